What follows belongs to an exercise in optimizing a design on an open flow for small area, a short achievable clock period and few clock cycles per item; a production flow would make more cautious choices.
Where RTL was checked, it was by simulation tests only, not by an equivalence proof against the original.
Order is by start time. A run may have started before the one above it ended, and the first run may already hold edits.
The series may have gaps, and a smaller design here may also do less where the tests do not look.
No functional check of the RTL was part of runs 2 to 6, 10, 11, 19 to 21, 24, 25 and 27.
Power and IR drop assume default switching activity.

==> design/flow/config.mk <==
export PLATFORM = sky130hd
export DESIGN_NAME = freq_counter
export DESIGN_NICKNAME = freq_counter
export VERILOG_FILES = /design/flow/design.v
export SDC_FILE = /design/flow/constraint.sdc
export NUM_CORES = 8
export LEC_CHECK = 0
export CAP_MARGIN = 20
export CORE_MARGIN = 2
export CORE_UTILIZATION = 30
export PLACE_DENSITY = 0.35
export SLEW_MARGIN = 20
==> design/flow/constraint.sdc <==
create_clock -name core_clock -period 8.0 [get_ports {clk}]
set_input_delay 1.6000 -clock core_clock [delete_from_list [all_inputs] [get_ports {clk}]]
set_output_delay 1.6000 -clock core_clock [all_outputs]
set_load 0.01 [all_outputs]
==> design/flow/design.v <==
module freq_counter (
    input  wire        clk,
    input  wire        rst,           
    input  wire        cmd_valid,
    output wire        cmd_ready,
    input  wire [7:0]  cmd_opc,
    input  wire [7:0]  cmd_sym,
    input  wire        in_valid,
    output wire        in_ready,
    input  wire [31:0] in_data,       
    input  wire [2:0]  in_nbytes,     
    input  wire        in_last,       
    input  wire        in_err,        
    output reg         done,
    output reg  [3:0]  err,
    output reg  [15:0] result,
    output reg         freq_valid
);
    localparam [7:0] OPC_NOP   = 8'h00;
    localparam [7:0] OPC_CLEAR = 8'h30;
    localparam [7:0] OPC_COUNT = 8'h31;
    localparam [7:0] OPC_READ  = 8'h32;
    localparam [7:0] OPC_TOTAL = 8'h33;
    localparam [3:0] ERR_NONE     = 4'd0;
    localparam [3:0] ERR_IO       = 4'd1;
    localparam [3:0] ERR_ILLEGAL  = 4'd4;
    localparam [3:0] ERR_OVERFLOW = 4'd7;
    localparam S_IDLE  = 1'b0;
    localparam S_COUNT = 1'b1;
    reg        state;
    wire [16*256-1:0] freq;    
    reg [15:0] total;           
    reg [16:0] accepted;        
    reg [31:0] buf_data;
    reg [2:0]  buf_n;
    reg        ending;          
    reg [3:0]  end_err;
    wire cmd_fire = cmd_valid && cmd_ready;
    wire in_fire  = in_valid && in_ready;
    assign cmd_ready = (state == S_IDLE);
    assign in_ready  = (state == S_COUNT) && !ending && (buf_n <= 3'd1);
    wire        counting  = (state == S_COUNT) && (buf_n != 3'd0);
    wire [7:0]  cur_byte  = buf_data[7:0];
    wire [16:0] acc_next  = accepted + {14'd0, in_nbytes};
    wire        finishing = (state == S_COUNT) && ending && (buf_n == 3'd0);
    wire legal = (cmd_opc == OPC_READ) ||
                 (cmd_sym == 8'd0 && (cmd_opc == OPC_NOP   || cmd_opc == OPC_CLEAR ||
                                      cmd_opc == OPC_COUNT || cmd_opc == OPC_TOTAL));
    wire start_clear = cmd_fire && legal && (cmd_opc == OPC_CLEAR || cmd_opc == OPC_COUNT);
    wire fail_clear  = finishing && (end_err != ERR_NONE);
    wire [15:0] cur_count = freq[16*cur_byte +: 16];
    wire [15:0] cur_next  = cur_count + 16'd1;
    wire [15:0] rd_count  = freq[16*cmd_sym +: 16];
    wire        clear_all = rst || start_clear || fail_clear;
    genvar g;
    generate
        for (g = 0; g < 256; g = g + 1) begin : bin
            reg [15:0] count;
            always @(posedge clk) begin
                if (clear_all)
                    count <= 16'd0;
                else if (counting && cur_byte == g)
                    count <= cur_next;
            end
            assign freq[16*g +: 16] = count;
        end
    endgenerate
    always @(posedge clk) begin
        if (rst) begin
            state      <= S_IDLE;
            total      <= 16'd0;
            accepted   <= 17'd0;
            buf_data   <= 32'd0;
            buf_n      <= 3'd0;
            ending     <= 1'b0;
            end_err    <= ERR_NONE;
            done       <= 1'b0;
            err        <= ERR_NONE;
            result     <= 16'd0;
            freq_valid <= 1'b0;
        end else begin
            done <= 1'b0;
            if (cmd_fire) begin
                done   <= 1'b1;
                err    <= ERR_NONE;
                result <= 16'd0;
                if (!legal) begin
                    err <= ERR_ILLEGAL;
                end else begin
                    case (cmd_opc)
                        OPC_CLEAR: begin
                            total      <= 16'd0;
                            freq_valid <= 1'b0;
                        end
                        OPC_COUNT: begin
                            done       <= 1'b0;
                            state      <= S_COUNT;
                            total      <= 16'd0;
                            freq_valid <= 1'b0;
                            accepted   <= 17'd0;
                            buf_n      <= 3'd0;
                            ending     <= 1'b0;
                            end_err    <= ERR_NONE;
                        end
                        OPC_READ:  result <= rd_count;
                        OPC_TOTAL: result <= total;
                        default: ;
                    endcase
                end
            end
            if (state == S_COUNT) begin
                if (counting) begin
                    buf_data <= {8'd0, buf_data[31:8]};
                    buf_n    <= buf_n - 3'd1;
                end
                if (in_fire) begin
                    if (in_err) begin
                        ending  <= 1'b1;
                        end_err <= ERR_IO;
                    end else if (acc_next > 17'd65535) begin
                        ending  <= 1'b1;
                        end_err <= ERR_OVERFLOW;
                    end else begin
                        buf_data <= in_data;
                        buf_n    <= in_nbytes;
                        accepted <= acc_next;
                        ending   <= in_last;
                    end
                end
                if (finishing) begin
                    state  <= S_IDLE;
                    done   <= 1'b1;
                    err    <= end_err;
                    if (end_err == ERR_NONE) begin
                        result     <= accepted[15:0];
                        total      <= accepted[15:0];
                        freq_valid <= 1'b1;
                    end else begin
                        result     <= 16'd0;
                        total      <= 16'd0;
                        freq_valid <= 1'b0;
                    end
                end
            end
        end
    end
endmodule
==> design/flow/run.sh <==
#!/bin/bash
# synth_recipe.tcl (not shown) runs the flow's synth.tcl, then flattens the netlist and writes it again
# the make line also repeats each setting of config.mk as NAME=value (left out here)
make -C /OpenROAD-flow-scripts/flow DESIGN_CONFIG=/design/flow/config.mk WORK_HOME=/design/flow/orfs CLKGATE_MAP_FILE= SYNTH_SCRIPT=/design/flow/synth_recipe.tcl finish
==> Flow_metrics.wiki, run 1 <==
{| class="wikitable"
! Metric !! Value
|-
| Result of the run || timing/DRC/antenna clean
|-
| Final nets || 22400
|-
| PostCTS Resize Cnt || 0
|-
| Sequential share of power || 42.9%
|-
| Max_slew headroom || approximately 6.7%
|-
| Number of buffers created by CTS || 552
|-
| Floorplan die area || 704000 um^2
|-
| CTS hold repair buffers || 0
|-
| Final routed wirelength across all metal layers || between 1000 and 1500 mm
|-
| Met1 Use GR || ~48%
|-
| Part of the power in combinational logic || between 4 and 5%
|-
| DR vias || around 200k
|-
| Worst Path Max Fanout || 39
|-
| CTS clk-pin slew, worst paths || 0.06 ns
|-
| Wire length of the first global-routing pass || about 1700 mm
|-
| FFs w/ async S/R, synth || 0%
|-
| Worst Hold Slack || 0.451 ns
|-
| Yosys warning total || 1
|-
| Die height || 839 um
|-
| Starting DRT DRC Count || 26600
|-
| Port-buffer cells || 80
|-
| Core Box Area || roughly 700000 um^2
|-
| Synth top area share || ~40%
|-
| Cell type contributing the most total cell area after synthesis || sky130_fd_sc_hd__dfxtp_1
|-
| Growth of design area from synthesis to finish || 16.1%
|-
| Met2 track demand over resource || between 50% and 60%
|-
| Most common cell in the synthesized netlist || sky130_fd_sc_hd__nand2_1
|-
| Instance area after placement || 224000 um^2
|-
| Max H-tree Level || 6
|-
| Die W || ~840 um
|-
| Number of nets with antenna violations after detailed routing || 0
|-
| Commonest cells in the netlist || sky130_fd_sc_hd__nand2_1 (4595), sky130_fd_sc_hd__dfxtp_1 (4192), sky130_fd_sc_hd__a21oi_1 (2859)
|-
| Number of storage elements in the synthesis netlist || 4192
|-
| Final core utilization || approximately a third
|-
| Final Instance Area || between 200000 and 250000 um^2
|-
| Internal power of the cells || 36.3 mW
|-
| Total negative slack for setup checks || 0 ns
|-
| Via count normalized by instance count || 6.11
|-
| Syn Nets || 23000
|-
| Ranking of synthesized cells by area || sky130_fd_sc_hd__dfxtp_1 (40%), sky130_fd_sc_hd__mux4_2 (20%), sky130_fd_sc_hd__nand2_1 (8.2%), sky130_fd_sc_hd__a21oi_1 (6.8%), sky130_fd_sc_hd__o21ai_0 (4.5%)
|-
| Share of power burned in the clock network || 52.8%
|-
| Highest Clock Rate || 140 MHz
|-
| Number of maximum-capacitance constraint violations || 0
|-
| Total GRT Usage || 35.1%
|-
| Overflow left after global routing || 0
|-
| Clock latency of the later-clocked register in the worst-skew pair || 1.17 ns
|-
| Effective utilization at floorplan || a little under a third
|-
| Final RePlAce weighted congestion || 0.966
|-
| Number of enable flip-flop cells after synthesis || 0
|-
| Core Rows || around 310
|-
| First-pass detailed-route iteration total || 6
|-
| Count of mapped cells out of synthesis || 22900
|-
| Worst-case vdd ir drop || between 0.2 and 0.3 mV
|-
| Post-synthesis average cell area || 9.12 um^2
|-
| Transition at the pin with the smallest max-transition slack || 1.40 ns
|-
| Antenna violations before repair || 180
|-
| Max-slew violation count || 0
|-
| Number of placed I/O pins || 81
|-
| Number of global-route vias before repair || 180000
|-
| Fin. Hold Viols || 0
|-
| Critical Path AT || 8.19 ns
|-
| Root buf cell || sky130_fd_sc_hd__clkbuf_16
|-
| Buffers inserted during post-CTS setup optimization || 0
|-
| Fraction of layout cells with a size suffix above 1 || 18.1%
|-
| Setup violations, final || 0
|-
| Worst Path Class, Setup || reg -> reg
|-
| Sequential share of the synthesized area || 40.1%
|-
| RSZ-0062 raised after global routing || no
|-
| Final period demand of the worst path || 7.16 ns
|-
| Class of the tightest hold or removal check || reg -> reg
|-
| Flop-to-flop setup slack || 0.84 ns
|-
| TritonCTS clock tree || built
|-
| Global route hottest layer || met2
|-
| Ys flop type || sky130_fd_sc_hd__dfxtp_1
|-
| Critical path launch point type || flip-flop
|-
| Count of clock tree sinks || 4192
|-
| Pin count of the biggest net entering global routing || 217
|-
| Sw frac || 25.4%
|-
| Wire length per cell || around 40 um
|-
| Pwr Density || 200 nW/um^2
|-
| Period Utilization, post-route || 89.5%
|-
| CTS max path bufs || 4
|-
| Fill cell count || 71000
|-
| Net Sw Power || approximately 12 mW
|-
| Clock Skew || 0.0927 ns
|-
| Met3 Usage GRT || 7.54%
|-
| Post-route total power || around 50 mW
|-
| Leakage dissipation || 78.9 nW
|-
| Post-detailed-route DRC marker count || 0
|-
| Count of cell types in the netlist || 85
|-
| Combined area of all synthesized cells || 209000 um^2
|-
| Critical Path Sink Type || flip-flop
|-
| HPWL Detailed || a little under 900 mm
|-
| Data required time at the worst endpoint || 9.02 ns
|}
==> power groups by stage <==
stage | clock, mW | sequential, mW | combinational [mW]
final | 25.7 | 20.9 | 2.06
after global routing | 26.7 | 20.9 | 2.07
after CTS | 26.0 | 20.9 | 2.01
after detailed placement | 0 | 21.3 | 2.01
after global placement | 0 | 21.3 | 2.01
after floorplan | 0 | 21.3 | 0.977
==> worst max-delay path, cell delays in order (launching register included) <==
cell,delay (ns)
sky130_fd_sc_hd__dfxtp_4,1.02
sky130_fd_sc_hd__buf_12,0.29
sky130_fd_sc_hd__buf_12,0.35
sky130_fd_sc_hd__mux4_2,0.60
sky130_fd_sc_hd__mux2i_1,0.78
sky130_fd_sc_hd__o32ai_1,0.39
sky130_fd_sc_hd__a211o_1,0.51
sky130_fd_sc_hd__nor4_1,0.53
sky130_fd_sc_hd__buf_4,0.25
sky130_fd_sc_hd__and4b_1,0.38
sky130_fd_sc_hd__nor4_1,0.19
sky130_fd_sc_hd__nor4b_1,0.24
sky130_fd_sc_hd__xnor2_2,0.33
sky130_fd_sc_hd__buf_12,0.38
sky130_fd_sc_hd__buf_4,0.33
sky130_fd_sc_hd__nand2_1,0.08
sky130_fd_sc_hd__a21oi_1,0.15
==> kinds of logic after synthesis <==
kind of cell               synth area share [%]
and+or+nand+nor                            14.9
AOI/OAI and AO/OA                          15.9
DFF                                        40.1
muxes                                      24.0
buffers and inverters                      4.97
xor gates and xnor gates                 0.0742
adders and majority gates                0.0515
==> flip-flops by register name (all words and copies together), names as in the netlist <==
register    cells
bin.count    4096
buf_data       32
accepted       17
result         16
total          16
end_err         4
err             4
buf_n           3
done            1
ending          1
freq_valid      1
state           1
==> cell type report <==
cell class                 instances  area (um^2)  area share [%]
sequential                      4192        84000            34.6
tap                             9240        11600            4.76
inverter                          25          146          0.0603
clock buffer                     845        16600            6.84
antenna                          105          263           0.108
multi-input combinational      16300       116000            47.7
clock inverter                   133         1530           0.630
timing repair buffer            1256        12800            5.28
==> final timing paths <==
| check | cells past startpoint | start | to |
|---|---|---|---|
| worst min register to register | 1 | freq_valid | freq_valid |
| worst max-delay path | 16 | buf_data[0] | bin[225].count[10] |
| worst min-delay path | 1 | freq_valid | freq_valid |
| worst max register to register | 16 | buf_data[0] | bin[225].count[10] |
==> metrics by stage <==
stage,setup slack [ns],std cells
global route,0.915,32100
global placement,0.868,31000
detailed placement,1.15,31100
finish,0.838,32100
floorplan,2.84,22900
CTS,1.15,32000
==> layer usage <==
layer  wire (um)  vias to the layer above  part of all wire, %
met1      536000                   102000                   42
met2      554000                    10300                   43
li1            -                    82100                    -
met5         467                        -                0.036
met3      114000                     2118                  8.9
met4       79100                       62                  6.2
==> layout by cell type, fill, tap and decap left out, drive strengths merged, types with 71 or more instances in the layout <==
cell type	synthesis	final
a211oi	300	300
a21oi	2859	2859
a22oi	261	261
a31oi	77	77
buf	680	1183
clkbuf	1669	847
clkdlybuf4s50	0	71
clkinv	4	91
dfxtp	4192	4192
diode	0	105
mux2i	760	760
mux4	1884	1884
nand2	4595	4595
nand3	1173	1173
nor2	1673	1673
nor3	76	76
o21ai	1883	1883
o221ai	192	192
o22ai	100	100
Testbench counts, summed over its fixed seeds: cycles 75,331, bytes 62,843.
==> run 2, diff against run 1 <==
==> design/flow/design.v (replaced) <==
module freq_counter (
    input  wire        clk,
    input  wire        rst,           
    input  wire        cmd_valid,
    output wire        cmd_ready,
    input  wire [7:0]  cmd_opc,
    input  wire [7:0]  cmd_sym,
    input  wire        in_valid,
    output wire        in_ready,
    input  wire [31:0] in_data,       
    input  wire [2:0]  in_nbytes,     
    input  wire        in_last,       
    input  wire        in_err,        
    output reg         done,
    output reg  [3:0]  err,
    output reg  [15:0] result,
    output reg         freq_valid
);
    localparam [7:0] OPC_NOP   = 8'h00;
    localparam [7:0] OPC_CLEAR = 8'h30;
    localparam [7:0] OPC_COUNT = 8'h31;
    localparam [7:0] OPC_READ  = 8'h32;
    localparam [7:0] OPC_TOTAL = 8'h33;
    localparam [3:0] ERR_NONE     = 4'd0;
    localparam [3:0] ERR_IO       = 4'd1;
    localparam [3:0] ERR_ILLEGAL  = 4'd4;
    localparam [3:0] ERR_OVERFLOW = 4'd7;
    localparam NR = 32;    
    localparam S  = 8;     
    localparam LW = 5;     
    localparam HW = 11;    
    reg  [2:0]  t;             
    reg  [3:0]  clr_cnt;       
    reg         streaming;     
    reg         ending;        
    reg  [3:0]  end_err;
    reg  [16:0] acc;           
    reg  [15:0] total;
    reg         in_ready_q;
    reg         cmd_ready_q;
    reg         slot_v;
    reg         slot_ill, slot_clear, slot_count, slot_read, slot_total;
    reg  [7:0]  slot_sym;
    reg  [3:0]  lv;            
    reg  [4:0]  lg [0:3];      
    reg  [2:0]  lp [0:3];      
    assign cmd_ready = cmd_ready_q;
    assign in_ready  = in_ready_q;
    wire cmd_fire = cmd_valid && cmd_ready_q;
    wire in_fire  = in_valid && in_ready_q;
    wire        c_read  = (cmd_opc == OPC_READ);
    wire        c_zsym  = (cmd_sym == 8'd0);
    wire        c_clear = c_zsym && (cmd_opc == OPC_CLEAR);
    wire        c_count = c_zsym && (cmd_opc == OPC_COUNT);
    wire        c_total = c_zsym && (cmd_opc == OPC_TOTAL);
    wire        c_nop   = c_zsym && (cmd_opc == OPC_NOP);
    wire        c_ill   = !(c_read || c_clear || c_count || c_total || c_nop);
    wire [16:0] acc_next = acc + {14'd0, in_nbytes};
    wire        ovf_in   = acc_next[16];
    wire        beat_ok  = in_fire && !in_err && !ovf_in;
    wire        end_now  = in_fire && (in_err || ovf_in || in_last);
    wire [HW-1:0]   tap_hi   [0:NR-1];
    wire            tap_pend [0:NR-1];
    wire [LW-1:0]   tap_low  [0:NR-1];
    wire            clearing = (clr_cnt != 4'd0);
    genvar g, j, l;
    generate
        for (g = 0; g < NR; g = g + 1) begin : ring
            reg  [S*LW-1:0] low;      
            reg  [S-1:0]    pend;
            reg  [S*HW-1:0] hi;
            wire [3:0]      hit   [0:S-1];
            wire [2:0]      delta [0:S-1];
            wire [LW:0]     sum   [0:S-1];
            for (j = 0; j < S; j = j + 1) begin : pos
                for (l = 0; l < 4; l = l + 1) begin : lane
                    assign hit[j][l] = lv[l] && (lg[l] == g) && (lp[l] == j);
                end
                assign delta[j] = {2'd0, hit[j][0]} + {2'd0, hit[j][1]} +
                                  {2'd0, hit[j][2]} + {2'd0, hit[j][3]};
                if (j < S - 1) begin : mid
                    assign sum[j] = {pend[j], low[j*LW +: LW]} + {{(LW-2){1'b0}}, delta[j]};
                end else begin : head
                    assign sum[j] = {1'b0, low[j*LW +: LW]} + {{(LW-2){1'b0}}, delta[j]};
                end
            end
            wire [HW-1:0] head_hi = hi[(S-1)*HW +: HW] + {{(HW-1){1'b0}}, pend[S-1]};
            integer m;
            always @(posedge clk) begin
                for (m = 1; m < S; m = m + 1) begin
                    low[m*LW +: LW] <= sum[m-1][LW-1:0];
                    pend[m]         <= sum[m-1][LW];
                    hi[m*HW +: HW]  <= hi[(m-1)*HW +: HW];
                end
                if (clearing) begin
                    low[0 +: LW] <= {LW{1'b0}};
                    pend[0]      <= 1'b0;
                    hi[0 +: HW]  <= {HW{1'b0}};
                end else begin
                    low[0 +: LW] <= sum[S-1][LW-1:0];
                    pend[0]      <= sum[S-1][LW];
                    hi[0 +: HW]  <= head_hi;
                end
            end
            assign tap_hi[g]   = hi[0 +: HW];
            assign tap_pend[g] = pend[0];
            assign tap_low[g]  = low[0 +: LW];
        end
    endgenerate
    wire aligned = (slot_sym[2:0] == t);
    wire idle    = !streaming && !ending && !clearing;
    wire exec    = slot_v && idle && (!slot_read || aligned);
    wire [HW-1:0] rd_hi  = tap_hi[slot_sym[7:3]] + {{(HW-1){1'b0}}, tap_pend[slot_sym[7:3]]};
    wire [15:0]   rd_val = {rd_hi, tap_low[slot_sym[7:3]]};
    wire fail = ending && (end_err != ERR_NONE);
    wire       streaming_n = rst ? 1'b0 : (streaming ? !end_now : (exec && slot_count));
    wire       busy_n      = !rst && (streaming || (exec && slot_count));
    wire [3:0] clr_cnt_n   = rst ? S[3:0] :
                             ((exec && (slot_count || slot_clear)) || fail) ? S[3:0] :
                             clearing ? clr_cnt - 4'd1 : 4'd0;
    wire [2:0] t_n         = rst ? 3'd0 : t + 3'd1;
    wire       slot_v_n    = !rst && (cmd_fire || (slot_v && !exec));
    wire       slot_read_n = cmd_fire ? c_read : slot_read;
    wire [2:0] slot_sym_n  = cmd_fire ? cmd_sym[2:0] : slot_sym[2:0];
    wire       exec_n      = slot_v_n && !busy_n && (clr_cnt_n == 4'd0) &&
                             (!slot_read_n || (slot_sym_n == t_n));
    always @(posedge clk) begin
        t           <= t_n;
        clr_cnt     <= clr_cnt_n;
        streaming   <= streaming_n;
        slot_v      <= slot_v_n;
        cmd_ready_q <= !slot_v_n || exec_n;
        in_ready_q  <= streaming_n && (clr_cnt_n <= 4'd1) && !end_now;
        if (cmd_fire) begin
            slot_ill   <= c_ill;
            slot_clear <= c_clear;
            slot_count <= c_count;
            slot_read  <= c_read;
            slot_total <= c_total;
            slot_sym   <= cmd_sym;
        end
    end
    integer k;
    always @(posedge clk) begin
        for (k = 0; k < 4; k = k + 1) begin
            lv[k] <= !rst && beat_ok && (in_nbytes > k);
            lg[k] <= in_data[8*k+3 +: 5];
            lp[k] <= t + 3'd1 - in_data[8*k +: 3];
        end
    end
    always @(posedge clk) begin
        if (rst) begin
            ending     <= 1'b0;
            end_err    <= ERR_NONE;
            acc        <= 17'd0;
            total      <= 16'd0;
            done       <= 1'b0;
            err        <= ERR_NONE;
            result     <= 16'd0;
            freq_valid <= 1'b0;
        end else begin
            done   <= 1'b0;
            ending <= end_now;
            if (end_now)
                end_err <= in_err ? ERR_IO : ovf_in ? ERR_OVERFLOW : ERR_NONE;
            if (beat_ok)
                acc <= acc_next;
            if (ending) begin
                done <= 1'b1;
                err  <= end_err;
                if (end_err == ERR_NONE) begin
                    result     <= acc[15:0];
                    total      <= acc[15:0];
                    freq_valid <= 1'b1;
                end else begin
                    result     <= 16'd0;
                    total      <= 16'd0;
                    freq_valid <= 1'b0;
                end
            end
            if (exec) begin
                done   <= !slot_count;
                err    <= slot_ill ? ERR_ILLEGAL : ERR_NONE;
                result <= 16'd0;
                if (!slot_ill) begin
                    if (slot_clear || slot_count) begin
                        total      <= 16'd0;
                        freq_valid <= 1'b0;
                    end
                    if (slot_count)
                        acc <= 17'd0;
                    if (slot_read)
                        result <= rd_val;
                    if (slot_total)
                        result <= total;
                end
            end
        end
    end
endmodule
==> Flow_metrics.wiki, run 2 <==
{| class="wikitable"
! Metric !! Value
|-
| HPWL Detailed || 366 mm
|-
| Post-detailed-route DRC marker count || 0
|-
| Yosys warning total || 3
|-
| Syn Nets || ~14000
|-
| Setup violations, final || 0
|-
| Class of the tightest hold or removal check || reg -> reg
|-
| Number of buffers created by CTS || 477
|-
| Biggest registers after layout || ring.hi x2816, ring.low x1280, ring.pend x256
|-
| RSZ-0062 raised after global routing || no
|-
| Cell type contributing the most total cell area after synthesis || sky130_fd_sc_hd__dfxtp_1
|-
| Starting DRT DRC Count || 5084
|-
| PostCTS Resize Cnt || 0
|-
| Commonest cells in the netlist || sky130_fd_sc_hd__dfxtp_1 (4457), sky130_fd_sc_hd__nor2_1 (1720), sky130_fd_sc_hd__inv_1 (1054)
|-
| Sequential Area || roughly 90000 um^2
|-
| Sequential share of the synthesized area || 61.2%
|-
| Max-slew violation count || 0
|-
| Via count normalized by instance count || 4.35
|-
| Number of placed I/O pins || between 80 and 90
|-
| Critical Path Sink Type || flip-flop
|-
| Met3 Usage GRT || 2.90%
|-
| Clock Skew || 0.0709 ns
|-
| Root buf cell || sky130_fd_sc_hd__clkbuf_16
|-
| TritonCTS clock tree || built
|-
| Combined area of the multi-input logic cells || between 50000 and 60000 um^2
|-
| Fraction of layout cells with a size suffix above 1 || 7.46%
|-
| Clock latency of the later-clocked register in the worst-skew pair || 1.06 ns
|-
| Final period demand of the worst path || 5.21 ns
|-
| Final RePlAce weighted congestion || 0.849
|-
| Part of the power in combinational logic || about 4.7%
|-
| Ranking of synthesized cells by area || sky130_fd_sc_hd__dfxtp_1 (61%), sky130_fd_sc_hd__fa_1 (11%), sky130_fd_sc_hd__nor2_1 (4.4%), sky130_fd_sc_hd__xor2_1 (4.0%), sky130_fd_sc_hd__xnor2_1 (3.8%)
|-
| Synth top area share || 60.9%
|-
| Sw frac || 23.9%
|-
| Wire length per cell || ~26 um
|-
| Max_slew headroom || around a fifth
|-
| CTS max path bufs || 4
|-
| Internal power of the cells || 36.2 mW
|-
| Most common cell in the synthesized netlist || sky130_fd_sc_hd__dfxtp_1
|-
| Final routed wirelength across all metal layers || 511 mm
|-
| HP Start || ring[18].hi[19]
|-
| Share of power burned in the clock network || 48.3%
|-
| Post-synthesis average cell area || 11.8 um^2
|-
| Reg2reg start || slot_sym[6]
|-
| Total GRT Usage || around a fifth
|-
| Global route hottest layer || met2
|-
| DR vias || 85500
|-
| Data required time at the worst endpoint || 8.92 ns
|-
| Critical Path AT || 6.12 ns
|-
| Port-buffer cells || 79
|-
| Total negative slack for setup checks || 0 ns
|-
| Transition at the pin with the smallest max-transition slack || 1.20 ns
|-
| Number of maximum-capacitance constraint violations || 0
|-
| Result of the run || timing/DRC/antenna clean
|-
| Met2 track demand over resource || 36.5%
|-
| Highest Clock Rate || 192 MHz
|-
| Number of enable flip-flop cells after synthesis || 12
|-
| Core Rows || 256
|-
| Number of nets with antenna violations after detailed routing || 0
|-
| Pin count of the biggest net entering global routing || 139
|-
| Ys flop type || sky130_fd_sc_hd__dfxtp_1
|-
| Leakage dissipation || 70.8 nW
|-
| Pwr Density || 277 nW/um^2
|-
| Growth of design area from synthesis to finish || 17.5%
|-
| CTS hold repair buffers || 0
|-
| Worst-case vdd ir drop || 0.221 mV
|-
| Final nets || roughly 14000
|-
| Worst Path Class, Setup || reg -> reg
|-
| Critical path launch point type || flip-flop
|-
| Wire length of the first global-routing pass || between 700 and 800 mm
|-
| Combined area of all synthesized cells || between 100000 and 150000 um^2
|-
| Sequential share of power || 47.0%
|-
| Core Box Area || between 400000 and 500000 um^2
|-
| Instance area after placement || 155000 um^2
|-
| Fin. Hold Viols || 0
|-
| Met1 Use GR || 25.4%
|-
| FFs w/ async S/R, synth || 0%
|-
| Worst Path Max Fanout || 30
|-
| Leading cell type in the layout, fill and taps excluded || sky130_fd_sc_hd__dfxtp_1
|-
| Count of cell types in the netlist || 89
|-
| Die W || 703 um
|-
| Count of clock tree sinks || 4469
|-
| Max FFs per register || roughly 2800
|-
| Max H-tree Level || 5
|-
| Number of global-route vias before repair || 89200
|-
| Commonest cells after routing, fill and taps aside || sky130_fd_sc_hd__dfxtp_1 (4457), sky130_fd_sc_hd__nor2_1 (1683), sky130_fd_sc_hd__inv_1 (1054)
|-
| Buffers inserted during post-CTS setup optimization || 0
|-
| Final Instance Area || 172000 um^2
|-
| Reg with most FFs || ring.hi
|-
| Floorplan die area || between 400000 and 500000 um^2
|-
| Count of mapped cells out of synthesis || 12400
|-
| Antenna violations before repair || 43
|-
| Die height || 703 um
|-
| Period Utilization, post-route || approximately two thirds
|-
| Start point of the critical path || slot_sym[6]
|-
| First-pass detailed-route iteration total || 6
|-
| CTS clk-pin slew, worst paths || 0.06 ns
|-
| Number of storage elements in the synthesis netlist || approximately 4500
|-
| Overflow left after global routing || 0
|-
| Effective utilization at floorplan || 30.1%
|-
| Fill cell count || 47600
|-
| Net Sw Power || approximately 11 mW
|}
[run 2: worst max-delay path, cell delays in order (launching register included)]
cell,delay (ns)
sky130_fd_sc_hd__edfxtp_1,0.79
sky130_fd_sc_hd__buf_4,0.44
sky130_fd_sc_hd__nand3b_2,0.38
sky130_fd_sc_hd__nor2_2,0.88
sky130_fd_sc_hd__a22oi_1,0.26
sky130_fd_sc_hd__nand2_1,0.12
sky130_fd_sc_hd__nor3_1,0.07
sky130_fd_sc_hd__a31oi_1,0.33
sky130_fd_sc_hd__ha_1,0.47
sky130_fd_sc_hd__ha_1,0.23
sky130_fd_sc_hd__inv_1,0.07
sky130_fd_sc_hd__a211oi_2,0.22
sky130_fd_sc_hd__and4bb_4,0.31
sky130_fd_sc_hd__nand4_1,0.12
sky130_fd_sc_hd__xor2_1,0.27
sky130_fd_sc_hd__o22ai_1,0.12
[run 2: cell type report]
cell class	count	area share, %
Inverter	1054	2.30
Clock buffer	711	8.20
Timing Repair Buffer	193	1.01
Multi-Input combinational cell	6580	30.3
Tap cell	6450	4.69
Antenna cell	23	0.0335
Sequential cell	4469	52.1
Clock inverter	162	1.40
[run 2: cell families (layout without fill, tap and decap cells)]
kind of cell	count (synthesis)	count (layout)	synth area share [%]
compound gates	679	679	3.20
mux	23	23	0.162
xor+xnor	1295	1295	7.75
fa+ha+maj	1104	1104	13.4
buf+inv	1323	2120	3.49
flops	4469	4469	61.2
other cells	1	24	0.00256
simple gates	3478	3478	10.8
[run 2: power by group through the flow]
stage	sequential [mW]	combinational (mW)	clock (mW)
floorplan	22.8	0.715	0
global placement	22.9	2.33	0
detailed placement	22.9	2.33	0
CTS	22.4	2.33	23.7
global route	22.4	2.29	24.6
finish	22.4	2.25	23.0
[run 2: metal layers]
metal / up-vias / wire length (um)
li1: 39800 / -
met1: 43100 / 215000
met2: 1826 / 255000
met3: 794 / 20800
met4: 2 / 21100
met5: - / 9
[run 2: metrics by stage]
stage	setup slack, ns	hold slack, ns	std cells	total power [mW]	utilization [%]
2_1_floorplan	4.06	0.310	12400	23.5	-
3_3_place_gp	2.84	0.310	18700	25.2	31.9
3_5_place_dp	2.78	0.312	18700	25.2	32.0
4_1_cts	2.81	0.242	19600	48.4	35.4
5_1_grt	2.62	0.248	19600	49.2	35.4
6_report	2.79	0.264	19600	47.6	35.4
[run 2: path summary, 6_finish.rpt]
kind | endpoint | slack, ns | depth (start not counted)
setup / recovery | result[15] | 2.79 | 15
hold / removal | ring[18].hi[30] | 0.26 | 0
setup reg to reg | result[15] | 2.79 | 15
hold reg to reg | ring[18].hi[30] | 0.26 | 0
==> run 3, diff against run 2 <==
--- a/design/flow/design.v
+++ b/design/flow/design.v
@@ -32,9 +32,7 @@
     reg  [2:0]  t;             
     reg  [3:0]  clr_cnt;       
     reg         streaming;     
-    reg         ending;        
-    reg  [3:0]  end_err;
-    reg  [16:0] acc;           
+    reg  [15:0] acc;           
     reg  [15:0] total;
     reg         in_ready_q;
     reg         cmd_ready_q;
@@ -44,6 +42,10 @@
     reg  [3:0]  lv;            
     reg  [4:0]  lg [0:3];      
     reg  [2:0]  lp [0:3];      
+    reg         bq_v;          
+    reg  [2:0]  bq_n;
+    reg         bq_last, bq_err;
+    reg         settle;        
     assign cmd_ready = cmd_ready_q;
     assign in_ready  = in_ready_q;
     wire cmd_fire = cmd_valid && cmd_ready_q;
@@ -55,12 +57,13 @@
     wire        c_total = c_zsym && (cmd_opc == OPC_TOTAL);
     wire        c_nop   = c_zsym && (cmd_opc == OPC_NOP);
     wire        c_ill   = !(c_read || c_clear || c_count || c_total || c_nop);
-    wire [16:0] acc_next = acc + {14'd0, in_nbytes};
-    wire        ovf_in   = acc_next[16];
-    wire        beat_ok  = in_fire && !in_err && !ovf_in;
-    wire        end_now  = in_fire && (in_err || ovf_in || in_last);
+    wire        near     = &acc[15:3];
+    wire [16:0] acc_sum  = {1'b0, acc} + {14'd0, bq_n};
+    wire        bq_cnt   = bq_v && !bq_err;
+    wire        bq_ovf   = bq_cnt && acc_sum[16];
+    wire        bq_end   = bq_v && (bq_err || bq_last || acc_sum[16]);
+    wire        fail     = bq_v && (bq_err || acc_sum[16]);
     wire [HW-1:0]   tap_hi   [0:NR-1];
-    wire            tap_pend [0:NR-1];
     wire [LW-1:0]   tap_low  [0:NR-1];
     wire            clearing = (clr_cnt != 4'd0);
     genvar g, j, l;
@@ -70,18 +73,31 @@
             reg  [S-1:0]    pend;
             reg  [S*HW-1:0] hi;
             wire [3:0]      hit   [0:S-1];
-            wire [2:0]      delta [0:S-1];
             wire [LW:0]     sum   [0:S-1];
             for (j = 0; j < S; j = j + 1) begin : pos
                 for (l = 0; l < 4; l = l + 1) begin : lane
                     assign hit[j][l] = lv[l] && (lg[l] == g) && (lp[l] == j);
                 end
-                assign delta[j] = {2'd0, hit[j][0]} + {2'd0, hit[j][1]} +
-                                  {2'd0, hit[j][2]} + {2'd0, hit[j][3]};
+                wire [LW:0] v;
                 if (j < S - 1) begin : mid
-                    assign sum[j] = {pend[j], low[j*LW +: LW]} + {{(LW-2){1'b0}}, delta[j]};
+                    assign v = {pend[j], low[j*LW +: LW]};
                 end else begin : head
-                    assign sum[j] = {1'b0, low[j*LW +: LW]} + {{(LW-2){1'b0}}, delta[j]};
+                    assign v = {1'b0, low[j*LW +: LW]};
+                end
+                wire [3:0] h  = hit[j];
+                wire       sa = h[0] ^ h[1] ^ h[2];
+                wire       ca = (h[0] & h[1]) | (h[0] & h[2]) | (h[1] & h[2]);
+                wire       cb = (v[0] & h[3]) | (v[0] & sa) | (h[3] & sa);
+                wire [LW:0] cy;
+                assign sum[j][0] = v[0] ^ h[3] ^ sa;
+                assign sum[j][1] = v[1] ^ ca ^ cb;
+                assign cy[2]     = (v[1] & ca) | (v[1] & cb) | (ca & cb);
+                genvar q;
+                for (q = 2; q <= LW; q = q + 1) begin : rip
+                    assign sum[j][q] = v[q] ^ cy[q];
+                    if (q < LW) begin : c
+                        assign cy[q+1] = v[q] & cy[q];
+                    end
                 end
             end
             wire [HW-1:0] head_hi = hi[(S-1)*HW +: HW] + {{(HW-1){1'b0}}, pend[S-1]};
@@ -103,18 +119,16 @@
                 end
             end
             assign tap_hi[g]   = hi[0 +: HW];
-            assign tap_pend[g] = pend[0];
             assign tap_low[g]  = low[0 +: LW];
         end
     endgenerate
     wire aligned = (slot_sym[2:0] == t);
-    wire idle    = !streaming && !ending && !clearing;
+    wire idle    = !streaming && !bq_v && !settle && !clearing;
     wire exec    = slot_v && idle && (!slot_read || aligned);
-    wire [HW-1:0] rd_hi  = tap_hi[slot_sym[7:3]] + {{(HW-1){1'b0}}, tap_pend[slot_sym[7:3]]};
-    wire [15:0]   rd_val = {rd_hi, tap_low[slot_sym[7:3]]};
-    wire fail = ending && (end_err != ERR_NONE);
-    wire       streaming_n = rst ? 1'b0 : (streaming ? !end_now : (exec && slot_count));
-    wire       busy_n      = !rst && (streaming || (exec && slot_count));
+    wire [15:0] rd_val = {tap_hi[slot_sym[7:3]], tap_low[slot_sym[7:3]]};
+    wire       streaming_n = !rst && (streaming ? !(in_fire && (in_last || in_err)) && !bq_end
+                                                : (exec && slot_count));
+    wire       busy_n      = !rst && (streaming || bq_v || (exec && slot_count));
     wire [3:0] clr_cnt_n   = rst ? S[3:0] :
                              ((exec && (slot_count || slot_clear)) || fail) ? S[3:0] :
                              clearing ? clr_cnt - 4'd1 : 4'd0;
@@ -130,7 +144,7 @@
         streaming   <= streaming_n;
         slot_v      <= slot_v_n;
         cmd_ready_q <= !slot_v_n || exec_n;
-        in_ready_q  <= streaming_n && (clr_cnt_n <= 4'd1) && !end_now;
+        in_ready_q  <= streaming_n && (clr_cnt_n <= 4'd1) && !(in_fire && near);
         if (cmd_fire) begin
             slot_ill   <= c_ill;
             slot_clear <= c_clear;
@@ -142,35 +156,35 @@
     end
     integer k;
     always @(posedge clk) begin
+        bq_v    <= !rst && in_fire;
+        bq_n    <= in_nbytes;
+        bq_last <= in_last;
+        bq_err  <= in_err;
+        settle  <= !rst && bq_v;
         for (k = 0; k < 4; k = k + 1) begin
-            lv[k] <= !rst && beat_ok && (in_nbytes > k);
+            lv[k] <= !rst && in_fire && !in_err && (in_nbytes > k);
             lg[k] <= in_data[8*k+3 +: 5];
             lp[k] <= t + 3'd1 - in_data[8*k +: 3];
         end
     end
     always @(posedge clk) begin
         if (rst) begin
-            ending     <= 1'b0;
-            end_err    <= ERR_NONE;
-            acc        <= 17'd0;
+            acc        <= 16'd0;
             total      <= 16'd0;
             done       <= 1'b0;
             err        <= ERR_NONE;
             result     <= 16'd0;
             freq_valid <= 1'b0;
         end else begin
-            done   <= 1'b0;
-            ending <= end_now;
-            if (end_now)
-                end_err <= in_err ? ERR_IO : ovf_in ? ERR_OVERFLOW : ERR_NONE;
-            if (beat_ok)
-                acc <= acc_next;
-            if (ending) begin
+            done <= 1'b0;
+            if (bq_cnt)
+                acc <= acc_sum[15:0];
+            if (bq_end) begin
                 done <= 1'b1;
-                err  <= end_err;
-                if (end_err == ERR_NONE) begin
-                    result     <= acc[15:0];
-                    total      <= acc[15:0];
+                err  <= bq_err ? ERR_IO : acc_sum[16] ? ERR_OVERFLOW : ERR_NONE;
+                if (!fail) begin
+                    result     <= acc_sum[15:0];
+                    total      <= acc_sum[15:0];
                     freq_valid <= 1'b1;
                 end else begin
                     result     <= 16'd0;
@@ -188,7 +202,7 @@
                         freq_valid <= 1'b0;
                     end
                     if (slot_count)
-                        acc <= 17'd0;
+                        acc <= 16'd0;
                     if (slot_read)
                         result <= rd_val;
                     if (slot_total)
--- a/design/flow/config.mk
+++ b/design/flow/config.mk
@@ -7,6 +7,7 @@
 export LEC_CHECK = 0
 export CAP_MARGIN = 20
 export CORE_MARGIN = 2
-export CORE_UTILIZATION = 30
-export PLACE_DENSITY = 0.35
+export CORE_UTILIZATION = 55
+export PLACE_DENSITY = 0.65
+export SETUP_SLACK_MARGIN = 4.7
 export SLEW_MARGIN = 20
==> Flow_metrics.wiki, run 3 <==
{| class="wikitable"
! Metric !! Value
|-
| Max_slew headroom || a little over a fifth
|-
| Share of power burned in the clock network || 44.7%
|-
| Number of nets with antenna violations after detailed routing || 0
|-
| Total negative slack for setup checks || 0 ns
|-
| CTS clk-pin slew, worst paths || 0.07 ns
|-
| Core Box Area || between 200000 and 300000 um^2
|-
| FFs w/ async S/R, synth || 0%
|-
| Cell type contributing the most total cell area after synthesis || sky130_fd_sc_hd__dfxtp_1
|-
| Root buf cell || sky130_fd_sc_hd__clkbuf_16
|-
| Setup violations, final || 0
|-
| Period Utilization, post-route || about 45%
|-
| Count of cell types in the netlist || around 80
|-
| Data required time at the worst endpoint || 8.79 ns
|-
| HPWL Detailed || 255 mm
|-
| Final routed wirelength across all metal layers || 425 mm
|-
| Yosys warning total || 3
|-
| Die height || about 510 um
|-
| Final nets || around 14000
|-
| DR vias || 84600
|-
| Final core utilization || around 70%
|-
| Worst Path Max Fanout || 8
|-
| Growth of design area from synthesis to finish || 26.3%
|-
| Post-synthesis average cell area || 12.6 um^2
|-
| Worst-case vdd ir drop || about 0.21 mV
|-
| Result of the run || timing/DRC/antenna clean
|-
| Reg with most FFs || ring.hi
|-
| First-pass detailed-route iteration total || 8
|-
| Starting DRT DRC Count || 7933
|-
| Max-slew violation count || 0
|-
| Sequential share of power || 48.7%
|-
| Sequential share of the synthesized area || 63.5%
|-
| Synth top area share || 63.2%
|-
| Fin. Hold Viols || 0
|-
| Internal power of the cells || ~35 mW
|-
| Max incr delay on CP || between 0.5 and 0.6 ns
|-
| Max stage delay cell, worst path || sky130_fd_sc_hd__fa_1
|-
| Critical Path Sink Type || flip-flop
|-
| CP cell instances || buf_12 > nand2b_4 > nand2b_4 > buf_4 > nor4_1 > fa_1 > inv_1 > fa_1 > fa_1 > inv_1 > ha_1 > ha_1 > ha_1 > and2_1
|-
| Overflow left after global routing || 0
|-
| Post-detailed-route DRC marker count || 0
|-
| Commonest cells after routing, fill and taps aside || sky130_fd_sc_hd__dfxtp_1 (4430), sky130_fd_sc_hd__inv_1 (921), sky130_fd_sc_hd__nor2_1 (707)
|-
| RSZ-0062 raised after global routing || yes
|-
| Final RePlAce weighted congestion || 0.979
|-
| Leakage dissipation || roughly 76 nW
|-
| Sw frac || 23.2%
|-
| Most common cell in the synthesized netlist || sky130_fd_sc_hd__dfxtp_1
|-
| Max H-tree Level || 5
|-
| Post-route total power || 46.0 mW
|-
| Highest Clock Rate || 278 MHz
|-
| Die W || 511 um
|-
| Ys flop type || sky130_fd_sc_hd__dfxtp_1
|-
| Count of clock tree sinks || 4472
|-
| Pin count of the biggest net entering global routing || 146
|-
| Number of buffers created by CTS || 420
|-
| Number of global-route vias before repair || 83700
|-
| Part of the power in combinational logic || 6.6%
|-
| Wire length per cell || 26.6 um
|-
| Clock latency of the later-clocked register in the worst-skew pair || 0.97 ns
|-
| Final Instance Area || between 150000 and 200000 um^2
|-
| Instance area after placement || 146000 um^2
|-
| Wire length of the first global-routing pass || 568 mm
|-
| Number of placed I/O pins || slightly above 80
|-
| Effective utilization at floorplan || 55.2%
|-
| Count of mapped cells out of synthesis || roughly 11000
|-
| Max FFs per register || 2816
|-
| Combined area of all synthesized cells || approximately 140000 um^2
|-
| Fraction of layout cells with a size suffix above 1 || 27.5%
|-
| Net Sw Power || around 11 mW
|-
| Worst Path Class, Setup || reg -> reg
|-
| Ranking of synthesized cells by area || sky130_fd_sc_hd__dfxtp_1 (63%), sky130_fd_sc_hd__fa_1 (11%), sky130_fd_sc_hd__ha_1 (7.5%), sky130_fd_sc_hd__inv_1 (3.5%), sky130_fd_sc_hd__xor2_1 (2.6%)
|-
| CTS hold repair buffers || 0
|-
| CTS max path bufs || 4
|-
| Final period demand of the worst path || between 3 and 4 ns
|-
| Syn Nets || about 13000
|-
| Biggest registers after layout || ring.hi x2816, ring.low x1280, ring.pend x256
|-
| Total GRT Usage || 30.2%
|-
| Critical path launch point type || flip-flop
|-
| Class of the tightest hold or removal check || reg -> reg
|-
| Core Rows || 186
|-
| Floorplan die area || 261000 um^2
|-
| Transition at the pin with the smallest max-transition slack || 1.17 ns
|-
| Pwr Density || 258 nW/um^2
|-
| Commonest cells in the netlist || sky130_fd_sc_hd__dfxtp_1 (4460), sky130_fd_sc_hd__inv_1 (1335), sky130_fd_sc_hd__nand2_1 (875)
|-
| TritonCTS clock tree || built
|-
| Port-buffer cells || 79
|-
| Critical Path AT || about 4.4 ns
|-
| Worst Hold Slack || 0.237 ns
|-
| Leading cell type in the layout, fill and taps excluded || sky130_fd_sc_hd__dfxtp_1
|-
| Number of enable flip-flop cells after synthesis || 12
|-
| Clock Skew || 0.101 ns
|-
| Number of maximum-capacitance constraint violations || 0
|-
| Via count normalized by instance count || 5.30
|-
| Antenna violations before repair || 33
|-
| Number of storage elements in the synthesis netlist || around 4500
|}
## run 3: cell count changes after synthesis, sizes merged, moves of 190 or more
cell   delta
nor2    -912
nand2   +223
inv     +282
xnor2   -507
and2    +190
ha      +510
xor2    -242
## run 3: power by group through the flow
| stage | combinational, mW | clock, mW | sequential [mW] |
|---|---|---|---|
| detailed placement | 1.56 | 0 | 22.9 |
| global placement | 1.55 | 0 | 22.9 |
| finish | 3.02 | 20.5 | 22.4 |
| floorplan | 0.637 | 0 | 22.8 |
| CTS | 2.20 | 20.8 | 22.4 |
| global route | 2.95 | 21.7 | 22.4 |
## run 3: final cells by class
| cell class | instances | area, um^2 |
|---|---|---|
| sequential | 4472 | 89700 |
| fill | 17300 | 77700 |
| multi-input combinational | 5146 | 54500 |
| clock buffer | 600 | 12200 |
| timing repair buffer | 842 | 10300 |
| inverter | 1336 | 5020 |
| tap | 3384 | 4230 |
| clock inverter | 162 | 2190 |
| antenna | 19 | 47.5 |
## run 3: metrics by stage
step,setup slack [ns],cells
6_report,4.40,16000
5_1_grt,4.36,15900
4_1_cts,4.57,15500
3_5_place_dp,3.36,14500
3_3_place_gp,2.93,14500
2_1_floorplan,4.61,11200
## run 3: critical path: cells and delay by family (launching register included)
| family | cells | cell delay (ns) |
|---|---|---|
| and+or+nand+nor | 4 | 0.74 |
| buffers and inverters | 4 | 0.45 |
| DFF | 1 | 0.36 |
| adders and majority gates | 6 | 1.91 |
## run 3: per-layer routing
metal / vias to the layer above / GRT usage [%] / part of all wire [%]
li1: 37000 / - / -
met1: 41700 / 37.5 / 38
met2: 4144 / 46.2 / 43
met3: 1709 / 8.47 / 9.9
met4: 36 / 20.2 / 9.3
met5: - / 0.420 / 0.12
## run 3: cell families after synthesis
logic type | count (synthesis) | synth area share, %
mux | 25 | 0.183
simple gates | 2623 | 8.39
compound gates | 336 | 1.78
flops | 4472 | 63.5
other cells | 1 | 0.00266
xor+xnor | 546 | 3.39
buf+inv | 1615 | 4.37
fa+ha+maj | 1614 | 18.4
## run 3: path summary, 6_finish.rpt
kind / start / endpoint / slack (ns) / cells after the start
worst max register to register: lg[0][0] / ring[2].low[4] / 4.40 / 14
worst max-delay path: lg[0][0] / ring[2].low[4] / 4.40 / 14
worst min-delay path: ring[19].hi[44] / ring[19].hi[55] / 0.24 / 0
worst min register to register: ring[19].hi[44] / ring[19].hi[55] / 0.24 / 0
## run 3: repair_timing
item | in CTS | in global routing
gates cloned | 31 | 18
setup endpoints to repair | 1380 | 551
setup buffers | 208 | 386
gates resized for setup | 881 | 2001
pin swaps | 178 | 584
==> run 4, diff against run 3 <==
--- a/design/flow/design.v
+++ b/design/flow/design.v
@@ -39,9 +39,8 @@
     reg         slot_v;
     reg         slot_ill, slot_clear, slot_count, slot_read, slot_total;
     reg  [7:0]  slot_sym;
-    reg  [3:0]  lv;            
-    reg  [4:0]  lg [0:3];      
-    reg  [2:0]  lp [0:3];      
+    reg  [NR-1:0] lgn [0:3];   
+    reg  [S-1:0]  lpn [0:3];   
     reg         bq_v;          
     reg  [2:0]  bq_n;
     reg         bq_last, bq_err;
@@ -76,7 +75,7 @@
             wire [LW:0]     sum   [0:S-1];
             for (j = 0; j < S; j = j + 1) begin : pos
                 for (l = 0; l < 4; l = l + 1) begin : lane
-                    assign hit[j][l] = lv[l] && (lg[l] == g) && (lp[l] == j);
+                    assign hit[j][l] = !(lgn[l][g] || lpn[l][j]);
                 end
                 wire [LW:0] v;
                 if (j < S - 1) begin : mid
@@ -88,17 +87,15 @@
                 wire       sa = h[0] ^ h[1] ^ h[2];
                 wire       ca = (h[0] & h[1]) | (h[0] & h[2]) | (h[1] & h[2]);
                 wire       cb = (v[0] & h[3]) | (v[0] & sa) | (h[3] & sa);
-                wire [LW:0] cy;
+                wire       cc = (v[1] & ca) | (v[1] & cb) | (ca & cb);
                 assign sum[j][0] = v[0] ^ h[3] ^ sa;
                 assign sum[j][1] = v[1] ^ ca ^ cb;
-                assign cy[2]     = (v[1] & ca) | (v[1] & cb) | (ca & cb);
-                genvar q;
-                for (q = 2; q <= LW; q = q + 1) begin : rip
-                    assign sum[j][q] = v[q] ^ cy[q];
-                    if (q < LW) begin : c
-                        assign cy[q+1] = v[q] & cy[q];
-                    end
-                end
+                wire       p23  = v[2] & v[3];
+                wire       p234 = p23 & v[4];
+                assign sum[j][2] = v[2] ^ cc;
+                assign sum[j][3] = v[3] ^ (cc & v[2]);
+                assign sum[j][4] = v[4] ^ (cc & p23);
+                assign sum[j][5] = v[5] ^ (cc & p234);
             end
             wire [HW-1:0] head_hi = hi[(S-1)*HW +: HW] + {{(HW-1){1'b0}}, pend[S-1]};
             integer m;
@@ -162,9 +159,9 @@
         bq_err  <= in_err;
         settle  <= !rst && bq_v;
         for (k = 0; k < 4; k = k + 1) begin
-            lv[k] <= !rst && in_fire && !in_err && (in_nbytes > k);
-            lg[k] <= in_data[8*k+3 +: 5];
-            lp[k] <= t + 3'd1 - in_data[8*k +: 3];
+            lgn[k] <= (!rst && in_fire && !in_err && (in_nbytes > k)) ?
+                      ~(32'd1 << in_data[8*k+3 +: 5]) : ~32'd0;
+            lpn[k] <= ~(8'd1 << (t + 3'd1 - in_data[8*k +: 3]));
         end
     end
     always @(posedge clk) begin
==> Flow_metrics.wiki, run 4 <==
{| class="wikitable"
! Metric !! Value
|-
| Result of the run || timing/DRC/antenna clean
|-
| Ys flop type || sky130_fd_sc_hd__dfxtp_1
|-
| Worst Path Class, Setup || reg -> reg
|-
| Count of clock tree sinks || 4596
|-
| Cell type contributing the most total cell area after synthesis || sky130_fd_sc_hd__dfxtp_1
|-
| Post-detailed-route DRC marker count || 0
|-
| Floorplan die area || 265000 um^2
|-
| Core Rows || 187
|-
| Syn Nets || 13000
|-
| Data required time at the worst endpoint || about 8.8 ns
|-
| Fraction of layout cells with a size suffix above 1 || around 7.2%
|-
| Part of the power in combinational logic || 3.7%
|-
| CTS hold repair buffers || 0
|-
| Number of buffers created by CTS || 429
|-
| Worst slack after detailed placement || 3.44 ns
|-
| Sequential Area || 92100 um^2
|-
| Total GRT Usage || 29.3%
|-
| Max_slew headroom || between 20% and 30%
|-
| RSZ-0062 raised after global routing || yes
|-
| Sequential share of power || 50.0%
|-
| Critical path launch point type || flip-flop
|-
| Overflow left after global routing || 0
|-
| Sw frac || 22.4%
|-
| FFs w/ async S/R, synth || 0%
|-
| Growth of design area from synthesis to finish || 13.7%
|-
| Number of nets with antenna violations after detailed routing || 0
|-
| Commonest cells after routing, fill and taps aside || sky130_fd_sc_hd__dfxtp_1 (4568), sky130_fd_sc_hd__nor2_1 (1575), sky130_fd_sc_hd__inv_1 (1294)
|-
| Highest Clock Rate || 303 MHz
|-
| Max-slew violation count || 0
|-
| Antenna violations before repair || 26
|-
| Final period demand of the worst path || 3.30 ns
|-
| TritonCTS clock tree || built
|-
| Number of storage elements in the synthesis netlist || 4596
|-
| Share of power burned in the clock network || 46.3%
|-
| Critical Path AT || 4.07 ns
|-
| Wire length of the first global-routing pass || 556 mm
|-
| Final RePlAce weighted congestion || 0.914
|-
| Transition at the pin with the smallest max-transition slack || ~1.1 ns
|-
| Internal power of the cells || 35.6 mW
|-
| Setup violations, final || 0
|-
| Fill cell count || 19900
|-
| CTS max path bufs || 4
|-
| Pwr Density || about 280 nW/um^2
|-
| Max H-tree Level || 5
|-
| Final critical-path setup slack || 4.70 ns
|-
| Starting DRT DRC Count || 5813
|-
| Ranking of synthesized cells by area || sky130_fd_sc_hd__dfxtp_1 (64%), sky130_fd_sc_hd__fa_1 (11%), sky130_fd_sc_hd__nor2_1 (4.2%), sky130_fd_sc_hd__xor2_1 (3.9%), sky130_fd_sc_hd__inv_1 (3.4%)
|-
| DR vias || 80600
|-
| Worst Path Max Fanout || 32
|-
| Pin count of the biggest net entering global routing || 169
|-
| Most common cell in the synthesized netlist || sky130_fd_sc_hd__dfxtp_1
|-
| Die W || between 500 and 600 um
|-
| Number of global-route vias before repair || roughly 84000
|-
| Combined area of all synthesized cells || 144000 um^2
|-
| Period Utilization, post-route || 41.3%
|-
| Final routed wirelength across all metal layers || 387 mm
|-
| Post-synthesis average cell area || 12.1 um^2
|-
| Critical Path Sink Type || flip-flop
|-
| Leakage dissipation || 72.0 nW
|-
| Clock Skew || 0.0689 ns
|-
| Effective utilization at floorplan || 55.3%
|-
| Via count normalized by instance count || 5.09
|-
| Final nets || roughly 13000
|-
| Sequential share of the synthesized area || 64.2%
|-
| Count of mapped cells out of synthesis || 11800
|-
| Reg with most FFs || ring.hi
|-
| Synth top area share || between 60% and 70%
|-
| Commonest cells in the netlist || sky130_fd_sc_hd__dfxtp_1 (4584), sky130_fd_sc_hd__nor2_1 (1598), sky130_fd_sc_hd__inv_1 (1294)
|-
| Net Sw Power || ~10 mW
|-
| Leading cell type in the layout, fill and taps excluded || sky130_fd_sc_hd__dfxtp_1
|-
| HPWL Detailed || 263 mm
|-
| Yosys warning total || 3
|-
| Number of enable flip-flop cells after synthesis || 12
|-
| Count of cell types in the netlist || 72
|-
| Worst-case vdd ir drop || between 0.2 and 0.3 mV
|-
| Max FFs per register || 2816
|-
| Clock latency of the later-clocked register in the worst-skew pair || 0.98 ns
|-
| CTS clk-pin slew, worst paths || 0.06 ns
|-
| Fin. Hold Viols || 0
|-
| Wire length per cell || 24.4 um
|-
| Biggest registers after layout || ring.hi x2816, ring.low x1280, ring.pend x256
|-
| Die height || around 510 um
|-
| Total negative slack for setup checks || 0 ns
|-
| Combined area of the multi-input logic cells || approximately 45000 um^2
|-
| Final core utilization || around 63%
|-
| Number of placed I/O pins || 81
|-
| Class of the tightest hold or removal check || reg -> reg
|-
| Root buf cell || sky130_fd_sc_hd__clkbuf_16
|-
| Core Box Area || 259000 um^2
|-
| Number of maximum-capacitance constraint violations || 0
|-
| Port-buffer cells || 79
|-
| First-pass detailed-route iteration total || 6
|}
## run 4: cell type report
cell class | count | share of cell area, %
Clock buffer | 595 | 7.65
Sequential cell | 4596 | 56.4
Inverter | 1294 | 2.98
Clock inverter | 195 | 1.53
Tap cell | 3402 | 2.61
Timing Repair Buffer | 154 | 0.940
Multi-Input combinational cell | 5570 | 27.8
Antenna cell | 16 | 0.0245
## run 4: power by group through the flow
stage | sequential, mW | combinational [mW] | clock [mW]
final | 23.0 | 1.71 | 21.2
after global routing | 23.0 | 1.69 | 22.5
after CTS | 23.0 | 1.65 | 21.5
after detailed placement | 23.5 | 1.64 | 0
after global placement | 23.5 | 1.62 | 0
after floorplan | 23.5 | 0.616 | 0
## run 4: cells by family (layout without fill, tap and decap cells)
family,after synthesis,count (layout),share of synthesized area (%)
muxes,20,20,0.142
xor gates and xnor gates,1070,1070,6.53
buffers and inverters,1663,2238,4.42
and+or+nand+nor,3022,3022,9.29
other,1,17,0.00261
AOI/OAI and AO/OA,355,355,1.79
DFF,4596,4596,64.2
adders and majority gates,1102,1102,13.6
## run 4: layer usage
layer  GRT usage [%]  wire, um
met5               0       113
met4            16.2     24400
met3            6.13     26200
met2            48.4    183000
met1            35.8    153000
## run 4: worst max-delay path, stage by stage, from the launching register on
cell and delay (ns):
sky130_fd_sc_hd__dfxtp_1 0.34, sky130_fd_sc_hd__buf_6 0.58, sky130_fd_sc_hd__nor2_1 0.16, sky130_fd_sc_hd__fa_1 0.59, sky130_fd_sc_hd__fa_1 0.17, sky130_fd_sc_hd__inv_1 0.05
sky130_fd_sc_hd__fa_1 0.40, sky130_fd_sc_hd__inv_1 0.10, sky130_fd_sc_hd__and3_1 0.20, sky130_fd_sc_hd__nand2_1 0.08, sky130_fd_sc_hd__xnor2_1 0.44
## run 4: timing repair
item	4_1_cts	5_1_grt
endpoints found under the setup margin	78	22
gates resized for setup	96	16
pin swaps	2	3
setup buffers	0	2
## run 4: through the flow
stage	hold slack, ns	instances	power, mW	instance area, um^2
2_1_floorplan	0.310	11800	24.1	144000
3_3_place_gp	0.310	15000	25.1	148000
3_5_place_dp	0.312	15000	25.1	148000
4_1_cts	0.256	15800	46.1	163000
5_1_grt	0.264	15800	47.1	163000
6_report	0.270	15800	45.9	163000
## run 4: worst paths after layout
kind / startpoint / end / slack, ns / cells past startpoint
min reg2reg: ring[26].hi[66] / ring[26].hi[77] / 0.27 / 0
max: lpn[2][0] / ring[3].pend[1] / 4.70 / 10
max reg2reg: lpn[2][0] / ring[3].pend[1] / 4.70 / 10
min: ring[26].hi[66] / ring[26].hi[77] / 0.27 / 0
==> run 5, diff against run 4 <==
--- a/design/flow/config.mk
+++ b/design/flow/config.mk
@@ -8,6 +8,8 @@
 export CAP_MARGIN = 20
 export CORE_MARGIN = 2
 export CORE_UTILIZATION = 55
+export CTS_CLUSTER_DIAMETER = 100
+export CTS_CLUSTER_SIZE = 30
 export PLACE_DENSITY = 0.65
 export SETUP_SLACK_MARGIN = 4.7
 export SLEW_MARGIN = 20
==> Flow_metrics.wiki, run 5 <==
{| class="wikitable"
! Metric !! Value
|-
| Die W || 515 um
|-
| Number of placed I/O pins || 81
|-
| Count of clock tree sinks || between 4000 and 5000
|-
| Final nets || 13000
|-
| Biggest registers after layout || ring.hi x2816, ring.low x1280, ring.pend x256
|-
| Critical path launch point type || flip-flop
|-
| Reg with most FFs || ring.hi
|-
| Fin. Hold Viols || 0
|-
| Combined area of all synthesized cells || 144000 um^2
|-
| Growth of design area from synthesis to finish || 6.96%
|-
| Critical Path Sink Type || flip-flop
|-
| Via count normalized by instance count || 5.12
|-
| Worst Path Max Fanout || slightly above 40
|-
| Period Utilization, post-route || between 40% and 50%
|-
| Final routed wirelength across all metal layers || around 380 mm
|-
| Class of the tightest hold or removal check || reg -> reg
|-
| Net Sw Power || 8.54 mW
|-
| Internal power of the cells || 27.5 mW
|-
| Fill cell count || approximately 21000
|-
| Overflow left after global routing || 0
|-
| Leading cell type in the layout, fill and taps excluded || sky130_fd_sc_hd__dfxtp_1
|-
| Number of buffers created by CTS || between 150 and 200
|-
| HPWL Detailed || 263 mm
|-
| CTS clk-pin slew, worst paths || 0.11 ns
|-
| Final RePlAce weighted congestion || 0.914
|-
| Worst-case vdd ir drop || 0.260 mV
|-
| Count of cell types in the netlist || 72
|-
| Number of maximum-capacitance constraint violations || 0
|-
| Post-route total power || 36.0 mW
|-
| Max_slew headroom || 24.8%
|-
| First-pass detailed-route iteration total || 6
|-
| Number of nets with antenna violations after detailed routing || 0
|-
| Total negative slack for setup checks || 0 ns
|-
| Effective utilization at floorplan || 55.3%
|-
| DR vias || 78200
|-
| Leakage dissipation || roughly 67 nW
|-
| Yosys warning total || 3
|-
| Syn Nets || 13000
|-
| Clock Skew || 0.0552 ns
|-
| Number of global-route vias before repair || slightly above 80000
|-
| Max FFs per register || 2816
|-
| Ys flop type || sky130_fd_sc_hd__dfxtp_1
|-
| Commonest cells after routing, fill and taps aside || sky130_fd_sc_hd__dfxtp_1 (4566), sky130_fd_sc_hd__nor2_1 (1578), sky130_fd_sc_hd__inv_1 (1294)
|-
| Floorplan die area || 265000 um^2
|-
| Total GRT Usage || 28.6%
|-
| Max incr delay on CP || approximately 0.63 ns
|-
| Final core utilization || 59.2%
|-
| Die height || between 500 and 600 um
|-
| Critical Path AT || 4.15 ns
|-
| Data required time at the worst endpoint || 8.81 ns
|-
| Sequential share of power || 63.7%
|-
| Root buf cell || sky130_fd_sc_hd__clkbuf_16
|-
| CTS max path bufs || 3
|-
| Max H-tree Level || 4
|-
| Starting DRT DRC Count || 6026
|-
| TritonCTS clock tree || built
|-
| Pin count of the biggest net entering global routing || 169
|-
| FFs w/ async S/R, synth || 0%
|-
| Wire length of the first global-routing pass || 542 mm
|-
| Share of power burned in the clock network || 31.5%
|-
| Wire length per cell || 24.8 um
|-
| Placed Cells incl. Taps || 15000
|-
| Synth top area share || 63.9%
|-
| Final period demand of the worst path || roughly 3.3 ns
|-
| Count of mapped cells out of synthesis || 11800
|-
| Setup violations, final || 0
|-
| Post-detailed-route DRC marker count || 0
|-
| Worst Path Class, Setup || reg -> reg
|-
| Core Rows || 187
|-
| Antenna violations before repair || 28
|-
| Number of storage elements in the synthesis netlist || approximately 4600
|-
| Highest Clock Rate || between 200 and 300 MHz
|-
| RSZ-0062 raised after global routing || yes
|-
| Sw frac || between 20% and 30%
|-
| Max-slew violation count || 0
|-
| Post-synthesis average cell area || 12.1 um^2
|-
| Combined area of the multi-input logic cells || 45400 um^2
|-
| Sequential share of the synthesized area || roughly 64%
|-
| Transition at the pin with the smallest max-transition slack || 1.13 ns
|-
| Final Instance Area || 154000 um^2
|-
| Non-filler instance count after layout || between 15000 and 20000
|-
| Ranking of synthesized cells by area || sky130_fd_sc_hd__dfxtp_1 (64%), sky130_fd_sc_hd__fa_1 (11%), sky130_fd_sc_hd__nor2_1 (4.2%), sky130_fd_sc_hd__xor2_1 (3.9%), sky130_fd_sc_hd__inv_1 (3.4%)
|-
| Fraction of layout cells with a size suffix above 1 || under 10%
|-
| Result of the run || timing/DRC/antenna clean
|-
| Part of the power in combinational logic || roughly 4.7%
|-
| Core Box Area || 259000 um^2
|-
| Pwr Density || 235 nW/um^2
|-
| Number of enable flip-flop cells after synthesis || 12
|-
| Instance area after placement || 148000 um^2
|-
| Most common cell in the synthesized netlist || sky130_fd_sc_hd__dfxtp_1
|-
| Cell type contributing the most total cell area after synthesis || sky130_fd_sc_hd__dfxtp_1
|-
| Commonest cells in the netlist || sky130_fd_sc_hd__dfxtp_1 (4584), sky130_fd_sc_hd__nor2_1 (1598), sky130_fd_sc_hd__inv_1 (1294)
|-
| Clock latency of the later-clocked register in the worst-skew pair || 0.91 ns
|-
| CP cell instances || buf_6 > or2_4 > nor2_2 > a22oi_1 > nand2_1 > nor3_1 > a21oi_1 > a211o_1
|-
| Max stage delay cell, worst path || sky130_fd_sc_hd__nor3_1
|-
| Sequential Area || ~90000 um^2
|-
| Port-buffer cells || 79
|}
[run 5: layout make-up]
class / instances / share of cell area (%)
Multi-Input combinational cell: 5570 / 29.6
Clock inverter: 43 / 0.511
Tap cell: 3402 / 2.77
Sequential cell: 4596 / 60.0
Antenna cell: 12 / 0.0196
Inverter: 1294 / 3.16
Timing Repair Buffer: 154 / 0.984
Clock buffer: 190 / 2.96
[run 5: path summary, 6_finish.rpt]
check / from / endpoint / slack (ns) / depth (start not counted)
worst min-delay path: ring[2].hi[12] / ring[2].hi[23] / 0.29 / 0
worst max-delay path: slot_sym[7] / result[10] / 4.66 / 8
worst max register to register: slot_sym[7] / result[10] / 4.66 / 8
worst min register to register: ring[2].hi[12] / ring[2].hi[23] / 0.29 / 0
[run 5: per-stage QoR]
stage | worst slack, ns | hold WS (ns)
after floorplan | 4.94 | 0.310
after global placement | 3.37 | 0.310
after detailed placement | 3.44 | 0.312
after CTS | 4.59 | 0.280
after global routing | 4.62 | 0.280
final | 4.66 | 0.288
[run 5: cell families after synthesis]
kind of cell / synth area share (%)
adder cells (fa/ha/maj): 13.6
buffers and inverters: 4.42
multiplexers: 0.142
flip-flops: 64.2
AO/OA/AOI/OAI: 1.79
AND/OR/NAND/NOR: 9.29
other: 0.00261
XOR/XNOR: 6.53
[run 5: per-layer routing]
layer / vias to the layer above / GRT usage (%) / part of all wire [%]
met5: - / 0 / 0.035
met4: 22 / 14.0 / 5.9
met3: 783 / 5.36 / 6.5
met2: 2354 / 47.7 / 47
met1: 39200 / 35.8 / 40
li1: 35800 / - / -
[run 5: timing repair]
action / CTS / global route
setup buffers: 1 / 1
setup endpoints to repair: 89 / 24
pin swaps: 2 / 1
hold buffers: 0 / 0
hold endpoints to repair: 0 / 0
gates resized for setup: 79 / 13
[run 5: power by group through the flow]
stage	logic (mW)	clock network [mW]	registers, mW
global route	1.68	12.4	23.0
detailed placement	1.64	0	23.5
CTS	1.65	11.6	22.9
finish	1.70	11.4	22.9
global placement	1.62	0	23.5
floorplan	0.616	0	23.5
[run 5: critical path: cells and delay by family, from the launching register on]
| kind | cells | cell delay [ns] |
|---|---|---|
| DFF | 1 | 0.35 |
| AOI/OAI and AO/OA | 3 | 1.13 |
| buffers and inverters | 1 | 0.37 |
| and+or+nand+nor | 4 | 1.40 |
==> run 6, diff against run 5 <==
--- a/design/flow/design.v
+++ b/design/flow/design.v
@@ -28,7 +28,8 @@
     localparam NR = 32;    
     localparam S  = 8;     
     localparam LW = 5;     
-    localparam HW = 11;    
+    localparam HW = 7;     
+    localparam NX = 15;    
     reg  [2:0]  t;             
     reg  [3:0]  clr_cnt;       
     reg         streaming;     
@@ -64,6 +65,8 @@
     wire        fail     = bq_v && (bq_err || acc_sum[16]);
     wire [HW-1:0]   tap_hi   [0:NR-1];
     wire [LW-1:0]   tap_low  [0:NR-1];
+    wire [NR-1:0]   tap_hp;
+    reg  [4:0]      scan_r;          
     wire            clearing = (clr_cnt != 4'd0);
     genvar g, j, l;
     generate
@@ -71,6 +74,7 @@
             reg  [S*LW-1:0] low;      
             reg  [S-1:0]    pend;
             reg  [S*HW-1:0] hi;
+            reg  [S-1:0]    hp;
             wire [3:0]      hit   [0:S-1];
             wire [LW:0]     sum   [0:S-1];
             for (j = 0; j < S; j = j + 1) begin : pos
@@ -97,32 +101,75 @@
                 assign sum[j][4] = v[4] ^ (cc & p23);
                 assign sum[j][5] = v[5] ^ (cc & p234);
             end
-            wire [HW-1:0] head_hi = hi[(S-1)*HW +: HW] + {{(HW-1){1'b0}}, pend[S-1]};
+            wire [HW:0]   head_hi = {1'b0, hi[(S-1)*HW +: HW]} + {{HW{1'b0}}, pend[S-1]};
+            wire          scanned = (scan_r == g) && !clearing;
             integer m;
             always @(posedge clk) begin
                 for (m = 1; m < S; m = m + 1) begin
                     low[m*LW +: LW] <= sum[m-1][LW-1:0];
                     pend[m]         <= sum[m-1][LW];
                     hi[m*HW +: HW]  <= hi[(m-1)*HW +: HW];
-                end
+                    hp[m]           <= hp[m-1];
+                end
+                if (scanned)
+                    hp[1] <= 1'b0;
                 if (clearing) begin
                     low[0 +: LW] <= {LW{1'b0}};
                     pend[0]      <= 1'b0;
                     hi[0 +: HW]  <= {HW{1'b0}};
+                    hp[0]        <= 1'b0;
                 end else begin
                     low[0 +: LW] <= sum[S-1][LW-1:0];
                     pend[0]      <= sum[S-1][LW];
-                    hi[0 +: HW]  <= head_hi;
+                    hi[0 +: HW]  <= head_hi[HW-1:0];
+                    hp[0]        <= hp[S-1] || head_hi[HW];
                 end
             end
             assign tap_hi[g]   = hi[0 +: HW];
             assign tap_low[g]  = low[0 +: LW];
+            assign tap_hp[g]   = hp[0];
         end
     endgenerate
+    reg  [7:0] x_tag [0:NX-1];
+    reg  [3:0] x_cnt [0:NX-1];       
+    wire [7:0] scan_bin = {scan_r, t};     
+    wire       scan_hp  = tap_hp[scan_r] && !clearing;
+    wire [NX-1:0] x_hit, x_free;
+    genvar x;
+    generate
+        for (x = 0; x < NX; x = x + 1) begin : xs
+            assign x_hit[x]  = (x_cnt[x] != 4'd0) && (x_tag[x] == scan_bin);
+            assign x_free[x] = (x_cnt[x] == 4'd0);
+        end
+    endgenerate
+    wire [NX-1:0] x_first = x_free & ~(x_free - 1'b1);
+    integer xi;
+    always @(posedge clk) begin
+        if (rst) scan_r <= 5'd0;
+        else if (t == 3'd7) scan_r <= scan_r + 5'd1;
+        for (xi = 0; xi < NX; xi = xi + 1) begin
+            if (clearing)
+                x_cnt[xi] <= 4'd0;
+            else if (scan_hp && (x_hit[xi] || (x_hit == {NX{1'b0}} && x_first[xi])))
+                x_cnt[xi] <= x_cnt[xi] + 4'd1;
+            if (scan_hp && x_hit == {NX{1'b0}} && x_first[xi])
+                x_tag[xi] <= scan_bin;
+        end
+    end
+    wire [3:0] rd_part [0:NX];
+    assign rd_part[0] = 4'd0;
+    generate
+        for (x = 0; x < NX; x = x + 1) begin : xr
+            assign rd_part[x+1] = rd_part[x] |
+                                  ((x_cnt[x] != 4'd0 && x_tag[x] == slot_sym) ? x_cnt[x] : 4'd0);
+        end
+    endgenerate
+    wire [3:0] rd_ext = rd_part[NX];
     wire aligned = (slot_sym[2:0] == t);
     wire idle    = !streaming && !bq_v && !settle && !clearing;
     wire exec    = slot_v && idle && (!slot_read || aligned);
-    wire [15:0] rd_val = {tap_hi[slot_sym[7:3]], tap_low[slot_sym[7:3]]};
+    wire [3:0]  rd_top = rd_ext + {3'd0, tap_hp[slot_sym[7:3]]};
+    wire [15:0] rd_val = {rd_top, tap_hi[slot_sym[7:3]], tap_low[slot_sym[7:3]]};
     wire       streaming_n = !rst && (streaming ? !(in_fire && (in_last || in_err)) && !bq_end
                                                 : (exec && slot_count));
     wire       busy_n      = !rst && (streaming || bq_v || (exec && slot_count));
--- a/design/flow/config.mk
+++ b/design/flow/config.mk
@@ -9,7 +9,7 @@
 export CORE_MARGIN = 2
 export CORE_UTILIZATION = 55
 export CTS_CLUSTER_DIAMETER = 100
-export CTS_CLUSTER_SIZE = 30
+export CTS_CLUSTER_SIZE = 25
 export PLACE_DENSITY = 0.65
 export SETUP_SLACK_MARGIN = 4.7
 export SLEW_MARGIN = 20
==> Flow_metrics.wiki, run 6 <==
{| class="wikitable"
! Metric !! Value
|-
| Result of the run || timing/DRC/antenna clean
|-
| Yosys warning total || 5
|-
| Pwr Density || 224 nW/um^2
|-
| TritonCTS clock tree || built
|-
| Reg with most FFs || ring.hi
|-
| Overflow left after global routing || 0
|-
| CTS hold repair buffers || 0
|-
| Die W || 502 um
|-
| Part of the power in combinational logic || roughly 6.3%
|-
| Total GRT Usage || between 20% and 30%
|-
| Port-buffer cells || 79
|-
| Clock Skew || 0.0439 ns
|-
| Die height || 502 um
|-
| Critical Path Sink Type || flip-flop
|-
| Biggest registers after layout || ring.hi x1792, ring.low x1280
|-
| Clock latency of the later-clocked register in the worst-skew pair || just under 0.9 ns
|-
| Count of clock tree sinks || around 4000
|-
| First-pass detailed-route iteration total || 6
|-
| Cell type contributing the most total cell area after synthesis || sky130_fd_sc_hd__dfxtp_1
|-
| Number of storage elements in the synthesis netlist || 4013
|-
| Fill cell count || between 15000 and 20000
|-
| Root buf cell || sky130_fd_sc_hd__clkbuf_16
|-
| Antenna violations before repair || 31
|-
| Period Utilization, post-route || about 41%
|-
| Number of enable flip-flop cells after synthesis || 132
|-
| Sequential Area || 81700 um^2
|-
| Post-route total power || 32.8 mW
|-
| Final routed wirelength across all metal layers || 365 mm
|-
| Critical path launch point type || input pin
|-
| Max FFs per register || 1792
|-
| Wire length of the first global-routing pass || ~530 mm
|-
| Syn Nets || ~13000
|-
| Highest Clock Rate || 308 MHz
|-
| DR vias || between 70000 and 80000
|-
| CTS max path bufs || 3
|-
| Number of buffers created by CTS || 182
|-
| Max_slew headroom || between 20% and 30%
|-
| Starting DRT DRC Count || about 7000
|-
| Post-detailed-route DRC marker count || 0
|-
| HPWL Detailed || between 200 and 250 mm
|-
| Floorplan die area || 252000 um^2
|-
| Leakage dissipation || 63.4 nW
|-
| Sw frac || between 20% and 30%
|-
| Final RePlAce weighted congestion || 0.987
|-
| Critical Path AT || 3.97 ns
|-
| Share of power burned in the clock network || 32.2%
|-
| Most common cell in the synthesized netlist || sky130_fd_sc_hd__dfxtp_1
|-
| Effective utilization at floorplan || 55.4%
|-
| Final period demand of the worst path || between 3 and 4 ns
|-
| Core Rows || between 150 and 200
|-
| Commonest cells in the netlist || sky130_fd_sc_hd__dfxtp_1 (3881), sky130_fd_sc_hd__nor2_1 (1523), sky130_fd_sc_hd__inv_1 (1308)
|-
| Pin count of the biggest net entering global routing || 95
|-
| Setup violations, final || 0
|-
| Leading cell type in the layout, fill and taps excluded || sky130_fd_sc_hd__dfxtp_1
|-
| Number of global-route vias before repair || 80600
|-
| Fraction of layout cells with a size suffix above 1 || 4.49%
|-
| Commonest cells after routing, fill and taps aside || sky130_fd_sc_hd__dfxtp_1 (3866), sky130_fd_sc_hd__nor2_1 (1509), sky130_fd_sc_hd__inv_1 (1308)
|-
| Synth top area share || 57.1%
|-
| Sequential share of the synthesized area || 60.0%
|-
| Max-slew violation count || 0
|-
| Wire length per cell || 24.6 um
|-
| Ys flop type || sky130_fd_sc_hd__dfxtp_1
|-
| Total negative slack for setup checks || 0 ns
|-
| Internal power of the cells || 24.8 mW
|-
| Net Sw Power || 8.09 mW
|-
| RSZ-0062 raised after global routing || no
|-
| Final nets || 12800
|-
| Class of the tightest hold or removal check || reg -> reg
|-
| Fin. Hold Viols || 0
|-
| Sequential share of power || 61.4%
|-
| Ranking of synthesized cells by area || sky130_fd_sc_hd__dfxtp_1 (57%), sky130_fd_sc_hd__fa_1 (11%), sky130_fd_sc_hd__nor2_1 (4.2%), sky130_fd_sc_hd__xnor2_1 (4.1%), sky130_fd_sc_hd__xor2_1 (3.7%)
|-
| Worst-case vdd ir drop || 0.237 mV
|-
| Count of mapped cells out of synthesis || between 10000 and 15000
|-
| Worst Hold Slack || around 0.3 ns
|-
| Combined area of the multi-input logic cells || ~48000 um^2
|-
| Data required time at the worst endpoint || 8.72 ns
|-
| Core Box Area || roughly 250000 um^2
|-
| Count of cell types in the netlist || 80
|-
| Max H-tree Level || 4
|-
| Number of nets with antenna violations after detailed routing || 0
|-
| Combined area of all synthesized cells || 136000 um^2
|-
| Number of maximum-capacitance constraint violations || 0
|-
| FFs w/ async S/R, synth || 0%
|-
| Worst Path Max Fanout || 8
|-
| Growth of design area from synthesis to finish || 7.84%
|-
| CTS clk-pin slew, worst paths || approximately 0.1 ns
|-
| Via count normalized by instance count || ~5.4
|-
| Worst Path Class, Setup || in -> reg
|-
| Number of placed I/O pins || 81
|-
| Transition at the pin with the smallest max-transition slack || 1.11 ns
|-
| Post-synthesis average cell area || approximately 12 um^2
|}
-- run 6: changes by cell type after synthesis, moves of 40 or more --
cell,change
sky130_fd_sc_hd__edfxtp_1,+120
sky130_fd_sc_hd__xnor2_1,+210
sky130_fd_sc_hd__and2_1,-121
sky130_fd_sc_hd__nand2_1,-127
sky130_fd_sc_hd__dfxtp_1,-703
sky130_fd_sc_hd__a221oi_1,+43
sky130_fd_sc_hd__ha_1,+40
sky130_fd_sc_hd__clkbuf_1,+53
sky130_fd_sc_hd__a22o_1,+50
sky130_fd_sc_hd__nand3_1,+81
sky130_fd_sc_hd__nand4_1,+134
sky130_fd_sc_hd__xor2_1,-68
sky130_fd_sc_hd__a22oi_1,-100
sky130_fd_sc_hd__nor2_1,-75
-- run 6: kinds of logic after synthesis --
| family | share of synthesized area, % |
|---|---|
| buffers and inverters | 4.83 |
| and+or+nand+nor | 9.79 |
| other | 0.00275 |
| AOI/OAI and AO/OA | 2.41 |
| muxes | 0.418 |
| DFF | 60.0 |
| adders and majority gates | 14.8 |
| xor gates and xnor gates | 7.80 |
-- run 6: metrics by stage --
step / setup slack [ns] / instances / area (um^2) / utilization, %
2_1_floorplan: 4.54 / 11500 / 136000 / -
3_3_place_gp: 3.08 / 14500 / 140000 / 57.0
3_5_place_dp: 3.04 / 14500 / 140000 / 57.0
4_1_cts: 4.63 / 14800 / 146000 / 59.3
5_1_grt: 4.67 / 14800 / 147000 / 59.7
6_report: 4.76 / 14800 / 147000 / 59.7
-- run 6: critical path: stages --
cell	delay [ns]
sky130_fd_sc_hd__clkdlybuf4s50_1	0.45
sky130_fd_sc_hd__nand2_1	0.15
sky130_fd_sc_hd__nor3_1	0.24
sky130_fd_sc_hd__buf_4	0.17
sky130_fd_sc_hd__and2_1	0.44
sky130_fd_sc_hd__nand2_1	0.11
sky130_fd_sc_hd__nor2_1	0.68
sky130_fd_sc_hd__nand2_1	0.12
-- run 6: area by class of cell --
| cell class | count | area share [%] |
|---|---|---|
| flip-flops and latches | 4013 | 55.7 |
| multi-input cells | 5786 | 32.9 |
| inverters | 1309 | 3.35 |
| clock buffers | 202 | 3.17 |
| well taps | 3220 | 2.74 |
| repair buffers | 265 | 1.74 |
| clock inverters | 27 | 0.400 |
| diodes | 15 | 0.0256 |
-- run 6: path summary, 6_finish.rpt --
path         cells past startpoint      startpoint              end  slack, ns
max                              8        in_valid        lgn[3][3]       4.76
max reg2reg                     12     x_cnt[1][0]     x_cnt[13][2]       4.77
min                              0  ring[20].hi[7]  ring[20].hi[14]       0.30
min reg2reg                      0  ring[20].hi[7]  ring[20].hi[14]       0.30
-- run 6: repair_timing --
item | in CTS | in global routing
gates resized for setup | 102 | 49
endpoints found under the hold margin | 0 | 0
cloned | 1 | 7
setup endpoints to repair | 351 | 143
pin swaps | 10 | 6
setup buffers | 22 | 48
-- run 6: power by group through the flow --
stage	Combinational [mW]	Sequential, mW	Clock, mW
floorplan	0.769	20.6	0
global placement	1.91	20.6	0
detailed placement	1.92	20.6	0
CTS	1.97	20.2	10.8
global route	2.07	20.2	11.5
finish	2.08	20.2	10.6
-- run 6: metal layers --
layer	global-route usage, %	wire length, um	vias to the layer above
met5	0	98	-
met4	16.4	25200	14
met3	6.16	29800	964
met2	46.1	166000	3193
met1	36.7	144000	39700
li1	-	-	35800
==> run 7, diff against run 6 <==
--- a/design/flow/design.v
+++ b/design/flow/design.v
@@ -40,6 +40,7 @@
     reg         slot_v;
     reg         slot_ill, slot_clear, slot_count, slot_read, slot_total;
     reg  [7:0]  slot_sym;
+    reg  [31:0] slot_ring;     
     reg  [NR-1:0] lgn [0:3];   
     reg  [S-1:0]  lpn [0:3];   
     reg         bq_v;          
@@ -156,20 +157,29 @@
                 x_tag[xi] <= scan_bin;
         end
     end
-    wire [3:0] rd_part [0:NX];
-    assign rd_part[0] = 4'd0;
+    wire [3:0] rx_part [0:NX];
+    assign rx_part[0] = 4'd0;
     generate
         for (x = 0; x < NX; x = x + 1) begin : xr
-            assign rd_part[x+1] = rd_part[x] |
+            assign rx_part[x+1] = rx_part[x] |
                                   ((x_cnt[x] != 4'd0 && x_tag[x] == slot_sym) ? x_cnt[x] : 4'd0);
         end
     endgenerate
-    wire [3:0] rd_ext = rd_part[NX];
+    wire [3:0] rd_ext = rx_part[NX];
     wire aligned = (slot_sym[2:0] == t);
     wire idle    = !streaming && !bq_v && !settle && !clearing;
     wire exec    = slot_v && idle && (!slot_read || aligned);
-    wire [3:0]  rd_top = rd_ext + {3'd0, tap_hp[slot_sym[7:3]]};
-    wire [15:0] rd_val = {rd_top, tap_hi[slot_sym[7:3]], tap_low[slot_sym[7:3]]};
+    wire [HW+LW:0] rd_part [0:NR];
+    assign rd_part[0] = {(HW+LW+1){1'b0}};
+    generate
+        for (g = 0; g < NR; g = g + 1) begin : rsel
+            assign rd_part[g+1] = rd_part[g] |
+                                  ({(HW+LW+1){slot_ring[g]}} & {tap_hp[g], tap_hi[g], tap_low[g]});
+        end
+    endgenerate
+    wire [HW+LW:0] rd_ent = rd_part[NR];
+    wire [3:0]  rd_top = rd_ext + {3'd0, rd_ent[HW+LW]};
+    wire [15:0] rd_val = {rd_top, rd_ent[HW+LW-1:0]};
     wire       streaming_n = !rst && (streaming ? !(in_fire && (in_last || in_err)) && !bq_end
                                                 : (exec && slot_count));
     wire       busy_n      = !rst && (streaming || bq_v || (exec && slot_count));
@@ -196,6 +206,7 @@
             slot_read  <= c_read;
             slot_total <= c_total;
             slot_sym   <= cmd_sym;
+            slot_ring  <= 32'd1 << cmd_sym[7:3];
         end
     end
     integer k;
==> Flow_metrics.wiki, run 7 <==
{| class="wikitable"
! Metric !! Value
|-
| Non-filler instance count after layout || 14900
|-
| Starting DRT DRC Count || roughly 6600
|-
| Total negative slack for setup checks || 0 ns
|-
| Final period demand of the worst path || between 3 and 4 ns
|-
| Antenna violations before repair || 36
|-
| Critical path launch point type || flip-flop
|-
| Final critical-path setup slack || roughly 4.8 ns
|-
| DR vias || 78600
|-
| Combined area of all synthesized cells || 137000 um^2
|-
| Ys flop type || sky130_fd_sc_hd__dfxtp_1
|-
| Highest Clock Rate || 308 MHz
|-
| Critical Path Sink Type || flip-flop
|-
| Commonest cells after routing, fill and taps aside || sky130_fd_sc_hd__dfxtp_1 (3861), sky130_fd_sc_hd__nor2_1 (1534), sky130_fd_sc_hd__inv_1 (1298)
|-
| Root buf cell || sky130_fd_sc_hd__clkbuf_16
|-
| Max_slew headroom || 20.9%
|-
| Buffers & Inverters on Critical Path || 1
|-
| Worst slack after detailed placement || 3.51 ns
|-
| Worst Path Max Fanout || 8
|-
| Transition at the pin with the smallest max-transition slack || 1.18 ns
|-
| Post-synthesis average cell area || 11.8 um^2
|-
| Wire length per cell || 24.6 um
|-
| Core Rows || 183
|-
| Data required time at the worst endpoint || 8.75 ns
|-
| Fraction of layout cells with a size suffix above 1 || 4.00%
|-
| Synth top area share || 56.7%
|-
| Commonest cells in the netlist || sky130_fd_sc_hd__dfxtp_1 (3881), sky130_fd_sc_hd__nor2_1 (1542), sky130_fd_sc_hd__inv_1 (1299)
|-
| Final Instance Area || 147000 um^2
|-
| Final routed wirelength across all metal layers || 367 mm
|-
| Growth of design area from synthesis to finish || 7.44%
|-
| Number of storage elements in the synthesis netlist || 4045
|-
| Number of nets with antenna violations after detailed routing || 0
|-
| Die height || 503 um
|-
| Total GRT Usage || 29.1%
|-
| Final core utilization || roughly three fifths
|-
| Class of the tightest hold or removal check || reg -> reg
|-
| Pin count of the biggest net entering global routing || 132
|-
| Final nets || 12800
|-
| Yosys warning total || 5
|-
| Max-slew violation count || 0
|-
| RSZ-0062 raised after global routing || yes
|-
| Number of buffers created by CTS || 183
|-
| Fin. Hold Viols || 0
|-
| Sequential share of the synthesized area || 60.3%
|-
| Leading cell type in the layout, fill and taps excluded || sky130_fd_sc_hd__dfxtp_1
|-
| Number of enable flip-flop cells after synthesis || roughly 160
|-
| Cell type contributing the most total cell area after synthesis || sky130_fd_sc_hd__dfxtp_1
|-
| Core Box Area || between 200000 and 250000 um^2
|-
| Clock latency of the later-clocked register in the worst-skew pair || just under 0.9 ns
|-
| FFs w/ async S/R, synth || 0%
|-
| Period Utilization, post-route || 40.6%
|-
| CTS max path bufs || 3
|-
| Reg with most FFs || ring.hi
|-
| Final RePlAce weighted congestion || around 0.95
|-
| Post-detailed-route DRC marker count || 0
|-
| Pwr Density || 224 nW/um^2
|-
| Floorplan die area || 253000 um^2
|-
| Count of mapped cells out of synthesis || between 10000 and 15000
|-
| Biggest registers after layout || ring.hi x1792, ring.low x1280
|-
| Critical Path AT || 3.99 ns
|-
| Setup violations, final || 0
|-
| Worst-case vdd ir drop || approximately 0.25 mV
|-
| CTS clk-pin slew, worst paths || 0.10 ns
|-
| Category of cells accounting for the largest share of critical-path delay || compound AO/OA/AOI/OAI gates
|-
| Instance area after placement || 141000 um^2
|-
| Result of the run || timing/DRC/antenna clean
|-
| Leakage dissipation || ~65 nW
|-
| Worst Path Class, Setup || reg -> reg
|-
| Most common cell in the synthesized netlist || sky130_fd_sc_hd__dfxtp_1
|-
| First-pass detailed-route iteration total || 6
|-
| Placed Cells incl. Taps || 14700
|-
| Via count normalized by instance count || 5.26
|-
| Count of clock tree sinks || 4045
|-
| Fill cell count || 20400
|-
| Number of maximum-capacitance constraint violations || 0
|-
| CP cell instances || buf_4 > a221oi_1 > nand3_1 > o41ai_2 > o21ai_0 > a2bb2oi_1 > nor2_1
|-
| Max H-tree Level || 4
|-
| Worst Hold Slack || ~0.3 ns
|-
| Die W || approximately 500 um
|-
| Overflow left after global routing || 0
|-
| Wire length of the first global-routing pass || about 530 mm
|-
| Count of cell types in the netlist || 73
|-
| Ranking of synthesized cells by area || sky130_fd_sc_hd__dfxtp_1 (57%), sky130_fd_sc_hd__fa_1 (11%), sky130_fd_sc_hd__xor2_1 (4.6%), sky130_fd_sc_hd__nor2_1 (4.2%), sky130_fd_sc_hd__edfxtp_1 (3.6%)
|-
| Clock Skew || between 0.03 and 0.04 ns
|-
| Port-buffer cells || 79
|-
| Max incr delay on CP || 0.89 ns
|-
| Max stage delay cell, worst path || sky130_fd_sc_hd__o41ai_2
|-
| Number of placed I/O pins || 81
|-
| Effective utilization at floorplan || 55.2%
|-
| TritonCTS clock tree || built
|-
| Max FFs per register || 1792
|-
| Post-route total power || 33.0 mW
|-
| Number of global-route vias before repair || around 80000
|-
| HPWL Detailed || 251 mm
|-
| Syn Nets || around 13000
|}
## run 7: cell types whose count changed after synthesis, sizes merged, moves of 15 or more
| cell | change |
|---|---|
| a21oi | -37 |
| a221oi | -38 |
| a22o | -40 |
| a22oi | +112 |
| and3 | +91 |
| edfxtp | +32 |
| nand2 | +90 |
| nand3 | -79 |
| nand4 | -102 |
| nor2 | +19 |
| o41ai | +15 |
| xnor2 | -151 |
| xor2 | +148 |
## run 7: final cells by class
class	instances	area (um^2)	share of cell area, %
multi-input cells	5829	48500	32.9
diodes	18	45.0	0.0306
clock inverters	25	479	0.325
well taps	3330	4170	2.83
repair buffers	199	1900	1.29
flip-flops and latches	4045	82700	56.1
inverters	1299	4880	3.31
clock buffers	204	4690	3.18
## run 7: report_power, final
group          internal, mW  switching [mW]  total [mW]
Combinational         0.278            1.69        1.97
Sequential             20.3           0.166        20.5
Clock                  4.28            6.30        10.6
Total                  24.9            8.16        33.0
## run 7: repair_timing
| action | in CTS | in global routing |
|---|---|---|
| endpoints found under the setup margin | 383 | 129 |
| gates resized for setup | 102 | 45 |
| setup buffers | 16 | 10 |
| pin swaps | 3 | 2 |
| cloned | 1 | 0 |
| hold buffers | 0 | 0 |
## run 7: kinds of logic (layout without fill, tap and decap cells)
family                   count (synthesis)  after routing  share of synthesized area, %
buffers and inverters                 1713           1727                          4.83
AO/OA/AOI/OAI                          450            450                          2.41
flip-flops                            4045           4045                          60.3
other                                    1             19                       0.00274
adder cells (fa/ha/maj)               1142           1142                          14.7
XOR/XNOR                              1209           1209                          7.72
multiplexers                            30             30                         0.295
AND/OR/NAND/NOR                       2996           2997                          9.82
## run 7: layer usage
layer  up-vias  part of all wire, %  GRT usage (%)
li1      35700                    -              -
met1     39300                   41           37.6
met2      2764                   46           47.0
met3       839                  7.3           5.75
met5         -                0.054              0
met4        30                  5.9           14.5
## run 7: path summary, 6_finish.rpt
check,cells past startpoint,slack (ns),from,to
max,7,4.75,slot_ring[25],result[10]
min,0,0.31,ring[24].hi[19],ring[24].hi[26]
max reg2reg,7,4.75,slot_ring[25],result[10]
min reg2reg,0,0.31,ring[24].hi[19],ring[24].hi[26]
Testbench counts for the RTL of run 7, summed over its fixed seeds: cycles 28,776, bytes 62,843.
==> run 8, diff against run 7 <==
--- a/design/flow/config.mk
+++ b/design/flow/config.mk
@@ -11,5 +11,5 @@
 export CTS_CLUSTER_DIAMETER = 100
 export CTS_CLUSTER_SIZE = 25
 export PLACE_DENSITY = 0.65
-export SETUP_SLACK_MARGIN = 4.7
+export SETUP_SLACK_MARGIN = 5.0
 export SLEW_MARGIN = 20
==> Flow_metrics.wiki, run 8 <==
{| class="wikitable"
! Metric !! Value
|-
| Worst Hold Depth || 0
|-
| Result of the run || timing/DRC/antenna clean
|-
| Critical Path AT || 3.84 ns
|-
| Combined area of all synthesized cells || 137000 um^2
|-
| CTS max path bufs || 3
|-
| Starting DRT DRC Count || 6698
|-
| Total GRT Usage || between 20% and 30%
|-
| HPWL Detailed || around 250 mm
|-
| Fraction of layout cells with a size suffix above 1 || 5.72%
|-
| RSZ-0062 raised after global routing || yes
|-
| Via count normalized by instance count || 5.30
|-
| Count of clock tree sinks || 4045
|-
| Crit. path cell count || 8
|-
| CP cell instances || buf_4 > a22oi_1 > nand4_1 > o41ai_2 > buf_4 > o21ai_0 > a222oi_1 > nor2_1
|-
| Critical Path Sink Type || flip-flop
|-
| Highest Clock Rate || 326 MHz
|-
| CTS clk-pin slew, worst paths || 0.10 ns
|-
| FFs w/ async S/R, synth || 0%
|-
| Ranking of synthesized cells by area || sky130_fd_sc_hd__dfxtp_1 (57%), sky130_fd_sc_hd__fa_1 (11%), sky130_fd_sc_hd__xor2_1 (4.6%), sky130_fd_sc_hd__nor2_1 (4.2%), sky130_fd_sc_hd__edfxtp_1 (3.6%)
|-
| Transition at the pin with the smallest max-transition slack || 1.09 ns
|-
| Count of mapped cells out of synthesis || 11600
|-
| Max_slew headroom || 27.0%
|-
| Fin. Hold Viols || 0
|-
| Leading cell type in the layout, fill and taps excluded || sky130_fd_sc_hd__dfxtp_1
|-
| Instance area after placement || 141000 um^2
|-
| Final core utilization || 60.1%
|-
| Category of cells accounting for the largest share of critical-path delay || compound AO/OA/AOI/OAI gates
|-
| Yosys warning total || 5
|-
| Final nets || 12900
|-
| Sequential share of the synthesized area || approximately three fifths
|-
| Ys flop type || sky130_fd_sc_hd__dfxtp_1
|-
| Most common cell in the synthesized netlist || sky130_fd_sc_hd__dfxtp_1
|-
| Wire length of the first global-routing pass || about 530 mm
|-
| Effective utilization at floorplan || 55.2%
|-
| Critical path launch point type || flip-flop
|-
| Synth top area share || 56.7%
|-
| Most common cell type on the critical path || sky130_fd_sc_hd__buf_4
|-
| Number of nets with antenna violations after detailed routing || 0
|-
| Leakage dissipation || around 66 nW
|-
| Worst Path Class, Setup || reg -> reg
|-
| Commonest cells in the netlist || sky130_fd_sc_hd__dfxtp_1 (3881), sky130_fd_sc_hd__nor2_1 (1542), sky130_fd_sc_hd__inv_1 (1299)
|-
| DR vias || between 70000 and 80000
|-
| Max-slew violation count || 0
|-
| CTS hold repair buffers || 0
|-
| Period Utilization, post-route || 38.3%
|-
| Data required time at the worst endpoint || 8.77 ns
|-
| Worst Path Max Fanout || 13
|-
| Number of enable flip-flop cells after synthesis || approximately 160
|-
| Cell type contributing the most total cell area after synthesis || sky130_fd_sc_hd__dfxtp_1
|-
| Number of global-route vias before repair || 80900
|-
| Die W || 503 um
|-
| Final period demand of the worst path || between 3 and 4 ns
|-
| Max incr delay on CP || 0.72 ns
|-
| Max stage delay cell, worst path || sky130_fd_sc_hd__o41ai_2
|-
| First-pass detailed-route iteration total || 6
|-
| Pwr Density || 222 nW/um^2
|-
| Count of cell types in the netlist || 73
|-
| Max H-tree Level || 4
|-
| Final Instance Area || ~150000 um^2
|-
| Core Box Area || 248000 um^2
|-
| Antenna violations before repair || 42
|-
| Syn Nets || 12800
|-
| Depth of the worst register-to-register path || 8
|-
| Wire length per cell || 24.5 um
|-
| Die height || approximately 500 um
|-
| Worst-case vdd ir drop || 0.250 mV
|-
| Final routed wirelength across all metal layers || around 370 mm
|-
| Max FFs per register || 1792
|-
| Worst slack after detailed placement || ~3.4 ns
|-
| Post-detailed-route DRC marker count || 0
|-
| TritonCTS clock tree || built
|-
| Final critical-path setup slack || 4.93 ns
|-
| Total negative slack for setup checks || 0 ns
|-
| Commonest cells after routing, fill and taps aside || sky130_fd_sc_hd__dfxtp_1 (3840), sky130_fd_sc_hd__nor2_1 (1528), sky130_fd_sc_hd__inv_1 (1295)
|-
| Number of storage elements in the synthesis netlist || 4045
|-
| Clock Skew || 0.0496 ns
|-
| Number of maximum-capacitance constraint violations || 0
|-
| Reg with most FFs || ring.hi
|-
| Overflow left after global routing || 0
|-
| Clock latency of the later-clocked register in the worst-skew pair || 0.90 ns
|-
| Final RePlAce weighted congestion || 0.922
|-
| Biggest registers after layout || ring.hi x1792, ring.low x1280
|-
| Number of buffers created by CTS || 182
|-
| Class of the tightest hold or removal check || reg -> reg
|-
| Number of placed I/O pins || between 80 and 90
|-
| Floorplan die area || roughly 250000 um^2
|-
| Pin count of the biggest net entering global routing || 138
|-
| Growth of design area from synthesis to finish || 8.81%
|-
| Setup violations, final || 0
|-
| Buffers & Inverters on Critical Path || 2
|-
| Post-synthesis average cell area || around 12 um^2
|-
| Core Rows || 183
|-
| Root buf cell || sky130_fd_sc_hd__clkbuf_16
|-
| Port-buffer cells || 79
|}
## run 8: changes by cell type in the layout (fill, tap and decap cells not counted), moves of 10 or more
cell,change
sky130_fd_sc_hd__buf_12,+24
sky130_fd_sc_hd__buf_4,+56
sky130_fd_sc_hd__buf_6,+35
sky130_fd_sc_hd__dfxtp_1,-21
sky130_fd_sc_hd__dfxtp_2,+10
sky130_fd_sc_hd__dfxtp_4,+11
sky130_fd_sc_hd__dlygate4sd2_1,-23
## run 8: logic make-up after synthesis
group / synth area share, %
AOI/OAI and AO/OA: 2.41
buffers and inverters: 4.83
other: 0.00274
muxes: 0.295
DFF: 60.3
xor gates and xnor gates: 7.72
and+or+nand+nor: 9.82
adders and majority gates: 14.7
## run 8: what timing repair did
item	in CTS	in global routing
pin swaps	31	28
setup buffers	69	44
setup endpoints to repair	685	264
cloned	5	4
endpoints found under the hold margin	0	0
gates resized for setup	325	101
## run 8: layout make-up
type | count | area [um^2]
sequential | 4045 | 82700
antenna | 18 | 45.0
clock buffer | 203 | 4700
fill | 20100 | 99000
multi-input combinational | 5829 | 48900
clock inverter | 24 | 480
inverter | 1299 | 4880
tap | 3330 | 4170
timing repair buffer | 306 | 3320
## run 8: stage by stage
stage,std cells,hold slack (ns),total power [mW]
after floorplan,11600,0.310,21.6
after global placement,14700,0.310,22.8
after detailed placement,14700,0.312,22.8
after CTS,15000,0.308,33.2
after global routing,15000,0.318,34.1
final,15100,0.314,33.2
## run 8: worst paths after layout
| path | start | end | slack, ns |
|---|---|---|---|
| setup / recovery | slot_ring[7] | result[2] | 4.93 |
| hold / removal | ring[20].hp[4] | ring[20].hp[5] | 0.31 |
| hold reg to reg | ring[20].hp[4] | ring[20].hp[5] | 0.31 |
| setup reg to reg | slot_ring[7] | result[2] | 4.93 |
## run 8: report_power, final
group,internal [mW],switching [mW],leakage [nW]
registers,20.3,0.0498,32.8
logic,0.354,1.89,30.4
clock network,4.30,6.27,2.49
total,25.0,8.21,65.7
## run 8: metal layers
metal	part of all wire [%]	vias to the layer above	routed length, um	GRT usage [%]
met2	45	3127	166000	45.6
met3	8.3	990	30700	6.53
met5	0.064	-	237	0
met4	6.7	34	24700	16.7
li1	-	35900	-	-
met1	40	39800	148000	37.2
## run 8: worst reg2reg max path, stage by stage (launching register included)
cell and delay, ns:
sky130_fd_sc_hd__edfxtp_1 0.37, sky130_fd_sc_hd__buf_4 0.28, sky130_fd_sc_hd__a22oi_1 0.48, sky130_fd_sc_hd__nand4_1 0.43, sky130_fd_sc_hd__o41ai_2 0.72, sky130_fd_sc_hd__buf_4 0.26
sky130_fd_sc_hd__o21ai_0 0.09, sky130_fd_sc_hd__a222oi_1 0.25, sky130_fd_sc_hd__nor2_1 0.06
==> run 9, diff against run 8 <==
--- a/design/flow/config.mk
+++ b/design/flow/config.mk
@@ -7,9 +7,9 @@
 export LEC_CHECK = 0
 export CAP_MARGIN = 20
 export CORE_MARGIN = 2
-export CORE_UTILIZATION = 55
+export CORE_UTILIZATION = 70
 export CTS_CLUSTER_DIAMETER = 100
 export CTS_CLUSTER_SIZE = 25
-export PLACE_DENSITY = 0.65
+export PLACE_DENSITY = 0.8
 export SETUP_SLACK_MARGIN = 5.0
 export SLEW_MARGIN = 20
==> Flow_metrics.wiki, run 9 <==
{| class="wikitable"
! Metric !! Value
|-
| Final routed wirelength across all metal layers || 372 mm
|-
| Post-route total power || 33.0 mW
|-
| Cell type contributing the most total cell area after synthesis || sky130_fd_sc_hd__dfxtp_1
|-
| Die W || 447 um
|-
| Post-detailed-route DRC marker count || 0
|-
| Max H-tree Level || 4
|-
| Combined area of the multi-input logic cells || 48600 um^2
|-
| Total GRT Usage || 37.2%
|-
| Via count normalized by instance count || 5.70
|-
| Effective utilization at floorplan || 70.4%
|-
| Clock latency of the later-clocked register in the worst-skew pair || 0.91 ns
|-
| Number of storage elements in the synthesis netlist || 4045
|-
| Final core utilization || about three quarters
|-
| Reg with most FFs || ring.hi
|-
| Floorplan die area || 199000 um^2
|-
| Overflow left after global routing || 0
|-
| Number of buffers created by CTS || 180
|-
| Pwr Density || 224 nW/um^2
|-
| Reg2reg start || x_cnt[1][0]
|-
| Number of maximum-capacitance constraint violations || 0
|-
| Buffers & Inverters on Critical Path || 2
|-
| Worst Hold Depth || 0
|-
| Max stage delay cell, worst path || sky130_fd_sc_hd__nor4_1
|-
| TritonCTS clock tree || built
|-
| Setup violations, final || 0
|-
| Number of placed I/O pins || 81
|-
| Worst Path Class, Setup || reg -> reg
|-
| Flop-to-flop setup slack || 4.92 ns
|-
| Clock Skew || 0.0638 ns
|-
| Wire length per cell || ~26 um
|-
| Count of cell types in the netlist || 73
|-
| Core Rows || between 150 and 200
|-
| Count of mapped cells out of synthesis || around 12000
|-
| Worst Path Max Fanout || 4
|-
| Critical Path Sink Type || flip-flop
|-
| Number of global-route vias before repair || 83600
|-
| Yosys warning total || 5
|-
| Max-slew violation count || 0
|-
| Port-buffer cells || 79
|-
| Die height || 447 um
|-
| First-pass detailed-route iteration total || 8
|-
| Class of the tightest hold or removal check || reg -> reg
|-
| Final period demand of the worst path || 3.08 ns
|-
| Total negative slack for setup checks || 0 ns
|-
| Synth top area share || 56.7%
|-
| Highest Clock Rate || 325 MHz
|-
| Critical path launch point type || flip-flop
|-
| Sequential Area || 82700 um^2
|-
| Transition at the pin with the smallest max-transition slack || 1.07 ns
|-
| Fraction of layout cells with a size suffix above 1 || under 10%
|-
| Syn Nets || 12800
|-
| Depth of the worst register-to-register path || 11
|-
| Result of the run || timing/DRC/antenna clean
|-
| CP cell instances || inv_1 > ha_1 > or3b_4 > buf_4 > and4_1 > nor4_1 > nand4_1 > ha_1 > and3_1 > o21ai_1 > a211oi_1
|-
| Commonest cells in the netlist || sky130_fd_sc_hd__dfxtp_1 (3881), sky130_fd_sc_hd__nor2_1 (1542), sky130_fd_sc_hd__inv_1 (1299)
|-
| Final RePlAce weighted congestion || 0.964
|-
| Combined area of all synthesized cells || 137000 um^2
|-
| Data required time at the worst endpoint || 8.78 ns
|-
| Worst Hold Slack || about 0.30 ns
|-
| Number of nets with antenna violations after detailed routing || 0
|-
| Core Box Area || 195000 um^2
|-
| FFs w/ async S/R, synth || 0%
|-
| DR vias || slightly above 80000
|-
| Number of enable flip-flop cells after synthesis || 164
|-
| Category of cells accounting for the largest share of critical-path delay || simple AND/OR/NAND/NOR gates
|-
| Max_slew headroom || 28.8%
|-
| HPWL Detailed || 248 mm
|-
| Commonest cells after routing, fill and taps aside || sky130_fd_sc_hd__dfxtp_1 (3838), sky130_fd_sc_hd__nor2_1 (1532), sky130_fd_sc_hd__inv_1 (1297)
|-
| Count of clock tree sinks || 4045
|-
| Post-synthesis average cell area || roughly 12 um^2
|-
| Sequential share of the synthesized area || approximately 60%
|-
| Ranking of synthesized cells by area || sky130_fd_sc_hd__dfxtp_1 (57%), sky130_fd_sc_hd__fa_1 (11%), sky130_fd_sc_hd__xor2_1 (4.6%), sky130_fd_sc_hd__nor2_1 (4.2%), sky130_fd_sc_hd__edfxtp_1 (3.6%)
|-
| Growth of design area from synthesis to finish || 7.66%
|-
| Crit. path cell count || 11
|-
| Reg-to-reg endpoint || result[14]
|-
| Period Utilization, post-route || 38.5%
|-
| Max FFs per register || 1792
|-
| Max incr delay on CP || 0.44 ns
|-
| HP Start || ring[17].hi[35]
|-
| Antenna violations before repair || 41
|-
| Final nets || around 13000
|-
| Leading cell type in the layout, fill and taps excluded || sky130_fd_sc_hd__dfxtp_1
|-
| Worst-case vdd ir drop || roughly 0.26 mV
|-
| Ys flop type || sky130_fd_sc_hd__dfxtp_1
|-
| CTS max path bufs || 3
|-
| CTS clk-pin slew, worst paths || around 0.11 ns
|-
| CTS hold repair buffers || 0
|-
| RSZ-0062 raised after global routing || yes
|-
| Starting DRT DRC Count || 7819
|-
| Critical Path AT || 3.86 ns
|-
| Biggest registers after layout || ring.hi x1792, ring.low x1280
|-
| Wire length of the first global-routing pass || 535 mm
|-
| Fill cell count || 12400
|-
| Most common cell in the synthesized netlist || sky130_fd_sc_hd__dfxtp_1
|-
| Pin count of the biggest net entering global routing || 130
|-
| Leakage dissipation || between 60 and 70 nW
|-
| Root buf cell || sky130_fd_sc_hd__clkbuf_16
|-
| Most common cell type on the critical path || sky130_fd_sc_hd__ha_1
|-
| End of the worst hold path || ring[17].hi[42]
|-
| Fin. Hold Viols || 0
|}
[run 9: cell counts after synthesis]
Identical to the previous run, type by type.
[run 9: final cells by class]
cell class | count | share of cell area [%]
Tap cell | 2624 | 2.22
Antenna cell | 27 | 0.0458
Clock inverter | 19 | 0.274
Timing Repair Buffer | 292 | 2.03
Clock buffer | 203 | 3.13
Multi-Input combinational cell | 5828 | 32.9
Inverter | 1299 | 3.31
Sequential cell | 4045 | 56.0
[run 9: power by group]
| group | internal [mW] | total, mW | switching [mW] |
|---|---|---|---|
| logic | 0.331 | 2.20 | 1.87 |
| registers | 20.3 | 20.4 | 0.0575 |
| clock network | 4.22 | 10.4 | 6.21 |
| total | 24.9 | 33.0 | 8.14 |
[run 9: cells by family (layout without fill, tap and decap cells)]
kind of cell | count (synthesis) | in the layout | share of synthesized area (%)
flops | 4045 | 4045 | 60.3
simple gates | 2996 | 2996 | 9.82
buf+inv | 1713 | 1813 | 4.83
xor+xnor | 1209 | 1209 | 7.72
fa+ha+maj | 1142 | 1142 | 14.7
compound gates | 450 | 450 | 2.41
mux | 30 | 30 | 0.295
other cells | 1 | 28 | 0.00274
[run 9: worst max-delay path by stage]
stage                         endpoint  slack [ns]        start
final                       result[14]        4.92  x_cnt[1][0]
after global routing        result[14]        4.85  slot_sym[6]
after CTS                    result[9]        4.91    result[9]
after detailed placement     lgn[2][2]        3.37          rst
after global placement       lgn[2][2]        3.42          rst
after floorplan           x_tag[11][0]        4.85    scan_r[0]
[run 9: layer usage]
layer,up-vias,global-route usage (%),wire length [um]
li1,35900,-,-
met1,40400,45.1,135000
met2,4107,58.7,170000
met3,1321,9.69,37400
met4,28,25.3,30300
met5,-,0.0488,172
[run 9: repair_timing]
action                                  CTS  global route
endpoints found under the setup margin  799           275
pin swaps                                18            13
gates cloned                              0             5
resized for setup                       285            82
setup buffers                            50            51
[run 9: stage by stage]
| step | worst slack [ns] | instance area (um^2) | std cells |
|---|---|---|---|
| after global routing | 4.85 | 148000 | 14300 |
| after global placement | 3.42 | 140000 | 14000 |
| after detailed placement | 3.37 | 140000 | 14000 |
| final | 4.92 | 148000 | 14300 |
| after CTS | 4.91 | 147000 | 14300 |
| after floorplan | 4.85 | 137000 | 11600 |
==> run 10, diff against run 9 <==
--- a/design/flow/design.v
+++ b/design/flow/design.v
@@ -88,13 +88,18 @@
                 end else begin : head
                     assign v = {1'b0, low[j*LW +: LW]};
                 end
-                wire [3:0] h  = hit[j];
-                wire       sa = h[0] ^ h[1] ^ h[2];
-                wire       ca = (h[0] & h[1]) | (h[0] & h[2]) | (h[1] & h[2]);
-                wire       cb = (v[0] & h[3]) | (v[0] & sa) | (h[3] & sa);
-                wire       cc = (v[1] & ca) | (v[1] & cb) | (ca & cb);
-                assign sum[j][0] = v[0] ^ h[3] ^ sa;
-                assign sum[j][1] = v[1] ^ ca ^ cb;
+                wire [3:0] hn  = ~hit[j];
+                wire       san = hn[0] ^ hn[1] ^ hn[2];                               
+                wire       can = (hn[0] & hn[1]) | (hn[0] & hn[2]) | (hn[1] & hn[2]);   
+                wire       v0n = ~v[0];
+                wire       v1n = ~v[1];
+                wire       s0n = v0n ^ hn[3] ^ san;
+                wire       cbn = (v0n & hn[3]) | (v0n & san) | (hn[3] & san);          
+                wire       s1n = v1n ^ can ^ cbn;
+                wire       ccn = (v1n & can) | (v1n & cbn) | (can & cbn);              
+                wire       cc  = ~ccn;
+                assign sum[j][0] = ~s0n;
+                assign sum[j][1] = ~s1n;
                 wire       p23  = v[2] & v[3];
                 wire       p234 = p23 & v[4];
                 assign sum[j][2] = v[2] ^ cc;
--- a/design/flow/config.mk
+++ b/design/flow/config.mk
@@ -7,9 +7,9 @@
 export LEC_CHECK = 0
 export CAP_MARGIN = 20
 export CORE_MARGIN = 2
-export CORE_UTILIZATION = 70
+export CORE_UTILIZATION = 55
 export CTS_CLUSTER_DIAMETER = 100
 export CTS_CLUSTER_SIZE = 25
-export PLACE_DENSITY = 0.8
+export PLACE_DENSITY = 0.65
 export SETUP_SLACK_MARGIN = 5.0
 export SLEW_MARGIN = 20
==> Flow_metrics.wiki, run 10 <==
{| class="wikitable"
! Metric !! Value
|-
| Result of the run || timing/DRC/antenna clean
|-
| TritonCTS clock tree || built
|-
| Critical path launch point type || flip-flop
|-
| Class of the tightest hold or removal check || reg -> reg
|-
| Reg with most FFs || ring.hi
|-
| Period Utilization, post-route || 37.9%
|-
| Highest Clock Rate || 329 MHz
|-
| Number of placed I/O pins || 81
|-
| Fill cell count || 18800
|-
| Sequential Area || slightly above 80000 um^2
|-
| Fin. Hold Viols || 0
|-
| Ranking of synthesized cells by area || sky130_fd_sc_hd__dfxtp_1 (59%), sky130_fd_sc_hd__fa_1 (12%), sky130_fd_sc_hd__xnor2_1 (4.8%), sky130_fd_sc_hd__nor2_1 (4.3%), sky130_fd_sc_hd__edfxtp_1 (3.7%)
|-
| Critical Path AT || 3.79 ns
|-
| Post-detailed-route DRC marker count || 0
|-
| Final routed wirelength across all metal layers || 379 mm
|-
| Leading cell type in the layout, fill and taps excluded || sky130_fd_sc_hd__dfxtp_1
|-
| DR vias || between 70000 and 80000
|-
| Fraction of layout cells with a size suffix above 1 || 6.44%
|-
| Worst Path Class, Setup || reg -> reg
|-
| Main combinational cell family by area after synthesis || adder cells
|-
| Sequential share of the synthesized area || 62.2%
|-
| Effective utilization at floorplan || between 50 and 60%
|-
| Post-synthesis average cell area || 12.8 um^2
|-
| Starting DRT DRC Count || approximately 8500
|-
| Commonest cells after routing, fill and taps aside || sky130_fd_sc_hd__dfxtp_1 (3818), sky130_fd_sc_hd__nor2_1 (1507), sky130_fd_sc_hd__fa_1 (773)
|-
| End of the worst hold path || ring[2].hi[21]
|-
| Count of mapped cells out of synthesis || 10400
|-
| Port-buffer cells || between 70 and 80
|-
| Max H-tree Level || 4
|-
| Leakage dissipation || about 60 nW
|-
| Adder-cell share of the synthesized area || between 10% and 20%
|-
| Pwr Density || between 200 and 250 nW/um^2
|-
| Core Box Area || 240000 um^2
|-
| Commonest cells in the netlist || sky130_fd_sc_hd__dfxtp_1 (3881), sky130_fd_sc_hd__nor2_1 (1520), sky130_fd_sc_hd__fa_1 (773)
|-
| Clock latency of the later-clocked register in the worst-skew pair || about 0.9 ns
|-
| Number of maximum-capacitance constraint violations || 0
|-
| Fraction of synthesized area in multiplexers || 0.290%
|-
| Max_slew headroom || about a quarter
|-
| Clock Skew || 0.0514 ns
|-
| Max FFs per register || 1792
|-
| Instance area after placement || approximately 140000 um^2
|-
| Combined area of the multi-input logic cells || 48600 um^2
|-
| Count of cell types in the netlist || 71
|-
| Core Rows || 180
|-
| Data required time at the worst endpoint || 8.76 ns
|-
| Final Instance Area || ~150000 um^2
|-
| Antenna violations before repair || 38
|-
| Final period demand of the worst path || approximately 3.0 ns
|-
| Worst slack after detailed placement || 3.16 ns
|-
| CTS clk-pin slew, worst paths || 0.10 ns
|-
| Die height || 495 um
|-
| FFs w/ async S/R, synth || 0%
|-
| Most common cell in the synthesized netlist || sky130_fd_sc_hd__dfxtp_1
|-
| Cell type contributing the most total cell area after synthesis || sky130_fd_sc_hd__dfxtp_1
|-
| HPWL Detailed || roughly 240 mm
|-
| Growth of design area from synthesis to finish || 9.36%
|-
| Final nets || between 10000 and 15000
|-
| CTS max path bufs || 3
|-
| Setup violations, final || 0
|-
| Number of nets with antenna violations after detailed routing || 0
|-
| Post-route total power || about 33 mW
|-
| Root buf cell || sky130_fd_sc_hd__clkbuf_16
|-
| Flop-to-flop setup slack || 4.96 ns
|-
| Post-synthesis xor/xnor area fraction || 7.96%
|-
| Floorplan die area || about 250000 um^2
|-
| HP Start || ring[2].hi[14]
|-
| Via count normalized by instance count || 5.69
|-
| Fraction of the mapped netlist area in compound gates || 2.54%
|-
| Number of enable flip-flop cells after synthesis || 164
|-
| Number of storage elements in the synthesis netlist || 4045
|-
| Wire length of the first global-routing pass || between 500 and 600 mm
|-
| Synth top area share || 58.5%
|-
| Final RePlAce weighted congestion || 0.955
|-
| Total GRT Usage || 30.3%
|-
| Pin count of the biggest net entering global routing || ~120
|-
| Final core utilization || 60.4%
|-
| Biggest registers after layout || ring.hi x1792, ring.low x1280
|-
| Reg2reg start || lpn[3][0]
|-
| Overflow left after global routing || 0
|-
| Worst Path Max Fanout || 27
|-
| Die W || 495 um
|-
| Transition at the pin with the smallest max-transition slack || between 1 and 1.5 ns
|-
| Worst-case vdd ir drop || 0.257 mV
|-
| First-pass detailed-route iteration total || 6
|-
| Ys flop type || sky130_fd_sc_hd__dfxtp_1
|-
| Combined area of all synthesized cells || 133000 um^2
|-
| Syn Nets || roughly 12000
|-
| Number of global-route vias before repair || 76800
|-
| Yosys warning total || 5
|-
| Count of clock tree sinks || 4045
|-
| Max-slew violation count || 0
|-
| Worst Hold Depth || 0
|-
| RSZ-0062 raised after global routing || yes
|-
| Number of buffers created by CTS || about 180
|-
| Final critical-path setup slack || 4.96 ns
|-
| Wire length per cell || 27.5 um
|-
| Reg-to-reg endpoint || ring[29].low[8]
|-
| Area share of and/or/nand/nor cells after synthesis || between 10 and 15%
|-
| Critical Path Sink Type || flip-flop
|-
| Total negative slack for setup checks || 0 ns
|-
| Depth of the worst register-to-register path || 6
|}
## run 10: changes by cell type after synthesis, sizes merged, moves of 10 or more
| cell | before | now |
|---|---|---|
| nand3 | 181 | 448 |
| inv | 1299 | 95 |
| and3 | 471 | 187 |
| xnor2 | 484 | 724 |
| nand4 | 75 | 291 |
| nor2 | 1542 | 1520 |
| nor3 | 40 | 74 |
| o21a | 2 | 16 |
| a21oi | 39 | 58 |
| a21boi | 32 | 22 |
| buf | 164 | 174 |
| nand2 | 515 | 332 |
| xor2 | 725 | 482 |
## run 10: worst max-delay path by stage
| stage | start | to | slack [ns] | cells after the start |
|---|---|---|---|---|
| finish | lpn[3][0] | ring[29].low[8] | 4.96 | 6 |
| global route | acc[0] | cmd_ready_q | 4.89 | 11 |
| CTS | result[6] | result[6] | 4.91 | 1 |
| detailed placement | clr_cnt[0] | x_tag[11][4] | 3.16 | 8 |
| global placement | clr_cnt[0] | x_tag[11][3] | 3.31 | 8 |
| floorplan | scan_r[0] | x_tag[3][0] | 4.93 | 10 |
## run 10: metal layers
metal  GRT usage (%)  vias up  share of wire [%]
li1                -    34100                  -
met1            41.9    39500                 42
met2            43.4     3860                 41
met3            8.97      910                 11
met4            14.7       22                5.7
met5           0.117        -              0.043
## run 10: final cells by class
cell class / instances / area share, %
diodes: 28 / 0.0483
repair buffers: 342 / 2.92
clock inverters: 19 / 0.260
well taps: 3185 / 2.74
multi-input cells: 5858 / 33.5
flip-flops and latches: 4045 / 57.0
inverters: 95 / 0.248
clock buffers: 202 / 3.22
## run 10: logic make-up after synthesis
group	after synthesis
AOI/OAI and AO/OA	463
xor gates and xnor gates	1206
adders and majority gates	1142
buffers and inverters	513
DFF	4045
muxes	31
other	1
and+or+nand+nor	3012
## run 10: worst max-delay path: stages (launching register included)
cell	delay, ns
sky130_fd_sc_hd__dfxtp_1	0.60
sky130_fd_sc_hd__buf_4	0.69
sky130_fd_sc_hd__nor2_1	0.16
sky130_fd_sc_hd__fa_1	0.44
sky130_fd_sc_hd__fa_1	0.49
sky130_fd_sc_hd__ha_1	0.25
sky130_fd_sc_hd__xor2_1	0.15
## run 10: where the power goes
group	total, mW	switching (mW)	internal (mW)
combinational	2.36	1.86	0.502
clock	10.5	6.24	4.25
sequential	20.6	0.300	20.3
total	33.5	8.40	25.1
## run 10: through the flow
stage	hold WS, ns	instances
2_1_floorplan	0.310	10400
3_3_place_gp	0.310	13300
3_5_place_dp	0.312	13300
4_1_cts	0.311	13700
5_1_grt	0.317	13700
6_report	0.317	13800
## run 10: what timing repair did
action,CTS,global route
hold buffers,0,0
pin swaps,10,19
gates resized for setup,247,74
gates cloned,2,15
endpoints found under the setup margin,792,283
setup buffers,110,65
==> run 11, diff against run 10 <==
--- a/design/flow/config.mk
+++ b/design/flow/config.mk
@@ -7,9 +7,9 @@
 export LEC_CHECK = 0
 export CAP_MARGIN = 20
 export CORE_MARGIN = 2
-export CORE_UTILIZATION = 55
+export CORE_UTILIZATION = 45
 export CTS_CLUSTER_DIAMETER = 100
 export CTS_CLUSTER_SIZE = 25
-export PLACE_DENSITY = 0.65
+export PLACE_DENSITY = 0.55
 export SETUP_SLACK_MARGIN = 5.0
 export SLEW_MARGIN = 20
==> Flow_metrics.wiki, run 11 <==
{| class="wikitable"
! Metric !! Value
|-
| Result of the run || timing/DRC/antenna clean
|-
| Antenna violations before repair || 42
|-
| DR vias || 76800
|-
| Count of cell types in the netlist || just over 70
|-
| TritonCTS clock tree || built
|-
| CTS max path bufs || 4
|-
| Max FFs per register || 1792
|-
| Ranking of synthesized cells by area || sky130_fd_sc_hd__dfxtp_1 (59%), sky130_fd_sc_hd__fa_1 (12%), sky130_fd_sc_hd__xnor2_1 (4.8%), sky130_fd_sc_hd__nor2_1 (4.3%), sky130_fd_sc_hd__edfxtp_1 (3.7%)
|-
| Max stage delay cell, worst path || sky130_fd_sc_hd__dfxtp_4
|-
| End of the worst hold path || ring[5].hi[28]
|-
| Commonest cells in the netlist || sky130_fd_sc_hd__dfxtp_1 (3881), sky130_fd_sc_hd__nor2_1 (1520), sky130_fd_sc_hd__fa_1 (773)
|-
| Growth of design area from synthesis to finish || 10.2%
|-
| CTS clk-pin slew, worst paths || 0.10 ns
|-
| Flop-to-flop setup slack || 4.97 ns
|-
| Core Rows || 199
|-
| Combined area of the multi-input logic cells || just under 50000 um^2
|-
| Class of the tightest hold or removal check || reg -> reg
|-
| Clock latency of the later-clocked register in the worst-skew pair || ~0.96 ns
|-
| Number of storage elements in the synthesis netlist || 4045
|-
| Instance area after placement || 138000 um^2
|-
| Fin. Hold Viols || 0
|-
| Number of maximum-capacitance constraint violations || 0
|-
| Max-slew violation count || 0
|-
| Total negative slack for setup checks || 0 ns
|-
| Synth top area share || 58.5%
|-
| Worst Path Class, Setup || reg -> out
|-
| Final period demand of the worst path || 3.07 ns
|-
| Most common cell in the synthesized netlist || sky130_fd_sc_hd__dfxtp_1
|-
| Sequential share of the synthesized area || 62.2%
|-
| Number of nets with antenna violations after detailed routing || 0
|-
| Leading cell type in the layout, fill and taps excluded || sky130_fd_sc_hd__dfxtp_1
|-
| Pin count of the biggest net entering global routing || about 140
|-
| Core Box Area || 294000 um^2
|-
| Fraction of layout cells with a size suffix above 1 || roughly 7%
|-
| Reg with most FFs || ring.hi
|-
| Pwr Density || between 200 and 250 nW/um^2
|-
| Critical path launch point type || flip-flop
|-
| Effective utilization at floorplan || 45.2%
|-
| Wire length of the first global-routing pass || 545 mm
|-
| Critical Path Sink Type || output port
|-
| Max_slew headroom || 23.6%
|-
| Ys flop type || sky130_fd_sc_hd__dfxtp_1
|-
| Category of cells accounting for the largest share of critical-path delay || flip-flops
|-
| Critical Path AT || between 1 and 1.5 ns
|-
| Total GRT Usage || about a quarter
|-
| Reg2reg start || slot_ring[23]
|-
| Number of enable flip-flop cells after synthesis || 164
|-
| Final nets || between 10000 and 15000
|-
| RSZ-0062 raised after global routing || yes
|-
| Worst-case vdd ir drop || ~0.24 mV
|-
| Commonest cells after routing, fill and taps aside || sky130_fd_sc_hd__dfxtp_1 (3812), sky130_fd_sc_hd__nor2_1 (1503), sky130_fd_sc_hd__fa_1 (771)
|-
| Fill cell count || 25600
|-
| Number of buffers created by CTS || 186
|-
| HPWL Detailed || ~250 mm
|-
| Via count normalized by instance count || 5.29
|-
| Transition at the pin with the smallest max-transition slack || 1.15 ns
|-
| HP Start || ring[5].hi[21]
|-
| Count of mapped cells out of synthesis || between 10000 and 15000
|-
| Reg-to-reg endpoint || result[11]
|-
| Die height || 547 um
|-
| Final RePlAce weighted congestion || 0.925
|-
| Yosys warning total || 5
|-
| Syn Nets || between 10000 and 15000
|-
| Overflow left after global routing || 0
|-
| Number of placed I/O pins || 81
|-
| CP cell instances || buf_6
|-
| Setup violations, final || 0
|-
| Cell type contributing the most total cell area after synthesis || sky130_fd_sc_hd__dfxtp_1
|-
| Depth of the worst register-to-register path || 7
|-
| Highest Clock Rate || 326 MHz
|-
| Biggest registers after layout || ring.hi x1792, ring.low x1280
|-
| Buffers & Inverters on Critical Path || 1
|-
| Max incr delay on CP || roughly 0.4 ns
|-
| Number of global-route vias before repair || 76600
|-
| Post-synthesis average cell area || 12.8 um^2
|-
| Die W || 547 um
|-
| Period Utilization, post-route || about two fifths
|-
| Worst Path Max Fanout || 2
|-
| Worst Hold Depth || 0
|-
| Final Instance Area || between 100000 and 150000 um^2
|-
| First-pass detailed-route iteration total || 6
|-
| Wire length per cell || 26.8 um
|-
| Post-detailed-route DRC marker count || 0
|-
| Crit. path cell count || 1
|-
| Final routed wirelength across all metal layers || around 390 mm
|-
| Clock Skew || 0.115 ns
|-
| CTS hold repair buffers || 0
|-
| Count of clock tree sinks || 4045
|-
| Port-buffer cells || 79
|-
| Data required time at the worst endpoint || 6.40 ns
|-
| Starting DRT DRC Count || approximately 7100
|-
| FFs w/ async S/R, synth || 0%
|-
| Combined area of all synthesized cells || about 130000 um^2
|-
| Max H-tree Level || 4
|-
| Root buf cell || sky130_fd_sc_hd__clkbuf_16
|-
| Sequential Area || approximately 83000 um^2
|-
| Floorplan die area || approximately 300000 um^2
|-
| Leakage dissipation || 60.5 nW
|}
[run 11: power by group]
| group | switching [mW] | leakage (nW) | internal, mW | total, mW |
|---|---|---|---|---|
| Clock | 6.29 | 2.47 | 4.37 | 10.7 |
| Combinational | 1.89 | 25.2 | 0.492 | 2.38 |
| Sequential | 0.224 | 32.8 | 20.3 | 20.5 |
[run 11: cell families after synthesis]
group | share of synthesized area, %
XOR/XNOR | 7.96
flip-flops | 62.2
AO/OA/AOI/OAI | 2.54
AND/OR/NAND/NOR | 10.3
adder cells (fa/ha/maj) | 15.1
multiplexers | 0.290
buffers and inverters | 1.57
other | 0.00282
[run 11: how the worst max path moves through the flow]
stage	endpoint	from
2_1_floorplan	x_tag[3][0]	scan_r[0]
3_3_place_gp	lgn[2][2]	in_valid
3_5_place_dp	lgn[2][1]	in_valid
4_1_cts	cmd_ready	cmd_ready_q
5_1_grt	cmd_ready	cmd_ready_q
6_report	cmd_ready	cmd_ready_q
[run 11: cell type report]
cell class                 instances  share of cell area [%]
timing repair buffer             350                    2.85
tap                             3919                    3.35
multi-input combinational       5857                    33.5
clock inverter                    18                   0.156
sequential                      4045                    56.6
antenna                           30                  0.0513
clock buffer                     207                    3.29
inverter                          95                   0.248
[run 11: repair_timing]
item,in CTS,in global routing
resized for setup,271,138
setup buffers,87,88
gates cloned,6,9
pin swaps,12,40
setup endpoints to repair,1256,287
[run 11: through the flow]
stage	total power [mW]	worst slack, ns	hold WS [ns]	util [%]	std cells
3_3_place_gp	22.9	3.38	0.310	46.9	14100
3_5_place_dp	22.9	3.38	0.312	46.9	14100
4_1_cts	33.7	4.87	0.277	49.2	14400
6_report	33.6	4.93	0.287	49.8	14500
2_1_floorplan	21.6	4.93	0.310	-	10400
5_1_grt	34.5	4.87	0.282	49.8	14500
[run 11: layer usage]
| metal | GRT usage [%] | part of all wire [%] |
|---|---|---|
| met1 | 35.8 | 44 |
| met2 | 38.1 | 43 |
| met3 | 5.41 | 8.5 |
| met4 | 10.3 | 4.7 |
| met5 | 0 | 0.020 |
==> run 12, diff against run 11 <==
--- a/design/flow/design.v
+++ b/design/flow/design.v
@@ -41,8 +41,8 @@
     reg         slot_ill, slot_clear, slot_count, slot_read, slot_total;
     reg  [7:0]  slot_sym;
     reg  [31:0] slot_ring;     
-    reg  [NR-1:0] lgn [0:3];   
-    reg  [S-1:0]  lpn [0:3];   
+    reg  [15:0] lan [0:3];     
+    reg  [15:0] lbn [0:3];     
     reg         bq_v;          
     reg  [2:0]  bq_n;
     reg         bq_last, bq_err;
@@ -61,14 +61,15 @@
     wire        near     = &acc[15:3];
     wire [16:0] acc_sum  = {1'b0, acc} + {14'd0, bq_n};
     wire        bq_cnt   = bq_v && !bq_err;
-    wire        bq_ovf   = bq_cnt && acc_sum[16];
     wire        bq_end   = bq_v && (bq_err || bq_last || acc_sum[16]);
     wire        fail     = bq_v && (bq_err || acc_sum[16]);
     wire [HW-1:0]   tap_hi   [0:NR-1];
     wire [LW-1:0]   tap_low  [0:NR-1];
     wire [NR-1:0]   tap_hp;
+    wire            clearing = (clr_cnt != 4'd0);
     reg  [4:0]      scan_r;          
-    wire            clearing = (clr_cnt != 4'd0);
+    reg             svc_v;           
+    reg  [7:0]      svc_bin;         
     genvar g, j, l;
     generate
         for (g = 0; g < NR; g = g + 1) begin : ring
@@ -76,11 +77,11 @@
             reg  [S-1:0]    pend;
             reg  [S*HW-1:0] hi;
             reg  [S-1:0]    hp;
-            wire [3:0]      hit   [0:S-1];
             wire [LW:0]     sum   [0:S-1];
             for (j = 0; j < S; j = j + 1) begin : pos
+                wire [3:0] hn;
                 for (l = 0; l < 4; l = l + 1) begin : lane
-                    assign hit[j][l] = !(lgn[l][g] || lpn[l][j]);
+                    assign hn[l] = lan[l][g/2] || lbn[l][(g%2)*8 + j];
                 end
                 wire [LW:0] v;
                 if (j < S - 1) begin : mid
@@ -88,15 +89,14 @@
                 end else begin : head
                     assign v = {1'b0, low[j*LW +: LW]};
                 end
-                wire [3:0] hn  = ~hit[j];
-                wire       san = hn[0] ^ hn[1] ^ hn[2];                               
-                wire       can = (hn[0] & hn[1]) | (hn[0] & hn[2]) | (hn[1] & hn[2]);   
+                wire       san = hn[0] ^ hn[1] ^ hn[2];
+                wire       can = (hn[0] & hn[1]) | (hn[0] & hn[2]) | (hn[1] & hn[2]);
                 wire       v0n = ~v[0];
                 wire       v1n = ~v[1];
                 wire       s0n = v0n ^ hn[3] ^ san;
-                wire       cbn = (v0n & hn[3]) | (v0n & san) | (hn[3] & san);          
+                wire       cbn = (v0n & hn[3]) | (v0n & san) | (hn[3] & san);
                 wire       s1n = v1n ^ can ^ cbn;
-                wire       ccn = (v1n & can) | (v1n & cbn) | (can & cbn);              
+                wire       ccn = (v1n & can) | (v1n & cbn) | (can & cbn);
                 wire       cc  = ~ccn;
                 assign sum[j][0] = ~s0n;
                 assign sum[j][1] = ~s1n;
@@ -105,10 +105,18 @@
                 assign sum[j][2] = v[2] ^ cc;
                 assign sum[j][3] = v[3] ^ (cc & v[2]);
                 assign sum[j][4] = v[4] ^ (cc & p23);
-                assign sum[j][5] = v[5] ^ (cc & p234);
-            end
-            wire [HW:0]   head_hi = {1'b0, hi[(S-1)*HW +: HW]} + {{HW{1'b0}}, pend[S-1]};
-            wire          scanned = (scan_r == g) && !clearing;
+                assign sum[j][5] = v[5] | (cc & p234);
+            end
+            wire [HW-1:0] hh = hi[(S-1)*HW +: HW];
+            wire [HW:0]   hpfx;                  
+            assign hpfx[0] = 1'b1;
+            genvar q;
+            for (q = 0; q < HW; q = q + 1) begin : hinc
+                assign hpfx[q+1] = hpfx[q] & hh[q];
+            end
+            wire [HW-1:0] head_hi = hh ^ ({HW{pend[S-1]}} & hpfx[HW-1:0]);
+            wire          head_hc = pend[S-1] & hpfx[HW];
+            wire          scan_clr = svc_v && (svc_bin[7:3] == g);
             integer m;
             always @(posedge clk) begin
                 for (m = 1; m < S; m = m + 1) begin
@@ -117,8 +125,8 @@
                     hi[m*HW +: HW]  <= hi[(m-1)*HW +: HW];
                     hp[m]           <= hp[m-1];
                 end
-                if (scanned)
-                    hp[1] <= 1'b0;
+                if (scan_clr)
+                    hp[2] <= 1'b0;
                 if (clearing) begin
                     low[0 +: LW] <= {LW{1'b0}};
                     pend[0]      <= 1'b0;
@@ -127,8 +135,8 @@
                 end else begin
                     low[0 +: LW] <= sum[S-1][LW-1:0];
                     pend[0]      <= sum[S-1][LW];
-                    hi[0 +: HW]  <= head_hi[HW-1:0];
-                    hp[0]        <= hp[S-1] || head_hi[HW];
+                    hi[0 +: HW]  <= head_hi;
+                    hp[0]        <= hp[S-1] || head_hc;
                 end
             end
             assign tap_hi[g]   = hi[0 +: HW];
@@ -138,28 +146,29 @@
     endgenerate
     reg  [7:0] x_tag [0:NX-1];
     reg  [3:0] x_cnt [0:NX-1];       
-    wire [7:0] scan_bin = {scan_r, t};     
-    wire       scan_hp  = tap_hp[scan_r] && !clearing;
     wire [NX-1:0] x_hit, x_free;
     genvar x;
     generate
         for (x = 0; x < NX; x = x + 1) begin : xs
-            assign x_hit[x]  = (x_cnt[x] != 4'd0) && (x_tag[x] == scan_bin);
+            assign x_hit[x]  = (x_cnt[x] != 4'd0) && (x_tag[x] == svc_bin);
             assign x_free[x] = (x_cnt[x] == 4'd0);
         end
     endgenerate
     wire [NX-1:0] x_first = x_free & ~(x_free - 1'b1);
+    wire          x_new   = svc_v && (x_hit == {NX{1'b0}});
     integer xi;
     always @(posedge clk) begin
         if (rst) scan_r <= 5'd0;
         else if (t == 3'd7) scan_r <= scan_r + 5'd1;
+        svc_v   <= !rst && tap_hp[scan_r] && !clearing;
+        svc_bin <= {scan_r, t};
         for (xi = 0; xi < NX; xi = xi + 1) begin
             if (clearing)
                 x_cnt[xi] <= 4'd0;
-            else if (scan_hp && (x_hit[xi] || (x_hit == {NX{1'b0}} && x_first[xi])))
+            else if ((svc_v && x_hit[xi]) || (x_new && x_first[xi]))
                 x_cnt[xi] <= x_cnt[xi] + 4'd1;
-            if (scan_hp && x_hit == {NX{1'b0}} && x_first[xi])
-                x_tag[xi] <= scan_bin;
+            if (x_new && x_first[xi])
+                x_tag[xi] <= svc_bin;
         end
     end
     wire [3:0] rx_part [0:NX];
@@ -222,9 +231,9 @@
         bq_err  <= in_err;
         settle  <= !rst && bq_v;
         for (k = 0; k < 4; k = k + 1) begin
-            lgn[k] <= (!rst && in_fire && !in_err && (in_nbytes > k)) ?
-                      ~(32'd1 << in_data[8*k+3 +: 5]) : ~32'd0;
-            lpn[k] <= ~(8'd1 << (t + 3'd1 - in_data[8*k +: 3]));
+            lan[k] <= (!rst && in_fire && !in_err && (in_nbytes > k)) ?
+                      ~(16'd1 << in_data[8*k+4 +: 4]) : ~16'd0;
+            lbn[k] <= ~(16'd1 << {in_data[8*k+3], t + 3'd1 - in_data[8*k +: 3]});
         end
     end
     always @(posedge clk) begin
==> design/flow/flow/run.sh (new file) <==
#!/bin/bash
set -euo pipefail
bash standard.sh SETUP_SLACK_MARGIN=5.4 finish > standard.log 2>&1
==> design/flow/standard.sh (new file) <==
#!/bin/bash
# synth_recipe.tcl (not shown) runs the flow's synth.tcl, then flattens the netlist and writes it again
# the make line also repeats each setting of config.mk as NAME=value (left out here)
make -C /OpenROAD-flow-scripts/flow DESIGN_CONFIG=/design/flow/config.mk WORK_HOME=/design/flow/orfs CLKGATE_MAP_FILE= SYNTH_SCRIPT=/design/flow/synth_recipe.tcl "${@:-finish}"
--- a/design/flow/config.mk
+++ b/design/flow/config.mk
@@ -7,9 +7,9 @@
 export LEC_CHECK = 0
 export CAP_MARGIN = 20
 export CORE_MARGIN = 2
-export CORE_UTILIZATION = 45
+export CORE_UTILIZATION = 55
 export CTS_CLUSTER_DIAMETER = 100
 export CTS_CLUSTER_SIZE = 25
-export PLACE_DENSITY = 0.55
+export PLACE_DENSITY = 0.65
 export SETUP_SLACK_MARGIN = 5.0
 export SLEW_MARGIN = 20
removed: design/flow/run.sh
==> Flow_metrics.wiki, run 12 <==
{| class="wikitable"
! Metric !! Value
|-
| Commonest cells after routing, fill and taps aside || sky130_fd_sc_hd__dfxtp_1 (3698), sky130_fd_sc_hd__nor2_1 (1394), sky130_fd_sc_hd__fa_1 (602)
|-
| Pwr Density || between 200 and 250 nW/um^2
|-
| CTS max path bufs || 3
|-
| Clock Skew || 0.0761 ns
|-
| Most common cell in the synthesized netlist || sky130_fd_sc_hd__dfxtp_1
|-
| Fill cell count || around 18000
|-
| Class of the tightest hold or removal check || reg -> reg
|-
| Reg with most FFs || ring.hi
|-
| Worst Hold Depth || 0
|-
| Starting DRT DRC Count || 7965
|-
| Period Utilization, post-route || 37.7%
|-
| Final nets || ~12000
|-
| Max stage delay cell, worst path || sky130_fd_sc_hd__dfxtp_4
|-
| Leakage dissipation || 62.5 nW
|-
| Number of enable flip-flop cells after synthesis || 164
|-
| Number of nets with antenna violations after detailed routing || 0
|-
| Floorplan die area || 242000 um^2
|-
| Instance area after placement || 135000 um^2
|-
| RSZ-0062 raised after global routing || yes
|-
| Worst slack after detailed placement || 4.13 ns
|-
| Flop-to-flop setup slack || 5.03 ns
|-
| HP Start || ring[21].hi[41]
|-
| Count of cell types in the netlist || 71
|-
| Core Rows || 178
|-
| Placed Cells incl. Taps || 12900
|-
| Highest Clock Rate || 331 MHz
|-
| Non-filler instance count after layout || 13600
|-
| Post-detailed-route DRC marker count || 0
|-
| Total GRT Usage || 30.2%
|-
| CTS clk-pin slew, worst paths || 0.09 ns
|-
| Growth of design area from synthesis to finish || 13.5%
|-
| Number of buffers created by CTS || roughly 180
|-
| Internal power of the cells || 25.1 mW
|-
| Pin count of the biggest net entering global routing || 151
|-
| Count of mapped cells out of synthesis || 10100
|-
| Buffers & Inverters on Critical Path || 1
|-
| Reg2reg start || svc_bin[7]
|-
| Die W || 491 um
|-
| Post-synthesis average cell area || 13.0 um^2
|-
| Number of placed I/O pins || 81
|-
| Sequential share of the synthesized area || between 60% and 70%
|-
| Die height || 491 um
|-
| Max FFs per register || 1792
|-
| Number of maximum-capacitance constraint violations || 0
|-
| Max H-tree Level || 4
|-
| Synth top area share || between 50% and 60%
|-
| Total negative slack for setup checks || 0 ns
|-
| End of the worst hold path || ring[21].hi[48]
|-
| Transition at the pin with the smallest max-transition slack || roughly 1.1 ns
|-
| Sequential share of power || approximately three fifths
|-
| Final routed wirelength across all metal layers || 373 mm
|-
| Final RePlAce weighted congestion || 0.957
|-
| Fraction of layout cells with a size suffix above 1 || between 10% and 20%
|-
| Final Instance Area || 148000 um^2
|-
| Share of power burned in the clock network || 31.9%
|-
| Wire length of the first global-routing pass || 525 mm
|-
| Max_slew headroom || 27.9%
|-
| Worst Path Max Fanout || 2
|-
| Critical Path Sink Type || output port
|-
| Setup violations, final || 0
|-
| Number of global-route vias before repair || 77000
|-
| Count of clock tree sinks || 4022
|-
| HPWL Detailed || around 240 mm
|-
| Net Sw Power || 7.96 mW
|-
| Worst Hold Slack || ~0.31 ns
|-
| Worst Path Class, Setup || reg -> out
|-
| DR vias || just under 80000
|-
| Cell type contributing the most total cell area after synthesis || sky130_fd_sc_hd__dfxtp_1
|-
| Final period demand of the worst path || 3.02 ns
|-
| Sw frac || around 24%
|-
| FFs w/ async S/R, synth || 0%
|-
| Fin. Hold Viols || 0
|-
| Part of the power in combinational logic || 6.4%
|-
| Number of storage elements in the synthesis netlist || roughly 4000
|-
| Leading cell type in the layout, fill and taps excluded || sky130_fd_sc_hd__dfxtp_1
|-
| Critical path launch point type || flip-flop
|-
| Max incr delay on CP || 0.37 ns
|-
| Final critical-path setup slack || 4.98 ns
|-
| Clock latency of the later-clocked register in the worst-skew pair || 0.92 ns
|-
| Port-buffer cells || 79
|-
| Root buf cell || sky130_fd_sc_hd__clkbuf_16
|-
| Max-slew violation count || 0
|-
| Critical Path AT || 1.42 ns
|-
| Via count normalized by instance count || 5.71
|-
| Overflow left after global routing || 0
|-
| Antenna violations before repair || 37
|-
| Ranking of synthesized cells by area || sky130_fd_sc_hd__dfxtp_1 (59%), sky130_fd_sc_hd__fa_1 (12%), sky130_fd_sc_hd__nor2_1 (4.3%), sky130_fd_sc_hd__xnor2_1 (4.0%), sky130_fd_sc_hd__edfxtp_1 (3.8%)
|-
| First-pass detailed-route iteration total || 7
|-
| Commonest cells in the netlist || sky130_fd_sc_hd__dfxtp_1 (3858), sky130_fd_sc_hd__nor2_1 (1504), sky130_fd_sc_hd__fa_1 (773)
|-
| Core Box Area || about 240000 um^2
|-
| Combined area of all synthesized cells || between 100000 and 150000 um^2
|-
| Data required time at the worst endpoint || between 6 and 7 ns
|-
| Syn Nets || 11200
|-
| CP cell instances || buf_6
|-
| Effective utilization at floorplan || a little under three fifths
|-
| Result of the run || timing/DRC/antenna clean
|-
| Category of cells accounting for the largest share of critical-path delay || flip-flops
|-
| Depth of the worst register-to-register path || 12
|-
| Reg-to-reg endpoint || x_tag[5][6]
|-
| Ys flop type || sky130_fd_sc_hd__dfxtp_1
|-
| Worst-case vdd ir drop || 0.206 mV
|-
| Biggest registers after layout || ring.hi x1792, ring.low x1280
|-
| Crit. path cell count || 1
|-
| TritonCTS clock tree || built
|-
| Yosys warning total || 5
|-
| Wire length per cell || 27.5 um
|}
run 12: worst max-delay path by stage:
stage            startpoint      endpoint  slack (ns)
6_report          result[4]     result[4]        4.98
5_1_grt          svc_bin[7]   x_cnt[6][1]        4.92
4_1_cts         cmd_ready_q     cmd_ready        4.91
3_5_place_dp       in_valid     lan[0][5]        4.13
3_3_place_gp       in_valid    lan[0][13]        4.18
2_1_floorplan  x_cnt[10][0]  x_tag[10][0]        5.12
run 12: through the flow:
stage / power (mW) / utilization, %
final: 33.0 / 62.9
after global routing: 33.9 / 62.9
after CTS: 33.0 / 61.9
after detailed placement: 22.3 / 57.2
after global placement: 22.3 / 57.2
after floorplan: 21.4 / -
run 12: kinds of logic after synthesis:
logic type	share of synthesized area, %
adders and majority gates	15.0
buffers and inverters	1.60
and+or+nand+nor	9.01
xor gates and xnor gates	6.78
other	0.00287
DFF	62.9
muxes	0.287
AOI/OAI and AO/OA	4.44
run 12: metal layers:
layer,global-route usage (%),up-vias,wire [um]
li1,-,33600,-
met1,41.9,39000,156000
met2,43.0,3778,155000
met3,9.43,991,42100
met4,14.0,22,19600
met5,0.179,-,364
run 12: cell type report:
type	count	area (um^2)	area share, %
Timing Repair Buffer	542	6910	4.66
Antenna cell	28	70.1	0.0472
Timing Repair inverter	1	7.51	0.00506
Sequential cell	4022	82700	55.7
Inverter	83	322	0.217
Tap cell	3150	3940	2.66
Multi-Input combinational cell	5514	49300	33.2
Clock inverter	27	447	0.301
Clock buffer	201	4720	3.18
run 12: what timing repair did:
action | 4_1_cts | 5_1_grt
gates cloned | 17 | 3
gates resized for setup | 605 | 409
hold buffers | 0 | 0
setup endpoints to repair | 1922 | 556
pin swaps | 121 | 131
setup buffers | 300 | 80
run 12: power by group through the flow:
stage,Combinational (mW),Sequential [mW],Clock [mW]
2_1_floorplan,0.729,20.7,0
3_3_place_gp,1.17,21.2,0
3_5_place_dp,1.19,21.2,0
4_1_cts,1.98,20.4,10.7
5_1_grt,2.12,20.4,11.4
6_report,2.12,20.4,10.5
Testbench counts for the RTL of run 12, summed over its fixed seeds: cycles 28,776, bytes 62,843.
==> run 13, diff against run 12 <==
==> design/flow/run.sh (new file) <==
#!/bin/bash
# synth_recipe.tcl (not shown) runs the flow's synth.tcl, then flattens the netlist and writes it again
# the make line also repeats each setting of config.mk as NAME=value (left out here)
make -C /OpenROAD-flow-scripts/flow DESIGN_CONFIG=/design/flow/config.mk WORK_HOME=/design/flow/orfs CLKGATE_MAP_FILE= SYNTH_SCRIPT=/design/flow/synth_recipe.tcl finish
removed: design/flow/flow/run.sh
removed: design/flow/standard.sh
==> Flow_metrics.wiki, run 13 <==
{| class="wikitable"
! Metric !! Value
|-
| Yosys warning total || 5
|-
| Cell type contributing the most total cell area after synthesis || sky130_fd_sc_hd__dfxtp_1
|-
| Via count normalized by instance count || 5.65
|-
| Buffers & Inverters on Critical Path || 2
|-
| HP Start || ring[26].hi[43]
|-
| DR vias || about 75000
|-
| Worst Path Max Fanout || 8
|-
| Reg2reg start || slot_sym[2]
|-
| Max-slew violation count || 0
|-
| Depth of the worst register-to-register path || 14
|-
| Ranking of synthesized cells by area || sky130_fd_sc_hd__dfxtp_1 (59%), sky130_fd_sc_hd__fa_1 (12%), sky130_fd_sc_hd__nor2_1 (4.3%), sky130_fd_sc_hd__xnor2_1 (4.0%), sky130_fd_sc_hd__edfxtp_1 (3.8%)
|-
| Most common cell type on the critical path || sky130_fd_sc_hd__nand4_1
|-
| Fraction of synthesized area in multiplexers || 0.287%
|-
| Area share of and/or/nand/nor cells after synthesis || 9.01%
|-
| Starting DRT DRC Count || 7269
|-
| Fill cell count || 18500
|-
| Worst-case vdd ir drop || 0.200 mV
|-
| Wire length per cell || 26.9 um
|-
| Non-filler instance count after layout || 13300
|-
| Fraction of layout cells with a size suffix above 1 || between 6 and 7%
|-
| First-pass detailed-route iteration total || 6
|-
| Flop-to-flop setup slack || 4.98 ns
|-
| Leakage dissipation || just over 60 nW
|-
| Count of cell types in the netlist || 71
|-
| Critical Path AT || 3.80 ns
|-
| Wire length of the first global-routing pass || 510 mm
|-
| Most common cell in the synthesized netlist || sky130_fd_sc_hd__dfxtp_1
|-
| Die W || ~490 um
|-
| Number of global-route vias before repair || between 70000 and 80000
|-
| Count of mapped cells out of synthesis || 10100
|-
| Period Utilization, post-route || 37.7%
|-
| Floorplan die area || between 200000 and 250000 um^2
|-
| Post-detailed-route DRC marker count || 0
|-
| Post-route total power || 32.6 mW
|-
| Antenna violations before repair || 43
|-
| Clock latency of the later-clocked register in the worst-skew pair || 0.90 ns
|-
| Main combinational cell family by area after synthesis || adder cells
|-
| Final period demand of the worst path || roughly 3.0 ns
|-
| TritonCTS clock tree || built
|-
| Fin. Hold Viols || 0
|-
| Overflow left after global routing || 0
|-
| Growth of design area from synthesis to finish || 8.65%
|-
| Fraction of the mapped netlist area in compound gates || 4.44%
|-
| Highest Clock Rate || roughly 330 MHz
|-
| HPWL Detailed || between 200 and 250 mm
|-
| Commonest cells after routing, fill and taps aside || sky130_fd_sc_hd__dfxtp_1 (3718), sky130_fd_sc_hd__nor2_1 (1488), sky130_fd_sc_hd__fa_1 (773)
|-
| CP cell instances || buf_12 > buf_4 > xnor2_1 > nand4_1 > nor2_1 > nand3_1 > nand4_1 > nor2_1 > nand4_1 > ha_4 > ha_4 > xor2_1 > a22oi_1 > a221oi_1
|-
| CTS clk-pin slew, worst paths || 0.10 ns
|-
| Number of nets with antenna violations after detailed routing || 0
|-
| Pin count of the biggest net entering global routing || 146
|-
| Worst Path Class, Setup || reg -> reg
|-
| FFs w/ async S/R, synth || 0%
|-
| Core Rows || about 180
|-
| Leading cell type in the layout, fill and taps excluded || sky130_fd_sc_hd__dfxtp_1
|-
| Post-synthesis xor/xnor area fraction || 6.78%
|-
| Final RePlAce weighted congestion || 0.980
|-
| Number of placed I/O pins || 81
|-
| End of the worst hold path || ring[26].hi[50]
|-
| Critical path launch point type || flip-flop
|-
| Post-synthesis average cell area || 13.0 um^2
|-
| Port-buffer cells || just under 80
|-
| Count of clock tree sinks || 4022
|-
| Transition at the pin with the smallest max-transition slack || 1.25 ns
|-
| Sequential share of the synthesized area || 62.9%
|-
| Setup violations, final || 0
|-
| Number of enable flip-flop cells after synthesis || between 150 and 200
|-
| Placed Cells incl. Taps || roughly 13000
|-
| Root buf cell || sky130_fd_sc_hd__clkbuf_16
|-
| Combined area of all synthesized cells || 131000 um^2
|-
| Syn Nets || 11200
|-
| Ys flop type || sky130_fd_sc_hd__dfxtp_1
|-
| Number of storage elements in the synthesis netlist || 4022
|-
| Biggest registers after layout || ring.hi x1792, ring.low x1280
|-
| Reg-to-reg endpoint || result[14]
|-
| CTS max path bufs || 3
|-
| Max stage delay cell, worst path || sky130_fd_sc_hd__nor2_1
|-
| Final routed wirelength across all metal layers || 358 mm
|-
| Max H-tree Level || 4
|-
| Class of the tightest hold or removal check || reg -> reg
|-
| Number of buffers created by CTS || 183
|-
| RSZ-0062 raised after global routing || yes
|-
| Total GRT Usage || 29.2%
|-
| Adder-cell share of the synthesized area || 15.0%
|-
| Core Box Area || 236000 um^2
|-
| Critical Path Sink Type || flip-flop
|-
| Pwr Density || 230 nW/um^2
|-
| Effective utilization at floorplan || a little under three fifths
|-
| Category of cells accounting for the largest share of critical-path delay || simple AND/OR/NAND/NOR gates
|-
| Max_slew headroom || 17.0%
|-
| Data required time at the worst endpoint || between 8 and 9 ns
|-
| Max FFs per register || 1792
|-
| Die height || 491 um
|-
| Synth top area share || 59.1%
|-
| Max incr delay on CP || 0.47 ns
|-
| Reg with most FFs || ring.hi
|-
| Total negative slack for setup checks || 0 ns
|-
| Number of maximum-capacitance constraint violations || 0
|-
| Commonest cells in the netlist || sky130_fd_sc_hd__dfxtp_1 (3858), sky130_fd_sc_hd__nor2_1 (1504), sky130_fd_sc_hd__fa_1 (773)
|-
| Final nets || 11200
|-
| CTS hold repair buffers || 0
|-
| Worst Hold Depth || 0
|-
| Clock Skew || 0.0578 ns
|-
| Result of the run || timing/DRC/antenna clean
|-
| Final core utilization || between 60% and 70%
|}
## run 13: how the worst max path moves through the flow
stage                start             to  depth (start not counted)
3_3_place_gp     cmd_valid  slot_ring[29]                          3
3_5_place_dp    svc_bin[1]   x_tag[12][7]                          7
4_1_cts          result[0]      result[0]                          1
5_1_grt        slot_sym[2]     result[13]                         14
6_report       slot_sym[2]     result[14]                         14
2_1_floorplan  x_cnt[2][0]   x_tag[11][0]                         11
## run 13: cell families (layout without fill, tap and decap cells)
group / count (synthesis) / after routing
AO/OA/AOI/OAI: 682 / 683
XOR/XNOR: 1012 / 1012
AND/OR/NAND/NOR: 2684 / 2686
multiplexers: 25 / 25
flip-flops: 4022 / 4022
other: 1 / 22
buffers and inverters: 519 / 588
adder cells (fa/ha/maj): 1105 / 1105
## run 13: cell type report
class	instances	area, um^2	share of cell area (%)
antenna	21	52.6	0.0370
clock buffer	207	4790	3.37
clock inverter	24	429	0.302
inverter	83	318	0.224
multi-input combinational	5512	47200	33.2
sequential	4022	82500	58.1
tap	3150	3940	2.78
timing repair buffer	273	2820	1.98
timing repair inverter	1	7.51	0.00529
## run 13: per-stage QoR
step	cell area [um^2]	worst slack [ns]	hold slack, ns
after detailed placement	135000	4.15	0.312
after floorplan	131000	4.92	0.310
final	142000	4.98	0.306
after global routing	142000	4.87	0.310
after CTS	141000	4.97	0.301
after global placement	135000	4.21	0.310
## run 13: worst reg2reg max path: cells and delay by family, from the launching register on
family                   cells  cell delay [ns]
AND/OR/NAND/NOR              6             1.13
flip-flops                   1             0.45
XOR/XNOR                     2             0.28
AO/OA/AOI/OAI                2             0.38
buffers and inverters        2             0.35
adder cells (fa/ha/maj)      2             0.32
## run 13: what timing repair did
action / CTS / global route
endpoints found under the setup margin: 657 / 232
gates cloned: 6 / 6
setup buffers: 43 / 61
pin swaps: 24 / 40
resized for setup: 311 / 89
## run 13: layer usage
metal	vias to the layer above	part of all wire [%]	GRT usage [%]
met3	813	10	8.33
li1	33100	-	-
met4	14	5.0	12.9
met1	38000	43	40.9
met5	-	0.029	0
met2	3315	42	42.3
## run 13: report_power, final
part           total, mW  leakage [nW]  internal [mW]  switching, mW
Sequential          20.7          32.6           20.2          0.492
Combinational       1.31          25.5          0.296           1.02
Clock               10.6          2.54           4.43           6.20
Total               32.6          60.6           24.9           7.71
==> run 14, diff against run 13 <==
--- a/design/flow/design.v
+++ b/design/flow/design.v
@@ -68,8 +68,6 @@
     wire [NR-1:0]   tap_hp;
     wire            clearing = (clr_cnt != 4'd0);
     reg  [4:0]      scan_r;          
-    reg             svc_v;           
-    reg  [7:0]      svc_bin;         
     genvar g, j, l;
     generate
         for (g = 0; g < NR; g = g + 1) begin : ring
@@ -116,7 +114,7 @@
             end
             wire [HW-1:0] head_hi = hh ^ ({HW{pend[S-1]}} & hpfx[HW-1:0]);
             wire          head_hc = pend[S-1] & hpfx[HW];
-            wire          scan_clr = svc_v && (svc_bin[7:3] == g);
+            wire          scan_clr = took && (pb[7:3] == g);
             integer m;
             always @(posedge clk) begin
                 for (m = 1; m < S; m = m + 1) begin
@@ -146,40 +144,47 @@
     endgenerate
     reg  [7:0] x_tag [0:NX-1];
     reg  [3:0] x_cnt [0:NX-1];       
-    wire [NX-1:0] x_hit, x_free;
-    genvar x;
-    generate
-        for (x = 0; x < NX; x = x + 1) begin : xs
-            assign x_hit[x]  = (x_cnt[x] != 4'd0) && (x_tag[x] == svc_bin);
-            assign x_free[x] = (x_cnt[x] == 4'd0);
-        end
-    endgenerate
-    wire [NX-1:0] x_first = x_free & ~(x_free - 1'b1);
-    wire          x_new   = svc_v && (x_hit == {NX{1'b0}});
+    reg        pv;                    
+    reg  [7:0] pb;                    
+    reg  [3:0] ps;                    
+    reg        took;                  
+    wire       take   = tap_hp[scan_r] && !pv && !clearing;
+    wire       x_mine = (x_cnt[NX-1] != 4'd0) && (x_tag[NX-1] == pb);
+    wire       x_grab = (ps == NX) && (x_cnt[NX-1] == 4'd0);
+    wire       x_upd  = pv && (x_mine || x_grab);
     integer xi;
     always @(posedge clk) begin
         if (rst) scan_r <= 5'd0;
         else if (t == 3'd7) scan_r <= scan_r + 5'd1;
-        svc_v   <= !rst && tap_hp[scan_r] && !clearing;
-        svc_bin <= {scan_r, t};
-        for (xi = 0; xi < NX; xi = xi + 1) begin
-            if (clearing)
-                x_cnt[xi] <= 4'd0;
-            else if ((svc_v && x_hit[xi]) || (x_new && x_first[xi]))
-                x_cnt[xi] <= x_cnt[xi] + 4'd1;
-            if (x_new && x_first[xi])
-                x_tag[xi] <= svc_bin;
-        end
+        took <= !rst && take;
+        if (rst || clearing) begin
+            pv <= 1'b0;
+        end else if (take) begin
+            pv <= 1'b1;
+            pb <= {scan_r, t};
+            ps <= 4'd0;
+        end else if (pv) begin
+            if (x_upd) pv <= 1'b0;
+            if (ps != NX) ps <= ps + 4'd1;
+        end
+        for (xi = 1; xi < NX; xi = xi + 1) begin
+            x_tag[xi] <= x_tag[xi-1];
+            x_cnt[xi] <= clearing ? 4'd0 : x_cnt[xi-1];
+        end
+        x_tag[0] <= (pv && x_grab) ? pb : x_tag[NX-1];
+        x_cnt[0] <= clearing ? 4'd0 : x_cnt[NX-1] + {3'd0, x_upd};
     end
     wire [3:0] rx_part [0:NX];
     assign rx_part[0] = 4'd0;
+    genvar x;
     generate
         for (x = 0; x < NX; x = x + 1) begin : xr
             assign rx_part[x+1] = rx_part[x] |
                                   ((x_cnt[x] != 4'd0 && x_tag[x] == slot_sym) ? x_cnt[x] : 4'd0);
         end
     endgenerate
-    wire [3:0] rd_ext = rx_part[NX];
+    wire [3:0] rd_ext  = rx_part[NX];
+    wire       rd_wait = pv && (pb == slot_sym);    
     wire aligned = (slot_sym[2:0] == t);
     wire idle    = !streaming && !bq_v && !settle && !clearing;
     wire exec    = slot_v && idle && (!slot_read || aligned);
@@ -192,7 +197,7 @@
         end
     endgenerate
     wire [HW+LW:0] rd_ent = rd_part[NR];
-    wire [3:0]  rd_top = rd_ext + {3'd0, rd_ent[HW+LW]};
+    wire [3:0]  rd_top = rd_ext + {3'd0, rd_ent[HW+LW] | rd_wait};
     wire [15:0] rd_val = {rd_top, rd_ent[HW+LW-1:0]};
     wire       streaming_n = !rst && (streaming ? !(in_fire && (in_last || in_err)) && !bq_end
                                                 : (exec && slot_count));
--- a/design/flow/config.mk
+++ b/design/flow/config.mk
@@ -8,8 +8,8 @@
 export CAP_MARGIN = 20
 export CORE_MARGIN = 2
 export CORE_UTILIZATION = 55
-export CTS_CLUSTER_DIAMETER = 100
-export CTS_CLUSTER_SIZE = 25
+export CTS_CLUSTER_DIAMETER = 120
+export CTS_CLUSTER_SIZE = 28
 export PLACE_DENSITY = 0.65
 export SETUP_SLACK_MARGIN = 5.0
 export SLEW_MARGIN = 20
==> Flow_metrics.wiki, run 14 <==
{| class="wikitable"
! Metric !! Value
|-
| Result of the run || timing/DRC/antenna clean
|-
| Biggest registers after layout || ring.hi x1792, ring.low x1280
|-
| Starting DRT DRC Count || 5925
|-
| Period Utilization, post-route || 37.7%
|-
| Flop-to-flop setup slack || 4.98 ns
|-
| Crit. path cell count || 7
|-
| HPWL Detailed || 226 mm
|-
| Pin count of the biggest net entering global routing || 174
|-
| Max-slew violation count || 0
|-
| Final nets || 10700
|-
| Endpoint of the worst setup timing path || result[0]
|-
| Number of storage elements in the synthesis netlist || 4027
|-
| Sw frac || 23.6%
|-
| CTS max path bufs || 3
|-
| Core Box Area || 230000 um^2
|-
| Class of the tightest hold or removal check || reg -> reg
|-
| Highest Clock Rate || 332 MHz
|-
| First-pass detailed-route iteration total || 6
|-
| CP cell instances || buf_4 > a22oi_2 > nand4_1 > o41ai_4 > o21ai_0 > a22oi_1 > a21oi_1
|-
| Category of cells accounting for the largest share of critical-path delay || compound AO/OA/AOI/OAI gates
|-
| Share of power burned in the clock network || 30.7%
|-
| Die W || 485 um
|-
| Effective utilization at floorplan || 55.3%
|-
| Count of clock tree sinks || slightly above 4000
|-
| Ys flop type || sky130_fd_sc_hd__dfxtp_1
|-
| Overflow left after global routing || 0
|-
| Root buf cell || sky130_fd_sc_hd__clkbuf_16
|-
| Commonest cells in the netlist || sky130_fd_sc_hd__dfxtp_1 (3971), sky130_fd_sc_hd__nor2_1 (1440), sky130_fd_sc_hd__fa_1 (773)
|-
| Floorplan die area || 235000 um^2
|-
| Length of routed wiring on met1 || 132 mm
|-
| Post-detailed-route DRC marker count || 0
|-
| Net Sw Power || between 7 and 8 mW
|-
| Depth of the worst register-to-register path || 7
|-
| Met3 WL || 25.8 mm
|-
| Critical Path Sink Type || flip-flop
|-
| CTS clk-pin slew, worst paths || between 0.1 and 0.15 ns
|-
| Sequential share of the synthesized area || 63.9%
|-
| Setup violations, final || 0
|-
| Critical path launch point type || flip-flop
|-
| Data required time at the worst endpoint || between 8 and 9 ns
|-
| Post-synthesis average cell area || 13.2 um^2
|-
| Cell type contributing the most total cell area after synthesis || sky130_fd_sc_hd__dfxtp_1
|-
| Worst Path Class, Setup || reg -> reg
|-
| Max incr delay on CP || 0.84 ns
|-
| Growth of design area from synthesis to finish || 7.22%
|-
| Max FFs per register || 1792
|-
| Commonest cells after routing, fill and taps aside || sky130_fd_sc_hd__dfxtp_1 (3842), sky130_fd_sc_hd__nor2_1 (1431), sky130_fd_sc_hd__fa_1 (773)
|-
| Start point of the critical path || slot_ring[19]
|-
| Wire length of the first global-routing pass || 488 mm
|-
| Worst Path Max Fanout || 13
|-
| TritonCTS clock tree || built
|-
| FFs w/ async S/R, synth || 0%
|-
| Syn Nets || 10800
|-
| Number of nets with antenna violations after detailed routing || 0
|-
| Count of mapped cells out of synthesis || 9642
|-
| Antenna violations before repair || 24
|-
| Core Rows || approximately 180
|-
| Via count normalized by instance count || 5.58
|-
| Worst-case vdd ir drop || 0.252 mV
|-
| Ranking of synthesized cells by area || sky130_fd_sc_hd__dfxtp_1 (63%), sky130_fd_sc_hd__fa_1 (12%), sky130_fd_sc_hd__nor2_1 (4.3%), sky130_fd_sc_hd__xnor2_1 (3.5%), sky130_fd_sc_hd__ha_1 (3.0%)
|-
| HP Start || ring[30].hi[40]
|-
| Top routing layer used || met5
|-
| Buffers & Inverters on Critical Path || 1
|-
| Total GRT Usage || between 20 and 30%
|-
| Final routed wirelength across all metal layers || 339 mm
|-
| Number of buffers created by CTS || between 150 and 200
|-
| Number of placed I/O pins || 81
|-
| Total negative slack for setup checks || 0 ns
|-
| CTS hold repair buffers || 0
|-
| Reg-to-reg endpoint || result[0]
|-
| Count of cell types in the netlist || 75
|-
| Yosys warning total || 5
|-
| Critical Path AT || 3.77 ns
|-
| Final RePlAce weighted congestion || 0.934
|-
| Combined area of all synthesized cells || around 130000 um^2
|-
| Routed met2 length || roughly 160 mm
|-
| Leading cell type in the layout, fill and taps excluded || sky130_fd_sc_hd__dfxtp_1
|-
| Max H-tree Level || 4
|-
| Number of global-route vias before repair || 71800
|-
| Sequential share of power || roughly 65%
|-
| Max stage delay cell, worst path || sky130_fd_sc_hd__o41ai_4
|-
| Most common cell in the synthesized netlist || sky130_fd_sc_hd__dfxtp_1
|-
| RSZ-0062 raised after global routing || yes
|-
| Fin. Hold Viols || 0
|-
| Wire length per cell || 26.8 um
|-
| DR vias || 70600
|-
| Final period demand of the worst path || around 3.0 ns
|-
| Max_slew headroom || 18.3%
|-
| Fraction of layout cells with a size suffix above 1 || 5.55%
|-
| Clock Skew || 0.0392 ns
|-
| Number of enable flip-flop cells after synthesis || 56
|-
| Transition at the pin with the smallest max-transition slack || approximately 1.2 ns
|-
| Pwr Density || 232 nW/um^2
|-
| Part of the power in combinational logic || 3.9%
|-
| Clock latency of the later-clocked register in the worst-skew pair || 0.87 ns
|-
| Port-buffer cells || about 80
|-
| Reg with most FFs || ring.hi
|-
| Number of maximum-capacitance constraint violations || 0
|-
| Internal power of the cells || 24.2 mW
|-
| Leakage dissipation || 58.8 nW
|-
| Die height || 485 um
|-
| Synth top area share || 62.6%
|-
| Final core utilization || between 50% and 60%
|-
| Reg2reg start || slot_ring[19]
|}
run 14: cells by family (layout without fill, tap and decap cells):
group                      after synthesis  count (layout)  share of synthesized area, %
xor gates and xnor gates               887             887                          6.12
muxes                                   23              23                         0.288
DFF                                   4027            4027                          63.9
other                                    1               8                       0.00295
and+or+nand+nor                       2524            2524                          8.78
adders and majority gates             1078            1078                          15.2
buffers and inverters                  466             434                          1.52
AOI/OAI and AO/OA                      636             636                          4.21
run 14: area by class of cell:
type | instances | area, um^2
diodes | 7 | 17.5
repair buffers | 192 | 1910
multi-input cells | 5149 | 44400
clock inverters | 13 | 263
flip-flops and latches | 4027 | 81500
clock buffers | 173 | 4120
inverters | 56 | 216
well taps | 3026 | 3790
fillers | 18200 | 93700
run 14: power by group through the flow:
| stage | combinational, mW | clock [mW] | sequential [mW] |
|---|---|---|---|
| after floorplan | 0.692 | 0 | 20.6 |
| after global placement | 1.07 | 0 | 21.2 |
| after detailed placement | 1.08 | 0 | 21.2 |
| after CTS | 1.15 | 9.91 | 20.7 |
| after global routing | 1.26 | 10.6 | 20.7 |
| final | 1.23 | 9.72 | 20.7 |
run 14: through the flow:
stage	area, um^2	power [mW]	worst slack (ns)	hold WS (ns)	std cells
2_1_floorplan	127000	21.3	5.01	0.310	9642
4_1_cts	136000	31.7	4.96	0.317	12600
3_3_place_gp	131000	22.2	3.56	0.310	12400
5_1_grt	136000	32.5	4.91	0.317	12600
6_report	136000	31.6	4.98	0.319	12600
3_5_place_dp	131000	22.2	3.58	0.312	12400
run 14: worst min-delay path by stage:
stage                       to  slack (ns)  cells past startpoint
6_report       ring[30].hi[47]        0.32                      0
5_1_grt        ring[30].hi[47]        0.32                      0
4_1_cts        ring[30].hi[47]        0.32                      0
3_5_place_dp    ring[0].hi[54]        0.31                      0
3_3_place_gp    ring[5].hi[34]        0.31                      0
2_1_floorplan   ring[0].hi[14]        0.31                      0
run 14: worst reg2reg max path, stage by stage, from the launching register on:
cell,delay (ns)
sky130_fd_sc_hd__edfxtp_1,0.38
sky130_fd_sc_hd__buf_4,0.31
sky130_fd_sc_hd__a22oi_2,0.58
sky130_fd_sc_hd__nand4_1,0.36
sky130_fd_sc_hd__o41ai_4,0.84
sky130_fd_sc_hd__o21ai_0,0.17
sky130_fd_sc_hd__a22oi_1,0.19
sky130_fd_sc_hd__a21oi_1,0.08
run 14: layer usage:
metal / up-vias / GRT usage [%]
li1: 31400 / -
met1: 35600 / 35.8
met2: 2690 / 46.2
met3: 879 / 6.30
met4: 6 / 17.4
met5: - / 0
run 14: timing repair:
action,in CTS,in global routing
resized for setup,264,54
setup buffers,41,14
pin swaps,15,25
hold endpoints to repair,0,0
endpoints found under the setup margin,567,213
gates cloned,0,2
Testbench counts for the RTL of run 14, summed over its fixed seeds: cycles 28,776, bytes 62,843.
==> run 15, diff against run 14 <==
--- a/design/flow/config.mk
+++ b/design/flow/config.mk
@@ -8,8 +8,8 @@
 export CAP_MARGIN = 20
 export CORE_MARGIN = 2
 export CORE_UTILIZATION = 55
-export CTS_CLUSTER_DIAMETER = 120
-export CTS_CLUSTER_SIZE = 28
+export CTS_CLUSTER_DIAMETER = 100
+export CTS_CLUSTER_SIZE = 25
 export PLACE_DENSITY = 0.65
 export SETUP_SLACK_MARGIN = 5.0
 export SLEW_MARGIN = 20
==> Flow_metrics.wiki, run 15 <==
{| class="wikitable"
! Metric !! Value
|-
| RSZ-0062 raised after global routing || yes
|-
| Die W || 485 um
|-
| Cell type contributing the most total cell area after synthesis || sky130_fd_sc_hd__dfxtp_1
|-
| Core Box Area || 230000 um^2
|-
| Flop-to-flop setup slack || roughly 5.0 ns
|-
| Critical Path Sink Type || flip-flop
|-
| Commonest cells in the netlist || sky130_fd_sc_hd__dfxtp_1 (3971), sky130_fd_sc_hd__nor2_1 (1440), sky130_fd_sc_hd__fa_1 (773)
|-
| Sequential share of the synthesized area || 63.9%
|-
| Wire length per cell || 26.8 um
|-
| Port-buffer cells || 79
|-
| CTS clk-pin slew, worst paths || 0.09 ns
|-
| Max_slew headroom || 16.6%
|-
| Floorplan die area || 235000 um^2
|-
| Leakage dissipation || 59.0 nW
|-
| Result of the run || timing/DRC/antenna clean
|-
| Most common cell in the synthesized netlist || sky130_fd_sc_hd__dfxtp_1
|-
| Number of storage elements in the synthesis netlist || 4027
|-
| Number of placed I/O pins || 81
|-
| Count of cell types in the netlist || 75
|-
| Number of global-route vias before repair || between 70000 and 80000
|-
| Number of enable flip-flop cells after synthesis || 56
|-
| Antenna violations before repair || 23
|-
| Worst Hold Depth || 0
|-
| Ranking of synthesized cells by area || sky130_fd_sc_hd__dfxtp_1 (63%), sky130_fd_sc_hd__fa_1 (12%), sky130_fd_sc_hd__nor2_1 (4.3%), sky130_fd_sc_hd__xnor2_1 (3.5%), sky130_fd_sc_hd__ha_1 (3.0%)
|-
| Final routed wirelength across all metal layers || 339 mm
|-
| Number of maximum-capacitance constraint violations || 0
|-
| Net Sw Power || 7.63 mW
|-
| Class of the tightest hold or removal check || reg -> reg
|-
| Worst Path Max Fanout || 8
|-
| Root buf cell || sky130_fd_sc_hd__clkbuf_16
|-
| Sw frac || 23.7%
|-
| Data required time at the worst endpoint || slightly below 9 ns
|-
| Part of the power in combinational logic || 3.7%
|-
| Clock Skew || 0.0411 ns
|-
| Growth of design area from synthesis to finish || 7.55%
|-
| Combined area of the multi-input logic cells || 44400 um^2
|-
| Final RePlAce weighted congestion || 0.934
|-
| Number of buffers created by CTS || 180
|-
| Ys flop type || sky130_fd_sc_hd__dfxtp_1
|-
| CTS max path bufs || 3
|-
| Depth of the worst register-to-register path || 7
|-
| Pin count of the biggest net entering global routing || ~170
|-
| Leading cell type in the layout, fill and taps excluded || sky130_fd_sc_hd__dfxtp_1
|-
| Via count normalized by instance count || 5.58
|-
| Clock latency of the later-clocked register in the worst-skew pair || between 0.8 and 0.9 ns
|-
| Worst Hold Slack || between 0.3 and 0.4 ns
|-
| Fill cell count || about 18000
|-
| Worst-case vdd ir drop || around 0.25 mV
|-
| Sequential Area || 81500 um^2
|-
| HP Start || ring[18].hi[45]
|-
| Reg with most FFs || ring.hi
|-
| Starting DRT DRC Count || 5989
|-
| Fin. Hold Viols || 0
|-
| Worst Path Class, Setup || reg -> reg
|-
| End of the worst hold path || ring[18].hi[52]
|-
| Internal power of the cells || 24.6 mW
|-
| Setup violations, final || 0
|-
| Die height || 485 um
|-
| Combined area of all synthesized cells || roughly 130000 um^2
|-
| Transition at the pin with the smallest max-transition slack || 1.25 ns
|-
| Max-slew violation count || 0
|-
| FFs w/ async S/R, synth || 0%
|-
| Period Utilization, post-route || 37.6%
|-
| CTS hold repair buffers || 0
|-
| Effective utilization at floorplan || 55.3%
|-
| Share of power burned in the clock network || 32.1%
|-
| Number of nets with antenna violations after detailed routing || 0
|-
| Final period demand of the worst path || 3.01 ns
|-
| Reg2reg start || slot_ring[8]
|-
| Critical Path AT || 3.75 ns
|-
| Max H-tree Level || 4
|-
| Overflow left after global routing || 0
|-
| Yosys warning total || 5
|-
| Wire length of the first global-routing pass || 490 mm
|-
| Pwr Density || 236 nW/um^2
|-
| Sequential share of power || around 64%
|-
| Biggest registers after layout || ring.hi x1792, ring.low x1280
|-
| Core Rows || around 180
|-
| DR vias || 70700
|-
| Final nets || 10700
|-
| Count of mapped cells out of synthesis || 9642
|-
| Max FFs per register || 1792
|-
| First-pass detailed-route iteration total || 5
|-
| TritonCTS clock tree || built
|-
| Count of clock tree sinks || 4027
|-
| Fraction of layout cells with a size suffix above 1 || 5.68%
|-
| Total negative slack for setup checks || 0 ns
|-
| Commonest cells after routing, fill and taps aside || sky130_fd_sc_hd__dfxtp_1 (3843), sky130_fd_sc_hd__nor2_1 (1432), sky130_fd_sc_hd__fa_1 (773)
|-
| Critical path launch point type || flip-flop
|-
| Total GRT Usage || 28.9%
|-
| HPWL Detailed || around 230 mm
|-
| Synth top area share || 62.6%
|-
| Reg-to-reg endpoint || result[9]
|-
| Post-detailed-route DRC marker count || 0
|-
| Post-synthesis average cell area || 13.2 um^2
|-
| Highest Clock Rate || 332 MHz
|-
| Syn Nets || around 11000
|}
run 15: routing by layer:
layer  global-route usage (%)  wire length (um)  share of wire, %
met2                     46.5            155000                46
met5                        0                63             0.019
met3                     6.14             26100               7.7
met4                     17.6             25400               7.5
met1                     36.0            132000                39
run 15: worst max path at each step:
stage	start	to	depth (start not counted)
after floorplan	rst	ps[0]	3
after detailed placement	in_valid	lan[2][13]	6
after CTS	result[15]	result[15]	1
after global routing	slot_sym[6]	result[15]	15
final	slot_ring[8]	result[9]	7
after global placement	in_valid	lan[2][13]	6
run 15: cells by family (layout without fill, tap and decap cells):
family	after synthesis	in the layout	share of synthesized area, %
DFF	4027	4027	63.9
and+or+nand+nor	2524	2524	8.78
adders and majority gates	1078	1078	15.2
xor gates and xnor gates	887	887	6.12
AOI/OAI and AO/OA	636	636	4.21
buffers and inverters	466	459	1.52
muxes	23	23	0.288
other	1	6	0.00295
run 15: cell type report:
cell class	count	share of cell area, %
tap	3026	2.77
timing repair buffer	185	1.31
clock buffer	197	3.37
inverter	56	0.157
sequential	4027	59.6
clock inverter	21	0.287
multi-input combinational	5149	32.5
antenna	5	0.00916
run 15: stage by stage:
stage / setup slack (ns) / std cells / util, % / area [um^2] / power (mW)
6_report: 4.99 / 12700 / 59.4 / 137000 / 32.2
5_1_grt: 4.96 / 12700 / 59.4 / 137000 / 33.1
4_1_cts: 4.97 / 12600 / 59.3 / 136000 / 32.3
3_5_place_dp: 3.58 / 12400 / 56.8 / 131000 / 22.2
3_3_place_gp: 3.56 / 12400 / 56.8 / 131000 / 22.2
2_1_floorplan: 5.01 / 9642 / - / 127000 / 21.3
run 15: worst max-delay path: stages, from the launching register on:
cell and delay (ns):
sky130_fd_sc_hd__edfxtp_1 0.69, sky130_fd_sc_hd__buf_4 0.36, sky130_fd_sc_hd__a22oi_1 0.46, sky130_fd_sc_hd__nand4_1 0.25, sky130_fd_sc_hd__o41ai_4 0.64, sky130_fd_sc_hd__o21ai_0 0.19, sky130_fd_sc_hd__a22oi_1 0.19, sky130_fd_sc_hd__a21oi_1 0.08
run 15: power groups by stage:
stage	logic, mW	registers, mW	clock network [mW]
3_5_place_dp	1.08	21.2	0
6_report	1.20	20.7	10.3
4_1_cts	1.15	20.7	10.5
5_1_grt	1.23	20.7	11.2
2_1_floorplan	0.692	20.6	0
3_3_place_gp	1.07	21.2	0
run 15: repair_timing:
action | 4_1_cts | 5_1_grt
setup buffers | 39 | 11
endpoints found under the setup margin | 548 | 215
hold endpoints to repair | 0 | 0
gates resized for setup | 262 | 44
pin swaps | 15 | 21
==> run 16, diff against run 15 <==
--- a/design/flow/config.mk
+++ b/design/flow/config.mk
@@ -5,6 +5,7 @@
 export SDC_FILE = /design/flow/constraint.sdc
 export NUM_CORES = 8
 export LEC_CHECK = 0
+export ABC_AREA = 1
 export CAP_MARGIN = 20
 export CORE_MARGIN = 2
 export CORE_UTILIZATION = 55
==> Flow_metrics.wiki, run 16 <==
{| class="wikitable"
! Metric !! Value
|-
| Result of the run || timing/DRC/antenna clean
|-
| Number of placed I/O pins || between 80 and 90
|-
| Setup violations, final || 0
|-
| Port-buffer cells || 79
|-
| Fin. Hold Viols || 0
|-
| First-pass detailed-route iteration total || 6
|-
| Overflow left after global routing || 0
|-
| Number of enable flip-flop cells after synthesis || 56
|-
| Critical path launch point type || flip-flop
|-
| Post-synthesis average cell area || 11.6 um^2
|-
| Class of the tightest hold or removal check || reg -> reg
|-
| Total GRT Usage || 28.7%
|-
| Yosys warning total || 5
|-
| Growth of design area from synthesis to finish || 7.47%
|-
| FFs w/ async S/R, synth || 0%
|-
| Leakage dissipation || ~58 nW
|-
| Fraction of layout cells with a size suffix above 1 || ~4.9%
|-
| Root buf cell || sky130_fd_sc_hd__clkbuf_16
|-
| Number of buffers created by CTS || around 180
|-
| RSZ-0062 raised after global routing || yes
|-
| Cell type contributing the most total cell area after synthesis || sky130_fd_sc_hd__dfxtp_1
|-
| TritonCTS clock tree || built
|-
| Wire length of the first global-routing pass || 495 mm
|-
| Final RePlAce weighted congestion || 0.905
|-
| Clock Skew || about 0.046 ns
|-
| Reg with most FFs || ring.hi
|-
| Number of global-route vias before repair || 75400
|-
| Worst Path Max Fanout || 13
|-
| Die W || 489 um
|-
| Period Utilization, post-route || 37.8%
|-
| Critical Path AT || 3.78 ns
|-
| Antenna violations before repair || 35
|-
| Number of storage elements in the synthesis netlist || 4027
|-
| Count of cell types in the netlist || just over 60
|-
| Count of clock tree sinks || 4027
|-
| Max H-tree Level || 4
|-
| Met1 Use GR || between 30% and 40%
|-
| Max-slew violation count || 0
|-
| Leading cell type in the layout, fill and taps excluded || sky130_fd_sc_hd__dfxtp_1
|-
| Floorplan die area || about 240000 um^2
|-
| Die height || 489 um
|-
| Number of maximum-capacitance constraint violations || 0
|-
| Max_slew headroom || 13.4%
|-
| HPWL Detailed || 228 mm
|-
| Count of mapped cells out of synthesis || 11100
|-
| Wire length per cell || 23.9 um
|-
| Most common cell in the synthesized netlist || sky130_fd_sc_hd__dfxtp_1
|-
| Final routed wirelength across all metal layers || approximately 340 mm
|-
| Transition at the pin with the smallest max-transition slack || 1.30 ns
|-
| Starting DRT DRC Count || between 7000 and 8000
|-
| Pin count of the biggest net entering global routing || 106
|-
| Number of nets with antenna violations after detailed routing || 0
|-
| Critical Path Sink Type || flip-flop
|-
| Core Rows || about 180
|-
| Combined area of the multi-input logic cells || approximately 44000 um^2
|-
| Instance area after placement || ~130000 um^2
|-
| Worst Path Class, Setup || reg -> reg
|-
| Effective utilization at floorplan || 55.2%
|-
| Commonest cells in the netlist || sky130_fd_sc_hd__dfxtp_1 (3971), sky130_fd_sc_hd__nor2_1 (1790), sky130_fd_sc_hd__nand2_1 (889)
|-
| Data required time at the worst endpoint || 8.76 ns
|-
| Ranking of synthesized cells by area || sky130_fd_sc_hd__dfxtp_1 (61%), sky130_fd_sc_hd__fa_1 (12%), sky130_fd_sc_hd__nor2_1 (5.2%), sky130_fd_sc_hd__xor2_1 (3.2%), sky130_fd_sc_hd__ha_1 (2.9%)
|-
| Combined area of all synthesized cells || 129000 um^2
|-
| Total negative slack for setup checks || 0 ns
|-
| Fill cell count || 19200
|-
| CTS max path bufs || 3
|-
| Core Box Area || 235000 um^2
|-
| Sequential Area || 81500 um^2
|-
| Via count normalized by instance count || roughly 5.3
|-
| Global route hottest layer || met2
|-
| Sequential share of the synthesized area || 62.7%
|-
| CTS clk-pin slew, worst paths || around 0.10 ns
|-
| Synth top area share || 61.4%
|-
| DR vias || 75600
|-
| Post-detailed-route DRC marker count || 0
|-
| Met3 Usage GRT || 7.63%
|-
| Worst-case vdd ir drop || around 0.21 mV
|-
| Final nets || 12200
|-
| Biggest registers after layout || ring.hi x1792, ring.low x1280
|-
| Max FFs per register || 1792
|-
| Met2 track demand over resource || around 42%
|-
| Highest Clock Rate || 331 MHz
|-
| Commonest cells after routing, fill and taps aside || sky130_fd_sc_hd__dfxtp_1 (3843), sky130_fd_sc_hd__nor2_1 (1785), sky130_fd_sc_hd__nand2_1 (886)
|-
| Pwr Density || 231 nW/um^2
|-
| Final Instance Area || 139000 um^2
|-
| Syn Nets || 12300
|-
| Clock latency of the later-clocked register in the worst-skew pair || between 0.9 and 1 ns
|-
| Ys flop type || sky130_fd_sc_hd__dfxtp_1
|-
| Final period demand of the worst path || between 3 and 4 ns
|}
## run 16: power breakdown
group	total (mW)	switching [mW]	internal [mW]
sequential	20.6	0.473	20.1
clock	10.3	6.12	4.15
combinational	1.24	0.933	0.303
## run 16: kinds of logic after synthesis
logic type	after synthesis	share of synthesized area, %
AOI/OAI and AO/OA	729	3.53
xor gates and xnor gates	610	4.13
adders and majority gates	1078	14.9
buffers and inverters	1270	3.81
DFF	4027	62.7
other	1	0.00290
and+or+nand+nor	3422	10.9
## run 16: cell type report
class	instances	area share (%)
Multi-Input combinational cell	5840	31.3
Clock inverter	18	0.260
Timing Repair Buffer	188	1.38
Timing Repair inverter	2	0.00899
Antenna cell	18	0.0324
Inverter	861	2.35
Clock buffer	189	3.26
Sequential cell	4027	58.6
Tap cell	3150	2.83
## run 16: critical path, cell delays in order, from the launching register on
cell and delay (ns):
sky130_fd_sc_hd__edfxtp_1 0.39, sky130_fd_sc_hd__buf_6 0.24, sky130_fd_sc_hd__nand2_4 0.17, sky130_fd_sc_hd__nand2_1 0.11
sky130_fd_sc_hd__a221oi_4 0.30, sky130_fd_sc_hd__buf_4 0.25, sky130_fd_sc_hd__nand4_1 0.34, sky130_fd_sc_hd__nor2_1 0.23
sky130_fd_sc_hd__nand4_1 0.37, sky130_fd_sc_hd__nand2_2 0.23, sky130_fd_sc_hd__nand2_1 0.07, sky130_fd_sc_hd__nand3_1 0.07
sky130_fd_sc_hd__a21oi_1 0.07
## run 16: what timing repair did
| action | CTS | global route |
|---|---|---|
| gates resized for setup | 229 | 64 |
| gates cloned | 2 | 2 |
| setup endpoints to repair | 505 | 192 |
| pin swaps | 0 | 7 |
| setup buffers | 16 | 26 |
| hold buffers | 0 | 0 |
## run 16: worst paths after layout
path                        start              end  slack (ns)  depth (start not counted)
setup / recovery    slot_ring[17]        result[3]        4.98                         12
hold / removal    ring[13].hi[18]  ring[13].hi[25]        0.32                          0
setup reg to reg    slot_ring[17]        result[3]        4.98                         12
hold reg to reg   ring[13].hi[18]  ring[13].hi[25]        0.32                          0
## run 16: through the flow
stage                     util [%]  worst slack (ns)  power (mW)  hold slack (ns)  cells
after floorplan                  -              4.64        21.4            0.310  11100
after global placement        56.7              3.55        22.2            0.309  14000
after detailed placement      56.7              3.56        22.2            0.312  14000
after CTS                     59.0              4.94        32.2            0.311  14200
after global routing          59.3              4.95        33.1            0.324  14300
final                         59.3              4.98        32.1            0.321  14300
## run 16: metal layers
metal	part of all wire, %	up-vias
li1	-	34400
met1	43	37600
met2	43	2915
met3	9.5	669
met4	4.8	17
met5	0.070	-
==> run 17, diff against run 16 <==
--- a/design/flow/config.mk
+++ b/design/flow/config.mk
@@ -5,12 +5,11 @@
 export SDC_FILE = /design/flow/constraint.sdc
 export NUM_CORES = 8
 export LEC_CHECK = 0
-export ABC_AREA = 1
 export CAP_MARGIN = 20
 export CORE_MARGIN = 2
 export CORE_UTILIZATION = 55
 export CTS_CLUSTER_DIAMETER = 100
 export CTS_CLUSTER_SIZE = 25
 export PLACE_DENSITY = 0.65
-export SETUP_SLACK_MARGIN = 5.0
+export SETUP_SLACK_MARGIN = 4.85
 export SLEW_MARGIN = 20
==> Flow_metrics.wiki, run 17 <==
{| class="wikitable"
! Metric !! Value
|-
| Final RePlAce weighted congestion || 0.935
|-
| Total negative slack for setup checks || 0 ns
|-
| Critical Path Sink Type || flip-flop
|-
| Number of nets with antenna violations after detailed routing || 0
|-
| Antenna violations before repair || 30
|-
| Number of buffers created by CTS || 180
|-
| Cell type contributing the most total cell area after synthesis || sky130_fd_sc_hd__dfxtp_1
|-
| Final routed wirelength across all metal layers || 333 mm
|-
| Number of global-route vias before repair || 71700
|-
| Most common cell in the synthesized netlist || sky130_fd_sc_hd__dfxtp_1
|-
| Top routing layer used || met5
|-
| Sequential Area || 81300 um^2
|-
| Number of maximum-capacitance constraint violations || 0
|-
| Max-slew violation count || 0
|-
| Period Utilization, post-route || about two fifths
|-
| Count of cell types in the netlist || 75
|-
| Floorplan die area || 235000 um^2
|-
| CTS clk-pin slew, worst paths || 0.09 ns
|-
| Clock latency of the later-clocked register in the worst-skew pair || 0.88 ns
|-
| RSZ-0062 raised after global routing || yes
|-
| Transition at the pin with the smallest max-transition slack || 1.24 ns
|-
| Depth of the worst register-to-register path || 6
|-
| Worst Path Class, Setup || reg -> reg
|-
| Number of storage elements in the synthesis netlist || 4027
|-
| Overflow left after global routing || 0
|-
| Clock Skew || 0.0336 ns
|-
| Post-synthesis average cell area || 13.2 um^2
|-
| Worst Path Max Fanout || 16
|-
| Critical path launch point type || flip-flop
|-
| Count of mapped cells out of synthesis || a little under 10000
|-
| Fraction of layout cells with a size suffix above 1 || 4.83%
|-
| Effective utilization at floorplan || 55.3%
|-
| Final core utilization || 59.2%
|-
| Ys flop type || sky130_fd_sc_hd__dfxtp_1
|-
| Reg2reg start || lbn[0][11]
|-
| Die height || 485 um
|-
| Max FFs per register || 1792
|-
| Core Box Area || 230000 um^2
|-
| Setup violations, final || 0
|-
| Growth of design area from synthesis to finish || 7.22%
|-
| Critical Path AT || between 3 and 4 ns
|-
| Leading cell type in the layout, fill and taps excluded || sky130_fd_sc_hd__dfxtp_1
|-
| Reg-to-reg endpoint || ring[21].low[23]
|-
| HPWL Detailed || 227 mm
|-
| Met3 WL || 22.8 mm
|-
| CTS hold repair buffers || 0
|-
| Ranking of synthesized cells by area || sky130_fd_sc_hd__dfxtp_1 (63%), sky130_fd_sc_hd__fa_1 (12%), sky130_fd_sc_hd__nor2_1 (4.3%), sky130_fd_sc_hd__xnor2_1 (3.5%), sky130_fd_sc_hd__ha_1 (3.0%)
|-
| Post-detailed-route DRC marker count || 0
|-
| Worst Hold Depth || 0
|-
| Count of clock tree sinks || 4027
|-
| TritonCTS clock tree || built
|-
| Syn Nets || 10800
|-
| Via count normalized by instance count || 5.54
|-
| Routed met2 length || roughly 150 mm
|-
| Starting DRT DRC Count || 5535
|-
| Commonest cells in the netlist || sky130_fd_sc_hd__dfxtp_1 (3971), sky130_fd_sc_hd__nor2_1 (1440), sky130_fd_sc_hd__fa_1 (773)
|-
| Final period demand of the worst path || 3.15 ns
|-
| Number of enable flip-flop cells after synthesis || 56
|-
| Flop-to-flop setup slack || 4.85 ns
|-
| Wire length of the first global-routing pass || 483 mm
|-
| Combined area of all synthesized cells || around 130000 um^2
|-
| HP Start || ring[4].hi[21]
|-
| Wire length per cell || approximately 26 um
|-
| Highest Clock Rate || roughly 320 MHz
|-
| Port-buffer cells || 79
|-
| Synth top area share || 62.6%
|-
| Total GRT Usage || 28.4%
|-
| Number of placed I/O pins || 81
|-
| CTS max path bufs || 3
|-
| First-pass detailed-route iteration total || 5
|-
| Core Rows || ~180
|-
| Max_slew headroom || approximately 17%
|-
| Pwr Density || 236 nW/um^2
|-
| Max H-tree Level || 4
|-
| Reg with most FFs || ring.hi
|-
| End of the worst hold path || ring[4].hi[28]
|-
| Root buf cell || sky130_fd_sc_hd__clkbuf_16
|-
| Die W || between 400 and 500 um
|-
| Yosys warning total || 5
|-
| Class of the tightest hold or removal check || reg -> reg
|-
| Leakage dissipation || 58.8 nW
|-
| Biggest registers after layout || ring.hi x1792, ring.low x1280
|-
| Worst-case vdd ir drop || around 0.22 mV
|-
| Commonest cells after routing, fill and taps aside || sky130_fd_sc_hd__dfxtp_1 (3873), sky130_fd_sc_hd__nor2_1 (1437), sky130_fd_sc_hd__fa_1 (773)
|-
| Length of routed wiring on met1 || 130 mm
|-
| Sequential share of the synthesized area || 63.9%
|-
| FFs w/ async S/R, synth || 0%
|-
| Start point of the critical path || lbn[0][11]
|-
| Pin count of the biggest net entering global routing || 152
|-
| DR vias || 70100
|-
| Combined area of the multi-input logic cells || around 44000 um^2
|-
| Final nets || 10700
|-
| Fin. Hold Viols || 0
|-
| Worst Hold Slack || 0.309 ns
|-
| Data required time at the worst endpoint || just under 9 ns
|-
| Fill cell count || roughly 18000
|-
| Result of the run || timing/DRC/antenna clean
|}
run 17: changes by cell type after synthesis, sizes merged, moves of 41 or more:
cell / change
nor2: -357
xor2: -94
a21oi: -142
nand4: -102
nand2: -651
a22oi: +165
xnor2: +371
nor3: -41
and3: +248
a41o: +224
nand3: -63
inv: -802
o21bai: -223
o21ai: -181
run 17: power by group:
| part | leakage [nW] | switching [mW] | internal (mW) | total [mW] |
|---|---|---|---|---|
| Sequential | 32.5 | 0.479 | 20.1 | 20.6 |
| Clock | 2.43 | 6.10 | 4.24 | 10.3 |
| Combinational | 23.9 | 0.968 | 0.220 | 1.19 |
| Total | 58.8 | 7.55 | 24.6 | 32.2 |
run 17: final cells by class:
| class | instances | area share [%] |
|---|---|---|
| clock inverters | 20 | 0.305 |
| repair buffers | 166 | 1.18 |
| flip-flops and latches | 4027 | 59.7 |
| clock buffers | 196 | 3.37 |
| well taps | 3026 | 2.78 |
| inverters | 56 | 0.154 |
| multi-input cells | 5149 | 32.5 |
| diodes | 8 | 0.0147 |
run 17: cell families (layout without fill, tap and decap cells):
kind of cell	Yosys count	in the layout	synth area share (%)
xor gates and xnor gates	887	887	6.12
muxes	23	23	0.288
other	1	9	0.00295
buffers and inverters	466	438	1.52
adders and majority gates	1078	1078	15.2
AOI/OAI and AO/OA	636	636	4.21
and+or+nand+nor	2524	2524	8.78
DFF	4027	4027	63.9
run 17: through the flow:
stage                     power [mW]  instance area [um^2]  setup WS (ns)  cells
after floorplan                 21.3                127000           4.94   9642
after global placement          22.2                131000           3.48  12400
after detailed placement        22.2                131000           3.53  12400
after CTS                       32.3                136000           4.70  12600
after global routing            33.1                136000           4.83  12600
final                           32.2                136000           4.85  12600
run 17: timing repair:
action | in CTS | in global routing
gates resized for setup | 98 | 50
endpoints found under the setup margin | 145 | 163
setup buffers | 16 | 13
pin swaps | 2 | 9
run 17: worst max-delay path by stage:
stage	end	slack, ns	depth (start not counted)
after global placement	lan[2][13]	3.48	6
after floorplan	slot_clear	4.94	2
final	ring[21].low[23]	4.85	6
after global routing	cmd_ready_q	4.83	8
after detailed placement	lan[2][13]	3.53	6
after CTS	freq_valid	4.70	8
run 17: critical path: stages (launching register included):
cell	delay, ns
sky130_fd_sc_hd__dfxtp_2	1.02
sky130_fd_sc_hd__nor2_1	0.18
sky130_fd_sc_hd__fa_1	0.53
sky130_fd_sc_hd__fa_1	0.39
sky130_fd_sc_hd__fa_1	0.47
sky130_fd_sc_hd__ha_1	0.23
sky130_fd_sc_hd__xor2_1	0.14
run 17: metal layers:
layer	up-vias	GRT usage [%]
met2	2522	46.1
met3	911	5.34
met4	16	17.9
met1	35300	35.1
met5	-	0
li1	31300	-
==> run 18, diff against run 17 <==
--- a/design/flow/config.mk
+++ b/design/flow/config.mk
@@ -7,9 +7,9 @@
 export LEC_CHECK = 0
 export CAP_MARGIN = 20
 export CORE_MARGIN = 2
-export CORE_UTILIZATION = 55
+export CORE_UTILIZATION = 62
 export CTS_CLUSTER_DIAMETER = 100
 export CTS_CLUSTER_SIZE = 25
-export PLACE_DENSITY = 0.65
-export SETUP_SLACK_MARGIN = 4.85
+export PLACE_DENSITY = 0.72
+export SETUP_SLACK_MARGIN = 5.0
 export SLEW_MARGIN = 20
==> Flow_metrics.wiki, run 18 <==
{| class="wikitable"
! Metric !! Value
|-
| Result of the run || timing/DRC/antenna clean
|-
| Number of storage elements in the synthesis netlist || 4027
|-
| Die height || 457 um
|-
| First-pass detailed-route iteration total || 8
|-
| Clock latency of the later-clocked register in the worst-skew pair || approximately 0.91 ns
|-
| Core Rows || 166
|-
| CTS hold repair buffers || 0
|-
| Antenna violations before repair || 17
|-
| Reg2reg start || lbn[2][8]
|-
| Worst Path Class, Setup || reg -> reg
|-
| Number of enable flip-flop cells after synthesis || 56
|-
| Ys flop type || sky130_fd_sc_hd__dfxtp_1
|-
| Fill cell count || 14700
|-
| Buffers & Inverters on Critical Path || 0
|-
| Adder-cell share of the synthesized area || approximately 15%
|-
| Post-synthesis xor/xnor area fraction || slightly above 6%
|-
| Ranking of synthesized cells by area || sky130_fd_sc_hd__dfxtp_1 (63%), sky130_fd_sc_hd__fa_1 (12%), sky130_fd_sc_hd__nor2_1 (4.3%), sky130_fd_sc_hd__xnor2_1 (3.5%), sky130_fd_sc_hd__ha_1 (3.0%)
|-
| Max FFs per register || 1792
|-
| DR vias || approximately 70000
|-
| Worst-case vdd ir drop || 0.250 mV
|-
| Reg with most FFs || ring.hi
|-
| Class of the tightest hold or removal check || reg -> reg
|-
| Final RePlAce weighted congestion || 0.958
|-
| Leakage dissipation || 58.9 nW
|-
| Biggest registers after layout || ring.hi x1792, ring.low x1280
|-
| Post-detailed-route DRC marker count || 0
|-
| CTS clk-pin slew, worst paths || 0.10 ns
|-
| Port-buffer cells || 79
|-
| Fin. Hold Viols || 0
|-
| Post-synthesis average cell area || 13.2 um^2
|-
| Depth of the worst register-to-register path || 6
|-
| Overflow left after global routing || 0
|-
| Effective utilization at floorplan || 62.2%
|-
| Starting DRT DRC Count || 6318
|-
| Leading cell type in the layout, fill and taps excluded || sky130_fd_sc_hd__dfxtp_1
|-
| Max H-tree Level || 4
|-
| Main combinational cell family by area after synthesis || adder cells
|-
| TritonCTS clock tree || built
|-
| Count of mapped cells out of synthesis || 9642
|-
| Transition at the pin with the smallest max-transition slack || 1.14 ns
|-
| Final core utilization || between 60 and 70%
|-
| Clock Skew || 0.0697 ns
|-
| Total negative slack for setup checks || 0 ns
|-
| Final nets || 10700
|-
| Number of placed I/O pins || 81
|-
| Count of cell types in the netlist || 75
|-
| Number of global-route vias before repair || about 73000
|-
| Reg-to-reg endpoint || ring[21].low[8]
|-
| HP Start || ring[18].hi[7]
|-
| Period Utilization, post-route || 38.0%
|-
| Syn Nets || 10800
|-
| Worst Hold Depth || 0
|-
| Most common cell type on the critical path || sky130_fd_sc_hd__fa_1
|-
| Cell type contributing the most total cell area after synthesis || sky130_fd_sc_hd__dfxtp_1
|-
| Area share of and/or/nand/nor cells after synthesis || under 10%
|-
| Setup violations, final || 0
|-
| Max-slew violation count || 0
|-
| Critical Path AT || between 3 and 4 ns
|-
| RSZ-0062 raised after global routing || yes
|-
| Floorplan die area || 209000 um^2
|-
| Total GRT Usage || 31.9%
|-
| Pin count of the biggest net entering global routing || 77
|-
| Worst Path Max Fanout || 16
|-
| End of the worst hold path || ring[18].hi[14]
|-
| Start point of the critical path || lbn[2][8]
|-
| CTS max path bufs || 3
|-
| Max stage delay cell, worst path || sky130_fd_sc_hd__dfxtp_2
|-
| Root buf cell || sky130_fd_sc_hd__clkbuf_16
|-
| Wire length per cell || 26.8 um
|-
| Pwr Density || 236 nW/um^2
|-
| Commonest cells after routing, fill and taps aside || sky130_fd_sc_hd__dfxtp_1 (3843), sky130_fd_sc_hd__nor2_1 (1431), sky130_fd_sc_hd__fa_1 (773)
|-
| Growth of design area from synthesis to finish || 7.11%
|-
| Synth top area share || 62.6%
|-
| FFs w/ async S/R, synth || 0%
|-
| Via count normalized by instance count || 5.75
|-
| Commonest cells in the netlist || sky130_fd_sc_hd__dfxtp_1 (3971), sky130_fd_sc_hd__nor2_1 (1440), sky130_fd_sc_hd__fa_1 (773)
|-
| Yosys warning total || 5
|-
| Data required time at the worst endpoint || between 8 and 9 ns
|-
| Category of cells accounting for the largest share of critical-path delay || adder cells
|-
| Max incr delay on CP || 0.98 ns
|-
| Most common cell in the synthesized netlist || sky130_fd_sc_hd__dfxtp_1
|-
| HPWL Detailed || 223 mm
|-
| Number of buffers created by CTS || 179
|-
| Critical path launch point type || flip-flop
|-
| Die W || approximately 460 um
|-
| Fraction of synthesized area in multiplexers || 0.288%
|-
| Sequential share of the synthesized area || 63.9%
|-
| Fraction of layout cells with a size suffix above 1 || under 10%
|-
| Number of nets with antenna violations after detailed routing || 0
|-
| Max_slew headroom || 23.9%
|-
| Flop-to-flop setup slack || 4.96 ns
|-
| Wire length of the first global-routing pass || 482 mm
|-
| Final routed wirelength across all metal layers || 331 mm
|-
| CP cell instances || nor2_1 > fa_1 > fa_1 > fa_1 > ha_1 > xor2_1
|-
| Count of clock tree sinks || 4027
|-
| Number of maximum-capacitance constraint violations || 0
|-
| Fraction of the mapped netlist area in compound gates || roughly 4.2%
|-
| Combined area of all synthesized cells || 127000 um^2
|-
| Final period demand of the worst path || about 3.0 ns
|-
| Highest Clock Rate || 329 MHz
|-
| Critical Path Sink Type || flip-flop
|-
| Core Box Area || slightly above 200000 um^2
|}
==> run 18: cell counts after synthesis <==
No cell type changed its count.
==> run 18: power breakdown <==
group | leakage [nW] | total, mW | internal (mW) | switching [mW]
Sequential | 32.5 | 20.7 | 20.1 | 0.538
Combinational | 24.0 | 1.17 | 0.232 | 0.935
Clock | 2.39 | 10.3 | 4.18 | 6.09
==> run 18: worst max path at each step <==
stage | endpoint | slack (ns) | depth (start not counted)
floorplan | ps[0] | 5.01 | 3
finish | ring[21].low[8] | 4.96 | 6
global route | result[15] | 4.93 | 13
global placement | lan[2][13] | 3.52 | 6
detailed placement | lan[2][13] | 3.56 | 6
CTS | result[3] | 4.78 | 1
==> run 18: layout make-up <==
cell class / count / area (um^2) / share of cell area (%)
Clock buffer: 195 / 4580 / 3.37
Tap cell: 2688 / 3360 / 2.47
Timing Repair Buffer: 179 / 1700 / 1.25
Inverter: 56 / 214 / 0.157
Sequential cell: 4027 / 81500 / 59.9
Antenna cell: 11 / 27.5 / 0.0202
Clock inverter: 18 / 355 / 0.261
Multi-Input combinational cell: 5151 / 44400 / 32.6
==> run 18: repair_timing <==
action	CTS	global route
resized for setup	234	69
endpoints found under the setup margin	614	243
pin swaps	2	16
setup buffers	35	12
gates cloned	1	2
==> run 18: kinds of logic (layout without fill, tap and decap cells) <==
logic type	Yosys count	in the layout
adder cells (fa/ha/maj)	1078	1078
AND/OR/NAND/NOR	2524	2526
other	1	12
XOR/XNOR	887	887
multiplexers	23	23
buffers and inverters	466	448
flip-flops	4027	4027
AO/OA/AOI/OAI	636	636
==> run 18: per-stage QoR <==
step,total power [mW],cell area (um^2),setup WS (ns),hold slack (ns),instances
global route,32.9,136000,4.93,0.322,12300
CTS,32.1,136000,4.78,0.309,12300
global placement,22.2,130000,3.52,0.310,12100
detailed placement,22.2,130000,3.56,0.312,12100
floorplan,21.3,127000,5.01,0.310,9642
finish,32.1,136000,4.96,0.293,12300
==> run 18: routing by layer <==
| layer | vias to the layer above | part of all wire, % | GRT usage [%] | wire length (um) |
|---|---|---|---|---|
| met1 | 35500 | 38 | 39.1 | 126000 |
| met5 | - | 0.0079 | 0 | 26 |
| met4 | 4 | 8.5 | 23.1 | 28200 |
| met3 | 1105 | 8.2 | 7.01 | 27000 |
| met2 | 2964 | 45 | 50.2 | 150000 |
| li1 | 31400 | - | - | - |
==> run 19, diff against run 18 <==
--- a/design/flow/design.v
+++ b/design/flow/design.v
@@ -68,7 +68,7 @@
     wire [NR-1:0]   tap_hp;
     wire            clearing = (clr_cnt != 4'd0);
     reg  [4:0]      scan_r;          
-    genvar g, j, l;
+    genvar g, j, l, x;
     generate
         for (g = 0; g < NR; g = g + 1) begin : ring
             reg  [S*LW-1:0] low;      
@@ -174,49 +174,50 @@
         x_tag[0] <= (pv && x_grab) ? pb : x_tag[NX-1];
         x_cnt[0] <= clearing ? 4'd0 : x_cnt[NX-1] + {3'd0, x_upd};
     end
+    wire        idle     = !streaming && !bq_v && !settle && !clearing;
+    wire        exec     = slot_v && idle && (!slot_read || (slot_sym[2:0] == t));
+    wire        direct   = cmd_fire && idle && (!c_read || (cmd_sym[2:0] == t));
+    wire        go       = exec || direct;
+    wire [7:0]  cur_sym  = slot_v ? slot_sym : cmd_sym;
+    wire [31:0] cur_ring = slot_v ? slot_ring : (32'd1 << cmd_sym[7:3]);
+    wire        cur_ill   = slot_v ? slot_ill   : c_ill;
+    wire        cur_clear = slot_v ? slot_clear : c_clear;
+    wire        cur_count = slot_v ? slot_count : c_count;
+    wire        cur_read  = slot_v ? slot_read  : c_read;
+    wire        cur_total = slot_v ? slot_total : c_total;
     wire [3:0] rx_part [0:NX];
     assign rx_part[0] = 4'd0;
-    genvar x;
     generate
         for (x = 0; x < NX; x = x + 1) begin : xr
             assign rx_part[x+1] = rx_part[x] |
-                                  ((x_cnt[x] != 4'd0 && x_tag[x] == slot_sym) ? x_cnt[x] : 4'd0);
+                                  ((x_cnt[x] != 4'd0 && x_tag[x] == cur_sym) ? x_cnt[x] : 4'd0);
         end
     endgenerate
     wire [3:0] rd_ext  = rx_part[NX];
-    wire       rd_wait = pv && (pb == slot_sym);    
-    wire aligned = (slot_sym[2:0] == t);
-    wire idle    = !streaming && !bq_v && !settle && !clearing;
-    wire exec    = slot_v && idle && (!slot_read || aligned);
+    wire       rd_wait = pv && (pb == cur_sym);     
     wire [HW+LW:0] rd_part [0:NR];
     assign rd_part[0] = {(HW+LW+1){1'b0}};
     generate
         for (g = 0; g < NR; g = g + 1) begin : rsel
             assign rd_part[g+1] = rd_part[g] |
-                                  ({(HW+LW+1){slot_ring[g]}} & {tap_hp[g], tap_hi[g], tap_low[g]});
+                                  ({(HW+LW+1){cur_ring[g]}} & {tap_hp[g], tap_hi[g], tap_low[g]});
         end
     endgenerate
     wire [HW+LW:0] rd_ent = rd_part[NR];
     wire [3:0]  rd_top = rd_ext + {3'd0, rd_ent[HW+LW] | rd_wait};
     wire [15:0] rd_val = {rd_top, rd_ent[HW+LW-1:0]};
     wire       streaming_n = !rst && (streaming ? !(in_fire && (in_last || in_err)) && !bq_end
-                                                : (exec && slot_count));
-    wire       busy_n      = !rst && (streaming || bq_v || (exec && slot_count));
+                                                : (go && cur_count));
     wire [3:0] clr_cnt_n   = rst ? S[3:0] :
-                             ((exec && (slot_count || slot_clear)) || fail) ? S[3:0] :
+                             ((go && (cur_count || cur_clear)) || fail) ? S[3:0] :
                              clearing ? clr_cnt - 4'd1 : 4'd0;
-    wire [2:0] t_n         = rst ? 3'd0 : t + 3'd1;
-    wire       slot_v_n    = !rst && (cmd_fire || (slot_v && !exec));
-    wire       slot_read_n = cmd_fire ? c_read : slot_read;
-    wire [2:0] slot_sym_n  = cmd_fire ? cmd_sym[2:0] : slot_sym[2:0];
-    wire       exec_n      = slot_v_n && !busy_n && (clr_cnt_n == 4'd0) &&
-                             (!slot_read_n || (slot_sym_n == t_n));
-    always @(posedge clk) begin
-        t           <= t_n;
+    wire       slot_v_n    = !rst && ((cmd_fire && !direct) || (slot_v && !exec));
+    always @(posedge clk) begin
+        t           <= rst ? 3'd0 : t + 3'd1;
         clr_cnt     <= clr_cnt_n;
         streaming   <= streaming_n;
         slot_v      <= slot_v_n;
-        cmd_ready_q <= !slot_v_n || exec_n;
+        cmd_ready_q <= !slot_v_n;
         in_ready_q  <= streaming_n && (clr_cnt_n <= 4'd1) && !(in_fire && near);
         if (cmd_fire) begin
             slot_ill   <= c_ill;
@@ -266,20 +267,20 @@
                     freq_valid <= 1'b0;
                 end
             end
-            if (exec) begin
-                done   <= !slot_count;
-                err    <= slot_ill ? ERR_ILLEGAL : ERR_NONE;
+            if (go) begin
+                done   <= !cur_count;
+                err    <= cur_ill ? ERR_ILLEGAL : ERR_NONE;
                 result <= 16'd0;
-                if (!slot_ill) begin
-                    if (slot_clear || slot_count) begin
+                if (!cur_ill) begin
+                    if (cur_clear || cur_count) begin
                         total      <= 16'd0;
                         freq_valid <= 1'b0;
                     end
-                    if (slot_count)
+                    if (cur_count)
                         acc <= 16'd0;
-                    if (slot_read)
+                    if (cur_read)
                         result <= rd_val;
-                    if (slot_total)
+                    if (cur_total)
                         result <= total;
                 end
             end
--- a/design/flow/config.mk
+++ b/design/flow/config.mk
@@ -7,9 +7,9 @@
 export LEC_CHECK = 0
 export CAP_MARGIN = 20
 export CORE_MARGIN = 2
-export CORE_UTILIZATION = 62
+export CORE_UTILIZATION = 55
 export CTS_CLUSTER_DIAMETER = 100
 export CTS_CLUSTER_SIZE = 25
-export PLACE_DENSITY = 0.72
+export PLACE_DENSITY = 0.65
 export SETUP_SLACK_MARGIN = 5.0
 export SLEW_MARGIN = 20
==> Flow_metrics.wiki, run 19 <==
{| class="wikitable"
! Metric !! Value
|-
| Result of the run || timing/DRC/antenna clean
|-
| CTS clk-pin slew, worst paths || 0.10 ns
|-
| Fill cell count || 18000
|-
| Overflow left after global routing || 0
|-
| Ys flop type || sky130_fd_sc_hd__dfxtp_1
|-
| Number of placed I/O pins || 81
|-
| Total GRT Usage || 31.4%
|-
| Core Rows || 176
|-
| Critical path launch point type || input pin
|-
| Commonest cells after routing, fill and taps aside || sky130_fd_sc_hd__dfxtp_1 (3848), sky130_fd_sc_hd__nor2_1 (1438), sky130_fd_sc_hd__fa_1 (773)
|-
| RSZ-0062 raised after global routing || yes
|-
| Met3 WL || approximately 28 mm
|-
| Reg2reg start || slot_v
|-
| Max FFs per register || 1792
|-
| Number of nets with antenna violations after detailed routing || 0
|-
| Count of cell types in the netlist || 65
|-
| Port-buffer cells || 79
|-
| Reg with most FFs || ring.hi
|-
| Total negative slack for setup checks || 0 ns
|-
| Transition at the pin with the smallest max-transition slack || approximately 1.2 ns
|-
| Synth top area share || between 60 and 70%
|-
| Max stage delay cell, worst path || sky130_fd_sc_hd__nand4_1
|-
| Depth of the worst register-to-register path || 12
|-
| Buffers & Inverters on Critical Path || 5
|-
| Worst Path Class, Setup || in -> reg
|-
| Root buf cell || sky130_fd_sc_hd__clkbuf_16
|-
| Highest Clock Rate || ~290 MHz
|-
| CTS max path bufs || 3
|-
| Wire length of the first global-routing pass || 522 mm
|-
| Core Box Area || 230000 um^2
|-
| Number of enable flip-flop cells after synthesis || 57
|-
| Die height || 486 um
|-
| Setup violations, final || 0
|-
| Max incr delay on CP || 0.34 ns
|-
| Final nets || 11000
|-
| Fraction of layout cells with a size suffix above 1 || 7.49%
|-
| Post-synthesis average cell area || 13.1 um^2
|-
| First-pass detailed-route iteration total || 6
|-
| Count of clock tree sinks || 4027
|-
| Pwr Density || ~230 nW/um^2
|-
| Reg-to-reg endpoint || result[15]
|-
| TritonCTS clock tree || built
|-
| Effective utilization at floorplan || a little under three fifths
|-
| Number of storage elements in the synthesis netlist || 4027
|-
| Pin count of the biggest net entering global routing || 148
|-
| Most common cell in the synthesized netlist || sky130_fd_sc_hd__dfxtp_1
|-
| Worst Path Max Fanout || 5
|-
| Worst Hold Depth || 0
|-
| Die W || around 490 um
|-
| Flop-to-flop setup slack || 4.68 ns
|-
| Category of cells accounting for the largest share of critical-path delay || compound AO/OA/AOI/OAI gates
|-
| Syn Nets || 10900
|-
| Final RePlAce weighted congestion || roughly 0.95
|-
| Worst-case vdd ir drop || 0.214 mV
|-
| Via count normalized by instance count || 5.58
|-
| HP Start || ring[27].hi[20]
|-
| Final period demand of the worst path || around 3.5 ns
|-
| Number of buffers created by CTS || ~180
|-
| Number of global-route vias before repair || 72600
|-
| Count of mapped cells out of synthesis || slightly below 10000
|-
| Floorplan die area || 236000 um^2
|-
| Routed met2 length || about 170 mm
|-
| End of the worst hold path || ring[27].hi[27]
|-
| Leading cell type in the layout, fill and taps excluded || sky130_fd_sc_hd__dfxtp_1
|-
| Crit. path cell count || 17
|-
| Growth of design area from synthesis to finish || 9.29%
|-
| Length of routed wiring on met1 || 150 mm
|-
| Final routed wirelength across all metal layers || ~370 mm
|-
| Clock latency of the later-clocked register in the worst-skew pair || between 0.9 and 1 ns
|-
| Fin. Hold Viols || 0
|-
| Cell type contributing the most total cell area after synthesis || sky130_fd_sc_hd__dfxtp_1
|-
| DR vias || 72000
|-
| Critical Path Sink Type || flip-flop
|-
| HPWL Detailed || between 200 and 300 mm
|-
| Max-slew violation count || 0
|-
| Post-detailed-route DRC marker count || 0
|-
| Ranking of synthesized cells by area || sky130_fd_sc_hd__dfxtp_1 (62%), sky130_fd_sc_hd__fa_1 (12%), sky130_fd_sc_hd__nor2_1 (4.3%), sky130_fd_sc_hd__xnor2_1 (3.6%), sky130_fd_sc_hd__ha_1 (3.0%)
|-
| Biggest registers after layout || ring.hi x1792, ring.low x1280
|-
| Sequential share of the synthesized area || 63.6%
|-
| FFs w/ async S/R, synth || 0%
|-
| Starting DRT DRC Count || approximately 5900
|-
| Top routing layer used || met5
|-
| CP cell instances || buf_12 > buf_16 > nand3b_1 > buf_6 > o31ai_4 > buf_12 > a22o_1 > a221oi_2 > nand4_1 > a311oi_1 > nand4_1 > ha_4 > ha_4 > inv_2 > o21ai_2 > a22oi_1 > o21ai_1
|-
| Period Utilization, post-route || 43.7%
|-
| Final Instance Area || around 140000 um^2
|-
| Commonest cells in the netlist || sky130_fd_sc_hd__dfxtp_1 (3970), sky130_fd_sc_hd__nor2_1 (1448), sky130_fd_sc_hd__fa_1 (773)
|-
| Data required time at the worst endpoint || just under 9 ns
|-
| Max H-tree Level || 4
|-
| Critical Path AT || 4.25 ns
|-
| Wire length per cell || 28.6 um
|-
| Combined area of all synthesized cells || approximately 130000 um^2
|-
| Yosys warning total || 5
|-
| Number of maximum-capacitance constraint violations || 0
|-
| Clock Skew || 0.0644 ns
|-
| Max_slew headroom || between 20 and 25%
|-
| Instance area after placement || about 130000 um^2
|-
| Class of the tightest hold or removal check || reg -> reg
|-
| Leakage dissipation || 59.4 nW
|-
| CTS hold repair buffers || 0
|-
| Antenna violations before repair || 36
|}
run 19: kinds of logic after synthesis:
family / after synthesis / synth area share (%)
adder cells (fa/ha/maj): 1078 / 15.1
buffers and inverters: 476 / 1.46
other: 1 / 0.00294
AND/OR/NAND/NOR: 2614 / 9.05
multiplexers: 30 / 0.422
XOR/XNOR: 891 / 6.11
AO/OA/AOI/OAI: 647 / 4.24
flip-flops: 4027 / 63.6
run 19: repair_timing:
item,CTS,global route
pin swaps,50,36
endpoints found under the setup margin,545,181
gates resized for setup,422,51
cloned,10,2
setup buffers,121,12
run 19: power by group:
part / internal [mW] / total, mW / switching, mW
Clock: 4.24 / 10.4 / 6.18
Combinational: 0.379 / 1.31 / 0.933
Sequential: 20.1 / 20.6 / 0.426
Total: 24.8 / 32.3 / 7.54
run 19: how the worst max path moves through the flow:
stage	slack, ns	from	to
after floorplan	4.01	cmd_sym[6]	result[15]
after global placement	1.87	cmd_sym[6]	result[15]
after global routing	4.52	cmd_sym[4]	result[13]
final	4.51	cmd_sym[4]	result[13]
after CTS	4.58	cmd_sym[1]	result[15]
after detailed placement	1.84	cmd_sym[7]	result[15]
run 19: cell type report:
type	instances	area, um^2	share of cell area (%)
inverters	69	263	0.188
clock buffers	195	4670	3.35
flip-flops and latches	4027	81500	58.4
repair buffers	285	3060	2.19
clock inverters	18	382	0.274
multi-input cells	5265	45800	32.8
diodes	19	47.5	0.0341
well taps	3026	3790	2.71
repair inverters	2	12.5	0.00897
run 19: metal layers:
| layer | vias up | track usage [%] |
|---|---|---|
| li1 | 32000 | - |
| met1 | 36500 | 40.1 |
| met2 | 2606 | 49.0 |
| met3 | 866 | 7.11 |
| met4 | 26 | 18.4 |
| met5 | - | 0 |
run 19: stage by stage:
step | worst slack [ns] | hold slack (ns) | instances | util (%) | power [mW]
3_5_place_dp | 1.84 | 0.312 | 12500 | 57.3 | 22.1
4_1_cts | 4.58 | 0.294 | 12900 | 60.4 | 32.4
5_1_grt | 4.52 | 0.296 | 12900 | 60.5 | 33.2
2_1_floorplan | 4.01 | 0.310 | 9764 | - | 21.4
3_3_place_gp | 1.87 | 0.310 | 12500 | 57.3 | 22.1
6_report | 4.51 | 0.297 | 12900 | 60.6 | 32.3
==> run 20, diff against run 19 <==
--- a/design/flow/design.v
+++ b/design/flow/design.v
@@ -176,13 +176,20 @@
     end
     wire        idle     = !streaming && !bq_v && !settle && !clearing;
     wire        exec     = slot_v && idle && (!slot_read || (slot_sym[2:0] == t));
-    wire        direct   = cmd_fire && idle && (!c_read || (cmd_sym[2:0] == t));
+    wire [NX-1:0] x_used;
+    generate
+        for (x = 0; x < NX; x = x + 1) begin : xu
+            assign x_used[x] = (x_cnt[x] != 4'd0);
+        end
+    endgenerate
+    wire        x_any    = pv || (x_used != {NX{1'b0}});
+    wire        direct   = cmd_fire && idle &&
+                           (c_total || (c_read && (cmd_sym[2:0] == t) && !x_any));
     wire        go       = exec || direct;
-    wire [7:0]  cur_sym  = slot_v ? slot_sym : cmd_sym;
     wire [31:0] cur_ring = slot_v ? slot_ring : (32'd1 << cmd_sym[7:3]);
-    wire        cur_ill   = slot_v ? slot_ill   : c_ill;
-    wire        cur_clear = slot_v ? slot_clear : c_clear;
-    wire        cur_count = slot_v ? slot_count : c_count;
+    wire        cur_ill   = slot_v && slot_ill;
+    wire        cur_clear = slot_v && slot_clear;
+    wire        cur_count = slot_v && slot_count;
     wire        cur_read  = slot_v ? slot_read  : c_read;
     wire        cur_total = slot_v ? slot_total : c_total;
     wire [3:0] rx_part [0:NX];
@@ -190,11 +197,11 @@
     generate
         for (x = 0; x < NX; x = x + 1) begin : xr
             assign rx_part[x+1] = rx_part[x] |
-                                  ((x_cnt[x] != 4'd0 && x_tag[x] == cur_sym) ? x_cnt[x] : 4'd0);
+                                  ((x_cnt[x] != 4'd0 && x_tag[x] == slot_sym) ? x_cnt[x] : 4'd0);
         end
     endgenerate
     wire [3:0] rd_ext  = rx_part[NX];
-    wire       rd_wait = pv && (pb == cur_sym);     
+    wire       rd_wait = pv && (pb == slot_sym);    
     wire [HW+LW:0] rd_part [0:NR];
     assign rd_part[0] = {(HW+LW+1){1'b0}};
     generate
@@ -204,7 +211,8 @@
         end
     endgenerate
     wire [HW+LW:0] rd_ent = rd_part[NR];
-    wire [3:0]  rd_top = rd_ext + {3'd0, rd_ent[HW+LW] | rd_wait};
+    wire [3:0]  rd_top = slot_v ? rd_ext + {3'd0, rd_ent[HW+LW] | rd_wait}
+                                : {3'd0, rd_ent[HW+LW]};
     wire [15:0] rd_val = {rd_top, rd_ent[HW+LW-1:0]};
     wire       streaming_n = !rst && (streaming ? !(in_fire && (in_last || in_err)) && !bq_end
                                                 : (go && cur_count));
==> Flow_metrics.wiki, run 20 <==
{| class="wikitable"
! Metric !! Value
|-
| Share of power burned in the clock network || between 30% and 40%
|-
| Wire length per cell || 27.2 um
|-
| Combined area of all synthesized cells || 128000 um^2
|-
| Max stage delay cell, worst path || sky130_fd_sc_hd__or3_4
|-
| Critical Path AT || 4.41 ns
|-
| Final RePlAce weighted congestion || a little over 0.9
|-
| Pwr Density || 233 nW/um^2
|-
| Class of the tightest hold or removal check || reg -> reg
|-
| Most common cell in the synthesized netlist || sky130_fd_sc_hd__dfxtp_1
|-
| Wire length of the first global-routing pass || 498 mm
|-
| Total negative slack for setup checks || 0 ns
|-
| Synth top area share || 62.2%
|-
| Non-filler instance count after layout || between 10000 and 15000
|-
| Overflow left after global routing || 0
|-
| Ranking of synthesized cells by area || sky130_fd_sc_hd__dfxtp_1 (62%), sky130_fd_sc_hd__fa_1 (12%), sky130_fd_sc_hd__nor2_1 (4.2%), sky130_fd_sc_hd__xnor2_1 (3.3%), sky130_fd_sc_hd__ha_1 (3.0%)
|-
| Setup violations, final || 0
|-
| Number of nets with antenna violations after detailed routing || 0
|-
| Fraction of layout cells with a size suffix above 1 || 6.57%
|-
| Met3 Usage GRT || 7.61%
|-
| Start point of the critical path || cmd_sym[3]
|-
| Internal power of the cells || around 25 mW
|-
| Result of the run || timing/DRC/antenna clean
|-
| Fin. Hold Viols || 0
|-
| Part of the power in combinational logic || 3.6%
|-
| Total GRT Usage || between 20 and 30%
|-
| Count of mapped cells out of synthesis || 9701
|-
| Fraction of synthesized area in multiplexers || less than 1%
|-
| Ys flop type || sky130_fd_sc_hd__dfxtp_1
|-
| Reg with most FFs || ring.hi
|-
| Worst-case vdd ir drop || 0.364 mV
|-
| Via count normalized by instance count || 5.63
|-
| Effective utilization at floorplan || 55.4%
|-
| Core Box Area || 230000 um^2
|-
| Highest Clock Rate || 277 MHz
|-
| HP Start || ring[31].hi[21]
|-
| Floorplan die area || 236000 um^2
|-
| Number of global-route vias before repair || 72600
|-
| Period Utilization, post-route || between 40% and 50%
|-
| Number of storage elements in the synthesis netlist || 4027
|-
| Count of clock tree sinks || 4027
|-
| Port-buffer cells || 79
|-
| CP cell instances || buf_6 > nor3b_4 > a22o_2 > a222oi_1 > nand3_1 > or3_4 > a41o_1 > ha_4 > ha_4 > nor4b_4 > a311oi_1 > a211oi_1
|-
| Final nets || 10800
|-
| Leading cell type in the layout, fill and taps excluded || sky130_fd_sc_hd__dfxtp_1
|-
| Placed Cells incl. Taps || 12400
|-
| Data required time at the worst endpoint || 8.80 ns
|-
| Main combinational cell family by area after synthesis || adder cells
|-
| Leakage dissipation || ~60 nW
|-
| Worst Path Max Fanout || 14
|-
| CTS clk-pin slew, worst paths || 0.10 ns
|-
| Max_slew headroom || 19.8%
|-
| Yosys warning total || 5
|-
| Number of enable flip-flop cells after synthesis || 57
|-
| First-pass detailed-route iteration total || 6
|-
| Count of cell types in the netlist || 78
|-
| TritonCTS clock tree || built
|-
| Die height || 486 um
|-
| Adder-cell share of the synthesized area || 15.1%
|-
| Critical Path Sink Type || flip-flop
|-
| HPWL Detailed || 236 mm
|-
| Sequential share of power || between 60% and 70%
|-
| Number of buffers created by CTS || between 150 and 200
|-
| Post-synthesis xor/xnor area fraction || 6.10%
|-
| Post-synthesis average cell area || 13.2 um^2
|-
| Sequential share of the synthesized area || 63.6%
|-
| Critical path launch point type || input pin
|-
| Met2 track demand over resource || between 40% and 50%
|-
| Most common cell type on the critical path || sky130_fd_sc_hd__ha_4
|-
| Commonest cells in the netlist || sky130_fd_sc_hd__dfxtp_1 (3970), sky130_fd_sc_hd__nor2_1 (1441), sky130_fd_sc_hd__fa_1 (773)
|-
| Post-detailed-route DRC marker count || 0
|-
| Max H-tree Level || 4
|-
| Core Rows || 176
|-
| CTS max path bufs || 3
|-
| Max FFs per register || about 1800
|-
| Pin count of the biggest net entering global routing || 148
|-
| Area share of and/or/nand/nor cells after synthesis || 9.01%
|-
| Commonest cells after routing, fill and taps aside || sky130_fd_sc_hd__dfxtp_1 (3839), sky130_fd_sc_hd__nor2_1 (1431), sky130_fd_sc_hd__fa_1 (773)
|-
| Die W || 486 um
|-
| Clock Skew || between 0.04 and 0.05 ns
|-
| Number of maximum-capacitance constraint violations || 0
|-
| Number of placed I/O pins || 81
|-
| Global route hottest layer || met2
|-
| DR vias || 71700
|-
| Transition at the pin with the smallest max-transition slack || 1.20 ns
|-
| Syn Nets || 10800
|-
| Cell type contributing the most total cell area after synthesis || sky130_fd_sc_hd__dfxtp_1
|-
| Fraction of the mapped netlist area in compound gates || 4.43%
|-
| Starting DRT DRC Count || about 6200
|-
| Max incr delay on CP || 0.43 ns
|-
| Final period demand of the worst path || 3.62 ns
|-
| CTS hold repair buffers || 0
|-
| Net Sw Power || 7.53 mW
|-
| Worst Path Class, Setup || in -> reg
|-
| Met1 Use GR || 37.5%
|-
| RSZ-0062 raised after global routing || yes
|-
| Max-slew violation count || 0
|-
| Root buf cell || sky130_fd_sc_hd__clkbuf_16
|-
| Growth of design area from synthesis to finish || 8.15%
|-
| FFs w/ async S/R, synth || 0%
|-
| Final routed wirelength across all metal layers || 346 mm
|-
| Biggest registers after layout || ring.hi x1792, ring.low x1280
|-
| Sw frac || 23.5%
|-
| Antenna violations before repair || 23
|-
| Clock latency of the later-clocked register in the worst-skew pair || 0.88 ns
|-
| Reg2reg start || slot_v
|}
run 20: cell types whose count changed in the layout (fill, tap and decap cells not counted), moves of 24 or more:
cell / delta
sky130_fd_sc_hd__and2_1: -171
sky130_fd_sc_hd__inv_1: -25
sky130_fd_sc_hd__buf_4: -61
sky130_fd_sc_hd__nand2_1: -44
sky130_fd_sc_hd__and3_1: +199
sky130_fd_sc_hd__a221oi_1: +24
sky130_fd_sc_hd__a22o_1: +30
sky130_fd_sc_hd__xnor2_1: -46
sky130_fd_sc_hd__nand4_1: -39
sky130_fd_sc_hd__a22oi_1: -63
sky130_fd_sc_hd__xor2_1: +44
run 20: timing repair:
item | in CTS | in global routing
gates cloned | 5 | 1
pin swaps | 64 | 16
gates resized for setup | 356 | 44
endpoints found under the setup margin | 676 | 257
setup buffers | 72 | 14
run 20: cell families after synthesis:
logic type               count (synthesis)
flip-flops                            4027
AND/OR/NAND/NOR                       2561
adder cells (fa/ha/maj)               1078
XOR/XNOR                               889
AO/OA/AOI/OAI                          656
buffers and inverters                  467
multiplexers                            22
other                                    1
run 20: path summary, 6_finish.rpt:
check	endpoint	slack, ns	cells after the start
max	result[13]	4.38	12
min	ring[31].hi[28]	0.31	0
max reg2reg	result[13]	4.58	14
min reg2reg	ring[31].hi[28]	0.31	0
run 20: layout make-up:
cell class	instances	area, um^2
timing repair buffer	201	2210
clock buffer	199	4630
inverter	44	169
multi-input combinational	5208	45400
fill	18200	92200
tap	3026	3790
sequential	4027	81500
antenna	16	40.0
clock inverter	15	367
run 20: critical path, delay by kind of cell:
kind,cells,cell delay [ns]
buffers and inverters,1,0.14
AND/OR/NAND/NOR,4,0.95
AO/OA/AOI/OAI,5,1.27
adder cells (fa/ha/maj),2,0.43
run 20: power groups by stage:
stage               combinational (mW)  sequential (mW)  clock, mW
CTS                               1.12             20.6       10.5
finish                            1.16             20.7       10.3
floorplan                        0.699             20.6          0
global placement                  1.01             21.1          0
global route                      1.21             20.6       11.2
detailed placement                1.02             21.1          0
run 20: routing by layer:
metal,wire length [um],part of all wire [%]
met2,156000,45
met3,30100,8.7
met1,139000,40
met5,171,0.049
met4,21200,6.1
run 20: per-stage QoR:
| step | power, mW | utilization, % | hold slack [ns] | instance area, um^2 | setup slack [ns] |
|---|---|---|---|---|---|
| floorplan | 21.3 | - | 0.310 | 128000 | 3.88 |
| global placement | 22.1 | 57.0 | 0.310 | 131000 | 2.01 |
| detailed placement | 22.1 | 57.0 | 0.312 | 131000 | 1.98 |
| CTS | 32.2 | 59.8 | 0.313 | 138000 | 4.43 |
| global route | 33.1 | 59.9 | 0.316 | 138000 | 4.38 |
| finish | 32.1 | 60.0 | 0.310 | 138000 | 4.38 |
==> run 21, diff against run 20 <==
--- a/design/flow/design.v
+++ b/design/flow/design.v
@@ -211,13 +211,14 @@
         end
     endgenerate
     wire [HW+LW:0] rd_ent = rd_part[NR];
-    wire [3:0]  rd_top = slot_v ? rd_ext + {3'd0, rd_ent[HW+LW] | rd_wait}
+    wire        rd_shp = |(slot_ring & tap_hp);      
+    wire [3:0]  rd_top = slot_v ? rd_ext + {3'd0, rd_shp | rd_wait}
                                 : {3'd0, rd_ent[HW+LW]};
     wire [15:0] rd_val = {rd_top, rd_ent[HW+LW-1:0]};
     wire       streaming_n = !rst && (streaming ? !(in_fire && (in_last || in_err)) && !bq_end
-                                                : (go && cur_count));
+                                                : (exec && slot_count));
     wire [3:0] clr_cnt_n   = rst ? S[3:0] :
-                             ((go && (cur_count || cur_clear)) || fail) ? S[3:0] :
+                             ((exec && (slot_count || slot_clear)) || fail) ? S[3:0] :
                              clearing ? clr_cnt - 4'd1 : 4'd0;
     wire       slot_v_n    = !rst && ((cmd_fire && !direct) || (slot_v && !exec));
     always @(posedge clk) begin
@@ -278,20 +279,15 @@
             if (go) begin
                 done   <= !cur_count;
                 err    <= cur_ill ? ERR_ILLEGAL : ERR_NONE;
-                result <= 16'd0;
-                if (!cur_ill) begin
-                    if (cur_clear || cur_count) begin
-                        total      <= 16'd0;
-                        freq_valid <= 1'b0;
-                    end
-                    if (cur_count)
-                        acc <= 16'd0;
-                    if (cur_read)
-                        result <= rd_val;
-                    if (cur_total)
-                        result <= total;
-                end
-            end
+                result <= (cur_ill || !(cur_read || cur_total)) ? 16'd0 :
+                          cur_read ? rd_val : total;
+            end
+            if (exec && !slot_ill && (slot_clear || slot_count)) begin
+                total      <= 16'd0;
+                freq_valid <= 1'b0;
+            end
+            if (exec && !slot_ill && slot_count)
+                acc <= 16'd0;
         end
     end
 endmodule
==> Flow_metrics.wiki, run 21 <==
{| class="wikitable"
! Metric !! Value
|-
| Result of the run || timing/DRC/antenna clean
|-
| Commonest cells in the netlist || sky130_fd_sc_hd__dfxtp_1 (3970), sky130_fd_sc_hd__nor2_1 (1454), sky130_fd_sc_hd__fa_1 (773)
|-
| Number of maximum-capacitance constraint violations || 0
|-
| Number of storage elements in the synthesis netlist || slightly above 4000
|-
| DR vias || 71500
|-
| Die W || around 500 um
|-
| Sw frac || approximately 23%
|-
| Internal power of the cells || approximately 25 mW
|-
| Max H-tree Level || 4
|-
| Number of enable flip-flop cells after synthesis || 57
|-
| Clock Skew || between 0.07 and 0.08 ns
|-
| Start point of the critical path || cmd_opc[7]
|-
| Max stage delay cell, worst path || sky130_fd_sc_hd__or4b_4
|-
| Max incr delay on CP || 0.56 ns
|-
| Syn Nets || 10800
|-
| Total negative slack for setup checks || 0 ns
|-
| Reg with most FFs || ring.hi
|-
| CTS hold repair buffers || 0
|-
| Post-synthesis average cell area || 13.1 um^2
|-
| Worst-case vdd ir drop || 0.230 mV
|-
| Share of power burned in the clock network || 32.4%
|-
| Setup violations, final || 0
|-
| HP Start || ring[6].hi[9]
|-
| Via count normalized by instance count || 5.58
|-
| Commonest cells after routing, fill and taps aside || sky130_fd_sc_hd__dfxtp_1 (3835), sky130_fd_sc_hd__nor2_1 (1438), sky130_fd_sc_hd__fa_1 (773)
|-
| Category of cells accounting for the largest share of critical-path delay || simple AND/OR/NAND/NOR gates
|-
| Worst Path Class, Setup || in -> reg
|-
| Growth of design area from synthesis to finish || 8.73%
|-
| Die height || 486 um
|-
| Root buf cell || sky130_fd_sc_hd__clkbuf_16
|-
| Yosys warning total || 5
|-
| Highest Clock Rate || 308 MHz
|-
| CTS max path bufs || 3
|-
| Final period demand of the worst path || 3.24 ns
|-
| Sequential share of power || about 65%
|-
| Overflow left after global routing || 0
|-
| Met2 track demand over resource || 49.3%
|-
| Wire length per cell || between 20 and 30 um
|-
| Combined area of all synthesized cells || 128000 um^2
|-
| Count of mapped cells out of synthesis || 9713
|-
| Fin. Hold Viols || 0
|-
| Starting DRT DRC Count || just over 6000
|-
| Final routed wirelength across all metal layers || 360 mm
|-
| Sequential share of the synthesized area || 63.6%
|-
| Pin count of the biggest net entering global routing || 150
|-
| Critical path launch point type || input pin
|-
| Biggest registers after layout || ring.hi x1792, ring.low x1280
|-
| Critical Path Sink Type || flip-flop
|-
| Reg2reg start || slot_sym[6]
|-
| Part of the power in combinational logic || roughly 3.0%
|-
| Leading cell type in the layout, fill and taps excluded || sky130_fd_sc_hd__dfxtp_1
|-
| Data required time at the worst endpoint || 8.70 ns
|-
| Floorplan die area || 236000 um^2
|-
| Final nets || ~11000
|-
| TritonCTS clock tree || built
|-
| CTS clk-pin slew, worst paths || 0.10 ns
|-
| Post-route total power || 32.0 mW
|-
| Global route hottest layer || met2
|-
| Number of nets with antenna violations after detailed routing || 0
|-
| Buffers & Inverters on Critical Path || 2
|-
| CP cell instances || buf_6 > nor4_4 > or4b_4 > o21a_4 > buf_12 > a21oi_2 > nand4_1 > or4_4 > o211ai_1 > a31oi_1
|-
| Total GRT Usage || 30.5%
|-
| Post-detailed-route DRC marker count || 0
|-
| RSZ-0062 raised after global routing || yes
|-
| Ys flop type || sky130_fd_sc_hd__dfxtp_1
|-
| Antenna violations before repair || 35
|-
| Class of the tightest hold or removal check || reg -> reg
|-
| Number of global-route vias before repair || 73100
|-
| Cell type contributing the most total cell area after synthesis || sky130_fd_sc_hd__dfxtp_1
|-
| First-pass detailed-route iteration total || 8
|-
| Port-buffer cells || 79
|-
| Number of buffers created by CTS || 180
|-
| Clock latency of the later-clocked register in the worst-skew pair || 0.90 ns
|-
| Core Box Area || ~230000 um^2
|-
| Synth top area share || 62.2%
|-
| Effective utilization at floorplan || a little under three fifths
|-
| Net Sw Power || 7.40 mW
|-
| Most common cell in the synthesized netlist || sky130_fd_sc_hd__dfxtp_1
|-
| Core Rows || 176
|-
| FFs w/ async S/R, synth || 0%
|-
| Count of cell types in the netlist || 73
|-
| Met1 Use GR || 37.4%
|-
| Ranking of synthesized cells by area || sky130_fd_sc_hd__dfxtp_1 (62%), sky130_fd_sc_hd__fa_1 (12%), sky130_fd_sc_hd__nor2_1 (4.3%), sky130_fd_sc_hd__xnor2_1 (3.6%), sky130_fd_sc_hd__ha_1 (3.0%)
|-
| Period Utilization, post-route || 40.5%
|-
| Count of clock tree sinks || 4027
|-
| Max-slew violation count || 0
|-
| Transition at the pin with the smallest max-transition slack || 1.19 ns
|-
| Wire length of the first global-routing pass || slightly above 500 mm
|-
| Pwr Density || 230 nW/um^2
|-
| Fraction of layout cells with a size suffix above 1 || between 7 and 8%
|-
| HPWL Detailed || 248 mm
|-
| Number of placed I/O pins || 81
|-
| Leakage dissipation || 59.0 nW
|-
| Max FFs per register || 1792
|-
| Critical Path AT || 3.95 ns
|-
| Max_slew headroom || between 20% and 30%
|-
| Worst Path Max Fanout || 5
|-
| Met3 Usage GRT || 7.30%
|-
| Final RePlAce weighted congestion || 0.900
|}
run 21: cell types whose count changed after synthesis, moves of 32 or more:
cell / delta
sky130_fd_sc_hd__a22oi_1: +57
sky130_fd_sc_hd__and2_1: +182
sky130_fd_sc_hd__and3_1: -195
sky130_fd_sc_hd__clkbuf_1: -32
sky130_fd_sc_hd__xnor2_1: +52
sky130_fd_sc_hd__xor2_1: -53
run 21: timing repair:
item,4_1_cts,5_1_grt
endpoints found under the setup margin,450,213
setup buffers,97,30
pin swaps,44,41
gates resized for setup,358,79
cloned,5,5
run 21: layout make-up:
class,instances,area (um^2)
Antenna cell,7,17.5
Fill cell,18000,91500
Clock inverter,21,472
Inverter,45,169
Sequential cell,4027,81500
Timing Repair Buffer,253,2760
Clock buffer,194,4570
Tap cell,3026,3790
Multi-Input combinational cell,5240,45500
run 21: kinds of logic after synthesis:
logic type               Yosys count  synth area share (%)
AO/OA/AOI/OAI                    675                  4.57
XOR/XNOR                         888                  6.09
adder cells (fa/ha/maj)         1078                  15.1
buffers and inverters            452                  1.43
flip-flops                      4027                  63.6
multiplexers                      20                 0.263
other                              1               0.00294
AND/OR/NAND/NOR                 2572                  8.94
run 21: final timing paths:
check | to | slack [ns] | depth (start not counted)
worst min-delay path | ring[6].hi[16] | 0.27 | 0
worst max-delay path | result[3] | 4.76 | 10
worst min register to register | ring[6].hi[16] | 0.27 | 0
worst max register to register | result[12] | 4.93 | 12
run 21: stage by stage:
stage / hold WS (ns) / util [%] / cell area [um^2] / cells / worst slack, ns
after CTS: 0.277 / 60.0 / 138000 / 12800 / 4.80
final: 0.269 / 60.3 / 139000 / 12800 / 4.76
after detailed placement: 0.312 / 57.0 / 131000 / 12500 / 2.71
after floorplan: 0.310 / - / 128000 / 9713 / 4.33
after global placement: 0.310 / 57.0 / 131000 / 12500 / 2.82
after global routing: 0.285 / 60.3 / 139000 / 12800 / 4.72
run 21: worst register-to-register path: stages (launching register included):
cell,delay (ns)
sky130_fd_sc_hd__edfxtp_1,0.50
sky130_fd_sc_hd__buf_12,0.20
sky130_fd_sc_hd__xnor2_2,0.13
sky130_fd_sc_hd__nand4_1,0.25
sky130_fd_sc_hd__nor2_1,0.12
sky130_fd_sc_hd__a22oi_1,0.19
sky130_fd_sc_hd__nand4_1,0.09
sky130_fd_sc_hd__nand4b_1,0.36
sky130_fd_sc_hd__ha_2,0.40
sky130_fd_sc_hd__o22ai_1,0.24
sky130_fd_sc_hd__nor2_1,0.09
sky130_fd_sc_hd__a221oi_1,0.27
sky130_fd_sc_hd__nor2_1,0.06
run 21: per-layer routing:
metal  part of all wire (%)  wire length, um
met5                  0.088              318
met4                    6.9            24800
met3                    7.6            27400
met2                     46           167000
met1                     39           140000
run 21: power by group through the flow:
stage | Combinational, mW | Clock (mW) | Sequential [mW]
after global routing | 1.02 | 11.3 | 20.6
after global placement | 0.794 | 0 | 21.1
after detailed placement | 0.806 | 0 | 21.1
final | 0.968 | 10.4 | 20.7
after CTS | 0.923 | 10.6 | 20.6
after floorplan | 0.603 | 0 | 20.6
==> run 22, diff against run 21 <==
--- a/design/flow/design.v
+++ b/design/flow/design.v
@@ -216,9 +216,9 @@
                                 : {3'd0, rd_ent[HW+LW]};
     wire [15:0] rd_val = {rd_top, rd_ent[HW+LW-1:0]};
     wire       streaming_n = !rst && (streaming ? !(in_fire && (in_last || in_err)) && !bq_end
-                                                : (exec && slot_count));
+                                                : (go && cur_count));
     wire [3:0] clr_cnt_n   = rst ? S[3:0] :
-                             ((exec && (slot_count || slot_clear)) || fail) ? S[3:0] :
+                             ((go && (cur_count || cur_clear)) || fail) ? S[3:0] :
                              clearing ? clr_cnt - 4'd1 : 4'd0;
     wire       slot_v_n    = !rst && ((cmd_fire && !direct) || (slot_v && !exec));
     always @(posedge clk) begin
==> Flow_metrics.wiki, run 22 <==
{| class="wikitable"
! Metric !! Value
|-
| Result of the run || timing/DRC/antenna clean
|-
| Number of buffers created by CTS || 180
|-
| Post-detailed-route DRC marker count || 0
|-
| RSZ-0062 raised after global routing || yes
|-
| Highest Clock Rate || 320 MHz
|-
| Commonest cells after routing, fill and taps aside || sky130_fd_sc_hd__dfxtp_1 (3840), sky130_fd_sc_hd__nor2_1 (1440), sky130_fd_sc_hd__fa_1 (773)
|-
| Non-filler instance count after layout || 12800
|-
| Core Rows || ~180
|-
| Final core utilization || 60.2%
|-
| FFs w/ async S/R, synth || 0%
|-
| Critical Path Sink Type || flip-flop
|-
| Pin count of the biggest net entering global routing || 130
|-
| Leading cell type in the layout, fill and taps excluded || sky130_fd_sc_hd__dfxtp_1
|-
| Count of clock tree sinks || 4027
|-
| Fin. Hold Viols || 0
|-
| Critical Path AT || about 4 ns
|-
| Period Utilization, post-route || between 30% and 40%
|-
| Ranking of synthesized cells by area || sky130_fd_sc_hd__dfxtp_1 (62%), sky130_fd_sc_hd__fa_1 (12%), sky130_fd_sc_hd__nor2_1 (4.3%), sky130_fd_sc_hd__xnor2_1 (3.6%), sky130_fd_sc_hd__ha_1 (3.0%)
|-
| Total GRT Usage || 31.1%
|-
| Max-slew violation count || 0
|-
| Combined area of the multi-input logic cells || 45300 um^2
|-
| Final RePlAce weighted congestion || ~0.96
|-
| Data required time at the worst endpoint || 8.81 ns
|-
| Max FFs per register || 1792
|-
| Setup violations, final || 0
|-
| Wire length of the first global-routing pass || 520 mm
|-
| Number of maximum-capacitance constraint violations || 0
|-
| Fill cell count || between 15000 and 20000
|-
| Final routed wirelength across all metal layers || 366 mm
|-
| Final Instance Area || 138000 um^2
|-
| HPWL Detailed || 249 mm
|-
| Post-route total power || between 30 and 40 mW
|-
| Count of mapped cells out of synthesis || 9731
|-
| Clock Skew || approximately 0.044 ns
|-
| Effective utilization at floorplan || a little under three fifths
|-
| Worst-case vdd ir drop || 0.209 mV
|-
| Biggest registers after layout || ring.hi x1792, ring.low x1280
|-
| Die height || slightly below 500 um
|-
| Commonest cells in the netlist || sky130_fd_sc_hd__dfxtp_1 (3970), sky130_fd_sc_hd__nor2_1 (1457), sky130_fd_sc_hd__fa_1 (773)
|-
| Transition at the pin with the smallest max-transition slack || 1.26 ns
|-
| Yosys warning total || 5
|-
| Syn Nets || 10900
|-
| Leakage dissipation || 59.5 nW
|-
| Antenna violations before repair || 29
|-
| Final nets || 10900
|-
| Number of global-route vias before repair || 73100
|-
| Pwr Density || approximately 230 nW/um^2
|-
| Wire length per cell || around 29 um
|-
| Port-buffer cells || 79
|-
| Post-synthesis average cell area || 13.1 um^2
|-
| Core Box Area || 230000 um^2
|-
| Max_slew headroom || 15.9%
|-
| Sequential share of the synthesized area || 63.7%
|-
| Placed Cells incl. Taps || ~12000
|-
| Die W || 485 um
|-
| Growth of design area from synthesis to finish || 8.73%
|-
| Reg with most FFs || ring.hi
|-
| Max H-tree Level || 4
|-
| Instance area after placement || 131000 um^2
|-
| Most common cell in the synthesized netlist || sky130_fd_sc_hd__dfxtp_1
|-
| Sequential Area || ~80000 um^2
|-
| Overflow left after global routing || 0
|-
| First-pass detailed-route iteration total || 6
|-
| CTS max path bufs || 3
|-
| Number of storage elements in the synthesis netlist || 4027
|-
| DR vias || approximately 72000
|-
| Worst Path Max Fanout || 7
|-
| Root buf cell || sky130_fd_sc_hd__clkbuf_16
|-
| Critical path launch point type || input pin
|-
| Count of cell types in the netlist || 61
|-
| Cell type contributing the most total cell area after synthesis || sky130_fd_sc_hd__dfxtp_1
|-
| Worst Path Class, Setup || in -> reg
|-
| Via count normalized by instance count || 5.65
|-
| Number of enable flip-flop cells after synthesis || 57
|-
| Number of placed I/O pins || 81
|-
| Starting DRT DRC Count || 6500
|-
| Class of the tightest hold or removal check || reg -> reg
|-
| Floorplan die area || 235000 um^2
|-
| CTS clk-pin slew, worst paths || 0.10 ns
|-
| TritonCTS clock tree || built
|-
| Clock latency of the later-clocked register in the worst-skew pair || 0.90 ns
|-
| Fraction of layout cells with a size suffix above 1 || under 10%
|-
| Final period demand of the worst path || 3.13 ns
|-
| Ys flop type || sky130_fd_sc_hd__dfxtp_1
|-
| Total negative slack for setup checks || 0 ns
|-
| Worst slack after detailed placement || 2.87 ns
|-
| Final critical-path setup slack || 4.87 ns
|-
| Number of nets with antenna violations after detailed routing || 0
|-
| Synth top area share || 62.4%
|-
| Combined area of all synthesized cells || 127000 um^2
|-
| Worst Hold Slack || 0.313 ns
|}
## run 22: final cells by class
class                      count  share of cell area [%]
inverter                      55                   0.149
tap                         3026                    2.73
clock inverter                18                   0.295
timing repair buffer         234                    1.86
sequential                  4027                    58.9
multi-input combinational   5224                    32.7
antenna                        7                  0.0126
clock buffer                 197                    3.34
## run 22: worst paths after layout
kind / from / end / slack [ns] / cells after the start
setup / recovery: cmd_sym[0] / in_ready_q / 4.87 / 11
setup reg to reg: lbn[0][14] / ring[9].pend[7] / 5.02 / 5
hold / removal: ring[4].hi[20] / ring[4].hi[27] / 0.31 / 0
hold reg to reg: ring[4].hi[20] / ring[4].hi[27] / 0.31 / 0
## run 22: cells by family (layout without fill, tap and decap cells)
kind of cell             Yosys count  in the layout  share of synthesized area [%]
flip-flops                      4027           4027                           63.7
AND/OR/NAND/NOR                 2561           2565                           8.85
adder cells (fa/ha/maj)         1078           1078                           15.1
XOR/XNOR                         891            891                           6.13
AO/OA/AOI/OAI                    668            670                           4.42
buffers and inverters            486            504                           1.45
multiplexers                      19             19                          0.253
other                              1              8                        0.00294
## run 22: where the power goes
group,switching (mW),leakage (nW),total [mW],internal [mW]
clock network,6.17,2.44,10.4,4.21
logic,0.924,24.5,1.21,0.282
registers,0.555,32.5,20.7,20.1
## run 22: timing repair
action,in CTS,in global routing
endpoints found under the hold margin,0,0
gates cloned,6,0
setup endpoints to repair,723,263
setup buffers,94,25
gates resized for setup,344,87
pin swaps,61,33
hold buffers,0,0
## run 22: critical path, cell delays in order
cell and delay, ns:
sky130_fd_sc_hd__buf_8 0.11, sky130_fd_sc_hd__or3_4 0.38, sky130_fd_sc_hd__or3_4 0.43, sky130_fd_sc_hd__nor3_4 0.30, sky130_fd_sc_hd__a21oi_2 0.10, sky130_fd_sc_hd__o31ai_4 0.23, sky130_fd_sc_hd__buf_12 0.16, sky130_fd_sc_hd__buf_12 0.15
sky130_fd_sc_hd__nand3_4 0.08, sky130_fd_sc_hd__a21oi_2 0.19, sky130_fd_sc_hd__nor4b_2 0.20
## run 22: per-layer routing
| layer | GRT usage (%) | part of all wire, % | up-vias |
|---|---|---|---|
| li1 | - | - | 31800 |
| met1 | 38.2 | 38 | 36500 |
| met2 | 48.9 | 45 | 2927 |
| met3 | 7.99 | 8.8 | 940 |
| met4 | 19.8 | 7.8 | 22 |
| met5 | 0.122 | 0.047 | - |
Testbench counts for the RTL of run 22, summed over its fixed seeds: cycles 28,816, bytes 62,843.
==> run 23, diff against run 22 <==
==> design/flow/design.v: back to that of run 14 <==
--- a/design/flow/config.mk
+++ b/design/flow/config.mk
@@ -13,3 +13,4 @@
 export PLACE_DENSITY = 0.65
 export SETUP_SLACK_MARGIN = 5.0
 export SLEW_MARGIN = 20
+export TNS_END_PERCENT = 30
==> Flow_metrics.wiki, run 23 <==
{| class="wikitable"
! Metric !! Value
|-
| Final routed wirelength across all metal layers || 339 mm
|-
| Leakage dissipation || between 50 and 60 nW
|-
| TritonCTS clock tree || built
|-
| CTS hold repair buffers || 0
|-
| Wire length of the first global-routing pass || 490 mm
|-
| Overflow left after global routing || 0
|-
| Depth of the worst register-to-register path || 7
|-
| Number of storage elements in the synthesis netlist || ~4000
|-
| Max FFs per register || 1792
|-
| Die W || 485 um
|-
| Clock latency of the later-clocked register in the worst-skew pair || around 0.9 ns
|-
| Period Utilization, post-route || about two fifths
|-
| Biggest registers after layout || ring.hi x1792, ring.low x1280
|-
| CP cell instances || buf_4 > a22oi_1 > nand4_1 > o41ai_4 > o21ai_0 > a22oi_1 > a21oi_1
|-
| Post-route total power || 32.2 mW
|-
| Pwr Density || 236 nW/um^2
|-
| Worst Hold Depth || 0
|-
| Yosys warning total || 5
|-
| Core Rows || 176
|-
| Synth top area share || 62.6%
|-
| Class of the tightest hold or removal check || reg -> reg
|-
| Post-synthesis average cell area || 13.2 um^2
|-
| Total negative slack for setup checks || 0 ns
|-
| Number of nets with antenna violations after detailed routing || 0
|-
| Number of placed I/O pins || between 80 and 90
|-
| Number of global-route vias before repair || 71900
|-
| Fin. Hold Viols || 0
|-
| Combined area of all synthesized cells || between 100000 and 150000 um^2
|-
| Number of maximum-capacitance constraint violations || 0
|-
| Final nets || 10700
|-
| Max-slew violation count || 0
|-
| Clock Skew || 0.0426 ns
|-
| Ranking of synthesized cells by area || sky130_fd_sc_hd__dfxtp_1 (63%), sky130_fd_sc_hd__fa_1 (12%), sky130_fd_sc_hd__nor2_1 (4.3%), sky130_fd_sc_hd__xnor2_1 (3.5%), sky130_fd_sc_hd__ha_1 (3.0%)
|-
| Leading cell type in the layout, fill and taps excluded || sky130_fd_sc_hd__dfxtp_1
|-
| Flop-to-flop setup slack || 4.91 ns
|-
| Critical path launch point type || flip-flop
|-
| Final core utilization || 59.4%
|-
| Starting DRT DRC Count || 5885
|-
| CTS max path bufs || 3
|-
| Max_slew headroom || 17.6%
|-
| Reg2reg start || slot_ring[24]
|-
| Sw frac || 23.7%
|-
| Count of clock tree sinks || roughly 4000
|-
| Ys flop type || sky130_fd_sc_hd__dfxtp_1
|-
| Setup violations, final || 0
|-
| Reg-to-reg endpoint || result[1]
|-
| Count of cell types in the netlist || 75
|-
| Root buf cell || sky130_fd_sc_hd__clkbuf_16
|-
| Transition at the pin with the smallest max-transition slack || 1.24 ns
|-
| RSZ-0062 raised after global routing || yes
|-
| Max H-tree Level || 4
|-
| Fraction of layout cells with a size suffix above 1 || 5.59%
|-
| Wire length per cell || 26.8 um
|-
| Worst Path Class, Setup || reg -> reg
|-
| End of the worst hold path || ring[18].hi[52]
|-
| Total GRT Usage || 28.9%
|-
| Internal power of the cells || ~25 mW
|-
| Core Box Area || 230000 um^2
|-
| Die height || 485 um
|-
| Critical Path Sink Type || flip-flop
|-
| Commonest cells in the netlist || sky130_fd_sc_hd__dfxtp_1 (3971), sky130_fd_sc_hd__nor2_1 (1440), sky130_fd_sc_hd__fa_1 (773)
|-
| Antenna violations before repair || 23
|-
| CTS clk-pin slew, worst paths || 0.09 ns
|-
| Reg with most FFs || ring.hi
|-
| Number of buffers created by CTS || 180
|-
| Net Sw Power || between 7 and 8 mW
|-
| Syn Nets || 10800
|-
| Port-buffer cells || a little under 80
|-
| Worst Path Max Fanout || 8
|-
| Critical Path AT || 3.82 ns
|-
| DR vias || 70600
|-
| Placed Cells incl. Taps || 12400
|-
| Number of enable flip-flop cells after synthesis || 56
|-
| Final RePlAce weighted congestion || 0.934
|-
| Max stage delay cell, worst path || sky130_fd_sc_hd__o41ai_4
|-
| Pin count of the biggest net entering global routing || 174
|-
| Effective utilization at floorplan || 55.3%
|-
| Share of power burned in the clock network || 32.1%
|-
| Sequential share of power || between 60% and 70%
|-
| HP Start || ring[18].hi[45]
|-
| FFs w/ async S/R, synth || 0%
|-
| Sequential share of the synthesized area || 63.9%
|-
| Data required time at the worst endpoint || 8.74 ns
|-
| Floorplan die area || around 230000 um^2
|-
| HPWL Detailed || 226 mm
|-
| Worst Hold Slack || 0.305 ns
|-
| Count of mapped cells out of synthesis || 9642
|-
| First-pass detailed-route iteration total || 6
|-
| Worst-case vdd ir drop || 0.257 mV
|-
| Highest Clock Rate || 324 MHz
|-
| Part of the power in combinational logic || 3.7%
|-
| Via count normalized by instance count || 5.57
|-
| Non-filler instance count after layout || 12700
|-
| Most common cell type on the critical path || sky130_fd_sc_hd__a22oi_1
|-
| Result of the run || timing/DRC/antenna clean
|-
| Most common cell in the synthesized netlist || sky130_fd_sc_hd__dfxtp_1
|-
| Post-detailed-route DRC marker count || 0
|-
| Final period demand of the worst path || 3.09 ns
|-
| Max incr delay on CP || 0.72 ns
|-
| Growth of design area from synthesis to finish || 7.51%
|-
| Cell type contributing the most total cell area after synthesis || sky130_fd_sc_hd__dfxtp_1
|-
| Commonest cells after routing, fill and taps aside || sky130_fd_sc_hd__dfxtp_1 (3847), sky130_fd_sc_hd__nor2_1 (1431), sky130_fd_sc_hd__fa_1 (773)
|}
## run 23: per-stage QoR
stage / setup slack (ns) / instance area, um^2
after CTS: 4.82 / 136000
after detailed placement: 3.58 / 131000
final: 4.91 / 137000
after global routing: 4.90 / 137000
after floorplan: 5.01 / 127000
after global placement: 3.56 / 131000
## run 23: critical path: cells and delay by family (launching register included)
kind | cells | cell delay [ns]
AO/OA/AOI/OAI | 5 | 1.74
buffers and inverters | 1 | 0.32
flip-flops | 1 | 0.61
AND/OR/NAND/NOR | 1 | 0.27
## run 23: worst max-delay path by stage
stage	startpoint	endpoint	cells after the start
2_1_floorplan	rst	ps[0]	3
3_3_place_gp	in_valid	lan[2][13]	6
3_5_place_dp	in_valid	lan[2][13]	6
4_1_cts	lbn[0][12]	ring[29].low[28]	6
5_1_grt	lbn[0][2]	ring[2].low[18]	6
6_report	slot_ring[24]	result[1]	7
## run 23: final cells by class
type | count | area, um^2
Fill cell | 18200 | 93300
Sequential cell | 4027 | 81400
Multi-Input combinational cell | 5149 | 44300
Clock buffer | 197 | 4600
Tap cell | 3026 | 3790
Timing Repair Buffer | 184 | 1780
Clock inverter | 21 | 392
Inverter | 56 | 214
Antenna cell | 7 | 17.5
## run 23: cells by family (layout without fill, tap and decap cells)
group                      count (synthesis)  count (layout)  synth area share [%]
AOI/OAI and AO/OA                        636             636                  4.21
xor gates and xnor gates                 887             887                  6.12
and+or+nand+nor                         2524            2524                  8.78
adders and majority gates               1078            1078                  15.2
DFF                                     4027            4027                  63.9
muxes                                     23              23                 0.288
other                                      1               8               0.00295
buffers and inverters                    466             458                  1.52
## run 23: metal layers
| metal | up-vias | global-route usage [%] | wire [um] |
|---|---|---|---|
| li1 | 31400 | - | - |
| met5 | - | 0 | 63 |
| met4 | 10 | 17.6 | 24900 |
| met1 | 35600 | 36.1 | 133000 |
| met3 | 876 | 5.96 | 25500 |
| met2 | 2699 | 46.5 | 156000 |
## run 23: timing repair
action                     4_1_cts  5_1_grt
gates resized for setup        222       69
setup endpoints to repair      548      732
pin swaps                       15       14
setup buffers                   39       10
## run 23: power groups by stage
stage,sequential (mW),clock [mW],combinational [mW]
global route,20.7,11.2,1.23
finish,20.7,10.3,1.20
global placement,21.2,0,1.07
detailed placement,21.2,0,1.08
floorplan,20.6,0,0.692
CTS,20.7,10.5,1.15
Testbench counts for the RTL of run 23, summed over its fixed seeds: cycles 28,776, bytes 62,843.
==> run 24, diff against run 23 <==
--- a/design/flow/design.v
+++ b/design/flow/design.v
@@ -265,23 +265,19 @@
                     total      <= 16'd0;
                     freq_valid <= 1'b0;
                 end
+            end else begin
+                err    <= slot_ill ? ERR_ILLEGAL : ERR_NONE;
+                result <= (slot_ill || !(slot_read || slot_total)) ? 16'd0 :
+                          slot_read ? rd_val : total;
             end
             if (exec) begin
-                done   <= !slot_count;
-                err    <= slot_ill ? ERR_ILLEGAL : ERR_NONE;
-                result <= 16'd0;
-                if (!slot_ill) begin
-                    if (slot_clear || slot_count) begin
-                        total      <= 16'd0;
-                        freq_valid <= 1'b0;
-                    end
-                    if (slot_count)
-                        acc <= 16'd0;
-                    if (slot_read)
-                        result <= rd_val;
-                    if (slot_total)
-                        result <= total;
-                end
+                done <= !slot_count;
+                if (!slot_ill && (slot_clear || slot_count)) begin
+                    total      <= 16'd0;
+                    freq_valid <= 1'b0;
+                end
+                if (!slot_ill && slot_count)
+                    acc <= 16'd0;
             end
         end
     end
--- a/design/flow/config.mk
+++ b/design/flow/config.mk
@@ -13,4 +13,3 @@
 export PLACE_DENSITY = 0.65
 export SETUP_SLACK_MARGIN = 5.0
 export SLEW_MARGIN = 20
-export TNS_END_PERCENT = 30
==> Flow_metrics.wiki, run 24 <==
{| class="wikitable"
! Metric !! Value
|-
| Result of the run || timing/DRC/antenna clean
|-
| Die W || slightly below 500 um
|-
| Syn Nets || 10700
|-
| Sw frac || around a quarter
|-
| HPWL Detailed || 224 mm
|-
| Flop-to-flop setup slack || about 5.0 ns
|-
| Antenna violations before repair || 29
|-
| Fraction of layout cells with a size suffix above 1 || 5.58%
|-
| Share of power burned in the clock network || 32.2%
|-
| Synth top area share || between 60% and 70%
|-
| Worst Path Max Fanout || 12
|-
| Clock latency of the later-clocked register in the worst-skew pair || 0.88 ns
|-
| Ranking of synthesized cells by area || sky130_fd_sc_hd__dfxtp_1 (63%), sky130_fd_sc_hd__fa_1 (12%), sky130_fd_sc_hd__nor2_1 (4.3%), sky130_fd_sc_hd__xnor2_1 (3.2%), sky130_fd_sc_hd__ha_1 (3.0%)
|-
| Port-buffer cells || 79
|-
| Worst Path Class, Setup || reg -> reg
|-
| Worst Hold Depth || 0
|-
| Root buf cell || sky130_fd_sc_hd__clkbuf_16
|-
| Cell type contributing the most total cell area after synthesis || sky130_fd_sc_hd__dfxtp_1
|-
| Core Rows || 176
|-
| Number of nets with antenna violations after detailed routing || 0
|-
| Via count normalized by instance count || 5.60
|-
| Sequential share of the synthesized area || 64.0%
|-
| Depth of the worst register-to-register path || 8
|-
| Number of enable flip-flop cells after synthesis || 56
|-
| First-pass detailed-route iteration total || 8
|-
| Post-synthesis average cell area || roughly 13 um^2
|-
| Die height || about 480 um
|-
| Number of global-route vias before repair || 71500
|-
| Count of cell types in the netlist || 75
|-
| Overflow left after global routing || 0
|-
| Core Box Area || 230000 um^2
|-
| Count of clock tree sinks || 4027
|-
| Final routed wirelength across all metal layers || approximately 340 mm
|-
| Ys flop type || sky130_fd_sc_hd__dfxtp_1
|-
| Wire length per cell || approximately 27 um
|-
| Sequential share of power || 64.0%
|-
| Number of placed I/O pins || 81
|-
| Period Utilization, post-route || 37.7%
|-
| Leading cell type in the layout, fill and taps excluded || sky130_fd_sc_hd__dfxtp_1
|-
| Data required time at the worst endpoint || 8.73 ns
|-
| Commonest cells in the netlist || sky130_fd_sc_hd__dfxtp_1 (3971), sky130_fd_sc_hd__nor2_1 (1458), sky130_fd_sc_hd__fa_1 (773)
|-
| Total GRT Usage || 28.6%
|-
| Biggest registers after layout || ring.hi x1792, ring.low x1280
|-
| Final RePlAce weighted congestion || 0.938
|-
| Number of maximum-capacitance constraint violations || 0
|-
| Leakage dissipation || between 50 and 60 nW
|-
| CTS hold repair buffers || 0
|-
| Commonest cells after routing, fill and taps aside || sky130_fd_sc_hd__dfxtp_1 (3851), sky130_fd_sc_hd__nor2_1 (1455), sky130_fd_sc_hd__fa_1 (773)
|-
| CTS max path bufs || 3
|-
| TritonCTS clock tree || built
|-
| Placed Cells incl. Taps || 12400
|-
| Clock Skew || 0.0461 ns
|-
| Net Sw Power || 7.61 mW
|-
| CTS clk-pin slew, worst paths || 0.10 ns
|-
| Max FFs per register || 1792
|-
| Growth of design area from synthesis to finish || 7.44%
|-
| Yosys warning total || 5
|-
| Worst-case vdd ir drop || between 0.2 and 0.25 mV
|-
| Class of the tightest hold or removal check || reg -> reg
|-
| DR vias || just over 70000
|-
| Transition at the pin with the smallest max-transition slack || 1.27 ns
|-
| Combined area of all synthesized cells || 127000 um^2
|-
| Critical Path AT || about 3.8 ns
|-
| Non-filler instance count after layout || 12600
|-
| Starting DRT DRC Count || 6245
|-
| FFs w/ async S/R, synth || 0%
|-
| Max H-tree Level || 4
|-
| Final period demand of the worst path || between 3 and 4 ns
|-
| Most common cell in the synthesized netlist || sky130_fd_sc_hd__dfxtp_1
|-
| Critical Path Sink Type || flip-flop
|-
| Number of buffers created by CTS || 180
|-
| Pin count of the biggest net entering global routing || around 110
|-
| Part of the power in combinational logic || 3.7%
|-
| Highest Clock Rate || 332 MHz
|-
| Floorplan die area || approximately 230000 um^2
|-
| Final nets || 10700
|-
| Setup violations, final || 0
|-
| Internal power of the cells || 24.7 mW
|-
| Critical path launch point type || flip-flop
|-
| Count of mapped cells out of synthesis || ~9600
|-
| Total negative slack for setup checks || 0 ns
|-
| Post-detailed-route DRC marker count || 0
|-
| Reg with most FFs || ring.hi
|-
| Max-slew violation count || 0
|-
| Pwr Density || around 240 nW/um^2
|-
| Effective utilization at floorplan || 55.3%
|-
| Max_slew headroom || 15.5%
|-
| Number of storage elements in the synthesis netlist || 4027
|-
| Wire length of the first global-routing pass || 483 mm
|-
| RSZ-0062 raised after global routing || yes
|-
| Fin. Hold Viols || 0
|}
run 24: cell types whose count changed in the layout (fill, tap and decap cells not counted), sizes merged, moves of 11 or more:
cell and delta:
o21ai -12, nand2 -18, xnor2 -40, nor2 +18, a221oi +24, nand4 -11, a22o +12, nand3 +16
xor2 +44, a22oi -70, buf -17, inv -13, a222oi +15
run 24: logic make-up (layout without fill, tap and decap cells):
kind of cell,Yosys count,in the layout,share of synthesized area (%)
AND/OR/NAND/NOR,2540,2540,8.87
adder cells (fa/ha/maj),1078,1078,15.2
AO/OA/AOI/OAI,585,585,3.99
flip-flops,4027,4027,64.0
multiplexers,25,25,0.306
other,1,12,0.00295
XOR/XNOR,891,891,6.17
buffers and inverters,462,426,1.51
run 24: final timing paths:
check	start	to
worst max-delay path	slot_ring[1]	result[1]
worst min register to register	ring[14].hi[41]	ring[14].hi[48]
worst max register to register	slot_ring[1]	result[1]
worst min-delay path	ring[14].hi[41]	ring[14].hi[48]
run 24: timing repair:
action	CTS	global route
gates cloned	0	2
setup buffers	15	13
gates resized for setup	223	72
endpoints found under the setup margin	597	151
pin swaps	2	9
run 24: cell type report:
class,count,area [um^2]
Antenna cell,11,27.5
Clock buffer,191,4610
Tap cell,3026,3790
Fill cell,18000,93300
Multi-Input combinational cell,5120,44300
Timing Repair Buffer,170,1630
Inverter,46,176
Clock inverter,19,440
Sequential cell,4027,81400
run 24: metal layers:
metal | GRT usage, % | vias to the layer above | share of wire [%]
li1 | - | 31200 | -
met1 | 36.0 | 35600 | 39
met2 | 45.2 | 2894 | 45
met3 | 6.95 | 908 | 8.5
met4 | 15.9 | 20 | 6.9
met5 | 0.122 | - | 0.039
run 24: critical path, stage by stage, from the launching register on:
cell,delay [ns]
sky130_fd_sc_hd__edfxtp_1,0.47
sky130_fd_sc_hd__buf_4,0.31
sky130_fd_sc_hd__a22o_1,0.42
sky130_fd_sc_hd__a221oi_4,0.33
sky130_fd_sc_hd__nand3_1,0.21
sky130_fd_sc_hd__nor3_1,0.26
sky130_fd_sc_hd__nand4_1,0.47
sky130_fd_sc_hd__o211ai_1,0.28
sky130_fd_sc_hd__a21oi_1,0.09
run 24: power by group through the flow:
stage,clock [mW],sequential [mW],combinational (mW)
2_1_floorplan,0,20.6,0.669
3_3_place_gp,0,21.1,1.05
3_5_place_dp,0,21.1,1.06
4_1_cts,10.6,20.6,1.15
5_1_grt,11.3,20.6,1.24
6_report,10.4,20.7,1.21
run 24: through the flow:
| stage | hold slack (ns) | instance area [um^2] | utilization (%) | power [mW] | setup slack [ns] |
|---|---|---|---|---|---|
| floorplan | 0.310 | 127000 | - | 21.3 | 5.09 |
| global placement | 0.310 | 130000 | 56.7 | 22.1 | 3.68 |
| detailed placement | 0.312 | 130000 | 56.8 | 22.2 | 3.67 |
| CTS | 0.315 | 136000 | 59.2 | 32.3 | 4.98 |
| global route | 0.316 | 136000 | 59.4 | 33.1 | 4.99 |
| finish | 0.317 | 136000 | 59.4 | 32.3 | 4.98 |
==> run 25, diff against run 24 <==
--- a/design/flow/design.v
+++ b/design/flow/design.v
@@ -68,7 +68,7 @@
     wire [NR-1:0]   tap_hp;
     wire            clearing = (clr_cnt != 4'd0);
     reg  [4:0]      scan_r;          
-    genvar g, j, l;
+    genvar g, j, l, x;
     generate
         for (g = 0; g < NR; g = g + 1) begin : ring
             reg  [S*LW-1:0] low;      
@@ -174,9 +174,26 @@
         x_tag[0] <= (pv && x_grab) ? pb : x_tag[NX-1];
         x_cnt[0] <= clearing ? 4'd0 : x_cnt[NX-1] + {3'd0, x_upd};
     end
+    wire        idle     = !streaming && !bq_v && !settle && !clearing;
+    wire        exec     = slot_v && idle && (!slot_read || (slot_sym[2:0] == t));
+    wire [NX-1:0] x_used;
+    generate
+        for (x = 0; x < NX; x = x + 1) begin : xu
+            assign x_used[x] = (x_cnt[x] != 4'd0);
+        end
+    endgenerate
+    wire        x_any    = pv || (x_used != {NX{1'b0}});
+    wire        direct   = cmd_fire && idle &&
+                           (c_total || (c_read && (cmd_sym[2:0] == t) && !x_any));
+    wire        go       = exec || direct;
+    wire [31:0] cur_ring = slot_v ? slot_ring : (32'd1 << cmd_sym[7:3]);
+    wire        cur_ill   = slot_v && slot_ill;
+    wire        cur_clear = slot_v && slot_clear;
+    wire        cur_count = slot_v && slot_count;
+    wire        cur_read  = slot_v ? slot_read  : c_read;
+    wire        cur_total = slot_v ? slot_total : c_total;
     wire [3:0] rx_part [0:NX];
     assign rx_part[0] = 4'd0;
-    genvar x;
     generate
         for (x = 0; x < NX; x = x + 1) begin : xr
             assign rx_part[x+1] = rx_part[x] |
@@ -185,38 +202,31 @@
     endgenerate
     wire [3:0] rd_ext  = rx_part[NX];
     wire       rd_wait = pv && (pb == slot_sym);    
-    wire aligned = (slot_sym[2:0] == t);
-    wire idle    = !streaming && !bq_v && !settle && !clearing;
-    wire exec    = slot_v && idle && (!slot_read || aligned);
     wire [HW+LW:0] rd_part [0:NR];
     assign rd_part[0] = {(HW+LW+1){1'b0}};
     generate
         for (g = 0; g < NR; g = g + 1) begin : rsel
             assign rd_part[g+1] = rd_part[g] |
-                                  ({(HW+LW+1){slot_ring[g]}} & {tap_hp[g], tap_hi[g], tap_low[g]});
+                                  ({(HW+LW+1){cur_ring[g]}} & {tap_hp[g], tap_hi[g], tap_low[g]});
         end
     endgenerate
     wire [HW+LW:0] rd_ent = rd_part[NR];
-    wire [3:0]  rd_top = rd_ext + {3'd0, rd_ent[HW+LW] | rd_wait};
+    wire        rd_shp = |(slot_ring & tap_hp);      
+    wire [3:0]  rd_top = slot_v ? rd_ext + {3'd0, rd_shp | rd_wait}
+                                : {3'd0, rd_ent[HW+LW]};
     wire [15:0] rd_val = {rd_top, rd_ent[HW+LW-1:0]};
     wire       streaming_n = !rst && (streaming ? !(in_fire && (in_last || in_err)) && !bq_end
                                                 : (exec && slot_count));
-    wire       busy_n      = !rst && (streaming || bq_v || (exec && slot_count));
     wire [3:0] clr_cnt_n   = rst ? S[3:0] :
                              ((exec && (slot_count || slot_clear)) || fail) ? S[3:0] :
                              clearing ? clr_cnt - 4'd1 : 4'd0;
-    wire [2:0] t_n         = rst ? 3'd0 : t + 3'd1;
-    wire       slot_v_n    = !rst && (cmd_fire || (slot_v && !exec));
-    wire       slot_read_n = cmd_fire ? c_read : slot_read;
-    wire [2:0] slot_sym_n  = cmd_fire ? cmd_sym[2:0] : slot_sym[2:0];
-    wire       exec_n      = slot_v_n && !busy_n && (clr_cnt_n == 4'd0) &&
-                             (!slot_read_n || (slot_sym_n == t_n));
-    always @(posedge clk) begin
-        t           <= t_n;
+    wire       slot_v_n    = !rst && ((cmd_fire && !direct) || (slot_v && !exec));
+    always @(posedge clk) begin
+        t           <= rst ? 3'd0 : t + 3'd1;
         clr_cnt     <= clr_cnt_n;
         streaming   <= streaming_n;
         slot_v      <= slot_v_n;
-        cmd_ready_q <= !slot_v_n || exec_n;
+        cmd_ready_q <= !slot_v_n;
         in_ready_q  <= streaming_n && (clr_cnt_n <= 4'd1) && !(in_fire && near);
         if (cmd_fire) begin
             slot_ill   <= c_ill;
@@ -266,19 +276,18 @@
                     freq_valid <= 1'b0;
                 end
             end else begin
-                err    <= slot_ill ? ERR_ILLEGAL : ERR_NONE;
-                result <= (slot_ill || !(slot_read || slot_total)) ? 16'd0 :
-                          slot_read ? rd_val : total;
-            end
-            if (exec) begin
-                done <= !slot_count;
-                if (!slot_ill && (slot_clear || slot_count)) begin
-                    total      <= 16'd0;
-                    freq_valid <= 1'b0;
-                end
-                if (!slot_ill && slot_count)
-                    acc <= 16'd0;
-            end
+                err    <= cur_ill ? ERR_ILLEGAL : ERR_NONE;
+                result <= (cur_ill || !(cur_read || cur_total)) ? 16'd0 :
+                          cur_read ? rd_val : total;
+            end
+            if (go)
+                done <= !cur_count;
+            if (exec && !slot_ill && (slot_clear || slot_count)) begin
+                total      <= 16'd0;
+                freq_valid <= 1'b0;
+            end
+            if (exec && !slot_ill && slot_count)
+                acc <= 16'd0;
         end
     end
 endmodule
==> Flow_metrics.wiki, run 25 <==
{| class="wikitable"
! Metric !! Value
|-
| Result of the run || timing/DRC/antenna clean
|-
| Final RePlAce weighted congestion || about 0.93
|-
| Crit. path cell count || 9
|-
| Max H-tree Level || 4
|-
| Fin. Hold Viols || 0
|-
| Ys flop type || sky130_fd_sc_hd__dfxtp_1
|-
| Commonest cells after routing, fill and taps aside || sky130_fd_sc_hd__dfxtp_1 (3842), sky130_fd_sc_hd__nor2_1 (1425), sky130_fd_sc_hd__fa_1 (773)
|-
| Via count normalized by instance count || 5.62
|-
| Number of storage elements in the synthesis netlist || 4027
|-
| Reg-to-reg endpoint || ring[22].low[28]
|-
| Worst slack after detailed placement || around 3 ns
|-
| Number of maximum-capacitance constraint violations || 0
|-
| Effective utilization at floorplan || about 55%
|-
| CP cell instances || buf_12 > or3_4 > or2_4 > or4_4 > nor3_4 > o311a_4 > buf_12 > o211ai_1 > a21oi_1
|-
| Root buf cell || sky130_fd_sc_hd__clkbuf_16
|-
| Number of global-route vias before repair || 73100
|-
| Number of nets with antenna violations after detailed routing || 0
|-
| Max incr delay on CP || 0.45 ns
|-
| Final period demand of the worst path || just over 3 ns
|-
| Flop-to-flop setup slack || 4.96 ns
|-
| Clock latency of the later-clocked register in the worst-skew pair || between 0.8 and 0.9 ns
|-
| Placed Cells incl. Taps || 12400
|-
| Cell type contributing the most total cell area after synthesis || sky130_fd_sc_hd__dfxtp_1
|-
| Max_slew headroom || 23.7%
|-
| Reg2reg start || lbn[2][4]
|-
| Worst Path Max Fanout || 8
|-
| Final nets || 10900
|-
| HPWL Detailed || 247 mm
|-
| Sequential share of the synthesized area || between 60% and 70%
|-
| Reg with most FFs || ring.hi
|-
| Combined area of the multi-input logic cells || approximately 45000 um^2
|-
| Count of cell types in the netlist || 67
|-
| Pin count of the biggest net entering global routing || 184
|-
| Synth top area share || 62.4%
|-
| DR vias || 71900
|-
| Fraction of synthesized area in multiplexers || less than 1%
|-
| Total negative slack for setup checks || 0 ns
|-
| Buffers & Inverters on Critical Path || 2
|-
| RSZ-0062 raised after global routing || yes
|-
| Max stage delay cell, worst path || sky130_fd_sc_hd__or4_4
|-
| Overflow left after global routing || 0
|-
| Total GRT Usage || 30.2%
|-
| Start point of the critical path || cmd_sym[3]
|-
| Wire length per cell || 27.7 um
|-
| Die W || 485 um
|-
| Fraction of the mapped netlist area in compound gates || 4.37%
|-
| Count of mapped cells out of synthesis || around 10000
|-
| Die height || 485 um
|-
| Pwr Density || roughly 230 nW/um^2
|-
| Final critical-path setup slack || 4.92 ns
|-
| Biggest registers after layout || ring.hi x1792, ring.low x1280
|-
| Worst Path Class, Setup || in -> reg
|-
| Post-synthesis average cell area || 13.1 um^2
|-
| Worst Hold Depth || 0
|-
| Fill cell count || 18000
|-
| Most common cell in the synthesized netlist || sky130_fd_sc_hd__dfxtp_1
|-
| Max-slew violation count || 0
|-
| Highest Clock Rate || 325 MHz
|-
| Class of the tightest hold or removal check || reg -> reg
|-
| Core Box Area || 230000 um^2
|-
| Core Rows || 176
|-
| Period Utilization, post-route || 38.5%
|-
| Leading cell type in the layout, fill and taps excluded || sky130_fd_sc_hd__dfxtp_1
|-
| Adder-cell share of the synthesized area || between 10% and 20%
|-
| Critical Path Sink Type || flip-flop
|-
| Fraction of layout cells with a size suffix above 1 || 6.82%
|-
| Antenna violations before repair || 19
|-
| Setup violations, final || 0
|-
| Clock Skew || roughly 0.052 ns
|-
| Floorplan die area || 236000 um^2
|-
| Starting DRT DRC Count || around 6300
|-
| Number of buffers created by CTS || 180
|-
| Critical Path AT || 3.87 ns
|-
| Number of enable flip-flop cells after synthesis || between 50 and 60
|-
| Non-filler instance count after layout || 12800
|-
| Transition at the pin with the smallest max-transition slack || ~1.1 ns
|-
| First-pass detailed-route iteration total || 7
|-
| Growth of design area from synthesis to finish || 8.76%
|-
| FFs w/ async S/R, synth || 0%
|-
| Sequential Area || 81500 um^2
|-
| CTS clk-pin slew, worst paths || 0.10 ns
|-
| Critical path launch point type || input pin
|-
| Port-buffer cells || 79
|-
| Commonest cells in the netlist || sky130_fd_sc_hd__dfxtp_1 (3970), sky130_fd_sc_hd__nor2_1 (1432), sky130_fd_sc_hd__fa_1 (773)
|-
| Number of placed I/O pins || 81
|-
| Data required time at the worst endpoint || 8.79 ns
|-
| Yosys warning total || 5
|-
| TritonCTS clock tree || built
|-
| Post-synthesis xor/xnor area fraction || 6.11%
|-
| Most common cell type on the critical path || sky130_fd_sc_hd__buf_12
|-
| Syn Nets || 10900
|-
| Leakage dissipation || 59.7 nW
|-
| Main combinational cell family by area after synthesis || adder cells
|-
| Area share of and/or/nand/nor cells after synthesis || under 10%
|-
| Wire length of the first global-routing pass || 509 mm
|-
| Max FFs per register || ~1800
|-
| Ranking of synthesized cells by area || sky130_fd_sc_hd__dfxtp_1 (62%), sky130_fd_sc_hd__fa_1 (12%), sky130_fd_sc_hd__nor2_1 (4.2%), sky130_fd_sc_hd__xnor2_1 (3.3%), sky130_fd_sc_hd__ha_1 (3.0%)
|-
| Count of clock tree sinks || roughly 4000
|-
| Combined area of all synthesized cells || 127000 um^2
|-
| CTS max path bufs || 3
|-
| Post-detailed-route DRC marker count || 0
|-
| Category of cells accounting for the largest share of critical-path delay || simple AND/OR/NAND/NOR gates
|-
| Depth of the worst register-to-register path || 6
|-
| Endpoint of the worst setup timing path || result[0]
|-
| Worst-case vdd ir drop || 0.230 mV
|-
| Final routed wirelength across all metal layers || between 300 and 400 mm
|}
-- run 25: changes by cell type after synthesis, moves of 12 or more --
cell,previous run,this run
sky130_fd_sc_hd__nand2_1,228,278
sky130_fd_sc_hd__a22oi_1,96,134
sky130_fd_sc_hd__o31ai_1,4,36
sky130_fd_sc_hd__nor2_1,1458,1432
sky130_fd_sc_hd__nor4_1,19,42
sky130_fd_sc_hd__nand4_1,46,66
sky130_fd_sc_hd__a221oi_1,57,38
sky130_fd_sc_hd__clkbuf_1,373,391
sky130_fd_sc_hd__buf_2,9,21
-- run 25: report_power, final --
| group | leakage, nW | switching [mW] | internal, mW |
|---|---|---|---|
| clock network | 2.46 | 6.13 | 4.26 |
| registers | 32.5 | 0.496 | 20.1 |
| logic | 24.8 | 0.927 | 0.264 |
| total | 59.7 | 7.55 | 24.7 |
-- run 25: how the worst min path moves through the flow --
stage               startpoint               to  slack, ns
2_1_floorplan    ring[0].hi[7]   ring[0].hi[14]       0.31
3_3_place_gp   ring[13].hi[21]  ring[13].hi[28]       0.31
3_5_place_dp    ring[1].hi[44]   ring[1].hi[51]       0.31
4_1_cts          ring[5].hi[7]   ring[5].hi[14]       0.29
5_1_grt        ring[23].hi[22]  ring[23].hi[29]       0.29
6_report         ring[5].hi[7]   ring[5].hi[14]       0.30
-- run 25: cell families (layout without fill, tap and decap cells) --
family	after synthesis	in the layout
AO/OA/AOI/OAI	650	650
XOR/XNOR	889	889
adder cells (fa/ha/maj)	1078	1078
buffers and inverters	484	521
flip-flops	4027	4027
multiplexers	18	18
other	1	10
AND/OR/NAND/NOR	2579	2579
-- run 25: routing by layer --
metal / wire length, um / share of wire [%] / up-vias / GRT usage (%)
met1: 141000 / 40 / 36600 / 38.1
met5: 256 / 0.072 / - / 0
met4: 23600 / 6.7 / 24 / 16.4
met3: 29200 / 8.2 / 803 / 7.76
met2: 160000 / 45 / 2689 / 47.6
li1: - / - / 31800 / -
-- run 25: through the flow --
step,power [mW],util (%),area [um^2],hold slack [ns]
2_1_floorplan,21.3,-,127000,0.310
3_3_place_gp,22.1,57.0,131000,0.310
3_5_place_dp,22.1,57.1,131000,0.312
4_1_cts,32.3,60.0,138000,0.289
5_1_grt,33.1,60.2,139000,0.294
6_report,32.2,60.2,139000,0.305
-- run 25: final cells by class --
class	instances	area share (%)
inverters	55	0.149
multi-input cells	5215	32.7
clock inverters	18	0.302
flip-flops and latches	4027	58.8
clock buffers	200	3.36
diodes	9	0.0163
well taps	3026	2.73
repair buffers	248	1.94
-- run 25: what timing repair did --
action,4_1_cts,5_1_grt
pin swaps,43,20
gates cloned,0,0
setup buffers,103,23
hold buffers,0,0
setup endpoints to repair,330,255
gates resized for setup,320,87
==> run 26, diff against run 25 <==
--- a/design/flow/design.v
+++ b/design/flow/design.v
@@ -187,11 +187,7 @@
                            (c_total || (c_read && (cmd_sym[2:0] == t) && !x_any));
     wire        go       = exec || direct;
     wire [31:0] cur_ring = slot_v ? slot_ring : (32'd1 << cmd_sym[7:3]);
-    wire        cur_ill   = slot_v && slot_ill;
-    wire        cur_clear = slot_v && slot_clear;
     wire        cur_count = slot_v && slot_count;
-    wire        cur_read  = slot_v ? slot_read  : c_read;
-    wire        cur_total = slot_v ? slot_total : c_total;
     wire [3:0] rx_part [0:NX];
     assign rx_part[0] = 4'd0;
     generate
@@ -276,9 +272,14 @@
                     freq_valid <= 1'b0;
                 end
             end else begin
-                err    <= cur_ill ? ERR_ILLEGAL : ERR_NONE;
-                result <= (cur_ill || !(cur_read || cur_total)) ? 16'd0 :
-                          cur_read ? rd_val : total;
+                if (slot_v) begin
+                    err    <= slot_ill ? ERR_ILLEGAL : ERR_NONE;
+                    result <= (slot_ill || !(slot_read || slot_total)) ? 16'd0 :
+                              slot_read ? rd_val : total;
+                end else begin
+                    err    <= ERR_NONE;
+                    result <= cmd_opc[0] ? total : rd_val;
+                end
             end
             if (go)
                 done <= !cur_count;
==> Flow_metrics.wiki, run 26 <==
{| class="wikitable"
! Metric !! Value
|-
| Core Box Area || 231000 um^2
|-
| Root buf cell || sky130_fd_sc_hd__clkbuf_16
|-
| Number of buffers created by CTS || 180
|-
| Count of cell types in the netlist || 76
|-
| Antenna violations before repair || 28
|-
| Pin count of the biggest net entering global routing || 154
|-
| Result of the run || timing/DRC/antenna clean
|-
| Data required time at the worst endpoint || 6.40 ns
|-
| Growth of design area from synthesis to finish || 8.40%
|-
| Combined area of all synthesized cells || 128000 um^2
|-
| Highest Clock Rate || 327 MHz
|-
| Final nets || 10900
|-
| Max_slew headroom || between 20% and 30%
|-
| Post-detailed-route DRC marker count || 0
|-
| Worst Path Class, Setup || reg -> out
|-
| RSZ-0062 raised after global routing || yes
|-
| Worst Path Max Fanout || 3
|-
| Setup violations, final || 0
|-
| Critical Path AT || approximately 1.5 ns
|-
| Leakage dissipation || roughly 60 nW
|-
| Cell type contributing the most total cell area after synthesis || sky130_fd_sc_hd__dfxtp_1
|-
| Reg-to-reg endpoint || ring[27].low[13]
|-
| Number of global-route vias before repair || between 70000 and 80000
|-
| Crit. path cell count || 1
|-
| Number of maximum-capacitance constraint violations || 0
|-
| Max incr delay on CP || 0.43 ns
|-
| Number of storage elements in the synthesis netlist || 4027
|-
| Period Utilization, post-route || between 30% and 40%
|-
| CTS max path bufs || 3
|-
| CP cell instances || buf_6
|-
| TritonCTS clock tree || built
|-
| Overflow left after global routing || 0
|-
| Critical Path Sink Type || output port
|-
| Ranking of synthesized cells by area || sky130_fd_sc_hd__dfxtp_1 (62%), sky130_fd_sc_hd__fa_1 (12%), sky130_fd_sc_hd__nor2_1 (4.3%), sky130_fd_sc_hd__xnor2_1 (3.3%), sky130_fd_sc_hd__ha_1 (3.0%)
|-
| Buffers & Inverters on Critical Path || 1
|-
| Worst Hold Depth || 0
|-
| Reg with most FFs || ring.hi
|-
| Class of the tightest hold or removal check || reg -> reg
|-
| Final RePlAce weighted congestion || 0.959
|-
| Total negative slack for setup checks || 0 ns
|-
| Transition at the pin with the smallest max-transition slack || 1.19 ns
|-
| Synth top area share || 62.2%
|-
| Placed Cells incl. Taps || 12400
|-
| Max stage delay cell, worst path || sky130_fd_sc_hd__dfxtp_4
|-
| Fin. Hold Viols || 0
|-
| Via count normalized by instance count || 5.60
|-
| Count of clock tree sinks || a little over 4000
|-
| Non-filler instance count after layout || 12800
|-
| HP Start || ring[23].hi[14]
|-
| Flop-to-flop setup slack || ~5 ns
|-
| DR vias || approximately 72000
|-
| Floorplan die area || between 200000 and 250000 um^2
|-
| Most common cell in the synthesized netlist || sky130_fd_sc_hd__dfxtp_1
|-
| Biggest registers after layout || ring.hi x1792, ring.low x1280
|-
| Wire length per cell || between 20 and 30 um
|-
| End of the worst hold path || ring[23].hi[21]
|-
| Depth of the worst register-to-register path || 7
|-
| Number of nets with antenna violations after detailed routing || 0
|-
| Max-slew violation count || 0
|-
| Number of enable flip-flop cells after synthesis || between 50 and 60
|-
| Category of cells accounting for the largest share of critical-path delay || flip-flops
|-
| Syn Nets || 10800
|-
| Ys flop type || sky130_fd_sc_hd__dfxtp_1
|-
| Commonest cells after routing, fill and taps aside || sky130_fd_sc_hd__dfxtp_1 (3859), sky130_fd_sc_hd__nor2_1 (1443), sky130_fd_sc_hd__fa_1 (773)
|-
| Number of placed I/O pins || just over 80
|-
| Die height || 486 um
|-
| Final core utilization || 60.1%
|-
| Core Rows || 176
|-
| Sequential share of the synthesized area || 63.5%
|-
| Max H-tree Level || 4
|-
| Yosys warning total || 5
|-
| Die W || 486 um
|-
| Total GRT Usage || 30.0%
|-
| Leading cell type in the layout, fill and taps excluded || sky130_fd_sc_hd__dfxtp_1
|-
| Max FFs per register || 1792
|-
| Port-buffer cells || 79
|-
| Commonest cells in the netlist || sky130_fd_sc_hd__dfxtp_1 (3970), sky130_fd_sc_hd__nor2_1 (1452), sky130_fd_sc_hd__fa_1 (773)
|-
| Final period demand of the worst path || 3.05 ns
|-
| Critical path launch point type || flip-flop
|-
| Wire length of the first global-routing pass || ~510 mm
|-
| Worst-case vdd ir drop || 0.216 mV
|-
| First-pass detailed-route iteration total || 6
|-
| Clock Skew || 0.0569 ns
|-
| Pwr Density || between 200 and 250 nW/um^2
|-
| HPWL Detailed || 251 mm
|-
| CTS clk-pin slew, worst paths || ~0.10 ns
|-
| Reg2reg start || lbn[2][9]
|-
| Count of mapped cells out of synthesis || 9706
|-
| FFs w/ async S/R, synth || 0%
|-
| Final routed wirelength across all metal layers || about 350 mm
|-
| Fraction of layout cells with a size suffix above 1 || 6.72%
|-
| Effective utilization at floorplan || 55.4%
|-
| Clock latency of the later-clocked register in the worst-skew pair || 0.90 ns
|-
| Starting DRT DRC Count || 6145
|-
| Post-synthesis average cell area || 13.2 um^2
|}
run 26: changes by cell type after synthesis, sizes merged, moves of 10 or more:
cell and change:
a21oi -14, a221oi +26, a222oi -10, a22o +29, a22oi -20, a2bb2oi +12, buf +44, clkbuf -44
nand2 -29, nand3 -12, nor2 +20, nor4 -11, o21ai -13, o22ai +12
run 26: worst max-delay path by stage:
stage,end,slack [ns],from
global placement,result[7],2.96,cmd_sym[7]
floorplan,result[12],4.61,cmd_sym[5]
CTS,cmd_ready,4.89,cmd_ready_q
finish,cmd_ready,4.95,cmd_ready_q
detailed placement,result[9],2.94,cmd_sym[4]
global route,cmd_ready,4.89,cmd_ready_q
run 26: worst register-to-register path: cells and delay by family (launching register included):
kind | cells | cell delay (ns)
XOR/XNOR | 1 | 0.14
adder cells (fa/ha/maj) | 4 | 1.59
AND/OR/NAND/NOR | 1 | 0.15
buffers and inverters | 1 | 0.45
flip-flops | 1 | 0.53
run 26: cell families (layout without fill, tap and decap cells):
family / count (synthesis) / after routing / synth area share, %
DFF: 4027 / 4027 / 63.5
and+or+nand+nor: 2559 / 2561 / 8.85
adders and majority gates: 1078 / 1078 / 15.1
xor gates and xnor gates: 890 / 890 / 6.10
AOI/OAI and AO/OA: 653 / 653 / 4.57
buffers and inverters: 478 / 524 / 1.61
muxes: 20 / 20 / 0.262
other: 1 / 15 / 0.00293
run 26: cell type report:
cell class / count / area (um^2)
antenna: 14 / 35.0
inverter: 49 / 184
clock buffer: 194 / 4580
sequential: 4027 / 81400
multi-input combinational: 5203 / 45300
fill: 18000 / 92000
clock inverter: 21 / 449
timing repair buffer: 260 / 2780
tap: 3026 / 3790
run 26: layer usage:
metal | part of all wire, % | up-vias | track usage [%] | wire, um
li1 | - | 31800 | - | -
met1 | 40 | 36200 | 38.2 | 142000
met2 | 46 | 2738 | 48.3 | 163000
met3 | 7.8 | 800 | 6.39 | 27700
met4 | 5.9 | 28 | 15.6 | 21000
met5 | 0.051 | - | 0 | 179
run 26: timing repair:
action / in CTS / in global routing
gates cloned: 2 / 0
pin swaps: 41 / 20
hold endpoints to repair: 0 / 0
endpoints found under the setup margin: 641 / 211
resized for setup: 290 / 70
setup buffers: 111 / 16
hold buffers: 0 / 0
run 26: power breakdown:
| part | leakage (nW) | internal (mW) | switching, mW | total, mW |
|---|---|---|---|---|
| Combinational | 24.9 | 0.295 | 1.04 | 1.33 |
| Sequential | 32.5 | 20.1 | 0.374 | 20.5 |
| Clock | 2.43 | 4.17 | 6.17 | 10.3 |
| Total | 59.9 | 24.6 | 7.58 | 32.2 |
run 26: through the flow:
stage / cell area, um^2 / setup WS, ns / power, mW / hold slack [ns]
floorplan: 128000 / 4.61 / 21.3 / 0.310
global placement: 131000 / 2.96 / 22.1 / 0.310
detailed placement: 131000 / 2.94 / 22.1 / 0.312
CTS: 138000 / 4.89 / 32.3 / 0.283
global route: 139000 / 4.89 / 33.1 / 0.286
finish: 139000 / 4.95 / 32.2 / 0.291
Testbench counts for the RTL of run 26, summed over its fixed seeds: cycles 28,816, bytes 62,843.
==> run 27, diff against run 26 <==
--- a/design/flow/design.v
+++ b/design/flow/design.v
@@ -40,7 +40,6 @@
     reg         slot_v;
     reg         slot_ill, slot_clear, slot_count, slot_read, slot_total;
     reg  [7:0]  slot_sym;
-    reg  [31:0] slot_ring;     
     reg  [15:0] lan [0:3];     
     reg  [15:0] lbn [0:3];     
     reg         bq_v;          
@@ -186,7 +185,8 @@
     wire        direct   = cmd_fire && idle &&
                            (c_total || (c_read && (cmd_sym[2:0] == t) && !x_any));
     wire        go       = exec || direct;
-    wire [31:0] cur_ring = slot_v ? slot_ring : (32'd1 << cmd_sym[7:3]);
+    wire [7:0]  cur_sym  = slot_v ? slot_sym : cmd_sym;
+    wire [31:0] cur_ring = 32'd1 << cur_sym[7:3];
     wire        cur_count = slot_v && slot_count;
     wire [3:0] rx_part [0:NX];
     assign rx_part[0] = 4'd0;
@@ -207,7 +207,7 @@
         end
     endgenerate
     wire [HW+LW:0] rd_ent = rd_part[NR];
-    wire        rd_shp = |(slot_ring & tap_hp);      
+    wire        rd_shp = tap_hp[slot_sym[7:3]];      
     wire [3:0]  rd_top = slot_v ? rd_ext + {3'd0, rd_shp | rd_wait}
                                 : {3'd0, rd_ent[HW+LW]};
     wire [15:0] rd_val = {rd_top, rd_ent[HW+LW-1:0]};
@@ -231,7 +231,6 @@
             slot_read  <= c_read;
             slot_total <= c_total;
             slot_sym   <= cmd_sym;
-            slot_ring  <= 32'd1 << cmd_sym[7:3];
         end
     end
     integer k;
==> Flow_metrics.wiki, run 27 <==
{| class="wikitable"
! Metric !! Value
|-
| Total GRT Usage || between 30% and 40%
|-
| Result of the run || timing/DRC/antenna clean
|-
| Via count normalized by instance count || between 5 and 6
|-
| Post-route total power || around 32 mW
|-
| Worst Path Class, Setup || in -> reg
|-
| Cell type contributing the most total cell area after synthesis || sky130_fd_sc_hd__dfxtp_1
|-
| Growth of design area from synthesis to finish || 8.96%
|-
| Worst Path Max Fanout || 6
|-
| Final period demand of the worst path || 3.09 ns
|-
| Core Rows || between 150 and 200
|-
| Data required time at the worst endpoint || 8.76 ns
|-
| Count of cell types in the netlist || 86
|-
| Post-detailed-route DRC marker count || 0
|-
| Wire length of the first global-routing pass || 520 mm
|-
| Number of buffers created by CTS || 178
|-
| Transition at the pin with the smallest max-transition slack || 1.18 ns
|-
| Class of the tightest hold or removal check || reg -> reg
|-
| Net Sw Power || 7.67 mW
|-
| Leading cell type in the layout, fill and taps excluded || sky130_fd_sc_hd__dfxtp_1
|-
| Reg2reg start || lbn[0][9]
|-
| Depth of the worst register-to-register path || 6
|-
| Die W || ~490 um
|-
| Total negative slack for setup checks || 0 ns
|-
| FFs w/ async S/R, synth || 0%
|-
| Sequential share of power || 63.5%
|-
| Yosys warning total || 5
|-
| Critical Path Sink Type || flip-flop
|-
| Clock latency of the later-clocked register in the worst-skew pair || 0.91 ns
|-
| Part of the power in combinational logic || 4.6%
|-
| Commonest cells in the netlist || sky130_fd_sc_hd__dfxtp_1 (3970), sky130_fd_sc_hd__nor2_1 (1408), sky130_fd_sc_hd__fa_1 (773)
|-
| Max H-tree Level || 4
|-
| Max FFs per register || 1792
|-
| Worst-case vdd ir drop || roughly 0.22 mV
|-
| Number of storage elements in the synthesis netlist || 3995
|-
| Post-synthesis xor/xnor area fraction || 6.11%
|-
| First-pass detailed-route iteration total || 5
|-
| Period Utilization, post-route || 38.6%
|-
| Combined area of all synthesized cells || 127000 um^2
|-
| Sw frac || between 20% and 30%
|-
| Number of placed I/O pins || slightly above 80
|-
| RSZ-0062 raised after global routing || yes
|-
| Reg with most FFs || ring.hi
|-
| Max-slew violation count || 0
|-
| Port-buffer cells || 79
|-
| Number of maximum-capacitance constraint violations || 0
|-
| Adder-cell share of the synthesized area || 15.1%
|-
| Flop-to-flop setup slack || a little under 5 ns
|-
| Internal power of the cells || 24.5 mW
|-
| Die height || 485 um
|-
| CTS max path bufs || 3
|-
| Number of global-route vias before repair || 73800
|-
| Number of enable flip-flop cells after synthesis || 25
|-
| Pin count of the biggest net entering global routing || 140
|-
| Share of power burned in the clock network || 32.0%
|-
| Final RePlAce weighted congestion || 0.948
|-
| Main combinational cell family by area after synthesis || adder cells
|-
| Critical path launch point type || input pin
|-
| Max_slew headroom || 21.1%
|-
| Fin. Hold Viols || 0
|-
| Root buf cell || sky130_fd_sc_hd__clkbuf_16
|-
| Start point of the critical path || cmd_sym[6]
|-
| Highest Clock Rate || approximately 320 MHz
|-
| CP cell instances || buf_4 > or3b_4 > buf_12 > a221oi_4 > buf_6 > a32oi_1 > and4_1 > a41oi_2 > a21oi_1 > o21ai_1
|-
| Fraction of synthesized area in multiplexers || 0.517%
|-
| Ranking of synthesized cells by area || sky130_fd_sc_hd__dfxtp_1 (62%), sky130_fd_sc_hd__fa_1 (12%), sky130_fd_sc_hd__nor2_1 (4.1%), sky130_fd_sc_hd__xnor2_1 (3.2%), sky130_fd_sc_hd__ha_1 (3.0%)
|-
| Sequential share of the synthesized area || 63.0%
|-
| Final routed wirelength across all metal layers || 367 mm
|-
| Synth top area share || 62.4%
|-
| Max stage delay cell, worst path || sky130_fd_sc_hd__a221oi_4
|-
| Post-synthesis average cell area || roughly 13 um^2
|-
| Biggest registers after layout || ring.hi x1792, ring.low x1280
|-
| Clock Skew || roughly 0.084 ns
|-
| Syn Nets || approximately 11000
|-
| CTS clk-pin slew, worst paths || 0.09 ns
|-
| TritonCTS clock tree || built
|-
| Effective utilization at floorplan || 55.4%
|-
| Max incr delay on CP || 0.45 ns
|-
| Commonest cells after routing, fill and taps aside || sky130_fd_sc_hd__dfxtp_1 (3842), sky130_fd_sc_hd__nor2_1 (1402), sky130_fd_sc_hd__fa_1 (772)
|-
| Critical Path AT || 3.85 ns
|-
| Most common cell in the synthesized netlist || sky130_fd_sc_hd__dfxtp_1
|-
| Setup violations, final || 0
|-
| Pwr Density || 231 nW/um^2
|-
| Reg-to-reg endpoint || ring[25].low[13]
|-
| Floorplan die area || 235000 um^2
|-
| Count of mapped cells out of synthesis || 9766
|-
| Antenna violations before repair || 35
|-
| Count of clock tree sinks || 3995
|-
| Fraction of the mapped netlist area in compound gates || under 10%
|-
| Core Box Area || 230000 um^2
|-
| Ys flop type || sky130_fd_sc_hd__dfxtp_1
|-
| HPWL Detailed || around 250 mm
|-
| Starting DRT DRC Count || 6411
|-
| DR vias || between 70000 and 80000
|-
| Leakage dissipation || ~60 nW
|-
| Number of nets with antenna violations after detailed routing || 0
|-
| Fraction of layout cells with a size suffix above 1 || approximately 7.3%
|-
| Endpoint of the worst setup timing path || result[0]
|-
| Final nets || 10900
|-
| Area share of and/or/nand/nor cells after synthesis || 9.24%
|-
| Overflow left after global routing || 0
|-
| Wire length per cell || 28.6 um
|}
-- run 27: changes by cell type in the layout (fill, tap and decap cells not counted), moves of 32 or more --
cell                       previous run  this run
sky130_fd_sc_hd__a22o_1              68        28
sky130_fd_sc_hd__nand3_1            350       404
sky130_fd_sc_hd__edfxtp_1            57        25
sky130_fd_sc_hd__a22oi_1            113        72
sky130_fd_sc_hd__o31ai_4             32         0
sky130_fd_sc_hd__nor2_1            1443      1402
-- run 27: metrics by stage --
step / util, % / hold WS (ns) / instances / setup WS, ns / area (um^2)
floorplan: - / 0.310 / 9766 / 4.64 / 128000
global placement: 56.9 / 0.310 / 12500 / 2.34 / 131000
detailed placement: 56.9 / 0.312 / 12500 / 2.36 / 131000
CTS: 59.9 / 0.267 / 12800 / 4.84 / 138000
global route: 60.3 / 0.277 / 12800 / 4.92 / 139000
finish: 60.3 / 0.268 / 12900 / 4.91 / 139000
-- run 27: how the worst min path moves through the flow --
stage                    startpoint               to  cells after the start
floorplan             ring[0].hi[7]   ring[0].hi[14]                      0
global placement     ring[7].hi[43]   ring[7].hi[50]                      0
finish              ring[22].hi[45]  ring[22].hi[52]                      0
CTS                 ring[22].hi[45]  ring[22].hi[52]                      0
detailed placement   ring[1].hi[29]   ring[1].hi[36]                      0
global route        ring[29].hi[27]  ring[29].hi[34]                      0
-- run 27: final cells by class --
cell class              instances  area (um^2)
diodes                         17         42.5
clock buffers                 190         4520
clock inverters                18          482
fillers                     18000        91300
inverters                      51          195
multi-input cells            5286        46200
flip-flops and latches       3995        80500
well taps                    3026         3790
repair buffers                267         3060
-- run 27: what timing repair did --
action                                  CTS  global route
pin swaps                                31            43
setup buffers                            81            38
cloned                                   11             4
endpoints found under the hold margin     0             0
endpoints found under the setup margin  540           206
hold buffers                              0             0
resized for setup                       401            87
-- run 27: logic make-up after synthesis --
kind of cell / count (synthesis)
simple gates: 2628
other cells: 1
mux: 38
xor+xnor: 889
fa+ha+maj: 1078
compound gates: 646
flops: 3995
buf+inv: 491
-- run 27: metal layers --
| layer | vias up | wire length [um] | GRT usage (%) |
|---|---|---|---|
| met5 | - | 185 | 0 |
| met4 | 26 | 26600 | 18.2 |
| met3 | 911 | 27600 | 6.54 |
| met2 | 2817 | 168000 | 50.2 |
| met1 | 36500 | 144000 | 38.7 |
| li1 | 32100 | - | - |
-- run 27: power by group through the flow --
stage / combinational [mW] / clock [mW] / sequential, mW
6_report: 1.46 / 10.3 / 20.4
5_1_grt: 1.51 / 11.2 / 20.4
4_1_cts: 1.35 / 10.5 / 20.4
3_5_place_dp: 1.16 / 0 / 20.8
3_3_place_gp: 1.15 / 0 / 20.8
2_1_floorplan: 0.749 / 0 / 20.4
-- run 27: critical path, delay by kind of cell --
kind / cells / cell delay [ns]
AO/OA/AOI/OAI: 5 / 0.97
AND/OR/NAND/NOR: 2 / 0.70
buffers and inverters: 3 / 0.57

[re-timing with driven ports]
The flow's constraints put no driver on any port. The routed layouts listed below were extracted and timed again, unchanged, in two steps.
Step 1 (the two cells are an assumption about what drives the block):
set clk [get_ports {clk}]
set_driving_cell -lib_cell sky130_fd_sc_hd__clkbuf_16 $clk
set_driving_cell -lib_cell sky130_fd_sc_hd__buf_2 [delete_from_list [all_inputs] $clk]
Step 2 also shifts input and output timing later by t, the mid clock arrival at the registers, as if the neighbouring blocks saw the same clock.
a / b / c = ideal ports / drivers / drivers and shift; a / b = the first two.
| run | t, ns | setup slack, ns | worst register clock-pin slew, ns | worst data-port slew with drivers (ns) | cell pins on the clock port's net |
|---|---|---|---|---|---|
| run 1 | 1.278 | 0.838 / 0.838 / 0.838 | 0.08 / 0.08 | 0.23 | 1 |
| run 2 | 1.142 | 2.794 / 2.794 / 2.794 | 0.07 / 0.07 | 0.04 | 1 |
| run 3 | 1.011 | 4.402 / 4.402 / 3.957 | 0.07 / 0.07 | 0.12 | 1 |
| run 4 | 1.034 | 4.699 / 4.666 / 4.044 | 0.07 / 0.07 | 0.12 | 1 |
| run 5 | 0.983 | 4.658 / 4.658 / 4.033 | 0.12 / 0.12 | 0.12 | 1 |
| run 6 | 0.975 | 4.756 / 4.662 / 3.857 | 0.11 / 0.11 | 0.22 | 1 |
| run 7 | 0.964 | 4.755 / 4.718 / 4.054 | 0.11 / 0.11 | 0.26 | 1 |
| run 8 | 0.969 | 4.934 / 4.893 / 4.170 | 0.11 / 0.11 | 0.14 | 1 |
| run 9 | 0.978 | 4.920 / 4.870 / 4.161 | 0.11 / 0.11 | 0.29 | 1 |
| run 10 | 0.978 | 4.964 / 4.873 / 4.142 | 0.11 / 0.11 | 0.15 | 1 |
| run 11 | 1.014 | 4.932 / 4.819 / 4.100 | 0.11 / 0.11 | 0.13 | 1 |
| run 12 | 0.988 | 4.983 / 4.878 / 4.508 | 0.11 / 0.11 | 0.23 | 1 |
| run 13 | 0.969 | 4.983 / 4.923 / 4.257 | 0.11 / 0.11 | 0.15 | 1 |
| run 14 | 0.953 | 4.985 / 4.932 / 4.167 | 0.12 / 0.12 | 0.13 | 1 |
| run 15 | 0.958 | 4.990 / 4.937 / 4.280 | 0.11 / 0.11 | 0.14 | 1 |
| run 16 | 0.977 | 4.978 / 4.904 / 4.255 | 0.11 / 0.11 | 0.17 | 1 |
| run 17 | 0.960 | 4.852 / 4.819 / 4.234 | 0.11 / 0.11 | 0.15 | 1 |
| run 18 | 0.972 | 4.962 / 4.931 / 4.151 | 0.11 / 0.11 | 0.06 | 1 |
| run 19 | 0.973 | 4.506 / 4.556 / 3.583 | 0.11 / 0.11 | 0.10 | 1 |
| run 20 | 0.956 | 4.384 / 4.375 / 3.419 | 0.10 / 0.10 | 0.21 | 1 |
| run 21 | 0.962 | 4.756 / 4.822 / 3.860 | 0.11 / 0.11 | 0.17 | 1 |
| run 22 | 0.975 | 4.873 / 4.867 / 3.955 | 0.11 / 0.11 | 0.07 | 1 |
| run 23 | 0.958 | 4.911 / 4.911 / 4.149 | 0.11 / 0.11 | 0.15 | 1 |
| run 24 | 0.948 | 4.984 / 4.963 / 4.234 | 0.11 / 0.11 | 0.13 | 1 |
| run 25 | 0.954 | 4.924 / 4.875 / 3.976 | 0.10 / 0.10 | 0.12 | 1 |
| run 26 | 0.963 | 4.946 / 4.853 / 4.043 | 0.11 / 0.11 | 0.10 | 1 |
| run 27 | 0.964 | 4.912 / 4.901 / 3.953 | 0.11 / 0.11 | 0.14 | 1 |
After both steps setup and hold are still met in every run listed. The setup slack of run 20, which loses most, moves by -0.009 ns with the drivers and by -0.965 ns with both steps.
